From an optimization exercise on the open Yosys and OpenROAD flow, aimed at small area, a short achievable clock period and few clock cycles per item; shortcuts taken in it are not production practice.
At most, simulation tests tie the RTL to the original design; equivalence was not proved.
The runs stand in the order in which they began. Some may have run side by side, so a run need not build on the results above it, and the first need not be the original design.
The series may have gaps, and a smaller design here may also do less where the tests do not look.
For run 11, only the layout was checked, not whether the RTL still works.

## flow/design.v

```verilog
module b85_codec (
    input  wire        clk,
    input  wire        rst,         
    input  wire        in_valid,
    output wire        in_ready,
    input  wire        in_mode,     
    input  wire [39:0] in_data,
    output wire        out_valid,
    input  wire        out_ready,
    output wire [39:0] out_data,
    output wire [1:0]  out_err
);
    localparam [1:0] S_IDLE = 2'd0,
                     S_BUSY = 2'd1,
                     S_DONE = 2'd2;
    reg [1:0]  state;
    reg [2:0]  step;        
    reg        mode;
    reg [39:0] operand;     
    reg [32:0] acc;         
    reg        bad_sym;     
    reg [39:0] result;
    reg [1:0]  err;
    assign in_ready  = (state == S_IDLE);
    assign out_valid = (state == S_DONE);
    assign out_data  = result;
    assign out_err   = err;
    wire [31:0] quot  = operand[31:0];
    wire [31:0] q_div = quot / 32'd85;
    wire [6:0]  q_mod = quot % 32'd85;
    function [7:0] e85;
        input [6:0] v;
        begin
            if ({1'b0, v} + 8'd35 >= 8'd92) e85 = {1'b0, v} + 8'd36;
            else                            e85 = {1'b0, v} + 8'd35;
        end
    endfunction
    wire [7:0] sym = operand[39:32];
    wire sym_ok = (sym >= 8'd35) && (sym <= 8'd120) && (sym != 8'd92);
    function [6:0] d85;
        input [7:0] c;
        begin
            if (c > 8'd92) d85 = c - 8'd36;
            else           d85 = c - 8'd35;
        end
    endfunction
    wire [32:0] acc_next = acc * 33'd85 + {26'd0, d85(sym)};
    always @(posedge clk) begin
        if (rst) begin
            state   <= S_IDLE;
            step    <= 3'd0;
            mode    <= 1'b0;
            operand <= 40'd0;
            acc     <= 33'd0;
            bad_sym <= 1'b0;
            result  <= 40'd0;
            err     <= 2'd0;
        end else begin
            case (state)
                S_IDLE: begin
                    if (in_valid) begin
                        mode    <= in_mode;
                        operand <= in_data;
                        acc     <= 33'd0;
                        bad_sym <= 1'b0;
                        step    <= 3'd0;
                        state   <= S_BUSY;
                    end
                end
                S_BUSY: begin
                    if (!mode) begin
                        result        <= {e85(q_mod), result[39:8]};
                        operand[31:0] <= q_div;
                        err           <= 2'd0;
                    end else begin
                        acc     <= acc_next;
                        bad_sym <= bad_sym | !sym_ok;
                        operand <= {operand[31:0], 8'd0};
                        if (step == 3'd4) begin
                            if (bad_sym || !sym_ok) begin
                                result <= 40'd0;
                                err    <= 2'd1;
                            end else if (acc_next[32]) begin
                                result <= 40'd0;
                                err    <= 2'd2;
                            end else begin
                                result <= {8'd0, acc_next[31:0]};
                                err    <= 2'd0;
                            end
                        end
                    end
                    step <= step + 3'd1;
                    if (step == 3'd4) begin
                        state <= S_DONE;
                    end
                end
                S_DONE: begin
                    if (out_ready) begin
                        state <= S_IDLE;
                    end
                end
                default: state <= S_IDLE;
            endcase
        end
    end
endmodule
```

## flow/run.sh

```bash
#!/bin/bash
# synth_recipe.tcl (not shown) runs the flow's synth.tcl, then flattens the netlist and writes it again
# the make line also repeats each setting of config.mk as NAME=value (left out here)
make -C /OpenROAD-flow-scripts/flow DESIGN_CONFIG=/design/flow/config.mk WORK_HOME=/design/flow/orfs CLKGATE_MAP_FILE= SYNTH_SCRIPT=/design/flow/synth_recipe.tcl finish
```

## flow/config.mk

```make
export PLATFORM = sky130hd
export DESIGN_NAME = b85_codec
export DESIGN_NICKNAME = b85_codec
export VERILOG_FILES = /design/flow/design.v
export SDC_FILE = /design/flow/constraint.sdc
export NUM_CORES = 4
export LEC_CHECK = 0
export CAP_MARGIN = 20
export CORE_MARGIN = 2
export CORE_UTILIZATION = 40
export SLEW_MARGIN = 20
```

## flow/constraint.sdc

```tcl
create_clock -name core_clock -period 30.0 [get_ports {clk}]
set_input_delay 6.0000 -clock core_clock [delete_from_list [all_inputs] [get_ports {clk}]]
set_output_delay 6.0000 -clock core_clock [all_outputs]
set_load 0.01 [all_outputs]
```

==> results.txt, run 1 <==
- Drt total wl: 57.7 mm
- Post-DP HPWL: 43.6 mm
- Simple logic cell fraction of the synthesized area: 0.207
- Main combinational cell family by area after synthesis: compound AO/OA/AOI/OAI gates
- IO Port Bufs: 88
- Crit path capture type: register
- TritonCTS Buffers: 17
- TritonCTS clock tree: built
- Worst-margin pin slew: 1.07 ns
- Max Clock Skew: 0.0128 ns
- GP Congestion: 0.923
- Number of global-route vias before repair: 18300
- Initial Utilization: 0.407
- Critical Path RT: 30.35 ns
- Drt pass-1 iters: 5
- RSZ-0062 raised after global routing: false
- Fillers: 4811
- Multi-input logic area: 0.0156 sq mm
- Yosys warning total: 1
- Post-synthesis adder-cell area fraction: 0.132
- R2R setup slack: 2.18 ns
- Die Ht: 225 um
- Rel. slew slack: 0.282
- Library cells used by synthesis: 147
- CP max FO: 21
- Area grow syn2layout: 8.83%
- Mapped cell area: 0.0195 sq mm
- ANT cells: 0
- Hold buffers post-CTS: 0
- XOR/XNOR Fraction of Synth Area: 0.0694
- Slowest cell on crit path: a311oi_2
- HP Class: register to register
- Mapped Cells: 2606
- Post-synth ARST share: 0
- Post-CTS Setup Inserts: 0
- Worst Min Path Start: step[1]$_SDFFE_PP0P_
- Row Count: 80
- Initial DRC count: 1664
- Worst path max stage delay: 0.77 ns
- Worst skew pair latency: 0.44 ns
- Sequential area share after synthesis: 0.125
- Slew Limit Fails: 0
- Net Count, Synth: 2814
- GRT Total Usage: 0.223
- FF/Latch Area: 0.00244 sq mm
- Max Fclk: 0.0359 GHz
- Worst hold endpoint: step[1]$_SDFFE_PP0P_
- Worst Path Buf+Inv: 3
- Global-route wire length before repair: 93.9 mm
- Max-cap violations: 0
- Critical path type: register to register
- Layout cell share with drive strength beyond 1: 0.0901
- Fin. Hold Viols: 0
- Worst r2r path cells: 88
- Status: finished clean
- Remaining Overflow, GRT: 0
- Worst Setup Start Kind: register
- Multiplexer share of the synthesized area: 0.0403
- EDFF count, synth: 0
- H-tree depth: 4
- Number of remaining DRC errors: 0
- Final antenna-violating net count: 0
- Die X: 225 um
- Final Cycle Share: 0.927
- WP data arrival: 28.17 ns
- Worst path top cell family by delay: compound AO/OA/AOI/OAI gates
- Final setup fails: 0
- Drt wl/cell: 18.1 um
- Main synth FF type: dfxtp_1
- Clk sinks: 122
- Fin crit period: 27.82 ns
- Final nets: 2771
- Compound-gate portion of the synthesized area: 0.344
- RR Endpoint: result[33]$_SDFFE_PP0P_
- Hold path depth: 2
- Core Footprint: 0.0479 sq mm
- Setup TNS: 0 ns
- Synthesized flop and latch total: 122
- Origin of the critical flop-to-flop path: operand[29]$_SDFFE_PP0P_
- Via count: 19500
- Initial antenna violation count: 0
- Inst Count DP: 3159
- Via-per-instance ratio: 6.12
- Non-Filler Instances: 3191
- Die ar.: 0.0506 sq mm
- CTS root buf: clkbuf_16
- Post-synthesis average cell area: 7.50 sq um
- Max clock buf depth: 2
- Worst-path clk slew: 0.06 ns
- Largest net degree at the start of global routing: 73
- I/O pin count: 89
[worst register-to-register path: cells and delay by family (launching register included)]
kind                     cells  cell delay (ns)
adder cells (fa/ha/maj)      4             1.20
XOR/XNOR                     4             0.89
AO/OA/AOI/OAI               51            15.00
AND/OR/NAND/NOR             18             5.86
flip-flops                   1             0.74
multiplexers                 8             3.65
buffers and inverters        3             0.40
[Yosys cell counts, types with 10 or more instances]
library cell / n / area share
nor2_1: 261 / 0.050
inv_1: 222 / 0.043
nand2_1: 195 / 0.037
a21oi_1: 183 / 0.047
dfxtp_1: 122 / 0.13
o21ai_0: 118 / 0.030
clkbuf_1: 109 / 0.021
ha_1: 105 / 0.067
nor3_1: 93 / 0.024
xnor2_1: 90 / 0.040
nand3_1: 63 / 0.016
fa_1: 58 / 0.059
a22oi_1: 46 / 0.018
a221oi_1: 44 / 0.020
mux2i_1: 41 / 0.021
a211oi_1: 35 / 0.013
o211ai_1: 30 / 0.012
xor2_1: 30 / 0.013
o21ai_1: 29 / 0.0074
and2_1: 28 / 0.0090
and3_1: 28 / 0.0090
a21o_1: 26 / 0.010
buf_2: 26 / 0.0067
a311oi_1: 21 / 0.0094
a31oi_1: 21 / 0.0067
o22ai_1: 21 / 0.0067
nand4_1: 20 / 0.0064
mux2_2: 19 / 0.011
nand2b_1: 19 / 0.0061
o21a_1: 17 / 0.0065
or3_1: 17 / 0.0054
nor2b_1: 16 / 0.0051
o31ai_1: 16 / 0.0061
o2111ai_1: 15 / 0.0067
a211o_1: 14 / 0.0063
nor4_1: 14 / 0.0045
a22o_1: 12 / 0.0054
xnor2_2: 12 / 0.010
buf_4: 11 / 0.0042
o221ai_1: 11 / 0.0049
a2111oi_0: 10 / 0.0045
buf_1: 10 / 0.0019
o211a_1: 10 / 0.0051
[routing by layer]
metal,up-vias,global-route usage,part of all wire
met3,89,0.0233,0.043
met4,0,0.0763,0.030
met5,-,0,0
li1,9536,-,-
met2,518,0.385,0.48
met1,9386,0.290,0.45
[worst max-delay path by stage]
stage,from,endpoint,slack (ns),depth (start not counted)
after floorplan,operand[25]$_SDFFE_PP0P_,result[36]$_SDFFE_PP0P_,7.62,102
after global placement,operand[29]$_SDFFE_PP0P_,result[36]$_SDFFE_PP0P_,3.29,87
after detailed placement,operand[29]$_SDFFE_PP0P_,result[36]$_SDFFE_PP0P_,2.11,87
after CTS,operand[29]$_SDFFE_PP0P_,result[33]$_SDFFE_PP0P_,2.00,87
after global routing,operand[29]$_SDFFE_PP0P_,result[33]$_SDFFE_PP0P_,0.04,87
final,operand[29]$_SDFFE_PP0P_,result[33]$_SDFFE_PP0P_,2.18,88
[logic make-up after synthesis]
family	count (synthesis)
AOI/OAI and AO/OA	882
and+or+nand+nor	830
buffers and inverters	391
adders and majority gates	174
xor gates and xnor gates	137
DFF	122
muxes	70
[cells in the final DEF (no fill, tap or decap), drive strengths merged, types with 20 or more instances in the layout]
cell	n
a211oi	43
a21o	28
a21oi	191
a221oi	52
a22oi	48
a311oi	24
a31oi	23
and2	31
and3	28
clkdlybuf4s50	87
dfxtp	122
fa	58
ha	105
inv	232
mux2	24
mux2i	46
nand2	197
nand3	63
nand4	20
nor2	272
nor3	98
o211ai	34
o21ai	154
o22ai	26
xnor2	104
xor2	32
[final cells by class]
cell class,count,area share
clock inverters,14,0.00983
repair buffers,101,0.0459
multi-input cells,2093,0.732
clock buffers,18,0.0207
inverters,228,0.0403
flip-flops and latches,122,0.115
well taps,615,0.0362
[flip-flops by register name, indices dropped and copies added, names as in the netlist]
register  cells
operand      40
result       40
acc          33
step          3
err           2
state         2
bad_sym       1
mode          1
[what timing repair did]
item	4_1_cts	5_1_grt
hold endpoints to repair	0	0
gates resized for setup	0	1
setup endpoints to repair	0	6
[metrics by stage]
stage	area (sq um)	worst slack [ns]	hold slack, ns	util
finish	21300	2.18	0.489	0.443
global placement	20600	3.29	0.474	0.429
detailed placement	20600	2.11	0.481	0.429
floorplan	19500	7.62	0.452	-
CTS	21200	2.00	0.490	0.443
global route	21300	0.0360	0.511	0.443
Testbench counts, summed over its fixed seeds: cycles 22,400, items 3,200.
Power of run 1 is not shown: default switching activity piles up to over one toggle a cycle in this logic, so the estimate is an artifact.
==> run 2, diff against run 1 <==
==> flow/design.v (replaced) <==
module b85_fa (
    input  wire a,
    input  wire b,
    input  wire c,
    output wire s,
    output wire co
);
    assign s  = a ^ b ^ c;
    assign co = (a & b) | (a & c) | (b & c);
endmodule
module b85_codec (
    input  wire        clk,
    input  wire        rst,         
    input  wire        in_valid,
    output wire        in_ready,
    input  wire        in_mode,     
    input  wire [39:0] in_data,
    output wire        out_valid,
    input  wire        out_ready,
    output wire [39:0] out_data,
    output wire [1:0]  out_err
);
    reg        ir_v, ir_mode;       
    reg [39:0] ir_data;
    reg        sk_v, sk_mode;       
    reg [39:0] sk_data;
    reg        rdy;                 
    reg        o_v;                 
    reg [39:0] o_data;
    reg [1:0]  o_err;
    assign in_ready  = rdy;
    assign out_valid = o_v;
    assign out_data  = o_data;
    assign out_err   = o_err;
    wire acc     = in_valid & rdy;
    wire o_adv   = !o_v | out_ready;       
    wire ir_free = !ir_v | o_adv;          
    wire [9:0] c0;
wire c0_1 = ir_data[0] ^ ir_data[8];
wire c0_2 = ir_data[0] & ir_data[8];
wire c0_3, c0_4;
b85_fa c0_3_i (.a(ir_data[1]), .b(ir_data[9]), .c(ir_data[17]), .s(c0_3), .co(c0_4));
wire c0_5, c0_6;
b85_fa c0_5_i (.a(ir_data[2]), .b(ir_data[10]), .c(ir_data[18]), .s(c0_5), .co(c0_6));
wire c0_7, c0_8;
b85_fa c0_7_i (.a(ir_data[3]), .b(ir_data[11]), .c(ir_data[19]), .s(c0_7), .co(c0_8));
wire c0_9, c0_10;
b85_fa c0_9_i (.a(ir_data[4]), .b(ir_data[12]), .c(ir_data[20]), .s(c0_9), .co(c0_10));
wire c0_11, c0_12;
b85_fa c0_11_i (.a(ir_data[5]), .b(ir_data[13]), .c(ir_data[21]), .s(c0_11), .co(c0_12));
wire c0_13, c0_14;
b85_fa c0_13_i (.a(ir_data[6]), .b(ir_data[14]), .c(ir_data[22]), .s(c0_13), .co(c0_14));
wire c0_15, c0_16;
b85_fa c0_15_i (.a(ir_data[7]), .b(ir_data[15]), .c(ir_data[23]), .s(c0_15), .co(c0_16));
wire c0_17 = ir_data[16] ^ ir_data[24];
wire c0_18 = ir_data[16] & ir_data[24];
wire c0_19, c0_20;
b85_fa c0_19_i (.a(ir_data[25]), .b(c0_2), .c(c0_3), .s(c0_19), .co(c0_20));
wire c0_21, c0_22;
b85_fa c0_21_i (.a(ir_data[26]), .b(c0_4), .c(c0_5), .s(c0_21), .co(c0_22));
wire c0_23, c0_24;
b85_fa c0_23_i (.a(ir_data[27]), .b(c0_6), .c(c0_7), .s(c0_23), .co(c0_24));
wire c0_25, c0_26;
b85_fa c0_25_i (.a(ir_data[28]), .b(c0_8), .c(c0_9), .s(c0_25), .co(c0_26));
wire c0_27, c0_28;
b85_fa c0_27_i (.a(ir_data[29]), .b(c0_10), .c(c0_11), .s(c0_27), .co(c0_28));
wire c0_29, c0_30;
b85_fa c0_29_i (.a(ir_data[30]), .b(c0_12), .c(c0_13), .s(c0_29), .co(c0_30));
wire c0_31, c0_32;
b85_fa c0_31_i (.a(ir_data[31]), .b(c0_14), .c(c0_15), .s(c0_31), .co(c0_32));
wire [9:0] c0_ra = {1'b0, c0_16, c0_30, c0_28, c0_26, c0_24, c0_22, c0_20, c0_18, c0_1};
wire [9:0] c0_rb = {1'b0, c0_32, c0_31, c0_29, c0_27, c0_25, c0_23, c0_21, c0_19, c0_17};
wire [9:0] c0_kg0 = c0_ra & c0_rb;
wire [9:0] c0_kp0 = c0_ra ^ c0_rb;
wire c0_kG1 = c0_kg0[1] | (c0_kp0[1] & c0_kg0[0]);
wire c0_kP1 = c0_kp0[1] & c0_kp0[0];
wire c0_kG2 = c0_kg0[3] | (c0_kp0[3] & c0_kg0[2]);
wire c0_kP2 = c0_kp0[3] & c0_kp0[2];
wire c0_kG3 = c0_kg0[5] | (c0_kp0[5] & c0_kg0[4]);
wire c0_kP3 = c0_kp0[5] & c0_kp0[4];
wire c0_kG4 = c0_kg0[7] | (c0_kp0[7] & c0_kg0[6]);
wire c0_kP4 = c0_kp0[7] & c0_kp0[6];
wire c0_kG5 = c0_kg0[9] | (c0_kp0[9] & c0_kg0[8]);
wire c0_kP5 = c0_kp0[9] & c0_kp0[8];
wire c0_kG6 = c0_kG2 | (c0_kP2 & c0_kG1);
wire c0_kP6 = c0_kP2 & c0_kP1;
wire c0_kG7 = c0_kG4 | (c0_kP4 & c0_kG3);
wire c0_kP7 = c0_kP4 & c0_kP3;
wire c0_kG8 = c0_kG7 | (c0_kP7 & c0_kG6);
wire c0_kP8 = c0_kP7 & c0_kP6;
wire c0_kG9 = c0_kG3 | (c0_kP3 & c0_kG6);
wire c0_kP9 = c0_kP3 & c0_kP6;
wire c0_kG10 = c0_kG5 | (c0_kP5 & c0_kG8);
wire c0_kP10 = c0_kP5 & c0_kP8;
wire c0_kG11 = c0_kg0[2] | (c0_kp0[2] & c0_kG1);
wire c0_kP11 = c0_kp0[2] & c0_kP1;
wire c0_kG12 = c0_kg0[4] | (c0_kp0[4] & c0_kG6);
wire c0_kP12 = c0_kp0[4] & c0_kP6;
wire c0_kG13 = c0_kg0[6] | (c0_kp0[6] & c0_kG9);
wire c0_kP13 = c0_kp0[6] & c0_kP9;
wire c0_kG14 = c0_kg0[8] | (c0_kp0[8] & c0_kG8);
wire c0_kP14 = c0_kp0[8] & c0_kP8;
assign c0 = {c0_kp0[9] ^ c0_kG14, c0_kp0[8] ^ c0_kG8, c0_kp0[7] ^ c0_kG13, c0_kp0[6] ^ c0_kG9, c0_kp0[5] ^ c0_kG12, c0_kp0[4] ^ c0_kG6, c0_kp0[3] ^ c0_kG11, c0_kp0[2] ^ c0_kG1, c0_kp0[1] ^ c0_kg0[0], c0_kp0[0]};
    wire [12:0] c1;
wire c1_1 = ir_data[10] ^ ir_data[9];
wire c1_2 = ir_data[10] & ir_data[9];
wire c1_3, c1_4;
b85_fa c1_3_i (.a(ir_data[11]), .b(ir_data[10]), .c(ir_data[18]), .s(c1_3), .co(c1_4));
wire c1_5 = ir_data[17] ^ ir_data[27];
wire c1_6 = ir_data[17] & ir_data[27];
wire c1_7, c1_8;
b85_fa c1_7_i (.a(ir_data[12]), .b(ir_data[11]), .c(ir_data[19]), .s(c1_7), .co(c1_8));
wire c1_9, c1_10;
b85_fa c1_9_i (.a(ir_data[18]), .b(ir_data[28]), .c(ir_data[25]), .s(c1_9), .co(c1_10));
wire c1_11, c1_12;
b85_fa c1_11_i (.a(ir_data[13]), .b(ir_data[12]), .c(ir_data[20]), .s(c1_11), .co(c1_12));
wire c1_13, c1_14;
b85_fa c1_13_i (.a(ir_data[19]), .b(ir_data[29]), .c(ir_data[26]), .s(c1_13), .co(c1_14));
wire c1_15, c1_16;
b85_fa c1_15_i (.a(ir_data[14]), .b(ir_data[13]), .c(ir_data[21]), .s(c1_15), .co(c1_16));
wire c1_17, c1_18;
b85_fa c1_17_i (.a(ir_data[20]), .b(ir_data[30]), .c(ir_data[27]), .s(c1_17), .co(c1_18));
wire c1_19, c1_20;
b85_fa c1_19_i (.a(ir_data[15]), .b(ir_data[14]), .c(ir_data[22]), .s(c1_19), .co(c1_20));
wire c1_21, c1_22;
b85_fa c1_21_i (.a(ir_data[21]), .b(ir_data[31]), .c(ir_data[28]), .s(c1_21), .co(c1_22));
wire c1_23, c1_24;
b85_fa c1_23_i (.a(ir_data[15]), .b(ir_data[23]), .c(ir_data[22]), .s(c1_23), .co(c1_24));
wire c1_25 = ir_data[9] ^ ir_data[8];
wire c1_26 = ir_data[9] & ir_data[8];
wire c1_27, c1_28;
b85_fa c1_27_i (.a(ir_data[17]), .b(ir_data[16]), .c(ir_data[26]), .s(c1_27), .co(c1_28));
wire c1_29, c1_30;
b85_fa c1_29_i (.a(ir_data[24]), .b(c1_2), .c(c1_3), .s(c1_29), .co(c1_30));
wire c1_31, c1_32;
b85_fa c1_31_i (.a(c1_4), .b(c1_6), .c(c1_7), .s(c1_31), .co(c1_32));
wire c1_33, c1_34;
b85_fa c1_33_i (.a(c1_8), .b(c1_10), .c(c1_11), .s(c1_33), .co(c1_34));
wire c1_35, c1_36;
b85_fa c1_35_i (.a(c1_12), .b(c1_14), .c(c1_15), .s(c1_35), .co(c1_36));
wire c1_37, c1_38;
b85_fa c1_37_i (.a(c1_16), .b(c1_18), .c(c1_19), .s(c1_37), .co(c1_38));
wire c1_39, c1_40;
b85_fa c1_39_i (.a(ir_data[29]), .b(c1_20), .c(c1_22), .s(c1_39), .co(c1_40));
wire c1_41 = ir_data[23] ^ ir_data[30];
wire c1_42 = ir_data[23] & ir_data[30];
wire c1_43 = ir_data[16] ^ ir_data[25];
wire c1_44 = ir_data[16] & ir_data[25];
wire c1_45, c1_46;
b85_fa c1_45_i (.a(c1_1), .b(c1_26), .c(c1_27), .s(c1_45), .co(c1_46));
wire c1_47, c1_48;
b85_fa c1_47_i (.a(c1_5), .b(c1_28), .c(c1_29), .s(c1_47), .co(c1_48));
wire c1_49, c1_50;
b85_fa c1_49_i (.a(c1_9), .b(c1_30), .c(c1_31), .s(c1_49), .co(c1_50));
wire c1_51, c1_52;
b85_fa c1_51_i (.a(c1_13), .b(c1_32), .c(c1_33), .s(c1_51), .co(c1_52));
wire c1_53, c1_54;
b85_fa c1_53_i (.a(c1_17), .b(c1_34), .c(c1_35), .s(c1_53), .co(c1_54));
wire c1_55, c1_56;
b85_fa c1_55_i (.a(c1_21), .b(c1_36), .c(c1_37), .s(c1_55), .co(c1_56));
wire c1_57, c1_58;
b85_fa c1_57_i (.a(c1_23), .b(c1_38), .c(c1_39), .s(c1_57), .co(c1_58));
wire c1_59, c1_60;
b85_fa c1_59_i (.a(c1_24), .b(c1_40), .c(c1_41), .s(c1_59), .co(c1_60));
wire c1_61 = ir_data[31] ^ c1_42;
wire c1_62 = ir_data[31] & c1_42;
wire [12:0] c1_ra = {1'b0, c1_62, c1_60, c1_58, c1_56, c1_54, c1_52, c1_50, c1_48, c1_46, c1_44, c1_25, ir_data[8]};
wire [12:0] c1_rb = {1'b0, 1'b0, c1_61, c1_59, c1_57, c1_55, c1_53, c1_51, c1_49, c1_47, c1_45, c1_43, ir_data[24]};
wire [12:0] c1_kg0 = c1_ra & c1_rb;
wire [12:0] c1_kp0 = c1_ra ^ c1_rb;
wire c1_kG1 = c1_kg0[1] | (c1_kp0[1] & c1_kg0[0]);
wire c1_kP1 = c1_kp0[1] & c1_kp0[0];
wire c1_kG2 = c1_kg0[3] | (c1_kp0[3] & c1_kg0[2]);
wire c1_kP2 = c1_kp0[3] & c1_kp0[2];
wire c1_kG3 = c1_kg0[5] | (c1_kp0[5] & c1_kg0[4]);
wire c1_kP3 = c1_kp0[5] & c1_kp0[4];
wire c1_kG4 = c1_kg0[7] | (c1_kp0[7] & c1_kg0[6]);
wire c1_kP4 = c1_kp0[7] & c1_kp0[6];
wire c1_kG5 = c1_kg0[9] | (c1_kp0[9] & c1_kg0[8]);
wire c1_kP5 = c1_kp0[9] & c1_kp0[8];
wire c1_kG6 = c1_kg0[11] | (c1_kp0[11] & c1_kg0[10]);
wire c1_kP6 = c1_kp0[11] & c1_kp0[10];
wire c1_kG7 = c1_kG2 | (c1_kP2 & c1_kG1);
wire c1_kP7 = c1_kP2 & c1_kP1;
wire c1_kG8 = c1_kG4 | (c1_kP4 & c1_kG3);
wire c1_kP8 = c1_kP4 & c1_kP3;
wire c1_kG9 = c1_kG6 | (c1_kP6 & c1_kG5);
wire c1_kP9 = c1_kP6 & c1_kP5;
wire c1_kG10 = c1_kG8 | (c1_kP8 & c1_kG7);
wire c1_kP10 = c1_kP8 & c1_kP7;
wire c1_kG11 = c1_kG9 | (c1_kP9 & c1_kG10);
wire c1_kP11 = c1_kP9 & c1_kP10;
wire c1_kG12 = c1_kG3 | (c1_kP3 & c1_kG7);
wire c1_kP12 = c1_kP3 & c1_kP7;
wire c1_kG13 = c1_kG5 | (c1_kP5 & c1_kG10);
wire c1_kP13 = c1_kP5 & c1_kP10;
wire c1_kG14 = c1_kg0[2] | (c1_kp0[2] & c1_kG1);
wire c1_kP14 = c1_kp0[2] & c1_kP1;
wire c1_kG15 = c1_kg0[4] | (c1_kp0[4] & c1_kG7);
wire c1_kP15 = c1_kp0[4] & c1_kP7;
wire c1_kG16 = c1_kg0[6] | (c1_kp0[6] & c1_kG12);
wire c1_kP16 = c1_kp0[6] & c1_kP12;
wire c1_kG17 = c1_kg0[8] | (c1_kp0[8] & c1_kG10);
wire c1_kP17 = c1_kp0[8] & c1_kP10;
wire c1_kG18 = c1_kg0[10] | (c1_kp0[10] & c1_kG13);
wire c1_kP18 = c1_kp0[10] & c1_kP13;
wire c1_kG19 = c1_kg0[12] | (c1_kp0[12] & c1_kG11);
wire c1_kP19 = c1_kp0[12] & c1_kP11;
assign c1 = {c1_kp0[12] ^ c1_kG11, c1_kp0[11] ^ c1_kG18, c1_kp0[10] ^ c1_kG13, c1_kp0[9] ^ c1_kG17, c1_kp0[8] ^ c1_kG10, c1_kp0[7] ^ c1_kG16, c1_kp0[6] ^ c1_kG12, c1_kp0[5] ^ c1_kG15, c1_kp0[4] ^ c1_kG7, c1_kp0[3] ^ c1_kG14, c1_kp0[2] ^ c1_kG1, c1_kp0[1] ^ c1_kg0[0], c1_kp0[0]};
    wire [13:0] c2;
wire c2_1 = ir_data[19] ^ ir_data[16];
wire c2_2 = ir_data[19] & ir_data[16];
wire c2_3, c2_4;
b85_fa c2_3_i (.a(ir_data[20]), .b(ir_data[17]), .c(ir_data[28]), .s(c2_3), .co(c2_4));
wire c2_5 = ir_data[27] ^ ir_data[25];
wire c2_6 = ir_data[27] & ir_data[25];
wire c2_7, c2_8;
b85_fa c2_7_i (.a(ir_data[21]), .b(ir_data[18]), .c(ir_data[29]), .s(c2_7), .co(c2_8));
wire c2_9, c2_10;
b85_fa c2_9_i (.a(ir_data[28]), .b(ir_data[26]), .c(ir_data[25]), .s(c2_9), .co(c2_10));
wire c2_11, c2_12;
b85_fa c2_11_i (.a(ir_data[22]), .b(ir_data[19]), .c(ir_data[30]), .s(c2_11), .co(c2_12));
wire c2_13, c2_14;
b85_fa c2_13_i (.a(ir_data[29]), .b(ir_data[27]), .c(ir_data[26]), .s(c2_13), .co(c2_14));
wire c2_15, c2_16;
b85_fa c2_15_i (.a(ir_data[23]), .b(ir_data[20]), .c(ir_data[31]), .s(c2_15), .co(c2_16));
wire c2_17, c2_18;
b85_fa c2_17_i (.a(ir_data[30]), .b(ir_data[28]), .c(ir_data[27]), .s(c2_17), .co(c2_18));
wire c2_19, c2_20;
b85_fa c2_19_i (.a(ir_data[21]), .b(ir_data[31]), .c(ir_data[29]), .s(c2_19), .co(c2_20));
wire c2_21 = ir_data[27] ^ ir_data[26];
wire c2_22 = ir_data[27] & ir_data[26];
wire c2_23, c2_24;
b85_fa c2_23_i (.a(ir_data[24]), .b(c2_2), .c(c2_3), .s(c2_23), .co(c2_24));
wire c2_25, c2_26;
b85_fa c2_25_i (.a(c2_4), .b(c2_6), .c(c2_7), .s(c2_25), .co(c2_26));
wire c2_27, c2_28;
b85_fa c2_27_i (.a(c2_8), .b(c2_10), .c(c2_11), .s(c2_27), .co(c2_28));
wire c2_29, c2_30;
b85_fa c2_29_i (.a(c2_12), .b(c2_14), .c(c2_15), .s(c2_29), .co(c2_30));
wire c2_31, c2_32;
b85_fa c2_31_i (.a(ir_data[28]), .b(c2_16), .c(c2_18), .s(c2_31), .co(c2_32));
wire c2_33, c2_34;
b85_fa c2_33_i (.a(ir_data[22]), .b(ir_data[30]), .c(ir_data[29]), .s(c2_33), .co(c2_34));
wire c2_35 = ir_data[23] ^ ir_data[31];
wire c2_36 = ir_data[23] & ir_data[31];
wire c2_37 = ir_data[17] ^ ir_data[25];
wire c2_38 = ir_data[17] & ir_data[25];
wire c2_39, c2_40;
b85_fa c2_39_i (.a(ir_data[18]), .b(ir_data[26]), .c(ir_data[25]), .s(c2_39), .co(c2_40));
wire c2_41, c2_42;
b85_fa c2_41_i (.a(ir_data[24]), .b(c2_1), .c(c2_21), .s(c2_41), .co(c2_42));
wire c2_43, c2_44;
b85_fa c2_43_i (.a(c2_5), .b(c2_22), .c(c2_23), .s(c2_43), .co(c2_44));
wire c2_45, c2_46;
b85_fa c2_45_i (.a(c2_9), .b(c2_24), .c(c2_25), .s(c2_45), .co(c2_46));
wire c2_47, c2_48;
b85_fa c2_47_i (.a(c2_13), .b(c2_26), .c(c2_27), .s(c2_47), .co(c2_48));
wire c2_49, c2_50;
b85_fa c2_49_i (.a(c2_17), .b(c2_28), .c(c2_29), .s(c2_49), .co(c2_50));
wire c2_51, c2_52;
b85_fa c2_51_i (.a(c2_19), .b(c2_30), .c(c2_31), .s(c2_51), .co(c2_52));
wire c2_53, c2_54;
b85_fa c2_53_i (.a(c2_20), .b(c2_32), .c(c2_33), .s(c2_53), .co(c2_54));
wire c2_55, c2_56;
b85_fa c2_55_i (.a(ir_data[30]), .b(c2_34), .c(c2_35), .s(c2_55), .co(c2_56));
wire c2_57 = ir_data[31] ^ c2_36;
wire c2_58 = ir_data[31] & c2_36;
wire [13:0] c2_ra = {1'b0, c2_58, c2_56, c2_54, c2_52, c2_50, c2_48, c2_46, c2_44, c2_42, c2_40, c2_38, ir_data[24], ir_data[16]};
wire [13:0] c2_rb = {1'b0, 1'b0, c2_57, c2_55, c2_53, c2_51, c2_49, c2_47, c2_45, c2_43, c2_41, c2_39, c2_37, ir_data[24]};
wire [13:0] c2_kg0 = c2_ra & c2_rb;
wire [13:0] c2_kp0 = c2_ra ^ c2_rb;
wire c2_kG1 = c2_kg0[1] | (c2_kp0[1] & c2_kg0[0]);
wire c2_kP1 = c2_kp0[1] & c2_kp0[0];
wire c2_kG2 = c2_kg0[3] | (c2_kp0[3] & c2_kg0[2]);
wire c2_kP2 = c2_kp0[3] & c2_kp0[2];
wire c2_kG3 = c2_kg0[5] | (c2_kp0[5] & c2_kg0[4]);
wire c2_kP3 = c2_kp0[5] & c2_kp0[4];
wire c2_kG4 = c2_kg0[7] | (c2_kp0[7] & c2_kg0[6]);
wire c2_kP4 = c2_kp0[7] & c2_kp0[6];
wire c2_kG5 = c2_kg0[9] | (c2_kp0[9] & c2_kg0[8]);
wire c2_kP5 = c2_kp0[9] & c2_kp0[8];
wire c2_kG6 = c2_kg0[11] | (c2_kp0[11] & c2_kg0[10]);
wire c2_kP6 = c2_kp0[11] & c2_kp0[10];
wire c2_kG7 = c2_kg0[13] | (c2_kp0[13] & c2_kg0[12]);
wire c2_kP7 = c2_kp0[13] & c2_kp0[12];
wire c2_kG8 = c2_kG2 | (c2_kP2 & c2_kG1);
wire c2_kP8 = c2_kP2 & c2_kP1;
wire c2_kG9 = c2_kG4 | (c2_kP4 & c2_kG3);
wire c2_kP9 = c2_kP4 & c2_kP3;
wire c2_kG10 = c2_kG6 | (c2_kP6 & c2_kG5);
wire c2_kP10 = c2_kP6 & c2_kP5;
wire c2_kG11 = c2_kG9 | (c2_kP9 & c2_kG8);
wire c2_kP11 = c2_kP9 & c2_kP8;
wire c2_kG12 = c2_kG10 | (c2_kP10 & c2_kG11);
wire c2_kP12 = c2_kP10 & c2_kP11;
wire c2_kG13 = c2_kG3 | (c2_kP3 & c2_kG8);
wire c2_kP13 = c2_kP3 & c2_kP8;
wire c2_kG14 = c2_kG5 | (c2_kP5 & c2_kG11);
wire c2_kP14 = c2_kP5 & c2_kP11;
wire c2_kG15 = c2_kG7 | (c2_kP7 & c2_kG12);
wire c2_kP15 = c2_kP7 & c2_kP12;
wire c2_kG16 = c2_kg0[2] | (c2_kp0[2] & c2_kG1);
wire c2_kP16 = c2_kp0[2] & c2_kP1;
wire c2_kG17 = c2_kg0[4] | (c2_kp0[4] & c2_kG8);
wire c2_kP17 = c2_kp0[4] & c2_kP8;
wire c2_kG18 = c2_kg0[6] | (c2_kp0[6] & c2_kG13);
wire c2_kP18 = c2_kp0[6] & c2_kP13;
wire c2_kG19 = c2_kg0[8] | (c2_kp0[8] & c2_kG11);
wire c2_kP19 = c2_kp0[8] & c2_kP11;
wire c2_kG20 = c2_kg0[10] | (c2_kp0[10] & c2_kG14);
wire c2_kP20 = c2_kp0[10] & c2_kP14;
wire c2_kG21 = c2_kg0[12] | (c2_kp0[12] & c2_kG12);
wire c2_kP21 = c2_kp0[12] & c2_kP12;
assign c2 = {c2_kp0[13] ^ c2_kG21, c2_kp0[12] ^ c2_kG12, c2_kp0[11] ^ c2_kG20, c2_kp0[10] ^ c2_kG14, c2_kp0[9] ^ c2_kG19, c2_kp0[8] ^ c2_kG11, c2_kp0[7] ^ c2_kG18, c2_kp0[6] ^ c2_kG13, c2_kp0[5] ^ c2_kG17, c2_kp0[4] ^ c2_kG8, c2_kp0[3] ^ c2_kG16, c2_kp0[2] ^ c2_kG1, c2_kp0[1] ^ c2_kg0[0], c2_kp0[0]};
    wire [12:0] c3;
wire c3_1 = ir_data[28] ^ ir_data[27];
wire c3_2 = ir_data[28] & ir_data[27];
wire c3_3, c3_4;
b85_fa c3_3_i (.a(ir_data[29]), .b(ir_data[28]), .c(ir_data[26]), .s(c3_3), .co(c3_4));
wire c3_5, c3_6;
b85_fa c3_5_i (.a(ir_data[30]), .b(ir_data[29]), .c(ir_data[27]), .s(c3_5), .co(c3_6));
wire c3_7, c3_8;
b85_fa c3_7_i (.a(ir_data[31]), .b(ir_data[30]), .c(ir_data[28]), .s(c3_7), .co(c3_8));
wire c3_9 = ir_data[31] ^ ir_data[29];
wire c3_10 = ir_data[31] & ir_data[29];
wire c3_11 = ir_data[27] ^ ir_data[26];
wire c3_12 = ir_data[27] & ir_data[26];
wire c3_13, c3_14;
b85_fa c3_13_i (.a(ir_data[25]), .b(ir_data[24]), .c(c3_1), .s(c3_13), .co(c3_14));
wire c3_15, c3_16;
b85_fa c3_15_i (.a(ir_data[25]), .b(c3_2), .c(c3_3), .s(c3_15), .co(c3_16));
wire c3_17, c3_18;
b85_fa c3_17_i (.a(ir_data[26]), .b(c3_4), .c(c3_5), .s(c3_17), .co(c3_18));
wire c3_19, c3_20;
b85_fa c3_19_i (.a(ir_data[27]), .b(c3_6), .c(c3_7), .s(c3_19), .co(c3_20));
wire c3_21, c3_22;
b85_fa c3_21_i (.a(ir_data[28]), .b(c3_8), .c(c3_9), .s(c3_21), .co(c3_22));
wire c3_23, c3_24;
b85_fa c3_23_i (.a(ir_data[30]), .b(ir_data[29]), .c(c3_10), .s(c3_23), .co(c3_24));
wire c3_25 = ir_data[31] ^ ir_data[30];
wire c3_26 = ir_data[31] & ir_data[30];
wire [12:0] c3_ra = {1'b0, ir_data[31], c3_24, c3_22, c3_20, c3_18, c3_16, c3_14, c3_12, ir_data[24], ir_data[26], ir_data[25], ir_data[24]};
wire [12:0] c3_rb = {1'b0, c3_26, c3_25, c3_23, c3_21, c3_19, c3_17, c3_15, c3_13, c3_11, ir_data[25], ir_data[24], 1'b0};
wire [12:0] c3_kg0 = c3_ra & c3_rb;
wire [12:0] c3_kp0 = c3_ra ^ c3_rb;
wire c3_kG1 = c3_kg0[1] | (c3_kp0[1] & c3_kg0[0]);
wire c3_kP1 = c3_kp0[1] & c3_kp0[0];
wire c3_kG2 = c3_kg0[3] | (c3_kp0[3] & c3_kg0[2]);
wire c3_kP2 = c3_kp0[3] & c3_kp0[2];
wire c3_kG3 = c3_kg0[5] | (c3_kp0[5] & c3_kg0[4]);
wire c3_kP3 = c3_kp0[5] & c3_kp0[4];
wire c3_kG4 = c3_kg0[7] | (c3_kp0[7] & c3_kg0[6]);
wire c3_kP4 = c3_kp0[7] & c3_kp0[6];
wire c3_kG5 = c3_kg0[9] | (c3_kp0[9] & c3_kg0[8]);
wire c3_kP5 = c3_kp0[9] & c3_kp0[8];
wire c3_kG6 = c3_kg0[11] | (c3_kp0[11] & c3_kg0[10]);
wire c3_kP6 = c3_kp0[11] & c3_kp0[10];
wire c3_kG7 = c3_kG2 | (c3_kP2 & c3_kG1);
wire c3_kP7 = c3_kP2 & c3_kP1;
wire c3_kG8 = c3_kG4 | (c3_kP4 & c3_kG3);
wire c3_kP8 = c3_kP4 & c3_kP3;
wire c3_kG9 = c3_kG6 | (c3_kP6 & c3_kG5);
wire c3_kP9 = c3_kP6 & c3_kP5;
wire c3_kG10 = c3_kG8 | (c3_kP8 & c3_kG7);
wire c3_kP10 = c3_kP8 & c3_kP7;
wire c3_kG11 = c3_kG9 | (c3_kP9 & c3_kG10);
wire c3_kP11 = c3_kP9 & c3_kP10;
wire c3_kG12 = c3_kG3 | (c3_kP3 & c3_kG7);
wire c3_kP12 = c3_kP3 & c3_kP7;
wire c3_kG13 = c3_kG5 | (c3_kP5 & c3_kG10);
wire c3_kP13 = c3_kP5 & c3_kP10;
wire c3_kG14 = c3_kg0[2] | (c3_kp0[2] & c3_kG1);
wire c3_kP14 = c3_kp0[2] & c3_kP1;
wire c3_kG15 = c3_kg0[4] | (c3_kp0[4] & c3_kG7);
wire c3_kP15 = c3_kp0[4] & c3_kP7;
wire c3_kG16 = c3_kg0[6] | (c3_kp0[6] & c3_kG12);
wire c3_kP16 = c3_kp0[6] & c3_kP12;
wire c3_kG17 = c3_kg0[8] | (c3_kp0[8] & c3_kG10);
wire c3_kP17 = c3_kp0[8] & c3_kP10;
wire c3_kG18 = c3_kg0[10] | (c3_kp0[10] & c3_kG13);
wire c3_kP18 = c3_kp0[10] & c3_kP13;
wire c3_kG19 = c3_kg0[12] | (c3_kp0[12] & c3_kG11);
wire c3_kP19 = c3_kp0[12] & c3_kP11;
assign c3 = {c3_kp0[12] ^ c3_kG11, c3_kp0[11] ^ c3_kG18, c3_kp0[10] ^ c3_kG13, c3_kp0[9] ^ c3_kG17, c3_kp0[8] ^ c3_kG10, c3_kp0[7] ^ c3_kG16, c3_kp0[6] ^ c3_kG12, c3_kp0[5] ^ c3_kG15, c3_kp0[4] ^ c3_kG7, c3_kp0[3] ^ c3_kG14, c3_kp0[2] ^ c3_kG1, c3_kp0[1] ^ c3_kg0[0], c3_kp0[0]};
    wire [32:0] dec_v;
wire dv_g0 = (ir_data[6:0] > 7'd92);
wire dv_g1 = (ir_data[14:8] > 7'd92);
wire dv_g2 = (ir_data[22:16] > 7'd92);
wire dv_g3 = (ir_data[30:24] > 7'd92);
wire dv_g4 = (ir_data[38:32] > 7'd92);
wire dv_1 = ir_data[4] ^ ir_data[12];
wire dv_2 = ir_data[4] & ir_data[12];
wire dv_3, dv_4;
b85_fa dv_3_i (.a(ir_data[6]), .b(ir_data[14]), .c(ir_data[12]), .s(dv_3), .co(dv_4));
wire dv_5, dv_6;
b85_fa dv_5_i (.a(ir_data[10]), .b(ir_data[8]), .c(~dv_g1), .s(dv_5), .co(dv_6));
wire dv_7 = 1'b1 ^ ir_data[14];
wire dv_8 = 1'b1 & ir_data[14];
wire dv_9 = ir_data[0] ^ ~dv_g0;
wire dv_10 = ir_data[0] & ~dv_g0;
wire dv_11 = 1'b1 ^ ir_data[2];
wire dv_12 = 1'b1 & ir_data[2];
wire dv_13 = ~(ir_data[3] ^ ir_data[11]);
wire dv_14 = ir_data[3] | ir_data[11];
wire dv_15, dv_16;
b85_fa dv_15_i (.a(ir_data[10]), .b(ir_data[8]), .c(~dv_g1), .s(dv_15), .co(dv_16));
wire dv_17, dv_18;
b85_fa dv_17_i (.a(ir_data[20]), .b(~ir_data[17]), .c(ir_data[28]), .s(dv_17), .co(dv_18));
wire dv_19 = ~ir_data[26] ^ ~ir_data[24];
wire dv_20 = ~ir_data[26] & ~ir_data[24];
wire dv_21 = ~(ir_data[5] ^ ir_data[13]);
wire dv_22 = ir_data[5] | ir_data[13];
wire dv_23, dv_24;
b85_fa dv_23_i (.a(ir_data[11]), .b(ir_data[9]), .c(ir_data[21]), .s(dv_23), .co(dv_24));
wire dv_25, dv_26;
b85_fa dv_25_i (.a(~ir_data[18]), .b(ir_data[29]), .c(~ir_data[27]), .s(dv_25), .co(dv_26));
wire dv_27 = ~ir_data[25] ^ ir_data[37];
wire dv_28 = ~ir_data[25] & ir_data[37];
wire dv_29, dv_30;
b85_fa dv_29_i (.a(ir_data[22]), .b(~ir_data[19]), .c(ir_data[16]), .s(dv_29), .co(dv_30));
wire dv_31, dv_32;
b85_fa dv_31_i (.a(~dv_g2), .b(ir_data[30]), .c(~ir_data[28]), .s(dv_31), .co(dv_32));
wire dv_33, dv_34;
b85_fa dv_33_i (.a(~ir_data[26]), .b(ir_data[38]), .c(~ir_data[34]), .s(dv_33), .co(dv_34));
wire dv_35, dv_36;
b85_fa dv_35_i (.a(~ir_data[32]), .b(dv_g4), .c(dv_3), .s(dv_35), .co(dv_36));
wire dv_37 = ~(ir_data[13] ^ ir_data[11]);
wire dv_38 = ir_data[13] | ir_data[11];
wire dv_39, dv_40;
b85_fa dv_39_i (.a(ir_data[9]), .b(~ir_data[20]), .c(ir_data[17]), .s(dv_39), .co(dv_40));
wire dv_41, dv_42;
b85_fa dv_41_i (.a(~ir_data[29]), .b(~ir_data[27]), .c(~ir_data[35]), .s(dv_41), .co(dv_42));
wire dv_43 = ~ir_data[33] ^ dv_4;
wire dv_44 = ~ir_data[33] & dv_4;
wire dv_45, dv_46;
b85_fa dv_45_i (.a(ir_data[12]), .b(ir_data[10]), .c(~ir_data[21]), .s(dv_45), .co(dv_46));
wire dv_47, dv_48;
b85_fa dv_47_i (.a(ir_data[18]), .b(~ir_data[30]), .c(~ir_data[28]), .s(dv_47), .co(dv_48));
wire dv_49, dv_50;
b85_fa dv_49_i (.a(~ir_data[24]), .b(dv_g3), .c(~ir_data[36]), .s(dv_49), .co(dv_50));
wire dv_51, dv_52;
b85_fa dv_51_i (.a(~ir_data[34]), .b(ir_data[32]), .c(~dv_g4), .s(dv_51), .co(dv_52));
wire dv_53 = ~(ir_data[13] ^ ir_data[11]);
wire dv_54 = ir_data[13] | ir_data[11];
wire dv_55, dv_56;
b85_fa dv_55_i (.a(~ir_data[22]), .b(ir_data[19]), .c(~ir_data[29]), .s(dv_55), .co(dv_56));
wire dv_57, dv_58;
b85_fa dv_57_i (.a(~ir_data[25]), .b(~ir_data[37]), .c(~ir_data[35]), .s(dv_57), .co(dv_58));
wire dv_59, dv_60;
b85_fa dv_59_i (.a(ir_data[14]), .b(ir_data[12]), .c(ir_data[20]), .s(dv_59), .co(dv_60));
wire dv_61, dv_62;
b85_fa dv_61_i (.a(~ir_data[16]), .b(dv_g2), .c(~ir_data[30]), .s(dv_61), .co(dv_62));
wire dv_63, dv_64;
b85_fa dv_63_i (.a(~ir_data[26]), .b(~ir_data[38]), .c(~ir_data[36]), .s(dv_63), .co(dv_64));
wire dv_65 = ir_data[13] ^ ir_data[21];
wire dv_66 = ir_data[13] & ir_data[21];
wire dv_67, dv_68;
b85_fa dv_67_i (.a(ir_data[8]), .b(~dv_g1), .c(ir_data[16]), .s(dv_67), .co(dv_68));
wire dv_69 = ~dv_g2 ^ ir_data[24];
wire dv_70 = ~dv_g2 & ir_data[24];
wire dv_71, dv_72;
b85_fa dv_71_i (.a(ir_data[1]), .b(ir_data[9]), .c(ir_data[17]), .s(dv_71), .co(dv_72));
wire dv_73, dv_74;
b85_fa dv_73_i (.a(ir_data[10]), .b(ir_data[8]), .c(~dv_g1), .s(dv_73), .co(dv_74));
wire dv_75, dv_76;
b85_fa dv_75_i (.a(ir_data[18]), .b(ir_data[26]), .c(~ir_data[24]), .s(dv_75), .co(dv_76));
wire dv_77, dv_78;
b85_fa dv_77_i (.a(ir_data[9]), .b(ir_data[19]), .c(~ir_data[16]), .s(dv_77), .co(dv_78));
wire dv_79, dv_80;
b85_fa dv_79_i (.a(dv_g2), .b(ir_data[27]), .c(~ir_data[25]), .s(dv_79), .co(dv_80));
wire dv_81 = ir_data[35] ^ dv_12;
wire dv_82 = ir_data[35] & dv_12;
wire dv_83, dv_84;
b85_fa dv_83_i (.a(dv_g3), .b(ir_data[36]), .c(~ir_data[32]), .s(dv_83), .co(dv_84));
wire dv_85, dv_86;
b85_fa dv_85_i (.a(dv_g4), .b(dv_1), .c(dv_14), .s(dv_85), .co(dv_86));
wire dv_87, dv_88;
b85_fa dv_87_i (.a(dv_15), .b(dv_17), .c(dv_19), .s(dv_87), .co(dv_88));
wire dv_89, dv_90;
b85_fa dv_89_i (.a(~ir_data[33]), .b(dv_2), .c(dv_16), .s(dv_89), .co(dv_90));
wire dv_91, dv_92;
b85_fa dv_91_i (.a(dv_18), .b(dv_20), .c(dv_21), .s(dv_91), .co(dv_92));
wire dv_93, dv_94;
b85_fa dv_93_i (.a(dv_23), .b(dv_25), .c(dv_27), .s(dv_93), .co(dv_94));
wire dv_95, dv_96;
b85_fa dv_95_i (.a(dv_5), .b(dv_22), .c(dv_24), .s(dv_95), .co(dv_96));
wire dv_97, dv_98;
b85_fa dv_97_i (.a(dv_26), .b(dv_28), .c(dv_29), .s(dv_97), .co(dv_98));
wire dv_99, dv_100;
b85_fa dv_99_i (.a(dv_31), .b(dv_33), .c(dv_35), .s(dv_99), .co(dv_100));
wire dv_101, dv_102;
b85_fa dv_101_i (.a(dv_6), .b(dv_30), .c(dv_32), .s(dv_101), .co(dv_102));
wire dv_103, dv_104;
b85_fa dv_103_i (.a(dv_34), .b(dv_36), .c(dv_37), .s(dv_103), .co(dv_104));
wire dv_105, dv_106;
b85_fa dv_105_i (.a(dv_39), .b(dv_41), .c(dv_43), .s(dv_105), .co(dv_106));
wire dv_107, dv_108;
b85_fa dv_107_i (.a(dv_7), .b(dv_38), .c(dv_40), .s(dv_107), .co(dv_108));
wire dv_109, dv_110;
b85_fa dv_109_i (.a(dv_42), .b(dv_44), .c(dv_45), .s(dv_109), .co(dv_110));
wire dv_111, dv_112;
b85_fa dv_111_i (.a(dv_47), .b(dv_49), .c(dv_51), .s(dv_111), .co(dv_112));
wire dv_113, dv_114;
b85_fa dv_113_i (.a(ir_data[33]), .b(dv_8), .c(dv_46), .s(dv_113), .co(dv_114));
wire dv_115, dv_116;
b85_fa dv_115_i (.a(dv_48), .b(dv_50), .c(dv_52), .s(dv_115), .co(dv_116));
wire dv_117, dv_118;
b85_fa dv_117_i (.a(dv_53), .b(dv_55), .c(dv_57), .s(dv_117), .co(dv_118));
wire dv_119, dv_120;
b85_fa dv_119_i (.a(ir_data[34]), .b(ir_data[32]), .c(~dv_g4), .s(dv_119), .co(dv_120));
wire dv_121, dv_122;
b85_fa dv_121_i (.a(dv_54), .b(dv_56), .c(dv_58), .s(dv_121), .co(dv_122));
wire dv_123, dv_124;
b85_fa dv_123_i (.a(dv_59), .b(dv_61), .c(dv_63), .s(dv_123), .co(dv_124));
wire dv_125, dv_126;
b85_fa dv_125_i (.a(~ir_data[17]), .b(~ir_data[27]), .c(~ir_data[37]), .s(dv_125), .co(dv_126));
wire dv_127, dv_128;
b85_fa dv_127_i (.a(ir_data[35]), .b(ir_data[33]), .c(dv_60), .s(dv_127), .co(dv_128));
wire dv_129, dv_130;
b85_fa dv_129_i (.a(dv_62), .b(dv_64), .c(dv_65), .s(dv_129), .co(dv_130));
wire dv_131, dv_132;
b85_fa dv_131_i (.a(ir_data[14]), .b(ir_data[22]), .c(~ir_data[18]), .s(dv_131), .co(dv_132));
wire dv_133, dv_134;
b85_fa dv_133_i (.a(~ir_data[28]), .b(~ir_data[38]), .c(ir_data[36]), .s(dv_133), .co(dv_134));
wire dv_135 = ir_data[34] ^ dv_66;
wire dv_136 = ir_data[34] & dv_66;
wire dv_137, dv_138;
b85_fa dv_137_i (.a(~ir_data[19]), .b(ir_data[16]), .c(~dv_g2), .s(dv_137), .co(dv_138));
wire dv_139, dv_140;
b85_fa dv_139_i (.a(~ir_data[29]), .b(~ir_data[24]), .c(dv_g3), .s(dv_139), .co(dv_140));
wire dv_141 = ir_data[37] ^ ir_data[35];
wire dv_142 = ir_data[37] & ir_data[35];
wire dv_143 = ~(~ir_data[20] ^ ir_data[17]);
wire dv_144 = ~ir_data[20] | ir_data[17];
wire dv_145, dv_146;
b85_fa dv_145_i (.a(~ir_data[30]), .b(~ir_data[25]), .c(ir_data[38]), .s(dv_145), .co(dv_146));
wire dv_147, dv_148;
b85_fa dv_147_i (.a(~ir_data[21]), .b(ir_data[18]), .c(~ir_data[26]), .s(dv_147), .co(dv_148));
wire dv_149, dv_150;
b85_fa dv_149_i (.a(~ir_data[24]), .b(dv_g3), .c(ir_data[37]), .s(dv_149), .co(dv_150));
wire dv_151 = ~(~ir_data[22] ^ ir_data[19]);
wire dv_152 = ~ir_data[22] | ir_data[19];
wire dv_153 = ~ir_data[27] ^ ~ir_data[25];
wire dv_154 = ~ir_data[27] & ~ir_data[25];
wire dv_155, dv_156;
b85_fa dv_155_i (.a(ir_data[20]), .b(~ir_data[28]), .c(~ir_data[26]), .s(dv_155), .co(dv_156));
wire dv_157 = ~(ir_data[21] ^ ~ir_data[29]);
wire dv_158 = ir_data[21] | ~ir_data[29];
wire dv_159 = ~ir_data[27] ^ ir_data[25];
wire dv_160 = ~ir_data[27] & ir_data[25];
wire dv_161, dv_162;
b85_fa dv_161_i (.a(ir_data[22]), .b(~ir_data[30]), .c(~ir_data[28]), .s(dv_161), .co(dv_162));
wire dv_163, dv_164;
b85_fa dv_163_i (.a(ir_data[26]), .b(ir_data[24]), .c(~dv_g3), .s(dv_163), .co(dv_164));
wire dv_165 = ~(~ir_data[29] ^ ir_data[27]);
wire dv_166 = ~ir_data[29] | ir_data[27];
wire dv_167, dv_168;
b85_fa dv_167_i (.a(~ir_data[30]), .b(ir_data[28]), .c(ir_data[26]), .s(dv_167), .co(dv_168));
wire dv_169, dv_170;
b85_fa dv_169_i (.a(~dv_g3), .b(ir_data[32]), .c(~dv_g4), .s(dv_169), .co(dv_170));
wire dv_171, dv_172;
b85_fa dv_171_i (.a(ir_data[25]), .b(ir_data[33]), .c(dv_10), .s(dv_171), .co(dv_172));
wire dv_173 = dv_68 ^ dv_70;
wire dv_174 = dv_68 & dv_70;
wire dv_175, dv_176;
b85_fa dv_175_i (.a(dv_g3), .b(ir_data[34]), .c(dv_11), .s(dv_175), .co(dv_176));
wire dv_177, dv_178;
b85_fa dv_177_i (.a(dv_72), .b(dv_73), .c(dv_75), .s(dv_177), .co(dv_178));
wire dv_179, dv_180;
b85_fa dv_179_i (.a(dv_13), .b(dv_74), .c(dv_76), .s(dv_179), .co(dv_180));
wire dv_181, dv_182;
b85_fa dv_181_i (.a(dv_77), .b(dv_79), .c(dv_81), .s(dv_181), .co(dv_182));
wire dv_183, dv_184;
b85_fa dv_183_i (.a(dv_78), .b(dv_80), .c(dv_82), .s(dv_183), .co(dv_184));
wire dv_185, dv_186;
b85_fa dv_185_i (.a(dv_83), .b(dv_85), .c(dv_87), .s(dv_185), .co(dv_186));
wire dv_187, dv_188;
b85_fa dv_187_i (.a(dv_84), .b(dv_86), .c(dv_88), .s(dv_187), .co(dv_188));
wire dv_189, dv_190;
b85_fa dv_189_i (.a(dv_89), .b(dv_91), .c(dv_93), .s(dv_189), .co(dv_190));
wire dv_191, dv_192;
b85_fa dv_191_i (.a(dv_90), .b(dv_92), .c(dv_94), .s(dv_191), .co(dv_192));
wire dv_193, dv_194;
b85_fa dv_193_i (.a(dv_95), .b(dv_97), .c(dv_99), .s(dv_193), .co(dv_194));
wire dv_195, dv_196;
b85_fa dv_195_i (.a(dv_96), .b(dv_98), .c(dv_100), .s(dv_195), .co(dv_196));
wire dv_197, dv_198;
b85_fa dv_197_i (.a(dv_101), .b(dv_103), .c(dv_105), .s(dv_197), .co(dv_198));
wire dv_199, dv_200;
b85_fa dv_199_i (.a(dv_102), .b(dv_104), .c(dv_106), .s(dv_199), .co(dv_200));
wire dv_201, dv_202;
b85_fa dv_201_i (.a(dv_107), .b(dv_109), .c(dv_111), .s(dv_201), .co(dv_202));
wire dv_203, dv_204;
b85_fa dv_203_i (.a(dv_108), .b(dv_110), .c(dv_112), .s(dv_203), .co(dv_204));
wire dv_205, dv_206;
b85_fa dv_205_i (.a(dv_113), .b(dv_115), .c(dv_117), .s(dv_205), .co(dv_206));
wire dv_207, dv_208;
b85_fa dv_207_i (.a(dv_114), .b(dv_116), .c(dv_118), .s(dv_207), .co(dv_208));
wire dv_209, dv_210;
b85_fa dv_209_i (.a(dv_119), .b(dv_121), .c(dv_123), .s(dv_209), .co(dv_210));
wire dv_211, dv_212;
b85_fa dv_211_i (.a(dv_120), .b(dv_122), .c(dv_124), .s(dv_211), .co(dv_212));
wire dv_213, dv_214;
b85_fa dv_213_i (.a(dv_125), .b(dv_127), .c(dv_129), .s(dv_213), .co(dv_214));
wire dv_215, dv_216;
b85_fa dv_215_i (.a(dv_126), .b(dv_128), .c(dv_130), .s(dv_215), .co(dv_216));
wire dv_217, dv_218;
b85_fa dv_217_i (.a(dv_131), .b(dv_133), .c(dv_135), .s(dv_217), .co(dv_218));
wire dv_219, dv_220;
b85_fa dv_219_i (.a(dv_132), .b(dv_134), .c(dv_136), .s(dv_219), .co(dv_220));
wire dv_221, dv_222;
b85_fa dv_221_i (.a(dv_137), .b(dv_139), .c(dv_141), .s(dv_221), .co(dv_222));
wire dv_223, dv_224;
b85_fa dv_223_i (.a(ir_data[36]), .b(dv_138), .c(dv_140), .s(dv_223), .co(dv_224));
wire dv_225, dv_226;
b85_fa dv_225_i (.a(dv_142), .b(dv_143), .c(dv_145), .s(dv_225), .co(dv_226));
wire dv_227, dv_228;
b85_fa dv_227_i (.a(ir_data[32]), .b(~dv_g4), .c(dv_144), .s(dv_227), .co(dv_228));
wire dv_229, dv_230;
b85_fa dv_229_i (.a(dv_146), .b(dv_147), .c(dv_149), .s(dv_229), .co(dv_230));
wire dv_231, dv_232;
b85_fa dv_231_i (.a(ir_data[38]), .b(ir_data[33]), .c(dv_148), .s(dv_231), .co(dv_232));
wire dv_233, dv_234;
b85_fa dv_233_i (.a(dv_150), .b(dv_151), .c(dv_153), .s(dv_233), .co(dv_234));
wire dv_235, dv_236;
b85_fa dv_235_i (.a(ir_data[24]), .b(~dv_g3), .c(ir_data[34]), .s(dv_235), .co(dv_236));
wire dv_237, dv_238;
b85_fa dv_237_i (.a(dv_152), .b(dv_154), .c(dv_155), .s(dv_237), .co(dv_238));
wire dv_239, dv_240;
b85_fa dv_239_i (.a(ir_data[35]), .b(~ir_data[32]), .c(dv_g4), .s(dv_239), .co(dv_240));
wire dv_241, dv_242;
b85_fa dv_241_i (.a(dv_156), .b(dv_157), .c(dv_159), .s(dv_241), .co(dv_242));
wire dv_243, dv_244;
b85_fa dv_243_i (.a(ir_data[36]), .b(~ir_data[33]), .c(dv_158), .s(dv_243), .co(dv_244));
wire dv_245, dv_246;
b85_fa dv_245_i (.a(dv_160), .b(dv_161), .c(dv_163), .s(dv_245), .co(dv_246));
wire dv_247, dv_248;
b85_fa dv_247_i (.a(ir_data[25]), .b(ir_data[37]), .c(~ir_data[34]), .s(dv_247), .co(dv_248));
wire dv_249, dv_250;
b85_fa dv_249_i (.a(dv_162), .b(dv_164), .c(dv_165), .s(dv_249), .co(dv_250));
wire dv_251, dv_252;
b85_fa dv_251_i (.a(ir_data[38]), .b(~ir_data[35]), .c(ir_data[32]), .s(dv_251), .co(dv_252));
wire dv_253, dv_254;
b85_fa dv_253_i (.a(~dv_g4), .b(dv_166), .c(dv_167), .s(dv_253), .co(dv_254));
wire dv_255 = ~(ir_data[29] ^ ir_data[27]);
wire dv_256 = ir_data[29] | ir_data[27];
wire dv_257, dv_258;
b85_fa dv_257_i (.a(~ir_data[36]), .b(ir_data[33]), .c(dv_168), .s(dv_257), .co(dv_258));
wire dv_259, dv_260;
b85_fa dv_259_i (.a(ir_data[30]), .b(ir_data[28]), .c(~ir_data[37]), .s(dv_259), .co(dv_260));
wire dv_261, dv_262;
b85_fa dv_261_i (.a(ir_data[29]), .b(~ir_data[38]), .c(ir_data[35]), .s(dv_261), .co(dv_262));
wire dv_263 = 1'b1 ^ ir_data[37];
wire dv_264 = 1'b1 & ir_data[37];
wire dv_265 = 1'b1 ^ ir_data[38];
wire dv_266 = 1'b1 & ir_data[38];
wire dv_267 = dv_9 ^ dv_67;
wire dv_268 = dv_9 & dv_67;
wire dv_269, dv_270;
b85_fa dv_269_i (.a(dv_71), .b(dv_170), .c(dv_171), .s(dv_269), .co(dv_270));
wire dv_271, dv_272;
b85_fa dv_271_i (.a(dv_172), .b(dv_174), .c(dv_175), .s(dv_271), .co(dv_272));
wire dv_273, dv_274;
b85_fa dv_273_i (.a(dv_176), .b(dv_178), .c(dv_179), .s(dv_273), .co(dv_274));
wire dv_275, dv_276;
b85_fa dv_275_i (.a(dv_180), .b(dv_182), .c(dv_183), .s(dv_275), .co(dv_276));
wire dv_277, dv_278;
b85_fa dv_277_i (.a(dv_184), .b(dv_186), .c(dv_187), .s(dv_277), .co(dv_278));
wire dv_279, dv_280;
b85_fa dv_279_i (.a(dv_188), .b(dv_190), .c(dv_191), .s(dv_279), .co(dv_280));
wire dv_281, dv_282;
b85_fa dv_281_i (.a(dv_192), .b(dv_194), .c(dv_195), .s(dv_281), .co(dv_282));
wire dv_283, dv_284;
b85_fa dv_283_i (.a(dv_196), .b(dv_198), .c(dv_199), .s(dv_283), .co(dv_284));
wire dv_285, dv_286;
b85_fa dv_285_i (.a(dv_200), .b(dv_202), .c(dv_203), .s(dv_285), .co(dv_286));
wire dv_287, dv_288;
b85_fa dv_287_i (.a(dv_204), .b(dv_206), .c(dv_207), .s(dv_287), .co(dv_288));
wire dv_289, dv_290;
b85_fa dv_289_i (.a(dv_208), .b(dv_210), .c(dv_211), .s(dv_289), .co(dv_290));
wire dv_291, dv_292;
b85_fa dv_291_i (.a(dv_212), .b(dv_214), .c(dv_215), .s(dv_291), .co(dv_292));
wire dv_293, dv_294;
b85_fa dv_293_i (.a(dv_216), .b(dv_218), .c(dv_219), .s(dv_293), .co(dv_294));
wire dv_295, dv_296;
b85_fa dv_295_i (.a(dv_220), .b(dv_222), .c(dv_223), .s(dv_295), .co(dv_296));
wire dv_297, dv_298;
b85_fa dv_297_i (.a(dv_224), .b(dv_226), .c(dv_227), .s(dv_297), .co(dv_298));
wire dv_299, dv_300;
b85_fa dv_299_i (.a(dv_228), .b(dv_230), .c(dv_231), .s(dv_299), .co(dv_300));
wire dv_301, dv_302;
b85_fa dv_301_i (.a(dv_232), .b(dv_234), .c(dv_235), .s(dv_301), .co(dv_302));
wire dv_303, dv_304;
b85_fa dv_303_i (.a(dv_236), .b(dv_238), .c(dv_239), .s(dv_303), .co(dv_304));
wire dv_305, dv_306;
b85_fa dv_305_i (.a(dv_240), .b(dv_242), .c(dv_243), .s(dv_305), .co(dv_306));
wire dv_307, dv_308;
b85_fa dv_307_i (.a(dv_244), .b(dv_246), .c(dv_247), .s(dv_307), .co(dv_308));
wire dv_309, dv_310;
b85_fa dv_309_i (.a(dv_248), .b(dv_250), .c(dv_251), .s(dv_309), .co(dv_310));
wire dv_311, dv_312;
b85_fa dv_311_i (.a(dv_252), .b(dv_254), .c(dv_255), .s(dv_311), .co(dv_312));
wire dv_313, dv_314;
b85_fa dv_313_i (.a(ir_data[34]), .b(dv_256), .c(dv_258), .s(dv_313), .co(dv_314));
wire dv_315, dv_316;
b85_fa dv_315_i (.a(~ir_data[32]), .b(dv_g4), .c(dv_260), .s(dv_315), .co(dv_316));
wire dv_317, dv_318;
b85_fa dv_317_i (.a(ir_data[30]), .b(ir_data[36]), .c(~ir_data[33]), .s(dv_317), .co(dv_318));
wire dv_319, dv_320;
b85_fa dv_319_i (.a(~ir_data[34]), .b(ir_data[32]), .c(~dv_g4), .s(dv_319), .co(dv_320));
wire dv_321, dv_322;
b85_fa dv_321_i (.a(~ir_data[35]), .b(ir_data[33]), .c(dv_264), .s(dv_321), .co(dv_322));
wire dv_323 = ~ir_data[36] ^ ir_data[34];
wire dv_324 = ~ir_data[36] & ir_data[34];
wire dv_325 = dv_69 ^ dv_169;
wire dv_326 = dv_69 & dv_169;
wire dv_327, dv_328;
b85_fa dv_327_i (.a(dv_173), .b(dv_268), .c(dv_269), .s(dv_327), .co(dv_328));
wire dv_329, dv_330;
b85_fa dv_329_i (.a(dv_177), .b(dv_270), .c(dv_271), .s(dv_329), .co(dv_330));
wire dv_331, dv_332;
b85_fa dv_331_i (.a(dv_181), .b(dv_272), .c(dv_273), .s(dv_331), .co(dv_332));
wire dv_333, dv_334;
b85_fa dv_333_i (.a(dv_185), .b(dv_274), .c(dv_275), .s(dv_333), .co(dv_334));
wire dv_335, dv_336;
b85_fa dv_335_i (.a(dv_189), .b(dv_276), .c(dv_277), .s(dv_335), .co(dv_336));
wire dv_337, dv_338;
b85_fa dv_337_i (.a(dv_193), .b(dv_278), .c(dv_279), .s(dv_337), .co(dv_338));
wire dv_339, dv_340;
b85_fa dv_339_i (.a(dv_197), .b(dv_280), .c(dv_281), .s(dv_339), .co(dv_340));
wire dv_341, dv_342;
b85_fa dv_341_i (.a(dv_201), .b(dv_282), .c(dv_283), .s(dv_341), .co(dv_342));
wire dv_343, dv_344;
b85_fa dv_343_i (.a(dv_205), .b(dv_284), .c(dv_285), .s(dv_343), .co(dv_344));
wire dv_345, dv_346;
b85_fa dv_345_i (.a(dv_209), .b(dv_286), .c(dv_287), .s(dv_345), .co(dv_346));
wire dv_347, dv_348;
b85_fa dv_347_i (.a(dv_213), .b(dv_288), .c(dv_289), .s(dv_347), .co(dv_348));
wire dv_349, dv_350;
b85_fa dv_349_i (.a(dv_217), .b(dv_290), .c(dv_291), .s(dv_349), .co(dv_350));
wire dv_351, dv_352;
b85_fa dv_351_i (.a(dv_221), .b(dv_292), .c(dv_293), .s(dv_351), .co(dv_352));
wire dv_353, dv_354;
b85_fa dv_353_i (.a(dv_225), .b(dv_294), .c(dv_295), .s(dv_353), .co(dv_354));
wire dv_355, dv_356;
b85_fa dv_355_i (.a(dv_229), .b(dv_296), .c(dv_297), .s(dv_355), .co(dv_356));
wire dv_357, dv_358;
b85_fa dv_357_i (.a(dv_233), .b(dv_298), .c(dv_299), .s(dv_357), .co(dv_358));
wire dv_359, dv_360;
b85_fa dv_359_i (.a(dv_237), .b(dv_300), .c(dv_301), .s(dv_359), .co(dv_360));
wire dv_361, dv_362;
b85_fa dv_361_i (.a(dv_241), .b(dv_302), .c(dv_303), .s(dv_361), .co(dv_362));
wire dv_363, dv_364;
b85_fa dv_363_i (.a(dv_245), .b(dv_304), .c(dv_305), .s(dv_363), .co(dv_364));
wire dv_365, dv_366;
b85_fa dv_365_i (.a(dv_249), .b(dv_306), .c(dv_307), .s(dv_365), .co(dv_366));
wire dv_367, dv_368;
b85_fa dv_367_i (.a(dv_253), .b(dv_308), .c(dv_309), .s(dv_367), .co(dv_368));
wire dv_369, dv_370;
b85_fa dv_369_i (.a(dv_257), .b(dv_310), .c(dv_311), .s(dv_369), .co(dv_370));
wire dv_371, dv_372;
b85_fa dv_371_i (.a(dv_259), .b(dv_312), .c(dv_313), .s(dv_371), .co(dv_372));
wire dv_373, dv_374;
b85_fa dv_373_i (.a(dv_261), .b(dv_314), .c(dv_315), .s(dv_373), .co(dv_374));
wire dv_375, dv_376;
b85_fa dv_375_i (.a(dv_262), .b(dv_316), .c(dv_317), .s(dv_375), .co(dv_376));
wire dv_377, dv_378;
b85_fa dv_377_i (.a(dv_263), .b(dv_318), .c(dv_319), .s(dv_377), .co(dv_378));
wire dv_379, dv_380;
b85_fa dv_379_i (.a(dv_265), .b(dv_320), .c(dv_321), .s(dv_379), .co(dv_380));
wire dv_381, dv_382;
b85_fa dv_381_i (.a(dv_266), .b(dv_322), .c(dv_323), .s(dv_381), .co(dv_382));
wire dv_383, dv_384;
b85_fa dv_383_i (.a(~ir_data[37]), .b(ir_data[35]), .c(dv_324), .s(dv_383), .co(dv_384));
wire dv_385 = ~ir_data[38] ^ ir_data[36];
wire dv_386 = ~ir_data[38] & ir_data[36];
wire [32:0] dv_ra = {1'b1, ir_data[37], dv_384, dv_382, dv_380, dv_378, dv_376, dv_374, dv_372, dv_370, dv_368, dv_366, dv_364, dv_362, dv_360, dv_358, dv_356, dv_354, dv_352, dv_350, dv_348, dv_346, dv_344, dv_342, dv_340, dv_338, dv_336, dv_334, dv_332, dv_330, dv_328, dv_326, dv_267};
wire [32:0] dv_rb = {ir_data[38], dv_386, dv_385, dv_383, dv_381, dv_379, dv_377, dv_375, dv_373, dv_371, dv_369, dv_367, dv_365, dv_363, dv_361, dv_359, dv_357, dv_355, dv_353, dv_351, dv_349, dv_347, dv_345, dv_343, dv_341, dv_339, dv_337, dv_335, dv_333, dv_331, dv_329, dv_327, dv_325};
wire [32:0] dv_kg0 = dv_ra & dv_rb;
wire [32:0] dv_kp0 = dv_ra ^ dv_rb;
wire dv_kG1 = dv_kg0[1] | (dv_kp0[1] & dv_kg0[0]);
wire dv_kP1 = dv_kp0[1] & dv_kp0[0];
wire dv_kG2 = dv_kg0[3] | (dv_kp0[3] & dv_kg0[2]);
wire dv_kP2 = dv_kp0[3] & dv_kp0[2];
wire dv_kG3 = dv_kg0[5] | (dv_kp0[5] & dv_kg0[4]);
wire dv_kP3 = dv_kp0[5] & dv_kp0[4];
wire dv_kG4 = dv_kg0[7] | (dv_kp0[7] & dv_kg0[6]);
wire dv_kP4 = dv_kp0[7] & dv_kp0[6];
wire dv_kG5 = dv_kg0[9] | (dv_kp0[9] & dv_kg0[8]);
wire dv_kP5 = dv_kp0[9] & dv_kp0[8];
wire dv_kG6 = dv_kg0[11] | (dv_kp0[11] & dv_kg0[10]);
wire dv_kP6 = dv_kp0[11] & dv_kp0[10];
wire dv_kG7 = dv_kg0[13] | (dv_kp0[13] & dv_kg0[12]);
wire dv_kP7 = dv_kp0[13] & dv_kp0[12];
wire dv_kG8 = dv_kg0[15] | (dv_kp0[15] & dv_kg0[14]);
wire dv_kP8 = dv_kp0[15] & dv_kp0[14];
wire dv_kG9 = dv_kg0[17] | (dv_kp0[17] & dv_kg0[16]);
wire dv_kP9 = dv_kp0[17] & dv_kp0[16];
wire dv_kG10 = dv_kg0[19] | (dv_kp0[19] & dv_kg0[18]);
wire dv_kP10 = dv_kp0[19] & dv_kp0[18];
wire dv_kG11 = dv_kg0[21] | (dv_kp0[21] & dv_kg0[20]);
wire dv_kP11 = dv_kp0[21] & dv_kp0[20];
wire dv_kG12 = dv_kg0[23] | (dv_kp0[23] & dv_kg0[22]);
wire dv_kP12 = dv_kp0[23] & dv_kp0[22];
wire dv_kG13 = dv_kg0[25] | (dv_kp0[25] & dv_kg0[24]);
wire dv_kP13 = dv_kp0[25] & dv_kp0[24];
wire dv_kG14 = dv_kg0[27] | (dv_kp0[27] & dv_kg0[26]);
wire dv_kP14 = dv_kp0[27] & dv_kp0[26];
wire dv_kG15 = dv_kg0[29] | (dv_kp0[29] & dv_kg0[28]);
wire dv_kP15 = dv_kp0[29] & dv_kp0[28];
wire dv_kG16 = dv_kg0[31] | (dv_kp0[31] & dv_kg0[30]);
wire dv_kP16 = dv_kp0[31] & dv_kp0[30];
wire dv_kG17 = dv_kG2 | (dv_kP2 & dv_kG1);
wire dv_kP17 = dv_kP2 & dv_kP1;
wire dv_kG18 = dv_kG4 | (dv_kP4 & dv_kG3);
wire dv_kP18 = dv_kP4 & dv_kP3;
wire dv_kG19 = dv_kG6 | (dv_kP6 & dv_kG5);
wire dv_kP19 = dv_kP6 & dv_kP5;
wire dv_kG20 = dv_kG8 | (dv_kP8 & dv_kG7);
wire dv_kP20 = dv_kP8 & dv_kP7;
wire dv_kG21 = dv_kG10 | (dv_kP10 & dv_kG9);
wire dv_kP21 = dv_kP10 & dv_kP9;
wire dv_kG22 = dv_kG12 | (dv_kP12 & dv_kG11);
wire dv_kP22 = dv_kP12 & dv_kP11;
wire dv_kG23 = dv_kG14 | (dv_kP14 & dv_kG13);
wire dv_kP23 = dv_kP14 & dv_kP13;
wire dv_kG24 = dv_kG16 | (dv_kP16 & dv_kG15);
wire dv_kP24 = dv_kP16 & dv_kP15;
wire dv_kG25 = dv_kG18 | (dv_kP18 & dv_kG17);
wire dv_kP25 = dv_kP18 & dv_kP17;
wire dv_kG26 = dv_kG20 | (dv_kP20 & dv_kG19);
wire dv_kP26 = dv_kP20 & dv_kP19;
wire dv_kG27 = dv_kG22 | (dv_kP22 & dv_kG21);
wire dv_kP27 = dv_kP22 & dv_kP21;
wire dv_kG28 = dv_kG24 | (dv_kP24 & dv_kG23);
wire dv_kP28 = dv_kP24 & dv_kP23;
wire dv_kG29 = dv_kG26 | (dv_kP26 & dv_kG25);
wire dv_kP29 = dv_kP26 & dv_kP25;
wire dv_kG30 = dv_kG28 | (dv_kP28 & dv_kG27);
wire dv_kP30 = dv_kP28 & dv_kP27;
wire dv_kG31 = dv_kG30 | (dv_kP30 & dv_kG29);
wire dv_kP31 = dv_kP30 & dv_kP29;
wire dv_kG32 = dv_kG27 | (dv_kP27 & dv_kG29);
wire dv_kP32 = dv_kP27 & dv_kP29;
wire dv_kG33 = dv_kG19 | (dv_kP19 & dv_kG25);
wire dv_kP33 = dv_kP19 & dv_kP25;
wire dv_kG34 = dv_kG21 | (dv_kP21 & dv_kG29);
wire dv_kP34 = dv_kP21 & dv_kP29;
wire dv_kG35 = dv_kG23 | (dv_kP23 & dv_kG32);
wire dv_kP35 = dv_kP23 & dv_kP32;
wire dv_kG36 = dv_kG3 | (dv_kP3 & dv_kG17);
wire dv_kP36 = dv_kP3 & dv_kP17;
wire dv_kG37 = dv_kG5 | (dv_kP5 & dv_kG25);
wire dv_kP37 = dv_kP5 & dv_kP25;
wire dv_kG38 = dv_kG7 | (dv_kP7 & dv_kG33);
wire dv_kP38 = dv_kP7 & dv_kP33;
wire dv_kG39 = dv_kG9 | (dv_kP9 & dv_kG29);
wire dv_kP39 = dv_kP9 & dv_kP29;
wire dv_kG40 = dv_kG11 | (dv_kP11 & dv_kG34);
wire dv_kP40 = dv_kP11 & dv_kP34;
wire dv_kG41 = dv_kG13 | (dv_kP13 & dv_kG32);
wire dv_kP41 = dv_kP13 & dv_kP32;
wire dv_kG42 = dv_kG15 | (dv_kP15 & dv_kG35);
wire dv_kP42 = dv_kP15 & dv_kP35;
wire dv_kG43 = dv_kg0[2] | (dv_kp0[2] & dv_kG1);
wire dv_kP43 = dv_kp0[2] & dv_kP1;
wire dv_kG44 = dv_kg0[4] | (dv_kp0[4] & dv_kG17);
wire dv_kP44 = dv_kp0[4] & dv_kP17;
wire dv_kG45 = dv_kg0[6] | (dv_kp0[6] & dv_kG36);
wire dv_kP45 = dv_kp0[6] & dv_kP36;
wire dv_kG46 = dv_kg0[8] | (dv_kp0[8] & dv_kG25);
wire dv_kP46 = dv_kp0[8] & dv_kP25;
wire dv_kG47 = dv_kg0[10] | (dv_kp0[10] & dv_kG37);
wire dv_kP47 = dv_kp0[10] & dv_kP37;
wire dv_kG48 = dv_kg0[12] | (dv_kp0[12] & dv_kG33);
wire dv_kP48 = dv_kp0[12] & dv_kP33;
wire dv_kG49 = dv_kg0[14] | (dv_kp0[14] & dv_kG38);
wire dv_kP49 = dv_kp0[14] & dv_kP38;
wire dv_kG50 = dv_kg0[16] | (dv_kp0[16] & dv_kG29);
wire dv_kP50 = dv_kp0[16] & dv_kP29;
wire dv_kG51 = dv_kg0[18] | (dv_kp0[18] & dv_kG39);
wire dv_kP51 = dv_kp0[18] & dv_kP39;
wire dv_kG52 = dv_kg0[20] | (dv_kp0[20] & dv_kG34);
wire dv_kP52 = dv_kp0[20] & dv_kP34;
wire dv_kG53 = dv_kg0[22] | (dv_kp0[22] & dv_kG40);
wire dv_kP53 = dv_kp0[22] & dv_kP40;
wire dv_kG54 = dv_kg0[24] | (dv_kp0[24] & dv_kG32);
wire dv_kP54 = dv_kp0[24] & dv_kP32;
wire dv_kG55 = dv_kg0[26] | (dv_kp0[26] & dv_kG41);
wire dv_kP55 = dv_kp0[26] & dv_kP41;
wire dv_kG56 = dv_kg0[28] | (dv_kp0[28] & dv_kG35);
wire dv_kP56 = dv_kp0[28] & dv_kP35;
wire dv_kG57 = dv_kg0[30] | (dv_kp0[30] & dv_kG42);
wire dv_kP57 = dv_kp0[30] & dv_kP42;
wire dv_kG58 = dv_kg0[32] | (dv_kp0[32] & dv_kG31);
wire dv_kP58 = dv_kp0[32] & dv_kP31;
assign dec_v = {dv_kp0[32] ^ dv_kG31, dv_kp0[31] ^ dv_kG57, dv_kp0[30] ^ dv_kG42, dv_kp0[29] ^ dv_kG56, dv_kp0[28] ^ dv_kG35, dv_kp0[27] ^ dv_kG55, dv_kp0[26] ^ dv_kG41, dv_kp0[25] ^ dv_kG54, dv_kp0[24] ^ dv_kG32, dv_kp0[23] ^ dv_kG53, dv_kp0[22] ^ dv_kG40, dv_kp0[21] ^ dv_kG52, dv_kp0[20] ^ dv_kG34, dv_kp0[19] ^ dv_kG51, dv_kp0[18] ^ dv_kG39, dv_kp0[17] ^ dv_kG50, dv_kp0[16] ^ dv_kG29, dv_kp0[15] ^ dv_kG49, dv_kp0[14] ^ dv_kG38, dv_kp0[13] ^ dv_kG48, dv_kp0[12] ^ dv_kG33, dv_kp0[11] ^ dv_kG47, dv_kp0[10] ^ dv_kG37, dv_kp0[9] ^ dv_kG46, dv_kp0[8] ^ dv_kG25, dv_kp0[7] ^ dv_kG45, dv_kp0[6] ^ dv_kG36, dv_kp0[5] ^ dv_kG44, dv_kp0[4] ^ dv_kG17, dv_kp0[3] ^ dv_kG43, dv_kp0[2] ^ dv_kG1, dv_kp0[1] ^ dv_kg0[0], dv_kp0[0]};
    function [13:0] dm;   
        input [13:0] t;
        reg [8:0] s;
        reg [1:0] f;
        reg [6:0] q, r;
        begin
            s = t[13:8] + t[7:0];
            f = (s >= 9'd255) ? 2'd3 : (s >= 9'd170) ? 2'd2 : (s >= 9'd85) ? 2'd1 : 2'd0;
            q = {t[13:8], 1'b0} + t[13:8] + f;
            r = s[6:0] - 7'd85 * f;
            dm = {q, r};
        end
    endfunction
    wire [13:0] m0 = dm({4'd0, c0}), m1 = dm({1'd0, c1}), m2 = dm(c2), m3 = dm({1'd0, c3});
    wire [6:0]  q0 = m0[13:7], q1 = m1[13:7], q2 = m2[13:7], q3 = m3[13:7];
    wire [6:0]  r0 = m0[6:0],  r1 = m1[6:0],  r2 = m2[6:0],  r3 = m3[6:0];
    wire [7:0] w1 = r1 + q0, w2 = r2 + q1, w3 = r3 + q2;
    wire e1  = (w1 >= 8'd85);
    wire e2  = e1 ? (w2 >= 8'd84) : (w2 >= 8'd85);
    wire [1:0] e3 = e2 ? ((w3 >= 8'd169) ? 2'd2 : (w3 >= 8'd84) ? 2'd1 : 2'd0)
                       : ((w3 >= 8'd170) ? 2'd2 : (w3 >= 8'd85) ? 2'd1 : 2'd0);
    wire [7:0] u2 = w2 + e1, u3 = w3 + e2;
    wire [6:0] v0 = r0;
    wire [6:0] v1 = e1 ? w1 - 8'd85 : w1;
    wire [6:0] v2 = e2 ? u2 - 8'd85 : u2;
    wire [6:0] v3 = (e3 == 2'd2) ? u3 - 8'd170 : (e3 == 2'd1) ? u3 - 8'd85 : u3;
    wire [6:0] v4 = q3 + e3;
    function [7:0] e85;
        input [6:0] v;
        begin
            e85 = {1'b0, v} + ((v >= 7'd57) ? 8'd36 : 8'd35);
        end
    endfunction
    wire [39:0] enc = {e85(v4), e85(v3), e85(v2), e85(v1), e85(v0)};
    function ok;
        input [7:0] c;
        begin
            ok = (c >= 8'd35) && (c <= 8'd120) && (c != 8'd92);
        end
    endfunction
    wire bad = !(ok(ir_data[7:0]) && ok(ir_data[15:8]) && ok(ir_data[23:16]) &&
                 ok(ir_data[31:24]) && ok(ir_data[39:32]));
    wire [39:0] dec_data = (bad || dec_v[32]) ? 40'd0 : {8'd0, dec_v[31:0]};
    wire [1:0]  dec_err  = bad ? 2'd1 : (dec_v[32] ? 2'd2 : 2'd0);
    always @(posedge clk) begin
        if (rst) begin
            ir_v <= 1'b0;
            sk_v <= 1'b0;
            rdy  <= 1'b1;
            o_v  <= 1'b0;
        end else begin
            if (ir_free) begin
                ir_v <= sk_v | acc;
            end
            if (sk_v) begin
                if (ir_free) begin
                    sk_v <= 1'b0;
                    rdy  <= 1'b1;
                end
            end else if (acc && !ir_free) begin
                sk_v <= 1'b1;
                rdy  <= 1'b0;
            end
            if (o_adv) begin
                o_v <= ir_v;
            end
        end
    end
    always @(posedge clk) begin
        if (ir_free) begin
            ir_mode <= sk_v ? sk_mode : in_mode;
            ir_data <= sk_v ? sk_data : in_data;
        end
        if (!sk_v) begin
            sk_mode <= in_mode;
            sk_data <= in_data;
        end
        if (o_adv) begin
            o_data <= ir_mode ? dec_data : enc;
            o_err  <= ir_mode ? dec_err : 2'd0;
        end
    end
endmodule
--- a/flow/config.mk
+++ b/flow/config.mk
@@ -10,2 +10,3 @@
 export CORE_UTILIZATION = 40
 export SLEW_MARGIN = 20
+export SYNTH_HIERARCHICAL = 1
==> results.txt, run 2 <==
- Status: finished clean
- Sequential area share after synthesis: 0.176 (+0.0509)
- Final antenna-violating net count: 0 (unchanged)
- I/O pin count: 89 (unchanged)
- Slew Limit Fails: 0 (unchanged)
- Inst Count DP: 2490 (-21%)
- Max Fclk: 0.0656 GHz (+83%)
- Top-area cell type share of the netlist area: 0.312 (+0.187)
- Critical path type: register to register
- Worst-margin pin slew: 1.10 ns (+0.0273 ns)
- DP Worst Slack: 14.94 ns (+12.83 ns)
- Synth area leader: fa_1
- Slowest cell on crit path: edfxtp_1
- Fin worst setup slack: 14.75 ns (+12.58 ns)
- Layout cell share with drive strength beyond 1: 0.0639 (-0.0261)
- Largest regs: ir_data (40), o_data (40), sk_data (40)
- Worst path max stage delay: 1.01 ns (+0.24 ns)
- CP max FO: 16 (-24%)
- Drt pass-1 iters: 5 (unchanged)
- Most common cell in the netlist: fa_1
- Worst Setup Start Kind: register
- WP data arrival: 15.46 ns (-12.71 ns)
- Global-route wire length before repair: 78.8 mm (-16%)
- Setup TNS: 0 ns (unchanged)
- Most used cell, CP: ha_1
- Number of remaining DRC errors: 0 (unchanged)
- Post-CTS Setup Inserts: 0 (unchanged)
- TritonCTS Buffers: 17 (unchanged)
- Largest net degree at the start of global routing: 45 (-38%)
- Net Count, Synth: 2379 (-15%)
- Initial Utilization: 0.405 (-0.00253)
- Fin. Hold Viols: 0 (unchanged)
- GP Congestion: 0.962 (+4.2%)
- Main synth FF type: edfxtp_1
- Fillers: 4455 (-7.4%)
- Hold slack: 0.468 ns (-0.0211 ns)
- Initial antenna violation count: 0 (unchanged)
- Initial DRC count: 870 (-48%)
- Row Count: 80 (unchanged)
- Die Ht: 224 um (-0.61%)
- ANT cells: 0 (unchanged)
- Remaining Overflow, GRT: 0 (unchanged)
- Clk sinks: 128 (+4.9%)
- EDFF count, synth: 83 (+83)
- Yosys warning total: 7 (+6)
- Core Footprint: 0.0476 sq mm (-0.63%)
- Non-Filler Instances: 2523 (-21%)
- Post-cts sizing count: 0 (unchanged)
- Hold buffers post-CTS: 0 (unchanged)
- Commonest non-fill, non-tap cells in the layout: fa_1, inv_1, ha_1, xnor2_1, a21oi_1
- CTS root buf: clkbuf_16
- Area grow syn2layout: 11.7%
- Worst skew pair latency: 0.49 ns (+0.05 ns)
- Rel. slew slack: 0.265 (-0.0165)
- Via-per-instance ratio: 5.40 (-12%)
- Commonest non-fill, non-tap cell in the layout: fa_1
- Fin crit period: 15.25 ns (-12.58 ns)
- IO Port Bufs: 88 (unchanged)
- Drt wl/cell: 19.7 um (+8.9%)
- Synth area leaders: fa_1, ha_1, edfxtp_1
- Worst-path clk slew: 0.07 ns (about the same)
- Final setup fails: 0 (unchanged)
- Mapped Cells: 1796 (-31%)
- Number of global-route vias before repair: 14400 (-21%)
- Synth cell count leaders: fa_1, inv_1, ha_1
- HP Class: register to register
- Max clock buf depth: 2 (unchanged)
- Max-cap violations: 0 (unchanged)
- Via count: 13600 (-30%)
- Post-synthesis average cell area: 10.7 sq um (+43%)
- GRT Total Usage: 0.207 (-0.0160)
- Post-DP HPWL: 41.1 mm (-5.8%)
- Die ar.: 0.0500 sq mm (-1.2%)
- Critical Path RT: 30.21 ns (-0.14 ns)
- Post-synth ARST share: 0 (unchanged)
- H-tree depth: 4 (unchanged)
- Drt total wl: 49.6 mm (-14%)
- RSZ-0062 raised after global routing: false
- Final Cycle Share: 0.508 (-0.419)
- Mapped cell area: 0.0193 sq mm (-1.2%)
- Crit path capture type: register
- Max Clock Skew: 0.0206 ns (+0.00782 ns)
- Library cells used by synthesis: 89 (-39%)
- Final nets: 2478 (-11%)
- Die X: 224 um (-0.61%)
- Synthesized flop and latch total: 128 (+4.9%)
- TritonCTS clock tree: built
==> run 2: changes by cell type after synthesis, moves of 45 or more <==
cell and delta:
nor3_1 -79, nand2_1 -116, o21ai_0 -52, edfxtp_1 +83, dfxtp_1 -77, ha_1 +132
nor2_1 -189, a22oi_1 -45, clkbuf_1 -95, a21oi_1 -88, fa_1 +243, nand3_1 -47
==> run 2: cell type report <==
class	instances	area [sq um]	share of cell area
Multi-Input combinational cell	1402	14900	0.691
Sequential cell	128	3390	0.158
Timing Repair Buffer	100	983	0.0457
Inverter	246	930	0.0432
Tap cell	615	769	0.0357
Clock buffer	21	462	0.0214
Clock inverter	11	124	0.00575
==> run 2: modules after synthesis, one instance, submodules excluded <==
| module | cells | flops+latches | cell area, sq um |
|---|---|---|---|
| b85_codec | 1562 | 128 | 14600 |
| b85_fa | 1 | 0 | 20.0 |
==> run 2: kinds of logic after synthesis <==
family | count (synthesis) | synth area share
flops | 128 | 0.176
mux | 54 | 0.0322
compound gates | 369 | 0.128
fa+ha+maj | 538 | 0.466
xor+xnor | 153 | 0.0713
buf+inv | 266 | 0.0530
simple gates | 288 | 0.0734
==> run 2: worst paths after layout <==
path,start,end,slack (ns),cells past startpoint
min reg2reg,sk_data[6]$_DFF_P_,sk_data[6]$_DFF_P_,0.47,1
min,sk_data[6]$_DFF_P_,sk_data[6]$_DFF_P_,0.47,1
max,ir_data[26]$_DFFE_PN_,o_data[30]$_DFFE_PP_,14.75,64
max reg2reg,ir_data[26]$_DFFE_PN_,o_data[30]$_DFFE_PP_,14.75,64
==> run 2: per-stage QoR <==
step	instance area [sq um]	util
detailed placement	20900	0.439
global placement	20900	0.439
finish	21500	0.452
floorplan	19300	-
global route	21500	0.452
CTS	21500	0.452
==> run 2: worst max-delay path, delay by kind of cell, from the launching register on <==
kind | cells | cell delay [ns]
adders and majority gates | 14 | 4.60
AOI/OAI and AO/OA | 25 | 4.69
DFF | 1 | 1.01
muxes | 2 | 0.45
and+or+nand+nor | 11 | 2.13
xor gates and xnor gates | 4 | 0.92
buffers and inverters | 8 | 1.14
==> run 2: per-layer routing <==
metal,track usage,wire length [um],vias to the layer above
met2,0.334,22800,382
met3,0.0414,2800,70
met5,0,0,-
met4,0.0662,1160,0
li1,-,-,6340
met1,0.281,22900,6825
Testbench counts for the RTL of run 2, summed over its fixed seeds: cycles 3,216, items 3,200.
Power of run 2 is left out for the same reason.
==> run 3, diff against run 2 <==
--- a/flow/design.v
+++ b/flow/design.v
@@ -26,4 +26,6 @@
     reg [39:0] sk_data;
     reg        rdy;                 
+    reg        m_v, m_mode;         
+    reg [42:0] m_p;                 
     reg        o_v;                 
     reg [39:0] o_data;
@@ -35,5 +37,6 @@
     wire acc     = in_valid & rdy;
     wire o_adv   = !o_v | out_ready;       
-    wire ir_free = !ir_v | o_adv;          
+    wire m_adv   = !m_v | o_adv;           
+    wire ir_free = !ir_v | m_adv;          
     wire [9:0] c0;
 wire c0_1 = ir_data[0] ^ ir_data[8];
@@ -897,38 +900,48 @@
 wire dv_kP58 = dv_kp0[32] & dv_kP31;
 assign dec_v = {dv_kp0[32] ^ dv_kG31, dv_kp0[31] ^ dv_kG57, dv_kp0[30] ^ dv_kG42, dv_kp0[29] ^ dv_kG56, dv_kp0[28] ^ dv_kG35, dv_kp0[27] ^ dv_kG55, dv_kp0[26] ^ dv_kG41, dv_kp0[25] ^ dv_kG54, dv_kp0[24] ^ dv_kG32, dv_kp0[23] ^ dv_kG53, dv_kp0[22] ^ dv_kG40, dv_kp0[21] ^ dv_kG52, dv_kp0[20] ^ dv_kG34, dv_kp0[19] ^ dv_kG51, dv_kp0[18] ^ dv_kG39, dv_kp0[17] ^ dv_kG50, dv_kp0[16] ^ dv_kG29, dv_kp0[15] ^ dv_kG49, dv_kp0[14] ^ dv_kG38, dv_kp0[13] ^ dv_kG48, dv_kp0[12] ^ dv_kG33, dv_kp0[11] ^ dv_kG47, dv_kp0[10] ^ dv_kG37, dv_kp0[9] ^ dv_kG46, dv_kp0[8] ^ dv_kG25, dv_kp0[7] ^ dv_kG45, dv_kp0[6] ^ dv_kG36, dv_kp0[5] ^ dv_kG44, dv_kp0[4] ^ dv_kG17, dv_kp0[3] ^ dv_kG43, dv_kp0[2] ^ dv_kG1, dv_kp0[1] ^ dv_kg0[0], dv_kp0[0]};
-    function [13:0] dm;   
-        input [13:0] t;
-        reg [8:0] s;
-        reg [1:0] f;
-        reg [6:0] q, r;
-        begin
-            s = t[13:8] + t[7:0];
-            f = (s >= 9'd255) ? 2'd3 : (s >= 9'd170) ? 2'd2 : (s >= 9'd85) ? 2'd1 : 2'd0;
-            q = {t[13:8], 1'b0} + t[13:8] + f;
-            r = s[6:0] - 7'd85 * f;
-            dm = {q, r};
-        end
+    wire [8:0] x0 = c0[7:0] + c0[9:8];
+    wire [8:0] x1 = c1[7:0] + c1[12:8] + 3 * c0[9:8];
+    wire [8:0] x2 = c2[7:0] + c2[13:8] + 3 * c1[12:8];
+    wire [8:0] x3 = c3[7:0] + c3[12:8] + 3 * c2[13:8];
+    wire [6:0] x4 = 3 * c3[12:8];
+    wire [8:0] y0 = m_p[8:0], y1 = m_p[17:9], y2 = m_p[26:18], y3 = m_p[35:27];
+    wire [6:0] y4 = m_p[42:36];
+    function [2:0] fd;
+        input [8:0] y;
+        fd = (y >= 9'd340) ? 3'd4 : (y >= 9'd255) ? 3'd3 : (y >= 9'd170) ? 3'd2 : (y >= 9'd85) ? 3'd1 : 3'd0;
+    endfunction
+    wire [2:0] f0 = fd(y0), f1 = fd(y1), f2 = fd(y2), f3 = fd(y3);
+    function [6:0] tk;   
+        input [2:0] fj;
+        input [2:0] fp;
+        tk = {4'd0, fp} - 7'd85 * fj;
     endfunction
-    wire [13:0] m0 = dm({4'd0, c0}), m1 = dm({1'd0, c1}), m2 = dm(c2), m3 = dm({1'd0, c3});
-    wire [6:0]  q0 = m0[13:7], q1 = m1[13:7], q2 = m2[13:7], q3 = m3[13:7];
-    wire [6:0]  r0 = m0[6:0],  r1 = m1[6:0],  r2 = m2[6:0],  r3 = m3[6:0];
-    wire [7:0] w1 = r1 + q0, w2 = r2 + q1, w3 = r3 + q2;
-    wire e1  = (w1 >= 8'd85);
-    wire e2  = e1 ? (w2 >= 8'd84) : (w2 >= 8'd85);
-    wire [1:0] e3 = e2 ? ((w3 >= 8'd169) ? 2'd2 : (w3 >= 8'd84) ? 2'd1 : 2'd0)
-                       : ((w3 >= 8'd170) ? 2'd2 : (w3 >= 8'd85) ? 2'd1 : 2'd0);
-    wire [7:0] u2 = w2 + e1, u3 = w3 + e2;
-    wire [6:0] v0 = r0;
-    wire [6:0] v1 = e1 ? w1 - 8'd85 : w1;
-    wire [6:0] v2 = e2 ? u2 - 8'd85 : u2;
-    wire [6:0] v3 = (e3 == 2'd2) ? u3 - 8'd170 : (e3 == 2'd1) ? u3 - 8'd85 : u3;
-    wire [6:0] v4 = q3 + e3;
-    function [7:0] e85;
-        input [6:0] v;
+    wire [6:0] t1 = y1[6:0] + tk(f1, f0);
+    wire [6:0] t2 = y2[6:0] + tk(f2, f1);
+    wire [6:0] t3 = y3[6:0] + tk(f3, f2);
+    wire e1 = (t1 >= 7'd85);
+    wire e2 = (t2 >= 7'd85) | ((t2 == 7'd84) & e1);
+    wire e3 = (t3 >= 7'd85) | ((t3 == 7'd84) & e2);
+    function [7:0] bk;
+        input [6:0] t;
+        input ep, ej;
         begin
-            e85 = {1'b0, v} + ((v >= 7'd57) ? 8'd36 : 8'd35);
+            if (ej)      bk = {1'b0, t} + (ep ? 8'd207 : 8'd206);    
+            else if (ep) bk = {1'b0, t} + ((t >= 7'd56) ? 8'd37 : 8'd36);
+            else         bk = {1'b0, t} + ((t >= 7'd57) ? 8'd36 : 8'd35);
         end
     endfunction
-    wire [39:0] enc = {e85(v4), e85(v3), e85(v2), e85(v1), e85(v0)};
+    wire [7:0] b0 = y0[7:0] + ((y0 >= 9'd255) ? 8'd36 :        
+                               (y0 >= 9'd227) ? 8'd122 :       
+                               (y0 >= 9'd170) ? 8'd121 :       
+                               (y0 >= 9'd142) ? 8'd207 :       
+                               (y0 >= 9'd85)  ? 8'd206 :       
+                               (y0 >= 9'd57)  ? 8'd36 : 8'd35);
+    wire [7:0] b1 = bk(t1, 1'b0, e1);
+    wire [7:0] b2 = bk(t2, e1, e2);
+    wire [7:0] b3 = bk(t3, e2, e3);
+    wire [6:0] v4 = y4 + f3 + e3;
+    wire [7:0] b4 = {1'b0, v4} + ((v4 >= 7'd57) ? 8'd36 : 8'd35);
+    wire [39:0] enc = {b4, b3, b2, b1, b0};
     function ok;
         input [7:0] c;
@@ -939,6 +952,10 @@
     wire bad = !(ok(ir_data[7:0]) && ok(ir_data[15:8]) && ok(ir_data[23:16]) &&
                  ok(ir_data[31:24]) && ok(ir_data[39:32]));
-    wire [39:0] dec_data = (bad || dec_v[32]) ? 40'd0 : {8'd0, dec_v[31:0]};
-    wire [1:0]  dec_err  = bad ? 2'd1 : (dec_v[32] ? 2'd2 : 2'd0);
+    wire [42:0] p_enc = {x4, x3, x2, x1, x0};
+    wire [42:0] p_dec = {p_enc[42:34], bad, dec_v};
+    wire        m_bad    = m_p[33];
+    wire [32:0] m_dv     = m_p[32:0];
+    wire [39:0] dec_data = (m_bad || m_dv[32]) ? 40'd0 : {8'd0, m_dv[31:0]};
+    wire [1:0]  dec_err  = m_bad ? 2'd1 : (m_dv[32] ? 2'd2 : 2'd0);
     always @(posedge clk) begin
         if (rst) begin
@@ -946,4 +963,5 @@
             sk_v <= 1'b0;
             rdy  <= 1'b1;
+            m_v  <= 1'b0;
             o_v  <= 1'b0;
         end else begin
@@ -960,6 +978,9 @@
                 rdy  <= 1'b0;
             end
+            if (m_adv) begin
+                m_v <= ir_v;
+            end
             if (o_adv) begin
-                o_v <= ir_v;
+                o_v <= m_v;
             end
         end
@@ -974,7 +995,11 @@
             sk_data <= in_data;
         end
+        if (m_adv) begin
+            m_mode <= ir_mode;
+            m_p    <= ir_mode ? p_dec : p_enc;
+        end
         if (o_adv) begin
-            o_data <= ir_mode ? dec_data : enc;
-            o_err  <= ir_mode ? dec_err : 2'd0;
+            o_data <= m_mode ? dec_data : enc;
+            o_err  <= m_mode ? dec_err : 2'd0;
         end
     end
==> results.txt, run 3 <==
- Status: finished clean
- Hold buffers post-CTS: 0 (unchanged)
- Reg with most FFs: m_p
- Worst path top cell family by delay: adder cells
- Yosys warning total: 7 (unchanged)
- Setup TNS: 0 ns (unchanged)
- CTS root buf: clkbuf_16
- Critical path type: register to register
- Max-cap violations: 0 (unchanged)
- Drt total wl: 46.6 mm (-6.0%)
- Inst Count DP: 2491 (+0.040%)
- Final antenna-violating net count: 0 (unchanged)
- Remaining Overflow, GRT: 0 (unchanged)
- Crit path capture type: register
- Final setup fails: 0 (unchanged)
- Number of remaining DRC errors: 0 (unchanged)
- Worst-margin pin slew: 0.960 ns (-0.142 ns)
- IO Port Bufs: 88 (unchanged)
- Top-area cell type share of the netlist area: 0.312 (about the same)
- Synth area leader: fa_1
- Die Ht: 227 um (+1.6%)
- Number of global-route vias before repair: 13900 (-3.2%)
- Worst skew pair latency: 0.46 ns (-0.03 ns)
- Area grow syn2layout: 11.8%
- Post-cts sizing count: 0 (unchanged)
- Max Clock Skew: 0.00868 ns (-0.0119 ns)
- Non-Filler Instances: 2524 (+0.040%)
- Worst path max stage delay: 0.70 ns (-0.31 ns)
- Drt pass-1 iters: 7 (+2)
- Worst r2r path cells: 33 (-48%)
- Post-CTS Setup Inserts: 0 (unchanged)
- Rel. slew slack: 0.360 (+0.0949)
- Commonest non-fill, non-tap cells in the layout: fa_1, ha_1, inv_1, edfxtp_1
- TritonCTS Buffers: 17 (unchanged)
- Synth cell count leaders: fa_1, ha_1, inv_1
- Library cells used by synthesis: 69 (-22%)
- Fin crit period: 8.36 ns (-6.88 ns)
- Multi-input logic area: 0.0142 sq mm (-4.4%)
- Worst Path Buf+Inv: 7 (-1)
- Worst hold endpoint: sk_data[0]$_DFF_P_
- Fin. Hold Viols: 0 (unchanged)
- TritonCTS clock tree: built
- Layout cell share with drive strength beyond 1: 0.0619 (-0.00208)
- Placed inst area: 0.0217 sq mm (+3.6%)
- Final Cycle Share: 0.279 (-0.229)
- Worst Setup Start Kind: register
- EDFF count, synth: 127 (+53%)
- Commonest non-fill, non-tap cell in the layout: fa_1
- Core Footprint: 0.0491 sq mm (+3.0%)
- Worst Min Path Start: sk_data[0]$_DFF_P_
- WP data arrival: 8.56 ns (-6.90 ns)
- Post-DP HPWL: 38.9 mm (-5.3%)
- I/O pin count: 89 (unchanged)
- Flip-flop count of the largest register after layout: 43
- Post-synthesis average cell area: 11.4 sq um (+6.1%)
- Die X: 227 um (+1.6%)
- Hold slack: 0.473 ns (+0.00417 ns)
- FF/Latch Area: 0.00474 sq mm (+40%)
- RR Endpoint: o_data[38]$_SDFFCE_PP0P_
- Row Count: 81 (+1.3%)
- Initial Utilization: 0.406 (+0.00140)
- Largest net degree at the start of global routing: 62 (+38%)
- H-tree depth: 4 (unchanged)
- Drt wl/cell: 18.5 um (-6.1%)
- Sequential area share after synthesis: 0.238 (+0.0617)
- Via count: 12900 (-5.0%)
- Main synth FF type: edfxtp_1
- Post-synth ARST share: 0 (unchanged)
- Global-route wire length before repair: 75.0 mm (-4.8%)
- Max clock buf depth: 2 (unchanged)
- Most common cell in the netlist: fa_1
- GP Congestion: 0.918 (-4.6%)
- RSZ-0062 raised after global routing: false
- Synthesized flop and latch total: 173 (+35%)
- Hold path depth: 1 (unchanged)
- HP Class: register to register
- Critical Path RT: 30.20 ns (about the same)
- Final nets: 2441 (-1.5%)
- Mapped Cells: 1748 (-2.7%)
- Via-per-instance ratio: 5.13 (-5.0%)
- Clk sinks: 173 (+35%)
- Die ar.: 0.0516 sq mm (+3.2%)
- R2R setup slack: 21.64 ns (+6.88 ns)
- Most used cell, CP: inv_1
- Slew Limit Fails: 0 (unchanged)
- Net Count, Synth: 2343 (-1.5%)
- Max Fclk: 0.120 GHz (+82%)
- Fillers: 4624 (+3.8%)
- Origin of the critical flop-to-flop path: m_p[14]$_DFFE_PP_
- Slowest cell on crit path: fa_1
- Initial DRC count: 687 (-21%)
- Initial antenna violation count: 0 (unchanged)
- Post-layout instance area: 0.0223 sq mm (+3.4%)
- Critical Path Start: m_p[14]$_DFFE_PP_
- Worst-path clk slew: 0.07 ns (about the same)
- Mapped cell area: 0.0199 sq mm (+3.3%)
- GRT Total Usage: 0.192 (-0.0154)
- CP max FO: 10 (-6)
- Synth area leaders: fa_1, edfxtp_1, ha_1
## run 3: changes by cell type after synthesis, moves of 7 or more
cell	delta
edfxtp_1	+44
xnor2_1	-27
o21ai_0	+22
o22ai_1	-20
a21o_1	-14
a21oi_1	-14
clkbuf_1	+12
xor2_1	-11
fa_1	+10
inv_1	-9
nand2_1	+9
nand2b_1	-8
nor2_1	-7
## run 3: cells by family (layout without fill, tap and decap cells)
kind of cell,count (synthesis),after routing,synth area share
other,0,1,0
XOR/XNOR,113,113,0.0507
AND/OR/NAND/NOR,271,271,0.0643
multiplexers,58,58,0.0320
adder cells (fa/ha/maj),550,550,0.462
flip-flops,173,173,0.238
AO/OA/AOI/OAI,318,318,0.103
buffers and inverters,265,376,0.0500
## run 3: worst max path at each step
stage,end,cells after the start,slack (ns)
floorplan,ir_data[0]$_DFFE_PN_,2,22.04
global placement,ir_data[10]$_DFFE_PN_,3,21.77
detailed placement,o_data[38]$_SDFFCE_PP0P_,33,21.60
CTS,o_data[38]$_SDFFCE_PP0P_,33,21.58
global route,o_data[38]$_SDFFCE_PP0P_,34,20.95
finish,o_data[38]$_SDFFCE_PP0P_,33,21.64
## run 3: final cells by class
class / count / share of cell area
Sequential cell: 173 / 0.213
Clock inverter: 14 / 0.00550
Antenna cell: 1 / 0.000112
Clock buffer: 18 / 0.0202
Timing Repair Buffer: 107 / 0.0459
Multi-Input combinational cell: 1310 / 0.638
Tap cell: 664 / 0.0373
Inverter: 237 / 0.0399
## run 3: stage by stage
stage | utilization | worst slack [ns]
2_1_floorplan | - | 22.04
3_3_place_gp | 0.442 | 21.77
3_5_place_dp | 0.442 | 21.60
4_1_cts | 0.454 | 21.58
5_1_grt | 0.454 | 20.95
6_report | 0.454 | 21.64
## run 3: per-layer routing
metal | wire (um) | vias to the layer above | track usage
met3 | 2480 | 65 | 0.0419
li1 | - | 6136 | -
met1 | 21200 | 6448 | 0.252
met5 | 0 | - | 0
met4 | 1190 | 0 | 0.0633
met2 | 21700 | 287 | 0.315
## run 3: modules after synthesis (local to each module, per instance)
module     copies in the design  cell area [sq um]  flip-flops and latches
b85_fa                      234               20.0                       0
b85_codec                     1              15200                     173
## run 3: worst register-to-register path, delay by kind of cell (launching register included)
family	cells	cell delay (ns)
xor+xnor	2	0.23
simple gates	5	1.13
compound gates	11	2.73
buf+inv	7	0.64
fa+ha+maj	8	2.87
flops	1	0.51
Testbench counts for the RTL of run 3, summed over its fixed seeds: cycles 3,224, items 3,200.
Power of run 3 is left out for the same reason.
==> run 4, diff against run 3 <==
==> flow/design.v (replaced) <==
module b85_fa (
    input  wire a,
    input  wire b,
    input  wire c,
    output wire s,
    output wire co
);
    assign s  = a ^ b ^ c;
    assign co = (a & b) | (a & c) | (b & c);
endmodule
module b85_codec (
    input  wire        clk,
    input  wire        rst,         
    input  wire        in_valid,
    output wire        in_ready,
    input  wire        in_mode,     
    input  wire [39:0] in_data,
    output wire        out_valid,
    input  wire        out_ready,
    output wire [39:0] out_data,
    output wire [1:0]  out_err
);
    reg        ir_v, ir_mode;       
    reg [39:0] ir_data;
    reg        sk_v, sk_mode;       
    reg [39:0] sk_data;
    reg        rdy;                 
    reg        m_v, m_mode;         
    reg [51:0] m_p;                 
    reg        o_v;                 
    reg [39:0] o_data;
    reg [1:0]  o_err;
    assign in_ready  = rdy;
    assign out_valid = o_v;
    assign out_data  = o_data;
    assign out_err   = o_err;
    wire acc     = in_valid & rdy;
    wire o_adv   = !o_v | out_ready;       
    wire m_adv   = !m_v | o_adv;           
    wire ir_free = !ir_v | m_adv;          
    wire [9:0] c0;
wire c0_1, c0_2;
b85_fa c0_1_i (.a(ir_data[0]), .b(ir_data[8]), .c(ir_data[16]), .s(c0_1), .co(c0_2));
wire c0_3, c0_4;
b85_fa c0_3_i (.a(ir_data[1]), .b(ir_data[9]), .c(ir_data[17]), .s(c0_3), .co(c0_4));
wire c0_5, c0_6;
b85_fa c0_5_i (.a(ir_data[2]), .b(ir_data[10]), .c(ir_data[18]), .s(c0_5), .co(c0_6));
wire c0_7, c0_8;
b85_fa c0_7_i (.a(ir_data[3]), .b(ir_data[11]), .c(ir_data[19]), .s(c0_7), .co(c0_8));
wire c0_9, c0_10;
b85_fa c0_9_i (.a(ir_data[4]), .b(ir_data[12]), .c(ir_data[20]), .s(c0_9), .co(c0_10));
wire c0_11, c0_12;
b85_fa c0_11_i (.a(ir_data[5]), .b(ir_data[13]), .c(ir_data[21]), .s(c0_11), .co(c0_12));
wire c0_13, c0_14;
b85_fa c0_13_i (.a(ir_data[6]), .b(ir_data[14]), .c(ir_data[22]), .s(c0_13), .co(c0_14));
wire c0_15, c0_16;
b85_fa c0_15_i (.a(ir_data[7]), .b(ir_data[15]), .c(ir_data[23]), .s(c0_15), .co(c0_16));
wire c0_17, c0_18;
b85_fa c0_17_i (.a(ir_data[25]), .b(c0_2), .c(c0_3), .s(c0_17), .co(c0_18));
wire c0_19, c0_20;
b85_fa c0_19_i (.a(ir_data[26]), .b(c0_4), .c(c0_5), .s(c0_19), .co(c0_20));
wire c0_21, c0_22;
b85_fa c0_21_i (.a(ir_data[27]), .b(c0_6), .c(c0_7), .s(c0_21), .co(c0_22));
wire c0_23, c0_24;
b85_fa c0_23_i (.a(ir_data[28]), .b(c0_8), .c(c0_9), .s(c0_23), .co(c0_24));
wire c0_25, c0_26;
b85_fa c0_25_i (.a(ir_data[29]), .b(c0_10), .c(c0_11), .s(c0_25), .co(c0_26));
wire c0_27, c0_28;
b85_fa c0_27_i (.a(ir_data[30]), .b(c0_12), .c(c0_13), .s(c0_27), .co(c0_28));
wire c0_29, c0_30;
b85_fa c0_29_i (.a(ir_data[31]), .b(c0_14), .c(c0_15), .s(c0_29), .co(c0_30));
wire [9:0] c0_ra = {1'b0, c0_16, c0_28, c0_26, c0_24, c0_22, c0_20, c0_18, c0_17, ir_data[24]};
wire [9:0] c0_rb = {1'b0, c0_30, c0_29, c0_27, c0_25, c0_23, c0_21, c0_19, 1'b0, c0_1};
wire [9:0] c0_kg0 = c0_ra & c0_rb;
wire [9:0] c0_kp0 = c0_ra ^ c0_rb;
wire c0_kG1 = c0_kg0[1] | (c0_kp0[1] & c0_kg0[0]);
wire c0_kP1 = c0_kp0[1] & c0_kp0[0];
wire c0_kG2 = c0_kg0[3] | (c0_kp0[3] & c0_kg0[2]);
wire c0_kP2 = c0_kp0[3] & c0_kp0[2];
wire c0_kG3 = c0_kg0[5] | (c0_kp0[5] & c0_kg0[4]);
wire c0_kP3 = c0_kp0[5] & c0_kp0[4];
wire c0_kG4 = c0_kg0[7] | (c0_kp0[7] & c0_kg0[6]);
wire c0_kP4 = c0_kp0[7] & c0_kp0[6];
wire c0_kG5 = c0_kg0[9] | (c0_kp0[9] & c0_kg0[8]);
wire c0_kP5 = c0_kp0[9] & c0_kp0[8];
wire c0_kG6 = c0_kG2 | (c0_kP2 & c0_kG1);
wire c0_kP6 = c0_kP2 & c0_kP1;
wire c0_kG7 = c0_kG4 | (c0_kP4 & c0_kG3);
wire c0_kP7 = c0_kP4 & c0_kP3;
wire c0_kG8 = c0_kG7 | (c0_kP7 & c0_kG6);
wire c0_kP8 = c0_kP7 & c0_kP6;
wire c0_kG9 = c0_kG3 | (c0_kP3 & c0_kG6);
wire c0_kP9 = c0_kP3 & c0_kP6;
wire c0_kG10 = c0_kG5 | (c0_kP5 & c0_kG8);
wire c0_kP10 = c0_kP5 & c0_kP8;
wire c0_kG11 = c0_kg0[2] | (c0_kp0[2] & c0_kG1);
wire c0_kP11 = c0_kp0[2] & c0_kP1;
wire c0_kG12 = c0_kg0[4] | (c0_kp0[4] & c0_kG6);
wire c0_kP12 = c0_kp0[4] & c0_kP6;
wire c0_kG13 = c0_kg0[6] | (c0_kp0[6] & c0_kG9);
wire c0_kP13 = c0_kp0[6] & c0_kP9;
wire c0_kG14 = c0_kg0[8] | (c0_kp0[8] & c0_kG8);
wire c0_kP14 = c0_kp0[8] & c0_kP8;
assign c0 = {c0_kp0[9] ^ c0_kG14, c0_kp0[8] ^ c0_kG8, c0_kp0[7] ^ c0_kG13, c0_kp0[6] ^ c0_kG9, c0_kp0[5] ^ c0_kG12, c0_kp0[4] ^ c0_kG6, c0_kp0[3] ^ c0_kG11, c0_kp0[2] ^ c0_kG1, c0_kp0[1] ^ c0_kg0[0], c0_kp0[0]};
    wire [12:0] c1;
wire c1_1, c1_2;
b85_fa c1_1_i (.a(ir_data[9]), .b(ir_data[8]), .c(ir_data[16]), .s(c1_1), .co(c1_2));
wire c1_3, c1_4;
b85_fa c1_3_i (.a(ir_data[10]), .b(ir_data[9]), .c(ir_data[17]), .s(c1_3), .co(c1_4));
wire c1_5, c1_6;
b85_fa c1_5_i (.a(ir_data[11]), .b(ir_data[10]), .c(ir_data[18]), .s(c1_5), .co(c1_6));
wire c1_7, c1_8;
b85_fa c1_7_i (.a(ir_data[17]), .b(ir_data[27]), .c(ir_data[24]), .s(c1_7), .co(c1_8));
wire c1_9, c1_10;
b85_fa c1_9_i (.a(ir_data[12]), .b(ir_data[11]), .c(ir_data[19]), .s(c1_9), .co(c1_10));
wire c1_11, c1_12;
b85_fa c1_11_i (.a(ir_data[18]), .b(ir_data[28]), .c(ir_data[25]), .s(c1_11), .co(c1_12));
wire c1_13, c1_14;
b85_fa c1_13_i (.a(ir_data[13]), .b(ir_data[12]), .c(ir_data[20]), .s(c1_13), .co(c1_14));
wire c1_15, c1_16;
b85_fa c1_15_i (.a(ir_data[19]), .b(ir_data[29]), .c(ir_data[26]), .s(c1_15), .co(c1_16));
wire c1_17, c1_18;
b85_fa c1_17_i (.a(ir_data[14]), .b(ir_data[13]), .c(ir_data[21]), .s(c1_17), .co(c1_18));
wire c1_19, c1_20;
b85_fa c1_19_i (.a(ir_data[20]), .b(ir_data[30]), .c(ir_data[27]), .s(c1_19), .co(c1_20));
wire c1_21, c1_22;
b85_fa c1_21_i (.a(ir_data[15]), .b(ir_data[14]), .c(ir_data[22]), .s(c1_21), .co(c1_22));
wire c1_23, c1_24;
b85_fa c1_23_i (.a(ir_data[21]), .b(ir_data[31]), .c(ir_data[28]), .s(c1_23), .co(c1_24));
wire c1_25, c1_26;
b85_fa c1_25_i (.a(ir_data[15]), .b(ir_data[23]), .c(ir_data[22]), .s(c1_25), .co(c1_26));
wire c1_27, c1_28;
b85_fa c1_27_i (.a(ir_data[16]), .b(ir_data[26]), .c(c1_2), .s(c1_27), .co(c1_28));
wire c1_29, c1_30;
b85_fa c1_29_i (.a(c1_4), .b(c1_5), .c(c1_7), .s(c1_29), .co(c1_30));
wire c1_31, c1_32;
b85_fa c1_31_i (.a(c1_6), .b(c1_8), .c(c1_9), .s(c1_31), .co(c1_32));
wire c1_33, c1_34;
b85_fa c1_33_i (.a(c1_10), .b(c1_12), .c(c1_13), .s(c1_33), .co(c1_34));
wire c1_35, c1_36;
b85_fa c1_35_i (.a(c1_14), .b(c1_16), .c(c1_17), .s(c1_35), .co(c1_36));
wire c1_37, c1_38;
b85_fa c1_37_i (.a(c1_18), .b(c1_20), .c(c1_21), .s(c1_37), .co(c1_38));
wire c1_39, c1_40;
b85_fa c1_39_i (.a(ir_data[29]), .b(c1_22), .c(c1_24), .s(c1_39), .co(c1_40));
wire c1_41, c1_42;
b85_fa c1_41_i (.a(ir_data[23]), .b(ir_data[30]), .c(c1_26), .s(c1_41), .co(c1_42));
wire c1_43, c1_44;
b85_fa c1_43_i (.a(c1_11), .b(c1_30), .c(c1_31), .s(c1_43), .co(c1_44));
wire c1_45, c1_46;
b85_fa c1_45_i (.a(c1_15), .b(c1_32), .c(c1_33), .s(c1_45), .co(c1_46));
wire c1_47, c1_48;
b85_fa c1_47_i (.a(c1_19), .b(c1_34), .c(c1_35), .s(c1_47), .co(c1_48));
wire c1_49, c1_50;
b85_fa c1_49_i (.a(c1_23), .b(c1_36), .c(c1_37), .s(c1_49), .co(c1_50));
wire c1_51, c1_52;
b85_fa c1_51_i (.a(c1_25), .b(c1_38), .c(c1_39), .s(c1_51), .co(c1_52));
wire c1_53, c1_54;
b85_fa c1_53_i (.a(c1_40), .b(c1_41), .c(c1_52), .s(c1_53), .co(c1_54));
wire c1_55, c1_56;
b85_fa c1_55_i (.a(ir_data[31]), .b(c1_42), .c(c1_54), .s(c1_55), .co(c1_56));
wire [12:0] c1_ra = {1'b0, c1_56, c1_55, c1_53, c1_50, c1_48, c1_46, c1_44, c1_43, c1_28, c1_3, ir_data[25], ir_data[8]};
wire [12:0] c1_rb = {1'b0, 1'b0, 1'b0, 1'b0, c1_51, c1_49, c1_47, c1_45, 1'b0, c1_29, c1_27, c1_1, ir_data[24]};
wire [12:0] c1_kg0 = c1_ra & c1_rb;
wire [12:0] c1_kp0 = c1_ra ^ c1_rb;
wire c1_kG1 = c1_kg0[1] | (c1_kp0[1] & c1_kg0[0]);
wire c1_kP1 = c1_kp0[1] & c1_kp0[0];
wire c1_kG2 = c1_kg0[3] | (c1_kp0[3] & c1_kg0[2]);
wire c1_kP2 = c1_kp0[3] & c1_kp0[2];
wire c1_kG3 = c1_kg0[5] | (c1_kp0[5] & c1_kg0[4]);
wire c1_kP3 = c1_kp0[5] & c1_kp0[4];
wire c1_kG4 = c1_kg0[7] | (c1_kp0[7] & c1_kg0[6]);
wire c1_kP4 = c1_kp0[7] & c1_kp0[6];
wire c1_kG5 = c1_kg0[9] | (c1_kp0[9] & c1_kg0[8]);
wire c1_kP5 = c1_kp0[9] & c1_kp0[8];
wire c1_kG6 = c1_kg0[11] | (c1_kp0[11] & c1_kg0[10]);
wire c1_kP6 = c1_kp0[11] & c1_kp0[10];
wire c1_kG7 = c1_kG2 | (c1_kP2 & c1_kG1);
wire c1_kP7 = c1_kP2 & c1_kP1;
wire c1_kG8 = c1_kG4 | (c1_kP4 & c1_kG3);
wire c1_kP8 = c1_kP4 & c1_kP3;
wire c1_kG9 = c1_kG6 | (c1_kP6 & c1_kG5);
wire c1_kP9 = c1_kP6 & c1_kP5;
wire c1_kG10 = c1_kG8 | (c1_kP8 & c1_kG7);
wire c1_kP10 = c1_kP8 & c1_kP7;
wire c1_kG11 = c1_kG9 | (c1_kP9 & c1_kG10);
wire c1_kP11 = c1_kP9 & c1_kP10;
wire c1_kG12 = c1_kG3 | (c1_kP3 & c1_kG7);
wire c1_kP12 = c1_kP3 & c1_kP7;
wire c1_kG13 = c1_kG5 | (c1_kP5 & c1_kG10);
wire c1_kP13 = c1_kP5 & c1_kP10;
wire c1_kG14 = c1_kg0[2] | (c1_kp0[2] & c1_kG1);
wire c1_kP14 = c1_kp0[2] & c1_kP1;
wire c1_kG15 = c1_kg0[4] | (c1_kp0[4] & c1_kG7);
wire c1_kP15 = c1_kp0[4] & c1_kP7;
wire c1_kG16 = c1_kg0[6] | (c1_kp0[6] & c1_kG12);
wire c1_kP16 = c1_kp0[6] & c1_kP12;
wire c1_kG17 = c1_kg0[8] | (c1_kp0[8] & c1_kG10);
wire c1_kP17 = c1_kp0[8] & c1_kP10;
wire c1_kG18 = c1_kg0[10] | (c1_kp0[10] & c1_kG13);
wire c1_kP18 = c1_kp0[10] & c1_kP13;
wire c1_kG19 = c1_kg0[12] | (c1_kp0[12] & c1_kG11);
wire c1_kP19 = c1_kp0[12] & c1_kP11;
assign c1 = {c1_kp0[12] ^ c1_kG11, c1_kp0[11] ^ c1_kG18, c1_kp0[10] ^ c1_kG13, c1_kp0[9] ^ c1_kG17, c1_kp0[8] ^ c1_kG10, c1_kp0[7] ^ c1_kG16, c1_kp0[6] ^ c1_kG12, c1_kp0[5] ^ c1_kG15, c1_kp0[4] ^ c1_kG7, c1_kp0[3] ^ c1_kG14, c1_kp0[2] ^ c1_kG1, c1_kp0[1] ^ c1_kg0[0], c1_kp0[0]};
    wire [13:0] c2;
wire c2_1, c2_2;
b85_fa c2_1_i (.a(ir_data[17]), .b(ir_data[25]), .c(ir_data[24]), .s(c2_1), .co(c2_2));
wire c2_3, c2_4;
b85_fa c2_3_i (.a(ir_data[18]), .b(ir_data[26]), .c(ir_data[25]), .s(c2_3), .co(c2_4));
wire c2_5, c2_6;
b85_fa c2_5_i (.a(ir_data[19]), .b(ir_data[16]), .c(ir_data[27]), .s(c2_5), .co(c2_6));
wire c2_7, c2_8;
b85_fa c2_7_i (.a(ir_data[20]), .b(ir_data[17]), .c(ir_data[28]), .s(c2_7), .co(c2_8));
wire c2_9, c2_10;
b85_fa c2_9_i (.a(ir_data[27]), .b(ir_data[25]), .c(ir_data[24]), .s(c2_9), .co(c2_10));
wire c2_11, c2_12;
b85_fa c2_11_i (.a(ir_data[21]), .b(ir_data[18]), .c(ir_data[29]), .s(c2_11), .co(c2_12));
wire c2_13, c2_14;
b85_fa c2_13_i (.a(ir_data[28]), .b(ir_data[26]), .c(ir_data[25]), .s(c2_13), .co(c2_14));
wire c2_15, c2_16;
b85_fa c2_15_i (.a(ir_data[22]), .b(ir_data[19]), .c(ir_data[30]), .s(c2_15), .co(c2_16));
wire c2_17, c2_18;
b85_fa c2_17_i (.a(ir_data[29]), .b(ir_data[27]), .c(ir_data[26]), .s(c2_17), .co(c2_18));
wire c2_19, c2_20;
b85_fa c2_19_i (.a(ir_data[23]), .b(ir_data[20]), .c(ir_data[31]), .s(c2_19), .co(c2_20));
wire c2_21, c2_22;
b85_fa c2_21_i (.a(ir_data[30]), .b(ir_data[28]), .c(ir_data[27]), .s(c2_21), .co(c2_22));
wire c2_23, c2_24;
b85_fa c2_23_i (.a(ir_data[21]), .b(ir_data[31]), .c(ir_data[29]), .s(c2_23), .co(c2_24));
wire c2_25, c2_26;
b85_fa c2_25_i (.a(ir_data[22]), .b(ir_data[30]), .c(ir_data[29]), .s(c2_25), .co(c2_26));
wire c2_27, c2_28;
b85_fa c2_27_i (.a(ir_data[23]), .b(ir_data[31]), .c(ir_data[30]), .s(c2_27), .co(c2_28));
wire c2_29, c2_30;
b85_fa c2_29_i (.a(ir_data[26]), .b(ir_data[24]), .c(c2_4), .s(c2_29), .co(c2_30));
wire c2_31, c2_32;
b85_fa c2_31_i (.a(c2_6), .b(c2_7), .c(c2_9), .s(c2_31), .co(c2_32));
wire c2_33, c2_34;
b85_fa c2_33_i (.a(c2_8), .b(c2_10), .c(c2_11), .s(c2_33), .co(c2_34));
wire c2_35, c2_36;
b85_fa c2_35_i (.a(c2_12), .b(c2_14), .c(c2_15), .s(c2_35), .co(c2_36));
wire c2_37, c2_38;
b85_fa c2_37_i (.a(c2_16), .b(c2_18), .c(c2_19), .s(c2_37), .co(c2_38));
wire c2_39, c2_40;
b85_fa c2_39_i (.a(ir_data[28]), .b(c2_20), .c(c2_22), .s(c2_39), .co(c2_40));
wire c2_41, c2_42;
b85_fa c2_41_i (.a(c2_13), .b(c2_32), .c(c2_33), .s(c2_41), .co(c2_42));
wire c2_43, c2_44;
b85_fa c2_43_i (.a(c2_17), .b(c2_34), .c(c2_35), .s(c2_43), .co(c2_44));
wire c2_45, c2_46;
b85_fa c2_45_i (.a(c2_21), .b(c2_36), .c(c2_37), .s(c2_45), .co(c2_46));
wire c2_47, c2_48;
b85_fa c2_47_i (.a(c2_23), .b(c2_38), .c(c2_39), .s(c2_47), .co(c2_48));
wire c2_49, c2_50;
b85_fa c2_49_i (.a(c2_24), .b(c2_25), .c(c2_40), .s(c2_49), .co(c2_50));
wire c2_51, c2_52;
b85_fa c2_51_i (.a(c2_26), .b(c2_27), .c(c2_50), .s(c2_51), .co(c2_52));
wire c2_53, c2_54;
b85_fa c2_53_i (.a(ir_data[31]), .b(c2_28), .c(c2_52), .s(c2_53), .co(c2_54));
wire [13:0] c2_ra = {1'b0, c2_54, c2_53, c2_51, c2_48, c2_46, c2_44, c2_42, c2_41, c2_30, c2_5, c2_2, c2_1, ir_data[16]};
wire [13:0] c2_rb = {1'b0, 1'b0, 1'b0, 1'b0, c2_49, c2_47, c2_45, c2_43, 1'b0, c2_31, c2_29, c2_3, 1'b0, ir_data[24]};
wire [13:0] c2_kg0 = c2_ra & c2_rb;
wire [13:0] c2_kp0 = c2_ra ^ c2_rb;
wire c2_kG1 = c2_kg0[1] | (c2_kp0[1] & c2_kg0[0]);
wire c2_kP1 = c2_kp0[1] & c2_kp0[0];
wire c2_kG2 = c2_kg0[3] | (c2_kp0[3] & c2_kg0[2]);
wire c2_kP2 = c2_kp0[3] & c2_kp0[2];
wire c2_kG3 = c2_kg0[5] | (c2_kp0[5] & c2_kg0[4]);
wire c2_kP3 = c2_kp0[5] & c2_kp0[4];
wire c2_kG4 = c2_kg0[7] | (c2_kp0[7] & c2_kg0[6]);
wire c2_kP4 = c2_kp0[7] & c2_kp0[6];
wire c2_kG5 = c2_kg0[9] | (c2_kp0[9] & c2_kg0[8]);
wire c2_kP5 = c2_kp0[9] & c2_kp0[8];
wire c2_kG6 = c2_kg0[11] | (c2_kp0[11] & c2_kg0[10]);
wire c2_kP6 = c2_kp0[11] & c2_kp0[10];
wire c2_kG7 = c2_kg0[13] | (c2_kp0[13] & c2_kg0[12]);
wire c2_kP7 = c2_kp0[13] & c2_kp0[12];
wire c2_kG8 = c2_kG2 | (c2_kP2 & c2_kG1);
wire c2_kP8 = c2_kP2 & c2_kP1;
wire c2_kG9 = c2_kG4 | (c2_kP4 & c2_kG3);
wire c2_kP9 = c2_kP4 & c2_kP3;
wire c2_kG10 = c2_kG6 | (c2_kP6 & c2_kG5);
wire c2_kP10 = c2_kP6 & c2_kP5;
wire c2_kG11 = c2_kG9 | (c2_kP9 & c2_kG8);
wire c2_kP11 = c2_kP9 & c2_kP8;
wire c2_kG12 = c2_kG10 | (c2_kP10 & c2_kG11);
wire c2_kP12 = c2_kP10 & c2_kP11;
wire c2_kG13 = c2_kG3 | (c2_kP3 & c2_kG8);
wire c2_kP13 = c2_kP3 & c2_kP8;
wire c2_kG14 = c2_kG5 | (c2_kP5 & c2_kG11);
wire c2_kP14 = c2_kP5 & c2_kP11;
wire c2_kG15 = c2_kG7 | (c2_kP7 & c2_kG12);
wire c2_kP15 = c2_kP7 & c2_kP12;
wire c2_kG16 = c2_kg0[2] | (c2_kp0[2] & c2_kG1);
wire c2_kP16 = c2_kp0[2] & c2_kP1;
wire c2_kG17 = c2_kg0[4] | (c2_kp0[4] & c2_kG8);
wire c2_kP17 = c2_kp0[4] & c2_kP8;
wire c2_kG18 = c2_kg0[6] | (c2_kp0[6] & c2_kG13);
wire c2_kP18 = c2_kp0[6] & c2_kP13;
wire c2_kG19 = c2_kg0[8] | (c2_kp0[8] & c2_kG11);
wire c2_kP19 = c2_kp0[8] & c2_kP11;
wire c2_kG20 = c2_kg0[10] | (c2_kp0[10] & c2_kG14);
wire c2_kP20 = c2_kp0[10] & c2_kP14;
wire c2_kG21 = c2_kg0[12] | (c2_kp0[12] & c2_kG12);
wire c2_kP21 = c2_kp0[12] & c2_kP12;
assign c2 = {c2_kp0[13] ^ c2_kG21, c2_kp0[12] ^ c2_kG12, c2_kp0[11] ^ c2_kG20, c2_kp0[10] ^ c2_kG14, c2_kp0[9] ^ c2_kG19, c2_kp0[8] ^ c2_kG11, c2_kp0[7] ^ c2_kG18, c2_kp0[6] ^ c2_kG13, c2_kp0[5] ^ c2_kG17, c2_kp0[4] ^ c2_kG8, c2_kp0[3] ^ c2_kG16, c2_kp0[2] ^ c2_kG1, c2_kp0[1] ^ c2_kg0[0], c2_kp0[0]};
    wire [12:0] c3;
wire c3_1, c3_2;
b85_fa c3_1_i (.a(ir_data[27]), .b(ir_data[26]), .c(ir_data[24]), .s(c3_1), .co(c3_2));
wire c3_3, c3_4;
b85_fa c3_3_i (.a(ir_data[28]), .b(ir_data[27]), .c(ir_data[25]), .s(c3_3), .co(c3_4));
wire c3_5, c3_6;
b85_fa c3_5_i (.a(ir_data[29]), .b(ir_data[28]), .c(ir_data[26]), .s(c3_5), .co(c3_6));
wire c3_7, c3_8;
b85_fa c3_7_i (.a(ir_data[30]), .b(ir_data[29]), .c(ir_data[27]), .s(c3_7), .co(c3_8));
wire c3_9, c3_10;
b85_fa c3_9_i (.a(ir_data[31]), .b(ir_data[30]), .c(ir_data[28]), .s(c3_9), .co(c3_10));
wire c3_11, c3_12;
b85_fa c3_11_i (.a(ir_data[31]), .b(ir_data[29]), .c(ir_data[28]), .s(c3_11), .co(c3_12));
wire c3_13, c3_14;
b85_fa c3_13_i (.a(ir_data[24]), .b(c3_2), .c(c3_3), .s(c3_13), .co(c3_14));
wire c3_15, c3_16;
b85_fa c3_15_i (.a(ir_data[25]), .b(c3_4), .c(c3_5), .s(c3_15), .co(c3_16));
wire c3_17, c3_18;
b85_fa c3_17_i (.a(ir_data[26]), .b(c3_6), .c(c3_7), .s(c3_17), .co(c3_18));
wire c3_19, c3_20;
b85_fa c3_19_i (.a(ir_data[27]), .b(c3_8), .c(c3_9), .s(c3_19), .co(c3_20));
wire c3_21, c3_22;
b85_fa c3_21_i (.a(ir_data[30]), .b(ir_data[29]), .c(c3_12), .s(c3_21), .co(c3_22));
wire c3_23, c3_24;
b85_fa c3_23_i (.a(c3_10), .b(c3_11), .c(c3_20), .s(c3_23), .co(c3_24));
wire c3_25, c3_26;
b85_fa c3_25_i (.a(ir_data[31]), .b(ir_data[30]), .c(c3_22), .s(c3_25), .co(c3_26));
wire [12:0] c3_ra = {1'b0, ir_data[31], c3_25, c3_21, c3_23, c3_18, c3_16, c3_14, c3_13, c3_1, ir_data[26], ir_data[25], ir_data[24]};
wire [12:0] c3_rb = {1'b0, c3_26, 1'b0, c3_24, 1'b0, c3_19, c3_17, c3_15, 1'b0, 1'b0, ir_data[25], ir_data[24], 1'b0};
wire [12:0] c3_kg0 = c3_ra & c3_rb;
wire [12:0] c3_kp0 = c3_ra ^ c3_rb;
wire c3_kG1 = c3_kg0[1] | (c3_kp0[1] & c3_kg0[0]);
wire c3_kP1 = c3_kp0[1] & c3_kp0[0];
wire c3_kG2 = c3_kg0[3] | (c3_kp0[3] & c3_kg0[2]);
wire c3_kP2 = c3_kp0[3] & c3_kp0[2];
wire c3_kG3 = c3_kg0[5] | (c3_kp0[5] & c3_kg0[4]);
wire c3_kP3 = c3_kp0[5] & c3_kp0[4];
wire c3_kG4 = c3_kg0[7] | (c3_kp0[7] & c3_kg0[6]);
wire c3_kP4 = c3_kp0[7] & c3_kp0[6];
wire c3_kG5 = c3_kg0[9] | (c3_kp0[9] & c3_kg0[8]);
wire c3_kP5 = c3_kp0[9] & c3_kp0[8];
wire c3_kG6 = c3_kg0[11] | (c3_kp0[11] & c3_kg0[10]);
wire c3_kP6 = c3_kp0[11] & c3_kp0[10];
wire c3_kG7 = c3_kG2 | (c3_kP2 & c3_kG1);
wire c3_kP7 = c3_kP2 & c3_kP1;
wire c3_kG8 = c3_kG4 | (c3_kP4 & c3_kG3);
wire c3_kP8 = c3_kP4 & c3_kP3;
wire c3_kG9 = c3_kG6 | (c3_kP6 & c3_kG5);
wire c3_kP9 = c3_kP6 & c3_kP5;
wire c3_kG10 = c3_kG8 | (c3_kP8 & c3_kG7);
wire c3_kP10 = c3_kP8 & c3_kP7;
wire c3_kG11 = c3_kG9 | (c3_kP9 & c3_kG10);
wire c3_kP11 = c3_kP9 & c3_kP10;
wire c3_kG12 = c3_kG3 | (c3_kP3 & c3_kG7);
wire c3_kP12 = c3_kP3 & c3_kP7;
wire c3_kG13 = c3_kG5 | (c3_kP5 & c3_kG10);
wire c3_kP13 = c3_kP5 & c3_kP10;
wire c3_kG14 = c3_kg0[2] | (c3_kp0[2] & c3_kG1);
wire c3_kP14 = c3_kp0[2] & c3_kP1;
wire c3_kG15 = c3_kg0[4] | (c3_kp0[4] & c3_kG7);
wire c3_kP15 = c3_kp0[4] & c3_kP7;
wire c3_kG16 = c3_kg0[6] | (c3_kp0[6] & c3_kG12);
wire c3_kP16 = c3_kp0[6] & c3_kP12;
wire c3_kG17 = c3_kg0[8] | (c3_kp0[8] & c3_kG10);
wire c3_kP17 = c3_kp0[8] & c3_kP10;
wire c3_kG18 = c3_kg0[10] | (c3_kp0[10] & c3_kG13);
wire c3_kP18 = c3_kp0[10] & c3_kP13;
wire c3_kG19 = c3_kg0[12] | (c3_kp0[12] & c3_kG11);
wire c3_kP19 = c3_kp0[12] & c3_kP11;
assign c3 = {c3_kp0[12] ^ c3_kG11, c3_kp0[11] ^ c3_kG18, c3_kp0[10] ^ c3_kG13, c3_kp0[9] ^ c3_kG17, c3_kp0[8] ^ c3_kG10, c3_kp0[7] ^ c3_kG16, c3_kp0[6] ^ c3_kG12, c3_kp0[5] ^ c3_kG15, c3_kp0[4] ^ c3_kG7, c3_kp0[3] ^ c3_kG14, c3_kp0[2] ^ c3_kG1, c3_kp0[1] ^ c3_kg0[0], c3_kp0[0]};
    wire [16:0] dec_lo;
    wire [16:0] dec_ha, dec_hb;
wire dv_g0 = ir_data[6] & (ir_data[5] | (ir_data[4] & ir_data[3] & ir_data[2]));   
wire dv_g1 = ir_data[14] & (ir_data[13] | (ir_data[12] & ir_data[11] & ir_data[10]));   
wire dv_g2 = ir_data[22] & (ir_data[21] | (ir_data[20] & ir_data[19] & ir_data[18]));   
wire dv_g3 = ir_data[30] & (ir_data[29] | (ir_data[28] & ir_data[27] & ir_data[26]));   
wire dv_g4 = ir_data[38] & (ir_data[37] | (ir_data[36] & ir_data[35] & ir_data[34]));   
wire dv_1, dv_2;
b85_fa dv_1_i (.a(ir_data[0]), .b(ir_data[8]), .c(ir_data[16]), .s(dv_1), .co(dv_2));
wire dv_3, dv_4;
b85_fa dv_3_i (.a(ir_data[24]), .b(ir_data[32]), .c(~dv_g0), .s(dv_3), .co(dv_4));
wire dv_5, dv_6;
b85_fa dv_5_i (.a(~dv_g1), .b(~dv_g2), .c(~dv_g3), .s(dv_5), .co(dv_6));
wire dv_7, dv_8;
b85_fa dv_7_i (.a(ir_data[1]), .b(ir_data[9]), .c(ir_data[17]), .s(dv_7), .co(dv_8));
wire dv_9 = ~(ir_data[2] ^ ir_data[10]);
wire dv_10 = ir_data[2] | ir_data[10];
wire dv_11, dv_12;
b85_fa dv_11_i (.a(ir_data[8]), .b(ir_data[18]), .c(ir_data[26]), .s(dv_11), .co(dv_12));
wire dv_13, dv_14;
b85_fa dv_13_i (.a(~ir_data[24]), .b(ir_data[34]), .c(~dv_g1), .s(dv_13), .co(dv_14));
wire dv_15 = ~(ir_data[3] ^ ir_data[11]);
wire dv_16 = ir_data[3] | ir_data[11];
wire dv_17, dv_18;
b85_fa dv_17_i (.a(ir_data[9]), .b(ir_data[19]), .c(~ir_data[16]), .s(dv_17), .co(dv_18));
wire dv_19, dv_20;
b85_fa dv_19_i (.a(ir_data[27]), .b(~ir_data[25]), .c(ir_data[35]), .s(dv_19), .co(dv_20));
wire dv_21, dv_22;
b85_fa dv_21_i (.a(ir_data[4]), .b(ir_data[12]), .c(ir_data[10]), .s(dv_21), .co(dv_22));
wire dv_23, dv_24;
b85_fa dv_23_i (.a(ir_data[8]), .b(ir_data[20]), .c(~ir_data[17]), .s(dv_23), .co(dv_24));
wire dv_25, dv_26;
b85_fa dv_25_i (.a(ir_data[28]), .b(~ir_data[26]), .c(~ir_data[24]), .s(dv_25), .co(dv_26));
wire dv_27, dv_28;
b85_fa dv_27_i (.a(ir_data[36]), .b(~ir_data[32]), .c(~dv_g1), .s(dv_27), .co(dv_28));
wire dv_29 = ~(ir_data[5] ^ ir_data[13]);
wire dv_30 = ir_data[5] | ir_data[13];
wire dv_31, dv_32;
b85_fa dv_31_i (.a(ir_data[11]), .b(ir_data[9]), .c(ir_data[21]), .s(dv_31), .co(dv_32));
wire dv_33, dv_34;
b85_fa dv_33_i (.a(~ir_data[18]), .b(ir_data[29]), .c(~ir_data[27]), .s(dv_33), .co(dv_34));
wire dv_35, dv_36;
b85_fa dv_35_i (.a(~ir_data[25]), .b(ir_data[37]), .c(~ir_data[33]), .s(dv_35), .co(dv_36));
wire dv_37, dv_38;
b85_fa dv_37_i (.a(ir_data[6]), .b(ir_data[14]), .c(ir_data[12]), .s(dv_37), .co(dv_38));
wire dv_39, dv_40;
b85_fa dv_39_i (.a(ir_data[10]), .b(ir_data[8]), .c(ir_data[22]), .s(dv_39), .co(dv_40));
wire dv_41, dv_42;
b85_fa dv_41_i (.a(~ir_data[19]), .b(ir_data[16]), .c(ir_data[30]), .s(dv_41), .co(dv_42));
wire dv_43, dv_44;
b85_fa dv_43_i (.a(~ir_data[28]), .b(~ir_data[26]), .c(ir_data[38]), .s(dv_43), .co(dv_44));
wire dv_45, dv_46;
b85_fa dv_45_i (.a(~ir_data[34]), .b(~ir_data[32]), .c(~dv_g1), .s(dv_45), .co(dv_46));
wire dv_47 = ~(ir_data[13] ^ ir_data[11]);
wire dv_48 = ir_data[13] | ir_data[11];
wire dv_49, dv_50;
b85_fa dv_49_i (.a(ir_data[9]), .b(~ir_data[20]), .c(ir_data[17]), .s(dv_49), .co(dv_50));
wire dv_51, dv_52;
b85_fa dv_51_i (.a(~ir_data[29]), .b(~ir_data[27]), .c(~ir_data[35]), .s(dv_51), .co(dv_52));
wire dv_53 = ~(ir_data[14] ^ ir_data[12]);
wire dv_54 = ir_data[14] | ir_data[12];
wire dv_55, dv_56;
b85_fa dv_55_i (.a(ir_data[10]), .b(~ir_data[21]), .c(ir_data[18]), .s(dv_55), .co(dv_56));
wire dv_57, dv_58;
b85_fa dv_57_i (.a(~ir_data[30]), .b(~ir_data[28]), .c(~ir_data[24]), .s(dv_57), .co(dv_58));
wire dv_59, dv_60;
b85_fa dv_59_i (.a(~ir_data[36]), .b(~ir_data[34]), .c(ir_data[32]), .s(dv_59), .co(dv_60));
wire dv_61 = ~(ir_data[13] ^ ir_data[11]);
wire dv_62 = ir_data[13] | ir_data[11];
wire dv_63, dv_64;
b85_fa dv_63_i (.a(~ir_data[22]), .b(ir_data[19]), .c(~ir_data[29]), .s(dv_63), .co(dv_64));
wire dv_65, dv_66;
b85_fa dv_65_i (.a(~ir_data[25]), .b(~ir_data[37]), .c(~ir_data[35]), .s(dv_65), .co(dv_66));
wire dv_67, dv_68;
b85_fa dv_67_i (.a(ir_data[14]), .b(ir_data[12]), .c(ir_data[20]), .s(dv_67), .co(dv_68));
wire dv_69, dv_70;
b85_fa dv_69_i (.a(~ir_data[16]), .b(~ir_data[30]), .c(~ir_data[26]), .s(dv_69), .co(dv_70));
wire dv_71, dv_72;
b85_fa dv_71_i (.a(~ir_data[38]), .b(~ir_data[36]), .c(ir_data[34]), .s(dv_71), .co(dv_72));
wire dv_73, dv_74;
b85_fa dv_73_i (.a(ir_data[32]), .b(dv_g2), .c(~dv_g4), .s(dv_73), .co(dv_74));
wire dv_75, dv_76;
b85_fa dv_75_i (.a(ir_data[13]), .b(ir_data[21]), .c(~ir_data[17]), .s(dv_75), .co(dv_76));
wire dv_77, dv_78;
b85_fa dv_77_i (.a(~ir_data[27]), .b(~ir_data[37]), .c(ir_data[35]), .s(dv_77), .co(dv_78));
wire dv_79, dv_80;
b85_fa dv_79_i (.a(ir_data[14]), .b(ir_data[22]), .c(~ir_data[18]), .s(dv_79), .co(dv_80));
wire dv_81, dv_82;
b85_fa dv_81_i (.a(~ir_data[28]), .b(~ir_data[38]), .c(ir_data[36]), .s(dv_81), .co(dv_82));
wire dv_83, dv_84;
b85_fa dv_83_i (.a(~ir_data[19]), .b(ir_data[16]), .c(~ir_data[29]), .s(dv_83), .co(dv_84));
wire dv_85, dv_86;
b85_fa dv_85_i (.a(~ir_data[24]), .b(ir_data[37]), .c(ir_data[35]), .s(dv_85), .co(dv_86));
wire dv_87 = ~(~ir_data[20] ^ ir_data[17]);
wire dv_88 = ~ir_data[20] | ir_data[17];
wire dv_89, dv_90;
b85_fa dv_89_i (.a(~ir_data[30]), .b(~ir_data[25]), .c(ir_data[38]), .s(dv_89), .co(dv_90));
wire dv_91, dv_92;
b85_fa dv_91_i (.a(~ir_data[21]), .b(ir_data[18]), .c(~ir_data[26]), .s(dv_91), .co(dv_92));
wire dv_93, dv_94;
b85_fa dv_93_i (.a(~ir_data[24]), .b(ir_data[37]), .c(ir_data[32]), .s(dv_93), .co(dv_94));
wire dv_95 = ~(~ir_data[22] ^ ir_data[19]);
wire dv_96 = ~ir_data[22] | ir_data[19];
wire dv_97, dv_98;
b85_fa dv_97_i (.a(~ir_data[27]), .b(~ir_data[25]), .c(ir_data[38]), .s(dv_97), .co(dv_98));
wire dv_99, dv_100;
b85_fa dv_99_i (.a(ir_data[20]), .b(~ir_data[28]), .c(~ir_data[26]), .s(dv_99), .co(dv_100));
wire dv_101, dv_102;
b85_fa dv_101_i (.a(ir_data[24]), .b(ir_data[34]), .c(~dv_g3), .s(dv_101), .co(dv_102));
wire dv_103 = ~(ir_data[21] ^ ~ir_data[29]);
wire dv_104 = ir_data[21] | ~ir_data[29];
wire dv_105, dv_106;
b85_fa dv_105_i (.a(~ir_data[27]), .b(ir_data[25]), .c(ir_data[35]), .s(dv_105), .co(dv_106));
wire dv_107, dv_108;
b85_fa dv_107_i (.a(ir_data[22]), .b(~ir_data[30]), .c(~ir_data[28]), .s(dv_107), .co(dv_108));
wire dv_109, dv_110;
b85_fa dv_109_i (.a(ir_data[26]), .b(ir_data[24]), .c(ir_data[36]), .s(dv_109), .co(dv_110));
wire dv_111 = ~(~ir_data[29] ^ ir_data[27]);
wire dv_112 = ~ir_data[29] | ir_data[27];
wire dv_113, dv_114;
b85_fa dv_113_i (.a(ir_data[25]), .b(ir_data[37]), .c(~ir_data[34]), .s(dv_113), .co(dv_114));
wire dv_115, dv_116;
b85_fa dv_115_i (.a(~ir_data[30]), .b(ir_data[28]), .c(ir_data[26]), .s(dv_115), .co(dv_116));
wire dv_117, dv_118;
b85_fa dv_117_i (.a(ir_data[38]), .b(~ir_data[35]), .c(ir_data[32]), .s(dv_117), .co(dv_118));
wire dv_119 = ~(ir_data[29] ^ ir_data[27]);
wire dv_120 = ir_data[29] | ir_data[27];
wire dv_121, dv_122;
b85_fa dv_121_i (.a(ir_data[30]), .b(ir_data[28]), .c(~ir_data[37]), .s(dv_121), .co(dv_122));
wire dv_123, dv_124;
b85_fa dv_123_i (.a(ir_data[29]), .b(~ir_data[38]), .c(ir_data[35]), .s(dv_123), .co(dv_124));
wire dv_125, dv_126;
b85_fa dv_125_i (.a(ir_data[30]), .b(ir_data[36]), .c(~ir_data[33]), .s(dv_125), .co(dv_126));
wire dv_127 = ~(ir_data[37] ^ ~ir_data[34]);
wire dv_128 = ir_data[37] | ~ir_data[34];
wire dv_129 = ~(ir_data[38] ^ ~ir_data[35]);
wire dv_130 = ir_data[38] | ~ir_data[35];
wire dv_131, dv_132;
b85_fa dv_131_i (.a(dv_1), .b(~dv_g4), .c(dv_3), .s(dv_131), .co(dv_132));
wire dv_133, dv_134;
b85_fa dv_133_i (.a(ir_data[25]), .b(ir_data[33]), .c(dv_2), .s(dv_133), .co(dv_134));
wire dv_135, dv_136;
b85_fa dv_135_i (.a(dv_7), .b(dv_4), .c(dv_6), .s(dv_135), .co(dv_136));
wire dv_137, dv_138;
b85_fa dv_137_i (.a(dv_8), .b(dv_9), .c(dv_11), .s(dv_137), .co(dv_138));
wire dv_139, dv_140;
b85_fa dv_139_i (.a(dv_10), .b(dv_12), .c(dv_15), .s(dv_139), .co(dv_140));
wire dv_141, dv_142;
b85_fa dv_141_i (.a(dv_17), .b(dv_19), .c(dv_g2), .s(dv_141), .co(dv_142));
wire dv_143, dv_144;
b85_fa dv_143_i (.a(dv_16), .b(dv_18), .c(dv_20), .s(dv_143), .co(dv_144));
wire dv_145, dv_146;
b85_fa dv_145_i (.a(dv_21), .b(dv_23), .c(dv_25), .s(dv_145), .co(dv_146));
wire dv_147, dv_148;
b85_fa dv_147_i (.a(dv_g3), .b(dv_g4), .c(dv_27), .s(dv_147), .co(dv_148));
wire dv_149, dv_150;
b85_fa dv_149_i (.a(dv_22), .b(dv_24), .c(dv_26), .s(dv_149), .co(dv_150));
wire dv_151, dv_152;
b85_fa dv_151_i (.a(dv_29), .b(dv_31), .c(dv_33), .s(dv_151), .co(dv_152));
wire dv_153, dv_154;
b85_fa dv_153_i (.a(dv_30), .b(dv_32), .c(dv_34), .s(dv_153), .co(dv_154));
wire dv_155, dv_156;
b85_fa dv_155_i (.a(dv_36), .b(dv_37), .c(dv_39), .s(dv_155), .co(dv_156));
wire dv_157, dv_158;
b85_fa dv_157_i (.a(dv_41), .b(dv_43), .c(~dv_g2), .s(dv_157), .co(dv_158));
wire dv_159, dv_160;
b85_fa dv_159_i (.a(~ir_data[33]), .b(dv_38), .c(dv_40), .s(dv_159), .co(dv_160));
wire dv_161, dv_162;
b85_fa dv_161_i (.a(dv_42), .b(dv_44), .c(dv_47), .s(dv_161), .co(dv_162));
wire dv_163, dv_164;
b85_fa dv_163_i (.a(dv_49), .b(dv_51), .c(dv_46), .s(dv_163), .co(dv_164));
wire dv_165, dv_166;
b85_fa dv_165_i (.a(dv_48), .b(dv_50), .c(dv_52), .s(dv_165), .co(dv_166));
wire dv_167, dv_168;
b85_fa dv_167_i (.a(dv_53), .b(dv_55), .c(dv_57), .s(dv_167), .co(dv_168));
wire dv_169, dv_170;
b85_fa dv_169_i (.a(dv_59), .b(dv_g3), .c(~dv_g4), .s(dv_169), .co(dv_170));
wire dv_171, dv_172;
b85_fa dv_171_i (.a(ir_data[33]), .b(dv_54), .c(dv_56), .s(dv_171), .co(dv_172));
wire dv_173, dv_174;
b85_fa dv_173_i (.a(dv_58), .b(dv_60), .c(dv_61), .s(dv_173), .co(dv_174));
wire dv_175, dv_176;
b85_fa dv_175_i (.a(dv_62), .b(dv_64), .c(dv_66), .s(dv_175), .co(dv_176));
wire dv_177, dv_178;
b85_fa dv_177_i (.a(dv_67), .b(dv_69), .c(dv_71), .s(dv_177), .co(dv_178));
wire dv_179, dv_180;
b85_fa dv_179_i (.a(ir_data[33]), .b(dv_68), .c(dv_70), .s(dv_179), .co(dv_180));
wire dv_181, dv_182;
b85_fa dv_181_i (.a(dv_72), .b(dv_75), .c(dv_77), .s(dv_181), .co(dv_182));
wire dv_183, dv_184;
b85_fa dv_183_i (.a(ir_data[34]), .b(dv_76), .c(dv_78), .s(dv_183), .co(dv_184));
wire dv_185, dv_186;
b85_fa dv_185_i (.a(dv_80), .b(dv_82), .c(dv_83), .s(dv_185), .co(dv_186));
wire dv_187, dv_188;
b85_fa dv_187_i (.a(dv_85), .b(~dv_g2), .c(dv_g3), .s(dv_187), .co(dv_188));
wire dv_189, dv_190;
b85_fa dv_189_i (.a(ir_data[36]), .b(dv_84), .c(dv_86), .s(dv_189), .co(dv_190));
wire dv_191, dv_192;
b85_fa dv_191_i (.a(dv_88), .b(dv_90), .c(dv_91), .s(dv_191), .co(dv_192));
wire dv_193, dv_194;
b85_fa dv_193_i (.a(dv_93), .b(dv_g3), .c(~dv_g4), .s(dv_193), .co(dv_194));
wire dv_195, dv_196;
b85_fa dv_195_i (.a(ir_data[33]), .b(dv_92), .c(dv_94), .s(dv_195), .co(dv_196));
wire dv_197, dv_198;
b85_fa dv_197_i (.a(dv_96), .b(dv_98), .c(dv_99), .s(dv_197), .co(dv_198));
wire dv_199, dv_200;
b85_fa dv_199_i (.a(~ir_data[32]), .b(dv_100), .c(dv_103), .s(dv_199), .co(dv_200));
wire dv_201, dv_202;
b85_fa dv_201_i (.a(dv_105), .b(dv_g4), .c(dv_102), .s(dv_201), .co(dv_202));
wire dv_203, dv_204;
b85_fa dv_203_i (.a(~ir_data[33]), .b(dv_104), .c(dv_106), .s(dv_203), .co(dv_204));
wire dv_205, dv_206;
b85_fa dv_205_i (.a(dv_107), .b(dv_109), .c(~dv_g3), .s(dv_205), .co(dv_206));
wire dv_207, dv_208;
b85_fa dv_207_i (.a(dv_108), .b(dv_110), .c(dv_111), .s(dv_207), .co(dv_208));
wire dv_209, dv_210;
b85_fa dv_209_i (.a(dv_112), .b(dv_114), .c(dv_115), .s(dv_209), .co(dv_210));
wire dv_211, dv_212;
b85_fa dv_211_i (.a(~ir_data[36]), .b(ir_data[33]), .c(dv_116), .s(dv_211), .co(dv_212));
wire dv_213, dv_214;
b85_fa dv_213_i (.a(ir_data[34]), .b(dv_120), .c(dv_121), .s(dv_213), .co(dv_214));
wire dv_215, dv_216;
b85_fa dv_215_i (.a(~ir_data[32]), .b(dv_122), .c(dv_123), .s(dv_215), .co(dv_216));
wire dv_217, dv_218;
b85_fa dv_217_i (.a(ir_data[32]), .b(dv_126), .c(dv_127), .s(dv_217), .co(dv_218));
wire dv_219, dv_220;
b85_fa dv_219_i (.a(ir_data[33]), .b(dv_128), .c(dv_129), .s(dv_219), .co(dv_220));
wire dv_221, dv_222;
b85_fa dv_221_i (.a(~ir_data[36]), .b(ir_data[34]), .c(dv_130), .s(dv_221), .co(dv_222));
wire dv_223, dv_224;
b85_fa dv_223_i (.a(dv_133), .b(dv_132), .c(dv_135), .s(dv_223), .co(dv_224));
wire dv_225, dv_226;
b85_fa dv_225_i (.a(dv_g3), .b(dv_134), .c(dv_137), .s(dv_225), .co(dv_226));
wire dv_227, dv_228;
b85_fa dv_227_i (.a(dv_138), .b(dv_139), .c(dv_14), .s(dv_227), .co(dv_228));
wire dv_229, dv_230;
b85_fa dv_229_i (.a(dv_140), .b(dv_143), .c(dv_145), .s(dv_229), .co(dv_230));
wire dv_231, dv_232;
b85_fa dv_231_i (.a(dv_35), .b(dv_144), .c(dv_146), .s(dv_231), .co(dv_232));
wire dv_233, dv_234;
b85_fa dv_233_i (.a(dv_149), .b(dv_151), .c(dv_28), .s(dv_233), .co(dv_234));
wire dv_235, dv_236;
b85_fa dv_235_i (.a(dv_g4), .b(dv_150), .c(dv_152), .s(dv_235), .co(dv_236));
wire dv_237, dv_238;
b85_fa dv_237_i (.a(dv_153), .b(dv_155), .c(dv_45), .s(dv_237), .co(dv_238));
wire dv_239, dv_240;
b85_fa dv_239_i (.a(dv_154), .b(dv_156), .c(dv_159), .s(dv_239), .co(dv_240));
wire dv_241, dv_242;
b85_fa dv_241_i (.a(dv_161), .b(dv_158), .c(dv_163), .s(dv_241), .co(dv_242));
wire dv_243, dv_244;
b85_fa dv_243_i (.a(dv_160), .b(dv_162), .c(dv_165), .s(dv_243), .co(dv_244));
wire dv_245, dv_246;
b85_fa dv_245_i (.a(dv_167), .b(dv_169), .c(dv_164), .s(dv_245), .co(dv_246));
wire dv_247, dv_248;
b85_fa dv_247_i (.a(dv_63), .b(dv_65), .c(dv_166), .s(dv_247), .co(dv_248));
wire dv_249, dv_250;
b85_fa dv_249_i (.a(dv_168), .b(dv_171), .c(dv_173), .s(dv_249), .co(dv_250));
wire dv_251, dv_252;
b85_fa dv_251_i (.a(dv_172), .b(dv_174), .c(dv_175), .s(dv_251), .co(dv_252));
wire dv_253, dv_254;
b85_fa dv_253_i (.a(dv_176), .b(dv_178), .c(dv_179), .s(dv_253), .co(dv_254));
wire dv_255, dv_256;
b85_fa dv_255_i (.a(dv_79), .b(dv_81), .c(dv_180), .s(dv_255), .co(dv_256));
wire dv_257, dv_258;
b85_fa dv_257_i (.a(dv_184), .b(dv_185), .c(dv_187), .s(dv_257), .co(dv_258));
wire dv_259, dv_260;
b85_fa dv_259_i (.a(dv_87), .b(dv_89), .c(dv_186), .s(dv_259), .co(dv_260));
wire dv_261, dv_262;
b85_fa dv_261_i (.a(dv_190), .b(dv_191), .c(dv_193), .s(dv_261), .co(dv_262));
wire dv_263, dv_264;
b85_fa dv_263_i (.a(dv_95), .b(dv_97), .c(dv_192), .s(dv_263), .co(dv_264));
wire dv_265, dv_266;
b85_fa dv_265_i (.a(dv_196), .b(dv_197), .c(dv_101), .s(dv_265), .co(dv_266));
wire dv_267, dv_268;
b85_fa dv_267_i (.a(dv_198), .b(dv_199), .c(dv_201), .s(dv_267), .co(dv_268));
wire dv_269, dv_270;
b85_fa dv_269_i (.a(dv_200), .b(dv_203), .c(dv_205), .s(dv_269), .co(dv_270));
wire dv_271, dv_272;
b85_fa dv_271_i (.a(dv_113), .b(dv_204), .c(dv_207), .s(dv_271), .co(dv_272));
wire dv_273, dv_274;
b85_fa dv_273_i (.a(dv_117), .b(~dv_g4), .c(dv_208), .s(dv_273), .co(dv_274));
wire dv_275, dv_276;
b85_fa dv_275_i (.a(dv_118), .b(dv_119), .c(dv_210), .s(dv_275), .co(dv_276));
wire dv_277, dv_278;
b85_fa dv_277_i (.a(dv_g4), .b(dv_214), .c(dv_215), .s(dv_277), .co(dv_278));
wire dv_279, dv_280;
b85_fa dv_279_i (.a(dv_124), .b(dv_125), .c(dv_216), .s(dv_279), .co(dv_280));
wire dv_281, dv_282;
b85_fa dv_281_i (.a(~ir_data[37]), .b(ir_data[35]), .c(dv_222), .s(dv_281), .co(dv_282));
wire dv_283, dv_284;
b85_fa dv_283_i (.a(dv_13), .b(dv_225), .c(dv_136), .s(dv_283), .co(dv_284));
wire dv_285, dv_286;
b85_fa dv_285_i (.a(dv_141), .b(dv_226), .c(dv_227), .s(dv_285), .co(dv_286));
wire dv_287, dv_288;
b85_fa dv_287_i (.a(dv_142), .b(dv_229), .c(dv_147), .s(dv_287), .co(dv_288));
wire dv_289, dv_290;
b85_fa dv_289_i (.a(dv_230), .b(dv_231), .c(dv_148), .s(dv_289), .co(dv_290));
wire dv_291, dv_292;
b85_fa dv_291_i (.a(dv_157), .b(dv_232), .c(dv_235), .s(dv_291), .co(dv_292));
wire dv_293, dv_294;
b85_fa dv_293_i (.a(dv_236), .b(dv_239), .c(dv_238), .s(dv_293), .co(dv_294));
wire dv_295, dv_296;
b85_fa dv_295_i (.a(dv_240), .b(dv_243), .c(dv_242), .s(dv_295), .co(dv_296));
wire dv_297, dv_298;
b85_fa dv_297_i (.a(dv_170), .b(dv_244), .c(dv_247), .s(dv_297), .co(dv_298));
wire dv_299, dv_300;
b85_fa dv_299_i (.a(dv_177), .b(dv_73), .c(dv_248), .s(dv_299), .co(dv_300));
wire dv_301, dv_302;
b85_fa dv_301_i (.a(dv_181), .b(dv_74), .c(dv_252), .s(dv_301), .co(dv_302));
wire dv_303, dv_304;
b85_fa dv_303_i (.a(dv_182), .b(dv_183), .c(dv_254), .s(dv_303), .co(dv_304));
wire dv_305, dv_306;
b85_fa dv_305_i (.a(dv_189), .b(dv_188), .c(dv_259), .s(dv_305), .co(dv_306));
wire dv_307, dv_308;
b85_fa dv_307_i (.a(dv_195), .b(dv_194), .c(dv_263), .s(dv_307), .co(dv_308));
wire dv_309, dv_310;
b85_fa dv_309_i (.a(dv_202), .b(dv_269), .c(dv_268), .s(dv_309), .co(dv_310));
wire dv_311, dv_312;
b85_fa dv_311_i (.a(dv_206), .b(dv_271), .c(dv_270), .s(dv_311), .co(dv_312));
wire dv_313, dv_314;
b85_fa dv_313_i (.a(dv_209), .b(dv_272), .c(dv_273), .s(dv_313), .co(dv_314));
wire dv_315, dv_316;
b85_fa dv_315_i (.a(dv_211), .b(dv_274), .c(dv_275), .s(dv_315), .co(dv_316));
wire dv_317, dv_318;
b85_fa dv_317_i (.a(dv_212), .b(dv_213), .c(dv_276), .s(dv_317), .co(dv_318));
wire dv_319, dv_320;
b85_fa dv_319_i (.a(~dv_g4), .b(dv_217), .c(dv_280), .s(dv_319), .co(dv_320));
wire dv_321, dv_322;
b85_fa dv_321_i (.a(~ir_data[38]), .b(ir_data[36]), .c(dv_282), .s(dv_321), .co(dv_322));
wire dv_323, dv_324;
b85_fa dv_323_i (.a(dv_228), .b(dv_286), .c(dv_287), .s(dv_323), .co(dv_324));
wire dv_325, dv_326;
b85_fa dv_325_i (.a(dv_233), .b(dv_288), .c(dv_289), .s(dv_325), .co(dv_326));
wire dv_327, dv_328;
b85_fa dv_327_i (.a(dv_234), .b(dv_237), .c(dv_291), .s(dv_327), .co(dv_328));
wire dv_329, dv_330;
b85_fa dv_329_i (.a(dv_292), .b(dv_241), .c(dv_293), .s(dv_329), .co(dv_330));
wire dv_331, dv_332;
b85_fa dv_331_i (.a(dv_245), .b(dv_294), .c(dv_295), .s(dv_331), .co(dv_332));
wire dv_333, dv_334;
b85_fa dv_333_i (.a(dv_249), .b(dv_297), .c(dv_246), .s(dv_333), .co(dv_334));
wire dv_335, dv_336;
b85_fa dv_335_i (.a(dv_250), .b(dv_251), .c(dv_298), .s(dv_335), .co(dv_336));
wire dv_337, dv_338;
b85_fa dv_337_i (.a(dv_253), .b(dv_300), .c(dv_301), .s(dv_337), .co(dv_338));
wire dv_339, dv_340;
b85_fa dv_339_i (.a(dv_255), .b(dv_302), .c(dv_303), .s(dv_339), .co(dv_340));
wire dv_341, dv_342;
b85_fa dv_341_i (.a(dv_256), .b(dv_257), .c(dv_304), .s(dv_341), .co(dv_342));
wire dv_343, dv_344;
b85_fa dv_343_i (.a(dv_260), .b(dv_261), .c(dv_306), .s(dv_343), .co(dv_344));
wire dv_345, dv_346;
b85_fa dv_345_i (.a(dv_264), .b(dv_265), .c(dv_308), .s(dv_345), .co(dv_346));
wire dv_347, dv_348;
b85_fa dv_347_i (.a(dv_218), .b(dv_219), .c(dv_320), .s(dv_347), .co(dv_348));
wire dv_349, dv_350;
b85_fa dv_349_i (.a(dv_290), .b(dv_327), .c(dv_326), .s(dv_349), .co(dv_350));
wire dv_351, dv_352;
b85_fa dv_351_i (.a(dv_296), .b(dv_333), .c(dv_332), .s(dv_351), .co(dv_352));
wire dv_353, dv_354;
b85_fa dv_353_i (.a(dv_299), .b(dv_335), .c(dv_334), .s(dv_353), .co(dv_354));
wire dv_355, dv_356;
b85_fa dv_355_i (.a(dv_258), .b(dv_305), .c(dv_342), .s(dv_355), .co(dv_356));
wire dv_357, dv_358;
b85_fa dv_357_i (.a(dv_262), .b(dv_307), .c(dv_344), .s(dv_357), .co(dv_358));
wire dv_359, dv_360;
b85_fa dv_359_i (.a(dv_266), .b(dv_267), .c(dv_346), .s(dv_359), .co(dv_360));
wire dv_361, dv_362;
b85_fa dv_361_i (.a(dv_220), .b(dv_221), .c(dv_348), .s(dv_361), .co(dv_362));
wire dv_363, dv_364;
b85_fa dv_363_i (.a(dv_328), .b(dv_329), .c(dv_350), .s(dv_363), .co(dv_364));
wire dv_365, dv_366;
b85_fa dv_365_i (.a(dv_336), .b(dv_337), .c(dv_354), .s(dv_365), .co(dv_366));
wire dv_367, dv_368;
b85_fa dv_367_i (.a(dv_330), .b(dv_331), .c(dv_364), .s(dv_367), .co(dv_368));
wire dv_369, dv_370;
b85_fa dv_369_i (.a(dv_338), .b(dv_339), .c(dv_366), .s(dv_369), .co(dv_370));
wire dv_371, dv_372;
b85_fa dv_371_i (.a(dv_340), .b(dv_341), .c(dv_370), .s(dv_371), .co(dv_372));
wire [16:0] dv_ra = {1'b0, dv_343, dv_355, dv_371, dv_369, dv_365, dv_353, dv_351, dv_367, dv_363, dv_349, dv_324, dv_323, dv_284, dv_224, dv_223, dv_5};
wire [16:0] dv_rb = {1'b0, dv_356, dv_372, 1'b0, 1'b0, 1'b0, dv_352, dv_368, 1'b0, 1'b0, 1'b0, dv_325, 1'b0, dv_285, dv_283, 1'b0, dv_131};
wire [16:0] dv_kg0 = dv_ra & dv_rb;
wire [16:0] dv_kp0 = dv_ra ^ dv_rb;
wire dv_kG1 = dv_kg0[1] | (dv_kp0[1] & dv_kg0[0]);
wire dv_kP1 = dv_kp0[1] & dv_kp0[0];
wire dv_kG2 = dv_kg0[3] | (dv_kp0[3] & dv_kg0[2]);
wire dv_kP2 = dv_kp0[3] & dv_kp0[2];
wire dv_kG3 = dv_kg0[5] | (dv_kp0[5] & dv_kg0[4]);
wire dv_kP3 = dv_kp0[5] & dv_kp0[4];
wire dv_kG4 = dv_kg0[7] | (dv_kp0[7] & dv_kg0[6]);
wire dv_kP4 = dv_kp0[7] & dv_kp0[6];
wire dv_kG5 = dv_kg0[9] | (dv_kp0[9] & dv_kg0[8]);
wire dv_kP5 = dv_kp0[9] & dv_kp0[8];
wire dv_kG6 = dv_kg0[11] | (dv_kp0[11] & dv_kg0[10]);
wire dv_kP6 = dv_kp0[11] & dv_kp0[10];
wire dv_kG7 = dv_kg0[13] | (dv_kp0[13] & dv_kg0[12]);
wire dv_kP7 = dv_kp0[13] & dv_kp0[12];
wire dv_kG8 = dv_kg0[15] | (dv_kp0[15] & dv_kg0[14]);
wire dv_kP8 = dv_kp0[15] & dv_kp0[14];
wire dv_kG9 = dv_kG2 | (dv_kP2 & dv_kG1);
wire dv_kP9 = dv_kP2 & dv_kP1;
wire dv_kG10 = dv_kG4 | (dv_kP4 & dv_kG3);
wire dv_kP10 = dv_kP4 & dv_kP3;
wire dv_kG11 = dv_kG6 | (dv_kP6 & dv_kG5);
wire dv_kP11 = dv_kP6 & dv_kP5;
wire dv_kG12 = dv_kG8 | (dv_kP8 & dv_kG7);
wire dv_kP12 = dv_kP8 & dv_kP7;
wire dv_kG13 = dv_kG10 | (dv_kP10 & dv_kG9);
wire dv_kP13 = dv_kP10 & dv_kP9;
wire dv_kG14 = dv_kG12 | (dv_kP12 & dv_kG11);
wire dv_kP14 = dv_kP12 & dv_kP11;
wire dv_kG15 = dv_kG14 | (dv_kP14 & dv_kG13);
wire dv_kP15 = dv_kP14 & dv_kP13;
wire dv_kG16 = dv_kG11 | (dv_kP11 & dv_kG13);
wire dv_kP16 = dv_kP11 & dv_kP13;
wire dv_kG17 = dv_kG3 | (dv_kP3 & dv_kG9);
wire dv_kP17 = dv_kP3 & dv_kP9;
wire dv_kG18 = dv_kG5 | (dv_kP5 & dv_kG13);
wire dv_kP18 = dv_kP5 & dv_kP13;
wire dv_kG19 = dv_kG7 | (dv_kP7 & dv_kG16);
wire dv_kP19 = dv_kP7 & dv_kP16;
wire dv_kG20 = dv_kg0[2] | (dv_kp0[2] & dv_kG1);
wire dv_kP20 = dv_kp0[2] & dv_kP1;
wire dv_kG21 = dv_kg0[4] | (dv_kp0[4] & dv_kG9);
wire dv_kP21 = dv_kp0[4] & dv_kP9;
wire dv_kG22 = dv_kg0[6] | (dv_kp0[6] & dv_kG17);
wire dv_kP22 = dv_kp0[6] & dv_kP17;
wire dv_kG23 = dv_kg0[8] | (dv_kp0[8] & dv_kG13);
wire dv_kP23 = dv_kp0[8] & dv_kP13;
wire dv_kG24 = dv_kg0[10] | (dv_kp0[10] & dv_kG18);
wire dv_kP24 = dv_kp0[10] & dv_kP18;
wire dv_kG25 = dv_kg0[12] | (dv_kp0[12] & dv_kG16);
wire dv_kP25 = dv_kp0[12] & dv_kP16;
wire dv_kG26 = dv_kg0[14] | (dv_kp0[14] & dv_kG19);
wire dv_kP26 = dv_kp0[14] & dv_kP19;
wire dv_kG27 = dv_kg0[16] | (dv_kp0[16] & dv_kG15);
wire dv_kP27 = dv_kp0[16] & dv_kP15;
assign dec_lo = {dv_kp0[16] ^ dv_kG15, dv_kp0[15] ^ dv_kG26, dv_kp0[14] ^ dv_kG19, dv_kp0[13] ^ dv_kG25, dv_kp0[12] ^ dv_kG16, dv_kp0[11] ^ dv_kG24, dv_kp0[10] ^ dv_kG18, dv_kp0[9] ^ dv_kG23, dv_kp0[8] ^ dv_kG13, dv_kp0[7] ^ dv_kG22, dv_kp0[6] ^ dv_kG17, dv_kp0[5] ^ dv_kG21, dv_kp0[4] ^ dv_kG9, dv_kp0[3] ^ dv_kG20, dv_kp0[2] ^ dv_kG1, dv_kp0[1] ^ dv_kg0[0], dv_kp0[0]};
assign dec_ha = {1'b1, ir_data[37], dv_321, dv_281, dv_361, dv_347, dv_319, dv_278, dv_277, dv_316, dv_314, dv_313, dv_311, dv_309, dv_359, dv_345, dv_357};
assign dec_hb = {ir_data[38], dv_322, 1'b0, dv_362, 1'b0, 1'b0, 1'b0, dv_279, dv_318, dv_317, dv_315, dv_312, dv_310, dv_360, 1'b0, dv_358, 1'b0};
    wire [8:0] x0 = c0[7:0] + c0[9:8];
    wire [8:0] x1 = c1[7:0] + c1[12:8] + 3 * c0[9:8];
    wire [8:0] x2 = c2[7:0] + c2[13:8] + 3 * c1[12:8];
    wire [8:0] x3 = c3[7:0] + c3[12:8] + 3 * c2[13:8];
    wire [6:0] x4 = 3 * c3[12:8];
    wire [8:0] y0 = m_p[8:0], y1 = m_p[17:9], y2 = m_p[26:18], y3 = m_p[35:27];
    wire [6:0] y4 = m_p[42:36];
    function [2:0] fd;
        input [8:0] y;
        fd = (y >= 9'd340) ? 3'd4 : (y >= 9'd255) ? 3'd3 : (y >= 9'd170) ? 3'd2 : (y >= 9'd85) ? 3'd1 : 3'd0;
    endfunction
    wire [2:0] f0 = fd(y0), f1 = fd(y1), f2 = fd(y2), f3 = fd(y3);
    function [6:0] tk;   
        input [2:0] fj;
        input [2:0] fp;
        tk = {4'd0, fp} - 7'd85 * fj;
    endfunction
    wire [6:0] t1 = y1[6:0] + tk(f1, f0);
    wire [6:0] t2 = y2[6:0] + tk(f2, f1);
    wire [6:0] t3 = y3[6:0] + tk(f3, f2);
    wire e1 = (t1 >= 7'd85);
    wire e2 = (t2 >= 7'd85) | ((t2 == 7'd84) & e1);
    wire e3 = (t3 >= 7'd85) | ((t3 == 7'd84) & e2);
    function [7:0] bk;
        input [6:0] t;
        input ep, ej;
        begin
            if (ej)      bk = {1'b0, t} + (ep ? 8'd207 : 8'd206);    
            else if (ep) bk = {1'b0, t} + ((t >= 7'd56) ? 8'd37 : 8'd36);
            else         bk = {1'b0, t} + ((t >= 7'd57) ? 8'd36 : 8'd35);
        end
    endfunction
    wire [7:0] b0 = y0[7:0] + ((y0 >= 9'd255) ? 8'd36 :        
                               (y0 >= 9'd227) ? 8'd122 :       
                               (y0 >= 9'd170) ? 8'd121 :       
                               (y0 >= 9'd142) ? 8'd207 :       
                               (y0 >= 9'd85)  ? 8'd206 :       
                               (y0 >= 9'd57)  ? 8'd36 : 8'd35);
    wire [7:0] b1 = bk(t1, 1'b0, e1);
    wire [7:0] b2 = bk(t2, e1, e2);
    wire [7:0] b3 = bk(t3, e2, e3);
    wire [6:0] v4a = y4 + f3;
    wire [6:0] v4b = v4a + 7'd1;
    wire [7:0] b4a = {1'b0, v4a} + ((v4a >= 7'd57) ? 8'd36 : 8'd35);
    wire [7:0] b4b = {1'b0, v4b} + ((v4b >= 7'd57) ? 8'd36 : 8'd35);
    wire [7:0] b4 = e3 ? b4b : b4a;
    wire [39:0] enc = {b4, b3, b2, b1, b0};
    function ok;
        input [7:0] c;
        begin
            ok = (c >= 8'd35) && (c <= 8'd120) && (c != 8'd92);
        end
    endfunction
    wire bad = !(ok(ir_data[7:0]) && ok(ir_data[15:8]) && ok(ir_data[23:16]) &&
                 ok(ir_data[31:24]) && ok(ir_data[39:32]));
    wire [51:0] p_enc = {9'd0, x4, x3, x2, x1, x0};
    wire [51:0] p_dec = {bad, dec_hb, dec_ha, dec_lo};
    wire        m_bad    = m_p[51];
    wire [16:0] m_hi     = m_p[33:17] + m_p[50:34] + m_p[16];
    wire [32:0] m_dv     = {m_hi, m_p[15:0]};
    wire [39:0] dec_data = (m_bad || m_dv[32]) ? 40'd0 : {8'd0, m_dv[31:0]};
    wire [1:0]  dec_err  = m_bad ? 2'd1 : (m_dv[32] ? 2'd2 : 2'd0);
    always @(posedge clk) begin
        if (rst) begin
            ir_v <= 1'b0;
            sk_v <= 1'b0;
            rdy  <= 1'b1;
            m_v  <= 1'b0;
            o_v  <= 1'b0;
        end else begin
            if (ir_free) begin
                ir_v <= sk_v | acc;
            end
            if (sk_v) begin
                if (ir_free) begin
                    sk_v <= 1'b0;
                    rdy  <= 1'b1;
                end
            end else if (acc && !ir_free) begin
                sk_v <= 1'b1;
                rdy  <= 1'b0;
            end
            if (m_adv) begin
                m_v <= ir_v;
            end
            if (o_adv) begin
                o_v <= m_v;
            end
        end
    end
    always @(posedge clk) begin
        if (ir_free) begin
            ir_mode <= sk_v ? sk_mode : in_mode;
            ir_data <= sk_v ? sk_data : in_data;
        end
        if (!sk_v) begin
            sk_mode <= in_mode;
            sk_data <= in_data;
        end
        if (m_adv) begin
            m_mode <= ir_mode;
            m_p    <= ir_mode ? p_dec : p_enc;
        end
        if (o_adv) begin
            o_data <= m_mode ? dec_data : enc;
            o_err  <= m_mode ? dec_err : 2'd0;
        end
    end
endmodule
==> results.txt, run 4 <==
- Die ar.: 0.0519 sq mm (+0.46%)
- Worst r2r path cells: 20 (-39%)
- Final Cycle Share: 0.255 (-0.0241)
- XOR/XNOR Fraction of Synth Area: 0.0566 (+0.00589)
- Clk sinks: 178 (+2.9%)
- Max Fclk: 0.131 GHz (+9.5%)
- Worst path max stage delay: 0.57 ns (-0.13 ns)
- Simple logic cell fraction of the synthesized area: 0.0674 (+0.00314)
- Compound-gate portion of the synthesized area: 0.111 (+0.00770)
- Main combinational cell family by area after synthesis: adder cells
- Post-Route M1 WL: 21.2 mm (about the same)
- Area grow syn2layout: 11.6%
- I/O pin count: 89 (unchanged)
- Post-cts sizing count: 0 (unchanged)
- Remaining Overflow, GRT: 0 (unchanged)
- Top-area cell type share of the netlist area: 0.314 (+0.00154)
- Worst path top cell family by delay: simple AND/OR/NAND/NOR gates
- Initial Utilization: 0.407 (+0.00107)
- Crit path capture type: register
- TritonCTS Buffers: 17 (unchanged)
- Slew Limit Fails: 0 (unchanged)
- Final nets: 2410 (-1.3%)
- CP max FO: 45 (+35)
- Post-synthesis average cell area: 11.4 sq um (+0.24%)
- GRT Total Usage: 0.187 (-0.00461)
- RR Endpoint: m_p[26]$_DFFE_PP_
- Via count: 13100 (+0.96%)
- Worst-margin pin slew: 1.02 ns (+0.0554 ns)
- Global-route wire length before repair: 75.6 mm (+0.76%)
- R2R setup slack: 22.84 ns (+1.20 ns)
- Worst skew pair latency: 0.49 ns (+0.03 ns)
- Flip-flop count of the largest register after layout: 48 (+12%)
- TritonCTS clock tree: built
- H-tree depth: 4 (unchanged)
- Rel. slew slack: 0.316 (-0.0441)
- Worst-path clk slew: 0.06 ns (about the same)
- HP Class: register to register
- Largest net degree at the start of global routing: 79 (+27%)
- DP Worst Slack: 21.46 ns (-0.148 ns)
- Reg with most FFs: m_p
- Die Ht: 228 um (+0.23%)
- Fillers: 4600 (-0.52%)
- Drt wl/cell: 18.3 um (-1.2%)
- Drt total wl: 46.1 mm (-1.0%)
- Number of remaining DRC errors: 0 (unchanged)
- Critical path type: input pin to register
- Synth cell count leaders: fa_1, inv_1, ha_1
- Post-CTS Setup Inserts: 0 (unchanged)
- Mapped Cells: 1752 (+0.23%)
- RSZ-0062 raised after global routing: false
- Critical Path Start: out_ready
- Synthesized flop and latch total: 178 (+2.9%)
- Critical path depth: 5 (-85%)
- Slowest cell on crit path: nand3_4
- Worst Path Buf+Inv: 1 (-6)
- Hold buffers post-CTS: 0 (unchanged)
- Net Count, Synth: 2312 (-1.3%)
- Highest routed layer: met4
- Layout cell share with drive strength beyond 1: 0.0633 (+0.00148)
- Commonest non-fill, non-tap cell in the layout: fa_1
- Cell Chain, Critical Path: clkdlybuf4s50_1 > nor2b_1 > nand3_4 > nor3b_1 > o21bai_1
- Max-cap violations: 0 (unchanged)
- Post-synth ARST share: 0 (unchanged)
- IO Port Bufs: 88 (unchanged)
- Core Footprint: 0.0492 sq mm (+0.21%)
- ANT cells: 0 (-1)
- WP data arrival: 8.01 ns (-0.55 ns)
- Drt pass-1 iters: 5 (-2)
- Fin crit period: 7.64 ns (-0.724 ns)
- Mapped cell area: 0.0200 sq mm (+0.47%)
- Critical Path RT: 30.37 ns (+0.17 ns)
- Initial antenna violation count: 0 (unchanged)
- Multiplexer share of the synthesized area: 0.0321 (+0.0000374)
- Synth area leader: fa_1
- CP endpoint: rdy$_SDFFE_PP1P_
- Via-per-instance ratio: 5.17 (+0.84%)
- Initial DRC count: 853 (+24%)
- Sequential area share after synthesis: 0.244 (+0.00638)
- Die X: 228 um (+0.23%)
- Routed met2 length: 21.8 mm (+0.26%)
- Number of global-route vias before repair: 14000 (+0.19%)
- Fin worst setup slack: 22.36 ns (+0.724 ns)
- Worst Setup Start Kind: input pin
- Final antenna-violating net count: 0 (unchanged)
- EDFF count, synth: 132 (+3.9%)
- Final setup fails: 0 (unchanged)
- Max clock buf depth: 2 (unchanged)
- Status: finished clean
- Synth area leaders: fa_1, edfxtp_1, ha_1
- Max Clock Skew: 0.0177 ns (+0.00899 ns)
- CTS root buf: clkbuf_16
- Fin. Hold Viols: 0 (unchanged)
- Post-DP HPWL: 37.7 mm (-3.2%)
- Main synth FF type: edfxtp_1
- Met3 wire length: 2.20 mm (-11%)
- GP Congestion: 0.916 (-0.16%)
- Row Count: 81 (unchanged)
- Setup TNS: 0 ns (unchanged)
- Post-synthesis adder-cell area fraction: 0.440 (-0.0229)
- Library cells used by synthesis: 72 (+4.3%)
- Yosys warning total: 7 (unchanged)
- Commonest non-fill, non-tap cells in the layout: fa_1, inv_1, ha_1, edfxtp_1, clkdlybuf4s50_1
- Most common cell in the netlist: fa_1
- Origin of the critical flop-to-flop path: ir_data[20]$_DFFE_PN_
-- run 4: changes by cell type after synthesis, sizes merged, moves of 6 or more --
cell	before	now
a211oi	4	11
a21o	48	41
buf	2	10
clkbuf	26	18
ha	239	201
nand2	88	72
nor2	65	57
nor2b	20	28
nor4	7	1
o21a	14	22
o21bai	21	15
o22ai	1	20
xor2	43	59
-- run 4: stage by stage --
stage,util,hold WS (ns),instance area [sq um],std cells
floorplan,-,0.436,20000,1752
global placement,0.443,0.455,21800,2495
detailed placement,0.443,0.461,21800,2495
CTS,0.454,0.477,22300,2527
global route,0.454,0.487,22300,2527
finish,0.454,0.473,22300,2527
-- run 4: Yosys stat by module (local to each module, per instance) --
module / cells inside / flip-flops and latches
b85_codec: 1496 / 178
b85_fa: 1 / 0
-- run 4: cells by family after synthesis --
logic type               after synthesis
AO/OA/AOI/OAI                        342
XOR/XNOR                             126
adder cells (fa/ha/maj)              515
buffers and inverters                262
flip-flops                           178
multiplexers                          58
AND/OR/NAND/NOR                      271
-- run 4: area by class of cell --
class	count	area, sq um	share of cell area
repair buffers	107	1020	0.0458
well taps	664	831	0.0372
clock inverters	12	100	0.00448
flip-flops and latches	178	4890	0.219
inverters	234	878	0.0393
multi-input cells	1312	14200	0.634
clock buffers	20	458	0.0205
-- run 4: worst min-delay path by stage --
stage                   startpoint                   to  slack [ns]  cells after the start
2_1_floorplan    ir_v$_SDFFE_PP0N_     m_v$_SDFFE_PP0P_        0.44                      2
3_3_place_gp    sk_data[6]$_DFF_P_   sk_data[6]$_DFF_P_        0.45                      1
3_5_place_dp   sk_data[28]$_DFF_P_  sk_data[28]$_DFF_P_        0.46                      1
4_1_cts        sk_data[28]$_DFF_P_  sk_data[28]$_DFF_P_        0.48                      1
5_1_grt        sk_data[28]$_DFF_P_  sk_data[28]$_DFF_P_        0.49                      1
6_report       sk_data[28]$_DFF_P_  sk_data[28]$_DFF_P_        0.47                      1
-- run 4: metal layers --
layer,up-vias,track usage
met2,292,0.308
met4,0,0.0590
met3,50,0.0356
met5,-,0
met1,6530,0.250
li1,6188,-
-- run 4: worst register-to-register path, stage by stage (launching register included) --
cell and delay (ns):
edfxtp_1 0.94, fa_1 0.56, fa_1 0.52, fa_1 0.43, ha_1 0.32, a31oi_1 0.27
o21bai_1 0.09, a21oi_1 0.24, nor2b_1 0.08, o21a_1 0.18, ha_1 0.18, xor2_1 0.67
fa_1 0.55, fa_1 0.49, ha_1 0.34, a21oi_1 0.21, o21bai_1 0.10, a21oi_1 0.24
nor2b_1 0.09, o21ai_0 0.21, a21oi_1 0.16
Testbench counts for the RTL of run 4, summed over its fixed seeds: cycles 3,224, items 3,200.
Power of run 4 is left out for the same reason.
==> run 5, diff against run 4 <==
--- a/flow/config.mk
+++ b/flow/config.mk
@@ -8,5 +8,5 @@
 export CAP_MARGIN = 20
 export CORE_MARGIN = 2
-export CORE_UTILIZATION = 40
+export CORE_UTILIZATION = 65
 export SLEW_MARGIN = 20
 export SYNTH_HIERARCHICAL = 1
==> results.txt, run 5 <==
- Status: finished clean
- Worst skew pair latency: 0.45 ns (-0.04 ns)
- Critical path type: input pin to register
- Drt wl/cell: 19.4 um (+6.4%)
- Die Ht: 180 um (-21%)
- CP max FO: 29 (-36%)
- Hold slack: 0.472 ns (-0.00173 ns)
- Max Fclk: 0.134 GHz (+2.1%)
- TritonCTS clock tree: built
- Max-cap violations: 0 (unchanged)
- Hold buffers post-CTS: 0 (unchanged)
- Critical Path Start: out_ready
- GP Congestion: 0.963 (+5.1%)
- RSZ-0062 raised after global routing: false
- Final setup fails: 0 (unchanged)
- Clk sinks: 178 (unchanged)
- Max Clock Skew: 0.0116 ns (-0.00609 ns)
- Synthesized flop and latch total: 178 (unchanged)
- GRT Total Usage: 0.287 (+0.100)
- Initial DRC count: 906 (+6.2%)
- Final Cycle Share: 0.249 (-0.00527)
- Largest net degree at the start of global routing: 79 (unchanged)
- Initial antenna violation count: 0 (unchanged)
- Post-layout instance area: 0.0220 sq mm (-1.4%)
- HP Class: register to register
- IO Port Bufs: 88 (unchanged)
- Number of global-route vias before repair: 14000 (+0.32%)
- Drt pass-1 iters: 5 (unchanged)
- TritonCTS Buffers: 17 (unchanged)
- Sequential area share after synthesis: 0.244 (unchanged)
- EDFF count, synth: 132 (unchanged)
- Slowest cell on crit path: nand3_2
- Origin of the critical flop-to-flop path: ir_data[20]$_DFFE_PN_
- ANT cells: 0 (unchanged)
- H-tree depth: 4 (unchanged)
- Max clock buf depth: 2 (unchanged)
- Initial Utilization: 0.658 (+0.251)
- Commonest non-fill, non-tap cells in the layout: fa_1, inv_1, ha_1, edfxtp_1, clkdlybuf4s50_1
- Fin crit period: 7.48 ns (-0.158 ns)
- Placed inst area: 0.0214 sq mm (-1.6%)
- Rel. slew slack: 0.323 (+0.00665)
- Critical Path RT: 30.20 ns (-0.17 ns)
- Final antenna-violating net count: 0 (unchanged)
- Post-cts sizing count: 0 (unchanged)
- Commonest non-fill, non-tap cell in the layout: fa_1
- Flip-flop count of the largest register after layout: 48 (unchanged)
- Worst Min Path Start: sk_data[6]$_DFF_P_
- Post-DP HPWL: 35.4 mm (-6.1%)
- Fin. Hold Viols: 0 (unchanged)
- Post-synthesis average cell area: 11.4 sq um (unchanged)
- Worst-path clk slew: 0.07 ns (about the same)
- Yosys warning total: 7 (unchanged)
- Area grow syn2layout: 9.95%
- Reg with most FFs: m_p
- Global-route wire length before repair: 72.2 mm (-4.5%)
- Cell Chain, Critical Path: clkdlybuf4s50_1 > nor2b_1 > nand3_2 > buf_12
- Setup TNS: 0 ns (unchanged)
- Remaining Overflow, GRT: 0 (unchanged)
- Mapped Cells: 1752 (unchanged)
- Library cells used by synthesis: 72 (unchanged)
- Fillers: 2230 (-52%)
- Fin worst setup slack: 22.52 ns (+0.158 ns)
- WP data arrival: 7.68 ns (-0.33 ns)
- Via count: 13300 (+1.8%)
- CTS root buf: clkbuf_16
- Final nets: 2408 (-0.083%)
- Row Count: 64 (-21%)
- I/O pin count: 89 (unchanged)
- Number of remaining DRC errors: 0 (unchanged)
- Slew Limit Fails: 0 (unchanged)
- Worst path max stage delay: 0.47 ns (-0.10 ns)
- Die ar.: 0.0322 sq mm (-38%)
- Core Footprint: 0.0304 sq mm (-38%)
- Worst Setup Start Kind: input pin
- Mapped cell area: 0.0200 sq mm (unchanged)
- Top-area cell type share of the netlist area: 0.314 (unchanged)
- Synth area leaders: fa_1, edfxtp_1, ha_1
- Crit path capture type: register
- Synth cell count leaders: fa_1, inv_1, ha_1
- Most common cell in the netlist: fa_1
- Hold path depth: 1 (unchanged)
- Net Count, Synth: 2312 (unchanged)
- Via-per-instance ratio: 5.89 (+14%)
- Post-CTS Setup Inserts: 0 (unchanged)
- Worst-margin pin slew: 1.01 ns (-0.00987 ns)
- Drt total wl: 43.8 mm (-5.0%)
- Post-synth ARST share: 0 (unchanged)
- Synth area leader: fa_1
- DP Worst Slack: 21.97 ns (+0.511 ns)
- Main synth FF type: edfxtp_1
- Worst r2r path cells: 22 (+10%)
- Layout cell share with drive strength beyond 1: 0.0629 (-0.000469)
- Die X: 180 um (-21%)
## run 5: cell counts after synthesis
Identical to the previous run, type by type.
## run 5: path summary, 6_finish.rpt
path / slack (ns) / to
worst max-delay path: 22.52 / ir_data[3]$_DFFE_PN_
worst min-delay path: 0.47 / sk_data[6]$_DFF_P_
worst max register to register: 22.92 / m_p[26]$_DFFE_PP_
worst min register to register: 0.47 / sk_data[6]$_DFF_P_
## run 5: logic make-up after synthesis
group                    count (synthesis)  share of synthesized area
AO/OA/AOI/OAI                          342                      0.111
multiplexers                            58                     0.0321
AND/OR/NAND/NOR                        271                     0.0674
flip-flops                             178                      0.244
adder cells (fa/ha/maj)                515                      0.440
XOR/XNOR                               126                     0.0566
buffers and inverters                  262                     0.0497
## run 5: metrics by stage
step / utilization / std cells
after floorplan: - / 1752
after global placement: 0.704 / 2224
after detailed placement: 0.704 / 2225
after CTS: 0.723 / 2257
after global routing: 0.724 / 2257
final: 0.724 / 2257
## run 5: layout make-up
type / count / area, sq um / area share
clock buffer: 18 / 439 / 0.0199
timing repair buffer: 105 / 1020 / 0.0464
sequential: 178 / 4890 / 0.222
multi-input combinational: 1312 / 14200 / 0.643
clock inverter: 14 / 141 / 0.00642
tap: 396 / 495 / 0.0225
inverter: 234 / 878 / 0.0399
## run 5: worst max-delay path: cells and delay by family
family        cells  cell delay (ns)
simple gates      2             0.92
buf+inv           2             0.73
## run 5: layer usage
layer	track usage	wire length (um)	vias up
met5	0	0	-
met4	0.113	1550	0
met3	0.0632	2960	90
met2	0.470	20700	446
met1	0.377	18600	6583
li1	-	-	6182
## run 5: per-module statistics from Yosys (local to each module, per instance)
| module | cell area, sq um | flops+latches | copies in the design | cells inside |
|---|---|---|---|---|
| b85_codec | 14900 | 178 | 1 | 1496 |
| b85_fa | 20.0 | 0 | 256 | 1 |
Power of run 5 is left out for the same reason.
==> run 6, diff against run 5 <==
--- a/flow/design.v
+++ b/flow/design.v
@@ -26,4 +26,5 @@
     reg [39:0] sk_data;
     reg        rdy;                 
+    reg        full2, full3;        
     reg        m_v, m_mode;         
     reg [51:0] m_p;                 
@@ -36,7 +37,12 @@
     assign out_err   = o_err;
     wire acc     = in_valid & rdy;
+    wire stall   = !out_ready;
     wire o_adv   = !o_v | out_ready;       
-    wire m_adv   = !m_v | o_adv;           
-    wire ir_free = !ir_v | m_adv;          
+    wire m_adv   = !full2 | out_ready;     
+    wire ir_free = !full3 | out_ready;     
+    wire o_v_n  = m_v | (o_v & stall);
+    wire m_v_n  = ir_v | (full2 & stall);
+    wire ir_v_n = sk_v | acc | (full3 & stall);
+    wire sk_v_n = (sk_v | acc) & full3 & stall;
     wire [9:0] c0;
 wire c0_1, c0_2;
@@ -879,28 +885,19 @@
     always @(posedge clk) begin
         if (rst) begin
-            ir_v <= 1'b0;
-            sk_v <= 1'b0;
-            rdy  <= 1'b1;
-            m_v  <= 1'b0;
-            o_v  <= 1'b0;
+            ir_v  <= 1'b0;
+            sk_v  <= 1'b0;
+            rdy   <= 1'b1;
+            m_v   <= 1'b0;
+            o_v   <= 1'b0;
+            full2 <= 1'b0;
+            full3 <= 1'b0;
         end else begin
-            if (ir_free) begin
-                ir_v <= sk_v | acc;
-            end
-            if (sk_v) begin
-                if (ir_free) begin
-                    sk_v <= 1'b0;
-                    rdy  <= 1'b1;
-                end
-            end else if (acc && !ir_free) begin
-                sk_v <= 1'b1;
-                rdy  <= 1'b0;
-            end
-            if (m_adv) begin
-                m_v <= ir_v;
-            end
-            if (o_adv) begin
-                o_v <= m_v;
-            end
+            ir_v  <= ir_v_n;
+            sk_v  <= sk_v_n;
+            rdy   <= !sk_v_n;
+            m_v   <= m_v_n;
+            o_v   <= o_v_n;
+            full2 <= m_v_n & o_v_n;
+            full3 <= ir_v_n & m_v_n & o_v_n;
         end
     end
==> results.txt, run 6 <==
- Library cells used by synthesis: 86 (+19%)
- Worst r2r path cells: 20 (-9.1%)
- Synth area leader: fa_1
- H-tree depth: 4 (unchanged)
- GRT Total Usage: 0.289 (+0.00197)
- Mapped cell area: 0.0201 sq mm (+0.30%)
- Critical Path RT: 24.00 ns (-6.20 ns)
- Hold buffers post-CTS: 0 (unchanged)
- TritonCTS clock tree: built
- Most common cell in the netlist: fa_1
- Remaining Overflow, GRT: 0 (unchanged)
- Max Fclk: 0.135 GHz (+0.72%)
- Via-per-instance ratio: 5.89 (about the same)
- Post-synthesis average cell area: 11.6 sq um (+1.2%)
- EDFF count, synth: 132 (unchanged)
- Cell Chain, Critical Path: clkdlybuf4s50_1
- Row Count: 64 (unchanged)
- Worst Setup Start Kind: register
- Critical path depth: 1 (-3)
- Synth cell count leaders: fa_1, inv_1, ha_1
- Die X: 180 um (+0.15%)
- Max Clock Skew: 0.00875 ns (-0.00282 ns)
- Die Ht: 180 um (+0.15%)
- Worst-margin pin slew: 1.08 ns (+0.0778 ns)
- Initial DRC count: 956 (+5.5%)
- Worst-path clk slew: 0.06 ns (about the same)
- Post-synth ARST share: 0 (unchanged)
- Area grow syn2layout: 9.69%
- CP max FO: 3 (-90%)
- TritonCTS Buffers: 17 (unchanged)
- Worst path top cell family by delay: buffers and inverters
- Slowest cell on crit path: clkdlybuf4s50_1
- Max-cap violations: 0 (unchanged)
- Net Count, Synth: 2297 (-0.65%)
- Final Cycle Share: 0.248 (-0.00178)
- Worst Path Buf+Inv: 1 (-1)
- R2R setup slack: 22.98 ns (+0.06 ns)
- WP data arrival: 1.43 ns (-6.25 ns)
- Global-route wire length before repair: 72.8 mm (+0.86%)
- Worst path max stage delay: 0.57 ns (+0.10 ns)
- GP Congestion: 0.995 (+3.2%)
- Critical Path Start: o_v$_SDFF_PP0_
- Non-Filler Instances: 2238 (-0.84%)
- Commonest non-fill, non-tap cells in the layout: fa_1, inv_1, ha_1, edfxtp_1, clkdlybuf4s50_1
- Synth area leaders: fa_1, edfxtp_1, ha_1
- Drt wl/cell: 19.9 um (+2.4%)
- Status: finished clean
- HP Class: register to register
- FF/Latch Area: 0.00493 sq mm (+0.82%)
- Initial Utilization: 0.658 (about the same)
- Number of global-route vias before repair: 14000 (-0.014%)
- Die ar.: 0.0323 sq mm (+0.30%)
- CP endpoint: out_valid
- RSZ-0062 raised after global routing: false
- Core Footprint: 0.0305 sq mm (+0.26%)
- Max clock buf depth: 2 (unchanged)
- Via count: 13200 (-0.82%)
- Rel. slew slack: 0.270 (-0.0524)
- Setup TNS: 0 ns (unchanged)
- Multi-input logic area: 0.0142 sq mm (+0.24%)
- Initial antenna violation count: 0 (unchanged)
- Worst skew pair latency: 0.45 ns (about the same)
- Final nets: 2389 (-0.79%)
- I/O pin count: 89 (unchanged)
- Mapped Cells: 1737 (-0.86%)
- Fillers: 2255 (+1.1%)
- Largest net degree at the start of global routing: 81 (+2.5%)
- Critical path type: register to primary output
- Post-DP HPWL: 35.9 mm (+1.5%)
- Drt pass-1 iters: 5 (unchanged)
- Synthesized flop and latch total: 180 (+1.1%)
- Top-area cell type share of the netlist area: 0.313 (-0.000939)
- Fin crit period: 7.43 ns (-0.0534 ns)
- IO Port Bufs: 88 (unchanged)
- Post-CTS Setup Inserts: 0 (unchanged)
- ANT cells: 0 (unchanged)
- Inst Count DP: 2206 (-0.85%)
- Fin. Hold Viols: 0 (unchanged)
- Sequential area share after synthesis: 0.245 (+0.00126)
- Flip-flop count of the largest register after layout: 48 (unchanged)
- Drt total wl: 44.5 mm (+1.5%)
- Layout cell share with drive strength beyond 1: 0.0651 (+0.00228)
- Origin of the critical flop-to-flop path: ir_data[19]$_DFFE_PN_
- Crit path capture type: primary output
- Commonest non-fill, non-tap cell in the layout: fa_1
- Clk sinks: 180 (+1.1%)
- CTS root buf: clkbuf_16
- Final setup fails: 0 (unchanged)
- Main synth FF type: edfxtp_1
- Slew Limit Fails: 0 (unchanged)
- Final antenna-violating net count: 0 (unchanged)
- Number of remaining DRC errors: 0 (unchanged)
- Yosys warning total: 7 (unchanged)
- Post-cts sizing count: 0 (unchanged)
- RR Endpoint: m_p[26]$_DFFE_PN_
- Reg with most FFs: m_p
- Hold slack: 0.466 ns (-0.00553 ns)
## run 6: cell count changes in the layout (fill, tap and decap cells not counted), sizes merged, moves of 5 or more
cell,delta
xnor2,-7
a22o,+6
nand2,-5
nor2,-11
nand4,-7
clkbuf,+6
inv,-15
o21ai,-13
nor2b,-6
xor2,+5
## run 6: cell families after synthesis
group | Yosys count | synth area share
adder cells (fa/ha/maj) | 515 | 0.438
AO/OA/AOI/OAI | 347 | 0.116
AND/OR/NAND/NOR | 263 | 0.0677
buffers and inverters | 254 | 0.0488
flip-flops | 180 | 0.245
XOR/XNOR | 122 | 0.0536
multiplexers | 56 | 0.0310
## run 6: cell type report
| cell class | instances | area share |
|---|---|---|
| multi-input combinational | 1303 | 0.644 |
| sequential | 180 | 0.224 |
| timing repair buffer | 102 | 0.0448 |
| inverter | 225 | 0.0383 |
| tap | 396 | 0.0225 |
| clock buffer | 24 | 0.0224 |
| clock inverter | 8 | 0.00437 |
## run 6: worst min-delay path by stage
stage	start	end	slack, ns	cells past startpoint
4_1_cts	m_v$_SDFF_PP0_	o_v$_SDFF_PP0_	0.47	2
3_3_place_gp	ir_v$_SDFF_PP0_	m_v$_SDFF_PP0_	0.43	2
6_report	m_v$_SDFF_PP0_	o_v$_SDFF_PP0_	0.47	2
3_5_place_dp	m_v$_SDFF_PP0_	o_v$_SDFF_PP0_	0.45	2
5_1_grt	m_v$_SDFF_PP0_	o_v$_SDFF_PP0_	0.48	2
2_1_floorplan	ir_v$_SDFF_PP0_	m_v$_SDFF_PP0_	0.42	2
## run 6: worst register-to-register path: cells and delay by family, from the launching register on
family	cells	cell delay [ns]
adders and majority gates	8	3.42
xor gates and xnor gates	1	0.67
AOI/OAI and AO/OA	9	1.68
and+or+nand+nor	2	0.15
DFF	1	0.84
## run 6: per-layer routing
layer  wire length (um)  vias up  GRT usage
met5                  0        -          0
met1              19000     6548      0.390
li1                   -     6163          -
met3               2570       77     0.0486
met4               1350        0      0.101
met2              21500      404      0.479
## run 6: stage by stage
stage | worst slack (ns) | util | cell area [sq um]
2_1_floorplan | 22.46 | - | 20100
4_1_cts | 22.56 | 0.722 | 22000
6_report | 22.57 | 0.722 | 22000
5_1_grt | 22.45 | 0.722 | 22000
3_5_place_dp | 22.11 | 0.703 | 21400
3_3_place_gp | 22.15 | 0.703 | 21400
## run 6: per-module statistics from Yosys, one instance, submodules excluded
module / flops+latches / cell area [sq um] / cells / copies in the design
b85_codec: 180 / 15000 / 1481 / 1
b85_fa: 0 / 20.0 / 1 / 256
Testbench counts for the RTL of run 6, summed over its fixed seeds: cycles 3,224, items 3,200.
Power of run 6 is left out for the same reason.
==> run 7, diff against run 6 <==
--- a/flow/config.mk
+++ b/flow/config.mk
@@ -8,5 +8,5 @@
 export CAP_MARGIN = 20
 export CORE_MARGIN = 2
-export CORE_UTILIZATION = 65
+export CORE_UTILIZATION = 80
 export SLEW_MARGIN = 20
 export SYNTH_HIERARCHICAL = 1
==> results.txt, run 7 <==
- GP Congestion: 0.994 (about the same)
- Post-synthesis average cell area: 11.6 sq um (unchanged)
- Placed inst area: 0.0214 sq mm (-0.40%)
- Mapped cell area: 0.0201 sq mm (unchanged)
- Max Clock Skew: 0.0181 ns (+0.00936 ns)
- IO Port Bufs: 88 (unchanged)
- Final setup fails: 0 (unchanged)
- Number of global-route vias before repair: 16300 (+16%)
- Yosys warning total: 7 (unchanged)
- Worst-path clk slew: 0.08 ns (+0.02 ns)
- Worst Setup Start Kind: register
- Commonest non-fill, non-tap cell in the layout: fa_1
- Clk sinks: 180 (unchanged)
- Die ar.: 0.0264 sq mm (-18%)
- GRT Total Usage: 0.427 (+0.138)
- DP Worst Slack: 22.09 ns (-0.0130 ns)
- Post-synth ARST share: 0 (unchanged)
- Area grow syn2layout: 9.16%
- WP data arrival: 7.79 ns (+6.36 ns)
- Rel. slew slack: 0.232 (-0.0379)
- Via-per-instance ratio: 6.79 (+15%)
- Synth cell count leaders: fa_1, inv_1, ha_1
- Core Footprint: 0.0245 sq mm (-20%)
- CP max FO: 10 (+7)
- Mapped Cells: 1737 (unchanged)
- Fin worst setup slack: 22.38 ns (-0.189 ns)
- RSZ-0062 raised after global routing: false
- TritonCTS clock tree: built
- Most used cell, CP: fa_1
- Top-area cell type share of the netlist area: 0.313 (unchanged)
- Number of remaining DRC errors: 0 (unchanged)
- Post-DP HPWL: 38.6 mm (+7.4%)
- Final Cycle Share: 0.254 (+0.00630)
- Hold buffers post-CTS: 0 (unchanged)
- Worst skew pair latency: 0.46 ns (about the same)
- Global-route wire length before repair: 84.2 mm (+16%)
- Initial DRC count: 1526 (+60%)
- Worst path max stage delay: 0.91 ns (+0.34 ns)
- Final antenna-violating net count: 0 (unchanged)
- Remaining Overflow, GRT: 0 (unchanged)
- Max Fclk: 0.131 GHz (-2.5%)
- Max-cap violations: 0 (unchanged)
- Worst-margin pin slew: 1.14 ns (+0.0563 ns)
- Fillers: 1053 (-53%)
- TritonCTS Buffers: 17 (unchanged)
- Drt total wl: 52.9 mm (+19%)
- Post-CTS Setup Inserts: 0 (unchanged)
- H-tree depth: 4 (unchanged)
- Cell Chain, Critical Path: fa_1 > fa_1 > fa_1 > ha_1 > a31oi_1 > o21bai_1 > a21oi_1 > nor2b_1 > o21a_1 > ha_1 > xor2_1 > fa_1 > fa_1 > ha_1 > a21oi_1 > o21bai_1 > a21oi_1 > nor2b_1 > o21ai_0 > a21oi_1
- Fin. Hold Viols: 0 (unchanged)
- Origin of the critical flop-to-flop path: ir_data[18]$_DFFE_PN_
- Worst hold endpoint: sk_data[4]$_DFF_P_
- Most common cell in the netlist: fa_1
- Sequential area share after synthesis: 0.245 (unchanged)
- Net Count, Synth: 2297 (unchanged)
- Worst Path Buf+Inv: 0 (-1)
- Via count: 14700 (+12%)
- Worst path top cell family by delay: adder cells
- Final nets: 2390 (+0.042%)
- Status: finished clean
- Initial antenna violation count: 1 (+1)
- HP Class: register to register
- EDFF count, synth: 132 (unchanged)
- Setup TNS: 0 ns (unchanged)
- Fin crit period: 7.62 ns (+0.189 ns)
- R2R setup slack: 22.38 ns (-0.60 ns)
- Drt pass-1 iters: 6 (+1)
- Crit path capture type: register
- Synth area leader: fa_1
- Slowest cell on crit path: edfxtp_1
- Worst r2r path cells: 20 (unchanged)
- Post-layout instance area: 0.0219 sq mm (-0.49%)
- Die X: 162 um (-9.6%)
- Main synth FF type: edfxtp_1
- Layout cell share with drive strength beyond 1: 0.0673 (+0.00214)
- Synth area leaders: fa_1, edfxtp_1, ha_1
- Largest net degree at the start of global routing: 81 (unchanged)
- CTS root buf: clkbuf_16
- Synthesized flop and latch total: 180 (unchanged)
- Worst Min Path Start: sk_data[4]$_DFF_P_
- Commonest non-fill, non-tap cells in the layout: fa_1, inv_1, ha_1, edfxtp_1, clkdlybuf4s50_1
- Die Ht: 162 um (-9.6%)
- Initial Utilization: 0.821 (+0.163)
- Post-cts sizing count: 0 (unchanged)
- Flip-flop count of the largest register after layout: 48 (unchanged)
- Slew Limit Fails: 0 (unchanged)
- Row Count: 57 (-11%)
- Hold path depth: 1 (-1)
- Reg with most FFs: m_p
- Max clock buf depth: 2 (unchanged)
- RR Endpoint: m_p[26]$_DFFE_PN_
- I/O pin count: 89 (unchanged)
- Drt wl/cell: 24.4 um (+23%)
- Critical Path RT: 30.18 ns (+6.18 ns)
- Critical path type: register to register
- Library cells used by synthesis: 86 (unchanged)
## run 7: metrics by stage
step	hold slack, ns	utilization	instances
finish	0.481	0.896	2168
global route	0.492	0.896	2167
CTS	0.484	0.896	2167
detailed placement	0.445	0.873	2135
global placement	0.434	0.873	2135
floorplan	0.424	-	1737
## run 7: how the worst max path moves through the flow
stage / startpoint / end / cells after the start
after floorplan: out_ready / m_mode$_DFFE_PN_ / 2
after global placement: out_ready / rdy$_SDFF_PP1_ / 5
after detailed placement: out_ready / rdy$_SDFF_PP1_ / 5
after CTS: o_v$_SDFF_PP0_ / out_valid / 1
after global routing: ir_data[18]$_DFFE_PN_ / m_p[26]$_DFFE_PN_ / 20
final: ir_data[18]$_DFFE_PN_ / m_p[26]$_DFFE_PN_ / 20
## run 7: metal layers
layer,vias to the layer above,wire [um],GRT usage
met2,1090,25000,0.697
met4,0,4330,0.290
met3,398,5780,0.121
met5,-,0,0
met1,7051,17800,0.494
li1,6174,-,-
## run 7: worst reg2reg max path: stages, from the launching register on
cell,delay [ns]
edfxtp_1,0.91
fa_1,0.60
fa_1,0.46
fa_1,0.41
ha_1,0.34
a31oi_1,0.34
o21bai_1,0.12
a21oi_1,0.28
nor2b_1,0.12
o21a_1,0.21
ha_1,0.20
xor2_1,0.73
fa_1,0.57
fa_1,0.50
ha_1,0.35
a21oi_1,0.23
o21bai_1,0.09
a21oi_1,0.32
nor2b_1,0.10
o21ai_0,0.29
a21oi_1,0.18
## run 7: modules after synthesis, one instance, submodules excluded
module | flops+latches | cells
b85_fa | 0 | 1
b85_codec | 180 | 1481
## run 7: logic make-up (layout without fill, tap and decap cells)
logic type,count (synthesis),count (layout),share of synthesized area
adders and majority gates,515,515,0.438
AOI/OAI and AO/OA,347,347,0.116
and+or+nand+nor,263,263,0.0677
buffers and inverters,254,360,0.0488
DFF,180,180,0.245
xor gates and xnor gates,122,122,0.0536
muxes,56,56,0.0310
other,0,1,0
## run 7: area by class of cell
type                    count  area [sq um]  area share
repair buffers            103           993      0.0453
flip-flops and latches    180          4930       0.225
clock inverters            15           131     0.00599
well taps                 324           405      0.0185
multi-input cells        1303         14200       0.647
inverters                 225           845      0.0385
clock buffers              17           425      0.0194
diodes                      1          2.50    0.000114
Power of run 7 is left out for the same reason.
==> run 8, diff against run 7 <==
==> flow/flow/run.sh (new file) <==
#!/bin/bash
# Own layout flow: the standard layout (standard.sh) unchanged, except that the
# resizer's timing repair keeps a setup margin (so it also speeds up paths that already
# meet the 30 ns clock) and the ports get buf_2 buffers instead of the resizer's choice.
# The clock, the constraints and the synthesis are the standard ones.
set -euo pipefail
export SETUP_SLACK_MARGIN=22.8
export TNS_END_PERCENT=100
export BUFFER_PORTS_ARGS="-buffer_cell sky130_fd_sc_hd__buf_2"
bash standard.sh > standard.log 2>&1
==> flow/standard.sh (new file) <==
#!/bin/bash
# synth_recipe.tcl (not shown) runs the flow's synth.tcl, then flattens the netlist and writes it again
# the make line also repeats each setting of config.mk as NAME=value (left out here)
make -C /OpenROAD-flow-scripts/flow DESIGN_CONFIG=/design/flow/config.mk WORK_HOME=/design/flow/orfs CLKGATE_MAP_FILE= SYNTH_SCRIPT=/design/flow/synth_recipe.tcl "${@:-finish}"
--- a/flow/config.mk
+++ b/flow/config.mk
@@ -8,5 +8,5 @@
 export CAP_MARGIN = 20
 export CORE_MARGIN = 2
-export CORE_UTILIZATION = 80
+export CORE_UTILIZATION = 65
 export SLEW_MARGIN = 20
 export SYNTH_HIERARCHICAL = 1
removed: flow/run.sh
==> results.txt, run 8 <==
- Status: finished clean
- WP data arrival: 0.97 ns (-6.82 ns)
- Core Footprint: 0.0305 sq mm (+25%)
- Worst-margin pin slew: 1.11 ns (-0.0289 ns)
- Placed inst area: 0.0210 sq mm (-1.7%)
- Crit path capture type: primary output
- Post-synth ARST share: 0 (unchanged)
- Final antenna-violating net count: 0 (unchanged)
- Mapped cell area: 0.0201 sq mm (unchanged)
- CTS root buf: clkbuf_16
- Worst path top cell family by delay: flip-flops
- Sequential area share after synthesis: 0.245 (unchanged)
- Worst skew pair latency: 0.46 ns (about the same)
- Main synth FF type: edfxtp_1
- Fin. Hold Viols: 0 (unchanged)
- Die Ht: 180 um (+11%)
- TritonCTS Buffers: 17 (unchanged)
- Number of global-route vias before repair: 13900 (-15%)
- Reg with most FFs: m_p
- Max Fclk: 0.143 GHz (+9.2%)
- Cell Chain, Critical Path: buf_2
- Largest net degree at the start of global routing: 81 (unchanged)
- Rel. slew slack: 0.252 (+0.0195)
- Max-cap violations: 0 (unchanged)
- Initial antenna violation count: 0 (-1)
- Slew Limit Fails: 0 (unchanged)
- Final Cycle Share: 0.232 (-0.0215)
- Synthesized flop and latch total: 180 (unchanged)
- Worst-path clk slew: 0.07 ns (about the same)
- Die X: 180 um (+11%)
- I/O pin count: 89 (unchanged)
- Mapped Cells: 1737 (unchanged)
- ANT cells: 0 (-1)
- Max clock buf depth: 2 (unchanged)
- Synth area leader: fa_1
- CP max FO: 1 (-9)
- Critical Path RT: 24.00 ns (-6.18 ns)
- Synth cell count leaders: fa_1, inv_1, ha_1
- GRT Total Usage: 0.285 (-0.143)
- Net Count, Synth: 2297 (unchanged)
- Top-area cell type share of the netlist area: 0.313 (unchanged)
- Yosys warning total: 7 (unchanged)
- Worst Setup Start Kind: register
- Remaining Overflow, GRT: 0 (unchanged)
- Area grow syn2layout: 8.16%
- Initial DRC count: 894 (-41%)
- Row Count: 64 (+12%)
- Synth area leaders: fa_1, edfxtp_1, ha_1
- RSZ-0062 raised after global routing: false
- Final setup fails: 0 (unchanged)
- Number of remaining DRC errors: 0 (unchanged)
- Drt pass-1 iters: 5 (-1)
- Critical path type: register to primary output
- Worst Path Buf+Inv: 1 (+1)
- Worst path max stage delay: 0.37 ns (-0.54 ns)
- Drt wl/cell: 19.6 um (-20%)
- Drt total wl: 44.0 mm (-17%)
- Via count: 13300 (-9.9%)
- Hold slack: 0.473 ns (-0.00814 ns)
- Global-route wire length before repair: 71.8 mm (-15%)
- Flip-flop count of the largest register after layout: 48 (unchanged)
- TritonCTS clock tree: built
- Most common cell in the netlist: fa_1
- GP Congestion: 0.992 (-0.20%)
- Post-synthesis average cell area: 11.6 sq um (unchanged)
- Clk sinks: 180 (unchanged)
- Max Clock Skew: 0.0113 ns (-0.00683 ns)
- Slowest cell on crit path: edfxtp_1
- Via-per-instance ratio: 5.89 (-13%)
- Commonest non-fill, non-tap cells in the layout: fa_1, inv_1, ha_1, edfxtp_1, buf_2
- Post-layout instance area: 0.0217 sq mm (-0.91%)
- Layout cell share with drive strength beyond 1: 0.122 (+0.0547)
- Die ar.: 0.0323 sq mm (+22%)
- Library cells used by synthesis: 86 (unchanged)
- EDFF count, synth: 132 (unchanged)
- R2R setup slack: 23.13 ns (+0.75 ns)
- H-tree depth: 4 (unchanged)
- Fin crit period: 6.97 ns (-0.644 ns)
- Setup TNS: 0 ns (unchanged)
- Commonest non-fill, non-tap cell in the layout: fa_1
- IO Port Bufs: 88 (unchanged)
- Post-DP HPWL: 35.7 mm (-7.6%)
- HP Class: register to register
- Final nets: 2400 (+0.42%)
- Initial Utilization: 0.658 (-0.163)
## run 8: cell types whose count changed in the layout (fill, tap and decap cells not counted), moves of 2 or more
cell,previous run,this run
buf_2,0,88
buf_4,15,24
bufinv_16,0,2
clkdlybuf4s50_1,88,0
inv_6,7,5
## run 8: area by class of cell
cell class | count | area, sq um
inverters | 225 | 845
repair buffers | 113 | 641
well taps | 396 | 495
fillers | 2257 | 8790
clock inverters | 14 | 166
clock buffers | 18 | 429
flip-flops and latches | 180 | 4930
multi-input cells | 1303 | 14200
## run 8: logic make-up (layout without fill, tap and decap cells)
group           count (synthesis)  after routing  synth area share
xor+xnor                      122            122            0.0536
compound gates                347            347             0.116
simple gates                  263            263            0.0677
flops                         180            180             0.245
fa+ha+maj                     515            515             0.438
mux                            56             56            0.0310
buf+inv                       254            370            0.0488
## run 8: metal layers
metal / share of wire / GRT usage / vias to the layer above
li1: - / - / 6198
met1: 0.43 / 0.389 / 6550
met2: 0.47 / 0.456 / 428
met3: 0.063 / 0.0545 / 79
met4: 0.030 / 0.108 / 0
met5: 0 / 0 / -
## run 8: timing repair
| item | in CTS | in global routing |
|---|---|---|
| setup buffers | 0 | 11 |
| hold buffers | 0 | 0 |
| endpoints found under the setup margin | 0 | 5 |
| resized for setup | 0 | 6 |
## run 8: path summary, 6_finish.rpt
check                             start                   to  cells after the start
setup / recovery    o_data[2]$_DFFE_PN_          out_data[2]                      1
setup reg to reg  ir_data[25]$_DFFE_PN_    m_p[15]$_DFFE_PN_                     19
hold / removal      sk_data[29]$_DFF_P_  sk_data[29]$_DFF_P_                      1
hold reg to reg     sk_data[29]$_DFF_P_  sk_data[29]$_DFF_P_                      1
## run 8: through the flow
| stage | instances | util | setup slack (ns) |
|---|---|---|---|
| global placement | 2205 | 0.688 | 22.50 |
| CTS | 2237 | 0.708 | 22.95 |
| detailed placement | 2205 | 0.688 | 22.47 |
| global route | 2249 | 0.712 | 22.82 |
| finish | 2249 | 0.712 | 23.03 |
| floorplan | 1737 | - | 22.91 |
## run 8: per-module statistics from Yosys, one instance, submodules excluded
module | flops+latches | cell area [sq um]
b85_codec | 180 | 15000
b85_fa | 0 | 20.0
Power of run 8 is left out for the same reason.
==> run 9, diff against run 8 <==
--- a/flow/flow/run.sh
+++ b/flow/flow/run.sh
@@ -5,6 +5,6 @@
 # The clock, the constraints and the synthesis are the standard ones.
 set -euo pipefail
-export SETUP_SLACK_MARGIN=22.8
-export TNS_END_PERCENT=100
+export SETUP_SLACK_MARGIN=23.2
+export TNS_END_PERCENT=10
 export BUFFER_PORTS_ARGS="-buffer_cell sky130_fd_sc_hd__buf_2"
 bash standard.sh > standard.log 2>&1
==> results.txt, run 9 <==
- Sequential area share after synthesis: 0.245 (unchanged)
- Worst Path Buf+Inv: 1 (unchanged)
- Critical Path Start: o_data[18]$_DFFE_PN_
- R2R setup slack: 23.35 ns (+0.22 ns)
- RR Endpoint: m_p[15]$_DFFE_PN_
- Crit path capture type: primary output
- Layout cell share with drive strength beyond 1: 0.139 (+0.0166)
- Die ar.: 0.0323 sq mm (unchanged)
- Flip-flop count of the largest register after layout: 48 (unchanged)
- Die Ht: 180 um (unchanged)
- Status: finished clean
- RSZ-0062 raised after global routing: true
- Number of global-route vias before repair: 14100 (+1.8%)
- Via count: 13500 (+1.7%)
- Worst skew pair latency: 0.46 ns (about the same)
- Max-cap violations: 0 (unchanged)
- Yosys warning total: 7 (unchanged)
- Synthesized flop and latch total: 180 (unchanged)
- Final nets: 2430 (+1.3%)
- Die X: 180 um (unchanged)
- TritonCTS clock tree: built
- Fillers: 2208 (-2.2%)
- Number of remaining DRC errors: 0 (unchanged)
- HP Class: register to register
- Fin. Hold Viols: 0 (unchanged)
- Clk sinks: 180 (unchanged)
- Worst path max stage delay: 0.38 ns (about the same)
- Fin crit period: 6.98 ns (+0.00790 ns)
- Worst Min Path Start: m_v$_SDFF_PP0_
- Critical Path RT: 24.00 ns (about the same)
- Hold path depth: 2 (+1)
- Largest net degree at the start of global routing: 81 (unchanged)
- Worst-margin pin slew: 1.19 ns (+0.0831 ns)
- Worst r2r path cells: 19 (unchanged)
- GRT Total Usage: 0.291 (+0.00602)
- TritonCTS Buffers: 17 (unchanged)
- Post-DP HPWL: 36.8 mm (+3.3%)
- Drt pass-1 iters: 5 (unchanged)
- Area grow syn2layout: 9.52%
- Synth area leader: fa_1
- Remaining Overflow, GRT: 0 (unchanged)
- Mapped Cells: 1737 (unchanged)
- Via-per-instance ratio: 5.91 (+0.27%)
- Max clock buf depth: 2 (unchanged)
- Rel. slew slack: 0.196 (-0.0560)
- Hold buffers post-CTS: 0 (unchanged)
- Initial antenna violation count: 1 (+1)
- Library cells used by synthesis: 86 (unchanged)
- Initial DRC count: 932 (+4.3%)
- Reg with most FFs: m_p
- Synth cell count leaders: fa_1, inv_1, ha_1
- WP data arrival: 0.98 ns (about the same)
- Main synth FF type: edfxtp_1
- Initial Utilization: 0.658 (unchanged)
- Synth area leaders: fa_1, edfxtp_1, ha_1
- Drt wl/cell: 19.8 um (+1.2%)
- Worst hold endpoint: o_v$_SDFF_PP0_
- Top-area cell type share of the netlist area: 0.313 (unchanged)
- GP Congestion: 0.992 (about the same)
- H-tree depth: 4 (unchanged)
- I/O pin count: 89 (unchanged)
- Row Count: 64 (unchanged)
- Slowest cell on crit path: edfxtp_1
- Post-synthesis average cell area: 11.6 sq um (unchanged)
- IO Port Bufs: 88 (unchanged)
- Commonest non-fill, non-tap cells in the layout: fa_1, inv_1, ha_1, edfxtp_1, buf_2
- Mapped cell area: 0.0201 sq mm (unchanged)
- Final setup fails: 0 (unchanged)
- Max Clock Skew: 0.0116 ns (+0.000285 ns)
- Cell Chain, Critical Path: buf_2
- Max Fclk: 0.143 GHz (-0.11%)
- Worst path top cell family by delay: flip-flops
- CTS root buf: clkbuf_16
- Worst-path clk slew: 0.07 ns (about the same)
- Origin of the critical flop-to-flop path: ir_data[19]$_DFFE_PN_
- CP max FO: 1 (unchanged)
- Drt total wl: 45.1 mm (+2.6%)
- Setup TNS: 0 ns (unchanged)
- Critical path type: register to primary output
- Most common cell in the netlist: fa_1
- Slew Limit Fails: 0 (unchanged)
- Global-route wire length before repair: 73.2 mm (+2.0%)
- Net Count, Synth: 2297 (unchanged)
- Post-synth ARST share: 0 (unchanged)
- Core Footprint: 0.0305 sq mm (unchanged)
- Worst Setup Start Kind: register
- Final antenna-violating net count: 0 (unchanged)
- Final Cycle Share: 0.233 (+0.000263)
- EDFF count, synth: 132 (unchanged)
- Commonest non-fill, non-tap cell in the layout: fa_1
## run 9: cell families (layout without fill, tap and decap cells)
group / count (synthesis) / after routing / share of synthesized area
DFF: 180 / 180 / 0.245
AOI/OAI and AO/OA: 347 / 347 / 0.116
buffers and inverters: 254 / 400 / 0.0488
other: 0 / 1 / 0
muxes: 56 / 56 / 0.0310
xor gates and xnor gates: 122 / 122 / 0.0536
adders and majority gates: 515 / 515 / 0.438
and+or+nand+nor: 263 / 263 / 0.0677
## run 9: through the flow
| step | instances | setup slack [ns] | util | hold slack [ns] | cell area (sq um) |
|---|---|---|---|---|---|
| 2_1_floorplan | 1737 | 23.12 | - | 0.424 | 20100 |
| 5_1_grt | 2279 | 22.98 | 0.721 | 0.484 | 22000 |
| 3_5_place_dp | 2206 | 22.88 | 0.690 | 0.458 | 21000 |
| 6_report | 2280 | 23.02 | 0.721 | 0.467 | 22000 |
| 3_3_place_gp | 2206 | 22.88 | 0.690 | 0.430 | 21000 |
| 4_1_cts | 2238 | 23.00 | 0.708 | 0.473 | 21600 |
## run 9: worst max path at each step
stage / to / slack, ns / cells past startpoint
detailed placement: full3$_SDFF_PP0_ / 22.88 / 5
finish: out_data[18] / 23.02 / 1
CTS: out_data[18] / 23.00 / 1
global route: out_data[24] / 22.98 / 1
global placement: ir_data[24]$_DFFE_PN_ / 22.88 / 3
floorplan: m_mode$_DFFE_PN_ / 23.12 / 2
## run 9: per-layer routing
| layer | wire, um | track usage |
|---|---|---|
| met3 | 2750 | 0.0478 |
| met4 | 1600 | 0.109 |
| met2 | 21500 | 0.480 |
| met5 | 0 | 0 |
| met1 | 19300 | 0.391 |
## run 9: what timing repair did
| action | CTS | global route |
|---|---|---|
| gates resized for setup | 2 | 14 |
| setup endpoints to repair | 46 | 61 |
| setup buffers | 0 | 41 |
| pin swaps | 0 | 1 |
## run 9: modules after synthesis (local to each module, per instance)
module / times used / cells
b85_codec: 1 / 1481
b85_fa: 256 / 1
## run 9: worst register-to-register path, cell delays in order, from the launching register on
cell and delay, ns:
edfxtp_1 0.46, buf_4 0.20, inv_1 0.20, nor3_1 0.10, o21ai_0 0.93, fa_1 0.62
fa_1 0.58, fa_1 0.43, fa_1 0.42, fa_1 0.39, fa_1 0.39, ha_1 0.33
a41o_1 0.20, a21oi_1 0.08, nor2b_1 0.24, nand3_1 0.13, fa_1 0.40, xnor2_1 0.14
nand2_1 0.06, o21ai_0 0.09
## run 9: layout make-up
type / instances / area, sq um / area share
antenna: 1 / 2.50 / 0.000114
clock buffer: 18 / 429 / 0.0195
multi-input combinational: 1303 / 14300 / 0.649
inverter: 225 / 848 / 0.0386
timing repair buffer: 143 / 886 / 0.0403
tap: 396 / 495 / 0.0225
clock inverter: 14 / 131 / 0.00597
sequential: 180 / 4930 / 0.224
Power of run 9 is left out for the same reason.
==> run 10, diff against run 9 <==
--- a/flow/design.v
+++ b/flow/design.v
@@ -45,4 +45,5 @@
     wire ir_v_n = sk_v | acc | (full3 & stall);
     wire sk_v_n = (sk_v | acc) & full3 & stall;
+    wire rdy_n  = out_ready | !(ir_v & m_v & o_v) | !(sk_v | acc);
     wire [9:0] c0;
 wire c0_1, c0_2;
@@ -895,5 +896,5 @@
             ir_v  <= ir_v_n;
             sk_v  <= sk_v_n;
-            rdy   <= !sk_v_n;
+            rdy   <= rdy_n;
             m_v   <= m_v_n;
             o_v   <= o_v_n;
--- a/flow/flow/run.sh
+++ b/flow/flow/run.sh
@@ -5,6 +5,6 @@
 # The clock, the constraints and the synthesis are the standard ones.
 set -euo pipefail
-export SETUP_SLACK_MARGIN=23.2
-export TNS_END_PERCENT=10
+export SETUP_SLACK_MARGIN=22.8
+export TNS_END_PERCENT=100
 export BUFFER_PORTS_ARGS="-buffer_cell sky130_fd_sc_hd__buf_2"
 bash standard.sh > standard.log 2>&1
==> results.txt, run 10 <==
- Multiplexer share of the synthesized area: 0.0313 (+0.000292)
- Main combinational cell family by area after synthesis: adder cells
- HP Class: register to register
- Die Ht: 179 um (-0.46%)
- Highest routed layer: met4
- Initial Utilization: 0.656 (-0.00271)
- Die ar.: 0.0320 sq mm (-0.92%)
- Hold buffers post-CTS: 0 (unchanged)
- ANT cells: 0 (-1)
- Max Clock Skew: 0.0119 ns (+0.000369 ns)
- EDFF count, synth: 132 (unchanged)
- Area grow syn2layout: 8.10%
- Synth cell count leaders: fa_1, inv_1, ha_1
- Largest net degree at the start of global routing: 79 (-2.5%)
- Rel. slew slack: 0.324 (+0.129)
- Worst-path clk slew: 0.07 ns (about the same)
- Routed met2 length: 21.4 mm (-0.47%)
- TritonCTS Buffers: 17 (unchanged)
- Max Fclk: 0.142 GHz (-0.81%)
- Final setup fails: 0 (unchanged)
- Mapped cell area: 0.0199 sq mm (-0.93%)
- Most common cell in the netlist: fa_1
- H-tree depth: 4 (unchanged)
- CTS root buf: clkbuf_16
- Post-synthesis adder-cell area fraction: 0.442 (+0.00413)
- Drt wl/cell: 19.5 um (-1.6%)
- Max clock buf depth: 2 (unchanged)
- CP max FO: 21 (+20)
- Global-route wire length before repair: 70.1 mm (-4.3%)
- Post-DP HPWL: 35.4 mm (-3.9%)
- GRT Total Usage: 0.291 (+0.000475)
- Simple logic cell fraction of the synthesized area: 0.0674 (-0.000242)
- Final Cycle Share: 0.235 (+0.00189)
- Worst-margin pin slew: 1.01 ns (-0.180 ns)
- Yosys warning total: 7 (unchanged)
- Commonest non-fill, non-tap cell in the layout: fa_1
- I/O pin count: 89 (unchanged)
- Number of global-route vias before repair: 13300 (-5.4%)
- Row Count: 64 (unchanged)
- Clk sinks: 180 (unchanged)
- Post-synth ARST share: 0 (unchanged)
- Final antenna-violating net count: 0 (unchanged)
- Fillers: 2223 (+0.68%)
- Worst skew pair latency: 0.46 ns (about the same)
- Synthesized flop and latch total: 180 (unchanged)
- Top-area cell type share of the netlist area: 0.316 (+0.00295)
- Number of remaining DRC errors: 0 (unchanged)
- WP data arrival: 7.09 ns (+6.11 ns)
- Slowest cell on crit path: clkinvlp_4
- Sequential area share after synthesis: 0.248 (+0.00231)
- Via count: 13000 (-3.2%)
- Main synth FF type: edfxtp_1
- Final nets: 2388 (-1.7%)
- Critical Path RT: 30.05 ns (+6.05 ns)
- Compound-gate portion of the synthesized area: 0.104 (-0.0112)
- Crit path capture type: register
- Hold slack: 0.415 ns (-0.0522 ns)
- XOR/XNOR Fraction of Synth Area: 0.0582 (+0.00459)
- Met3 wire length: 2.21 mm (-19%)
- Post-Route M1 WL: 19.0 mm (-1.6%)
- Synth area leader: fa_1
- Layout cell share with drive strength beyond 1: 0.117 (-0.0218)
- Max-cap violations: 0 (unchanged)
- GP Congestion: 0.983 (-0.95%)
- Cell Chain, Critical Path: buf_2 > nor2b_2 > clkinvlp_4
- Drt pass-1 iters: 6 (+1)
- Fin. Hold Viols: 0 (unchanged)
- IO Port Bufs: 88 (unchanged)
- Setup TNS: 0 ns (unchanged)
- Status: finished clean
- Core Footprint: 0.0303 sq mm (-0.53%)
- Synth area leaders: fa_1, edfxtp_1, ha_1
- Mapped Cells: 1723 (-0.81%)
- Net Count, Synth: 2283 (-0.61%)
- TritonCTS clock tree: built
- Slew Limit Fails: 0 (unchanged)
- Fin crit period: 7.04 ns (+0.0568 ns)
- Worst Setup Start Kind: input pin
- RSZ-0062 raised after global routing: true
- Via-per-instance ratio: 5.83 (-1.3%)
- Initial DRC count: 791 (-15%)
- Reg with most FFs: m_p
- Die X: 179 um (-0.46%)
- Initial antenna violation count: 0 (-1)
- Worst path max stage delay: 0.56 ns (+0.18 ns)
- Flip-flop count of the largest register after layout: 48 (unchanged)
- Critical path type: input pin to register
- Library cells used by synthesis: 68 (-21%)
- Remaining Overflow, GRT: 0 (unchanged)
- Commonest non-fill, non-tap cells in the layout: fa_1, inv_1, ha_1, edfxtp_1, a21oi_1
- Drt total wl: 43.6 mm (-3.5%)
- Post-synthesis average cell area: 11.5 sq um (-0.13%)
==> run 10: changes by cell type after synthesis, moves of 5 or more <==
cell and change:
nand2_1 -13, xnor2_1 +9, o211ai_1 -7, a211oi_1 +5, o21a_1 -7, nor2_1 +13
a21oi_1 +5
==> run 10: logic make-up after synthesis <==
family                   count (synthesis)
multiplexers                            56
adder cells (fa/ha/maj)                515
AND/OR/NAND/NOR                        266
XOR/XNOR                               129
flip-flops                             180
AO/OA/AOI/OAI                          321
buffers and inverters                  256
==> run 10: worst max-delay path, delay by kind of cell <==
family / cells / cell delay [ns]
and+or+nand+nor: 1 / 0.40
buffers and inverters: 2 / 0.68
==> run 10: layer usage <==
layer,vias up,global-route usage
li1,6104,-
met1,6493,0.392
met2,385,0.490
met3,62,0.0458
met4,0,0.0867
met5,-,0
==> run 10: area by class of cell <==
type / count / area [sq um] / area share
Clock buffer: 20 / 479 / 0.0223
Timing Repair inverter: 1 / 7.51 / 0.000349
Timing Repair Buffer: 114 / 636 / 0.0296
Clock inverter: 12 / 91.3 / 0.00425
Sequential cell: 180 / 4930 / 0.229
Inverter: 227 / 856 / 0.0398
Multi-Input combinational cell: 1287 / 14000 / 0.652
Tap cell: 396 / 495 / 0.0230
==> run 10: worst paths after layout <==
check                                            from                     end  slack (ns)  cells after the start
worst min register to register        ir_v$_SDFF_PP0_          rdy$_SDFF_PP1_        0.41                      1
worst max-delay path                        out_ready  o_err[0]$_SDFFCE_PN0N_       22.96                      3
worst max register to register  ir_data[19]$_DFFE_PN_       m_p[35]$_DFFE_PN_       23.16                     22
worst min-delay path                  ir_v$_SDFF_PP0_          rdy$_SDFF_PP1_        0.41                      1
==> run 10: metrics by stage <==
| stage | util | instances | area (sq um) | worst slack (ns) |
|---|---|---|---|---|
| after floorplan | - | 1723 | 19900 | 22.78 |
| after detailed placement | 0.687 | 2194 | 20800 | 22.37 |
| after CTS | 0.706 | 2226 | 21400 | 22.86 |
| final | 0.709 | 2237 | 21500 | 22.96 |
| after global placement | 0.687 | 2194 | 20800 | 22.44 |
| after global routing | 0.709 | 2237 | 21500 | 22.72 |
==> run 10: Yosys stat by module, one instance, submodules excluded <==
module | cells | times used
b85_codec | 1467 | 1
b85_fa | 1 | 256
==> run 10: what timing repair did <==
item | CTS | global route
endpoints found under the setup margin | 0 | 44
gates resized for setup | 0 | 1
setup buffers | 0 | 10
Testbench counts for the RTL of run 10, summed over its fixed seeds: cycles 3,224, items 3,200.
Power of run 10 is left out for the same reason.
==> run 11, diff against run 10 <==
--- a/flow/design.v
+++ b/flow/design.v
@@ -382,4 +382,208 @@
 wire c3_kP19 = c3_kp0[12] & c3_kP11;
 assign c3 = {c3_kp0[12] ^ c3_kG11, c3_kp0[11] ^ c3_kG18, c3_kp0[10] ^ c3_kG13, c3_kp0[9] ^ c3_kG17, c3_kp0[8] ^ c3_kG10, c3_kp0[7] ^ c3_kG16, c3_kp0[6] ^ c3_kG12, c3_kp0[5] ^ c3_kG15, c3_kp0[4] ^ c3_kG7, c3_kp0[3] ^ c3_kG14, c3_kp0[2] ^ c3_kG1, c3_kp0[1] ^ c3_kg0[0], c3_kp0[0]};
+    wire [8:0] x0;
+wire [8:0] x0_ra = {1'b0, c0[7], c0[6], c0[5], c0[4], c0[3], c0[2], c0[1], c0[0]};
+wire [8:0] x0_rb = {1'b0, 1'b0, 1'b0, 1'b0, 1'b0, 1'b0, 1'b0, c0[9], c0[8]};
+wire [8:0] x0_kg0 = x0_ra & x0_rb;
+wire [8:0] x0_kp0 = x0_ra ^ x0_rb;
+wire x0_kG1 = x0_kg0[1] | (x0_kp0[1] & x0_kg0[0]);
+wire x0_kP1 = x0_kp0[1] & x0_kp0[0];
+wire x0_kG2 = x0_kg0[3] | (x0_kp0[3] & x0_kg0[2]);
+wire x0_kP2 = x0_kp0[3] & x0_kp0[2];
+wire x0_kG3 = x0_kg0[5] | (x0_kp0[5] & x0_kg0[4]);
+wire x0_kP3 = x0_kp0[5] & x0_kp0[4];
+wire x0_kG4 = x0_kg0[7] | (x0_kp0[7] & x0_kg0[6]);
+wire x0_kP4 = x0_kp0[7] & x0_kp0[6];
+wire x0_kG5 = x0_kG2 | (x0_kP2 & x0_kG1);
+wire x0_kP5 = x0_kP2 & x0_kP1;
+wire x0_kG6 = x0_kG4 | (x0_kP4 & x0_kG3);
+wire x0_kP6 = x0_kP4 & x0_kP3;
+wire x0_kG7 = x0_kG6 | (x0_kP6 & x0_kG5);
+wire x0_kP7 = x0_kP6 & x0_kP5;
+wire x0_kG8 = x0_kG3 | (x0_kP3 & x0_kG5);
+wire x0_kP8 = x0_kP3 & x0_kP5;
+wire x0_kG9 = x0_kg0[2] | (x0_kp0[2] & x0_kG1);
+wire x0_kP9 = x0_kp0[2] & x0_kP1;
+wire x0_kG10 = x0_kg0[4] | (x0_kp0[4] & x0_kG5);
+wire x0_kP10 = x0_kp0[4] & x0_kP5;
+wire x0_kG11 = x0_kg0[6] | (x0_kp0[6] & x0_kG8);
+wire x0_kP11 = x0_kp0[6] & x0_kP8;
+wire x0_kG12 = x0_kg0[8] | (x0_kp0[8] & x0_kG7);
+wire x0_kP12 = x0_kp0[8] & x0_kP7;
+assign x0 = {x0_kp0[8] ^ x0_kG7, x0_kp0[7] ^ x0_kG11, x0_kp0[6] ^ x0_kG8, x0_kp0[5] ^ x0_kG10, x0_kp0[4] ^ x0_kG5, x0_kp0[3] ^ x0_kG9, x0_kp0[2] ^ x0_kG1, x0_kp0[1] ^ x0_kg0[0], x0_kp0[0]};
+    wire [8:0] x1;
+wire x1_1, x1_2;
+b85_fa x1_1_i (.a(c1[0]), .b(c1[8]), .c(c0[8]), .s(x1_1), .co(x1_2));
+wire x1_3, x1_4;
+b85_fa x1_3_i (.a(c1[1]), .b(c1[9]), .c(c0[9]), .s(x1_3), .co(x1_4));
+wire x1_5, x1_6;
+b85_fa x1_5_i (.a(c1[2]), .b(c1[10]), .c(c0[9]), .s(x1_5), .co(x1_6));
+wire x1_7, x1_8;
+b85_fa x1_7_i (.a(c0[8]), .b(x1_2), .c(x1_3), .s(x1_7), .co(x1_8));
+wire x1_9, x1_10;
+b85_fa x1_9_i (.a(c1[3]), .b(c1[11]), .c(x1_6), .s(x1_9), .co(x1_10));
+wire x1_11, x1_12;
+b85_fa x1_11_i (.a(x1_4), .b(x1_5), .c(x1_8), .s(x1_11), .co(x1_12));
+wire x1_13, x1_14;
+b85_fa x1_13_i (.a(c1[4]), .b(c1[12]), .c(x1_10), .s(x1_13), .co(x1_14));
+wire [8:0] x1_ra = {1'b0, c1[7], c1[6], c1[5], x1_13, x1_9, x1_11, x1_7, x1_1};
+wire [8:0] x1_rb = {1'b0, 1'b0, 1'b0, x1_14, 1'b0, x1_12, 1'b0, 1'b0, 1'b0};
+wire [8:0] x1_kg0 = x1_ra & x1_rb;
+wire [8:0] x1_kp0 = x1_ra ^ x1_rb;
+wire x1_kG1 = x1_kg0[1] | (x1_kp0[1] & x1_kg0[0]);
+wire x1_kP1 = x1_kp0[1] & x1_kp0[0];
+wire x1_kG2 = x1_kg0[3] | (x1_kp0[3] & x1_kg0[2]);
+wire x1_kP2 = x1_kp0[3] & x1_kp0[2];
+wire x1_kG3 = x1_kg0[5] | (x1_kp0[5] & x1_kg0[4]);
+wire x1_kP3 = x1_kp0[5] & x1_kp0[4];
+wire x1_kG4 = x1_kg0[7] | (x1_kp0[7] & x1_kg0[6]);
+wire x1_kP4 = x1_kp0[7] & x1_kp0[6];
+wire x1_kG5 = x1_kG2 | (x1_kP2 & x1_kG1);
+wire x1_kP5 = x1_kP2 & x1_kP1;
+wire x1_kG6 = x1_kG4 | (x1_kP4 & x1_kG3);
+wire x1_kP6 = x1_kP4 & x1_kP3;
+wire x1_kG7 = x1_kG6 | (x1_kP6 & x1_kG5);
+wire x1_kP7 = x1_kP6 & x1_kP5;
+wire x1_kG8 = x1_kG3 | (x1_kP3 & x1_kG5);
+wire x1_kP8 = x1_kP3 & x1_kP5;
+wire x1_kG9 = x1_kg0[2] | (x1_kp0[2] & x1_kG1);
+wire x1_kP9 = x1_kp0[2] & x1_kP1;
+wire x1_kG10 = x1_kg0[4] | (x1_kp0[4] & x1_kG5);
+wire x1_kP10 = x1_kp0[4] & x1_kP5;
+wire x1_kG11 = x1_kg0[6] | (x1_kp0[6] & x1_kG8);
+wire x1_kP11 = x1_kp0[6] & x1_kP8;
+wire x1_kG12 = x1_kg0[8] | (x1_kp0[8] & x1_kG7);
+wire x1_kP12 = x1_kp0[8] & x1_kP7;
+assign x1 = {x1_kp0[8] ^ x1_kG7, x1_kp0[7] ^ x1_kG11, x1_kp0[6] ^ x1_kG8, x1_kp0[5] ^ x1_kG10, x1_kp0[4] ^ x1_kG5, x1_kp0[3] ^ x1_kG9, x1_kp0[2] ^ x1_kG1, x1_kp0[1] ^ x1_kg0[0], x1_kp0[0]};
+    wire [8:0] x2;
+wire x2_1, x2_2;
+b85_fa x2_1_i (.a(c2[0]), .b(c2[8]), .c(c1[8]), .s(x2_1), .co(x2_2));
+wire x2_3, x2_4;
+b85_fa x2_3_i (.a(c2[1]), .b(c2[9]), .c(c1[9]), .s(x2_3), .co(x2_4));
+wire x2_5, x2_6;
+b85_fa x2_5_i (.a(c2[2]), .b(c2[10]), .c(c1[10]), .s(x2_5), .co(x2_6));
+wire x2_7, x2_8;
+b85_fa x2_7_i (.a(c2[3]), .b(c2[11]), .c(c1[11]), .s(x2_7), .co(x2_8));
+wire x2_9, x2_10;
+b85_fa x2_9_i (.a(c2[4]), .b(c2[12]), .c(c1[12]), .s(x2_9), .co(x2_10));
+wire x2_11, x2_12;
+b85_fa x2_11_i (.a(c2[5]), .b(c2[13]), .c(c1[12]), .s(x2_11), .co(x2_12));
+wire x2_13, x2_14;
+b85_fa x2_13_i (.a(c1[8]), .b(x2_2), .c(x2_3), .s(x2_13), .co(x2_14));
+wire x2_15, x2_16;
+b85_fa x2_15_i (.a(c1[9]), .b(x2_4), .c(x2_5), .s(x2_15), .co(x2_16));
+wire x2_17, x2_18;
+b85_fa x2_17_i (.a(c1[10]), .b(x2_6), .c(x2_7), .s(x2_17), .co(x2_18));
+wire x2_19, x2_20;
+b85_fa x2_19_i (.a(c1[11]), .b(x2_8), .c(x2_9), .s(x2_19), .co(x2_20));
+wire x2_21, x2_22;
+b85_fa x2_21_i (.a(x2_10), .b(x2_11), .c(x2_20), .s(x2_21), .co(x2_22));
+wire x2_23, x2_24;
+b85_fa x2_23_i (.a(c2[6]), .b(x2_12), .c(x2_22), .s(x2_23), .co(x2_24));
+wire [8:0] x2_ra = {1'b0, c2[7], x2_23, x2_21, x2_18, x2_16, x2_14, x2_13, x2_1};
+wire [8:0] x2_rb = {1'b0, x2_24, 1'b0, 1'b0, x2_19, x2_17, x2_15, 1'b0, 1'b0};
+wire [8:0] x2_kg0 = x2_ra & x2_rb;
+wire [8:0] x2_kp0 = x2_ra ^ x2_rb;
+wire x2_kG1 = x2_kg0[1] | (x2_kp0[1] & x2_kg0[0]);
+wire x2_kP1 = x2_kp0[1] & x2_kp0[0];
+wire x2_kG2 = x2_kg0[3] | (x2_kp0[3] & x2_kg0[2]);
+wire x2_kP2 = x2_kp0[3] & x2_kp0[2];
+wire x2_kG3 = x2_kg0[5] | (x2_kp0[5] & x2_kg0[4]);
+wire x2_kP3 = x2_kp0[5] & x2_kp0[4];
+wire x2_kG4 = x2_kg0[7] | (x2_kp0[7] & x2_kg0[6]);
+wire x2_kP4 = x2_kp0[7] & x2_kp0[6];
+wire x2_kG5 = x2_kG2 | (x2_kP2 & x2_kG1);
+wire x2_kP5 = x2_kP2 & x2_kP1;
+wire x2_kG6 = x2_kG4 | (x2_kP4 & x2_kG3);
+wire x2_kP6 = x2_kP4 & x2_kP3;
+wire x2_kG7 = x2_kG6 | (x2_kP6 & x2_kG5);
+wire x2_kP7 = x2_kP6 & x2_kP5;
+wire x2_kG8 = x2_kG3 | (x2_kP3 & x2_kG5);
+wire x2_kP8 = x2_kP3 & x2_kP5;
+wire x2_kG9 = x2_kg0[2] | (x2_kp0[2] & x2_kG1);
+wire x2_kP9 = x2_kp0[2] & x2_kP1;
+wire x2_kG10 = x2_kg0[4] | (x2_kp0[4] & x2_kG5);
+wire x2_kP10 = x2_kp0[4] & x2_kP5;
+wire x2_kG11 = x2_kg0[6] | (x2_kp0[6] & x2_kG8);
+wire x2_kP11 = x2_kp0[6] & x2_kP8;
+wire x2_kG12 = x2_kg0[8] | (x2_kp0[8] & x2_kG7);
+wire x2_kP12 = x2_kp0[8] & x2_kP7;
+assign x2 = {x2_kp0[8] ^ x2_kG7, x2_kp0[7] ^ x2_kG11, x2_kp0[6] ^ x2_kG8, x2_kp0[5] ^ x2_kG10, x2_kp0[4] ^ x2_kG5, x2_kp0[3] ^ x2_kG9, x2_kp0[2] ^ x2_kG1, x2_kp0[1] ^ x2_kg0[0], x2_kp0[0]};
+    wire [8:0] x3;
+wire x3_1, x3_2;
+b85_fa x3_1_i (.a(c3[0]), .b(c3[8]), .c(c2[8]), .s(x3_1), .co(x3_2));
+wire x3_3, x3_4;
+b85_fa x3_3_i (.a(c3[1]), .b(c3[9]), .c(c2[9]), .s(x3_3), .co(x3_4));
+wire x3_5, x3_6;
+b85_fa x3_5_i (.a(c3[2]), .b(c3[10]), .c(c2[10]), .s(x3_5), .co(x3_6));
+wire x3_7, x3_8;
+b85_fa x3_7_i (.a(c3[3]), .b(c3[11]), .c(c2[11]), .s(x3_7), .co(x3_8));
+wire x3_9, x3_10;
+b85_fa x3_9_i (.a(c3[4]), .b(c3[12]), .c(c2[12]), .s(x3_9), .co(x3_10));
+wire x3_11, x3_12;
+b85_fa x3_11_i (.a(c3[5]), .b(c2[13]), .c(c2[12]), .s(x3_11), .co(x3_12));
+wire x3_13, x3_14;
+b85_fa x3_13_i (.a(c2[8]), .b(x3_2), .c(x3_3), .s(x3_13), .co(x3_14));
+wire x3_15, x3_16;
+b85_fa x3_15_i (.a(c2[9]), .b(x3_4), .c(x3_5), .s(x3_15), .co(x3_16));
+wire x3_17, x3_18;
+b85_fa x3_17_i (.a(c2[10]), .b(x3_6), .c(x3_7), .s(x3_17), .co(x3_18));
+wire x3_19, x3_20;
+b85_fa x3_19_i (.a(c2[11]), .b(x3_8), .c(x3_9), .s(x3_19), .co(x3_20));
+wire x3_21, x3_22;
+b85_fa x3_21_i (.a(c3[6]), .b(c2[13]), .c(x3_12), .s(x3_21), .co(x3_22));
+wire x3_23, x3_24;
+b85_fa x3_23_i (.a(x3_10), .b(x3_11), .c(x3_20), .s(x3_23), .co(x3_24));
+wire [8:0] x3_ra = {1'b0, c3[7], x3_21, x3_23, x3_18, x3_16, x3_14, x3_13, x3_1};
+wire [8:0] x3_rb = {1'b0, x3_22, x3_24, 1'b0, x3_19, x3_17, x3_15, 1'b0, 1'b0};
+wire [8:0] x3_kg0 = x3_ra & x3_rb;
+wire [8:0] x3_kp0 = x3_ra ^ x3_rb;
+wire x3_kG1 = x3_kg0[1] | (x3_kp0[1] & x3_kg0[0]);
+wire x3_kP1 = x3_kp0[1] & x3_kp0[0];
+wire x3_kG2 = x3_kg0[3] | (x3_kp0[3] & x3_kg0[2]);
+wire x3_kP2 = x3_kp0[3] & x3_kp0[2];
+wire x3_kG3 = x3_kg0[5] | (x3_kp0[5] & x3_kg0[4]);
+wire x3_kP3 = x3_kp0[5] & x3_kp0[4];
+wire x3_kG4 = x3_kg0[7] | (x3_kp0[7] & x3_kg0[6]);
+wire x3_kP4 = x3_kp0[7] & x3_kp0[6];
+wire x3_kG5 = x3_kG2 | (x3_kP2 & x3_kG1);
+wire x3_kP5 = x3_kP2 & x3_kP1;
+wire x3_kG6 = x3_kG4 | (x3_kP4 & x3_kG3);
+wire x3_kP6 = x3_kP4 & x3_kP3;
+wire x3_kG7 = x3_kG6 | (x3_kP6 & x3_kG5);
+wire x3_kP7 = x3_kP6 & x3_kP5;
+wire x3_kG8 = x3_kG3 | (x3_kP3 & x3_kG5);
+wire x3_kP8 = x3_kP3 & x3_kP5;
+wire x3_kG9 = x3_kg0[2] | (x3_kp0[2] & x3_kG1);
+wire x3_kP9 = x3_kp0[2] & x3_kP1;
+wire x3_kG10 = x3_kg0[4] | (x3_kp0[4] & x3_kG5);
+wire x3_kP10 = x3_kp0[4] & x3_kP5;
+wire x3_kG11 = x3_kg0[6] | (x3_kp0[6] & x3_kG8);
+wire x3_kP11 = x3_kp0[6] & x3_kP8;
+wire x3_kG12 = x3_kg0[8] | (x3_kp0[8] & x3_kG7);
+wire x3_kP12 = x3_kp0[8] & x3_kP7;
+assign x3 = {x3_kp0[8] ^ x3_kG7, x3_kp0[7] ^ x3_kG11, x3_kp0[6] ^ x3_kG8, x3_kp0[5] ^ x3_kG10, x3_kp0[4] ^ x3_kG5, x3_kp0[3] ^ x3_kG9, x3_kp0[2] ^ x3_kG1, x3_kp0[1] ^ x3_kg0[0], x3_kp0[0]};
+    wire [6:0] x4;
+wire [6:0] x4_ra = {1'b0, c3[12], c3[12], c3[11], c3[10], c3[9], c3[8]};
+wire [6:0] x4_rb = {1'b0, 1'b0, c3[11], c3[10], c3[9], c3[8], 1'b0};
+wire [6:0] x4_kg0 = x4_ra & x4_rb;
+wire [6:0] x4_kp0 = x4_ra ^ x4_rb;
+wire x4_kG1 = x4_kg0[1] | (x4_kp0[1] & x4_kg0[0]);
+wire x4_kP1 = x4_kp0[1] & x4_kp0[0];
+wire x4_kG2 = x4_kg0[3] | (x4_kp0[3] & x4_kg0[2]);
+wire x4_kP2 = x4_kp0[3] & x4_kp0[2];
+wire x4_kG3 = x4_kg0[5] | (x4_kp0[5] & x4_kg0[4]);
+wire x4_kP3 = x4_kp0[5] & x4_kp0[4];
+wire x4_kG4 = x4_kG2 | (x4_kP2 & x4_kG1);
+wire x4_kP4 = x4_kP2 & x4_kP1;
+wire x4_kG5 = x4_kG3 | (x4_kP3 & x4_kG4);
+wire x4_kP5 = x4_kP3 & x4_kP4;
+wire x4_kG6 = x4_kg0[2] | (x4_kp0[2] & x4_kG1);
+wire x4_kP6 = x4_kp0[2] & x4_kP1;
+wire x4_kG7 = x4_kg0[4] | (x4_kp0[4] & x4_kG4);
+wire x4_kP7 = x4_kp0[4] & x4_kP4;
+wire x4_kG8 = x4_kg0[6] | (x4_kp0[6] & x4_kG5);
+wire x4_kP8 = x4_kp0[6] & x4_kP5;
+assign x4 = {x4_kp0[6] ^ x4_kG5, x4_kp0[5] ^ x4_kG7, x4_kp0[4] ^ x4_kG4, x4_kp0[3] ^ x4_kG6, x4_kp0[2] ^ x4_kG1, x4_kp0[1] ^ x4_kg0[0], x4_kp0[0]};
     wire [16:0] dec_lo;
     wire [16:0] dec_ha, dec_hb;
@@ -822,9 +1026,4 @@
 assign dec_ha = {1'b1, ir_data[37], dv_321, dv_281, dv_361, dv_347, dv_319, dv_278, dv_277, dv_316, dv_314, dv_313, dv_311, dv_309, dv_359, dv_345, dv_357};
 assign dec_hb = {ir_data[38], dv_322, 1'b0, dv_362, 1'b0, 1'b0, 1'b0, dv_279, dv_318, dv_317, dv_315, dv_312, dv_310, dv_360, 1'b0, dv_358, 1'b0};
-    wire [8:0] x0 = c0[7:0] + c0[9:8];
-    wire [8:0] x1 = c1[7:0] + c1[12:8] + 3 * c0[9:8];
-    wire [8:0] x2 = c2[7:0] + c2[13:8] + 3 * c1[12:8];
-    wire [8:0] x3 = c3[7:0] + c3[12:8] + 3 * c2[13:8];
-    wire [6:0] x4 = 3 * c3[12:8];
     wire [8:0] y0 = m_p[8:0], y1 = m_p[17:9], y2 = m_p[26:18], y3 = m_p[35:27];
     wire [6:0] y4 = m_p[42:36];
--- a/flow/flow/run.sh
+++ b/flow/flow/run.sh
@@ -5,5 +5,5 @@
 # The clock, the constraints and the synthesis are the standard ones.
 set -euo pipefail
-export SETUP_SLACK_MARGIN=22.8
+export SETUP_SLACK_MARGIN=23.0
 export TNS_END_PERCENT=100
 export BUFFER_PORTS_ARGS="-buffer_cell sky130_fd_sc_hd__buf_2"
==> results.txt, run 11 <==
- GRT Total Usage: 0.290 (-0.00148)
- Initial antenna violation count: 0 (unchanged)
- Most common cell in the netlist: fa_1
- Drt pass-1 iters: 5 (-1)
- Post-synthesis average cell area: 12.0 sq um (+4.0%)
- Mapped cell area: 0.0196 sq mm (-1.6%)
- Rel. slew slack: 0.296 (-0.0287)
- Compound-gate portion of the synthesized area: 0.101 (-0.00299)
- Synth cell count leaders: fa_1, inv_1, ha_1
- Flip-flop count of the largest register after layout: 48 (unchanged)
- Synth area leaders: fa_1, edfxtp_1, ha_1
- WP data arrival: 0.98 ns (-6.11 ns)
- Drt wl/cell: 19.8 um (+1.6%)
- Status: finished clean
- Critical Path RT: 24.00 ns (-6.05 ns)
- Final Cycle Share: 0.233 (-0.00182)
- Die ar.: 0.0315 sq mm (-1.5%)
- Net Count, Synth: 2182 (-4.4%)
- Via-per-instance ratio: 5.88 (+0.81%)
- ANT cells: 0 (unchanged)
- Top-area cell type share of the netlist area: 0.334 (+0.0184)
- Main synth FF type: edfxtp_1
- Slowest cell on crit path: edfxtp_1
- Worst Setup Start Kind: register
- Number of global-route vias before repair: 13200 (-0.70%)
- TritonCTS clock tree: built
- Row Count: 63 (-1.6%)
- Worst path top cell family by delay: flip-flops
- Final nets: 2304 (-3.5%)
- Number of remaining DRC errors: 0 (unchanged)
- Die X: 178 um (-0.77%)
- Setup TNS: 0 ns (unchanged)
- Final antenna-violating net count: 0 (unchanged)
- Slew Limit Fails: 0 (unchanged)
- Worst-path clk slew: 0.07 ns (about the same)
- CTS root buf: clkbuf_16
- Cell Chain, Critical Path: buf_2
- Multiplexer share of the synthesized area: 0.0393 (+0.00804)
- Post-synthesis adder-cell area fraction: 0.449 (+0.00633)
- Remaining Overflow, GRT: 0 (unchanged)
- Post-DP HPWL: 34.1 mm (-3.6%)
- Max Fclk: 0.143 GHz (+0.78%)
- Final setup fails: 0 (unchanged)
- Largest net degree at the start of global routing: 72 (-8.9%)
- Layout cell share with drive strength beyond 1: 0.141 (+0.0242)
- Crit path capture type: primary output
- Worst Path Buf+Inv: 1 (-1)
- RSZ-0062 raised after global routing: true
- Worst skew pair latency: 0.44 ns (-0.02 ns)
- Area grow syn2layout: 8.87%
- Post-synth ARST share: 0 (unchanged)
- Sequential area share after synthesis: 0.251 (+0.00397)
- Max clock buf depth: 2 (unchanged)
- Library cells used by synthesis: 76 (+12%)
- Fin crit period: 6.98 ns (-0.0546 ns)
- Max Clock Skew: 0.0129 ns (+0.000967 ns)
- Max-cap violations: 0 (unchanged)
- Global-route wire length before repair: 68.9 mm (-1.7%)
- Synth area leader: fa_1
- Worst path max stage delay: 0.39 ns (-0.17 ns)
- Initial DRC count: 702 (-11%)
- XOR/XNOR Fraction of Synth Area: 0.0505 (-0.00769)
- I/O pin count: 89 (unchanged)
- Fin. Hold Viols: 0 (unchanged)
- HP Class: register to register
- Via count: 12700 (-2.8%)
- Reg with most FFs: m_p
- Simple logic cell fraction of the synthesized area: 0.0679 (+0.000506)
- Commonest non-fill, non-tap cells in the layout: fa_1, inv_1, ha_1, edfxtp_1, buf_2
- Core Footprint: 0.0296 sq mm (-2.3%)
- IO Port Bufs: 88 (unchanged)
- Critical path type: register to primary output
- EDFF count, synth: 132 (unchanged)
- H-tree depth: 4 (unchanged)
- Worst-margin pin slew: 1.06 ns (+0.0430 ns)
- Mapped Cells: 1631 (-5.3%)
- Drt total wl: 42.7 mm (-2.1%)
- Commonest non-fill, non-tap cell in the layout: fa_1
- Initial Utilization: 0.661 (+0.00512)
- Yosys warning total: 7 (unchanged)
- Main combinational cell family by area after synthesis: adder cells
- GP Congestion: 0.987 (+0.49%)
- Die Ht: 178 um (-0.77%)
- Synthesized flop and latch total: 180 (unchanged)
- Fillers: 2175 (-2.2%)
- CP max FO: 1 (-95%)
- Clk sinks: 180 (unchanged)
- TritonCTS Buffers: 17 (unchanged)
==> run 11: cell types whose count changed after synthesis, moves of 6 or more <==
cell      before  now
xor2_1        60   50
a21oi_1       91   68
ha_1         201  179
mux2_2        49   60
nand3_1       24   10
fa_1         314  327
inv_1        226  184
xnor2_1       67   61
nor3_1        26   33
o21bai_1      19   10
==> run 11: metrics by stage <==
step | hold slack (ns) | util | worst slack, ns | cells | cell area (sq um)
6_report | 0.408 | 0.719 | 23.02 | 2156 | 21300
5_1_grt | 0.413 | 0.719 | 22.98 | 2156 | 21300
4_1_cts | 0.404 | 0.712 | 22.99 | 2131 | 21100
3_5_place_dp | 0.400 | 0.693 | 22.45 | 2098 | 20500
3_3_place_gp | 0.390 | 0.693 | 22.49 | 2098 | 20500
2_1_floorplan | 0.371 | - | 22.88 | 1631 | 19600
==> run 11: cell families after synthesis <==
group | count (synthesis)
flops | 180
mux | 69
xor+xnor | 112
compound gates | 297
fa+ha+maj | 506
buf+inv | 209
simple gates | 258
==> run 11: per-module statistics from Yosys (local to each module, per instance) <==
module	cells inside	flops+latches	cell area [sq um]
b85_fa	1	0	20.0
b85_codec	1344	180	13800
==> run 11: timing repair <==
item | CTS | global route
gates cloned | 1 | 0
setup buffers | 0 | 25
setup endpoints to repair | 44 | 14
hold buffers | 0 | 0
pin swaps | 0 | 1
gates resized for setup | 2 | 6
==> run 11: metal layers <==
metal / global-route usage / wire length, um
met1: 0.394 / 18500
met2: 0.472 / 20400
met4: 0.106 / 1300
met5: 0 / 0
met3: 0.0501 / 2430
==> run 11: path summary, 6_finish.rpt <==
path                             from               endpoint  slack (ns)  depth (start not counted)
min                   ir_v$_SDFF_PP0_         rdy$_SDFF_PP1_        0.41                          1
max reg2reg     ir_data[30]$_DFFE_PN_  m_p[33]$_SDFFCE_PP1N_       23.37                         21
min reg2reg           ir_v$_SDFF_PP0_         rdy$_SDFF_PP1_        0.41                          1
max          o_data[36]$_SDFFCE_PP0N_           out_data[36]       23.02                          1
==> run 11: final cells by class <==
type	instances	area, sq um	share of cell area
Clock inverter	14	118	0.00552
Timing Repair inverter	1	7.51	0.000352
Multi-Input combinational cell	1242	13900	0.653
Clock buffer	18	429	0.0201
Sequential cell	180	4930	0.231
Tap cell	390	488	0.0229
Timing Repair Buffer	127	746	0.0350
Inverter	184	694	0.0326
Power of run 11 is left out for the same reason.
==> run 12, diff against run 11 <==
--- a/flow/design.v
+++ b/flow/design.v
@@ -211,60 +211,60 @@
 assign c1 = {c1_kp0[12] ^ c1_kG11, c1_kp0[11] ^ c1_kG18, c1_kp0[10] ^ c1_kG13, c1_kp0[9] ^ c1_kG17, c1_kp0[8] ^ c1_kG10, c1_kp0[7] ^ c1_kG16, c1_kp0[6] ^ c1_kG12, c1_kp0[5] ^ c1_kG15, c1_kp0[4] ^ c1_kG7, c1_kp0[3] ^ c1_kG14, c1_kp0[2] ^ c1_kG1, c1_kp0[1] ^ c1_kg0[0], c1_kp0[0]};
     wire [13:0] c2;
-wire c2_1, c2_2;
-b85_fa c2_1_i (.a(ir_data[17]), .b(ir_data[25]), .c(ir_data[24]), .s(c2_1), .co(c2_2));
-wire c2_3, c2_4;
-b85_fa c2_3_i (.a(ir_data[18]), .b(ir_data[26]), .c(ir_data[25]), .s(c2_3), .co(c2_4));
+wire c2_1 = ~(ir_data[16] ^ ~ir_data[24]);
+wire c2_2 = ir_data[16] | ~ir_data[24];
+wire c2_3 = ~(ir_data[18] ^ ~ir_data[24]);
+wire c2_4 = ir_data[18] | ~ir_data[24];
 wire c2_5, c2_6;
-b85_fa c2_5_i (.a(ir_data[19]), .b(ir_data[16]), .c(ir_data[27]), .s(c2_5), .co(c2_6));
+b85_fa c2_5_i (.a(ir_data[19]), .b(ir_data[16]), .c(~ir_data[25]), .s(c2_5), .co(c2_6));
 wire c2_7, c2_8;
-b85_fa c2_7_i (.a(ir_data[20]), .b(ir_data[17]), .c(ir_data[28]), .s(c2_7), .co(c2_8));
+b85_fa c2_7_i (.a(ir_data[20]), .b(ir_data[17]), .c(~ir_data[26]), .s(c2_7), .co(c2_8));
 wire c2_9, c2_10;
-b85_fa c2_9_i (.a(ir_data[27]), .b(ir_data[25]), .c(ir_data[24]), .s(c2_9), .co(c2_10));
+b85_fa c2_9_i (.a(ir_data[21]), .b(ir_data[18]), .c(ir_data[24]), .s(c2_9), .co(c2_10));
 wire c2_11, c2_12;
-b85_fa c2_11_i (.a(ir_data[21]), .b(ir_data[18]), .c(ir_data[29]), .s(c2_11), .co(c2_12));
+b85_fa c2_11_i (.a(ir_data[22]), .b(ir_data[19]), .c(ir_data[25]), .s(c2_11), .co(c2_12));
 wire c2_13, c2_14;
-b85_fa c2_13_i (.a(ir_data[28]), .b(ir_data[26]), .c(ir_data[25]), .s(c2_13), .co(c2_14));
-wire c2_15, c2_16;
-b85_fa c2_15_i (.a(ir_data[22]), .b(ir_data[19]), .c(ir_data[30]), .s(c2_15), .co(c2_16));
-wire c2_17, c2_18;
-b85_fa c2_17_i (.a(ir_data[29]), .b(ir_data[27]), .c(ir_data[26]), .s(c2_17), .co(c2_18));
+b85_fa c2_13_i (.a(ir_data[23]), .b(ir_data[20]), .c(ir_data[26]), .s(c2_13), .co(c2_14));
+wire c2_15 = ~(ir_data[21] ^ ir_data[27]);
+wire c2_16 = ir_data[21] | ir_data[27];
+wire c2_17 = ~(ir_data[22] ^ ir_data[28]);
+wire c2_18 = ir_data[22] | ir_data[28];
 wire c2_19, c2_20;
-b85_fa c2_19_i (.a(ir_data[23]), .b(ir_data[20]), .c(ir_data[31]), .s(c2_19), .co(c2_20));
+b85_fa c2_19_i (.a(ir_data[17]), .b(~ir_data[25]), .c(c2_2), .s(c2_19), .co(c2_20));
 wire c2_21, c2_22;
-b85_fa c2_21_i (.a(ir_data[30]), .b(ir_data[28]), .c(ir_data[27]), .s(c2_21), .co(c2_22));
+b85_fa c2_21_i (.a(~ir_data[27]), .b(c2_4), .c(c2_5), .s(c2_21), .co(c2_22));
 wire c2_23, c2_24;
-b85_fa c2_23_i (.a(ir_data[21]), .b(ir_data[31]), .c(ir_data[29]), .s(c2_23), .co(c2_24));
+b85_fa c2_23_i (.a(~ir_data[28]), .b(c2_6), .c(c2_7), .s(c2_23), .co(c2_24));
 wire c2_25, c2_26;
-b85_fa c2_25_i (.a(ir_data[22]), .b(ir_data[30]), .c(ir_data[29]), .s(c2_25), .co(c2_26));
+b85_fa c2_25_i (.a(~ir_data[27]), .b(~ir_data[29]), .c(c2_8), .s(c2_25), .co(c2_26));
 wire c2_27, c2_28;
-b85_fa c2_27_i (.a(ir_data[23]), .b(ir_data[31]), .c(ir_data[30]), .s(c2_27), .co(c2_28));
+b85_fa c2_27_i (.a(~ir_data[28]), .b(~ir_data[30]), .c(c2_10), .s(c2_27), .co(c2_28));
 wire c2_29, c2_30;
-b85_fa c2_29_i (.a(ir_data[26]), .b(ir_data[24]), .c(c2_4), .s(c2_29), .co(c2_30));
+b85_fa c2_29_i (.a(~ir_data[29]), .b(~ir_data[31]), .c(c2_12), .s(c2_29), .co(c2_30));
 wire c2_31, c2_32;
-b85_fa c2_31_i (.a(c2_6), .b(c2_7), .c(c2_9), .s(c2_31), .co(c2_32));
+b85_fa c2_31_i (.a(~ir_data[30]), .b(c2_14), .c(c2_15), .s(c2_31), .co(c2_32));
 wire c2_33, c2_34;
-b85_fa c2_33_i (.a(c2_8), .b(c2_10), .c(c2_11), .s(c2_33), .co(c2_34));
+b85_fa c2_33_i (.a(~ir_data[31]), .b(c2_16), .c(c2_17), .s(c2_33), .co(c2_34));
 wire c2_35, c2_36;
-b85_fa c2_35_i (.a(c2_12), .b(c2_14), .c(c2_15), .s(c2_35), .co(c2_36));
+b85_fa c2_35_i (.a(ir_data[23]), .b(ir_data[29]), .c(c2_18), .s(c2_35), .co(c2_36));
 wire c2_37, c2_38;
-b85_fa c2_37_i (.a(c2_16), .b(c2_18), .c(c2_19), .s(c2_37), .co(c2_38));
+b85_fa c2_37_i (.a(~ir_data[26]), .b(c2_3), .c(c2_20), .s(c2_37), .co(c2_38));
 wire c2_39, c2_40;
-b85_fa c2_39_i (.a(ir_data[28]), .b(c2_20), .c(c2_22), .s(c2_39), .co(c2_40));
+b85_fa c2_39_i (.a(c2_9), .b(c2_24), .c(c2_25), .s(c2_39), .co(c2_40));
 wire c2_41, c2_42;
-b85_fa c2_41_i (.a(c2_13), .b(c2_32), .c(c2_33), .s(c2_41), .co(c2_42));
+b85_fa c2_41_i (.a(c2_11), .b(c2_26), .c(c2_27), .s(c2_41), .co(c2_42));
 wire c2_43, c2_44;
-b85_fa c2_43_i (.a(c2_17), .b(c2_34), .c(c2_35), .s(c2_43), .co(c2_44));
-wire c2_45, c2_46;
-b85_fa c2_45_i (.a(c2_21), .b(c2_36), .c(c2_37), .s(c2_45), .co(c2_46));
+b85_fa c2_43_i (.a(c2_13), .b(c2_28), .c(c2_29), .s(c2_43), .co(c2_44));
+wire c2_45 = ~(ir_data[30] ^ c2_36);
+wire c2_46 = ir_data[30] | c2_36;
 wire c2_47, c2_48;
-b85_fa c2_47_i (.a(c2_23), .b(c2_38), .c(c2_39), .s(c2_47), .co(c2_48));
-wire c2_49, c2_50;
-b85_fa c2_49_i (.a(c2_24), .b(c2_25), .c(c2_40), .s(c2_49), .co(c2_50));
+b85_fa c2_47_i (.a(c2_30), .b(c2_31), .c(c2_44), .s(c2_47), .co(c2_48));
+wire c2_49 = ~(ir_data[31] ^ c2_46);
+wire c2_50 = ir_data[31] | c2_46;
 wire c2_51, c2_52;
-b85_fa c2_51_i (.a(c2_26), .b(c2_27), .c(c2_50), .s(c2_51), .co(c2_52));
+b85_fa c2_51_i (.a(c2_32), .b(c2_33), .c(c2_48), .s(c2_51), .co(c2_52));
 wire c2_53, c2_54;
-b85_fa c2_53_i (.a(ir_data[31]), .b(c2_28), .c(c2_52), .s(c2_53), .co(c2_54));
-wire [13:0] c2_ra = {1'b0, c2_54, c2_53, c2_51, c2_48, c2_46, c2_44, c2_42, c2_41, c2_30, c2_5, c2_2, c2_1, ir_data[16]};
-wire [13:0] c2_rb = {1'b0, 1'b0, 1'b0, 1'b0, c2_49, c2_47, c2_45, c2_43, 1'b0, c2_31, c2_29, c2_3, 1'b0, ir_data[24]};
+b85_fa c2_53_i (.a(c2_34), .b(c2_35), .c(c2_52), .s(c2_53), .co(c2_54));
+wire [13:0] c2_ra = {1'b1, c2_49, c2_45, c2_53, c2_51, c2_47, c2_42, c2_40, c2_39, c2_22, c2_21, c2_37, c2_19, c2_1};
+wire [13:0] c2_rb = {c2_50, 1'b0, c2_54, 1'b0, 1'b0, 1'b0, c2_43, c2_41, 1'b0, c2_23, c2_38, 1'b0, 1'b0, 1'b0};
 wire [13:0] c2_kg0 = c2_ra & c2_rb;
 wire [13:0] c2_kp0 = c2_ra ^ c2_rb;
@@ -313,32 +313,22 @@
 assign c2 = {c2_kp0[13] ^ c2_kG21, c2_kp0[12] ^ c2_kG12, c2_kp0[11] ^ c2_kG20, c2_kp0[10] ^ c2_kG14, c2_kp0[9] ^ c2_kG19, c2_kp0[8] ^ c2_kG11, c2_kp0[7] ^ c2_kG18, c2_kp0[6] ^ c2_kG13, c2_kp0[5] ^ c2_kG17, c2_kp0[4] ^ c2_kG8, c2_kp0[3] ^ c2_kG16, c2_kp0[2] ^ c2_kG1, c2_kp0[1] ^ c2_kg0[0], c2_kp0[0]};
     wire [12:0] c3;
-wire c3_1, c3_2;
-b85_fa c3_1_i (.a(ir_data[27]), .b(ir_data[26]), .c(ir_data[24]), .s(c3_1), .co(c3_2));
+wire c3_1 = ~(~ir_data[24] ^ ~ir_data[26]);
+wire c3_2 = ~ir_data[24] | ~ir_data[26];
 wire c3_3, c3_4;
-b85_fa c3_3_i (.a(ir_data[28]), .b(ir_data[27]), .c(ir_data[25]), .s(c3_3), .co(c3_4));
+b85_fa c3_3_i (.a(ir_data[24]), .b(~ir_data[27]), .c(~ir_data[29]), .s(c3_3), .co(c3_4));
 wire c3_5, c3_6;
-b85_fa c3_5_i (.a(ir_data[29]), .b(ir_data[28]), .c(ir_data[26]), .s(c3_5), .co(c3_6));
+b85_fa c3_5_i (.a(ir_data[25]), .b(~ir_data[28]), .c(~ir_data[30]), .s(c3_5), .co(c3_6));
 wire c3_7, c3_8;
-b85_fa c3_7_i (.a(ir_data[30]), .b(ir_data[29]), .c(ir_data[27]), .s(c3_7), .co(c3_8));
-wire c3_9, c3_10;
-b85_fa c3_9_i (.a(ir_data[31]), .b(ir_data[30]), .c(ir_data[28]), .s(c3_9), .co(c3_10));
-wire c3_11, c3_12;
-b85_fa c3_11_i (.a(ir_data[31]), .b(ir_data[29]), .c(ir_data[28]), .s(c3_11), .co(c3_12));
+b85_fa c3_7_i (.a(ir_data[26]), .b(~ir_data[29]), .c(~ir_data[31]), .s(c3_7), .co(c3_8));
+wire c3_9 = ~(ir_data[27] ^ ~ir_data[30]);
+wire c3_10 = ir_data[27] | ~ir_data[30];
+wire c3_11 = ~(ir_data[28] ^ ~ir_data[31]);
+wire c3_12 = ir_data[28] | ~ir_data[31];
 wire c3_13, c3_14;
-b85_fa c3_13_i (.a(ir_data[24]), .b(c3_2), .c(c3_3), .s(c3_13), .co(c3_14));
+b85_fa c3_13_i (.a(~ir_data[25]), .b(~ir_data[27]), .c(c3_2), .s(c3_13), .co(c3_14));
 wire c3_15, c3_16;
-b85_fa c3_15_i (.a(ir_data[25]), .b(c3_4), .c(c3_5), .s(c3_15), .co(c3_16));
-wire c3_17, c3_18;
-b85_fa c3_17_i (.a(ir_data[26]), .b(c3_6), .c(c3_7), .s(c3_17), .co(c3_18));
-wire c3_19, c3_20;
-b85_fa c3_19_i (.a(ir_data[27]), .b(c3_8), .c(c3_9), .s(c3_19), .co(c3_20));
-wire c3_21, c3_22;
-b85_fa c3_21_i (.a(ir_data[30]), .b(ir_data[29]), .c(c3_12), .s(c3_21), .co(c3_22));
-wire c3_23, c3_24;
-b85_fa c3_23_i (.a(c3_10), .b(c3_11), .c(c3_20), .s(c3_23), .co(c3_24));
-wire c3_25, c3_26;
-b85_fa c3_25_i (.a(ir_data[31]), .b(ir_data[30]), .c(c3_22), .s(c3_25), .co(c3_26));
-wire [12:0] c3_ra = {1'b0, ir_data[31], c3_25, c3_21, c3_23, c3_18, c3_16, c3_14, c3_13, c3_1, ir_data[26], ir_data[25], ir_data[24]};
-wire [12:0] c3_rb = {1'b0, c3_26, 1'b0, c3_24, 1'b0, c3_19, c3_17, c3_15, 1'b0, 1'b0, ir_data[25], ir_data[24], 1'b0};
+b85_fa c3_15_i (.a(~ir_data[26]), .b(~ir_data[28]), .c(c3_14), .s(c3_15), .co(c3_16));
+wire [12:0] c3_ra = {1'b1, 1'b1, ir_data[29], c3_10, c3_8, c3_6, c3_4, c3_3, c3_15, c3_13, c3_1, ~ir_data[25], 1'b1};
+wire [12:0] c3_rb = {ir_data[31], ir_data[30], c3_12, c3_11, c3_9, c3_7, c3_5, c3_16, 1'b0, 1'b0, 1'b0, 1'b0, ~ir_data[24]};
 wire [12:0] c3_kg0 = c3_ra & c3_rb;
 wire [12:0] c3_kp0 = c3_ra ^ c3_rb;
==> results.txt, run 12 <==
- Final Cycle Share: 0.233 (+0.000250)
- Worst-margin pin slew: 1.11 ns (+0.0519 ns)
- Mapped cell area: 0.0192 sq mm (-1.8%)
- Fin crit period: 6.99 ns (+0.00750 ns)
- Max Fclk: 0.143 GHz (-0.11%)
- CP max FO: 1 (unchanged)
- Main synth FF type: edfxtp_1
- Initial Utilization: 0.665 (+0.00386)
- Worst path max stage delay: 0.39 ns (about the same)
- Number of global-route vias before repair: 13000 (-2.1%)
- Cell Chain, Critical Path: buf_2
- Via-per-instance ratio: 5.84 (-0.70%)
- Max Clock Skew: 0.0139 ns (+0.000991 ns)
- Fillers: 2065 (-5.1%)
- Drt pass-1 iters: 7 (+2)
- WP data arrival: 0.99 ns (about the same)
- Die ar.: 0.0310 sq mm (-1.8%)
- Core Footprint: 0.0289 sq mm (-2.4%)
- Synthesized flop and latch total: 180 (unchanged)
- Die Ht: 176 um (-0.88%)
- Flip-flop count of the largest register after layout: 48 (unchanged)
- H-tree depth: 4 (unchanged)
- Worst path top cell family by delay: flip-flops
- Most common cell in the netlist: fa_1
- Final nets: 2261 (-1.9%)
- Max-cap violations: 0 (unchanged)
- Remaining Overflow, GRT: 0 (unchanged)
- I/O pin count: 89 (unchanged)
- GRT Total Usage: 0.291 (+0.00176)
- Number of remaining DRC errors: 0 (unchanged)
- Post-DP HPWL: 33.4 mm (-2.2%)
- Commonest non-fill, non-tap cell in the layout: fa_1
- Critical path type: register to primary output
- Initial DRC count: 900 (+28%)
- TritonCTS Buffers: 17 (unchanged)
- Worst-path clk slew: 0.08 ns (about the same)
- CTS root buf: clkbuf_16
- Drt wl/cell: 20.0 um (+1.0%)
- Final setup fails: 0 (unchanged)
- Initial antenna violation count: 0 (unchanged)
- Post-synthesis average cell area: 12.0 sq um (about the same)
- Status: finished clean
- Mapped Cells: 1601 (-1.8%)
- Die X: 176 um (-0.88%)
- IO Port Bufs: 88 (unchanged)
- Hold buffers post-CTS: 0 (unchanged)
- Net Count, Synth: 2142 (-1.8%)
- ANT cells: 0 (unchanged)
- Fin. Hold Viols: 0 (unchanged)
- Row Count: 62 (-1.6%)
- RSZ-0062 raised after global routing: true
- Slowest cell on crit path: edfxtp_1
- Synth area leaders: fa_1, edfxtp_1, ha_1
- Library cells used by synthesis: 85 (+12%)
- Post-synth ARST share: 0 (unchanged)
- Layout cell share with drive strength beyond 1: 0.148 (+0.00730)
- TritonCTS clock tree: built
- Crit path capture type: primary output
- Max clock buf depth: 2 (unchanged)
- Sequential area share after synthesis: 0.256 (+0.00461)
- Worst Path Buf+Inv: 1 (unchanged)
- Commonest non-fill, non-tap cells in the layout: fa_1, inv_1, ha_1, edfxtp_1, buf_2
- Worst skew pair latency: 0.45 ns (about the same)
- HP Class: register to register
- Critical Path RT: 24.00 ns (about the same)
- Slew Limit Fails: 0 (unchanged)
- Drt total wl: 42.3 mm (-0.79%)
- Worst Setup Start Kind: register
- Reg with most FFs: m_p
- Area grow syn2layout: 9.18%
- EDFF count, synth: 132 (unchanged)
- GP Congestion: 0.966 (-2.2%)
- Top-area cell type share of the netlist area: 0.325 (-0.00948)
- Yosys warning total: 7 (unchanged)
- Via count: 12400 (-2.5%)
- Setup TNS: 0 ns (unchanged)
- Final antenna-violating net count: 0 (unchanged)
- Largest net degree at the start of global routing: 71 (-1.4%)
- Rel. slew slack: 0.253 (-0.0424)
- Synth area leader: fa_1
- Clk sinks: 180 (unchanged)
- Synth cell count leaders: fa_1, inv_1, ha_1
- Global-route wire length before repair: 68.2 mm (-0.93%)
[run 12: cell count changes after synthesis, moves of 5 or more]
cell,previous run,this run
a21oi_1,68,79
fa_1,327,312
ha_1,179,184
inv_1,184,192
nor2_1,61,47
nor3_1,33,22
o21ai_0,64,55
o21ai_1,0,6
o21bai_1,10,5
[run 12: per-layer routing]
| metal | GRT usage | part of all wire | vias up |
|---|---|---|---|
| li1 | - | - | 5763 |
| met1 | 0.394 | 0.44 | 6169 |
| met2 | 0.485 | 0.49 | 368 |
| met3 | 0.0547 | 0.058 | 58 |
| met4 | 0.0878 | 0.021 | 0 |
| met5 | 0 | 0 | - |
[run 12: area by class of cell]
cell class                      instances  area (sq um)  area share
Tap cell                              384           480      0.0229
Clock buffer                           17           425      0.0203
Timing Repair Buffer                  127           733      0.0349
Multi-Input combinational cell       1200         13500       0.643
Inverter                              193           746      0.0355
Sequential cell                       180          4930       0.235
Timing Repair inverter                  1          7.51    0.000358
Clock inverter                         15           178     0.00846
[run 12: cell families after synthesis]
| kind of cell | share of synthesized area |
|---|---|
| xor+xnor | 0.0549 |
| simple gates | 0.0609 |
| flops | 0.256 |
| fa+ha+maj | 0.445 |
| mux | 0.0366 |
| compound gates | 0.102 |
| buf+inv | 0.0448 |
[run 12: modules after synthesis, one instance, submodules excluded]
module	cells inside	times used
b85_codec	1328	1
b85_fa	1	273
[run 12: final timing paths]
path | slack (ns) | cells after the start | to | from
setup reg to reg | 23.35 | 16 | m_p[33]$_SDFFCE_PP1N_ | ir_data[25]$_DFFE_PN_
hold reg to reg | 0.41 | 1 | rdy$_SDFF_PP1_ | ir_v$_SDFF_PP0_
hold / removal | 0.41 | 1 | rdy$_SDFF_PP1_ | ir_v$_SDFF_PP0_
setup / recovery | 23.01 | 1 | out_data[27] | o_data[27]$_DFFE_PN_
[run 12: timing repair]
item,CTS,global route
pin swaps,0,1
setup buffers,2,24
gates resized for setup,2,11
endpoints found under the setup margin,49,20
cloned,1,0
[run 12: stage by stage]
stage	instances	setup WS (ns)	cell area [sq um]	util	hold WS, ns
after CTS	2093	22.99	20800	0.718	0.412
final	2117	23.01	21000	0.726	0.409
after floorplan	1601	22.88	19300	-	0.371
after global placement	2058	22.43	20100	0.696	0.422
after global routing	2117	22.97	21000	0.726	0.428
after detailed placement	2058	22.34	20100	0.696	0.388
Testbench counts for the RTL of run 12, summed over its fixed seeds: cycles 3,224, items 3,200.
Power of run 12 is left out for the same reason.
==> run 13, diff against run 12 <==
--- a/flow/flow/run.sh
+++ b/flow/flow/run.sh
@@ -5,5 +5,5 @@
 # The clock, the constraints and the synthesis are the standard ones.
 set -euo pipefail
-export SETUP_SLACK_MARGIN=23.0
+export SETUP_SLACK_MARGIN=23.4
 export TNS_END_PERCENT=100
 export BUFFER_PORTS_ARGS="-buffer_cell sky130_fd_sc_hd__buf_2"
==> results.txt, run 13 <==
- Synth area leader: fa_1
- Hold buffers post-CTS: 0 (unchanged)
- Area grow syn2layout: 13.2%
- Max Fclk: 0.144 GHz (+0.44%)
- RR Endpoint: m_p[33]$_SDFFCE_PP1N_
- Slew Limit Fails: 0 (unchanged)
- Final nets: 2331 (+3.1%)
- Number of remaining DRC errors: 0 (unchanged)
- Max Clock Skew: 0.0140 ns (+0.000117 ns)
- Worst Min Path Start: m_v$_SDFF_PP0_
- I/O pin count: 89 (unchanged)
- TritonCTS clock tree: built
- CP max FO: 1 (unchanged)
- Fin crit period: 6.96 ns (-0.0306 ns)
- Flip-flop count of the largest register after layout: 48 (unchanged)
- Max clock buf depth: 2 (unchanged)
- Final setup fails: 0 (unchanged)
- Final Cycle Share: 0.232 (-0.00102)
- Global-route wire length before repair: 71.7 mm (+5.0%)
- TritonCTS Buffers: 17 (unchanged)
- Post-synthesis average cell area: 12.0 sq um (unchanged)
- Die Ht: 176 um (unchanged)
- Worst-path clk slew: 0.07 ns (about the same)
- Rel. slew slack: 0.341 (+0.0876)
- Commonest non-fill, non-tap cell in the layout: fa_1
- Fillers: 1960 (-5.1%)
- Largest net degree at the start of global routing: 72 (+1.4%)
- Reg with most FFs: m_p
- Core Util, Final: 0.752 (+0.0264)
- Crit path capture type: primary output
- Max-cap violations: 0 (unchanged)
- Worst path top cell family by delay: flip-flops
- Initial DRC count: 1044 (+16%)
- Setup TNS: 0 ns (unchanged)
- Drt total wl: 45.8 mm (+8.3%)
- Fin. Hold Viols: 0 (unchanged)
- Synthesized flop and latch total: 180 (unchanged)
- EDFF count, synth: 132 (unchanged)
- Number of global-route vias before repair: 13300 (+2.9%)
- Worst skew pair latency: 0.44 ns (about the same)
- RSZ-0062 raised after global routing: true
- Most common cell in the netlist: fa_1
- Net Count, Synth: 2142 (unchanged)
- Final antenna-violating net count: 0 (unchanged)
- Initial antenna violation count: 0 (unchanged)
- Mapped cell area: 0.0192 sq mm (unchanged)
- Layout cell share with drive strength beyond 1: 0.193 (+0.0443)
- Worst Setup Start Kind: register
- Worst-margin pin slew: 0.964 ns (-0.145 ns)
- HP Class: register to register
- Via-per-instance ratio: 5.85 (+0.17%)
- Row Count: 62 (unchanged)
- Die ar.: 0.0310 sq mm (unchanged)
- Die X: 176 um (unchanged)
- Core Footprint: 0.0289 sq mm (unchanged)
- Status: finished clean
- Critical Path RT: 24.00 ns (about the same)
- Remaining Overflow, GRT: 0 (unchanged)
- Highest routed layer: met4
- R2R setup slack: 23.39 ns (+0.04 ns)
- Routed met2 length: 22.4 mm (+9.0%)
- GP Congestion: 0.959 (-0.76%)
- Drt wl/cell: 21.0 um (+4.9%)
- H-tree depth: 4 (unchanged)
- IO Port Bufs: 88 (unchanged)
- Worst Path Buf+Inv: 1 (unchanged)
- Mapped Cells: 1601 (unchanged)
- Drt pass-1 iters: 5 (-2)
- Yosys warning total: 7 (unchanged)
- Placed inst area: 0.0202 sq mm (about the same)
- Origin of the critical flop-to-flop path: ir_data[25]$_DFFE_PN_
- Clk sinks: 180 (unchanged)
- ANT cells: 0 (unchanged)
- GRT Total Usage: 0.308 (+0.0164)
- Via count: 12800 (+3.4%)
- Synth area leaders: fa_1, edfxtp_1, ha_1
- Critical Path Start: o_data[28]$_DFFE_PN_
- Worst path max stage delay: 0.38 ns (about the same)
- WP data arrival: 0.96 ns (-0.03 ns)
- CTS root buf: clkbuf_16
- Initial Utilization: 0.665 (unchanged)
- Cell Chain, Critical Path: buf_2
- Post-synth ARST share: 0 (unchanged)
- Main synth FF type: edfxtp_1
- Hold slack: 0.447 ns (+0.0382 ns)
- Top-area cell type share of the netlist area: 0.325 (unchanged)
- Hold path depth: 1 (unchanged)
- Met3 wire length: 2.80 mm (+13%)
- Worst r2r path cells: 18 (+2)
- Synth cell count leaders: fa_1, inv_1, ha_1
- Commonest non-fill, non-tap cells in the layout: fa_1, inv_1, ha_1, edfxtp_1, buf_4
- Library cells used by synthesis: 85 (unchanged)
- Post-DP HPWL: 34.1 mm (+2.2%)
- Worst hold endpoint: rdy$_SDFF_PP1_
- Slowest cell on crit path: edfxtp_1
- Sequential area share after synthesis: 0.256 (unchanged)
- Post-layout instance area: 0.0218 sq mm (+3.6%)
- Post-Route M1 WL: 19.1 mm (+3.7%)
- Critical path type: register to primary output
## run 13: modules after synthesis, one instance, submodules excluded
| module | copies in the design | cell area, sq um |
|---|---|---|
| b85_fa | 273 | 20.0 |
| b85_codec | 1 | 13800 |
## run 13: cells by family after synthesis
group	Yosys count	share of synthesized area
simple gates	229	0.0609
mux	63	0.0366
fa+ha+maj	496	0.445
flops	180	0.256
buf+inv	221	0.0448
xor+xnor	114	0.0549
compound gates	298	0.102
## run 13: timing repair
action	4_1_cts	5_1_grt
endpoints found under the setup margin	149	133
gates cloned	9	1
setup buffers	34	52
gates resized for setup	21	34
pin swaps	1	5
## run 13: metrics by stage
stage	cells	setup slack [ns]
floorplan	1601	22.88
global placement	2059	22.51
detailed placement	2059	22.48
CTS	2133	23.01
global route	2186	22.99
finish	2186	23.04
## run 13: area by class of cell
type | count | area [sq um] | share of cell area
tap | 384 | 480 | 0.0221
clock inverter | 11 | 111 | 0.00512
sequential | 180 | 4930 | 0.226
inverter | 193 | 761 | 0.0350
timing repair inverter | 4 | 30.0 | 0.00138
clock buffer | 20 | 479 | 0.0220
multi-input combinational | 1206 | 13700 | 0.629
timing repair buffer | 188 | 1280 | 0.0589
## run 13: worst max path at each step
stage / endpoint / slack, ns / cells past startpoint
2_1_floorplan: o_data[0]$_DFFE_PN_ / 22.88 / 2
3_3_place_gp: o_data[28]$_DFFE_PN_ / 22.51 / 3
3_5_place_dp: o_data[30]$_DFFE_PN_ / 22.48 / 3
4_1_cts: out_data[28] / 23.01 / 1
5_1_grt: out_data[24] / 22.99 / 1
6_report: out_data[28] / 23.04 / 1
## run 13: metal layers
| layer | track usage | vias to the layer above |
|---|---|---|
| met4 | 0.101 | 0 |
| met5 | 0 | - |
| li1 | - | 5897 |
| met3 | 0.0536 | 97 |
| met1 | 0.404 | 6340 |
| met2 | 0.525 | 449 |
Power of run 13 is left out for the same reason.
==> run 14, diff against run 13 <==
--- a/flow/design.v
+++ b/flow/design.v
@@ -23,8 +23,5 @@
     reg        ir_v, ir_mode;       
     reg [39:0] ir_data;
-    reg        sk_v, sk_mode;       
-    reg [39:0] sk_data;
     reg        rdy;                 
-    reg        full2, full3;        
     reg        m_v, m_mode;         
     reg [51:0] m_p;                 
@@ -32,18 +29,21 @@
     reg [39:0] o_data;
     reg [1:0]  o_err;
+    reg        o2_v;                
+    reg [39:0] o2_data;
+    reg [1:0]  o2_err;
     assign in_ready  = rdy;
     assign out_valid = o_v;
     assign out_data  = o_data;
     assign out_err   = o_err;
-    wire acc     = in_valid & rdy;
-    wire stall   = !out_ready;
-    wire o_adv   = !o_v | out_ready;       
-    wire m_adv   = !full2 | out_ready;     
-    wire ir_free = !full3 | out_ready;     
-    wire o_v_n  = m_v | (o_v & stall);
-    wire m_v_n  = ir_v | (full2 & stall);
-    wire ir_v_n = sk_v | acc | (full3 & stall);
-    wire sk_v_n = (sk_v | acc) & full3 & stall;
-    wire rdy_n  = out_ready | !(ir_v & m_v & o_v) | !(sk_v | acc);
+    wire acc   = in_valid & rdy;
+    wire deq   = o_v & out_ready;        
+    wire m_en  = !m_v | !o2_v;           
+    wire ir_en = !ir_v | m_en;           
+    wire enq   = m_v & !o2_v;            
+    wire o_adv = !o_v | out_ready;       
+    wire ir_v_n = ir_en ? acc : ir_v;
+    wire m_v_n  = m_en ? ir_v : m_v;
+    wire o_v_n  = o_v ? (!deq | o2_v | enq) : enq;
+    wire o2_v_n = o_v & !deq & (o2_v | enq);
     wire [9:0] c0;
 wire c0_1, c0_2;
@@ -1073,39 +1073,37 @@
     wire [39:0] dec_data = (m_bad || m_dv[32]) ? 40'd0 : {8'd0, m_dv[31:0]};
     wire [1:0]  dec_err  = m_bad ? 2'd1 : (m_dv[32] ? 2'd2 : 2'd0);
+    wire [39:0] s2_data = m_mode ? dec_data : enc;
+    wire [1:0]  s2_err  = m_mode ? dec_err : 2'd0;
     always @(posedge clk) begin
         if (rst) begin
-            ir_v  <= 1'b0;
-            sk_v  <= 1'b0;
-            rdy   <= 1'b1;
-            m_v   <= 1'b0;
-            o_v   <= 1'b0;
-            full2 <= 1'b0;
-            full3 <= 1'b0;
+            ir_v <= 1'b0;
+            rdy  <= 1'b1;
+            m_v  <= 1'b0;
+            o_v  <= 1'b0;
+            o2_v <= 1'b0;
         end else begin
-            ir_v  <= ir_v_n;
-            sk_v  <= sk_v_n;
-            rdy   <= rdy_n;
-            m_v   <= m_v_n;
-            o_v   <= o_v_n;
-            full2 <= m_v_n & o_v_n;
-            full3 <= ir_v_n & m_v_n & o_v_n;
+            ir_v <= ir_v_n;
+            rdy  <= !ir_v_n | !m_v_n | !o2_v_n;
+            m_v  <= m_v_n;
+            o_v  <= o_v_n;
+            o2_v <= o2_v_n;
         end
     end
     always @(posedge clk) begin
-        if (ir_free) begin
-            ir_mode <= sk_v ? sk_mode : in_mode;
-            ir_data <= sk_v ? sk_data : in_data;
+        if (ir_en) begin
+            ir_mode <= in_mode;
+            ir_data <= in_data;
         end
-        if (!sk_v) begin
-            sk_mode <= in_mode;
-            sk_data <= in_data;
-        end
-        if (m_adv) begin
+        if (m_en) begin
             m_mode <= ir_mode;
             m_p    <= ir_mode ? p_dec : p_enc;
         end
+        if (!o2_v) begin
+            o2_data <= s2_data;
+            o2_err  <= s2_err;
+        end
         if (o_adv) begin
-            o_data <= m_mode ? dec_data : enc;
-            o_err  <= m_mode ? dec_err : 2'd0;
+            o_data <= o2_v ? o2_data : s2_data;
+            o_err  <= o2_v ? o2_err : s2_err;
         end
     end
--- a/flow/flow/run.sh
+++ b/flow/flow/run.sh
@@ -5,5 +5,5 @@
 # The clock, the constraints and the synthesis are the standard ones.
 set -euo pipefail
-export SETUP_SLACK_MARGIN=23.4
+export SETUP_SLACK_MARGIN=23.0
 export TNS_END_PERCENT=100
 export BUFFER_PORTS_ARGS="-buffer_cell sky130_fd_sc_hd__buf_2"
==> results.txt, run 14 <==
- Synth area leaders: fa_1, edfxtp_1, ha_1
- Status: finished clean
- Critical path type: register to primary output
- DP Worst Slack: 22.76 ns (+0.281 ns)
- Worst path top cell family by delay: flip-flops
- Post-DP HPWL: 34.2 mm (about the same)
- Cell Chain, Critical Path: buf_2
- Initial antenna violation count: 0 (unchanged)
- Reg with most FFs: m_p
- Fin. Hold Viols: 0 (unchanged)
- Layout cell share with drive strength beyond 1: 0.126 (-0.0668)
- Hold buffers post-CTS: 0 (unchanged)
- Number of remaining DRC errors: 0 (unchanged)
- ANT cells: 0 (unchanged)
- Initial Utilization: 0.663 (-0.00112)
- Yosys warning total: 7 (unchanged)
- Core Footprint: 0.0289 sq mm (-0.27%)
- Final setup fails: 0 (unchanged)
- Post-synthesis average cell area: 11.6 sq um (-3.5%)
- Fin crit period: 6.99 ns (+0.0269 ns)
- Max Fclk: 0.143 GHz (-0.38%)
- Max Clock Skew: 0.0118 ns (-0.00217 ns)
- Commonest non-fill, non-tap cells in the layout: fa_1, inv_1, ha_1, edfxtp_1, a21oi_1
- Final nets: 2309 (-0.94%)
- Library cells used by synthesis: 73 (-14%)
- Main synth FF type: edfxtp_1
- Sequential area share after synthesis: 0.256 (about the same)
- Worst path max stage delay: 0.39 ns (about the same)
- Drt pass-1 iters: 5 (unchanged)
- Worst skew pair latency: 0.46 ns (+0.02 ns)
- Critical Path RT: 24.00 ns (about the same)
- HP Class: register to register
- Worst-margin pin slew: 0.981 ns (+0.0171 ns)
- Die Ht: 176 um (-0.21%)
- Largest net degree at the start of global routing: 80 (+11%)
- Slowest cell on crit path: edfxtp_1
- IO Port Bufs: 88 (unchanged)
- Post-layout instance area: 0.0209 sq mm (-4.0%)
- Global-route wire length before repair: 69.5 mm (-3.0%)
- GRT Total Usage: 0.297 (-0.0108)
- Slew Limit Fails: 0 (unchanged)
- GP Congestion: 0.957 (-0.18%)
- Final Cycle Share: 0.233 (+0.000897)
- I/O pin count: 89 (unchanged)
- Via-per-instance ratio: 5.81 (-0.58%)
- Remaining Overflow, GRT: 0 (unchanged)
- Rel. slew slack: 0.339 (-0.00168)
- Via count: 12600 (-1.5%)
- Worst Path Buf+Inv: 1 (unchanged)
- CTS root buf: clkbuf_16
- Max clock buf depth: 2 (unchanged)
- CP max FO: 1 (unchanged)
- Drt wl/cell: 19.7 um (-6.1%)
- Clk sinks: 179 (-0.56%)
- Worst Setup Start Kind: register
- Die X: 176 um (-0.21%)
- Commonest non-fill, non-tap cell in the layout: fa_1
- Max-cap violations: 0 (unchanged)
- Placed inst area: 0.0200 sq mm (-0.60%)
- Crit path capture type: primary output
- WP data arrival: 0.99 ns (+0.03 ns)
- EDFF count, synth: 132 (unchanged)
- Final antenna-violating net count: 0 (unchanged)
- Area grow syn2layout: 9.16%
- Synth cell count leaders: fa_1, inv_1, ha_1
- Initial DRC count: 816 (-22%)
- Synthesized flop and latch total: 179 (-0.56%)
- TritonCTS Buffers: 17 (unchanged)
- Mapped cell area: 0.0191 sq mm (-0.44%)
- Fin worst setup slack: 23.01 ns (-0.0269 ns)
- Number of global-route vias before repair: 13200 (-0.83%)
- Setup TNS: 0 ns (unchanged)
- Die ar.: 0.0308 sq mm (-0.43%)
- Net Count, Synth: 2192 (+2.3%)
- RSZ-0062 raised after global routing: true
- Row Count: 62 (unchanged)
- Flip-flop count of the largest register after layout: 48 (unchanged)
- Post-synth ARST share: 0 (unchanged)
- Top-area cell type share of the netlist area: 0.326 (+0.00142)
- Most common cell in the netlist: fa_1
- Worst-path clk slew: 0.07 ns (about the same)
- Drt total wl: 42.6 mm (-7.0%)
- TritonCTS clock tree: built
- Mapped Cells: 1651 (+3.1%)
- H-tree depth: 4 (unchanged)
- Synth area leader: fa_1
## run 14: changes by cell type after synthesis, moves of 8 or more
cell,delta
a21oi_1,+14
a221oi_1,+8
a22o_1,-9
a22oi_1,+9
clkbuf_1,+10
inv_1,+26
mux2_2,-34
nand2_1,+17
o21a_1,+9
o21ai_1,+16
o22ai_1,-9
## run 14: final cells by class
| class | count | area, sq um |
|---|---|---|
| Multi-Input combinational cell | 1217 | 13300 |
| Sequential cell | 179 | 4910 |
| Fill cell | 2121 | 7960 |
| Inverter | 219 | 837 |
| Timing Repair Buffer | 134 | 786 |
| Tap cell | 384 | 480 |
| Clock inverter | 11 | 85.1 |
| Clock buffer | 21 | 503 |
## run 14: routing by layer
| layer | vias to the layer above | global-route usage | share of wire |
|---|---|---|---|
| met5 | - | 0 | 0 |
| met2 | 377 | 0.500 | 0.49 |
| met4 | 0 | 0.0944 | 0.025 |
| li1 | 5865 | - | - |
| met1 | 6275 | 0.402 | 0.43 |
| met3 | 70 | 0.0437 | 0.058 |
## run 14: cells by family (layout without fill, tap and decap cells)
family	after synthesis	in the layout	synth area share
fa+ha+maj	497	497	0.447
compound gates	330	330	0.110
buf+inv	255	385	0.0510
simple gates	240	240	0.0625
flops	179	179	0.256
xor+xnor	117	117	0.0543
mux	33	33	0.0188
## run 14: timing repair
| action | 4_1_cts | 5_1_grt |
|---|---|---|
| pin swaps | 0 | 1 |
| setup endpoints to repair | 7 | 25 |
| setup buffers | 4 | 27 |
| gates resized for setup | 2 | 8 |
## run 14: worst paths after layout
check,start,endpoint,slack (ns),cells past startpoint
worst min register to register,o_v$_SDFF_PP0_,rdy$_SDFF_PP1_,0.43,1
worst max register to register,ir_data[10]$_DFFE_PN_,m_p[15]$_DFFE_PN_,23.27,18
worst min-delay path,o_v$_SDFF_PP0_,rdy$_SDFF_PP1_,0.43,1
worst max-delay path,o_data[3]$_DFFE_PP_,out_data[3],23.01,1
## run 14: per-stage QoR
stage          hold WS, ns  utilization  std cells
3_3_place_gp         0.409        0.694       2102
2_1_floorplan        0.417            -       1651
3_5_place_dp         0.427        0.694       2102
5_1_grt              0.445        0.724       2165
4_1_cts              0.430        0.716       2138
6_report             0.427        0.724       2165
## run 14: modules after synthesis (local to each module, per instance)
module	area [sq um]	cells	times used	flip-flops and latches
b85_fa	20.0	1	273	0
b85_codec	13700	1378	1	179
Testbench counts for the RTL of run 14, summed over its fixed seeds: cycles 3,224, items 3,200.
Power of run 14 is left out for the same reason.
==> run 15, diff against run 14 <==
--- a/flow/design.v
+++ b/flow/design.v
@@ -1034,14 +1034,28 @@
     wire e2 = (t2 >= 7'd85) | ((t2 == 7'd84) & e1);
     wire e3 = (t3 >= 7'd85) | ((t3 == 7'd84) & e2);
+    function [7:0] radd;
+        input [7:0] a, b;
+        reg c;
+        integer i;
+        begin
+            c = 1'b0;
+            for (i = 0; i < 8; i = i + 1) begin
+                radd[i] = a[i] ^ b[i] ^ c;
+                c = (a[i] & b[i]) | (c & (a[i] ^ b[i]));
+            end
+        end
+    endfunction
     function [7:0] bk;
         input [6:0] t;
         input ep, ej;
+        reg [7:0] k;
         begin
-            if (ej)      bk = {1'b0, t} + (ep ? 8'd207 : 8'd206);    
-            else if (ep) bk = {1'b0, t} + ((t >= 7'd56) ? 8'd37 : 8'd36);
-            else         bk = {1'b0, t} + ((t >= 7'd57) ? 8'd36 : 8'd35);
+            if (ej)      k = ep ? 8'd207 : 8'd206;                   
+            else if (ep) k = (t >= 7'd56) ? 8'd37 : 8'd36;
+            else         k = (t >= 7'd57) ? 8'd36 : 8'd35;
+            bk = {1'b0, t} + k;
         end
     endfunction
-    wire [7:0] b0 = y0[7:0] + ((y0 >= 9'd255) ? 8'd36 :        
+    wire [7:0] b0 = radd(y0[7:0], (y0 >= 9'd255) ? 8'd36 :        
                                (y0 >= 9'd227) ? 8'd122 :       
                                (y0 >= 9'd170) ? 8'd121 :       
@@ -1049,5 +1063,5 @@
                                (y0 >= 9'd85)  ? 8'd206 :       
                                (y0 >= 9'd57)  ? 8'd36 : 8'd35);
-    wire [7:0] b1 = bk(t1, 1'b0, e1);
+    wire [7:0] b1 = radd({1'b0, t1}, e1 ? 8'd206 : ((t1 >= 7'd57) ? 8'd36 : 8'd35));
     wire [7:0] b2 = bk(t2, e1, e2);
     wire [7:0] b3 = bk(t3, e2, e3);
==> results.txt, run 15 <==
- Worst Setup Start Kind: register
- Post-layout instance area: 0.0212 sq mm (+1.2%)
- Synthesized flop and latch total: 179 (unchanged)
- Fillers: 2031 (-4.2%)
- CTS root buf: clkbuf_16
- WP data arrival: 0.99 ns (about the same)
- Final Cycle Share: 0.233 (about the same)
- IO Port Bufs: 88 (unchanged)
- Final antenna-violating net count: 0 (unchanged)
- Max Clock Skew: 0.0105 ns (-0.00137 ns)
- Crit path capture type: primary output
- Area grow syn2layout: 10.7%
- Layout cell share with drive strength beyond 1: 0.139 (+0.0134)
- Fin. Hold Viols: 0 (unchanged)
- EDFF count, synth: 132 (unchanged)
- Flip-flop count of the largest register after layout: 48 (unchanged)
- Initial Utilization: 0.662 (-0.00126)
- Synth area leader: fa_1
- Library cells used by synthesis: 77 (+5.5%)
- Max clock buf depth: 2 (unchanged)
- GRT Total Usage: 0.305 (+0.00834)
- Top-area cell type share of the netlist area: 0.336 (+0.0100)
- Slowest cell on crit path: edfxtp_1
- Worst Min Path Start: o_v$_SDFF_PP0_
- Critical path type: register to primary output
- Mapped Cells: 1641 (-0.61%)
- RSZ-0062 raised after global routing: true
- TritonCTS Buffers: 17 (unchanged)
- Mapped cell area: 0.0191 sq mm (-0.19%)
- Commonest non-fill, non-tap cells in the layout: fa_1, inv_1, ha_1, edfxtp_1, buf_2
- Final setup fails: 0 (unchanged)
- Fin crit period: 6.99 ns (+0.00280 ns)
- Synth cell count leaders: fa_1, inv_1, ha_1
- Net Count, Synth: 2180 (-0.55%)
- Slew Limit Fails: 0 (unchanged)
- Placed inst area: 0.0201 sq mm (+0.12%)
- Max Fclk: 0.143 GHz (about the same)
- Core Footprint: 0.0289 sq mm (unchanged)
- Largest net degree at the start of global routing: 79 (-1.3%)
- HP Class: register to register
- Synth area leaders: fa_1, edfxtp_1, ha_1
- Rel. slew slack: 0.367 (+0.0280)
- Yosys warning total: 7 (unchanged)
- Worst path top cell family by delay: flip-flops
- Max-cap violations: 0 (unchanged)
- Via count: 12800 (+1.6%)
- Worst skew pair latency: 0.46 ns (about the same)
- Worst r2r path cells: 18 (unchanged)
- Initial antenna violation count: 0 (unchanged)
- Initial DRC count: 969 (+19%)
- Drt wl/cell: 20.3 um (+2.9%)
- Post-synth ARST share: 0 (unchanged)
- Global-route wire length before repair: 71.0 mm (+2.2%)
- Die ar.: 0.0308 sq mm (-0.19%)
- Worst hold endpoint: rdy$_SDFF_PP1_
- Drt total wl: 44.2 mm (+3.6%)
- Via-per-instance ratio: 5.87 (+0.91%)
- Remaining Overflow, GRT: 0 (unchanged)
- R2R setup slack: 23.26 ns (about the same)
- Sequential area share after synthesis: 0.257 (+0.000486)
- Most common cell in the netlist: fa_1
- Worst Path Buf+Inv: 1 (unchanged)
- Row Count: 62 (unchanged)
- Number of remaining DRC errors: 0 (unchanged)
- Worst-margin pin slew: 0.946 ns (-0.0349 ns)
- GP Congestion: 1.01 (+5.3%)
- Die Ht: 175 um (about the same)
- Die X: 175 um (about the same)
- Drt pass-1 iters: 6 (+1)
- TritonCTS clock tree: built
- Setup TNS: 0 ns (unchanged)
- Final nets: 2322 (+0.56%)
- Reg with most FFs: m_p
- Commonest non-fill, non-tap cell in the layout: fa_1
- Number of global-route vias before repair: 13500 (+1.7%)
- Hold path depth: 1 (unchanged)
- Clk sinks: 179 (unchanged)
- Worst path max stage delay: 0.39 ns (about the same)
- H-tree depth: 4 (unchanged)
- CP max FO: 1 (unchanged)
- ANT cells: 0 (unchanged)
- Worst-path clk slew: 0.07 ns (about the same)
- Main synth FF type: edfxtp_1
- Origin of the critical flop-to-flop path: ir_data[27]$_DFFE_PN_
- Critical Path RT: 24.00 ns (about the same)
- Status: finished clean
- Post-DP HPWL: 34.6 mm (+1.4%)
- Post-synthesis average cell area: 11.6 sq um (+0.42%)
- RR Endpoint: m_p[25]$_DFFE_PN_
- I/O pin count: 89 (unchanged)
- Cell Chain, Critical Path: buf_2
==> run 15: changes by cell type after synthesis, moves of 7 or more <==
cell	delta
xor2_1	-8
a211oi_1	+12
mux2_2	-7
inv_1	+8
nor2_1	+17
xnor2_1	-12
o21ai_1	-21
o21a_1	-9
ha_1	-11
fa_1	+9
o21ai_0	+9
==> run 15: cell type report <==
cell class              instances  area [sq um]  area share
multi-input cells            1203         13300       0.630
repair buffers                154           948      0.0448
clock inverters                10           111     0.00526
well taps                     384           480      0.0227
clock buffers                  22           507      0.0240
inverters                     228           872      0.0412
flip-flops and latches        179          4910       0.232
==> run 15: metrics by stage <==
| step | util | hold WS [ns] | worst slack (ns) | std cells |
|---|---|---|---|---|
| finish | 0.733 | 0.428 | 23.01 | 2180 |
| global route | 0.733 | 0.455 | 22.94 | 2180 |
| floorplan | - | 0.423 | 23.04 | 1641 |
| CTS | 0.719 | 0.443 | 22.98 | 2140 |
| global placement | 0.694 | 0.416 | 22.77 | 2097 |
| detailed placement | 0.695 | 0.428 | 22.56 | 2098 |
==> run 15: layer usage <==
| metal | routed length, um | vias up | track usage |
|---|---|---|---|
| li1 | - | 5910 | - |
| met1 | 18400 | 6350 | 0.404 |
| met4 | 1380 | 0 | 0.111 |
| met2 | 21600 | 451 | 0.509 |
| met5 | 0 | - | 0 |
| met3 | 2770 | 78 | 0.0578 |
==> run 15: worst max-delay path by stage <==
| stage | start | to | slack [ns] | cells past startpoint |
|---|---|---|---|---|
| 6_report | o_data[25]$_DFFE_PP_ | out_data[25] | 23.01 | 1 |
| 5_1_grt | m_p[11]$_DFFE_PN_ | o_data[15]$_DFFE_PP_ | 22.94 | 32 |
| 4_1_cts | o_data[25]$_DFFE_PP_ | out_data[25] | 22.98 | 1 |
| 3_5_place_dp | m_p[14]$_DFFE_PN_ | o_data[15]$_DFFE_PP_ | 22.56 | 31 |
| 3_3_place_gp | out_ready | o_data[32]$_DFFE_PP_ | 22.77 | 3 |
| 2_1_floorplan | out_ready | o_data[0]$_DFFE_PP_ | 23.04 | 2 |
==> run 15: logic make-up after synthesis <==
family          Yosys count  synth area share
simple gates            260            0.0661
compound gates          324             0.113
mux                      24            0.0137
fa+ha+maj               495             0.450
xor+xnor                100            0.0488
flops                   179             0.257
buf+inv                 259            0.0514
==> run 15: repair_timing <==
item	4_1_cts	5_1_grt
setup endpoints to repair	10	29
hold buffers	0	0
resized for setup	2	22
setup buffers	10	40
pin swaps	1	0
==> run 15: modules after synthesis, one instance, submodules excluded <==
module | area (sq um) | cells
b85_codec | 13600 | 1368
b85_fa | 20.0 | 1
Testbench counts for the RTL of run 15, summed over its fixed seeds: cycles 3,224, items 3,200.
Power of run 15 is left out for the same reason.
==> run 16, diff against run 15 <==
--- a/flow/design.v
+++ b/flow/design.v
@@ -1034,28 +1034,14 @@
     wire e2 = (t2 >= 7'd85) | ((t2 == 7'd84) & e1);
     wire e3 = (t3 >= 7'd85) | ((t3 == 7'd84) & e2);
-    function [7:0] radd;
-        input [7:0] a, b;
-        reg c;
-        integer i;
-        begin
-            c = 1'b0;
-            for (i = 0; i < 8; i = i + 1) begin
-                radd[i] = a[i] ^ b[i] ^ c;
-                c = (a[i] & b[i]) | (c & (a[i] ^ b[i]));
-            end
-        end
-    endfunction
     function [7:0] bk;
         input [6:0] t;
         input ep, ej;
-        reg [7:0] k;
         begin
-            if (ej)      k = ep ? 8'd207 : 8'd206;                   
-            else if (ep) k = (t >= 7'd56) ? 8'd37 : 8'd36;
-            else         k = (t >= 7'd57) ? 8'd36 : 8'd35;
-            bk = {1'b0, t} + k;
+            if (ej)      bk = {1'b0, t} + (ep ? 8'd207 : 8'd206);    
+            else if (ep) bk = {1'b0, t} + ((t >= 7'd56) ? 8'd37 : 8'd36);
+            else         bk = {1'b0, t} + ((t >= 7'd57) ? 8'd36 : 8'd35);
         end
     endfunction
-    wire [7:0] b0 = radd(y0[7:0], (y0 >= 9'd255) ? 8'd36 :        
+    wire [7:0] b0 = y0[7:0] + ((y0 >= 9'd255) ? 8'd36 :        
                                (y0 >= 9'd227) ? 8'd122 :       
                                (y0 >= 9'd170) ? 8'd121 :       
@@ -1063,5 +1049,5 @@
                                (y0 >= 9'd85)  ? 8'd206 :       
                                (y0 >= 9'd57)  ? 8'd36 : 8'd35);
-    wire [7:0] b1 = radd({1'b0, t1}, e1 ? 8'd206 : ((t1 >= 7'd57) ? 8'd36 : 8'd35));
+    wire [7:0] b1 = bk(t1, 1'b0, e1);
     wire [7:0] b2 = bk(t2, e1, e2);
     wire [7:0] b3 = bk(t3, e2, e3);
--- a/flow/config.mk
+++ b/flow/config.mk
@@ -9,4 +9,5 @@
 export CORE_MARGIN = 2
 export CORE_UTILIZATION = 65
+export CTS_BUF_LIST = sky130_fd_sc_hd__clkbuf_8
 export SLEW_MARGIN = 20
 export SYNTH_HIERARCHICAL = 1
==> results.txt, run 16 <==
- Status: finished clean
- Sequential area share after synthesis: 0.256 (-0.000486)
- Final nets: 2310 (-0.52%)
- Global-route wire length before repair: 69.2 mm (-2.6%)
- Max clock buf depth: 2 (unchanged)
- Fin crit period: 7.04 ns (+0.0508 ns)
- Main combinational cell family by area after synthesis: adder cells
- Core Util, Final: 0.718 (-0.0148)
- Slowest cell on crit path: edfxtp_1
- Final setup fails: 0 (unchanged)
- Layout cell share with drive strength beyond 1: 0.127 (-0.0124)
- Worst Setup Start Kind: register
- Max Fclk: 0.142 GHz (-0.72%)
- Die Ht: 176 um (about the same)
- Final Cycle Share: 0.235 (+0.00169)
- Drt total wl: 42.4 mm (-4.0%)
- CP max FO: 1 (unchanged)
- Worst-path clk slew: 0.09 ns (+0.02 ns)
- Critical Path RT: 24.00 ns (about the same)
- Critical path depth: 1 (unchanged)
- TritonCTS clock tree: built
- Worst path max stage delay: 0.39 ns (about the same)
- Synthesized flop and latch total: 179 (unchanged)
- Via count: 12700 (-1.1%)
- Die X: 176 um (about the same)
- Compound-gate portion of the synthesized area: 0.110 (-0.00309)
- Yosys warning total: 7 (unchanged)
- Commonest non-fill, non-tap cells in the layout: fa_1, inv_1, ha_1, edfxtp_1, a21oi_1
- XOR/XNOR Fraction of Synth Area: 0.0543 (+0.00546)
- Final antenna-violating net count: 0 (unchanged)
- WP data arrival: 1.04 ns (+0.05 ns)
- Worst r2r path cells: 20 (+2)
- ANT cells: 0 (unchanged)
- Fin worst setup slack: 22.96 ns (-0.0508 ns)
- RSZ-0062 raised after global routing: true
- Synth area leader: fa_1
- Mapped cell area: 0.0191 sq mm (+0.19%)
- EDFF count, synth: 132 (unchanged)
- GP Congestion: 0.957 (-5.1%)
- Clk sinks: 179 (unchanged)
- Die ar.: 0.0308 sq mm (+0.19%)
- I/O pin count: 89 (unchanged)
- Main synth FF type: edfxtp_1
- Number of remaining DRC errors: 0 (unchanged)
- Synth area leaders: fa_1, edfxtp_1, ha_1
- Max-cap violations: 0 (unchanged)
- Drt pass-1 iters: 5 (-1)
- Rel. slew slack: 0.342 (-0.0252)
- CTS root buf: clkbuf_8
- Simple logic cell fraction of the synthesized area: 0.0625 (-0.00359)
- Worst skew pair latency: 0.51 ns (+0.05 ns)
- Via-per-instance ratio: 5.84 (-0.45%)
- TritonCTS Buffers: 17 (unchanged)
- Initial antenna violation count: 0 (unchanged)
- Post-DP HPWL: 34.2 mm (-1.3%)
- Row Count: 62 (unchanged)
- Number of global-route vias before repair: 13100 (-2.3%)
- Inst Count DP: 2102 (+0.19%)
- Core Footprint: 0.0289 sq mm (unchanged)
- Post-synthesis average cell area: 11.6 sq um (-0.42%)
- Post-synth ARST share: 0 (unchanged)
- GRT Total Usage: 0.295 (-0.0100)
- Hold path depth: 2 (+1)
- Initial Utilization: 0.663 (+0.00126)
- Flip-flop count of the largest register after layout: 48 (unchanged)
- Multiplexer share of the synthesized area: 0.0188 (+0.00514)
- Slew Limit Fails: 0 (unchanged)
- Drt wl/cell: 19.6 um (-3.3%)
- Initial DRC count: 792 (-18%)
- Most common cell in the netlist: fa_1
- Largest net degree at the start of global routing: 80 (+1.3%)
- HP Class: register to register
- Top-area cell type share of the netlist area: 0.326 (-0.0100)
- Post-synthesis adder-cell area fraction: 0.447 (-0.00307)
- Worst-margin pin slew: 0.977 ns (+0.0308 ns)
- Worst path top cell family by delay: flip-flops
- Commonest non-fill, non-tap cell in the layout: fa_1
- Worst Path Buf+Inv: 1 (unchanged)
- Net Count, Synth: 2192 (+0.55%)
- Crit path capture type: primary output
- Setup TNS: 0 ns (unchanged)
- Library cells used by synthesis: 73 (-5.2%)
- Cell Chain, Critical Path: buf_2
- Non-Filler Instances: 2166 (-0.64%)
- DP Worst Slack: 22.76 ns (+0.198 ns)
- Max Clock Skew: 0.0233 ns (+0.0128 ns)
- Mapped Cells: 1651 (+0.61%)
- Critical path type: register to primary output
- Synth cell count leaders: fa_1, inv_1, ha_1
- Fin. Hold Viols: 0 (unchanged)
- Fillers: 2147 (+5.7%)
- Area grow syn2layout: 8.25%
- Remaining Overflow, GRT: 0 (unchanged)
- R2R setup slack: 23.30 ns (+0.04 ns)
- Reg with most FFs: m_p
- IO Port Bufs: 88 (unchanged)
- H-tree depth: 4 (unchanged)
[run 16: final cells by class]
type,count,area [sq um],share of cell area
multi-input cells,1217,13300,0.642
flip-flops and latches,179,4910,0.237
inverters,219,837,0.0404
repair buffers,135,793,0.0383
well taps,384,480,0.0232
clock buffers,19,262,0.0126
clock inverters,13,145,0.00700
[run 16: layer usage]
layer / up-vias / global-route usage / routed length (um) / part of all wire
li1: 5873 / - / - / -
met1: 6301 / 0.401 / 18400 / 0.43
met2: 391 / 0.498 / 20600 / 0.49
met3: 85 / 0.0409 / 2210 / 0.052
met4: 0 / 0.0940 / 1150 / 0.027
met5: - / 0 / 0 / 0
[run 16: logic make-up (layout without fill, tap and decap cells)]
logic type	Yosys count	in the layout
XOR/XNOR	117	117
AND/OR/NAND/NOR	240	240
buffers and inverters	255	386
AO/OA/AOI/OAI	330	330
multiplexers	33	33
flip-flops	179	179
adder cells (fa/ha/maj)	497	497
[run 16: final timing paths]
path                          from                     to
max            o_data[3]$_DFFE_PP_            out_data[3]
min             o2_data[1]$_DFF_P_     o2_data[1]$_DFF_P_
max reg2reg  ir_data[26]$_DFFE_PN_  m_p[33]$_SDFFCE_PP1N_
min reg2reg     o2_data[1]$_DFF_P_     o2_data[1]$_DFF_P_
[run 16: repair_timing]
action / in CTS / in global routing
endpoints found under the hold margin: 0 / 0
setup endpoints to repair: 44 / 60
cloned: 0 / 0
hold buffers: 0 / 0
resized for setup: 2 / 9
pin swaps: 0 / 1
setup buffers: 5 / 27
[run 16: per-module statistics from Yosys (local to each module, per instance)]
module | flops+latches | copies in the design
b85_codec | 179 | 1
b85_fa | 0 | 273
[run 16: stage by stage]
stage	hold slack (ns)	cell area, sq um
after floorplan	0.417	19100
after global placement	0.409	20000
after detailed placement	0.427	20000
after CTS	0.467	20500
after global routing	0.475	20700
final	0.460	20700
[run 16: tightest hold or removal path, delay by kind of cell (launching register included)]
family / cells / cell delay, ns
AO/OA/AOI/OAI: 1 / 0.07
buffers and inverters: 1 / 0.04
flip-flops: 1 / 0.31
Testbench counts for the RTL of run 16, summed over its fixed seeds: cycles 3,224, items 3,200.
Power of run 16 is left out for the same reason.
==> run 17, diff against run 16 <==
--- a/flow/config.mk
+++ b/flow/config.mk
@@ -8,6 +8,5 @@
 export CAP_MARGIN = 20
 export CORE_MARGIN = 2
-export CORE_UTILIZATION = 65
-export CTS_BUF_LIST = sky130_fd_sc_hd__clkbuf_8
+export CORE_UTILIZATION = 75
 export SLEW_MARGIN = 20
 export SYNTH_HIERARCHICAL = 1
==> results.txt, run 17 <==
- Status: finished clean
- Commonest non-fill, non-tap cells in the layout: fa_1, inv_1, ha_1, edfxtp_1, a21oi_1
- Worst-path clk slew: 0.07 ns (-0.02 ns)
- Commonest non-fill, non-tap cell in the layout: fa_1
- Setup TNS: 0 ns (unchanged)
- CTS root buf: clkbuf_16
- Final setup fails: 0 (unchanged)
- Rel. slew slack: 0.246 (-0.0961)
- Initial DRC count: 1228 (+55%)
- Largest net degree at the start of global routing: 80 (unchanged)
- Synth area leader: fa_1
- Worst skew pair latency: 0.44 ns (-0.07 ns)
- Slew Limit Fails: 0 (unchanged)
- Slowest cell on crit path: edfxtp_1
- Mapped Cells: 1651 (unchanged)
- EDFF count, synth: 132 (unchanged)
- Worst Path Buf+Inv: 1 (unchanged)
- Via-per-instance ratio: 6.33 (+8.4%)
- Critical path type: register to primary output
- Drt total wl: 46.5 mm (+9.6%)
- RSZ-0062 raised after global routing: true
- Crit path capture type: primary output
- Worst r2r path cells: 17 (-15%)
- Synth area leaders: fa_1, edfxtp_1, ha_1
- Layout cell share with drive strength beyond 1: 0.120 (-0.00725)
- Main synth FF type: edfxtp_1
- Final Cycle Share: 0.233 (-0.00215)
- Top-area cell type share of the netlist area: 0.326 (unchanged)
- IO Port Bufs: 88 (unchanged)
- Initial antenna violation count: 0 (unchanged)
- Via count: 13300 (+5.3%)
- HP Class: register to register
- Reg with most FFs: m_p
- Hold path depth: 1 (-1)
- Most common cell in the netlist: fa_1
- GP Congestion: 0.986 (+3.0%)
- Initial Utilization: 0.763 (+0.0990)
- I/O pin count: 89 (unchanged)
- Yosys warning total: 7 (unchanged)
- Worst path top cell family by delay: flip-flops
- ANT cells: 0 (unchanged)
- Critical path depth: 1 (unchanged)
- Area grow syn2layout: 8.42%
- Core Footprint: 0.0251 sq mm (-13%)
- Max clock buf depth: 2 (unchanged)
- Final antenna-violating net count: 0 (unchanged)
- TritonCTS Buffers: 17 (unchanged)
- Max-cap violations: 0 (unchanged)
- Sequential area share after synthesis: 0.256 (unchanged)
- CP max FO: 1 (unchanged)
- Cell Chain, Critical Path: buf_2
- Die ar.: 0.0268 sq mm (-13%)
- Fin crit period: 6.98 ns (-0.0645 ns)
- Drt wl/cell: 22.1 um (+13%)
- H-tree depth: 4 (unchanged)
- Global-route wire length before repair: 73.4 mm (+6.1%)
- Post-synthesis average cell area: 11.6 sq um (unchanged)
- Max Fclk: 0.143 GHz (+0.92%)
- Worst path max stage delay: 0.39 ns (about the same)
- Clk sinks: 179 (unchanged)
- Post-synth ARST share: 0 (unchanged)
- Mapped cell area: 0.0191 sq mm (unchanged)
- Synthesized flop and latch total: 179 (unchanged)
- Fin. Hold Viols: 0 (unchanged)
- TritonCTS clock tree: built
- Final nets: 2302 (-0.35%)
- Row Count: 58 (-6.5%)
- Remaining Overflow, GRT: 0 (unchanged)
- Critical Path RT: 24.00 ns (about the same)
- Drt pass-1 iters: 5 (unchanged)
- Die X: 164 um (-6.7%)
- Number of remaining DRC errors: 0 (unchanged)
- Synth cell count leaders: fa_1, inv_1, ha_1
- GRT Total Usage: 0.366 (+0.0711)
- Fillers: 1470 (-32%)
- Library cells used by synthesis: 73 (unchanged)
- Number of global-route vias before repair: 14000 (+6.6%)
- Worst-margin pin slew: 1.12 ns (+0.143 ns)
- Net Count, Synth: 2192 (unchanged)
- Die Ht: 164 um (-6.7%)
- Max Clock Skew: 0.0172 ns (-0.00603 ns)
- Flip-flop count of the largest register after layout: 48 (unchanged)
- WP data arrival: 0.98 ns (-0.06 ns)
- Post-DP HPWL: 35.6 mm (+4.1%)
- Worst Setup Start Kind: register
-- run 17: per-layer routing --
| metal | global-route usage | up-vias | share of wire |
|---|---|---|---|
| li1 | - | 5847 | - |
| met1 | 0.457 | 6565 | 0.37 |
| met2 | 0.621 | 715 | 0.49 |
| met3 | 0.0732 | 192 | 0.082 |
| met4 | 0.171 | 0 | 0.051 |
| met5 | 0 | - | 0 |
-- run 17: repair_timing --
action / in CTS / in global routing
pin swaps: 0 / 1
setup buffers: 0 / 25
setup endpoints to repair: 1 / 20
hold buffers: 0 / 0
resized for setup: 1 / 9
-- run 17: path summary, 6_finish.rpt --
| check | slack, ns | to | startpoint |
|---|---|---|---|
| worst max-delay path | 23.02 | out_data[16] | o_data[16]$_DFFE_PP_ |
| worst min-delay path | 0.43 | rdy$_SDFF_PP1_ | o_v$_SDFF_PP0_ |
| worst max register to register | 23.20 | m_p[25]$_DFFE_PN_ | ir_data[29]$_DFFE_PN_ |
| worst min register to register | 0.43 | rdy$_SDFF_PP1_ | o_v$_SDFF_PP0_ |
-- run 17: final cells by class --
type,count,area (sq um),share of cell area
flip-flops and latches,179,4910,0.236
repair buffers,127,733,0.0353
well taps,330,413,0.0199
clock inverters,12,125,0.00603
multi-input cells,1217,13300,0.642
clock buffers,19,433,0.0209
inverters,219,830,0.0400
-- run 17: cells by family after synthesis --
| family | Yosys count | share of synthesized area |
|---|---|---|
| adder cells (fa/ha/maj) | 497 | 0.447 |
| AO/OA/AOI/OAI | 330 | 0.110 |
| buffers and inverters | 255 | 0.0510 |
| AND/OR/NAND/NOR | 240 | 0.0625 |
| flip-flops | 179 | 0.256 |
| XOR/XNOR | 117 | 0.0543 |
| multiplexers | 33 | 0.0188 |
-- run 17: modules after synthesis (local to each module, per instance) --
module | flip-flops and latches | area [sq um] | copies in the design
b85_codec | 179 | 13700 | 1
b85_fa | 0 | 20.0 | 273
-- run 17: worst reg2reg max path: cells and delay by family (launching register included) --
family	cells	cell delay, ns
compound gates	2	0.53
buf+inv	2	0.75
flops	1	0.36
fa+ha+maj	12	4.79
xor+xnor	1	0.13
-- run 17: metrics by stage --
stage,worst slack [ns],hold slack [ns],instance area [sq um],utilization,cells
finish,23.02,0.434,20800,0.827,2103
global route,22.94,0.446,20800,0.827,2103
CTS,23.01,0.436,20500,0.817,2078
detailed placement,22.77,0.416,20000,0.795,2047
global placement,22.79,0.409,20000,0.795,2047
floorplan,23.04,0.417,19100,-,1651
Power of run 17 is left out for the same reason.
==> run 18, diff against run 17 <==
--- a/flow/design.v
+++ b/flow/design.v
@@ -25,5 +25,5 @@
     reg        rdy;                 
     reg        m_v, m_mode;         
-    reg [51:0] m_p;                 
+    reg [42:0] m_p;                 
     reg        o_v;                 
     reg [39:0] o_data;
@@ -578,4 +578,5 @@
     wire [16:0] dec_lo;
     wire [16:0] dec_ha, dec_hb;
+    wire [16:0] dec_hs;
 wire dv_g0 = ir_data[6] & (ir_data[5] | (ir_data[4] & ir_data[3] & ir_data[2]));   
 wire dv_g1 = ir_data[14] & (ir_data[13] | (ir_data[12] & ir_data[11] & ir_data[10]));   
@@ -1016,4 +1017,61 @@
 assign dec_ha = {1'b1, ir_data[37], dv_321, dv_281, dv_361, dv_347, dv_319, dv_278, dv_277, dv_316, dv_314, dv_313, dv_311, dv_309, dv_359, dv_345, dv_357};
 assign dec_hb = {ir_data[38], dv_322, 1'b0, dv_362, 1'b0, 1'b0, 1'b0, dv_279, dv_318, dv_317, dv_315, dv_312, dv_310, dv_360, 1'b0, dv_358, 1'b0};
+wire [16:0] dh_kg0 = dec_ha & dec_hb;
+wire [16:0] dh_kp0 = dec_ha ^ dec_hb;
+wire dh_kG1 = dh_kg0[1] | (dh_kp0[1] & dh_kg0[0]);
+wire dh_kP1 = dh_kp0[1] & dh_kp0[0];
+wire dh_kG2 = dh_kg0[3] | (dh_kp0[3] & dh_kg0[2]);
+wire dh_kP2 = dh_kp0[3] & dh_kp0[2];
+wire dh_kG3 = dh_kg0[5] | (dh_kp0[5] & dh_kg0[4]);
+wire dh_kP3 = dh_kp0[5] & dh_kp0[4];
+wire dh_kG4 = dh_kg0[7] | (dh_kp0[7] & dh_kg0[6]);
+wire dh_kP4 = dh_kp0[7] & dh_kp0[6];
+wire dh_kG5 = dh_kg0[9] | (dh_kp0[9] & dh_kg0[8]);
+wire dh_kP5 = dh_kp0[9] & dh_kp0[8];
+wire dh_kG6 = dh_kg0[11] | (dh_kp0[11] & dh_kg0[10]);
+wire dh_kP6 = dh_kp0[11] & dh_kp0[10];
+wire dh_kG7 = dh_kg0[13] | (dh_kp0[13] & dh_kg0[12]);
+wire dh_kP7 = dh_kp0[13] & dh_kp0[12];
+wire dh_kG8 = dh_kg0[15] | (dh_kp0[15] & dh_kg0[14]);
+wire dh_kP8 = dh_kp0[15] & dh_kp0[14];
+wire dh_kG9 = dh_kG2 | (dh_kP2 & dh_kG1);
+wire dh_kP9 = dh_kP2 & dh_kP1;
+wire dh_kG10 = dh_kG4 | (dh_kP4 & dh_kG3);
+wire dh_kP10 = dh_kP4 & dh_kP3;
+wire dh_kG11 = dh_kG6 | (dh_kP6 & dh_kG5);
+wire dh_kP11 = dh_kP6 & dh_kP5;
+wire dh_kG12 = dh_kG8 | (dh_kP8 & dh_kG7);
+wire dh_kP12 = dh_kP8 & dh_kP7;
+wire dh_kG13 = dh_kG10 | (dh_kP10 & dh_kG9);
+wire dh_kP13 = dh_kP10 & dh_kP9;
+wire dh_kG14 = dh_kG12 | (dh_kP12 & dh_kG11);
+wire dh_kP14 = dh_kP12 & dh_kP11;
+wire dh_kG15 = dh_kG14 | (dh_kP14 & dh_kG13);
+wire dh_kP15 = dh_kP14 & dh_kP13;
+wire dh_kG16 = dh_kG11 | (dh_kP11 & dh_kG13);
+wire dh_kP16 = dh_kP11 & dh_kP13;
+wire dh_kG17 = dh_kG3 | (dh_kP3 & dh_kG9);
+wire dh_kP17 = dh_kP3 & dh_kP9;
+wire dh_kG18 = dh_kG5 | (dh_kP5 & dh_kG13);
+wire dh_kP18 = dh_kP5 & dh_kP13;
+wire dh_kG19 = dh_kG7 | (dh_kP7 & dh_kG16);
+wire dh_kP19 = dh_kP7 & dh_kP16;
+wire dh_kG20 = dh_kg0[2] | (dh_kp0[2] & dh_kG1);
+wire dh_kP20 = dh_kp0[2] & dh_kP1;
+wire dh_kG21 = dh_kg0[4] | (dh_kp0[4] & dh_kG9);
+wire dh_kP21 = dh_kp0[4] & dh_kP9;
+wire dh_kG22 = dh_kg0[6] | (dh_kp0[6] & dh_kG17);
+wire dh_kP22 = dh_kp0[6] & dh_kP17;
+wire dh_kG23 = dh_kg0[8] | (dh_kp0[8] & dh_kG13);
+wire dh_kP23 = dh_kp0[8] & dh_kP13;
+wire dh_kG24 = dh_kg0[10] | (dh_kp0[10] & dh_kG18);
+wire dh_kP24 = dh_kp0[10] & dh_kP18;
+wire dh_kG25 = dh_kg0[12] | (dh_kp0[12] & dh_kG16);
+wire dh_kP25 = dh_kp0[12] & dh_kP16;
+wire dh_kG26 = dh_kg0[14] | (dh_kp0[14] & dh_kG19);
+wire dh_kP26 = dh_kp0[14] & dh_kP19;
+wire dh_kG27 = dh_kg0[16] | (dh_kp0[16] & dh_kG15);
+wire dh_kP27 = dh_kp0[16] & dh_kP15;
+assign dec_hs = {dh_kp0[16] ^ dh_kG15, dh_kp0[15] ^ dh_kG26, dh_kp0[14] ^ dh_kG19, dh_kp0[13] ^ dh_kG25, dh_kp0[12] ^ dh_kG16, dh_kp0[11] ^ dh_kG24, dh_kp0[10] ^ dh_kG18, dh_kp0[9] ^ dh_kG23, dh_kp0[8] ^ dh_kG13, dh_kp0[7] ^ dh_kG22, dh_kp0[6] ^ dh_kG17, dh_kp0[5] ^ dh_kG21, dh_kp0[4] ^ dh_kG9, dh_kp0[3] ^ dh_kG20, dh_kp0[2] ^ dh_kG1, dh_kp0[1] ^ dh_kg0[0], dh_kp0[0]};
     wire [8:0] y0 = m_p[8:0], y1 = m_p[17:9], y2 = m_p[26:18], y3 = m_p[35:27];
     wire [6:0] y4 = m_p[42:36];
@@ -1034,14 +1092,28 @@
     wire e2 = (t2 >= 7'd85) | ((t2 == 7'd84) & e1);
     wire e3 = (t3 >= 7'd85) | ((t3 == 7'd84) & e2);
+    function [7:0] radd;
+        input [7:0] a, b;
+        reg c;
+        integer i;
+        begin
+            c = 1'b0;
+            for (i = 0; i < 8; i = i + 1) begin
+                radd[i] = a[i] ^ b[i] ^ c;
+                c = (a[i] & b[i]) | (c & (a[i] ^ b[i]));
+            end
+        end
+    endfunction
     function [7:0] bk;
         input [6:0] t;
         input ep, ej;
+        reg [7:0] k;
         begin
-            if (ej)      bk = {1'b0, t} + (ep ? 8'd207 : 8'd206);    
-            else if (ep) bk = {1'b0, t} + ((t >= 7'd56) ? 8'd37 : 8'd36);
-            else         bk = {1'b0, t} + ((t >= 7'd57) ? 8'd36 : 8'd35);
+            if (ej)      k = ep ? 8'd207 : 8'd206;                   
+            else if (ep) k = (t >= 7'd56) ? 8'd37 : 8'd36;
+            else         k = (t >= 7'd57) ? 8'd36 : 8'd35;
+            bk = {1'b0, t} + k;
         end
     endfunction
-    wire [7:0] b0 = y0[7:0] + ((y0 >= 9'd255) ? 8'd36 :        
+    wire [7:0] b0 = radd(y0[7:0], (y0 >= 9'd255) ? 8'd36 :        
                                (y0 >= 9'd227) ? 8'd122 :       
                                (y0 >= 9'd170) ? 8'd121 :       
@@ -1049,5 +1121,5 @@
                                (y0 >= 9'd85)  ? 8'd206 :       
                                (y0 >= 9'd57)  ? 8'd36 : 8'd35);
-    wire [7:0] b1 = bk(t1, 1'b0, e1);
+    wire [7:0] b1 = radd({1'b0, t1}, e1 ? 8'd206 : ((t1 >= 7'd57) ? 8'd36 : 8'd35));
     wire [7:0] b2 = bk(t2, e1, e2);
     wire [7:0] b3 = bk(t3, e2, e3);
@@ -1066,8 +1138,8 @@
     wire bad = !(ok(ir_data[7:0]) && ok(ir_data[15:8]) && ok(ir_data[23:16]) &&
                  ok(ir_data[31:24]) && ok(ir_data[39:32]));
-    wire [51:0] p_enc = {9'd0, x4, x3, x2, x1, x0};
-    wire [51:0] p_dec = {bad, dec_hb, dec_ha, dec_lo};
-    wire        m_bad    = m_p[51];
-    wire [16:0] m_hi     = m_p[33:17] + m_p[50:34] + m_p[16];
+    wire [42:0] p_enc = {x4, x3, x2, x1, x0};
+    wire [42:0] p_dec = {p_enc[42:35], bad, dec_hs, dec_lo};
+    wire        m_bad    = m_p[34];
+    wire [16:0] m_hi     = m_p[33:17] + m_p[16];
     wire [32:0] m_dv     = {m_hi, m_p[15:0]};
     wire [39:0] dec_data = (m_bad || m_dv[32]) ? 40'd0 : {8'd0, m_dv[31:0]};
==> results.txt, run 18 <==
- Largest net degree at the start of global routing: 77 (-3.8%)
- Post-layout instance area: 0.0212 sq mm (+2.1%)
- Worst r2r path cells: 18 (+1)
- Mapped cell area: 0.0190 sq mm (-0.93%)
- Main synth FF type: edfxtp_1
- Worst Path Buf+Inv: 1 (unchanged)
- Reg with most FFs: m_p
- Mapped Cells: 1612 (-2.4%)
- Max Clock Skew: 0.0186 ns (+0.00138 ns)
- Status: finished clean
- Flip-flop count of the largest register after layout: 43 (-10%)
- Drt wl/cell: 22.0 um (-0.54%)
- Die X: 163 um (-0.45%)
- Slowest cell on crit path: edfxtp_1
- Hold buffers post-CTS: 0 (unchanged)
- Most common cell in the netlist: fa_1
- TritonCTS clock tree: built
- Worst path top cell family by delay: flip-flops
- CTS root buf: clkbuf_16
- Worst Setup Start Kind: register
- Net Count, Synth: 2160 (-1.5%)
- Synth area leaders: fa_1, edfxtp_1, ha_1
- Fin crit period: 6.98 ns (+0.00400 ns)
- Area grow syn2layout: 11.7%
- Rel. slew slack: 0.350 (+0.104)
- Fin. Hold Viols: 0 (unchanged)
- TritonCTS Buffers: 17 (unchanged)
- I/O pin count: 89 (unchanged)
- Synthesized flop and latch total: 174 (-2.8%)
- Final antenna-violating net count: 0 (unchanged)
- Initial antenna violation count: 0 (unchanged)
- Initial Utilization: 0.758 (-0.00489)
- Worst skew pair latency: 0.45 ns (about the same)
- Clk sinks: 174 (-2.8%)
- Slew Limit Fails: 0 (unchanged)
- Critical Path RT: 24.00 ns (about the same)
- RSZ-0062 raised after global routing: true
- EDFF count, synth: 127 (-3.8%)
- Commonest non-fill, non-tap cells in the layout: fa_1, inv_1, ha_1, edfxtp_1, buf_2
- Die ar.: 0.0266 sq mm (-0.91%)
- Number of remaining DRC errors: 0 (unchanged)
- Worst-margin pin slew: 0.972 ns (-0.148 ns)
- GP Congestion: 0.968 (-1.8%)
- H-tree depth: 4 (unchanged)
- Crit path capture type: primary output
- Via count: 13500 (+1.2%)
- Post-synth ARST share: 0 (unchanged)
- CP max FO: 1 (unchanged)
- Max clock buf depth: 2 (unchanged)
- Placed inst area: 0.0198 sq mm (-0.77%)
- Origin of the critical flop-to-flop path: ir_data[36]$_DFFE_PN_
- Setup TNS: 0 ns (unchanged)
- HP Class: register to register
- Library cells used by synthesis: 78 (+6.8%)
- Final nets: 2327 (+1.1%)
- Synth area leader: fa_1
- Worst hold endpoint: rdy$_SDFF_PP1_
- Drt total wl: 46.7 mm (+0.36%)
- Post-synthesis average cell area: 11.8 sq um (+1.5%)
- Core Footprint: 0.0250 sq mm (-0.29%)
- Worst-path clk slew: 0.08 ns (about the same)
- Remaining Overflow, GRT: 0 (unchanged)
- Drt pass-1 iters: 5 (unchanged)
- Number of global-route vias before repair: 13800 (-1.4%)
- Top-area cell type share of the netlist area: 0.340 (+0.0136)
- GRT Total Usage: 0.361 (-0.00573)
- WP data arrival: 0.98 ns (about the same)
- Layout cell share with drive strength beyond 1: 0.175 (+0.0551)
- Worst Min Path Start: o_v$_SDFF_PP0_
- Hold path depth: 1 (unchanged)
- Initial DRC count: 1398 (+14%)
- Worst path max stage delay: 0.38 ns (about the same)
- RR Endpoint: m_p[15]$_DFFE_PN_
- R2R setup slack: 23.09 ns (-0.11 ns)
- Commonest non-fill, non-tap cell in the layout: fa_1
- Max Fclk: 0.143 GHz (about the same)
- Final setup fails: 0 (unchanged)
- Max-cap violations: 0 (unchanged)
- IO Port Bufs: 88 (unchanged)
- Cell Chain, Critical Path: buf_2
- ANT cells: 0 (unchanged)
- Critical path type: register to primary output
- Global-route wire length before repair: 71.8 mm (-2.1%)
- Yosys warning total: 7 (unchanged)
- Post-DP HPWL: 34.8 mm (-2.1%)
- Die Ht: 163 um (-0.45%)
- Row Count: 58 (unchanged)
- Final Cycle Share: 0.233 (about the same)
- Synth cell count leaders: fa_1, inv_1, ha_1
- Sequential area share after synthesis: 0.251 (-0.00552)
- Via-per-instance ratio: 6.35 (+0.32%)
==> run 18: how the worst max path moves through the flow <==
stage,startpoint,end,slack (ns),cells after the start
floorplan,m_p[10]$_DFFE_PN_,o_data[15]$_DFFE_PP_,23.04,34
global placement,m_p[10]$_DFFE_PN_,o_data[15]$_DFFE_PP_,22.70,34
global route,m_p[12]$_DFFE_PN_,o_data[14]$_DFFE_PP_,22.83,34
detailed placement,m_p[12]$_DFFE_PN_,o_data[15]$_DFFE_PP_,22.51,33
CTS,m_p[17]$_DFFE_PN_,o_data[15]$_DFFE_PP_,22.96,34
finish,o_data[20]$_DFFE_PP_,out_data[20],23.02,1
==> run 18: final cells by class <==
type | instances | area (sq um)
Multi-Input combinational cell | 1190 | 13500
Fill cell | 1258 | 3840
Timing Repair Buffer | 176 | 1110
Sequential cell | 174 | 4760
Clock inverter | 14 | 145
Clock buffer | 18 | 450
Inverter | 220 | 847
Tap cell | 330 | 413
==> run 18: metal layers <==
layer / GRT usage / part of all wire / wire [um] / vias to the layer above
li1: - / - / - / 5861
met1: 0.461 / 0.38 / 17600 / 6642
met2: 0.595 / 0.48 / 22500 / 782
met3: 0.0632 / 0.085 / 3960 / 197
met4: 0.192 / 0.057 / 2640 / 0
met5: 0 / 0 / 0 / -
==> run 18: timing repair <==
| item | CTS | global route |
|---|---|---|
| endpoints found under the hold margin | 0 | 0 |
| pin swaps | 9 | 15 |
| setup buffers | 26 | 47 |
| setup endpoints to repair | 17 | 25 |
| resized for setup | 14 | 54 |
==> run 18: per-stage QoR <==
step,setup slack [ns],cells,utilization,hold slack (ns)
6_report,23.02,2122,0.847,0.433
3_5_place_dp,22.51,2017,0.791,0.436
2_1_floorplan,23.04,1612,-,0.417
3_3_place_gp,22.70,2017,0.791,0.415
4_1_cts,22.96,2075,0.825,0.453
5_1_grt,22.83,2122,0.847,0.452
==> run 18: per-module statistics from Yosys, one instance, submodules excluded <==
module	flip-flops and latches	times used
b85_fa	0	273
b85_codec	174	1
==> run 18: logic make-up (layout without fill, tap and decap cells) <==
| family | Yosys count | count (layout) | share of synthesized area |
|---|---|---|---|
| compound gates | 297 | 297 | 0.104 |
| simple gates | 251 | 251 | 0.0662 |
| xor+xnor | 112 | 112 | 0.0525 |
| flops | 174 | 174 | 0.251 |
| mux | 26 | 26 | 0.0150 |
| buf+inv | 248 | 428 | 0.0516 |
| fa+ha+maj | 504 | 504 | 0.460 |
==> run 18: worst register-to-register path: stages, from the launching register on <==
cell and delay [ns]:
edfxtp_1 0.80, inv_1 0.46, nor3_1 0.35, o21ai_0 0.19, inv_1 0.38, fa_1 0.49
fa_1 0.53, fa_1 0.46, fa_1 0.45, fa_1 0.41, fa_1 0.43, ha_1 0.34
a31o_2 0.19, a21oi_1 0.07, nor2b_1 0.22, nand3_1 0.13, fa_1 0.39, xnor2_1 0.13
mux2_2 0.26
Testbench counts for the RTL of run 18, summed over its fixed seeds: cycles 3,224, items 3,200.
Power of run 18 is left out for the same reason.
==> run 19, diff against run 18 <==
--- a/flow/config.mk
+++ b/flow/config.mk
@@ -9,4 +9,5 @@
 export CORE_MARGIN = 2
 export CORE_UTILIZATION = 75
+export CTS_BUF_LIST = sky130_fd_sc_hd__clkbuf_8
 export SLEW_MARGIN = 20
 export SYNTH_HIERARCHICAL = 1
==> results.txt, run 19 <==
- IO Port Bufs: 88 (unchanged)
- XOR/XNOR Fraction of Synth Area: 0.0525 (unchanged)
- CP max FO: 1 (unchanged)
- Drt wl/cell: 21.3 um (-3.4%)
- Worst Setup Start Kind: register
- Remaining Overflow, GRT: 0 (unchanged)
- Main combinational cell family by area after synthesis: adder cells
- HP Class: register to register
- Die X: 163 um (unchanged)
- Worst-path clk slew: 0.11 ns (+0.03 ns)
- Origin of the critical flop-to-flop path: m_p[12]$_DFFE_PN_
- Worst skew pair latency: 0.50 ns (+0.05 ns)
- GRT Total Usage: 0.352 (-0.00850)
- Initial Utilization: 0.758 (unchanged)
- Number of global-route vias before repair: 13500 (-2.0%)
- Commonest non-fill, non-tap cell in the layout: fa_1
- Post-layout instance area: 0.0210 sq mm (-0.79%)
- Main synth FF type: edfxtp_1
- Max clock buf depth: 2 (unchanged)
- Mapped cell area: 0.0190 sq mm (unchanged)
- Clk sinks: 174 (unchanged)
- Setup TNS: 0 ns (unchanged)
- Synth area leaders: fa_1, edfxtp_1, ha_1
- Sequential area share after synthesis: 0.251 (unchanged)
- Critical path depth: 1 (unchanged)
- Slowest cell on crit path: edfxtp_1
- Initial antenna violation count: 0 (unchanged)
- Top-area cell type share of the netlist area: 0.340 (unchanged)
- Worst-margin pin slew: 1.16 ns (+0.190 ns)
- Area grow syn2layout: 10.9%
- Drt total wl: 45.2 mm (-3.2%)
- Placed inst area: 0.0198 sq mm (unchanged)
- Slew Limit Fails: 0 (unchanged)
- Fillers: 1319 (+4.8%)
- ANT cells: 0 (unchanged)
- Final nets: 2331 (+0.17%)
- TritonCTS clock tree: built
- Post-DP HPWL: 34.8 mm (unchanged)
- Critical path type: register to primary output
- Critical Path RT: 24.00 ns (about the same)
- Post-synthesis average cell area: 11.8 sq um (unchanged)
- Synthesized flop and latch total: 174 (unchanged)
- Flip-flop count of the largest register after layout: 43 (unchanged)
- Initial DRC count: 1240 (-11%)
- TritonCTS Buffers: 17 (unchanged)
- Via-per-instance ratio: 6.25 (-1.6%)
- Status: finished clean
- Cell Chain, Critical Path: buf_2
- Worst Path Buf+Inv: 1 (unchanged)
- Fin crit period: 7.03 ns (+0.0510 ns)
- Library cells used by synthesis: 78 (unchanged)
- Final setup fails: 0 (unchanged)
- Multiplexer share of the synthesized area: 0.0150 (unchanged)
- Global-route wire length before repair: 70.2 mm (-2.2%)
- GP Congestion: 0.968 (unchanged)
- WP data arrival: 1.03 ns (+0.05 ns)
- Synth area leader: fa_1
- RR Endpoint: o_data[14]$_DFFE_PP_
- Worst path top cell family by delay: flip-flops
- Final Cycle Share: 0.234 (+0.00170)
- R2R setup slack: 23.05 ns (-0.04 ns)
- Die Ht: 163 um (unchanged)
- Die ar.: 0.0266 sq mm (unchanged)
- Synth cell count leaders: fa_1, inv_1, ha_1
- Final antenna-violating net count: 0 (unchanged)
- Rel. slew slack: 0.218 (-0.132)
- RSZ-0062 raised after global routing: true
- H-tree depth: 4 (unchanged)
- Row Count: 58 (unchanged)
- Post-synth ARST share: 0 (unchanged)
- Largest net degree at the start of global routing: 77 (unchanged)
- Max Fclk: 0.142 GHz (-0.73%)
- Number of remaining DRC errors: 0 (unchanged)
- Crit path capture type: primary output
- Yosys warning total: 7 (unchanged)
- Mapped Cells: 1612 (unchanged)
- Worst hold endpoint: o2_data[4]$_DFF_P_
- Most common cell in the netlist: fa_1
- Worst r2r path cells: 33 (+15)
- Hold path depth: 2 (+1)
- I/O pin count: 89 (unchanged)
- EDFF count, synth: 127 (unchanged)
- CTS root buf: clkbuf_8
- Commonest non-fill, non-tap cells in the layout: fa_1, inv_1, ha_1, edfxtp_1, buf_4
- Reg with most FFs: m_p
- Fin. Hold Viols: 0 (unchanged)
- Net Count, Synth: 2160 (unchanged)
- Compound-gate portion of the synthesized area: 0.104 (unchanged)
- Post-synthesis adder-cell area fraction: 0.460 (unchanged)
- Core Footprint: 0.0250 sq mm (unchanged)
- Worst Min Path Start: o2_data[4]$_DFF_P_
- Worst path max stage delay: 0.40 ns (+0.02 ns)
- Layout cell share with drive strength beyond 1: 0.175 (+0.000725)
- Max-cap violations: 0 (unchanged)
- Simple logic cell fraction of the synthesized area: 0.0662 (unchanged)
- Max Clock Skew: 0.0302 ns (+0.0116 ns)
- Drt pass-1 iters: 5 (unchanged)
- Via count: 13300 (-1.4%)
-- run 19: cell families after synthesis --
group / after synthesis
mux: 26
fa+ha+maj: 504
flops: 174
simple gates: 251
buf+inv: 248
compound gates: 297
xor+xnor: 112
-- run 19: per-module statistics from Yosys (local to each module, per instance) --
module     flip-flops and latches  cells inside  times used
b85_fa                          0             1         273
b85_codec                     174          1339           1
-- run 19: routing by layer --
layer  vias to the layer above  global-route usage  wire (um)
met5                         -                   0          0
li1                       5863                   -          -
met4                         0               0.186       2510
met1                      6552               0.453      17300
met3                       167              0.0688       3660
met2                       707               0.573      21700
-- run 19: worst max-delay path by stage --
| stage | endpoint | start |
|---|---|---|
| 4_1_cts | out_data[5] | o_data[5]$_DFFE_PP_ |
| 2_1_floorplan | o_data[15]$_DFFE_PP_ | m_p[10]$_DFFE_PN_ |
| 6_report | out_data[20] | o_data[20]$_DFFE_PP_ |
| 5_1_grt | o_data[14]$_DFFE_PP_ | m_p[11]$_DFFE_PN_ |
| 3_3_place_gp | o_data[15]$_DFFE_PP_ | m_p[10]$_DFFE_PN_ |
| 3_5_place_dp | o_data[15]$_DFFE_PP_ | m_p[12]$_DFFE_PN_ |
-- run 19: per-stage QoR --
step / setup slack (ns) / utilization / instances / hold WS, ns
finish: 22.97 / 0.840 / 2126 / 0.464
global route: 22.79 / 0.840 / 2126 / 0.479
CTS: 22.95 / 0.814 / 2065 / 0.467
detailed placement: 22.51 / 0.791 / 2017 / 0.436
global placement: 22.70 / 0.791 / 2017 / 0.415
floorplan: 23.04 / - / 1612 / 0.417
-- run 19: timing repair --
action,in CTS,in global routing
pin swaps,10,18
endpoints found under the setup margin,44,64
gates resized for setup,16,47
hold buffers,0,0
setup buffers,16,61
-- run 19: cell type report --
| cell class | instances | area (sq um) | area share |
|---|---|---|---|
| Multi-Input combinational cell | 1190 | 13400 | 0.640 |
| Sequential cell | 174 | 4760 | 0.226 |
| Timing Repair Buffer | 180 | 1150 | 0.0547 |
| Inverter | 220 | 847 | 0.0403 |
| Tap cell | 330 | 413 | 0.0196 |
| Clock buffer | 17 | 234 | 0.0111 |
| Clock inverter | 15 | 175 | 0.00833 |
Power of run 19 is left out for the same reason.
==> run 20, diff against run 19 <==
--- a/flow/design.v
+++ b/flow/design.v
@@ -1092,28 +1092,14 @@
     wire e2 = (t2 >= 7'd85) | ((t2 == 7'd84) & e1);
     wire e3 = (t3 >= 7'd85) | ((t3 == 7'd84) & e2);
-    function [7:0] radd;
-        input [7:0] a, b;
-        reg c;
-        integer i;
-        begin
-            c = 1'b0;
-            for (i = 0; i < 8; i = i + 1) begin
-                radd[i] = a[i] ^ b[i] ^ c;
-                c = (a[i] & b[i]) | (c & (a[i] ^ b[i]));
-            end
-        end
-    endfunction
     function [7:0] bk;
         input [6:0] t;
         input ep, ej;
-        reg [7:0] k;
         begin
-            if (ej)      k = ep ? 8'd207 : 8'd206;                   
-            else if (ep) k = (t >= 7'd56) ? 8'd37 : 8'd36;
-            else         k = (t >= 7'd57) ? 8'd36 : 8'd35;
-            bk = {1'b0, t} + k;
+            if (ej)      bk = {1'b0, t} + (ep ? 8'd207 : 8'd206);    
+            else if (ep) bk = {1'b0, t} + ((t >= 7'd56) ? 8'd37 : 8'd36);
+            else         bk = {1'b0, t} + ((t >= 7'd57) ? 8'd36 : 8'd35);
         end
     endfunction
-    wire [7:0] b0 = radd(y0[7:0], (y0 >= 9'd255) ? 8'd36 :        
+    wire [7:0] b0 = y0[7:0] + ((y0 >= 9'd255) ? 8'd36 :        
                                (y0 >= 9'd227) ? 8'd122 :       
                                (y0 >= 9'd170) ? 8'd121 :       
@@ -1121,5 +1107,5 @@
                                (y0 >= 9'd85)  ? 8'd206 :       
                                (y0 >= 9'd57)  ? 8'd36 : 8'd35);
-    wire [7:0] b1 = radd({1'b0, t1}, e1 ? 8'd206 : ((t1 >= 7'd57) ? 8'd36 : 8'd35));
+    wire [7:0] b1 = bk(t1, 1'b0, e1);
     wire [7:0] b2 = bk(t2, e1, e2);
     wire [7:0] b3 = bk(t3, e2, e3);
--- a/flow/config.mk
+++ b/flow/config.mk
@@ -8,6 +8,5 @@
 export CAP_MARGIN = 20
 export CORE_MARGIN = 2
-export CORE_UTILIZATION = 75
-export CTS_BUF_LIST = sky130_fd_sc_hd__clkbuf_8
+export CORE_UTILIZATION = 65
 export SLEW_MARGIN = 20
 export SYNTH_HIERARCHICAL = 1
==> results.txt, run 20 <==
- Status: finished clean
- Synth area leader: fa_1
- Worst Path Buf+Inv: 1 (unchanged)
- H-tree depth: 4 (unchanged)
- Yosys warning total: 7 (unchanged)
- Commonest non-fill, non-tap cell in the layout: fa_1
- Fin crit period: 6.96 ns (-0.0721 ns)
- Post-synth ARST share: 0 (unchanged)
- Commonest non-fill, non-tap cells in the layout: fa_1, inv_1, ha_1, edfxtp_1, buf_2
- Sequential area share after synthesis: 0.247 (-0.00328)
- Crit path capture type: primary output
- EDFF count, synth: 127 (unchanged)
- TritonCTS Buffers: 17 (unchanged)
- Critical Path Start: o_err[1]$_DFFE_PP_
- Final Cycle Share: 0.232 (-0.00240)
- Number of remaining DRC errors: 0 (unchanged)
- Initial antenna violation count: 0 (unchanged)
- Setup TNS: 0 ns (unchanged)
- Cell Chain, Critical Path: buf_2
- Net Count, Synth: 2211 (+2.4%)
- Worst Setup Start Kind: register
- Hold buffers post-CTS: 0 (unchanged)
- Layout cell share with drive strength beyond 1: 0.122 (-0.0530)
- Max Fclk: 0.144 GHz (+1.0%)
- Library cells used by synthesis: 72 (-7.7%)
- Drt total wl: 43.3 mm (-4.3%)
- Largest net degree at the start of global routing: 77 (unchanged)
- Drt pass-1 iters: 5 (unchanged)
- TritonCTS clock tree: built
- Max-cap violations: 0 (unchanged)
- HP Class: register to register
- Synth area leaders: fa_1, edfxtp_1, ha_1
- Post-synthesis average cell area: 11.6 sq um (-1.7%)
- Most common cell in the netlist: fa_1
- Via count: 12900 (-3.1%)
- Initial DRC count: 886 (-29%)
- Worst Min Path Start: o_v$_SDFF_PP0_
- GR Util met3: 0.0506 (-0.0182)
- Top-area cell type share of the netlist area: 0.326 (-0.0138)
- Max clock buf depth: 2 (unchanged)
- Mapped cell area: 0.0192 sq mm (+1.3%)
- Die X: 176 um (+7.9%)
- Fillers: 2069 (+57%)
- Hold path depth: 1 (-1)
- Area grow syn2layout: 9.21%
- Rel. slew slack: 0.297 (+0.0791)
- RSZ-0062 raised after global routing: true
- Worst-margin pin slew: 1.05 ns (-0.108 ns)
- M1 GR Usage: 0.392 (-0.0608)
- Flip-flop count of the largest register after layout: 43 (unchanged)
- Global-route wire length before repair: 70.2 mm (about the same)
- Slowest cell on crit path: edfxtp_1
- Max Clock Skew: 0.0122 ns (-0.0180 ns)
- Final antenna-violating net count: 0 (unchanged)
- Synth cell count leaders: fa_1, inv_1, ha_1
- Critical path depth: 1 (unchanged)
- Worst path top cell family by delay: flip-flops
- Worst-path clk slew: 0.06 ns (-0.05 ns)
- Critical path type: register to primary output
- Main synth FF type: edfxtp_1
- CP max FO: 1 (unchanged)
- Clk sinks: 174 (unchanged)
- Gr busiest metal: met2
- Met2 Use GR: 0.496 (-0.0773)
- Via-per-instance ratio: 5.92 (-5.2%)
- Drt wl/cell: 19.9 um (-6.3%)
- Worst skew pair latency: 0.45 ns (-0.05 ns)
- I/O pin count: 89 (unchanged)
- GP Congestion: 0.953 (-1.5%)
- Row Count: 62 (+6.9%)
- Final setup fails: 0 (unchanged)
- IO Port Bufs: 88 (unchanged)
- ANT cells: 0 (unchanged)
- CTS root buf: clkbuf_16
- GRT Total Usage: 0.298 (-0.0545)
- Initial Utilization: 0.664 (-0.0934)
- Die Ht: 176 um (+7.9%)
- Fin. Hold Viols: 0 (unchanged)
- Remaining Overflow, GRT: 0 (unchanged)
- Synthesized flop and latch total: 174 (unchanged)
- Core Footprint: 0.0289 sq mm (+16%)
- Final nets: 2326 (-0.21%)
- Number of global-route vias before repair: 13500 (+0.030%)
- Worst r2r path cells: 17 (-48%)
- Origin of the critical flop-to-flop path: ir_data[29]$_DFFE_PN_
- Reg with most FFs: m_p
- Slew Limit Fails: 0 (unchanged)
- Post-DP HPWL: 34.7 mm (-0.26%)
- Critical Path RT: 24.00 ns (about the same)
- Mapped Cells: 1661 (+3.0%)
- Die ar.: 0.0310 sq mm (+16%)
- Worst path max stage delay: 0.37 ns (-0.03 ns)
- WP data arrival: 0.96 ns (-0.07 ns)
==> run 20: cell count changes after synthesis, moves of 7 or more <==
cell and delta:
inv_1 -16, ha_1 +11, nand2_1 +11, nor2b_1 +10, and2_1 +9, fa_1 -9, a21o_1 +8, o21ai_0 +8
xnor2_1 +7
==> run 20: path summary, 6_finish.rpt <==
path / endpoint / slack (ns)
min reg2reg: rdy$_SDFF_PP1_ / 0.42
max: out_err[1] / 23.04
max reg2reg: m_p[26]$_DFFE_PN_ / 23.26
min: rdy$_SDFF_PP1_ / 0.42
==> run 20: repair_timing <==
| item | in CTS | in global routing |
|---|---|---|
| gates resized for setup | 6 | 17 |
| pin swaps | 0 | 1 |
| setup buffers | 5 | 23 |
| endpoints found under the setup margin | 14 | 25 |
==> run 20: layer usage <==
layer | vias up | wire, um | part of all wire
met5 | - | 0 | 0
met2 | 406 | 20500 | 0.47
met3 | 102 | 2590 | 0.060
met1 | 6405 | 18400 | 0.43
li1 | 5961 | - | -
met4 | 0 | 1720 | 0.040
==> run 20: per-stage QoR <==
step	hold slack [ns]	instance area (sq um)	setup WS (ns)	utilization	instances
3_5_place_dp	0.420	20100	22.76	0.695	2113
5_1_grt	0.439	21000	22.92	0.725	2173
6_report	0.424	21000	23.04	0.725	2173
4_1_cts	0.435	20700	23.00	0.717	2150
2_1_floorplan	0.417	19200	23.04	-	1661
3_3_place_gp	0.408	20100	22.77	0.695	2113
==> run 20: logic make-up after synthesis <==
family,after synthesis,share of synthesized area
flops,174,0.247
fa+ha+maj,506,0.452
compound gates,312,0.108
xor+xnor,119,0.0549
simple gates,286,0.0749
mux,29,0.0163
buf+inv,235,0.0471
==> run 20: per-module statistics from Yosys, one instance, submodules excluded <==
| module | cell area [sq um] | flip-flops and latches | times used | cells inside |
|---|---|---|---|---|
| b85_codec | 13800 | 174 | 1 | 1388 |
| b85_fa | 20.0 | 0 | 273 | 1 |
==> run 20: final cells by class <==
type / count / area (sq um) / share of cell area
Clock inverter: 11 / 109 / 0.00519
Timing Repair Buffer: 131 / 763 / 0.0364
Tap cell: 384 / 480 / 0.0229
Multi-Input combinational cell: 1252 / 13700 / 0.651
Clock buffer: 21 / 460 / 0.0219
Sequential cell: 174 / 4760 / 0.227
Inverter: 200 / 762 / 0.0363
Testbench counts for the RTL of run 20, summed over its fixed seeds: cycles 3,224, items 3,200.
Power of run 20 is left out for the same reason.
==> run 21, diff against run 20 <==
==> flow/design.v: back to that of run 14 <==
--- a/flow/flow/run.sh
+++ b/flow/flow/run.sh
@@ -5,5 +5,5 @@
 # The clock, the constraints and the synthesis are the standard ones.
 set -euo pipefail
-export SETUP_SLACK_MARGIN=23.0
+export SETUP_SLACK_MARGIN=22.85
 export TNS_END_PERCENT=100
 export BUFFER_PORTS_ARGS="-buffer_cell sky130_fd_sc_hd__buf_2"
==> results.txt, run 21 <==
- Initial Utilization: 0.663 (-0.000773)
- Area grow syn2layout: 8.02%
- Global-route wire length before repair: 69.5 mm (-1.0%)
- Status: finished clean
- TritonCTS clock tree: built
- Worst hold endpoint: rdy$_SDFF_PP1_
- Fin crit period: 6.99 ns (+0.0276 ns)
- Origin of the critical flop-to-flop path: ir_data[22]$_DFFE_PN_
- Max Fclk: 0.143 GHz (-0.39%)
- Initial antenna violation count: 0 (unchanged)
- Fillers: 2143 (+3.6%)
- Rel. slew slack: 0.321 (+0.0238)
- Slew Limit Fails: 0 (unchanged)
- Final Cycle Share: 0.233 (+0.000920)
- Fin. Hold Viols: 0 (unchanged)
- TritonCTS Buffers: 17 (unchanged)
- Commonest non-fill, non-tap cells in the layout: fa_1, inv_1, ha_1, edfxtp_1, a21oi_1
- Synth area leader: fa_1
- Hold buffers post-CTS: 0 (unchanged)
- Number of global-route vias before repair: 13200 (-2.4%)
- Post-synth ARST share: 0 (unchanged)
- Initial DRC count: 778 (-12%)
- Post-synthesis average cell area: 11.6 sq um (+0.22%)
- Worst-margin pin slew: 1.01 ns (-0.0453 ns)
- Setup TNS: 0 ns (unchanged)
- Row Count: 62 (unchanged)
- Final antenna-violating net count: 0 (unchanged)
- Most common cell in the netlist: fa_1
- Main synth FF type: edfxtp_1
- Worst r2r path cells: 17 (unchanged)
- Crit path capture type: primary output
- Max clock buf depth: 2 (unchanged)
- Worst path max stage delay: 0.39 ns (+0.02 ns)
- H-tree depth: 4 (unchanged)
- HP Class: register to register
- Drt wl/cell: 19.8 um (-0.39%)
- Largest net degree at the start of global routing: 80 (+3.9%)
- Die Ht: 176 um (-0.19%)
- GP Congestion: 0.957 (+0.39%)
- Critical Path RT: 24.00 ns (about the same)
- IO Port Bufs: 88 (unchanged)
- Max-cap violations: 0 (unchanged)
- Core Footprint: 0.0289 sq mm (-0.27%)
- Drt pass-1 iters: 5 (unchanged)
- CP max FO: 1 (unchanged)
- Remaining Overflow, GRT: 0 (unchanged)
- Critical path type: register to primary output
- Max Clock Skew: 0.0117 ns (-0.000468 ns)
- EDFF count, synth: 132 (+3.9%)
- Net Count, Synth: 2192 (-0.86%)
- Top-area cell type share of the netlist area: 0.326 (about the same)
- Reg with most FFs: m_p
- Clk sinks: 179 (+2.9%)
- GRT Total Usage: 0.296 (-0.00111)
- Via count: 12500 (-2.7%)
- Final setup fails: 0 (unchanged)
- Yosys warning total: 7 (unchanged)
- R2R setup slack: 23.20 ns (-0.06 ns)
- CTS root buf: clkbuf_16
- RR Endpoint: m_p[33]$_SDFFCE_PP1N_
- Worst path top cell family by delay: flip-flops
- Mapped cell area: 0.0191 sq mm (-0.38%)
- Library cells used by synthesis: 73 (+1.4%)
- Die ar.: 0.0308 sq mm (-0.37%)
- Flip-flop count of the largest register after layout: 48 (+12%)
- Synth area leaders: fa_1, edfxtp_1, ha_1
- Hold path depth: 1 (unchanged)
- Die X: 176 um (-0.19%)
- Post-DP HPWL: 34.2 mm (-1.7%)
- Commonest non-fill, non-tap cell in the layout: fa_1
- RSZ-0062 raised after global routing: false
- Synthesized flop and latch total: 179 (+2.9%)
- Number of remaining DRC errors: 0 (unchanged)
- I/O pin count: 89 (unchanged)
- Slowest cell on crit path: edfxtp_1
- Sequential area share after synthesis: 0.256 (+0.00880)
- Worst Setup Start Kind: register
- Worst skew pair latency: 0.46 ns (about the same)
- Cell Chain, Critical Path: buf_2
- Via-per-instance ratio: 5.86 (-1.1%)
- Worst Path Buf+Inv: 1 (unchanged)
- Synth cell count leaders: fa_1, inv_1, ha_1
- Layout cell share with drive strength beyond 1: 0.109 (-0.0130)
- ANT cells: 0 (unchanged)
- Worst-path clk slew: 0.07 ns (about the same)
- WP data arrival: 0.99 ns (+0.03 ns)
- Drt total wl: 42.4 mm (-1.9%)
- Mapped Cells: 1651 (-0.60%)
- Worst Min Path Start: o_v$_SDFF_PP0_
- Final nets: 2283 (-1.8%)
## run 21: per-module statistics from Yosys (local to each module, per instance)
module | cells | flops+latches | times used
b85_fa | 1 | 0 | 273
b85_codec | 1378 | 179 | 1
## run 21: logic make-up (layout without fill, tap and decap cells)
family                   after synthesis  after routing  synth area share
AO/OA/AOI/OAI                        330            330             0.110
XOR/XNOR                             117            117            0.0543
adder cells (fa/ha/maj)              497            497             0.447
buffers and inverters                255            359            0.0510
flip-flops                           179            179             0.256
multiplexers                          33             33            0.0188
AND/OR/NAND/NOR                      240            240            0.0625
## run 21: worst max-delay path by stage
stage                                startpoint                    to  slack, ns  cells past startpoint
after floorplan                       out_ready   o_data[0]$_DFFE_PP_      23.04                      2
after global placement                out_ready  o_data[34]$_DFFE_PP_      22.76                      3
after detailed placement              out_ready  o_data[32]$_DFFE_PP_      22.76                      3
after CTS                   o_data[3]$_DFFE_PP_           out_data[3]      22.97                      1
after global routing      ir_data[20]$_DFFE_PN_     m_p[24]$_DFFE_PN_      22.86                     21
final                       o_data[3]$_DFFE_PP_           out_data[3]      23.01                      1
## run 21: what timing repair did
action	CTS	global route
endpoints found under the setup margin	0	9
setup buffers	0	5
resized for setup	0	4
## run 21: area by class of cell
| class | count | area, sq um | area share |
|---|---|---|---|
| Multi-Input combinational cell | 1217 | 13300 | 0.643 |
| Inverter | 219 | 826 | 0.0399 |
| Timing Repair Buffer | 108 | 591 | 0.0286 |
| Sequential cell | 179 | 4910 | 0.237 |
| Clock buffer | 21 | 503 | 0.0243 |
| Tap cell | 384 | 480 | 0.0232 |
| Clock inverter | 11 | 85.1 | 0.00411 |
## run 21: layer usage
layer,track usage,part of all wire
met1,0.400,0.43
met2,0.500,0.49
met3,0.0446,0.057
met4,0.0950,0.026
met5,0,0
## run 21: stage by stage
stage                     hold slack (ns)  instances  instance area (sq um)  setup slack [ns]   util
after global placement              0.409       2102                  20000             22.76  0.694
final                               0.436       2139                  20700             23.01  0.717
after CTS                           0.443       2134                  20600             22.97  0.715
after floorplan                     0.417       1651                  19100             23.04      -
after detailed placement            0.427       2102                  20000             22.76  0.694
after global routing                0.461       2139                  20700             22.86  0.717
## run 21: worst register-to-register path: stages (launching register included)
cell,delay (ns)
edfxtp_1,0.70
fa_1,0.55
fa_1,0.46
fa_1,0.40
fa_1,0.40
fa_1,0.39
fa_1,0.39
ha_1,0.34
xor2_1,0.44
fa_1,0.53
fa_1,0.50
inv_1,0.05
fa_1,0.37
inv_1,0.09
a21oi_1,0.07
nor2b_1,0.17
fa_1,0.43
or2_2,0.27
Testbench counts for the RTL of run 21, summed over its fixed seeds: cycles 3,224, items 3,200.
Power of run 21 is left out for the same reason.
==> run 22, diff against run 21 <==
--- a/flow/flow/run.sh
+++ b/flow/flow/run.sh
@@ -5,5 +5,5 @@
 # The clock, the constraints and the synthesis are the standard ones.
 set -euo pipefail
-export SETUP_SLACK_MARGIN=22.85
+export SETUP_SLACK_MARGIN=22.75
 export TNS_END_PERCENT=100
 export BUFFER_PORTS_ARGS="-buffer_cell sky130_fd_sc_hd__buf_2"
==> results.txt, run 22 <==
- ANT cells: 0 (unchanged)
- Die ar.: 0.0308 sq mm (unchanged)
- TritonCTS clock tree: built
- Status: finished clean
- Hold path depth: 1 (unchanged)
- Final setup fails: 0 (unchanged)
- Hold slack: 0.436 ns (-0.00000300 ns)
- Sequential area share after synthesis: 0.256 (unchanged)
- Synthesized flop and latch total: 179 (unchanged)
- Fin crit period: 6.99 ns (-0.000500 ns)
- CP max FO: 1 (unchanged)
- Remaining Overflow, GRT: 0 (unchanged)
- WP data arrival: 0.99 ns (about the same)
- Mapped cell area: 0.0191 sq mm (unchanged)
- Worst skew pair latency: 0.46 ns (about the same)
- Row Count: 62 (unchanged)
- Number of global-route vias before repair: 13200 (unchanged)
- Slew Limit Fails: 0 (unchanged)
- Initial antenna violation count: 0 (unchanged)
- Cell Chain, Critical Path: buf_2
- Mapped Cells: 1651 (unchanged)
- H-tree depth: 4 (unchanged)
- Post-DP HPWL: 34.2 mm (unchanged)
- Critical Path RT: 24.00 ns (about the same)
- HP Class: register to register
- Area grow syn2layout: 8.01% (about the same)
- Fin. Hold Viols: 0 (unchanged)
- Reg with most FFs: m_p
- Clk sinks: 179 (unchanged)
- Post-synthesis average cell area: 11.6 sq um (unchanged)
- Max Clock Skew: 0.0117 ns (+0.0000140 ns)
- RSZ-0062 raised after global routing: false
- Commonest non-fill, non-tap cell in the layout: fa_1
- Worst-path clk slew: 0.07 ns (about the same)
- Via count: 12500 (+0.088%)
- Global-route wire length before repair: 69.5 mm (unchanged)
- Die Ht: 176 um (unchanged)
- Drt pass-1 iters: 5 (unchanged)
- Main synth FF type: edfxtp_1
- Fillers: 2145 (+0.093%)
- GRT Total Usage: 0.296 (unchanged)
- Worst Path Buf+Inv: 1 (unchanged)
- Post-synth ARST share: 0 (unchanged)
- Slowest cell on crit path: edfxtp_1
- GP Congestion: 0.957 (unchanged)
- Most common cell in the netlist: fa_1
- Critical path depth: 1 (unchanged)
- Layout cell share with drive strength beyond 1: 0.109 (-0.000570)
- Crit path capture type: primary output
- Number of remaining DRC errors: 0 (unchanged)
- I/O pin count: 89 (unchanged)
- Critical path type: register to primary output
- Top-area cell type share of the netlist area: 0.326 (unchanged)
- DP Worst Slack: 22.76 ns (unchanged)
- Final nets: 2283 (unchanged)
- Multi-input logic area: 0.0133 sq mm (about the same)
- Flip-flop count of the largest register after layout: 48 (unchanged)
- Worst Setup Start Kind: register
- Net Count, Synth: 2192 (unchanged)
- Synth area leaders: fa_1, edfxtp_1, ha_1
- Die X: 176 um (unchanged)
- Library cells used by synthesis: 73 (unchanged)
- Worst r2r path cells: 17 (unchanged)
- Largest net degree at the start of global routing: 80 (unchanged)
- IO Port Bufs: 88 (unchanged)
- Rel. slew slack: 0.321 (about the same)
- Final antenna-violating net count: 0 (unchanged)
- Synth area leader: fa_1
- Initial Utilization: 0.663 (unchanged)
- FF/Latch Area: 0.00491 sq mm (unchanged)
- Max clock buf depth: 2 (unchanged)
- EDFF count, synth: 132 (unchanged)
- Initial DRC count: 781 (+0.39%)
- Commonest non-fill, non-tap cells in the layout: fa_1, inv_1, ha_1, edfxtp_1, a21oi_1
- Drt total wl: 42.5 mm (about the same)
- Worst path top cell family by delay: flip-flops
- Core Footprint: 0.0289 sq mm (unchanged)
- Max Fclk: 0.143 GHz (about the same)
- CTS root buf: clkbuf_16
- Non-Filler Instances: 2139 (unchanged)
- Via-per-instance ratio: 5.86 (about the same)
- Max-cap violations: 0 (unchanged)
- Worst-margin pin slew: 1.01 ns (-0.0000598 ns)
- Drt wl/cell: 19.8 um (about the same)
- Inst Count DP: 2102 (unchanged)
- Setup TNS: 0 ns (unchanged)
- Final Cycle Share: 0.233 (about the same)
- Synth cell count leaders: fa_1, inv_1, ha_1
- TritonCTS Buffers: 17 (unchanged)
- Fin worst setup slack: 23.01 ns (+0.000500 ns)
- Worst path max stage delay: 0.39 ns (about the same)
- Yosys warning total: 7 (unchanged)
## run 22: final cells by class
type / count / area share
tap: 384 / 0.0232
sequential: 179 / 0.237
clock inverter: 11 / 0.00411
clock buffer: 21 / 0.0243
multi-input combinational: 1217 / 0.643
inverter: 219 / 0.0399
timing repair buffer: 108 / 0.0286
## run 22: cell families (layout without fill, tap and decap cells)
kind of cell             after synthesis  after routing  share of synthesized area
adder cells (fa/ha/maj)              497            497                      0.447
buffers and inverters                255            359                     0.0510
AO/OA/AOI/OAI                        330            330                      0.110
AND/OR/NAND/NOR                      240            240                     0.0625
flip-flops                           179            179                      0.256
multiplexers                          33             33                     0.0188
XOR/XNOR                             117            117                     0.0543
## run 22: per-module statistics from Yosys (local to each module, per instance)
module | cells inside | flops+latches
b85_codec | 1378 | 179
b85_fa | 1 | 0
## run 22: worst paths after layout
| path | to | start | slack [ns] |
|---|---|---|---|
| setup reg to reg | m_p[33]$_SDFFCE_PP1N_ | ir_data[22]$_DFFE_PN_ | 23.20 |
| setup / recovery | out_data[3] | o_data[3]$_DFFE_PP_ | 23.01 |
| hold / removal | rdy$_SDFF_PP1_ | o_v$_SDFF_PP0_ | 0.44 |
| hold reg to reg | rdy$_SDFF_PP1_ | o_v$_SDFF_PP0_ | 0.44 |
## run 22: timing repair
action	CTS	global route
resized for setup	0	3
hold buffers	0	0
setup endpoints to repair	0	5
setup buffers	0	5
## run 22: routing by layer
metal  track usage  wire (um)  vias up
li1              -          -     5819
met1         0.400      18200     6235
met2         0.500      20800      410
met3        0.0446       2320       76
met4        0.0950       1090        0
met5             0          0        -
## run 22: metrics by stage
step	utilization	area (sq um)
floorplan	-	19100
CTS	0.715	20600
detailed placement	0.694	20000
global placement	0.694	20000
global route	0.717	20700
finish	0.717	20700
Power of run 22 is left out for the same reason.
==> run 23, diff against run 22 <==
--- a/flow/flow/run.sh
+++ b/flow/flow/run.sh
@@ -5,5 +5,5 @@
 # The clock, the constraints and the synthesis are the standard ones.
 set -euo pipefail
-export SETUP_SLACK_MARGIN=22.75
+export SETUP_SLACK_MARGIN=22.95
 export TNS_END_PERCENT=100
 export BUFFER_PORTS_ARGS="-buffer_cell sky130_fd_sc_hd__buf_2"
==> results.txt, run 23 <==
- Status: finished clean
- CTS root buf: clkbuf_16
- Post-DP HPWL: 34.2 mm (unchanged)
- Multi-input logic area: 0.0133 sq mm (about the same)
- Origin of the critical flop-to-flop path: ir_data[19]$_DFFE_PN_
- Critical Path Start: o_data[3]$_DFFE_PP_
- Initial Utilization: 0.663 (unchanged)
- FF/Latch Area: 0.00491 sq mm (unchanged)
- Commonest non-fill, non-tap cell in the layout: fa_1
- Worst path top cell family by delay: flip-flops
- Hold slack: 0.436 ns (+0.00000200 ns)
- Core Footprint: 0.0289 sq mm (unchanged)
- HP Class: register to register
- Clk sinks: 179 (unchanged)
- H-tree depth: 4 (unchanged)
- Fin worst setup slack: 23.01 ns (-0.000400 ns)
- Via-per-instance ratio: 5.87 (about the same)
- Flip-flop count of the largest register after layout: 48 (unchanged)
- Max Fclk: 0.143 GHz (about the same)
- Synth cell count leaders: fa_1, inv_1, ha_1
- Main synth FF type: edfxtp_1
- EDFF count, synth: 132 (unchanged)
- Synth area leaders: fa_1, edfxtp_1, ha_1
- Via count: 12600 (+0.30%)
- Worst r2r path cells: 17 (unchanged)
- Max Clock Skew: 0.0118 ns (+0.0000653 ns)
- Synth area leader: fa_1
- Critical path type: register to primary output
- Area grow syn2layout: 8.27%
- Drt total wl: 42.6 mm (+0.35%)
- WP data arrival: 0.99 ns (about the same)
- Final setup fails: 0 (unchanged)
- Number of remaining DRC errors: 0 (unchanged)
- Commonest non-fill, non-tap cells in the layout: fa_1, inv_1, ha_1, edfxtp_1, a21oi_1
- Row Count: 62 (unchanged)
- Die X: 176 um (unchanged)
- Drt pass-1 iters: 5 (unchanged)
- CP endpoint: out_data[3]
- Die Ht: 176 um (unchanged)
- Final antenna-violating net count: 0 (unchanged)
- Global-route wire length before repair: 69.5 mm (unchanged)
- Hold buffers post-CTS: 0 (unchanged)
- Mapped cell area: 0.0191 sq mm (unchanged)
- R2R setup slack: 23.24 ns (+0.04 ns)
- Slew Limit Fails: 0 (unchanged)
- Synthesized flop and latch total: 179 (unchanged)
- Crit path capture type: primary output
- Post-layout instance area: 0.0207 sq mm (+0.24%)
- Reg with most FFs: m_p
- Drt wl/cell: 19.9 um (+0.11%)
- RSZ-0062 raised after global routing: true
- Worst-margin pin slew: 0.974 ns (-0.0339 ns)
- Fin crit period: 6.99 ns (+0.000400 ns)
- Rel. slew slack: 0.344 (+0.0228)
- Worst path max stage delay: 0.39 ns (about the same)
- I/O pin count: 89 (unchanged)
- Worst-path clk slew: 0.07 ns (about the same)
- Number of global-route vias before repair: 13200 (unchanged)
- Final nets: 2288 (+0.22%)
- Critical Path RT: 24.00 ns (about the same)
- CP max FO: 1 (unchanged)
- Cell Chain, Critical Path: buf_2
- Top-area cell type share of the netlist area: 0.326 (unchanged)
- Post-synthesis average cell area: 11.6 sq um (unchanged)
- Most common cell in the netlist: fa_1
- Worst Path Buf+Inv: 1 (unchanged)
- Sequential area share after synthesis: 0.256 (unchanged)
- GP Congestion: 0.957 (unchanged)
- Remaining Overflow, GRT: 0 (unchanged)
- Final Cycle Share: 0.233 (about the same)
- ANT cells: 0 (unchanged)
- Fillers: 2138 (-0.33%)
- Net Count, Synth: 2192 (unchanged)
- Worst Setup Start Kind: register
- Layout cell share with drive strength beyond 1: 0.113 (+0.00424)
- Yosys warning total: 7 (unchanged)
- RR Endpoint: m_p[33]$_SDFFCE_PP1N_
- Mapped Cells: 1651 (unchanged)
- Slowest cell on crit path: edfxtp_1
- Max-cap violations: 0 (unchanged)
- Initial antenna violation count: 0 (unchanged)
- Critical path depth: 1 (unchanged)
- TritonCTS Buffers: 17 (unchanged)
- Post-synth ARST share: 0 (unchanged)
- Setup TNS: 0 ns (unchanged)
- Placed inst area: 0.0200 sq mm (unchanged)
- Max clock buf depth: 2 (unchanged)
- Largest net degree at the start of global routing: 80 (unchanged)
- Fin. Hold Viols: 0 (unchanged)
- GRT Total Usage: 0.296 (unchanged)
- DP Worst Slack: 22.76 ns (unchanged)
- Worst skew pair latency: 0.46 ns (about the same)
- Initial DRC count: 871 (+12%)
- IO Port Bufs: 88 (unchanged)
- Die ar.: 0.0308 sq mm (unchanged)
- Library cells used by synthesis: 73 (unchanged)
- TritonCTS clock tree: built
-- run 23: cell counts after synthesis --
No cell type changed its count.
-- run 23: layout make-up --
cell class	count	area share
multi-input combinational	1217	0.642
sequential	179	0.237
inverter	219	0.0398
timing repair buffer	113	0.0303
clock buffer	21	0.0243
tap	384	0.0232
clock inverter	11	0.00410
-- run 23: cell families (layout without fill, tap and decap cells) --
logic type / count (synthesis) / after routing / synth area share
flops: 179 / 179 / 0.256
compound gates: 330 / 330 / 0.110
fa+ha+maj: 497 / 497 / 0.447
simple gates: 240 / 240 / 0.0625
xor+xnor: 117 / 117 / 0.0543
buf+inv: 255 / 364 / 0.0510
mux: 33 / 33 / 0.0188
-- run 23: timing repair --
| action | in CTS | in global routing |
|---|---|---|
| setup buffers | 0 | 10 |
| resized for setup | 0 | 6 |
| setup endpoints to repair | 0 | 18 |
-- run 23: worst min path at each step --
| stage | from | end | slack, ns | cells after the start |
|---|---|---|---|---|
| 3_3_place_gp | o_v$_SDFF_PP0_ | rdy$_SDFF_PP1_ | 0.41 | 1 |
| 6_report | o_v$_SDFF_PP0_ | rdy$_SDFF_PP1_ | 0.44 | 1 |
| 2_1_floorplan | o2_err[1]$_DFF_P_ | o2_err[1]$_DFF_P_ | 0.42 | 2 |
| 4_1_cts | o_v$_SDFF_PP0_ | rdy$_SDFF_PP1_ | 0.44 | 1 |
| 3_5_place_dp | o_v$_SDFF_PP0_ | rdy$_SDFF_PP1_ | 0.43 | 1 |
| 5_1_grt | o_v$_SDFF_PP0_ | rdy$_SDFF_PP1_ | 0.46 | 1 |
-- run 23: routing by layer --
| layer | vias to the layer above | global-route usage | share of wire |
|---|---|---|---|
| met2 | 413 | 0.500 | 0.49 |
| li1 | 5829 | - | - |
| met5 | - | 0 | 0 |
| met3 | 69 | 0.0446 | 0.056 |
| met1 | 6266 | 0.400 | 0.43 |
| met4 | 0 | 0.0950 | 0.025 |
-- run 23: per-module statistics from Yosys, one instance, submodules excluded --
module	cells	flip-flops and latches	copies in the design	cell area, sq um
b85_codec	1378	179	1	13700
b85_fa	1	0	273	20.0
-- run 23: through the flow --
step                std cells  utilization
floorplan                1651            -
global placement         2102        0.694
detailed placement       2102        0.694
CTS                      2134        0.715
global route             2144        0.718
finish                   2144        0.718
Power of run 23 is left out for the same reason.
==> run 24, diff against run 23 <==
--- a/flow/flow/run.sh
+++ b/flow/flow/run.sh
@@ -5,5 +5,5 @@
 # The clock, the constraints and the synthesis are the standard ones.
 set -euo pipefail
-export SETUP_SLACK_MARGIN=22.95
+export SETUP_SLACK_MARGIN=0
 export TNS_END_PERCENT=100
 export BUFFER_PORTS_ARGS="-buffer_cell sky130_fd_sc_hd__buf_2"
==> results.txt, run 24 <==
- Initial DRC count: 794 (-8.8%)
- Flip-flop count of the largest register after layout: 48 (unchanged)
- Critical Path RT: 24.00 ns (about the same)
- Worst path max stage delay: 0.41 ns (+0.02 ns)
- H-tree depth: 4 (unchanged)
- I/O pin count: 89 (unchanged)
- Worst skew pair latency: 0.46 ns (about the same)
- Remaining Overflow, GRT: 0 (unchanged)
- Reg with most FFs: m_p
- Final antenna-violating net count: 0 (unchanged)
- Initial Utilization: 0.663 (unchanged)
- Worst Path Buf+Inv: 1 (unchanged)
- Final nets: 2278 (-0.44%)
- Synthesized flop and latch total: 179 (unchanged)
- Worst r2r path cells: 17 (unchanged)
- IO Port Bufs: 88 (unchanged)
- Fin crit period: 7.02 ns (+0.0325 ns)
- Fin. Hold Viols: 0 (unchanged)
- Library cells used by synthesis: 73 (unchanged)
- Worst path top cell family by delay: flip-flops
- Net Count, Synth: 2192 (unchanged)
- Drt total wl: 42.7 mm (+0.24%)
- Post-cts sizing count: 0 (unchanged)
- Via-per-instance ratio: 5.88 (+0.16%)
- Critical path type: register to primary output
- CP max FO: 1 (unchanged)
- Number of global-route vias before repair: 13000 (-1.3%)
- CTS root buf: clkbuf_16
- Initial antenna violation count: 0 (unchanged)
- Commonest non-fill, non-tap cell in the layout: fa_1
- Yosys warning total: 7 (unchanged)
- Drt wl/cell: 20.0 um (+0.71%)
- Multi-input logic area: 0.0133 sq mm (-0.20%)
- Die ar.: 0.0308 sq mm (unchanged)
- Row Count: 62 (unchanged)
- Most common cell in the netlist: fa_1
- Post-CTS Setup Inserts: 0 (unchanged)
- Drt pass-1 iters: 5 (unchanged)
- Synth cell count leaders: fa_1, inv_1, ha_1
- Mapped cell area: 0.0191 sq mm (unchanged)
- Clk sinks: 179 (unchanged)
- Synth area leaders: fa_1, edfxtp_1, ha_1
- Top-area cell type share of the netlist area: 0.326 (unchanged)
- TritonCTS clock tree: built
- Layout cell share with drive strength beyond 1: 0.105 (-0.00793)
- Core Footprint: 0.0289 sq mm (unchanged)
- Cell Chain, Critical Path: buf_2
- TritonCTS Buffers: 17 (unchanged)
- RSZ-0062 raised after global routing: false
- Hold buffers post-CTS: 0 (unchanged)
- Post-synth ARST share: 0 (unchanged)
- Number of remaining DRC errors: 0 (unchanged)
- R2R setup slack: 23.00 ns (-0.24 ns)
- Hold path depth: 1 (unchanged)
- Max clock buf depth: 2 (unchanged)
- Largest net degree at the start of global routing: 80 (unchanged)
- Commonest non-fill, non-tap cells in the layout: fa_1, inv_1, ha_1, edfxtp_1, a21oi_1
- Final Cycle Share: 0.234 (+0.00108)
- Area grow syn2layout: 7.68%
- Final setup fails: 0 (unchanged)
- GP Congestion: 0.965 (+0.78%)
- Worst hold endpoint: rdy$_SDFF_PP1_
- Slowest cell on crit path: edfxtp_1
- Post-synthesis average cell area: 11.6 sq um (unchanged)
- Origin of the critical flop-to-flop path: ir_data[27]$_DFFE_PN_
- Max Fclk: 0.142 GHz (-0.46%)
- RR Endpoint: m_p[15]$_DFFE_PN_
- Die Ht: 176 um (unchanged)
- Max-cap violations: 0 (unchanged)
- WP data arrival: 1.02 ns (+0.03 ns)
- ANT cells: 0 (unchanged)
- HP Class: register to register
- Via count: 12500 (-0.31%)
- Worst-path clk slew: 0.07 ns (about the same)
- EDFF count, synth: 132 (unchanged)
- GRT Total Usage: 0.297 (about the same)
- Status: finished clean
- FF/Latch Area: 0.00491 sq mm (unchanged)
- Slew Limit Fails: 0 (unchanged)
- Die X: 176 um (unchanged)
- Rel. slew slack: 0.355 (+0.0114)
- Setup TNS: 0 ns (unchanged)
- Post-DP HPWL: 34.3 mm (+0.44%)
- Worst Min Path Start: o_v$_SDFF_PP0_
- Mapped Cells: 1651 (unchanged)
- Main synth FF type: edfxtp_1
- Crit path capture type: primary output
- Max Clock Skew: 0.0103 ns (-0.00149 ns)
- Synth area leader: fa_1
- Sequential area share after synthesis: 0.256 (unchanged)
- Global-route wire length before repair: 69.1 mm (-0.52%)
- Fillers: 2105 (-1.5%)
- Worst Setup Start Kind: register
- Worst-margin pin slew: 0.966 ns (-0.00790 ns)
run 24: through the flow:
stage / worst slack, ns / cells / util / cell area [sq um] / hold slack [ns]
after floorplan: 22.64 / 1651 / - / 19100 / 0.417
after global placement: 22.77 / 2102 / 0.694 / 20000 / 0.406
after detailed placement: 22.76 / 2102 / 0.694 / 20000 / 0.445
after CTS: 22.94 / 2134 / 0.714 / 20600 / 0.459
after global routing: 22.63 / 2134 / 0.714 / 20600 / 0.483
final: 22.98 / 2134 / 0.714 / 20600 / 0.456
run 24: worst max-delay path by stage:
stage                              from                   end  slack, ns  depth (start not counted)
floorplan                     out_ready   o_data[0]$_DFFE_PP_      22.64                          2
global placement              out_ready  o_data[34]$_DFFE_PP_      22.77                          3
detailed placement            out_ready       o2_v$_SDFF_PP0_      22.76                          4
CTS                 o_data[0]$_DFFE_PP_           out_data[0]      22.94                          1
global route          m_p[10]$_DFFE_PN_  o_data[23]$_DFFE_PP_      22.63                         29
finish              o_data[0]$_DFFE_PP_           out_data[0]      22.98                          1
run 24: cells by family (layout without fill, tap and decap cells):
logic type               after synthesis  count (layout)  share of synthesized area
adder cells (fa/ha/maj)              497             497                      0.447
AO/OA/AOI/OAI                        330             330                      0.110
buffers and inverters                255             354                     0.0510
AND/OR/NAND/NOR                      240             240                     0.0625
flip-flops                           179             179                      0.256
XOR/XNOR                             117             117                     0.0543
multiplexers                          33              33                     0.0188
run 24: area by class of cell:
type,count,area share
repair buffers,103,0.0268
clock inverters,14,0.00631
well taps,384,0.0233
multi-input cells,1217,0.644
clock buffers,18,0.0218
inverters,219,0.0399
flip-flops and latches,179,0.238
run 24: metal layers:
| layer | part of all wire | routed length [um] | global-route usage | up-vias |
|---|---|---|---|---|
| met5 | 0 | 0 | 0 | - |
| met1 | 0.43 | 18200 | 0.394 | 6242 |
| met4 | 0.024 | 1030 | 0.0892 | 0 |
| li1 | - | - | - | 5807 |
| met2 | 0.49 | 21100 | 0.512 | 402 |
| met3 | 0.055 | 2360 | 0.0409 | 87 |
run 24: modules after synthesis (local to each module, per instance):
module | cell area [sq um] | cells inside | flops+latches | copies in the design
b85_fa | 20.0 | 1 | 0 | 273
b85_codec | 13700 | 1378 | 179 | 1
Power of run 24 is left out for the same reason.
==> run 25, diff against run 24 <==
--- a/flow/flow/run.sh
+++ b/flow/flow/run.sh
@@ -5,5 +5,5 @@
 # The clock, the constraints and the synthesis are the standard ones.
 set -euo pipefail
-export SETUP_SLACK_MARGIN=0
+export SETUP_SLACK_MARGIN=22.5
 export TNS_END_PERCENT=100
 export BUFFER_PORTS_ARGS="-buffer_cell sky130_fd_sc_hd__buf_2"
==> results.txt, run 25 <==
- Status: finished clean
- CTS root buf: clkbuf_16
- TritonCTS clock tree: built
- Max Fclk: 0.142 GHz (unchanged)
- Worst-margin pin slew: 0.966 ns (unchanged)
- Drt pass-1 iters: 5 (unchanged)
- Post-DP HPWL: 34.3 mm (unchanged)
- Critical Path Start: o_data[0]$_DFFE_PP_
- Final setup fails: 0 (unchanged)
- WP data arrival: 1.02 ns (about the same)
- Worst path top cell family by delay: flip-flops
- Fillers: 2105 (unchanged)
- Clk sinks: 179 (unchanged)
- Main synth FF type: edfxtp_1
- Max-cap violations: 0 (unchanged)
- Most common cell in the netlist: fa_1
- R2R setup slack: 23.00 ns (about the same)
- Die Ht: 176 um (unchanged)
- Net Count, Synth: 2192 (unchanged)
- Initial DRC count: 794 (unchanged)
- Die ar.: 0.0308 sq mm (unchanged)
- Flip-flop count of the largest register after layout: 48 (unchanged)
- Worst Path Buf+Inv: 1 (unchanged)
- IO Port Bufs: 88 (unchanged)
- Max clock buf depth: 2 (unchanged)
- Hold buffers post-CTS: 0 (unchanged)
- Slew Limit Fails: 0 (unchanged)
- Setup TNS: 0 ns (unchanged)
- RR Endpoint: m_p[15]$_DFFE_PN_
- Post-synth ARST share: 0 (unchanged)
- Area grow syn2layout: 7.68% (unchanged)
- Layout cell share with drive strength beyond 1: 0.105 (unchanged)
- Number of global-route vias before repair: 13000 (unchanged)
- Synth area leader: fa_1
- Multi-input logic area: 0.0133 sq mm (unchanged)
- Final antenna-violating net count: 0 (unchanged)
- HP Class: register to register
- TritonCTS Buffers: 17 (unchanged)
- Sequential area share after synthesis: 0.256 (unchanged)
- I/O pin count: 89 (unchanged)
- Worst r2r path cells: 17 (unchanged)
- RSZ-0062 raised after global routing: false
- Post-CTS Setup Inserts: 0 (unchanged)
- Top-area cell type share of the netlist area: 0.326 (unchanged)
- Max Clock Skew: 0.0103 ns (unchanged)
- Row Count: 62 (unchanged)
- Critical Path RT: 24.00 ns (about the same)
- Post-synthesis average cell area: 11.6 sq um (unchanged)
- Worst Setup Start Kind: register
- Yosys warning total: 7 (unchanged)
- Global-route wire length before repair: 69.1 mm (unchanged)
- Largest net degree at the start of global routing: 80 (unchanged)
- Initial Utilization: 0.663 (unchanged)
- Drt total wl: 42.7 mm (unchanged)
- CP endpoint: out_data[0]
- EDFF count, synth: 132 (unchanged)
- Initial antenna violation count: 0 (unchanged)
- H-tree depth: 4 (unchanged)
- Synthesized flop and latch total: 179 (unchanged)
- Final Cycle Share: 0.234 (unchanged)
- Worst path max stage delay: 0.41 ns (about the same)
- GP Congestion: 0.965 (unchanged)
- Origin of the critical flop-to-flop path: ir_data[27]$_DFFE_PN_
- ANT cells: 0 (unchanged)
- Slowest cell on crit path: edfxtp_1
- Fin. Hold Viols: 0 (unchanged)
- GRT Total Usage: 0.297 (unchanged)
- Inst Count DP: 2102 (unchanged)
- Worst-path clk slew: 0.07 ns (about the same)
- Drt wl/cell: 20.0 um (unchanged)
- CP max FO: 1 (unchanged)
- Non-Filler Instances: 2134 (unchanged)
- Reg with most FFs: m_p
- Critical path depth: 1 (unchanged)
- Critical path type: register to primary output
- Core Footprint: 0.0289 sq mm (unchanged)
- Library cells used by synthesis: 73 (unchanged)
- Mapped cell area: 0.0191 sq mm (unchanged)
- Post-cts sizing count: 0 (unchanged)
- Remaining Overflow, GRT: 0 (unchanged)
- Final nets: 2278 (unchanged)
- Commonest non-fill, non-tap cells in the layout: fa_1, inv_1, ha_1, edfxtp_1, a21oi_1
- Rel. slew slack: 0.355 (unchanged)
- Mapped Cells: 1651 (unchanged)
- Via count: 12500 (unchanged)
- Worst skew pair latency: 0.46 ns (about the same)
- Fin crit period: 7.02 ns (unchanged)
- Crit path capture type: primary output
- Via-per-instance ratio: 5.88 (unchanged)
- Die X: 176 um (unchanged)
- FF/Latch Area: 0.00491 sq mm (unchanged)
- Cell Chain, Critical Path: buf_2
- Commonest non-fill, non-tap cell in the layout: fa_1
- Synth area leaders: fa_1, edfxtp_1, ha_1
- Synth cell count leaders: fa_1, inv_1, ha_1
- Number of remaining DRC errors: 0 (unchanged)
-- run 25: cell counts after synthesis --
Identical to the previous run, type by type.
-- run 25: cell type report --
cell class,count,share of cell area
Sequential cell,179,0.238
Multi-Input combinational cell,1217,0.644
Tap cell,384,0.0233
Clock buffer,18,0.0218
Timing Repair Buffer,103,0.0268
Clock inverter,14,0.00631
Inverter,219,0.0399
-- run 25: kinds of logic (layout without fill, tap and decap cells) --
kind of cell             Yosys count  after routing  synth area share
buffers and inverters            255            354            0.0510
flip-flops                       179            179             0.256
adder cells (fa/ha/maj)          497            497             0.447
AO/OA/AOI/OAI                    330            330             0.110
XOR/XNOR                         117            117            0.0543
AND/OR/NAND/NOR                  240            240            0.0625
multiplexers                      33             33            0.0188
-- run 25: per-module statistics from Yosys, one instance, submodules excluded --
module / cells inside / flops+latches / cell area, sq um / times used
b85_codec: 1378 / 179 / 13700 / 1
b85_fa: 1 / 0 / 20.0 / 273
-- run 25: worst reg2reg max path, cell delays in order, from the launching register on --
cell	delay [ns]
edfxtp_1	0.58
inv_1	0.79
fa_1	0.59
fa_1	0.40
fa_1	0.51
fa_1	0.43
fa_1	0.47
fa_1	0.42
fa_1	0.41
fa_1	0.39
ha_1	0.33
a31o_2	0.18
a21oi_1	0.07
nor2b_1	0.23
nand3_1	0.13
fa_1	0.40
xnor2_1	0.15
mux2_2	0.26
-- run 25: layer usage --
metal | share of wire | global-route usage | vias to the layer above | routed length (um)
li1 | - | - | 5807 | -
met1 | 0.43 | 0.394 | 6242 | 18200
met2 | 0.49 | 0.512 | 402 | 21100
met3 | 0.055 | 0.0409 | 87 | 2360
met4 | 0.024 | 0.0892 | 0 | 1030
met5 | 0 | 0 | - | 0
-- run 25: worst min path at each step --
stage	startpoint	endpoint	slack, ns	cells past startpoint
2_1_floorplan	o2_err[1]$_DFF_P_	o2_err[1]$_DFF_P_	0.42	2
3_3_place_gp	o_v$_SDFF_PP0_	rdy$_SDFF_PP1_	0.41	1
3_5_place_dp	o2_data[7]$_DFF_P_	o2_data[7]$_DFF_P_	0.44	2
4_1_cts	o2_data[8]$_DFF_P_	o2_data[8]$_DFF_P_	0.46	2
5_1_grt	o2_data[14]$_DFF_P_	o2_data[14]$_DFF_P_	0.48	2
6_report	o_v$_SDFF_PP0_	rdy$_SDFF_PP1_	0.46	1
-- run 25: stage by stage --
step           utilization  worst slack [ns]  hold slack [ns]  instance area, sq um
6_report             0.714             22.98            0.456                 20600
5_1_grt              0.714             22.63            0.483                 20600
4_1_cts              0.714             22.94            0.459                 20600
2_1_floorplan            -             22.64            0.417                 19100
3_5_place_dp         0.694             22.76            0.445                 20000
3_3_place_gp         0.694             22.77            0.406                 20000
Power of run 25 is left out for the same reason.
==> run 26, diff against run 25 <==
==> flow/design.v: back to that of run 20 <==
--- a/flow/flow/run.sh
+++ b/flow/flow/run.sh
@@ -5,5 +5,5 @@
 # The clock, the constraints and the synthesis are the standard ones.
 set -euo pipefail
-export SETUP_SLACK_MARGIN=22.5
+export SETUP_SLACK_MARGIN=22.8
 export TNS_END_PERCENT=100
 export BUFFER_PORTS_ARGS="-buffer_cell sky130_fd_sc_hd__buf_2"
==> results.txt, run 26 <==
- Status: finished clean
- Main synth FF type: edfxtp_1
- Global-route wire length before repair: 69.9 mm (+1.1%)
- Drt pass-1 iters: 5 (unchanged)
- Hold buffers post-CTS: 0 (unchanged)
- HP Class: register to register
- Row Count: 62 (unchanged)
- Flip-flop count of the largest register after layout: 43 (-10%)
- Fin. Hold Viols: 0 (unchanged)
- Area grow syn2layout: 8.44%
- Via count: 12800 (+1.7%)
- Synth cell count leaders: fa_1, inv_1, ha_1
- CP max FO: 13 (+12)
- Placed inst area: 0.0201 sq mm (+0.43%)
- Crit path capture type: register
- TritonCTS Buffers: 17 (unchanged)
- Max-cap violations: 0 (unchanged)
- Die X: 176 um (+0.19%)
- Critical path type: register to register
- Mapped cell area: 0.0192 sq mm (+0.39%)
- Worst-margin pin slew: 1.03 ns (+0.0643 ns)
- Number of global-route vias before repair: 13500 (+3.5%)
- Synth area leaders: fa_1, edfxtp_1, ha_1
- Net Count, Synth: 2211 (+0.87%)
- Most common cell in the netlist: fa_1
- EDFF count, synth: 127 (-3.8%)
- Critical Path RT: 30.20 ns (+6.20 ns)
- Post-layout instance area: 0.0208 sq mm (+1.1%)
- GP Congestion: 0.953 (-1.2%)
- Top-area cell type share of the netlist area: 0.326 (about the same)
- Sequential area share after synthesis: 0.247 (-0.00880)
- Commonest non-fill, non-tap cell in the layout: fa_1
- Core Footprint: 0.0289 sq mm (+0.27%)
- Die ar.: 0.0310 sq mm (+0.38%)
- Clk sinks: 174 (-2.8%)
- Slew Limit Fails: 0 (unchanged)
- Largest net degree at the start of global routing: 77 (-3.8%)
- Final nets: 2310 (+1.4%)
- Worst Setup Start Kind: register
- IO Port Bufs: 88 (unchanged)
- Final Cycle Share: 0.234 (-0.000470)
- Reg with most FFs: m_p
- H-tree depth: 4 (unchanged)
- Commonest non-fill, non-tap cells in the layout: fa_1, inv_1, ha_1, edfxtp_1, buf_2
- Die Ht: 176 um (+0.19%)
- Mapped Cells: 1661 (+0.61%)
- WP data arrival: 7.21 ns (+6.19 ns)
- Max clock buf depth: 2 (unchanged)
- Fillers: 2091 (-0.67%)
- GRT Total Usage: 0.296 (about the same)
- Max Clock Skew: 0.0120 ns (+0.00175 ns)
- Max Fclk: 0.143 GHz (+0.20%)
- Drt total wl: 42.9 mm (+0.48%)
- Synthesized flop and latch total: 174 (-2.8%)
- Final antenna-violating net count: 0 (unchanged)
- TritonCTS clock tree: built
- Setup TNS: 0 ns (unchanged)
- Worst skew pair latency: 0.45 ns (about the same)
- CTS root buf: clkbuf_16
- Synth area leader: fa_1
- RSZ-0062 raised after global routing: false
- Yosys warning total: 7 (unchanged)
- Final setup fails: 0 (unchanged)
- Drt wl/cell: 19.9 um (-0.59%)
- Number of remaining DRC errors: 0 (unchanged)
- Post-synthesis average cell area: 11.6 sq um (-0.22%)
- Layout cell share with drive strength beyond 1: 0.111 (+0.00540)
- Initial antenna violation count: 0 (unchanged)
- Fin crit period: 7.01 ns (-0.0141 ns)
- Library cells used by synthesis: 72 (-1.4%)
- Via-per-instance ratio: 5.91 (+0.63%)
- Initial Utilization: 0.664 (+0.000773)
- Remaining Overflow, GRT: 0 (unchanged)
- I/O pin count: 89 (unchanged)
- Rel. slew slack: 0.312 (-0.0429)
- Post-DP HPWL: 34.7 mm (+1.3%)
- Post-synth ARST share: 0 (unchanged)
- ANT cells: 0 (unchanged)
- Worst-path clk slew: 0.07 ns (about the same)
- Initial DRC count: 832 (+4.8%)
==> run 26: layout make-up <==
type                       count  area (sq um)  share of cell area
tap                          384           480              0.0231
inverter                     200           754              0.0362
clock buffer                  21           460              0.0221
sequential                   174          4760               0.228
timing repair buffer         115           643              0.0309
clock inverter                11           109             0.00522
multi-input combinational   1252         13600               0.654
==> run 26: routing by layer <==
metal / share of wire / wire, um / vias to the layer above / GRT usage
met3: 0.061 / 2600 / 84 / 0.0489
met5: 0 / 0 / - / 0
li1: - / - / 5921 / -
met1: 0.43 / 18400 / 6331 / 0.394
met2: 0.47 / 20300 / 417 / 0.493
met4: 0.038 / 1610 / 0 / 0.119
==> run 26: final timing paths <==
kind,cells past startpoint,startpoint,slack [ns],end
max,16,ir_data[20]$_DFFE_PN_,22.99,m_p[15]$_DFFE_PN_
min,1,o_v$_SDFF_PP0_,0.43,rdy$_SDFF_PP1_
max reg2reg,16,ir_data[20]$_DFFE_PN_,22.99,m_p[15]$_DFFE_PN_
min reg2reg,1,o_v$_SDFF_PP0_,0.43,rdy$_SDFF_PP1_
==> run 26: cells by family (layout without fill, tap and decap cells) <==
group,after synthesis,in the layout,share of synthesized area
simple gates,286,286,0.0749
compound gates,312,312,0.108
buf+inv,235,347,0.0471
fa+ha+maj,506,506,0.452
mux,29,29,0.0163
xor+xnor,119,119,0.0549
flops,174,174,0.247
==> run 26: critical path, cell delays in order, from the launching register on <==
cell and delay, ns:
edfxtp_1 0.87, fa_1 0.57, fa_1 0.52, fa_1 0.42
ha_1 0.32, a31oi_1 0.28, o21bai_1 0.10, a21o_1 0.21
fa_1 0.38, xor2_1 0.70, fa_1 0.56, fa_1 0.39
fa_1 0.40, ha_1 0.21, a31o_2 0.27, ha_1 0.29
mux2_2 0.26
==> run 26: stage by stage <==
stage | worst slack [ns] | utilization | hold slack (ns) | instances
6_report | 22.99 | 0.720 | 0.435 | 2157
5_1_grt | 22.78 | 0.720 | 0.459 | 2157
3_3_place_gp | 22.77 | 0.695 | 0.408 | 2113
4_1_cts | 22.81 | 0.715 | 0.435 | 2145
3_5_place_dp | 22.76 | 0.695 | 0.420 | 2113
2_1_floorplan | 23.04 | - | 0.417 | 1661
==> run 26: Yosys stat by module (local to each module, per instance) <==
module / cell area, sq um / cells / flops+latches / copies in the design
b85_codec: 13800 / 1388 / 174 / 1
b85_fa: 20.0 / 1 / 0 / 273
==> run 26: what timing repair did <==
item	4_1_cts	5_1_grt
resized for setup	1	13
hold endpoints to repair	0	0
setup buffers	0	12
setup endpoints to repair	1	24
Testbench counts for the RTL of run 26, summed over its fixed seeds: cycles 3,224, items 3,200.
Power of run 26 is left out for the same reason.
==> run 27, diff against run 26 <==
==> flow/design.v: back to that of run 14 <==
==> results.txt, run 27 <==
- Status: finished clean
- Fin crit period: 6.99 ns (-0.0188 ns)
- Die Ht: 176 um (-0.19%)
- Row Count: 62 (unchanged)
- CTS root buf: clkbuf_16
- R2R setup slack: 23.20 ns (+0.21 ns)
- Synth area leader: fa_1
- Area grow syn2layout: 8.01%
- Main synth FF type: edfxtp_1
- Global-route wire length before repair: 69.5 mm (-0.59%)
- Yosys warning total: 7 (unchanged)
- RSZ-0062 raised after global routing: false
- Worst r2r path cells: 17 (+1)
- Critical path depth: 1 (-15)
- Worst Setup Start Kind: register
- Layout cell share with drive strength beyond 1: 0.109 (-0.00172)
- Most common cell in the netlist: fa_1
- Final nets: 2283 (-1.2%)
- Final Cycle Share: 0.233 (-0.000627)
- Synthesized flop and latch total: 179 (+2.9%)
- WP data arrival: 0.99 ns (-6.22 ns)
- Fin. Hold Viols: 0 (unchanged)
- Max clock buf depth: 2 (unchanged)
- H-tree depth: 4 (unchanged)
- XOR/XNOR Fraction of Synth Area: 0.0543 (-0.000638)
- Via count: 12500 (-1.7%)
- Worst path top cell family by delay: flip-flops
- Worst-path clk slew: 0.07 ns (about the same)
- Library cells used by synthesis: 73 (+1.4%)
- RR Endpoint: m_p[33]$_SDFFCE_PP1N_
- Setup TNS: 0 ns (unchanged)
- Reg with most FFs: m_p
- Mapped Cells: 1651 (-0.60%)
- Initial DRC count: 781 (-6.1%)
- Largest net degree at the start of global routing: 80 (+3.9%)
- GRT Total Usage: 0.296 (about the same)
- Post-synthesis average cell area: 11.6 sq um (+0.22%)
- Fillers: 2145 (+2.6%)
- Main combinational cell family by area after synthesis: adder cells
- Hold path depth: 1 (unchanged)
- Worst-margin pin slew: 1.01 ns (-0.0225 ns)
- Critical Path RT: 24.00 ns (-6.20 ns)
- Fin worst setup slack: 23.01 ns (+0.0188 ns)
- Max Clock Skew: 0.0117 ns (-0.000328 ns)
- Post-DP HPWL: 34.2 mm (-1.7%)
- Synth cell count leaders: fa_1, inv_1, ha_1
- Via-per-instance ratio: 5.86 (-0.84%)
- Rel. slew slack: 0.321 (+0.00867)
- HP Class: register to register
- TritonCTS Buffers: 17 (unchanged)
- Worst hold endpoint: rdy$_SDFF_PP1_
- Max-cap violations: 0 (unchanged)
- Sequential area share after synthesis: 0.256 (+0.00880)
- Worst skew pair latency: 0.46 ns (about the same)
- Worst Path Buf+Inv: 1 (+1)
- Number of remaining DRC errors: 0 (unchanged)
- Max Fclk: 0.143 GHz (+0.27%)
- Simple logic cell fraction of the synthesized area: 0.0625 (-0.0123)
- Synth area leaders: fa_1, edfxtp_1, ha_1
- TritonCTS clock tree: built
- Top-area cell type share of the netlist area: 0.326 (about the same)
- I/O pin count: 89 (unchanged)
- Die ar.: 0.0308 sq mm (-0.37%)
- Net Count, Synth: 2192 (-0.86%)
- Worst path max stage delay: 0.39 ns (-0.48 ns)
- Post-synth ARST share: 0 (unchanged)
- Drt total wl: 42.5 mm (-1.1%)
- Critical path type: register to primary output
- Flip-flop count of the largest register after layout: 48 (+12%)
- DP Worst Slack: 22.76 ns (+0.00350 ns)
- Drt pass-1 iters: 5 (unchanged)
- Slew Limit Fails: 0 (unchanged)
- EDFF count, synth: 132 (+3.9%)
- ANT cells: 0 (unchanged)
- Initial Utilization: 0.663 (-0.000773)
- CP max FO: 1 (-12)
- Mapped cell area: 0.0191 sq mm (-0.38%)
- Number of global-route vias before repair: 13200 (-2.1%)
- Compound-gate portion of the synthesized area: 0.110 (+0.00225)
- Core Footprint: 0.0289 sq mm (-0.27%)
- IO Port Bufs: 88 (unchanged)
- Multiplexer share of the synthesized area: 0.0188 (+0.00248)
- Crit path capture type: primary output
- Final antenna-violating net count: 0 (unchanged)
- Initial antenna violation count: 0 (unchanged)
- Slowest cell on crit path: edfxtp_1
- Commonest non-fill, non-tap cell in the layout: fa_1
- Clk sinks: 179 (+2.9%)
- Remaining Overflow, GRT: 0 (unchanged)
- Post-synthesis adder-cell area fraction: 0.447 (-0.00453)
- Worst Min Path Start: o_v$_SDFF_PP0_
- Commonest non-fill, non-tap cells in the layout: fa_1, inv_1, ha_1, edfxtp_1, a21oi_1
- GP Congestion: 0.957 (+0.39%)
- Final setup fails: 0 (unchanged)
- Drt wl/cell: 19.8 um (-0.23%)
- Cell Chain, Critical Path: buf_2
- Origin of the critical flop-to-flop path: ir_data[22]$_DFFE_PN_
- Die X: 176 um (-0.19%)
## run 27: cell families (layout without fill, tap and decap cells)
logic type / Yosys count / count (layout)
AO/OA/AOI/OAI: 330 / 330
XOR/XNOR: 117 / 117
adder cells (fa/ha/maj): 497 / 497
buffers and inverters: 255 / 359
flip-flops: 179 / 179
multiplexers: 33 / 33
AND/OR/NAND/NOR: 240 / 240
## run 27: per-module statistics from Yosys (local to each module, per instance)
module,copies in the design,flops+latches,cells,cell area [sq um]
b85_codec,1,179,1378,13700
b85_fa,273,0,1,20.0
## run 27: area by class of cell
type                            instances  area [sq um]  area share
Clock buffer                           21           503      0.0243
Clock inverter                         11          85.1     0.00411
Inverter                              219           826      0.0399
Multi-Input combinational cell       1217         13300       0.643
Sequential cell                       179          4910       0.237
Tap cell                              384           480      0.0232
Timing Repair Buffer                  108           591      0.0286
## run 27: how the worst max path moves through the flow
stage / from / end / slack, ns
CTS: o_data[3]$_DFFE_PP_ / out_data[3] / 22.97
detailed placement: out_ready / o_data[32]$_DFFE_PP_ / 22.76
global placement: out_ready / o_data[34]$_DFFE_PP_ / 22.76
floorplan: out_ready / o_data[0]$_DFFE_PP_ / 23.04
global route: m_p[10]$_DFFE_PN_ / o_data[31]$_DFFE_PP_ / 22.82
finish: o_data[3]$_DFFE_PP_ / out_data[3] / 23.01
## run 27: what timing repair did
item,4_1_cts,5_1_grt
hold endpoints to repair,0,0
endpoints found under the setup margin,0,8
resized for setup,0,3
setup buffers,0,5
hold buffers,0,0
## run 27: stage by stage
| stage | instance area [sq um] | utilization | hold WS, ns | cells |
|---|---|---|---|---|
| after detailed placement | 20000 | 0.694 | 0.427 | 2102 |
| after CTS | 20600 | 0.715 | 0.443 | 2134 |
| after global placement | 20000 | 0.694 | 0.409 | 2102 |
| final | 20700 | 0.717 | 0.436 | 2139 |
| after floorplan | 19100 | - | 0.417 | 1651 |
| after global routing | 20700 | 0.717 | 0.461 | 2139 |
## run 27: per-layer routing
metal	routed length, um	vias to the layer above	global-route usage	part of all wire
li1	-	5819	-	-
met1	18200	6235	0.400	0.43
met2	20800	410	0.500	0.49
met3	2320	76	0.0446	0.055
met4	1090	0	0.0950	0.026
met5	0	-	0	0
Testbench counts for the RTL of run 27, summed over its fixed seeds: cycles 3,224, items 3,200.
Power of run 27 is left out for the same reason.
==> run 28, diff against run 27 <==
--- a/flow/config.mk
+++ b/flow/config.mk
@@ -8,5 +8,5 @@
 export CAP_MARGIN = 20
 export CORE_MARGIN = 2
-export CORE_UTILIZATION = 65
+export CORE_UTILIZATION = 75
 export SLEW_MARGIN = 20
 export SYNTH_HIERARCHICAL = 1
==> results.txt, run 28 <==
- Fin. Hold Viols: 0 (unchanged)
- Critical Path RT: 24.00 ns (about the same)
- Worst-margin pin slew: 1.23 ns (+0.223 ns)
- Synth cell count leaders: fa_1, inv_1, ha_1
- Clk sinks: 179 (unchanged)
- Final nets: 2279 (-0.18%)
- Setup TNS: 0 ns (unchanged)
- Worst skew pair latency: 0.44 ns (-0.02 ns)
- Slew Limit Fails: 0 (unchanged)
- Number of global-route vias before repair: 14000 (+5.9%)
- Post-synth ARST share: 0 (unchanged)
- Slowest cell on crit path: edfxtp_1
- Drt pass-1 iters: 5 (unchanged)
- Status: finished clean
- Worst Path Buf+Inv: 1 (unchanged)
- GRT Total Usage: 0.366 (+0.0696)
- CTS root buf: clkbuf_16
- Area grow syn2layout: 7.37%
- Cell Chain, Critical Path: buf_2
- Worst path top cell family by delay: flip-flops
- Drt wl/cell: 22.1 um (+12%)
- Worst Setup Start Kind: register
- Critical path type: register to primary output
- Flip-flop count of the largest register after layout: 48 (unchanged)
- H-tree depth: 4 (unchanged)
- Hold buffers post-CTS: 0 (unchanged)
- Reg with most FFs: m_p
- Via-per-instance ratio: 6.32 (+7.8%)
- Number of remaining DRC errors: 0 (unchanged)
- Final setup fails: 0 (unchanged)
- Fin crit period: 6.98 ns (-0.0116 ns)
- Worst-path clk slew: 0.07 ns (about the same)
- Die X: 164 um (-6.7%)
- Remaining Overflow, GRT: 0 (unchanged)
- Initial DRC count: 1098 (+41%)
- GP Congestion: 0.986 (+3.0%)
- TritonCTS clock tree: built
- WP data arrival: 0.98 ns (about the same)
- Crit path capture type: primary output
- Final antenna-violating net count: 0 (unchanged)
- Layout cell share with drive strength beyond 1: 0.105 (-0.00369)
- Initial Utilization: 0.763 (+0.0990)
- Max clock buf depth: 2 (unchanged)
- TritonCTS Buffers: 17 (unchanged)
- Post-synthesis average cell area: 11.6 sq um (unchanged)
- Synthesized flop and latch total: 179 (unchanged)
- Synth area leaders: fa_1, edfxtp_1, ha_1
- Rel. slew slack: 0.170 (-0.150)
- IO Port Bufs: 88 (unchanged)
- Max-cap violations: 0 (unchanged)
- Commonest non-fill, non-tap cells in the layout: fa_1, inv_1, ha_1, edfxtp_1, a21oi_1
- Mapped cell area: 0.0191 sq mm (unchanged)
- R2R setup slack: 23.05 ns (-0.15 ns)
- Top-area cell type share of the netlist area: 0.326 (unchanged)
- Global-route wire length before repair: 73.3 mm (+5.6%)
- Net Count, Synth: 2192 (unchanged)
- Synth area leader: fa_1
- Yosys warning total: 7 (unchanged)
- Post-DP HPWL: 35.6 mm (+4.1%)
- Via count: 13100 (+4.8%)
- EDFF count, synth: 132 (unchanged)
- Commonest non-fill, non-tap cell in the layout: fa_1
- RSZ-0062 raised after global routing: false
- Max Clock Skew: 0.0182 ns (+0.00648 ns)
- Die Ht: 164 um (-6.7%)
- Final Cycle Share: 0.233 (-0.000387)
- Library cells used by synthesis: 73 (unchanged)
- Max Fclk: 0.143 GHz (+0.17%)
- Drt total wl: 46.0 mm (+8.5%)
- Core Footprint: 0.0251 sq mm (-13%)
- Main synth FF type: edfxtp_1
- Sequential area share after synthesis: 0.256 (unchanged)
- Mapped Cells: 1651 (unchanged)
- I/O pin count: 89 (unchanged)
- Row Count: 58 (-6.5%)
- Die ar.: 0.0268 sq mm (-13%)
- CP max FO: 1 (unchanged)
- ANT cells: 0 (unchanged)
- Most common cell in the netlist: fa_1
- HP Class: register to register
- Worst path max stage delay: 0.39 ns (about the same)
- Largest net degree at the start of global routing: 80 (unchanged)
- Initial antenna violation count: 0 (unchanged)
[run 28: cell counts after synthesis]
Identical to the previous run, type by type.
[run 28: worst paths after layout]
check	start	endpoint	cells past startpoint
setup / recovery	o_data[16]$_DFFE_PP_	out_data[16]	1
setup reg to reg	ir_data[18]$_DFFE_PN_	m_p[15]$_DFFE_PN_	18
hold / removal	o_v$_SDFF_PP0_	rdy$_SDFF_PP1_	1
hold reg to reg	o_v$_SDFF_PP0_	rdy$_SDFF_PP1_	1
[run 28: layer usage]
layer	vias to the layer above	share of wire	global-route usage	wire, um
met1	6450	0.37	0.456	17200
met4	0	0.050	0.169	2280
met5	-	0	0	0
li1	5812	-	-	-
met3	186	0.083	0.0730	3830
met2	700	0.49	0.622	22700
[run 28: cell type report]
type,count,area [sq um]
multi-input cells,1217,13300
flip-flops and latches,179,4910
fillers,1511,4550
inverters,219,822
repair buffers,104,561
clock buffers,19,433
well taps,330,413
clock inverters,12,125
[run 28: repair_timing]
| item | in CTS | in global routing |
|---|---|---|
| resized for setup | 0 | 3 |
| setup endpoints to repair | 0 | 9 |
| setup buffers | 0 | 2 |
[run 28: logic make-up after synthesis]
logic type,share of synthesized area
DFF,0.256
muxes,0.0188
xor gates and xnor gates,0.0543
AOI/OAI and AO/OA,0.110
adders and majority gates,0.447
and+or+nand+nor,0.0625
buffers and inverters,0.0510
[run 28: metrics by stage]
step	area, sq um	std cells	hold slack, ns	utilization	setup slack (ns)
global placement	20000	2047	0.409	0.795	22.79
detailed placement	20000	2047	0.416	0.795	22.77
global route	20600	2080	0.446	0.819	22.80
finish	20600	2080	0.434	0.819	23.02
floorplan	19100	1651	0.417	-	23.04
CTS	20500	2078	0.436	0.817	22.96
[run 28: Yosys stat by module (local to each module, per instance)]
| module | area [sq um] | flops+latches | cells |
|---|---|---|---|
| b85_fa | 20.0 | 0 | 1 |
| b85_codec | 13700 | 179 | 1378 |
Power of run 28 is left out for the same reason.
==> run 29, diff against run 28 <==
--- a/flow/config.mk
+++ b/flow/config.mk
@@ -8,5 +8,5 @@
 export CAP_MARGIN = 20
 export CORE_MARGIN = 2
-export CORE_UTILIZATION = 75
+export CORE_UTILIZATION = 70
 export SLEW_MARGIN = 20
 export SYNTH_HIERARCHICAL = 1
==> results.txt, run 29 <==
- Status: finished clean
- ANT cells: 0 (unchanged)
- Number of remaining DRC errors: 0 (unchanged)
- Clk sinks: 179 (unchanged)
- H-tree depth: 4 (unchanged)
- Yosys warning total: 7 (unchanged)
- CP max FO: 1 (unchanged)
- RSZ-0062 raised after global routing: false
- Synth area leaders: fa_1, edfxtp_1, ha_1
- FF/Latch Area: 0.00491 sq mm (unchanged)
- Synth cell count leaders: fa_1, inv_1, ha_1
- Via-per-instance ratio: 6.10 (-3.5%)
- Post-synth ARST share: 0 (unchanged)
- Flip-flop count of the largest register after layout: 48 (unchanged)
- Worst path max stage delay: 0.37 ns (-0.02 ns)
- Worst path top cell family by delay: flip-flops
- Final nets: 2276 (-0.13%)
- Initial antenna violation count: 0 (unchanged)
- Commonest non-fill, non-tap cells in the layout: fa_1, inv_1, ha_1, edfxtp_1, a21oi_1
- Final Cycle Share: 0.232 (-0.000460)
- EDFF count, synth: 132 (unchanged)
- Synthesized flop and latch total: 179 (unchanged)
- Commonest non-fill, non-tap cell in the layout: fa_1
- GRT Total Usage: 0.317 (-0.0486)
- Worst-margin pin slew: 1.03 ns (-0.197 ns)
- Max Clock Skew: 0.0279 ns (+0.00970 ns)
- Layout cell share with drive strength beyond 1: 0.105 (+0.000120)
- Reg with most FFs: m_p
- Max Fclk: 0.144 GHz (+0.20%)
- Remaining Overflow, GRT: 0 (unchanged)
- Post-synthesis average cell area: 11.6 sq um (unchanged)
- Most common cell in the netlist: fa_1
- Slowest cell on crit path: edfxtp_1
- Worst skew pair latency: 0.46 ns (+0.02 ns)
- TritonCTS clock tree: built
- RR Endpoint: m_p[25]$_DFFE_PN_
- Fillers: 1808 (+20%)
- Global-route wire length before repair: 69.3 mm (-5.6%)
- Multi-input logic area: 0.0133 sq mm (about the same)
- Max-cap violations: 0 (unchanged)
- Via count: 12700 (-3.1%)
- Hold path depth: 1 (unchanged)
- Origin of the critical flop-to-flop path: ir_data[22]$_DFFE_PN_
- Worst-path clk slew: 0.08 ns (about the same)
- Fin crit period: 6.96 ns (-0.0138 ns)
- Initial Utilization: 0.712 (-0.0501)
- Critical Path RT: 24.00 ns (about the same)
- GP Congestion: 0.949 (-3.8%)
- Sequential area share after synthesis: 0.256 (unchanged)
- R2R setup slack: 23.07 ns (+0.02 ns)
- Core Footprint: 0.0269 sq mm (+7.0%)
- Die Ht: 169 um (+3.4%)
- Max clock buf depth: 2 (unchanged)
- Post-CTS Setup Inserts: 0 (unchanged)
- Core Util, Final: 0.766 (-0.0525)
- Final antenna-violating net count: 0 (unchanged)
- Worst Setup Start Kind: register
- Drt total wl: 42.8 mm (-7.0%)
- Setup TNS: 0 ns (unchanged)
- I/O pin count: 89 (unchanged)
- IO Port Bufs: 88 (unchanged)
- Die ar.: 0.0287 sq mm (+7.0%)
- Mapped cell area: 0.0191 sq mm (unchanged)
- Worst r2r path cells: 16 (-2)
- Top-area cell type share of the netlist area: 0.326 (unchanged)
- TritonCTS Buffers: 17 (unchanged)
- Area grow syn2layout: 7.56%
- Die X: 169 um (+3.4%)
- WP data arrival: 0.96 ns (-0.02 ns)
- Synth area leader: fa_1
- Post-DP HPWL: 33.8 mm (-4.9%)
- Worst Path Buf+Inv: 1 (unchanged)
- Cell Chain, Critical Path: buf_2
- Initial DRC count: 1028 (-6.4%)
- Worst Min Path Start: o_v$_SDFF_PP0_
- Crit path capture type: primary output
- Critical path type: register to primary output
- Rel. slew slack: 0.303 (+0.133)
- Final setup fails: 0 (unchanged)
- Mapped Cells: 1651 (unchanged)
- HP Class: register to register
- Slew Limit Fails: 0 (unchanged)
- Worst hold endpoint: rdy$_SDFF_PP1_
- CTS root buf: clkbuf_16
- Row Count: 60 (+3.4%)
- Drt pass-1 iters: 5 (unchanged)
- Fin. Hold Viols: 0 (unchanged)
- Library cells used by synthesis: 73 (unchanged)
- Drt wl/cell: 20.5 um (-7.4%)
- Largest net degree at the start of global routing: 80 (unchanged)
- Number of global-route vias before repair: 13400 (-4.6%)
- Main synth FF type: edfxtp_1
- Net Count, Synth: 2192 (unchanged)
## run 29: cell counts after synthesis
Identical to the previous run, type by type.
## run 29: Yosys stat by module, one instance, submodules excluded
| module | cells | flip-flops and latches |
|---|---|---|
| b85_codec | 1378 | 179 |
| b85_fa | 1 | 0 |
## run 29: through the flow
step	area [sq um]	instances	hold slack [ns]	setup slack, ns
global placement	20000	2057	0.409	22.79
CTS	20600	2089	0.439	23.01
detailed placement	20000	2057	0.422	22.75
floorplan	19100	1651	0.417	23.04
finish	20600	2089	0.433	23.04
global route	20600	2089	0.457	22.88
## run 29: kinds of logic after synthesis
logic type,count (synthesis),synth area share
compound gates,330,0.110
xor+xnor,117,0.0543
fa+ha+maj,497,0.447
buf+inv,255,0.0510
flops,179,0.256
mux,33,0.0188
simple gates,240,0.0625
## run 29: worst max path at each step
stage                                       to  slack [ns]  depth (start not counted)                   from
final                              out_data[2]       23.04                          1    o_data[2]$_DFFE_PP_
after global routing         m_p[25]$_DFFE_PN_       22.88                         22  ir_data[20]$_DFFE_PN_
after CTS                          out_data[2]       23.01                          1    o_data[2]$_DFFE_PP_
after detailed placement  o_data[32]$_DFFE_PP_       22.75                          3              out_ready
after global placement    o_data[34]$_DFFE_PP_       22.79                          3              out_ready
after floorplan            o_data[0]$_DFFE_PP_       23.04                          2              out_ready
## run 29: routing by layer
| layer | vias up | global-route usage | part of all wire |
|---|---|---|---|
| met3 | 110 | 0.0406 | 0.062 |
| met4 | 0 | 0.104 | 0.034 |
| met5 | - | 0 | 0 |
| met2 | 509 | 0.544 | 0.49 |
| met1 | 6313 | 0.427 | 0.42 |
| li1 | 5811 | - | - |
## run 29: final cells by class
type / count / area share
clock inverters: 14 / 0.00747
well taps: 341 / 0.0207
multi-input cells: 1217 / 0.646
inverters: 219 / 0.0399
clock buffers: 18 / 0.0219
flip-flops and latches: 179 / 0.238
repair buffers: 101 / 0.0261
## run 29: what timing repair did
item                                    4_1_cts  5_1_grt
hold buffers                                  0        0
endpoints found under the setup margin        0        8
gates resized for setup                       0        3
Power of run 29 is left out for the same reason.

==> what the ideal ports hide <==
No port has a modelled driver above. Below, the same layouts with a new extraction and two added sets of constraints.
Step 1, drivers: a clkbuf_16 drives clk and a buf_2 each remaining input, both assumed.
Step 2 also shifts input and output timing later by t, the mid clock arrival at the registers, as if the neighbouring blocks saw the same clock.
a / b / c = no drivers / after step 1 / after step 2; a / b = the first two.
run | t (ns) | slack for setup (ns) | worst setup path at the end
run 1 | 0.482 | 2.176 / 2.176 / 2.176 | register to register
run 2 | 0.531 | 14.754 / 14.754 / 14.754 | register to register
run 3 | 0.507 | 21.636 / 21.636 / 21.636 | register to register
run 4 | 0.534 | 22.360 / 22.388 / 21.855 | input to register
run 5 | 0.494 | 22.518 / 22.542 / 22.047 | input to register
run 6 | 0.502 | 22.571 / 22.519 / 22.149 | input to register
run 7 | 0.506 | 22.382 / 22.382 / 22.057 | input to register
run 8 | 0.512 | 23.026 / 22.972 / 22.642 | input to register
run 9 | 0.505 | 23.018 / 22.965 / 22.871 | input to register
run 10 | 0.506 | 22.961 / 22.972 / 22.489 | input to register
run 11 | 0.491 | 23.016 / 22.962 / 22.744 | input to register
run 12 | 0.500 | 23.008 / 22.953 / 22.635 | input to register
run 13 | 0.491 | 23.039 / 22.984 / 22.982 | input to register
run 14 | 0.505 | 23.012 / 22.958 / 22.763 | input to register
run 15 | 0.504 | 23.009 / 22.956 / 22.769 | input to register
run 16 | 0.548 | 22.959 / 22.909 / 22.778 | input to register
run 17 | 0.486 | 23.023 / 22.971 / 22.761 | input to register
run 18 | 0.498 | 23.019 / 22.965 / 22.755 | input to register
run 19 | 0.532 | 22.968 / 22.921 / 22.754 | input to register
run 20 | 0.501 | 23.040 / 22.984 / 22.776 | input to register
run 21 | 0.504 | 23.012 / 22.958 / 22.757 | input to register
run 22 | 0.504 | 23.013 / 22.959 / 22.764 | input to register
run 23 | 0.504 | 23.013 / 22.958 / 22.764 | input to register
run 24 | 0.510 | 22.980 / 22.924 / 22.781 | input to register
run 25 | 0.510 | 22.980 / 22.924 / 22.781 | input to register
run 26 | 0.503 | 22.994 / 22.976 / 22.779 | input to register
run 27 | 0.504 | 23.013 / 22.959 / 22.764 | input to register
run 28 | 0.484 | 23.025 / 22.972 / 22.758 | input to register
run 29 | 0.493 | 23.038 / 22.990 / 22.771 | input to register
After both steps every run listed still meets setup and hold. For run 4, which loses most, drivers alone change the setup slack by +0.028 ns; drivers and shift together by -0.505 ns.
